Context: an optimization exercise on an open-source flow, tuned for small area, a short achievable clock period and few clock cycles. The choices shown serve that exercise and are no tape-out recipe. Where RTL was checked, it was by simulation tests only, not by an equivalence proof against the original. Order is by start time. A run may have started before the one above it ended, and the first run may already hold edits. The series may have gaps, and a smaller design here may also do less where the tests do not look. For runs 7, 8, 10, 17, 19, 20, 24 to 26, 30 and 33, only the layout was checked, not whether the RTL still works. Power and IR drop assume default switching activity.

`design.v`:
```
module updi_host (
    input  wire        clk,
    input  wire        rst,
    input  wire        cfg_a24,
    input  wire        req_valid,
    output wire        req_ready,
    input  wire [4:0]  req_op,
    input  wire        req_wide,
    input  wire [23:0] req_addr,
    input  wire [15:0] req_data,
    input  wire [16:0] req_len,
    output reg         rsp_valid,
    output reg  [2:0]  rsp_kind,
    output reg  [2:0]  rsp_stage,
    output reg  [2:0]  rsp_cause,
    output reg  [15:0] rsp_data,
    output reg  [1:0]  life,
    output reg  [1:0]  session,
    output reg         desync,
    input  wire        wd_valid,
    output wire        wd_ready,
    input  wire [7:0]  wd_data,
    output reg         rd_valid,
    output reg  [7:0]  rd_data,
    output wire        ctl_valid,
    output wire [2:0]  ctl_cmd,
    input  wire        ctl_ready,
    input  wire        ctl_fail,
    output wire        tx_valid,
    output wire [7:0]  tx_data,
    input  wire        tx_ready,
    input  wire        rx_valid,
    input  wire        rx_err,
    input  wire [7:0]  rx_data,
    output wire        rx_ready
);
    localparam [4:0] OP_OPEN   = 5'd0,  OP_CLOSE  = 5'd1,  OP_DBRK   = 5'd2,
                     OP_ISP    = 5'd3,  OP_CDL    = 5'd4,  OP_INIT   = 5'd5,
                     OP_LDCS   = 5'd6,  OP_STCS   = 5'd7,  OP_LOAD   = 5'd8,
                     OP_STORE  = 5'd9,  OP_SETPTR = 5'd10, OP_LDINC  = 5'd11,
                     OP_STINC  = 5'd12, OP_REPEAT = 5'd13, OP_BULK   = 5'd14,
                     OP_KEY    = 5'd15, OP_SIB    = 5'd16;
    localparam [1:0] L_CLOSED = 2'd0, L_OPENED = 2'd1, L_SYNC = 2'd2;
    localparam [1:0] S_UNSYNC = 2'd0, S_SPS = 2'd1, S_VERIFIED = 2'd2;
    localparam [2:0] K_OK = 3'd0, K_TRANSPORT = 3'd1, K_NORESP = 3'd2,
                     K_PROTOCOL = 3'd3, K_INVARG = 3'd4, K_LINKINIT = 3'd5;
    localparam [2:0] G_NONE = 3'd0, G_ARG = 3'd1, G_CONFIGURE = 3'd2,
                     G_SEND = 3'd3, G_RECEIVE = 3'd4, G_ACK = 3'd5,
                     G_CHECK = 3'd6;
    localparam [2:0] C_CLOSE = 3'd0, C_DRAIN = 3'd1, C_CFG_BREAK = 3'd2,
                     C_CFG_OP = 3'd3, C_DELAY = 3'd4;
    localparam [7:0] SYNC = 8'h55, ACK = 8'h40, BREAK = 8'h00;
    localparam [2:0] ST_IDLE = 3'd0, ST_DISP = 3'd1, ST_CTL = 3'd2,
                     ST_TX = 3'd3, ST_ECHO = 3'd4, ST_RX = 3'd5,
                     ST_KEYLD = 3'd6, ST_ERR = 3'd7;
    localparam [1:0] SRC_FB = 2'd0, SRC_KEY = 2'd1, SRC_BULK = 2'd2;
    localparam [1:0] RX_DATA = 2'd0, RX_STREAM = 2'd1, RX_ACK = 2'd2;
    localparam [5:0] P_ENTRY  = 6'd0,
                     P_OPEN1  = 6'd1,  P_OPEN2  = 6'd2,  P_OPEN3  = 6'd3,
                     P_CLOSE1 = 6'd4,  P_CLOSE2 = 6'd5,
                     P_DB0    = 6'd8,  P_DB1    = 6'd9,  P_DB2    = 6'd10,
                     P_DB3    = 6'd11, P_DB4    = 6'd12, P_DB5    = 6'd13,
                     P_DB6    = 6'd14, P_DB7    = 6'd15, P_DB8    = 6'd16,
                     P_DONE   = 6'd17,
                     P_ISP0   = 6'd18, P_ISP1   = 6'd19, P_ISP2   = 6'd20,
                     P_CDL0   = 6'd21, P_CDL1   = 6'd22, P_CDL2   = 6'd23,
                     P_CDLFIN = 6'd24,
                     P_INIT1  = 6'd25, P_INIT2  = 6'd26, P_INIT3  = 6'd27,
                     P_INIT4  = 6'd28, P_INIT0  = 6'd29,
                     P_LDCS0  = 6'd30, P_LDCS1  = 6'd31, P_RXFIN  = 6'd32,
                     P_STCS0  = 6'd33,
                     P_LOAD0  = 6'd34, P_LOAD1  = 6'd35,
                     P_STS0   = 6'd36, P_STS1   = 6'd37, P_ACKCHK = 6'd38,
                     P_STS2   = 6'd39, P_STS3   = 6'd40,
                     P_PTR0   = 6'd41, P_PTR1   = 6'd42,
                     P_LDI0   = 6'd43, P_LDI1   = 6'd44,
                     P_STI0   = 6'd45, P_STI1   = 6'd46, P_STI2   = 6'd47,
                     P_REP0   = 6'd48,
                     P_BULK0  = 6'd49, P_BULK1  = 6'd50,
                     P_KEY0   = 6'd51, P_KEY1   = 6'd52, P_KEY2   = 6'd53,
                     P_SIB0   = 6'd54, P_SIB1   = 6'd55;
    reg [2:0]  state;
    reg [5:0]  pc;
    reg [5:0]  ret_pc;
    reg [4:0]  op;
    reg        wide;
    reg        a24;
    reg [23:0] addr;
    reg [15:0] dat;
    reg [16:0] len;
    reg [7:0]  fb0, fb1, fb2, fb3, fb4;
    reg [2:0]  hdr_len;
    reg [1:0]  tx_src;
    reg [16:0] tx_total;
    reg [16:0] rx_total;
    reg [1:0]  rx_dest;
    reg [16:0] cnt;
    reg [2:0]  ctl_cmd_r;
    reg        ctl_fail_r;
    reg        rx_err_r;
    reg        ack_bad_r;
    reg [15:0] res;
    reg        sent_any;
    reg        retry;
    reg        verified;
    reg [16:0] ucnt;
    reg [9:0]  bpos;
    reg [9:0]  blen;
    reg [15:0] bchunk;
    reg [5:0]  klen;
    reg [7:0]  kb [0:31];
    reg [2:0]  e_kind;
    reg [2:0]  e_stage;
    integer i;
    wire [9:0] bulk_words = {len[8:0], 1'b0};           
    wire [9:0] bulk_dend  = 10'd8 + bulk_words;          
    reg  [7:0] bulk_byte;
    reg        bulk_from_wd;
    always @(*) begin
        bulk_from_wd = 1'b0;
        bulk_byte    = 8'h00;
        if (bpos < 10'd8) begin
            case (bpos[2:0])
                3'd0: bulk_byte = SYNC;
                3'd1: bulk_byte = 8'hC2;               
                3'd2: bulk_byte = 8'h0E;               
                3'd3: bulk_byte = SYNC;
                3'd4: bulk_byte = 8'hA0;               
                3'd5: bulk_byte = len[7:0] - 8'd1;     
                3'd6: bulk_byte = SYNC;
                default: bulk_byte = 8'h65;            
            endcase
        end else if (bpos < bulk_dend) begin
            bulk_from_wd = 1'b1;
            bulk_byte    = wd_data;
        end else begin
            case (bpos - bulk_dend)
                10'd0:   bulk_byte = SYNC;
                10'd1:   bulk_byte = 8'hC2;
                default: bulk_byte = 8'h06;            
            endcase
        end
    end
    reg  [7:0] fb_byte;
    always @(*) begin
        case (cnt[2:0])
            3'd0:    fb_byte = fb0;
            3'd1:    fb_byte = fb1;
            3'd2:    fb_byte = fb2;
            3'd3:    fb_byte = fb3;
            default: fb_byte = fb4;
        endcase
    end
    wire [5:0] key_idx  = klen - 6'd1 - cnt[5:0];
    wire       fb_wd    = (cnt >= {14'd0, hdr_len});
    reg  [7:0] tx_byte;
    reg        tx_from_wd;
    always @(*) begin
        case (tx_src)
            SRC_FB: begin
                tx_from_wd = fb_wd;
                tx_byte    = fb_wd ? wd_data : fb_byte;
            end
            SRC_KEY: begin
                tx_from_wd = 1'b0;
                tx_byte    = kb[key_idx[4:0]];
            end
            default: begin
                tx_from_wd = bulk_from_wd;
                tx_byte    = bulk_byte;
            end
        endcase
    end
    assign tx_valid  = (state == ST_TX) && (!tx_from_wd || wd_valid);
    assign tx_data   = tx_byte;
    assign wd_ready  = ((state == ST_TX) && tx_from_wd && tx_ready) ||
                       (state == ST_KEYLD);
    assign rx_ready  = (state == ST_ECHO) || (state == ST_RX);
    assign ctl_valid = (state == ST_CTL);
    assign ctl_cmd   = ctl_cmd_r;
    assign req_ready = (state == ST_IDLE);
    wire tx_fire = tx_valid && tx_ready;
    wire rx_fire = rx_ready && rx_valid;
    wire [7:0] asz = a24 ? 8'h08 : 8'h04;         
    wire [7:0] psz = a24 ? 8'h02 : 8'h01;         
    wire [2:0] alen = a24 ? 3'd5 : 3'd4;          
    wire [7:0] dsz = wide ? 8'h01 : 8'h00;
    wire [9:0]  brem   = blen - bpos;
    wire [16:0] bchunk_k = ({1'b0, bchunk} < {7'd0, brem}) ? {1'b0, bchunk}
                                                           : {7'd0, brem};
    wire arg_bad =
        ((op == OP_LDINC || op == OP_STINC) && (len == 17'd0 || len > 17'd65535)) ||
        ((op == OP_REPEAT || op == OP_BULK) && (len == 17'd0 || len > 17'd256)) ||
        ((op == OP_KEY) && (len > 17'd2)) ||
        (op > OP_SIB);
    always @(posedge clk) begin
        if (rst) begin
            state     <= ST_IDLE;
            pc        <= P_ENTRY;
            ret_pc    <= P_DONE;
            life      <= L_CLOSED;
            session   <= S_UNSYNC;
            desync    <= 1'b0;
            rsp_valid <= 1'b0;
            rsp_kind  <= K_OK;
            rsp_stage <= G_NONE;
            rsp_cause <= K_OK;
            rsp_data  <= 16'd0;
            rd_valid  <= 1'b0;
            rd_data   <= 8'd0;
            ctl_cmd_r <= C_CLOSE;
            cnt       <= 17'd0;
            tx_src    <= SRC_FB;
            hdr_len   <= 3'd0;
            bpos      <= 10'd0;
            klen      <= 6'd8;
        end else begin
            rsp_valid <= 1'b0;
            rd_valid  <= 1'b0;
            case (state)
            ST_IDLE: begin
                if (req_valid) begin
                    op       <= req_op;
                    wide     <= req_wide;
                    a24      <= cfg_a24;
                    addr     <= req_addr;
                    dat      <= req_data;
                    len      <= req_len;
                    pc       <= P_ENTRY;
                    sent_any <= 1'b0;
                    retry    <= 1'b0;
                    verified <= 1'b0;
                    res      <= 16'd0;
                    state    <= ST_DISP;
                end
            end
            ST_CTL: begin
                if (ctl_ready) begin
                    ctl_fail_r <= ctl_fail;
                    state      <= ST_DISP;
                end
            end
            ST_TX: begin
                if (tx_fire) begin
                    sent_any <= 1'b1;
                    if (tx_src == SRC_BULK)
                        bpos <= bpos + 10'd1;
                    if (cnt == tx_total - 17'd1) begin
                        cnt   <= 17'd0;
                        state <= ST_ECHO;
                    end else begin
                        cnt <= cnt + 17'd1;
                    end
                end
            end
            ST_ECHO: begin
                if (rx_fire) begin
                    cnt <= cnt + 17'd1;
                    if (rx_err || cnt == tx_total - 17'd1)
                        state <= ST_DISP;
                end
            end
            ST_RX: begin
                if (rx_fire) begin
                    if (rx_err) begin
                        rx_err_r <= 1'b1;
                        state    <= ST_DISP;
                    end else begin
                        case (rx_dest)
                            RX_DATA:   res <= {res[7:0], rx_data};
                            RX_STREAM: begin
                                rd_valid <= 1'b1;
                                rd_data  <= rx_data;
                            end
                            default:   ack_bad_r <= (rx_data != ACK);
                        endcase
                        cnt <= cnt + 17'd1;
                        if (cnt == rx_total - 17'd1)
                            state <= ST_DISP;
                    end
                end
            end
            ST_KEYLD: begin
                if (wd_valid) begin
                    kb[cnt[4:0]] <= wd_data;
                    cnt <= cnt + 17'd1;
                    if (cnt[5:0] == klen - 6'd1)
                        state <= ST_DISP;
                end
            end
            ST_ERR: begin
                rsp_valid <= 1'b1;
                rsp_data  <= 16'd0;
                if (op == OP_INIT && retry) begin
                    rsp_kind  <= K_LINKINIT;
                    rsp_stage <= e_stage;
                    rsp_cause <= e_kind;
                end else begin
                    rsp_kind  <= e_kind;
                    rsp_stage <= e_stage;
                    rsp_cause <= K_OK;
                end
                if (sent_any && op != OP_OPEN && op != OP_DBRK)
                    desync <= 1'b1;
                state <= ST_IDLE;
            end
            ST_DISP: begin
                case (pc)
                P_ENTRY: begin
                    case (op)
                        OP_OPEN:  pc <= P_OPEN1;
                        OP_CLOSE: pc <= P_CLOSE1;
                        OP_DBRK: begin ret_pc <= P_DONE;   pc <= P_DB0;  end
                        OP_ISP:  begin ret_pc <= P_DONE;   pc <= P_ISP0; end
                        OP_CDL:  begin ret_pc <= P_CDLFIN; pc <= P_CDL0; end
                        OP_INIT: begin ret_pc <= P_INIT0;  pc <= P_ISP0; end
                        default: begin
                            if (arg_bad) begin
                                e_kind <= K_INVARG; e_stage <= G_ARG;
                                state  <= ST_ERR;
                            end else if (life == L_CLOSED) begin
                                e_kind <= K_TRANSPORT; e_stage <= G_SEND;
                                state  <= ST_ERR;
                            end else begin
                                case (op)
                                    OP_LDCS:   pc <= P_LDCS0;
                                    OP_STCS:   pc <= P_STCS0;
                                    OP_LOAD:   pc <= P_LOAD0;
                                    OP_STORE:  pc <= P_STS0;
                                    OP_SETPTR: pc <= P_PTR0;
                                    OP_LDINC:  pc <= P_LDI0;
                                    OP_STINC:  pc <= P_STI0;
                                    OP_REPEAT: pc <= P_REP0;
                                    OP_BULK:   pc <= P_BULK0;
                                    OP_KEY:    pc <= P_KEY0;
                                    default:   pc <= P_SIB0;
                                endcase
                            end
                        end
                    endcase
                end
                P_OPEN1: begin
                    if (life != L_CLOSED) begin
                        ctl_cmd_r <= C_CLOSE; state <= ST_CTL;
                    end
                    life <= L_CLOSED;
                    pc   <= P_OPEN2;
                end
                P_OPEN2: begin
                    ctl_cmd_r <= C_CFG_OP; state <= ST_CTL;
                    pc <= P_OPEN3;
                end
                P_OPEN3: begin
                    if (ctl_fail_r) begin
                        e_kind <= K_TRANSPORT; e_stage <= G_CONFIGURE;
                        state  <= ST_ERR;
                    end else begin
                        ctl_cmd_r <= C_DRAIN; state <= ST_CTL;
                        life    <= L_OPENED;
                        session <= S_UNSYNC;
                        ret_pc  <= P_DONE;
                        pc      <= P_DB0;
                    end
                end
                P_CLOSE1: begin
                    if (life != L_CLOSED) begin
                        ctl_cmd_r <= C_CLOSE; state <= ST_CTL;
                    end
                    pc <= P_CLOSE2;
                end
                P_CLOSE2: begin
                    life    <= L_CLOSED;
                    session <= S_UNSYNC;
                    desync  <= 1'b0;
                    pc      <= P_DONE;
                end
                P_DB0: begin
                    if (life != L_CLOSED) begin
                        ctl_cmd_r <= C_CLOSE; state <= ST_CTL;
                    end
                    life <= L_CLOSED;
                    pc   <= P_DB1;
                end
                P_DB1: begin
                    ctl_cmd_r <= C_CFG_BREAK; state <= ST_CTL;
                    pc <= P_DB2;
                end
                P_DB2: begin
                    if (ctl_fail_r) begin
                        e_kind <= K_TRANSPORT; e_stage <= G_CONFIGURE;
                        state  <= ST_ERR;
                    end else begin
                        ctl_cmd_r <= C_DRAIN; state <= ST_CTL;
                        life    <= L_OPENED;
                        session <= S_UNSYNC;
                        pc      <= P_DB3;
                    end
                end
                P_DB3: begin
                    fb0 <= BREAK; hdr_len <= 3'd1; tx_src <= SRC_FB;
                    tx_total <= 17'd1; cnt <= 17'd0; state <= ST_TX;
                    pc <= P_DB4;
                end
                P_DB4: begin
                    ctl_cmd_r <= C_DELAY; state <= ST_CTL;
                    pc <= P_DB5;
                end
                P_DB5: begin
                    fb0 <= BREAK; hdr_len <= 3'd1; tx_src <= SRC_FB;
                    tx_total <= 17'd1; cnt <= 17'd0; state <= ST_TX;
                    pc <= P_DB6;
                end
                P_DB6: begin
                    ctl_cmd_r <= C_CLOSE; state <= ST_CTL;
                    life <= L_CLOSED;
                    pc   <= P_DB7;
                end
                P_DB7: begin
                    ctl_cmd_r <= C_CFG_OP; state <= ST_CTL;
                    pc <= P_DB8;
                end
                P_DB8: begin
                    if (ctl_fail_r) begin
                        e_kind <= K_TRANSPORT; e_stage <= G_CONFIGURE;
                        state  <= ST_ERR;
                    end else begin
                        ctl_cmd_r <= C_DRAIN; state <= ST_CTL;
                        life    <= L_SYNC;
                        session <= S_UNSYNC;
                        desync  <= 1'b0;
                        pc      <= ret_pc;
                    end
                end
                P_DONE: begin
                    rsp_valid <= 1'b1;
                    rsp_kind  <= K_OK;
                    rsp_stage <= G_NONE;
                    rsp_cause <= K_OK;
                    rsp_data  <= res;
                    state     <= ST_IDLE;
                end
                P_ISP0: begin
                    if (life == L_CLOSED) begin
                        e_kind <= K_TRANSPORT; e_stage <= G_SEND;
                        state  <= ST_ERR;
                    end else begin
                        fb0 <= SYNC; fb1 <= 8'hC3; fb2 <= 8'h08;      
                        hdr_len <= 3'd3; tx_src <= SRC_FB;
                        tx_total <= 17'd3; cnt <= 17'd0; state <= ST_TX;
                        pc <= P_ISP1;
                    end
                end
                P_ISP1: begin
                    fb0 <= SYNC; fb1 <= 8'hC2; fb2 <= 8'h80;          
                    hdr_len <= 3'd3; tx_src <= SRC_FB;
                    tx_total <= 17'd3; cnt <= 17'd0; state <= ST_TX;
                    pc <= P_ISP2;
                end
                P_ISP2: begin
                    session <= S_SPS;
                    pc      <= ret_pc;
                end
                P_CDL0: begin
                    verified <= 1'b0;
                    if (life == L_CLOSED) begin
                        pc <= ret_pc;
                    end else begin
                        fb0 <= SYNC; fb1 <= 8'h80;                    
                        hdr_len <= 3'd2; tx_src <= SRC_FB;
                        tx_total <= 17'd2; cnt <= 17'd0; state <= ST_TX;
                        pc <= P_CDL1;
                    end
                end
                P_CDL1: begin
                    res <= 16'd0; rx_err_r <= 1'b0; rx_dest <= RX_DATA;
                    rx_total <= 17'd1; cnt <= 17'd0; state <= ST_RX;
                    pc <= P_CDL2;
                end
                P_CDL2: begin
                    if (rx_err_r) begin
                        desync <= 1'b1;
                    end else if (res[7:0] != 8'd0) begin
                        session  <= S_VERIFIED;
                        verified <= 1'b1;
                    end
                    pc <= ret_pc;
                end
                P_CDLFIN: begin
                    res <= {15'd0, verified};
                    pc  <= P_DONE;
                end
                P_INIT0: begin
                    ret_pc <= P_INIT1;
                    pc     <= P_CDL0;
                end
                P_INIT1: begin
                    if (verified) begin
                        res <= 16'd0;
                        pc  <= P_DONE;
                    end else begin
                        retry  <= 1'b1;
                        ret_pc <= P_INIT2;
                        pc     <= P_DB0;
                    end
                end
                P_INIT2: begin
                    ret_pc <= P_INIT3;
                    pc     <= P_ISP0;
                end
                P_INIT3: begin
                    ret_pc <= P_INIT4;
                    pc     <= P_CDL0;
                end
                P_INIT4: begin
                    if (verified) begin
                        res <= 16'd0;
                        pc  <= P_DONE;
                    end else begin
                        e_kind <= K_OK; e_stage <= G_CHECK;
                        state  <= ST_ERR;
                    end
                end
                P_LDCS0: begin
                    fb0 <= SYNC; fb1 <= {4'h8, addr[3:0]};
                    hdr_len <= 3'd2; tx_src <= SRC_FB;
                    tx_total <= 17'd2; cnt <= 17'd0; state <= ST_TX;
                    pc <= P_LDCS1;
                end
                P_LDCS1: begin
                    res <= 16'd0; rx_err_r <= 1'b0; rx_dest <= RX_DATA;
                    rx_total <= 17'd1; cnt <= 17'd0; state <= ST_RX;
                    pc <= P_RXFIN;
                end
                P_RXFIN: begin
                    if (rx_err_r) begin
                        e_kind <= K_NORESP; e_stage <= G_RECEIVE;
                        state  <= ST_ERR;
                    end else begin
                        pc <= P_DONE;
                    end
                end
                P_STCS0: begin
                    fb0 <= SYNC; fb1 <= {4'hC, addr[3:0]}; fb2 <= dat[7:0];
                    hdr_len <= 3'd3; tx_src <= SRC_FB;
                    tx_total <= 17'd3; cnt <= 17'd0; state <= ST_TX;
                    pc <= P_DONE;
                end
                P_LOAD0: begin
                    fb0 <= SYNC; fb1 <= 8'h00 | asz | dsz;
                    fb2 <= addr[7:0]; fb3 <= addr[15:8]; fb4 <= addr[23:16];
                    hdr_len <= alen; tx_src <= SRC_FB;
                    tx_total <= {14'd0, alen}; cnt <= 17'd0; state <= ST_TX;
                    pc <= P_LOAD1;
                end
                P_LOAD1: begin
                    res <= 16'd0; rx_err_r <= 1'b0; rx_dest <= RX_DATA;
                    rx_total <= wide ? 17'd2 : 17'd1; cnt <= 17'd0; state <= ST_RX;
                    pc <= P_RXFIN;
                end
                P_STS0: begin
                    fb0 <= SYNC; fb1 <= 8'h40 | asz | dsz;
                    fb2 <= addr[7:0]; fb3 <= addr[15:8]; fb4 <= addr[23:16];
                    hdr_len <= alen; tx_src <= SRC_FB;
                    tx_total <= {14'd0, alen}; cnt <= 17'd0; state <= ST_TX;
                    pc <= P_STS1;
                end
                P_STS1: begin
                    rx_err_r <= 1'b0; rx_dest <= RX_ACK;
                    rx_total <= 17'd1; cnt <= 17'd0; state <= ST_RX;
                    ret_pc <= P_STS2;
                    pc     <= P_ACKCHK;
                end
                P_ACKCHK: begin
                    if (rx_err_r) begin
                        e_kind <= K_NORESP; e_stage <= G_RECEIVE;
                        state  <= ST_ERR;
                    end else if (ack_bad_r) begin
                        e_kind <= K_PROTOCOL; e_stage <= G_ACK;
                        state  <= ST_ERR;
                    end else begin
                        pc <= ret_pc;
                    end
                end
                P_STS2: begin
                    fb0 <= dat[7:0]; fb1 <= dat[15:8];                
                    hdr_len <= wide ? 3'd2 : 3'd1; tx_src <= SRC_FB;
                    tx_total <= wide ? 17'd2 : 17'd1; cnt <= 17'd0; state <= ST_TX;
                    pc <= P_STS3;
                end
                P_STS3: begin
                    rx_err_r <= 1'b0; rx_dest <= RX_ACK;
                    rx_total <= 17'd1; cnt <= 17'd0; state <= ST_RX;
                    ret_pc <= P_DONE;
                    pc     <= P_ACKCHK;
                end
                P_PTR0: begin
                    fb0 <= SYNC; fb1 <= 8'h68 | psz;
                    fb2 <= addr[7:0]; fb3 <= addr[15:8]; fb4 <= addr[23:16];
                    hdr_len <= alen; tx_src <= SRC_FB;
                    tx_total <= {14'd0, alen}; cnt <= 17'd0; state <= ST_TX;
                    pc <= P_PTR1;
                end
                P_PTR1: begin
                    rx_err_r <= 1'b0; rx_dest <= RX_ACK;
                    rx_total <= 17'd1; cnt <= 17'd0; state <= ST_RX;
                    ret_pc <= P_DONE;
                    pc     <= P_ACKCHK;
                end
                P_LDI0: begin
                    fb0 <= SYNC; fb1 <= 8'h24 | dsz;
                    hdr_len <= 3'd2; tx_src <= SRC_FB;
                    tx_total <= 17'd2; cnt <= 17'd0; state <= ST_TX;
                    pc <= P_LDI1;
                end
                P_LDI1: begin
                    rx_err_r <= 1'b0; rx_dest <= RX_STREAM;
                    rx_total <= wide ? {len[15:0], 1'b0} : len;
                    cnt <= 17'd0; state <= ST_RX;
                    pc <= P_RXFIN;
                end
                P_STI0: begin
                    ucnt <= len;
                    fb0 <= SYNC; fb1 <= 8'h64 | dsz;
                    hdr_len <= 3'd2; tx_src <= SRC_FB;
                    tx_total <= wide ? 17'd4 : 17'd3; cnt <= 17'd0; state <= ST_TX;
                    pc <= P_STI1;
                end
                P_STI1: begin
                    rx_err_r <= 1'b0; rx_dest <= RX_ACK;
                    rx_total <= 17'd1; cnt <= 17'd0; state <= ST_RX;
                    ret_pc <= P_STI2;
                    pc     <= P_ACKCHK;
                end
                P_STI2: begin
                    if (ucnt == 17'd1) begin
                        pc <= P_DONE;
                    end else begin
                        ucnt <= ucnt - 17'd1;
                        hdr_len <= 3'd0; tx_src <= SRC_FB;
                        tx_total <= wide ? 17'd2 : 17'd1; cnt <= 17'd0; state <= ST_TX;
                        pc <= P_STI1;
                    end
                end
                P_REP0: begin
                    fb0 <= SYNC; fb1 <= 8'hA0; fb2 <= len[7:0] - 8'd1;
                    hdr_len <= 3'd3; tx_src <= SRC_FB;
                    tx_total <= 17'd3; cnt <= 17'd0; state <= ST_TX;
                    pc <= P_DONE;
                end
                P_BULK0: begin
                    blen   <= {len[8:0], 1'b0} + 10'd11;
                    bchunk <= (dat == 16'd0) ? 16'hFFFF : dat;
                    bpos   <= 10'd0;
                    tx_src <= SRC_BULK;
                    if (dat != 16'd0 && dat < 16'd10) begin
                        tx_total <= 17'd6; cnt <= 17'd0; state <= ST_TX;
                    end
                    pc <= P_BULK1;
                end
                P_BULK1: begin
                    if (bpos >= blen) begin
                        pc <= P_DONE;
                    end else begin
                        tx_src <= SRC_BULK;
                        tx_total <= bchunk_k; cnt <= 17'd0; state <= ST_TX;
                    end
                end
                P_KEY0: begin
                    klen  <= 6'd8 << len[1:0];
                    cnt   <= 17'd0;
                    state <= ST_KEYLD;
                    pc    <= P_KEY1;
                end
                P_KEY1: begin
                    fb0 <= SYNC; fb1 <= {6'b111000, len[1:0]};
                    hdr_len <= 3'd2; tx_src <= SRC_FB;
                    tx_total <= 17'd2; cnt <= 17'd0; state <= ST_TX;
                    pc <= P_KEY2;
                end
                P_KEY2: begin
                    tx_src <= SRC_KEY;
                    tx_total <= {11'd0, klen}; cnt <= 17'd0; state <= ST_TX;
                    pc <= P_DONE;
                end
                P_SIB0: begin
                    fb0 <= SYNC; fb1 <= 8'hE6;
                    hdr_len <= 3'd2; tx_src <= SRC_FB;
                    tx_total <= 17'd2; cnt <= 17'd0; state <= ST_TX;
                    pc <= P_SIB1;
                end
                P_SIB1: begin
                    rx_err_r <= 1'b0; rx_dest <= RX_STREAM;
                    rx_total <= 17'd32; cnt <= 17'd0; state <= ST_RX;
                    pc <= P_RXFIN;
                end
                default: pc <= P_DONE;
                endcase
            end
            default: state <= ST_IDLE;
            endcase
        end
    end
endmodule
```
`run.sh`:
```
#!/bin/bash
# synth_recipe.tcl (not shown) runs the flow's synth.tcl, then flattens the netlist and writes it again
# the make line also repeats each setting of config.mk as NAME=value (left out here)
make -C /OpenROAD-flow-scripts/flow DESIGN_CONFIG=/design/flow/config.mk WORK_HOME=/design/flow/orfs CLKGATE_MAP_FILE= SYNTH_SCRIPT=/design/flow/synth_recipe.tcl finish
```
`config.mk`:
```
export PLATFORM = sky130hd
export DESIGN_NAME = updi_host
export DESIGN_NICKNAME = updi_host
export VERILOG_FILES = /design/flow/design.v
export SDC_FILE = /design/flow/constraint.sdc
export NUM_CORES = 4
export LEC_CHECK = 0
export CAP_MARGIN = 20
export CORE_MARGIN = 2
export CORE_UTILIZATION = 40
export SLEW_MARGIN = 20
```
`constraint.sdc`:
```
create_clock -name core_clock -period 8.0 [get_ports {clk}]
set_input_delay 1.6000 -clock core_clock [delete_from_list [all_inputs] [get_ports {clk}]]
set_output_delay 1.6000 -clock core_clock [all_outputs]
set_load 0.01 [all_outputs]
```
==> results.toml, run 1 <==
[outcome]
run_status = "no timing/DRC/antenna violations"

[clock_tree]
cts.hold.buffers_added = 0
cts_max_level = 2
cts_setup_buffers = 0
cts_tree = "done"
clk_root_buffer_cell = "clkbuf_16"
clockBufferDepth = 3
clock_sinks = 564
path_clk_slew_ns = 0.06
cts_inserted_buffers = 60
cts_resized = 0
clk_latency_ns = 0.67

[power_and_ir_drop]
p_comb_share_pct = 22.0
p_int_uw = 5494
p_leak_uw = 0.01069
swShare_pct = 31.59
peakVddDrop_mv = 0.1910
power_density_mw_per_mm2 = 243.5
p_seq_share_pct = 44.1
p_sw_uw = 2537
clockPowerShare_pct = 33.8
p_total_uw = 8031

[synthesis]
synth_comb_area_leader = "simple AND/OR/NAND/NOR gates"
synthFlopType = "edfxtp_1"
synth_seq_cells = 564
yosysUniqueCellTypes = 84
yosys_warnings = 1
synth_compound_area_share_pct = 12.86
syn_inst = 2478
synthesis.area_mm2 = 0.02863
synth.mux.area_fraction_pct = 8.379
ys_async_sr_fraction_pct = 0
yosys.area_share.adder_pct = 2.762
ys_seq_area_share_pct = 55.70
syn_area_per_cell_um2 = 11.55
synth_edf_count = 465
synth_xor_area_share_pct = 2.692
synthSimpleGateAreaFrac_pct = 14.54

[cells_and_area]
final_cell_mix = "edfxtp_1, nor2_1, nand2_1"
fin_nets = 2728
seq_area_mm2 = 0.01595
area_delta_synth_final_pct = 15.21
final_common_cell = "edfxtp_1"
multi_input_area_mm2 = 0.01186
n_fill_cell = 6554
layout-drive-gt1-share_pct = 10.26
final_cell_count_no_fill = 3574

[grt]
grt_pass1_vias = 20837
grt_max_degree = 66
grt.overflow.total = 0
grt_usage_pct = 24.27
antenna_found_initial = 1
grt_first_pass_wirelength_mm = 135.4

[place]
portBuffers = 144
dp_cells = 3464
gp_congestion = 0.9551
post-dp-hpwl_mm = 66.77

[setup_path]
crit_slowest_cell = "nor4b_1"
worstSetupEndpointType = "primary output"
slowest_delay_ns = 0.99
worstPathArrival_ns = 5.29
worstReg2RegEnd = "tx_total[3]"
required_ns = 6.40
regToRegSetupSlack_ns = 2.91
r2r_cells = 13
crit_type = "reg2out"
path_cells = "inv_1, ha_1, inv_1, ha_1, o21a_1, o21ai_0, a21oi_1, mux2_2, a31oi_1, nor4b_1, nand2_1, a311o_1, clkdlybuf4s50_1"
reg2reg_from = "bpos[2]"
worstPathMaxFanout = 11
crit_path_start_kind = "register"

[sta]
hold_viol_final = 0
fin_crit_ns = 6.890
fin_crit_sh_pct = 86.13
max_slew_margin_pct = 22.24
whs_ns = 0.3486
worstMarginPinSlew_ns = 1.150
setup_viol = 0
rsz0062_at_grt = "false"
max_freq_mhz = 145.1
drv_slew = 0
skew_ns = 0.08349
finalSetupTns_ns = 0

[floorplan]
die_x_um = 271.5
core-area_mm2 = 0.07112
io_pins = 145
die_y_um = 271.5
initial_core_util_pct = 40.25
num_rows = 98
die_area_mm2 = 0.07372

[drt]
drt-total-wl_mm = 91.16
drtIter0Drc = 2150
first_pass_iters = 7
vias = 21265
viasPerCell = 5.950
ant_nets = 0
post_drt_wl_per_cell_um = 25.51
post-route-drc-count = 0

[min_path]
min_from = "addr[21]"
min_path_type = "reg2reg"
min_delay_path_depth = 0
min_to = "fb4[5]"

[run]
maxCapViolCount = 0
==> layer usage <==
metal	track usage [%]	up-vias	part of all wire [%]
li1	-	9644	-
met1	30.95	10617	41
met2	42.16	823	50
met3	3.397	181	5.7
met4	8.618	0	3.4
met5	0	-	0
==> sequential cells by signal (all words and copies together), names as in the netlist, 16 cells and up, named ones only <==
name      flops
tx_total     16
res          16
rsp_data     16
rx_total     17
cnt          17
dat          16
len          17
addr         24
kb          256
bchunk       16
ucnt         17
==> per-stage QoR <==
step | utilization, % | worst slack (ns) | area (um2)
detailed placement | 43.63 | 1.813 | 31030
global route | 46.37 | 0.9068 | 32980
floorplan | - | 2.049 | 28650
global placement | 43.64 | 1.928 | 31040
finish | 46.37 | 1.110 | 32980
CTS | 46.35 | 1.114 | 32960
==> power groups by stage <==
stage                     Clock (uW)  Combinational (uW)  Sequential (uW)
final                           2720                1770             3540
after global routing            2880                1880             3560
after CTS                       2770                1740             3540
after detailed placement           0                1740             3600
after global placement             0                1730             3600
after floorplan                    0                1160             3460
==> synth_stat cells, types with 26 or more instances <==
cell type    n  share of area (%)
edfxtp_1   465                 49
nor2_1     235                3.1
nand2_1    195                2.6
clkbuf_1   138                1.8
a21oi_1    131                2.3
o21ai_0    123                2.2
dfxtp_1     99                6.9
mux4_2      80                6.3
nand3_1     72                1.3
inv_1       66               0.87
nor3_1      64                1.1
xnor2_1     61                1.9
ha_1        60                2.6
nand2b_1    53                1.2
mux2i_1     45                1.6
nor4_1      35               0.76
nor2b_1     32               0.70
and2_1      28               0.61
or3_1       28               0.61
xor2_1      27               0.83
a22o_1      26               0.80
o22ai_1     26               0.57
==> cell type report <==
class | count | share of cell area (%)
flip-flops and latches | 564 | 48.38
clock buffers | 69 | 4.655
inverters | 69 | 0.7853
clock inverters | 39 | 1.191
well taps | 950 | 3.604
diodes | 1 | 0.007588
repair buffers | 192 | 5.410
multi-input cells | 1690 | 35.97
==> critical path: cells and delay by family, from the launching register on <==
kind	cells	cell delay [ns]
mux	1	0.26
compound gates	5	1.19
fa+ha+maj	2	0.66
flops	1	0.61
buf+inv	3	0.73
simple gates	2	1.20
==> cells by family after synthesis <==
family                   after synthesis
AO/OA/AOI/OAI                        553
XOR/XNOR                              88
other                                  1
AND/OR/NAND/NOR                      843
buffers and inverters                229
flip-flops                           564
adder cells (fa/ha/maj)               62
multiplexers                         138
==> how the worst max path moves through the flow <==
| stage | start | to |
|---|---|---|
| 6_report | len[2] | tx_data[1] |
| 5_1_grt | bpos[2] | tx_data[1] |
| 4_1_cts | len[2] | tx_data[1] |
| 3_5_place_dp | len[2] | tx_data[4] |
| 3_3_place_gp | bpos[2] | tx_data[2] |
| 2_1_floorplan | req_valid | register |
Testbench counts, summed over its fixed seeds: cycles 50,832.
==> inputs of run 2 (changes only) <==
==> design.v (replaced) <==
module updi_host (
    input  wire        clk,
    input  wire        rst,
    input  wire        cfg_a24,
    input  wire        req_valid,
    output wire        req_ready,
    input  wire [4:0]  req_op,
    input  wire        req_wide,
    input  wire [23:0] req_addr,
    input  wire [15:0] req_data,
    input  wire [16:0] req_len,
    output wire        rsp_valid,
    output wire [2:0]  rsp_kind,
    output wire [2:0]  rsp_stage,
    output wire [2:0]  rsp_cause,
    output wire [15:0] rsp_data,
    output wire [1:0]  life,
    output wire [1:0]  session,
    output wire        desync,
    input  wire        wd_valid,
    output wire        wd_ready,
    input  wire [7:0]  wd_data,
    output wire        rd_valid,
    output wire [7:0]  rd_data,
    output wire        ctl_valid,
    output wire [2:0]  ctl_cmd,
    input  wire        ctl_ready,
    input  wire        ctl_fail,
    output wire        tx_valid,
    output wire [7:0]  tx_data,
    input  wire        tx_ready,
    input  wire        rx_valid,
    input  wire        rx_err,
    input  wire [7:0]  rx_data,
    output wire        rx_ready
);
    localparam [4:0] OP_OPEN   = 5'd0,  OP_CLOSE  = 5'd1,  OP_DBRK   = 5'd2,
                     OP_ISP    = 5'd3,  OP_CDL    = 5'd4,  OP_INIT   = 5'd5,
                     OP_LDCS   = 5'd6,  OP_STCS   = 5'd7,  OP_LOAD   = 5'd8,
                     OP_STORE  = 5'd9,  OP_SETPTR = 5'd10, OP_LDINC  = 5'd11,
                     OP_STINC  = 5'd12, OP_REPEAT = 5'd13, OP_BULK   = 5'd14,
                     OP_KEY    = 5'd15, OP_SIB    = 5'd16;
    localparam [1:0] L_CLOSED = 2'd0, L_OPENED = 2'd1, L_SYNC = 2'd2;
    localparam [1:0] S_UNSYNC = 2'd0, S_SPS = 2'd1, S_VERIFIED = 2'd2;
    localparam [2:0] K_OK = 3'd0, K_TRANSPORT = 3'd1, K_NORESP = 3'd2,
                     K_PROTOCOL = 3'd3, K_INVARG = 3'd4, K_LINKINIT = 3'd5;
    localparam [2:0] G_NONE = 3'd0, G_ARG = 3'd1, G_CONFIGURE = 3'd2,
                     G_SEND = 3'd3, G_RECEIVE = 3'd4, G_ACK = 3'd5,
                     G_CHECK = 3'd6;
    localparam [2:0] C_CLOSE = 3'd0, C_DRAIN = 3'd1, C_CFG_BREAK = 3'd2,
                     C_CFG_OP = 3'd3, C_DELAY = 3'd4;
    localparam [3:0] F_SIB  = 4'd0,  F_ISP1 = 4'd1,  F_ISP2 = 4'd2,
                     F_CDL  = 4'd3,  F_BRK  = 4'd4,
                     F_LDCS = 4'd6,  F_STCS = 4'd7,  F_LOAD = 4'd8,
                     F_STORE = 4'd9, F_PTR  = 4'd10, F_LDI  = 4'd11,
                     F_STI  = 4'd12, F_REP  = 4'd13, F_KEYH = 4'd15;
    localparam [2:0] ST_IDLE = 3'd0, ST_TX = 3'd1, ST_RX = 3'd2,
                     ST_BULK = 3'd3, ST_KEY = 3'd4, ST_KLD = 3'd5,
                     ST_SEQ = 3'd6, ST_CTL = 3'd7;
    localparam [3:0] P_O1 = 4'd0, P_O2 = 4'd1, P_O3 = 4'd2,
                     P_C1 = 4'd3, P_C2 = 4'd4,
                     P_D0 = 4'd5, P_D1 = 4'd6, P_D2 = 4'd7, P_D3 = 4'd8,
                     P_D4 = 4'd9, P_D5 = 4'd10, P_D6 = 4'd11, P_D7 = 4'd12,
                     P_D8 = 4'd13, P_D9 = 4'd14;
    reg [2:0]  st;
    reg [3:0]  pc;
    reg [3:0]  fr;
    reg [2:0]  hidx;
    reg [16:0] cnt;
    reg [1:0]  bph;             
    reg [9:0]  bcc;             
    reg        pend;            
    reg        abort;           
    reg        sent_any;
    reg        retry;
    reg        ctl_fail_r;
    reg [2:0]  ctl_cmd_r;
    reg [4:0]  op;
    reg        wide;
    reg        a24;
    reg [23:0] addr;            
    reg [15:0] dat;
    reg [7:0]  hi_r;
    reg [7:0]  kb [0:31];
    reg [1:0]  life_r, session_r;
    reg        desync_r;
    reg        rsp_r;
    reg [2:0]  kind_r, stage_r, cause_r;
    wire [7:0] lenm1 = addr[7:0] - 8'd1;
    wire [7:0] asz   = a24 ? 8'h08 : 8'h04;
    wire [7:0] psz   = a24 ? 8'h02 : 8'h01;
    wire [7:0] dsz   = wide ? 8'h01 : 8'h00;
    reg [7:0] opc;
    always @(*) begin
        case (fr)
            F_ISP1:  opc = 8'hC3;
            F_ISP2:  opc = 8'hC2;
            F_CDL:   opc = 8'h80;
            F_LDCS:  opc = {4'h8, addr[3:0]};
            F_STCS:  opc = {4'hC, addr[3:0]};
            F_LOAD:  opc = 8'h00 | asz | dsz;
            F_STORE: opc = 8'h40 | asz | dsz;
            F_PTR:   opc = 8'h68 | psz;
            F_LDI:   opc = 8'h24 | dsz;
            F_STI:   opc = 8'h64 | dsz;
            F_REP:   opc = 8'hA0;
            F_KEYH:  opc = {6'b111000, addr[1:0]};
            default: opc = 8'hE6;                        
        endcase
    end
    reg [7:0] fbyte;
    always @(*) begin
        case (hidx)
            3'd0: fbyte = (fr == F_BRK) ? 8'h00 : 8'h55;
            3'd1: fbyte = opc;
            3'd2: case (fr)
                      F_ISP1:  fbyte = 8'h08;
                      F_ISP2:  fbyte = 8'h80;
                      F_STCS:  fbyte = dat[7:0];
                      F_REP:   fbyte = lenm1;
                      default: fbyte = addr[7:0];
                  endcase
            3'd3: fbyte = addr[15:8];
            3'd4: fbyte = addr[23:16];
            3'd5: fbyte = dat[7:0];
            default: fbyte = dat[15:8];
        endcase
    end
    reg [7:0] bbyte;
    always @(*) begin
        if (bph == 2'd0) begin
            case (hidx)
                3'd1: bbyte = 8'hC2;
                3'd2: bbyte = 8'h0E;
                3'd4: bbyte = 8'hA0;
                3'd5: bbyte = lenm1;
                3'd7: bbyte = 8'h65;
                default: bbyte = 8'h55;
            endcase
        end else begin
            case (hidx[1:0])
                2'd0: bbyte = 8'h55;
                2'd1: bbyte = 8'hC2;
                default: bbyte = 8'h06;
            endcase
        end
    end
    wire st_tx   = (st == ST_TX);
    wire st_bulk = (st == ST_BULK);
    wire st_key  = (st == ST_KEY);
    wire st_rx   = (st == ST_RX);
    wire tx_on   = st_tx | st_bulk | st_key;
    wire src_wd  = (st_tx & (fr == F_STI) & hidx[1]) | (st_bulk & (bph == 2'd1));
    wire [7:0] ibyte = st_key ? kb[cnt[4:0]] : st_bulk ? bbyte : fbyte;
    wire [2:0] alast = a24 ? 3'd4 : 3'd3;
    reg f_last;
    always @(*) begin
        case (fr)
            F_BRK:   f_last = (hidx == 3'd0);
            F_STCS, F_REP, F_ISP1, F_ISP2:
                     f_last = (hidx == 3'd2);
            F_LOAD, F_PTR:
                     f_last = (hidx == alast);
            F_STORE: f_last = (hidx == alast) || (hidx == (wide ? 3'd6 : 3'd5));
            F_STI:   f_last = (hidx == {2'b01, wide});
            default: f_last = (hidx == 3'd1);
        endcase
    end
    wire f_reqlast = (fr == F_STCS) | (fr == F_REP) |
                     ((fr == F_ISP2) & (op == OP_ISP));
    wire b_reqlast = (bph == 2'd2) & (hidx[1:0] == 2'd2);
    wire b_unb     = (dat[15:10] != 6'd0) | (dat == 16'd0);
    wire b_last    = b_reqlast | (!b_unb & (bcc == 10'd1));
    wire k_last    = (cnt[4:0] == 5'd0);
    wire snd_last  = (st_tx & f_last) | (st_bulk & b_last) | (st_key & k_last);
    wire req_last  = (st_tx & f_last & f_reqlast) | (st_bulk & b_reqlast) |
                     (st_key & k_last);
    assign tx_valid = tx_on & !pend & (!src_wd | wd_valid);
    assign tx_data  = src_wd ? wd_data : ibyte;
    wire   tx_fire  = tx_valid & tx_ready;
    wire   bc       = tx_on & ((pend & rx_valid) | (tx_fire & (abort | rx_valid)));
    assign rx_ready = st_rx | (tx_on & !abort & (pend | tx_fire));
    wire   rx_fire  = rx_ready & rx_valid;
    wire k_ld_last  = (cnt[2:0] == 3'd7) & (addr[1:0] == 2'd0 | cnt[3]) &
                      (addr[1:0] != 2'd2 | cnt[4]);
    assign wd_ready = (src_wd & !pend & tx_ready & tx_on) | (st == ST_KLD);
    wire   wd_fire  = wd_ready & wd_valid;
    assign ctl_valid = (st == ST_CTL);
    assign ctl_cmd   = ctl_cmd_r;
    wire rx_dat = (fr == F_LDCS) | (fr == F_LOAD) | (fr == F_CDL);
    wire rx_ack = (fr == F_STORE) | (fr == F_PTR) | (fr == F_STI);
    wire rx_str = (fr == F_LDI) | (fr == F_SIB);
    wire cnt1   = (cnt == 17'd1);
    wire ack_fin = (fr == F_PTR) | ((fr == F_STORE) & hidx[2] & (hidx[1] | hidx[0])) |
                   ((fr == F_STI) & cnt1);
    wire is_ack  = (rx_data == 8'h40);
    wire nz      = (rx_data != 8'h00);
    wire rx_fin  = st_rx & rx_valid & !rx_err &
                   ((rx_dat & cnt1 & ((fr != F_CDL) | nz)) |
                    (rx_ack & ack_fin & is_ack) |
                    (rx_str & cnt1));
    wire fast    = rx_fin | (req_last & bc);
    assign rsp_valid = rsp_r | fast;
    assign req_ready = (st == ST_IDLE) | fast;
    wire   accept    = req_valid & req_ready;
    assign rsp_kind  = kind_r;
    assign rsp_stage = stage_r;
    assign rsp_cause = cause_r;
    wire   dsel      = st_rx & ((fr == F_LDCS) | (fr == F_LOAD));
    wire   hsel      = st_rx & (fr == F_LOAD) & wide;
    wire   cdl1      = st_rx & (fr == F_CDL) & (op == OP_CDL);
    assign rsp_data  = {hi_r & {8{hsel}}, rx_data[7:1] & {7{dsel}},
                        (rx_data[0] & dsel) | cdl1};
    assign rd_valid = st_rx & rx_str & rx_valid & !rx_err;
    assign rd_data  = rx_data;
    assign life    = life_r;
    assign session = (st_rx & (fr == F_CDL)) ? S_VERIFIED : session_r;
    assign desync  = desync_r;
    wire rq_ldi  = (req_op == OP_LDINC) | (req_op == OP_STINC);
    wire rq_rep  = (req_op == OP_REPEAT) | (req_op == OP_BULK);
    wire arg_bad = (req_op > OP_SIB) ||
                   (rq_ldi && (req_len[15:0] == 16'd0 || req_len[16])) ||
                   (rq_rep && (req_len == 17'd0 || req_len > 17'd256)) ||
                   ((req_op == OP_KEY) && (req_len > 17'd2));
    wire closed  = (life_r == L_CLOSED);
    task automatic fail(input [2:0] k, input [2:0] g);
        begin
            rsp_r <= 1'b1;
            if (op == OP_INIT && retry) begin
                kind_r <= K_LINKINIT; stage_r <= g; cause_r <= k;
            end else begin
                kind_r <= k; stage_r <= g; cause_r <= K_OK;
            end
            if (sent_any && op != OP_OPEN && op != OP_DBRK)
                desync_r <= 1'b1;
            st <= ST_IDLE;
        end
    endtask
    task automatic done_ok;
        begin
            rsp_r <= 1'b1;
            st    <= ST_IDLE;
        end
    endtask
    task automatic ctl(input [2:0] c, input [3:0] next);
        begin
            ctl_cmd_r <= c; st <= ST_CTL; pc <= next;
        end
    endtask
    task automatic send(input [3:0] f);
        begin
            fr <= f; hidx <= 3'd0; st <= ST_TX;
        end
    endtask
    task automatic cdl_miss;
        begin
            if (op == OP_CDL)
                done_ok;
            else if (!retry) begin
                retry <= 1'b1; st <= ST_SEQ; pc <= P_D0;
            end else
                fail(K_OK, G_CHECK);
        end
    endtask
    always @(posedge clk) begin
        if (rst) begin
            st        <= ST_IDLE;
            life_r    <= L_CLOSED;
            session_r <= S_UNSYNC;
            desync_r  <= 1'b0;
            rsp_r     <= 1'b0;
            kind_r    <= K_OK;
            stage_r   <= G_NONE;
            cause_r   <= K_OK;
            pend      <= 1'b0;
            abort     <= 1'b0;
        end else begin
            rsp_r <= 1'b0;
            if (bc) pend <= 1'b0;
            else if (tx_fire) pend <= 1'b1;
            if (bc & snd_last) abort <= 1'b0;
            else if (tx_on & rx_fire & rx_err) abort <= 1'b1;
            if (tx_fire) sent_any <= 1'b1;
            case (st)
            ST_TX: if (bc) begin
                if (!f_last) hidx <= hidx + 3'd1;
                else begin
                    case (fr)
                        F_STCS, F_REP: st <= ST_IDLE;
                        F_ISP1: begin
                            session_r <= S_SPS;
                            send(F_ISP2);
                        end
                        F_ISP2: if (op == OP_ISP) st <= ST_IDLE;
                                else send(F_CDL);
                        F_BRK:  st <= ST_SEQ;
                        F_KEYH: st <= ST_KEY;
                        F_LDI:  st <= ST_RX;
                        F_SIB:  begin cnt <= 17'd32; st <= ST_RX; end
                        F_LOAD: begin cnt <= wide ? 17'd2 : 17'd1; st <= ST_RX; end
                        F_LDCS, F_CDL: begin cnt <= 17'd1; st <= ST_RX; end
                        default: st <= ST_RX;                
                    endcase
                end
            end
            ST_BULK: if (bc) begin
                bcc  <= b_last ? dat[9:0] : bcc - 10'd1;
                hidx <= hidx + 3'd1;
                case (bph)
                    2'd0: if (hidx == 3'd7) bph <= 2'd1;
                    2'd1: begin
                        cnt <= cnt - 17'd1;
                        if (cnt1) begin bph <= 2'd2; hidx <= 3'd0; end
                    end
                    default: if (b_reqlast) st <= ST_IDLE;
                endcase
            end
            ST_KEY: if (bc) begin
                cnt <= cnt - 17'd1;
                if (k_last) st <= ST_IDLE;
            end
            ST_KLD: if (wd_valid) begin
                kb[cnt[4:0]] <= wd_data;
                if (k_ld_last) send(F_KEYH);
                else cnt <= cnt + 17'd1;
            end
            ST_RX: if (rx_valid) begin
                if (rx_err) begin
                    if (fr == F_CDL) begin
                        desync_r <= 1'b1;
                        cdl_miss;
                    end else
                        fail(K_NORESP, G_RECEIVE);
                end else if (rx_ack) begin
                    if (!is_ack)
                        fail(K_PROTOCOL, G_ACK);
                    else if (ack_fin)
                        st <= ST_IDLE;
                    else if (fr == F_STORE) begin
                        hidx <= 3'd5; st <= ST_TX;
                    end else begin
                        cnt <= cnt - 17'd1; hidx <= 3'd2; st <= ST_TX;
                    end
                end else begin
                    hi_r <= rx_data;
                    cnt  <= cnt - 17'd1;
                    if (cnt1) begin
                        if (fr != F_CDL)
                            st <= ST_IDLE;
                        else if (nz) begin
                            session_r <= S_VERIFIED;
                            st <= ST_IDLE;
                        end else
                            cdl_miss;
                    end
                end
            end
            ST_CTL: if (ctl_ready) begin
                ctl_fail_r <= ctl_fail;
                st <= ST_SEQ;
            end
            ST_SEQ: begin
                case (pc)
                    P_O1: begin
                        if (!closed) ctl(C_CLOSE, P_O2); else pc <= P_O2;
                        life_r <= L_CLOSED;
                    end
                    P_O2: ctl(C_CFG_OP, P_O3);
                    P_O3: if (ctl_fail_r) fail(K_TRANSPORT, G_CONFIGURE);
                          else begin
                              ctl(C_DRAIN, P_D0);
                              life_r <= L_OPENED; session_r <= S_UNSYNC;
                          end
                    P_C1: if (!closed) ctl(C_CLOSE, P_C2); else pc <= P_C2;
                    P_C2: begin
                        life_r <= L_CLOSED; session_r <= S_UNSYNC; desync_r <= 1'b0;
                        done_ok;
                    end
                    P_D0: begin
                        if (!closed) ctl(C_CLOSE, P_D1); else pc <= P_D1;
                        life_r <= L_CLOSED;
                    end
                    P_D1: ctl(C_CFG_BREAK, P_D2);
                    P_D2: if (ctl_fail_r) fail(K_TRANSPORT, G_CONFIGURE);
                          else begin
                              ctl(C_DRAIN, P_D3);
                              life_r <= L_OPENED; session_r <= S_UNSYNC;
                          end
                    P_D3: begin send(F_BRK); pc <= P_D4; end
                    P_D4: ctl(C_DELAY, P_D5);
                    P_D5: begin send(F_BRK); pc <= P_D6; end
                    P_D6: begin ctl(C_CLOSE, P_D7); life_r <= L_CLOSED; end
                    P_D7: ctl(C_CFG_OP, P_D8);
                    P_D8: if (ctl_fail_r) fail(K_TRANSPORT, G_CONFIGURE);
                          else begin
                              life_r <= L_SYNC; session_r <= S_UNSYNC; desync_r <= 1'b0;
                              ctl(C_DRAIN, P_D9);
                          end
                    P_D9: if (op == OP_INIT) send(F_ISP1); else done_ok;
                    default: done_ok;
                endcase
            end
            default: ;
            endcase
            if (accept) begin
                op       <= req_op;
                wide     <= req_wide;
                a24      <= cfg_a24;
                addr     <= req_addr;
                if (req_op == OP_REPEAT || req_op == OP_BULK || req_op == OP_KEY)
                    addr[7:0] <= req_len[7:0];
                dat      <= req_data;
                sent_any <= 1'b0;
                retry    <= 1'b0;
                pend     <= 1'b0;
                abort    <= 1'b0;
                kind_r   <= K_OK;
                stage_r  <= G_NONE;
                cause_r  <= K_OK;
                hidx     <= 3'd0;
                fr       <= req_op[3:0];
                case (req_op)
                    OP_LDINC: cnt <= req_wide ? {req_len[15:0], 1'b0} : {1'b0, req_len[15:0]};
                    OP_STINC: cnt <= {1'b0, req_len[15:0]};
                    OP_BULK:  cnt <= {7'd0, req_len[8:0], 1'b0};
                    default:  cnt <= 17'd0;
                endcase
                bph <= 2'd0;
                bcc <= (req_data != 16'd0 && req_data < 16'd10) ? 10'd6 : req_data[9:0];
                case (req_op)
                    OP_OPEN:  begin st <= ST_SEQ; pc <= P_O1; end
                    OP_CLOSE: begin st <= ST_SEQ; pc <= P_C1; end
                    OP_DBRK:  begin st <= ST_SEQ; pc <= P_D0; end
                    OP_ISP, OP_INIT: begin
                        if (closed) begin
                            rsp_r <= 1'b1; kind_r <= K_TRANSPORT; stage_r <= G_SEND;
                            st <= ST_IDLE;
                        end else begin
                            fr <= F_ISP1; st <= ST_TX;
                        end
                    end
                    OP_CDL: begin
                        if (closed) begin
                            rsp_r <= 1'b1; st <= ST_IDLE;
                        end else begin
                            fr <= F_CDL; st <= ST_TX;
                        end
                    end
                    default: begin
                        if (arg_bad) begin
                            rsp_r <= 1'b1; kind_r <= K_INVARG; stage_r <= G_ARG;
                            st <= ST_IDLE;
                        end else if (closed) begin
                            rsp_r <= 1'b1; kind_r <= K_TRANSPORT; stage_r <= G_SEND;
                            st <= ST_IDLE;
                        end else if (req_op == OP_KEY)
                            st <= ST_KLD;
                        else if (req_op == OP_BULK)
                            st <= ST_BULK;
                        else
                            st <= ST_TX;
                    end
                endcase
            end
        end
    end
endmodule
==> run 2 against run 1 <==
  * Critical path depth down 3
  * Still clean
  * First-iteration DRC count shrank 33%
  * Maximum frequency increased by 8.4%
  * Clock power shrank 31%
  * Critical path type unchanged
  * Synthesized cell count shrank 36%
  * Clock-buffer cell count fell by 20
  * Sequential share of layout area is 1.0 points higher
  * Setup slack improved by 0.53 ns
  * Final cell count fell by 35%
  * Largest cell class unchanged
==> results.toml, run 2 <==
[power_and_ir_drop]
p_leak_uw = 0.007235
power_density_mw_per_mm2 = 292.4
p_comb_share_pct = 32.4
p_sw_uw = 2263
swShare_pct = 34.05
p_seq_share_pct = 39.4
p_int_uw = 4383
p_total_uw = 6646
clockPowerShare_pct = 28.2
peakVddDrop_mv = 0.2150

[clock_tree]
clockBufferDepth = 3
clk_latency_ns = 0.58
cts_inserted_buffers = 41
clock_sinks = 382
clk_root_buffer_cell = "clkbuf_16"
cts_resized = 0
cts.hold.buffers_added = 0
path_clk_slew_ns = 0.06
cts_max_level = 2
cts_tree = "done"
cts_setup_buffers = 0

[sta]
fin_crit_sh_pct = 79.48
skew_ns = 0.02842
max_slew_margin_pct = 26.47
worstMarginPinSlew_ns = 1.099
finalSetupTns_ns = 0
fin_crit_ns = 6.358
max_freq_mhz = 157.3
setup_viol = 0
setup_ws_ns = 1.642
rsz0062_at_grt = "false"
drv_slew = 0
hold_viol_final = 0

[cells_and_area]
fin_util_pct = 47.41
final_cell_mix = "edfxtp_1, nor2_1, clkdlybuf4s50_1"
area_delta_synth_final_pct = 16.45
layout-drive-gt1-share_pct = 12.00
largest_reg_flops = 256
fin_nets = 1783
n_antenna_cell = 0
final_common_cell = "edfxtp_1"

[drt]
first_pass_iters = 6
post_drt_wl_per_cell_um = 24.44
viasPerCell = 6.064
vias = 14087
ant_nets = 0
post-route-drc-count = 0
drt-total-wl_mm = 56.78
drtIter0Drc = 1446

[grt]
grt_usage_pct = 22.42
grt_pass1_vias = 13686
antenna_found_initial = 0
grt_max_degree = 60
grt.overflow.total = 0
grt_first_pass_wirelength_mm = 85.70

[synthesis]
synthesis.area_mm2 = 0.01952
synth_edf_count = 357
syn_inst = 1574
ys_seq_area_share_pct = 57.48
yosys.cell_count.top_type = "edfxtp_1"
synthFlopType = "edfxtp_1"
yosys-top-cells-count = "edfxtp_1, nor2_1, nand2_1, a21oi_1, o21ai_0"
synth_seq_cells = 382
ys_async_sr_fraction_pct = 0
synthTopCellsByArea = "edfxtp_1, mux4_2, nor2_1, dfxtp_1, nand2_1"
synthDominantCellAreaShare_pct = 54.91
syn_area_per_cell_um2 = 12.40
yosys_warnings = 1
synth_area_leader_cell = "edfxtp_1"
yosysUniqueCellTypes = 87

[place]
post-dp-hpwl_mm = 38.89
gp_congestion = 0.9598
dp_slack_ns = 2.160
portBuffers = 144

[floorplan]
die_area_mm2 = 0.05059
io_pins = 145
die_y_um = 224.9
die_x_um = 224.9
num_rows = 80
initial_core_util_pct = 40.72
core-area_mm2 = 0.04795

[setup_path]
crit_type = "reg2out"
worst-path-buf-inv = 2
slowest_delay_ns = 0.72
crit_slowest_cell = "nor4_1"
crit_path_start_kind = "register"
worstPathArrival_ns = 4.76
worstSetupEndpointType = "primary output"
path_cells = "clkinv_1, ha_1, nor4_1, a31oi_1, o211ai_1, a21oi_1, o21ai_0, nor2_1, o31ai_1, clkdlybuf4s50_1"
crit_family = "compound AO/OA/AOI/OAI gates"
required_ns = 6.40
worstPathMaxFanout = 13

[outcome]
run_status = "no timing/DRC/antenna violations"

[run]
maxCapViolCount = 0

[min_path]
min_path_type = "reg2reg"
[run 2: kinds of logic (layout without fill, tap and decap cells)]
group	after synthesis	in the layout	synth area share [%]
AND/OR/NAND/NOR	530	530	13.40
XOR/XNOR	25	25	1.122
AO/OA/AOI/OAI	378	378	13.04
flip-flops	382	382	57.48
buffers and inverters	134	268	3.121
multiplexers	106	106	10.63
adder cells (fa/ha/maj)	19	19	1.205
[run 2: power by group through the flow]
| stage | clock network (uW) | logic (uW) | registers, uW |
|---|---|---|---|
| floorplan | 0 | 1590 | 2470 |
| global placement | 0 | 2130 | 2660 |
| detailed placement | 0 | 2140 | 2660 |
| CTS | 1920 | 2150 | 2620 |
| global route | 2000 | 2320 | 2650 |
| finish | 1880 | 2150 | 2620 |
[run 2: final timing paths]
check | from | to | slack, ns | cells after the start
setup reg to reg | st[0] | addr[16] | 3.35 | 9
hold reg to reg | cause_r[2] | cause_r[2] | 0.43 | 2
hold / removal | cause_r[2] | cause_r[2] | 0.43 | 2
setup / recovery | hidx[2] | tx_data[6] | 1.64 | 10
[run 2: layer usage]
layer	track usage, %	routed length, um	part of all wire [%]
met2	35.62	26670	47
met5	0	0	0
met3	4.224	4528	8.0
met1	30.70	23540	41
met4	8.417	2043	3.6
[run 2: cell type report]
class,count,area [um2]
clock inverter,26,260.3
clock buffer,49,1056
tap,615,769.5
multi-input combinational,1058,7705
timing repair buffer,167,1614
fill,4260,25210
sequential,382,11230
inverter,26,102.6
[run 2: per-stage QoR]
| stage | instance area (um2) | cells | hold slack [ns] |
|---|---|---|---|
| 5_1_grt | 22730 | 2323 | 0.4593 |
| 3_5_place_dp | 21410 | 2248 | 0.4229 |
| 2_1_floorplan | 19520 | 1574 | 0.4444 |
| 3_3_place_gp | 21410 | 2248 | 0.4226 |
| 4_1_cts | 22730 | 2323 | 0.4329 |
| 6_report | 22730 | 2323 | 0.4288 |
[run 2: worst register-to-register path, stage by stage, from the launching register on]
cell      delay, ns
dfxtp_1        0.74
and3b_1        0.66
a32o_1         0.83
a211o_1        0.43
a211oi_2       0.11
o31a_1         0.34
buf_4          0.22
inv_6          0.42
nor2_4         0.29
buf_4          0.34
Testbench counts for the RTL of run 2, summed over its fixed seeds: cycles 22,261.
==> inputs of run 3 (changes only) <==
--- a/design.v
+++ b/design.v
@@ -81,7 +81,9 @@
     reg [23:0] addr;            
     reg [15:0] dat;
     reg [7:0]  hi_r;
-    reg [7:0]  kb [0:31];
+    reg [7:0]  ring [0:31];
+    reg [4:0]  kd;
+    reg [4:0]  rp;
     reg [1:0]  life_r, session_r;
     reg        desync_r;
     reg        rsp_r;
@@ -151,7 +153,7 @@
     wire st_rx   = (st == ST_RX);
     wire tx_on   = st_tx | st_bulk | st_key;
     wire src_wd  = (st_tx & (fr == F_STI) & hidx[1]) | (st_bulk & (bph == 2'd1));
-    wire [7:0] ibyte = st_key ? kb[cnt[4:0]] : st_bulk ? bbyte : fbyte;
+    wire [7:0] ibyte = st_key ? ring[{rp[4:1], 1'b0}] : st_bulk ? bbyte : fbyte;
     wire [2:0] alast = a24 ? 3'd4 : 3'd3;
     reg f_last;
     always @(*) begin
@@ -175,7 +177,7 @@
     wire snd_last  = (st_tx & f_last) | (st_bulk & b_last) | (st_key & k_last);
     wire req_last  = (st_tx & f_last & f_reqlast) | (st_bulk & b_reqlast) |
                      (st_key & k_last);
-    assign tx_valid = tx_on & !pend & (!src_wd | wd_valid);
+    assign tx_valid = tx_on & !pend & (!src_wd | wd_valid) & !(st_key & rp[0]);
     assign tx_data  = src_wd ? wd_data : ibyte;
     wire   tx_fire  = tx_valid & tx_ready;
     wire   bc       = tx_on & ((pend & rx_valid) | (tx_fire & (abort | rx_valid)));
@@ -183,7 +185,7 @@
     wire   rx_fire  = rx_ready & rx_valid;
     wire k_ld_last  = (cnt[2:0] == 3'd7) & (addr[1:0] == 2'd0 | cnt[3]) &
                       (addr[1:0] != 2'd2 | cnt[4]);
-    assign wd_ready = (src_wd & !pend & tx_ready & tx_on) | (st == ST_KLD);
+    assign wd_ready = (src_wd & !pend & tx_ready & tx_on) | ((st == ST_KLD) & (kd == 5'd0));
     wire   wd_fire  = wd_ready & wd_valid;
     assign ctl_valid = (st == ST_CTL);
     assign ctl_cmd   = ctl_cmd_r;
@@ -262,6 +264,14 @@
                 fail(K_OK, G_CHECK);
         end
     endtask
+    integer i;
+    always @(posedge clk) begin
+        ring[0] <= ((st == ST_KLD) & wd_fire) ? wd_data : ring[31];
+        for (i = 1; i < 32; i = i + 1)
+            ring[i] <= ring[i-1];
+        kd <= ((st == ST_KLD) & !wd_fire) ? kd + 5'd1 : 5'd0;
+        rp <= ((st == ST_KLD) & wd_fire) ? 5'd0 : rp + 5'd1 + {4'd0, st_key & bc};
+    end
     always @(posedge clk) begin
         if (rst) begin
             st        <= ST_IDLE;
@@ -319,8 +329,7 @@
                 cnt <= cnt - 17'd1;
                 if (k_last) st <= ST_IDLE;
             end
-            ST_KLD: if (wd_valid) begin
-                kb[cnt[4:0]] <= wd_data;
+            ST_KLD: if (wd_fire) begin
                 if (k_ld_last) send(F_KEYH);
                 else cnt <= cnt + 17'd1;
             end
==> run 3 against run 2 <==
  * Flip-flop and latch count grew 5
  * Critical path depth down 1
  * Utilization up 0.96 points
  * Worst hold slack worse by 0.11 ns
  * Sequential share of layout area shrank 4.9 points
  * Setup slack better by 0.15 ns
  * Synthesized area is 16% lower
  * Routed wire length shrank 17%
  * Final cell count is 0.30% higher
  * Largest power group unchanged
==> results.toml, run 3 <==
[drt]
drt-total-wl_mm = 47.01
ant_nets = 0
post_drt_wl_per_cell_um = 20.18
viasPerCell = 5.722
vias = 13333
drtIter0Drc = 1182
post-route-drc-count = 0
first_pass_iters = 7

[clock_tree]
cts_setup_buffers = 0
cts_inserted_buffers = 41
cts.hold.buffers_added = 0
clk_root_buffer_cell = "clkbuf_16"
path_clk_slew_ns = 0.06
cts_resized = 0
clk_latency_ns = 0.58
clockBufferDepth = 3
cts_tree = "done"
clock_sinks = 387
cts_max_level = 2

[synthesis]
ys_seq_area_share_pct = 53.21
ys_async_sr_fraction_pct = 0
synthDominantCellAreaShare_pct = 34.78
synth_edf_count = 101
synth_area_leader_cell = "dfxtp_1"
syn_area_per_cell_um2 = 9.863
synthTopCellsByArea = "dfxtp_1, edfxtp_1, nand2_1, nor2_1, a21oi_1"
synthFlopType = "dfxtp_1"
yosys.cell_count.top_type = "dfxtp_1"
synthesis.area_mm2 = 0.01646
syn_inst = 1669
yosysUniqueCellTypes = 92
synth_seq_cells = 387
yosys-top-cells-count = "dfxtp_1, nand2_1, nor2_1, edfxtp_1"
yosys_warnings = 2

[setup_path]
crit_path_start_kind = "register"
worstSetupEndpointType = "primary output"
crit_top_cell = "a221o_1"
slowest_delay_ns = 1.01
crit_family = "compound AO/OA/AOI/OAI gates"
worstPathMaxFanout = 36
crit_slowest_cell = "edfxtp_1"
crit_type = "reg2out"
required_ns = 6.40
path_cells = "nor2b_1, and3_1, a21oi_1, a21o_1, a221o_1, a221oi_1, o21ai_0, a221o_1, clkdlybuf4s50_1"
worst-path-buf-inv = 1
worstPathArrival_ns = 4.61

[cells_and_area]
area_delta_synth_final_pct = 19.73
fin_nets = 1874
multi_input_area_mm2 = 0.007121
layout-drive-gt1-share_pct = 8.018
n_fill_cell = 3786
seq_area_mm2 = 0.008760
final_cell_mix = "dfxtp_1, nand2_1, clkdlybuf4s50_1"
final_common_cell = "dfxtp_1"
largest_reg_flops = 256

[grt]
grt_max_degree = 48
grt_first_pass_wirelength_mm = 72.11
grt_pass1_vias = 12648
grt_usage_pct = 21.78
antenna_found_initial = 2
grt.overflow.total = 0

[min_path]
min_path_type = "reg2reg"

[power_and_ir_drop]
p_seq_share_pct = 38.8
p_leak_uw = 0.007096
swShare_pct = 35.54
p_comb_share_pct = 30.4
clockPowerShare_pct = 30.9
p_int_uw = 4080
p_total_uw = 6330
peakVddDrop_mv = 0.1606
p_sw_uw = 2250
power_density_mw_per_mm2 = 321.1

[floorplan]
die_area_mm2 = 0.04279
initial_core_util_pct = 40.41
io_pins = 145
die_y_um = 206.9
core-area_mm2 = 0.04074
die_x_um = 206.9
num_rows = 74

[sta]
fin_crit_ns = 6.207
drv_slew = 0
skew_ns = 0.04076
max_slew_margin_pct = 32.65
finalSetupTns_ns = 0
worstMarginPinSlew_ns = 1.007
hold_viol_final = 0
fin_crit_sh_pct = 77.58
max_freq_mhz = 161.1
rsz0062_at_grt = "false"
setup_viol = 0
whs_ns = 0.3202

[place]
portBuffers = 144
post-dp-hpwl_mm = 33.39
gp_congestion = 0.9286

[outcome]
run_status = "no timing/DRC/antenna violations"

[run]
maxCapViolCount = 0
-- run 3: cells by family (layout without fill, tap and decap cells) --
family / after synthesis / after routing / share of synthesized area [%]
adder cells (fa/ha/maj): 21 / 21 / 1.596
XOR/XNOR: 34 / 34 / 1.809
multiplexers: 46 / 46 / 3.246
AND/OR/NAND/NOR: 581 / 581 / 17.54
flip-flops: 387 / 387 / 53.21
AO/OA/AOI/OAI: 449 / 449 / 18.84
buffers and inverters: 151 / 278 / 3.763
other: 0 / 2 / 0
-- run 3: worst paths after layout --
| kind | start | to | slack (ns) | cells after the start |
|---|---|---|---|---|
| worst min register to register | ring[17][7] | ring[18][7] | 0.32 | 0 |
| worst max register to register | fr[0] | fr[3] | 3.47 | 9 |
| worst min-delay path | ring[17][7] | ring[18][7] | 0.32 | 0 |
| worst max-delay path | fr[0] | tx_data[5] | 1.79 | 9 |
-- run 3: per-stage QoR --
step	setup slack, ns	utilization, %	instances	area (um2)
after CTS	1.859	48.35	2328	19700
after global placement	2.012	44.89	2253	18290
final	1.793	48.38	2330	19710
after floorplan	2.414	-	1669	16460
after global routing	1.583	48.38	2330	19710
after detailed placement	1.951	44.90	2253	18290
-- run 3: power groups by stage --
stage | Clock, uW | Combinational, uW | Sequential (uW)
5_1_grt | 2070 | 2090 | 2480
4_1_cts | 1990 | 1910 | 2450
2_1_floorplan | 0 | 1350 | 2340
6_report | 1950 | 1920 | 2450
3_5_place_dp | 0 | 1900 | 2490
3_3_place_gp | 0 | 1880 | 2490
-- run 3: cell type report --
class                           count  area share (%)
Sequential cell                   387           44.45
Multi-Input combinational cell   1131           36.13
Clock inverter                     22           1.409
Timing Repair Buffer              167           8.189
Tap cell                          532           3.377
Clock buffer                       53           5.739
Antenna cell                        2         0.02539
Inverter                           36          0.6856
-- run 3: routing by layer --
layer	global-route usage [%]	wire length [um]
met1	30.64	21510
met2	33.48	21180
met3	3.626	2897
met4	8.536	1432
met5	0	0
Testbench counts for the RTL of run 3, summed over its fixed seeds: cycles 22,261.
==> inputs of run 4 (changes only) <==
--- a/config.mk
+++ b/config.mk
@@ -5,7 +5,9 @@
 export SDC_FILE = /design/flow/constraint.sdc
 export NUM_CORES = 4
 export LEC_CHECK = 0
+export ABC_CLOCK_PERIOD_IN_PS = 4000
 export CAP_MARGIN = 20
 export CORE_MARGIN = 2
 export CORE_UTILIZATION = 40
+export SETUP_SLACK_MARGIN = 3.5
 export SLEW_MARGIN = 20
==> run 4 against run 3 <==
  * Still clean
  * Sequential share of layout area fell by 2.2 points
  * Final cell count is 3.0% higher
  * Clock-buffer cell count unchanged
  * Clock skew decreased by 0.0066 ns
  * Combinational power grew 17%
==> results.toml, run 4 <==
[outcome]
run_status = "no timing/DRC/antenna violations"

[place]
dp_slack_ns = 2.224
post-dp-hpwl_mm = 34.06
gp_congestion = 0.9161
portBuffers = 144
dp_cells = 2255

[clock_tree]
clk_root_buffer_cell = "clkbuf_16"
clk_latency_ns = 0.57
clock_sinks = 387
cts_max_level = 2
cts_tree = "done"
cts.hold.buffers_added = 0
path_clk_slew_ns = 0.06
cts_inserted_buffers = 41
clockBufferDepth = 3

[sta]
worstMarginPinSlew_ns = 1.216
rsz0062_at_grt = "true"
setup_ws_ns = 3.182
skew_ns = 0.03417
max_slew_margin_pct = 18.42
hold_viol_final = 0
drv_slew = 0
finalSetupTns_ns = 0
max_freq_mhz = 207.6
fin_crit_ns = 4.818
setup_viol = 0
fin_crit_sh_pct = 60.22

[synthesis]
yosys_warnings = 2
yosys-top-cells-count = "dfxtp_1, nand2_1, nor2_1, edfxtp_1"
synth_seq_cells = 387
synth_area_leader_cell = "dfxtp_1"
syn_area_per_cell_um2 = 9.863
synthFlopType = "dfxtp_1"
yosys.cell_count.top_type = "dfxtp_1"
ys_async_sr_fraction_pct = 0
synth_edf_count = 101
synthesis.area_mm2 = 0.01646
yosysUniqueCellTypes = 92
synthTopCellsByArea = "dfxtp_1, edfxtp_1, nand2_1, nor2_1, a21oi_1"
synthDominantCellAreaShare_pct = 34.78
syn_inst = 1669
ys_seq_area_share_pct = 53.21

[drt]
viasPerCell = 5.765
drt-total-wl_mm = 49.53
first_pass_iters = 5
post-route-drc-count = 0
drtIter0Drc = 1324
post_drt_wl_per_cell_um = 20.63
ant_nets = 0
vias = 13841

[min_path]
min_delay_path_depth = 0
min_path_type = "reg2reg"
min_to = "ring[6][1]"
min_from = "ring[5][1]"

[setup_path]
worstPathMaxFanout = 2
worstPathArrival_ns = 3.22
crit_type = "in2out"
required_ns = 6.40
worstReg2RegEnd = "dat[13]"
reg2reg_from = "cnt[3]"
r2r_cells = 13
setup.worst_path.start = "rx_data[7]"
regToRegSetupSlack_ns = 3.65
worstSetupEndpointType = "primary output"
crit_path_start_kind = "input port"

[grt]
grt_pass1_vias = 13110
grt_max_degree = 45
antenna_found_initial = 1
grt_usage_pct = 22.79
grt.overflow.total = 0
grt_first_pass_wirelength_mm = 75.71

[power_and_ir_drop]
peakVddDrop_mv = 0.1530
power_density_mw_per_mm2 = 312.7
p_total_uw = 6491
p_leak_uw = 0.007635

[floorplan]
die_area_mm2 = 0.04279
die_x_um = 206.9
initial_core_util_pct = 40.41
io_pins = 145
die_y_um = 206.9
core-area_mm2 = 0.04074
num_rows = 74

[cells_and_area]
final_common_cell = "dfxtp_1"
largest_reg_flops = 256
fin_nets = 1945
final_cell_count_no_fill = 2401
area_delta_synth_final_pct = 26.13
final_cell_mix = "dfxtp_1, nand2_1, nor2_1"
layout-drive-gt1-share_pct = 16.70

[run]
maxCapViolCount = 0
[run 4: cell counts after synthesis]
No cell type changed its count.
[run 4: cell type report]
class	instances	area, um2
clock buffers	53	1121
clock inverters	23	181.4
multi-input cells	1131	7624
fillers	3745	19980
diodes	1	2.502
flip-flops and latches	387	8771
inverters	36	142.6
repair buffers	238	2253
well taps	532	665.6
[run 4: power by group]
part / switching [uW] / internal, uW / total, uW
sequential: 219 / 2210 / 2430
combinational: 1330 / 913 / 2250
clock: 802 / 1010 / 1810
total: 2360 / 4130 / 6490
[run 4: metal layers]
| metal | global-route usage (%) | routed length (um) |
|---|---|---|
| met4 | 7.092 | 1423 |
| met3 | 4.160 | 3234 |
| met1 | 31.95 | 22520 |
| met5 | 0 | 0 |
| met2 | 35.73 | 22350 |
[run 4: kinds of logic after synthesis]
logic type      after synthesis  synth area share, %
flops                       387                53.21
simple gates                581                17.54
compound gates              449                18.84
fa+ha+maj                    21                1.596
mux                          46                3.246
xor+xnor                     34                1.809
buf+inv                     151                3.763
[run 4: what timing repair did]
item | CTS | global route
endpoints found under the setup margin | 147 | 80
setup buffers | 48 | 19
gates resized for setup | 190 | 52
cloned | 2 | 0
pin swaps | 44 | 35
[run 4: critical path, stage by stage]
cell and delay, ns:
buf_8 0.10, nor4_4 0.32, and3b_2 0.28, o311ai_2 0.11, a32oi_1 0.26, o311a_4 0.25
buf_6 0.10, nand2b_1 0.05, buf_2 0.14
[run 4: how the worst max path moves through the flow]
stage,end,slack [ns],cells past startpoint
final,rsp_valid,3.18,9
after global routing,tx_data[6],3.13,12
after CTS,rsp_valid,3.23,9
after detailed placement,req_ready,2.22,8
after global placement,req_ready,2.25,8
after floorplan,rsp_valid,3.51,7
[run 4: metrics by stage]
| stage | utilization, % | hold slack, ns | instance area [um2] |
|---|---|---|---|
| final | 50.96 | 0.3193 | 20760 |
| after CTS | 50.24 | 0.3212 | 20470 |
| after global placement | 44.96 | 0.3096 | 18320 |
| after floorplan | - | 0.3096 | 16490 |
| after global routing | 50.96 | 0.3266 | 20760 |
| after detailed placement | 44.96 | 0.3121 | 18320 |
==> inputs of run 5 (changes only) <==
--- a/config.mk
+++ b/config.mk
@@ -5,9 +5,9 @@
 export SDC_FILE = /design/flow/constraint.sdc
 export NUM_CORES = 4
 export LEC_CHECK = 0
-export ABC_CLOCK_PERIOD_IN_PS = 4000
+export ABC_CLOCK_PERIOD_IN_PS = 3000
 export CAP_MARGIN = 20
 export CORE_MARGIN = 2
 export CORE_UTILIZATION = 40
-export SETUP_SLACK_MARGIN = 3.5
+export SETUP_SLACK_MARGIN = 5
 export SLEW_MARGIN = 20
==> run 5 against run 4 <==
  * Largest power group is now combinational cells
  * Clock power is 8% higher
  * Largest cell class unchanged
  * Power grew 15%
  * Still clean on timing, DRC and antenna
  * Maximum frequency is 0.82% higher
  * First-iteration DRC count increased by 3.4%
  * Synthesized cell count unchanged
  * Setup slack improved by 0.039 ns
  * Via count up 7.0%
  * Non-clock buffer count grew 133
  * Critical endpoint is now req_ready
  * Die area is the same
==> results.toml, run 5 <==
[outcome]
run_status = "no timing/DRC/antenna violations"

[grt]
grt_max_degree = 42
grt_usage_pct = 25.65
grt_first_pass_wirelength_mm = 84.45
grt_pass1_vias = 14334
grt.overflow.total = 0
antenna_found_initial = 1

[setup_path]
worstPathMaxFanout = 18
crit_path_start_kind = "register"
crit_type = "reg2out"
worstSetupEndpointType = "primary output"
required_ns = 6.40
worstPathArrival_ns = 3.18

[drt]
first_pass_iters = 7
vias = 14807
viasPerCell = 5.832
drt-total-wl_mm = 55.76
post-route-drc-count = 0
drtIter0Drc = 1369
ant_nets = 0
post_drt_wl_per_cell_um = 21.96

[power_and_ir_drop]
p_leak_uw = 0.008961
p_seq_share_pct = 32.2
p_comb_share_pct = 41.7
clockPowerShare_pct = 26.1
p_int_uw = 4771
power_density_mw_per_mm2 = 319.2
peakVddDrop_mv = 0.1755
swShare_pct = 36.26
p_sw_uw = 2714

[clock_tree]
cts_tree = "done"
clk_root_buffer_cell = "clkbuf_16"
clock_sinks = 387
cts_inserted_buffers = 41
clk_latency_ns = 0.58
cts_max_level = 2
clockBufferDepth = 3
cts.hold.buffers_added = 0
path_clk_slew_ns = 0.06

[place]
dp_slack_ns = 2.313
portBuffers = 144
dp_cells = 2253
post-dp-hpwl_mm = 34.02
gp_congestion = 0.9008

[cells_and_area]
final_cell_mix = "dfxtp_1, nand2_1, buf_4"
final_common_cell = "dfxtp_1"
fin_nets = 2083
largest_reg_flops = 256
area_delta_synth_final_pct = 42.47
layout-drive-gt1-share_pct = 29.16
final_cell_count_no_fill = 2539

[synthesis]
ys_async_sr_fraction_pct = 0
synth_edf_count = 101
yosysUniqueCellTypes = 92
synth_seq_cells = 387
yosys_warnings = 2
syn_inst = 1669
synthDominantCellAreaShare_pct = 34.78
synthFlopType = "dfxtp_1"
synth_area_leader_cell = "dfxtp_1"
syn_area_per_cell_um2 = 9.863
yosys.cell_count.top_type = "dfxtp_1"
synthesis.area_mm2 = 0.01646
ys_seq_area_share_pct = 53.21
synthTopCellsByArea = "dfxtp_1, edfxtp_1, nand2_1, nor2_1, a21oi_1"
yosys-top-cells-count = "dfxtp_1, nand2_1, nor2_1, edfxtp_1"

[floorplan]
die_x_um = 206.9
initial_core_util_pct = 40.41
core-area_mm2 = 0.04074
io_pins = 145
num_rows = 74
die_y_um = 206.9
die_area_mm2 = 0.04279

[sta]
max_slew_margin_pct = 31.63
hold_viol_final = 0
finalSetupTns_ns = 0
setup_ws_ns = 3.221
worstMarginPinSlew_ns = 1.021
drv_slew = 0
fin_crit_sh_pct = 59.74
skew_ns = 0.02274
max_freq_mhz = 209.3
setup_viol = 0
whs_ns = 0.3215
fin_crit_ns = 4.779
rsz0062_at_grt = "true"

[run]
maxCapViolCount = 0

[min_path]
min_path_type = "reg2reg"
==> run 5: cell types whose count changed in the layout (fill, tap and decap cells not counted), sizes merged <==
cell	delta
bufbuf	+3
clkinv	-8
inv	+8
dlygate4sd2	+19
dlymetal6s2s	+1
clkinvlp	+2
buf	+164
clkdlybuf4s15	-3
clkbuf	+4
bufinv	+1
clkdlybuf4s50	-53
==> run 5: logic make-up (layout without fill, tap and decap cells) <==
kind of cell    Yosys count  count (layout)  share of synthesized area [%]
simple gates            581             581                          17.54
compound gates          449             449                          18.84
flops                   387             387                          53.21
buf+inv                 151             488                          3.763
mux                      46              46                          3.246
xor+xnor                 34              34                          1.809
fa+ha+maj                21              21                          1.596
other cells               0               1                              0
==> run 5: worst paths after layout <==
kind / start / end / slack, ns / depth (start not counted)
setup / recovery: fr[0] / req_ready / 3.22 / 10
setup reg to reg: hidx[2] / addr[0] / 4.11 / 18
hold reg to reg: ring[11][7] / ring[12][7] / 0.32 / 0
hold / removal: ring[11][7] / ring[12][7] / 0.32 / 0
==> run 5: power by group through the flow <==
stage / registers [uW] / logic [uW] / clock network, uW
after global routing: 2430 / 3290 / 2070
after detailed placement: 2470 / 2030 / 0
after CTS: 2400 / 2920 / 1990
after global placement: 2470 / 2020 / 0
final: 2410 / 3120 / 1960
after floorplan: 2340 / 1500 / 0
==> run 5: worst max-delay path: stages, from the launching register on <==
cell and delay, ns:
edfxtp_1 0.44, buf_12 0.19, xor2_4 0.16, buf_4 0.16, o211ai_1 0.80, nor3_2 0.08, a32oi_1 0.23, o311a_4 0.25
buf_6 0.12, nand2_4 0.04, buf_6 0.12
==> run 5: area by class of cell <==
type	count	area, um2
repair buffers	371	4106
flip-flops and latches	387	8778
diodes	1	2.502
repair inverters	5	71.32
inverters	36	155.1
clock inverters	21	212.7
multi-input cells	1131	8249
clock buffers	55	1211
fillers	3403	17290
well taps	532	665.6
==> run 5: stage by stage <==
stage / util (%) / instance area [um2] / power (uW)
after floorplan: - / 17120 / 3846
after global placement: 45.96 / 18720 / 4486
after detailed placement: 45.96 / 18720 / 4504
after CTS: 56.30 / 22930 / 7320
after global routing: 57.57 / 23450 / 7788
final: 57.57 / 23450 / 7485
==> run 5: routing by layer <==
metal / GRT usage [%] / part of all wire [%] / vias to the layer above
met5: 0 / 0 / -
met4: 11.20 / 4.4 / 0
met3: 4.317 / 7.2 / 184
met2: 42.80 / 48 / 685
met1: 32.74 / 40 / 7145
li1: - / - / 6793
==> run 5: timing repair <==
item	CTS	global route
resized for setup	534	50
cloned	28	0
endpoints found under the setup margin	222	204
setup buffers	142	39
pin swaps	80	47
==> inputs of run 6 (changes only) <==
--- a/design.v
+++ b/design.v
@@ -80,19 +80,32 @@
     reg        a24;
     reg [23:0] addr;            
     reg [15:0] dat;
-    reg [7:0]  hi_r;
     reg [7:0]  ring [0:31];
-    reg [4:0]  kd;
     reg [4:0]  rp;
     reg [1:0]  life_r, session_r;
     reg        desync_r;
     reg        rsp_r;
-    reg [2:0]  kind_r, stage_r, cause_r;
-    wire [7:0] lenm1 = addr[7:0] - 8'd1;
+    reg [2:0]  ecode;           
+    localparam [2:0] E_OK = 3'd0, E_TSEND = 3'd1, E_TCFG = 3'd2, E_NORESP = 3'd3,
+                     E_PROTO = 3'd4, E_INVARG = 3'd5, E_LICFG = 3'd6,
+                     E_LICHK = 3'd7;
+    wire [7:0] lenm1 = addr[7:0];
     wire [7:0] asz   = a24 ? 8'h08 : 8'h04;
     wire [7:0] psz   = a24 ? 8'h02 : 8'h01;
     wire [7:0] dsz   = wide ? 8'h01 : 8'h00;
-    reg [7:0] opc;
+    reg [7:0] opc, opc_r, b2, b2_r;
+    always @(*) begin
+        case (fr)
+            F_ISP1:  b2 = 8'h08;
+            F_ISP2:  b2 = 8'h80;
+            F_STCS:  b2 = dat[7:0];
+            default: b2 = addr[7:0];                     
+        endcase
+    end
+    always @(posedge clk) begin
+        opc_r <= opc;
+        b2_r  <= b2;
+    end
     always @(*) begin
         case (fr)
             F_ISP1:  opc = 8'hC3;
@@ -114,14 +127,8 @@
     always @(*) begin
         case (hidx)
             3'd0: fbyte = (fr == F_BRK) ? 8'h00 : 8'h55;
-            3'd1: fbyte = opc;
-            3'd2: case (fr)
-                      F_ISP1:  fbyte = 8'h08;
-                      F_ISP2:  fbyte = 8'h80;
-                      F_STCS:  fbyte = dat[7:0];
-                      F_REP:   fbyte = lenm1;
-                      default: fbyte = addr[7:0];
-                  endcase
+            3'd1: fbyte = opc_r;
+            3'd2: fbyte = b2_r;
             3'd3: fbyte = addr[15:8];
             3'd4: fbyte = addr[23:16];
             3'd5: fbyte = dat[7:0];
@@ -185,7 +192,7 @@
     wire   rx_fire  = rx_ready & rx_valid;
     wire k_ld_last  = (cnt[2:0] == 3'd7) & (addr[1:0] == 2'd0 | cnt[3]) &
                       (addr[1:0] != 2'd2 | cnt[4]);
-    assign wd_ready = (src_wd & !pend & tx_ready & tx_on) | ((st == ST_KLD) & (kd == 5'd0));
+    assign wd_ready = (src_wd & !pend & tx_ready & tx_on) | ((st == ST_KLD) & ((rp == 5'd0) | (cnt[4:0] == 5'd0)));
     wire   wd_fire  = wd_ready & wd_valid;
     assign ctl_valid = (st == ST_CTL);
     assign ctl_cmd   = ctl_cmd_r;
@@ -197,21 +204,39 @@
                    ((fr == F_STI) & cnt1);
     wire is_ack  = (rx_data == 8'h40);
     wire nz      = (rx_data != 8'h00);
-    wire rx_fin  = st_rx & rx_valid & !rx_err &
-                   ((rx_dat & cnt1 & ((fr != F_CDL) | nz)) |
-                    (rx_ack & ack_fin & is_ack) |
-                    (rx_str & cnt1));
-    wire fast    = rx_fin | (req_last & bc);
+    wire y_any   = st_rx & cnt1 & ((rx_dat & (fr != F_CDL)) | rx_str);
+    wire y_ack   = st_rx & rx_ack & ack_fin;
+    wire y_cdl   = st_rx & cnt1 & (fr == F_CDL);
+    wire x_txv   = req_last & !pend & !(st_key & rp[0]);
+    wire x_pend  = req_last & pend;
+    wire x_abort = x_txv & abort;
+    wire rx_fin  = rx_valid & !rx_err & (y_any | (y_ack & is_ack) | (y_cdl & nz));
+    wire tx_fin  = (x_pend & rx_valid) | (x_abort & tx_ready) |
+                   (x_txv & tx_ready & rx_valid);
+    wire fast    = rx_fin | tx_fin;
     assign rsp_valid = rsp_r | fast;
     assign req_ready = (st == ST_IDLE) | fast;
     wire   accept    = req_valid & req_ready;
-    assign rsp_kind  = kind_r;
-    assign rsp_stage = stage_r;
-    assign rsp_cause = cause_r;
+    reg [2:0] ek, eg;
+    always @(*) begin
+        case (ecode)
+            E_TSEND:  begin ek = K_TRANSPORT; eg = G_SEND;      end
+            E_TCFG:   begin ek = K_TRANSPORT; eg = G_CONFIGURE; end
+            E_NORESP: begin ek = K_NORESP;    eg = G_RECEIVE;   end
+            E_PROTO:  begin ek = K_PROTOCOL;  eg = G_ACK;       end
+            E_INVARG: begin ek = K_INVARG;    eg = G_ARG;       end
+            E_LICFG:  begin ek = K_LINKINIT;  eg = G_CONFIGURE; end
+            E_LICHK:  begin ek = K_LINKINIT;  eg = G_CHECK;     end
+            default:  begin ek = K_OK;        eg = G_NONE;      end
+        endcase
+    end
+    assign rsp_kind  = ek;
+    assign rsp_stage = eg;
+    assign rsp_cause = (ecode == E_LICFG) ? K_TRANSPORT : K_OK;
     wire   dsel      = st_rx & ((fr == F_LDCS) | (fr == F_LOAD));
     wire   hsel      = st_rx & (fr == F_LOAD) & wide;
     wire   cdl1      = st_rx & (fr == F_CDL) & (op == OP_CDL);
-    assign rsp_data  = {hi_r & {8{hsel}}, rx_data[7:1] & {7{dsel}},
+    assign rsp_data  = {dat[15:8] & {8{hsel}}, rx_data[7:1] & {7{dsel}},
                         (rx_data[0] & dsel) | cdl1};
     assign rd_valid = st_rx & rx_str & rx_valid & !rx_err;
     assign rd_data  = rx_data;
@@ -225,14 +250,10 @@
                    (rq_rep && (req_len == 17'd0 || req_len > 17'd256)) ||
                    ((req_op == OP_KEY) && (req_len > 17'd2));
     wire closed  = (life_r == L_CLOSED);
-    task automatic fail(input [2:0] k, input [2:0] g);
+    task automatic fail(input [2:0] e);
         begin
             rsp_r <= 1'b1;
-            if (op == OP_INIT && retry) begin
-                kind_r <= K_LINKINIT; stage_r <= g; cause_r <= k;
-            end else begin
-                kind_r <= k; stage_r <= g; cause_r <= K_OK;
-            end
+            ecode <= e;
             if (sent_any && op != OP_OPEN && op != OP_DBRK)
                 desync_r <= 1'b1;
             st <= ST_IDLE;
@@ -261,7 +282,7 @@
             else if (!retry) begin
                 retry <= 1'b1; st <= ST_SEQ; pc <= P_D0;
             end else
-                fail(K_OK, G_CHECK);
+                fail(E_LICHK);
         end
     endtask
     integer i;
@@ -269,7 +290,6 @@
         ring[0] <= ((st == ST_KLD) & wd_fire) ? wd_data : ring[31];
         for (i = 1; i < 32; i = i + 1)
             ring[i] <= ring[i-1];
-        kd <= ((st == ST_KLD) & !wd_fire) ? kd + 5'd1 : 5'd0;
         rp <= ((st == ST_KLD) & wd_fire) ? 5'd0 : rp + 5'd1 + {4'd0, st_key & bc};
     end
     always @(posedge clk) begin
@@ -279,9 +299,7 @@
             session_r <= S_UNSYNC;
             desync_r  <= 1'b0;
             rsp_r     <= 1'b0;
-            kind_r    <= K_OK;
-            stage_r   <= G_NONE;
-            cause_r   <= K_OK;
+            ecode     <= E_OK;
             pend      <= 1'b0;
             abort     <= 1'b0;
         end else begin
@@ -339,10 +357,10 @@
                         desync_r <= 1'b1;
                         cdl_miss;
                     end else
-                        fail(K_NORESP, G_RECEIVE);
+                        fail(E_NORESP);
                 end else if (rx_ack) begin
                     if (!is_ack)
-                        fail(K_PROTOCOL, G_ACK);
+                        fail(E_PROTO);
                     else if (ack_fin)
                         st <= ST_IDLE;
                     else if (fr == F_STORE) begin
@@ -351,7 +369,7 @@
                         cnt <= cnt - 17'd1; hidx <= 3'd2; st <= ST_TX;
                     end
                 end else begin
-                    hi_r <= rx_data;
+                    dat[15:8] <= rx_data;
                     cnt  <= cnt - 17'd1;
                     if (cnt1) begin
                         if (fr != F_CDL)
@@ -375,7 +393,7 @@
                         life_r <= L_CLOSED;
                     end
                     P_O2: ctl(C_CFG_OP, P_O3);
-                    P_O3: if (ctl_fail_r) fail(K_TRANSPORT, G_CONFIGURE);
+                    P_O3: if (ctl_fail_r) fail((op == OP_INIT && retry) ? E_LICFG : E_TCFG);
                           else begin
                               ctl(C_DRAIN, P_D0);
                               life_r <= L_OPENED; session_r <= S_UNSYNC;
@@ -390,7 +408,7 @@
                         life_r <= L_CLOSED;
                     end
                     P_D1: ctl(C_CFG_BREAK, P_D2);
-                    P_D2: if (ctl_fail_r) fail(K_TRANSPORT, G_CONFIGURE);
+                    P_D2: if (ctl_fail_r) fail((op == OP_INIT && retry) ? E_LICFG : E_TCFG);
                           else begin
                               ctl(C_DRAIN, P_D3);
                               life_r <= L_OPENED; session_r <= S_UNSYNC;
@@ -400,7 +418,7 @@
                     P_D5: begin send(F_BRK); pc <= P_D6; end
                     P_D6: begin ctl(C_CLOSE, P_D7); life_r <= L_CLOSED; end
                     P_D7: ctl(C_CFG_OP, P_D8);
-                    P_D8: if (ctl_fail_r) fail(K_TRANSPORT, G_CONFIGURE);
+                    P_D8: if (ctl_fail_r) fail((op == OP_INIT && retry) ? E_LICFG : E_TCFG);
                           else begin
                               life_r <= L_SYNC; session_r <= S_UNSYNC; desync_r <= 1'b0;
                               ctl(C_DRAIN, P_D9);
@@ -416,16 +434,16 @@
                 wide     <= req_wide;
                 a24      <= cfg_a24;
                 addr     <= req_addr;
-                if (req_op == OP_REPEAT || req_op == OP_BULK || req_op == OP_KEY)
+                if (req_op == OP_REPEAT || req_op == OP_BULK)
+                    addr[7:0] <= req_len[7:0] - 8'd1;
+                if (req_op == OP_KEY)
                     addr[7:0] <= req_len[7:0];
                 dat      <= req_data;
                 sent_any <= 1'b0;
                 retry    <= 1'b0;
                 pend     <= 1'b0;
                 abort    <= 1'b0;
-                kind_r   <= K_OK;
-                stage_r  <= G_NONE;
-                cause_r  <= K_OK;
+                ecode    <= E_OK;
                 hidx     <= 3'd0;
                 fr       <= req_op[3:0];
                 case (req_op)
@@ -442,7 +460,7 @@
                     OP_DBRK:  begin st <= ST_SEQ; pc <= P_D0; end
                     OP_ISP, OP_INIT: begin
                         if (closed) begin
-                            rsp_r <= 1'b1; kind_r <= K_TRANSPORT; stage_r <= G_SEND;
+                            rsp_r <= 1'b1; ecode <= E_TSEND;
                             st <= ST_IDLE;
                         end else begin
                             fr <= F_ISP1; st <= ST_TX;
@@ -457,10 +475,10 @@
                     end
                     default: begin
                         if (arg_bad) begin
-                            rsp_r <= 1'b1; kind_r <= K_INVARG; stage_r <= G_ARG;
+                            rsp_r <= 1'b1; ecode <= E_INVARG;
                             st <= ST_IDLE;
                         end else if (closed) begin
-                            rsp_r <= 1'b1; kind_r <= K_TRANSPORT; stage_r <= G_SEND;
+                            rsp_r <= 1'b1; ecode <= E_TSEND;
                             st <= ST_IDLE;
                         end else if (req_op == OP_KEY)
                             st <= ST_KLD;
--- a/config.mk
+++ b/config.mk
@@ -5,9 +5,9 @@
 export SDC_FILE = /design/flow/constraint.sdc
 export NUM_CORES = 4
 export LEC_CHECK = 0
-export ABC_CLOCK_PERIOD_IN_PS = 3000
+export ABC_CLOCK_PERIOD_IN_PS = 4000
 export CAP_MARGIN = 20
 export CORE_MARGIN = 2
 export CORE_UTILIZATION = 40
-export SETUP_SLACK_MARGIN = 5
+export SETUP_SLACK_MARGIN = 3.5
 export SLEW_MARGIN = 20
==> run 6 against run 5 <==
  * Register-to-register slack got worse by 0.41 ns
  * Worst hold slack barely moved
  * Sequential share of layout area rose by 4.2 points
  * Clock skew fell by 0.00070 ns
  * Non-clock buffer count fell by 147
  * First-iteration DRC count rose by 7.7%
  * Clock power fell by 5%
  * Setup slack got worse by 0.22 ns
  * Die area rose by 1.4%
  * Synthesized cell count rose by 4.7%
==> results.toml, run 6 <==
[outcome]
run_status = "no timing/DRC/antenna violations"

[setup_path]
r2r_cells = 12
reg2reg_from = "hidx[2]"
setup.worst_path.start = "rx_data[4]"
crit_type = "in2out"
worstPathArrival_ns = 3.40
required_ns = 6.40
crit_path_start_kind = "input port"
regToRegSetupSlack_ns = 3.70
worstReg2RegEnd = "bph[1]"
worstPathMaxFanout = 4
worstSetupEndpointType = "primary output"

[sta]
max_slew_margin_pct = 29.01
fin_crit_ns = 4.999
drv_slew = 0
worstMarginPinSlew_ns = 1.059
finalSetupTns_ns = 0
max_freq_mhz = 200.0
fin_crit_sh_pct = 62.49
setup_viol = 0
whs_ns = 0.3215
hold_viol_final = 0
rsz0062_at_grt = "true"
skew_ns = 0.02204

[clock_tree]
clock_sinks = 383
clk_latency_ns = 0.57
cts.hold.buffers_added = 0
cts_inserted_buffers = 40
clk_root_buffer_cell = "clkbuf_16"
path_clk_slew_ns = 0.06
cts_tree = "done"
cts_max_level = 2
clockBufferDepth = 3

[grt]
grt_first_pass_wirelength_mm = 80.47
grt.overflow.total = 0
antenna_found_initial = 0
grt_max_degree = 64
grt_pass1_vias = 13932
grt_usage_pct = 23.54

[synthesis]
yosys-top-cells-count = "dfxtp_1, nand2_1, nor2_1, a21oi_1, o21ai_0"
yosysUniqueCellTypes = 106
synthDominantCellAreaShare_pct = 34.77
syn_inst = 1747
synth_seq_cells = 383
ys_seq_area_share_pct = 51.50
yosys.cell_count.top_type = "dfxtp_1"
syn_area_per_cell_um2 = 9.556
synthFlopType = "dfxtp_1"
yosys_warnings = 2
synthesis.area_mm2 = 0.01669
synth_area_leader_cell = "dfxtp_1"
synth_edf_count = 93
synthTopCellsByArea = "dfxtp_1, edfxtp_1, nand2_1, a21oi_1, o21ai_0"
ys_async_sr_fraction_pct = 0

[floorplan]
die_y_um = 208.3
die_area_mm2 = 0.04339
num_rows = 74
core-area_mm2 = 0.04102
initial_core_util_pct = 40.70
die_x_um = 208.3
io_pins = 145

[run]
maxCapViolCount = 0

[drt]
post_drt_wl_per_cell_um = 21.45
viasPerCell = 5.838
first_pass_iters = 5
vias = 14240
ant_nets = 0
drt-total-wl_mm = 52.32
post-route-drc-count = 0
drtIter0Drc = 1474

[power_and_ir_drop]
p_sw_uw = 2523
clockPowerShare_pct = 27.1
p_comb_share_pct = 36.9
p_seq_share_pct = 36.0
swShare_pct = 36.66
p_leak_uw = 0.007593
power_density_mw_per_mm2 = 332.3
p_int_uw = 4358
p_total_uw = 6881
peakVddDrop_mv = 0.1532

[place]
portBuffers = 142
gp_congestion = 0.9263
post-dp-hpwl_mm = 35.72

[min_path]
min_to = "ring[22][0]"
min_delay_path_depth = 0
min_from = "ring[21][0]"
min_path_type = "reg2reg"

[cells_and_area]
area_delta_synth_final_pct = 24.04
largest_reg_flops = 256
layout-drive-gt1-share_pct = 15.73
final_cell_mix = "dfxtp_1, nand2_1, nor2_1"
fin_util_pct = 50.49
fin_nets = 1986
final_common_cell = "dfxtp_1"
n_antenna_cell = 0
## run 6: metrics by stage
stage | worst slack, ns | instances | instance area [um2]
floorplan | 3.504 | 1748 | 16720
global placement | 2.278 | 2302 | 18290
detailed placement | 2.091 | 2303 | 18290
CTS | 2.967 | 2422 | 20430
global route | 2.949 | 2439 | 20710
finish | 3.001 | 2439 | 20710
## run 6: logic make-up (layout without fill, tap and decap cells)
group	count (synthesis)	in the layout	share of synthesized area [%]
buffers and inverters	171	328	4.692
adders and majority gates	19	19	1.394
DFF	383	383	51.50
AOI/OAI and AO/OA	495	495	20.27
xor gates and xnor gates	26	26	1.364
muxes	31	31	1.994
and+or+nand+nor	621	623	18.76
other	1	2	0.02246
## run 6: worst max-delay path by stage
stage	endpoint	cells after the start
global placement	addr[15]	9
CTS	rsp_valid	9
floorplan	req_ready	6
detailed placement	addr[15]	9
global route	rsp_valid	10
finish	rsp_valid	10
## run 6: what timing repair did
item,CTS,global route
setup buffers,47,15
pin swaps,28,27
gates cloned,3,2
endpoints found under the setup margin,136,127
gates resized for setup,177,50
## run 6: power groups by stage
stage	clock network, uW	logic (uW)	registers [uW]
after global placement	0	2080	2540
after floorplan	0	1570	2350
after global routing	1970	2740	2500
after CTS	1890	2430	2460
after detailed placement	0	2100	2540
final	1870	2540	2480
## run 6: layout make-up
type                            count  area [um2]
Clock buffer                       54        1136
Inverter                           35       142.6
Tap cell                          532       665.6
Timing Repair Buffer              224        2203
Fill cell                        3750       20310
Multi-Input combinational cell   1196        7764
Sequential cell                   383        8616
Clock inverter                     15       181.4
## run 6: layer usage
layer  routed length [um]  global-route usage (%)  up-vias
met2                24870                   39.66      593
met1                21940                   30.13     6859
met3                 3433                   3.894      117
li1                     -                       -     6671
met4                 2082                   9.328        0
met5                    0                       0        -
## run 6: worst max-delay path, stage by stage
cell and delay [ns]:
buf_8 0.10, or4_4 0.59, buf_6 0.16, nor2_4 0.13, and4_1 0.23, o21ai_2 0.09
a21oi_4 0.18, buf_6 0.13, or2_4 0.11, buf_6 0.09
Testbench counts for the RTL of run 6, summed over its fixed seeds: cycles 22,261.
==> inputs of run 7 (changes only) <==
==> design.v (replaced) <==
module updi_host (
    input  wire        clk,
    input  wire        rst,
    input  wire        cfg_a24,
    input  wire        req_valid,
    output wire        req_ready,
    input  wire [4:0]  req_op,
    input  wire        req_wide,
    input  wire [23:0] req_addr,
    input  wire [15:0] req_data,
    input  wire [16:0] req_len,
    output wire        rsp_valid,
    output wire [2:0]  rsp_kind,
    output wire [2:0]  rsp_stage,
    output wire [2:0]  rsp_cause,
    output wire [15:0] rsp_data,
    output wire [1:0]  life,
    output wire [1:0]  session,
    output wire        desync,
    input  wire        wd_valid,
    output wire        wd_ready,
    input  wire [7:0]  wd_data,
    output wire        rd_valid,
    output wire [7:0]  rd_data,
    output wire        ctl_valid,
    output wire [2:0]  ctl_cmd,
    input  wire        ctl_ready,
    input  wire        ctl_fail,
    output wire        tx_valid,
    output wire [7:0]  tx_data,
    input  wire        tx_ready,
    input  wire        rx_valid,
    input  wire        rx_err,
    input  wire [7:0]  rx_data,
    output wire        rx_ready
);
    localparam [4:0] OP_OPEN   = 5'd0,  OP_CLOSE  = 5'd1,  OP_DBRK   = 5'd2,
                     OP_ISP    = 5'd3,  OP_CDL    = 5'd4,  OP_INIT   = 5'd5,
                     OP_LDCS   = 5'd6,  OP_STCS   = 5'd7,  OP_LOAD   = 5'd8,
                     OP_STORE  = 5'd9,  OP_SETPTR = 5'd10, OP_LDINC  = 5'd11,
                     OP_STINC  = 5'd12, OP_REPEAT = 5'd13, OP_BULK   = 5'd14,
                     OP_KEY    = 5'd15, OP_SIB    = 5'd16;
    localparam [1:0] L_CLOSED = 2'd0, L_OPENED = 2'd1, L_SYNC = 2'd2;
    localparam [1:0] S_UNSYNC = 2'd0, S_SPS = 2'd1, S_VERIFIED = 2'd2;
    localparam [2:0] K_OK = 3'd0, K_TRANSPORT = 3'd1, K_NORESP = 3'd2,
                     K_PROTOCOL = 3'd3, K_INVARG = 3'd4, K_LINKINIT = 3'd5;
    localparam [2:0] G_NONE = 3'd0, G_ARG = 3'd1, G_CONFIGURE = 3'd2,
                     G_SEND = 3'd3, G_RECEIVE = 3'd4, G_ACK = 3'd5,
                     G_CHECK = 3'd6;
    localparam [2:0] C_CLOSE = 3'd0, C_DRAIN = 3'd1, C_CFG_BREAK = 3'd2,
                     C_CFG_OP = 3'd3, C_DELAY = 3'd4;
    localparam [3:0] F_SIB  = 4'd0,  F_ISP1 = 4'd1,  F_ISP2 = 4'd2,
                     F_CDL  = 4'd3,  F_BRK  = 4'd4,
                     F_LDCS = 4'd6,  F_STCS = 4'd7,  F_LOAD = 4'd8,
                     F_STORE = 4'd9, F_PTR  = 4'd10, F_LDI  = 4'd11,
                     F_STI  = 4'd12, F_REP  = 4'd13, F_KEYH = 4'd15;
    localparam [2:0] ST_IDLE = 3'd0, ST_TX = 3'd1, ST_RX = 3'd2,
                     ST_BULK = 3'd3, ST_KEY = 3'd4, ST_KLD = 3'd5,
                     ST_SEQ = 3'd6, ST_CTL = 3'd7;
    localparam [3:0] P_O1 = 4'd0, P_O2 = 4'd1, P_O3 = 4'd2,
                     P_C1 = 4'd3, P_C2 = 4'd4,
                     P_D0 = 4'd5, P_D1 = 4'd6, P_D2 = 4'd7, P_D3 = 4'd8,
                     P_D4 = 4'd9, P_D5 = 4'd10, P_D6 = 4'd11, P_D7 = 4'd12,
                     P_D8 = 4'd13, P_D9 = 4'd14;
    reg [2:0]  st;
    reg [3:0]  pc;
    reg [3:0]  fr;
    reg [2:0]  hidx;
    reg [16:0] cnt;
    reg [1:0]  bph;             
    reg [9:0]  bcc;             
    reg        pend;            
    reg        abort;           
    reg        sent_any;
    reg        retry;
    reg        ctl_fail_r;
    reg [2:0]  ctl_cmd_r;
    reg [4:0]  op;
    reg        wide;
    reg        a24;
    reg [23:0] addr;            
    reg [15:0] dat;
    reg [7:0]  ring [0:31];
    reg [4:0]  rp;
    reg [1:0]  life_r, session_r;
    reg        desync_r;
    reg        rsp_r;
    reg [2:0]  ecode;           
    localparam [2:0] E_OK = 3'd0, E_TSEND = 3'd1, E_TCFG = 3'd2, E_NORESP = 3'd3,
                     E_PROTO = 3'd4, E_INVARG = 3'd5, E_LICFG = 3'd6,
                     E_LICHK = 3'd7;
    reg [2:0]  n_st;
    reg [3:0]  n_pc, n_fr;
    reg [2:0]  n_hidx;
    reg [16:0] n_cnt;
    reg [1:0]  n_bph;
    reg [9:0]  n_bcc;
    reg        n_pend, n_abort, n_sent_any, n_retry, n_ctl_fail_r;
    reg [2:0]  n_ctl_cmd_r;
    reg [4:0]  n_op;
    reg        n_wide, n_a24;
    reg [23:0] n_addr;
    reg [15:0] n_dat;
    reg [1:0]  n_life_r, n_session_r;
    reg        n_desync_r, n_rsp_r;
    reg [2:0]  n_ecode;
    reg        f_txc, f_txw, f_srcwd, f_kld, f_rxa, f_rxc, f_rxw;
    reg        f_xtxv, f_xpend, f_xabort, f_yany, f_yack, f_ycdl;
    reg        f_idle, f_dsel, f_hsel, f_cdl1, f_sessv, f_rds, f_ctl;
    reg [7:0]  txb;             
    wire [7:0] asz   = a24 ? 8'h08 : 8'h04;
    wire [7:0] psz   = a24 ? 8'h02 : 8'h01;
    wire [7:0] dsz   = wide ? 8'h01 : 8'h00;
    reg [7:0] opc, b2;
    always @(*) begin
        case (fr)
            F_ISP1:  opc = 8'hC3;
            F_ISP2:  opc = 8'hC2;
            F_CDL:   opc = 8'h80;
            F_LDCS:  opc = {4'h8, addr[3:0]};
            F_STCS:  opc = {4'hC, addr[3:0]};
            F_LOAD:  opc = 8'h00 | asz | dsz;
            F_STORE: opc = 8'h40 | asz | dsz;
            F_PTR:   opc = 8'h68 | psz;
            F_LDI:   opc = 8'h24 | dsz;
            F_STI:   opc = 8'h64 | dsz;
            F_REP:   opc = 8'hA0;
            F_KEYH:  opc = {6'b111000, addr[1:0]};
            default: opc = 8'hE6;                        
        endcase
        case (fr)
            F_ISP1:  b2 = 8'h08;
            F_ISP2:  b2 = 8'h80;
            F_STCS:  b2 = dat[7:0];
            default: b2 = addr[7:0];                     
        endcase
    end
    function [7:0] bulk_byte(input [1:0] ph, input [2:0] ix, input [7:0] lm1);
        begin
            if (ph == 2'd0) begin
                case (ix)
                    3'd1: bulk_byte = 8'hC2;
                    3'd2: bulk_byte = 8'h0E;
                    3'd4: bulk_byte = 8'hA0;
                    3'd5: bulk_byte = lm1;
                    3'd7: bulk_byte = 8'h65;
                    default: bulk_byte = 8'h55;
                endcase
            end else begin
                case (ix[1:0])
                    2'd0: bulk_byte = 8'h55;
                    2'd1: bulk_byte = 8'hC2;
                    default: bulk_byte = 8'h06;
                endcase
            end
        end
    endfunction
    function f_last_of(input [3:0] f, input [2:0] ix, input a, input w);
        begin
            case (f)
                F_BRK:   f_last_of = (ix == 3'd0);
                F_STCS, F_REP, F_ISP1, F_ISP2:
                         f_last_of = (ix == 3'd2);
                F_LOAD, F_PTR:
                         f_last_of = (ix == (a ? 3'd4 : 3'd3));
                F_STORE: f_last_of = (ix == (a ? 3'd4 : 3'd3)) || (ix == (w ? 3'd6 : 3'd5));
                F_STI:   f_last_of = (ix == {2'b01, w});
                default: f_last_of = (ix == 3'd1);
            endcase
        end
    endfunction
    wire st_tx   = (st == ST_TX);
    wire st_bulk = (st == ST_BULK);
    wire st_key  = (st == ST_KEY);
    wire st_rx   = (st == ST_RX);
    wire tx_on   = st_tx | st_bulk | st_key;
    wire f_last    = f_last_of(fr, hidx, a24, wide);
    wire b_reqlast = (bph == 2'd2) & (hidx[1:0] == 2'd2);
    wire b_unb     = (dat[15:10] != 6'd0) | (dat == 16'd0);
    wire b_last    = b_reqlast | (!b_unb & (bcc == 10'd1));
    wire k_last    = (cnt[4:0] == 5'd0);
    wire snd_last  = (st_tx & f_last) | (st_bulk & b_last) | (st_key & k_last);
    assign tx_valid = f_txc | (f_txw & wd_valid);
    assign tx_data  = f_srcwd ? wd_data : txb;
    wire   tx_fire  = tx_valid & tx_ready;
    wire   bc       = (tx_on & pend & rx_valid) | (tx_fire & (abort | rx_valid));
    assign rx_ready = f_rxa | (tx_ready & (f_rxc | (f_rxw & wd_valid)));
    wire   rx_fire  = rx_ready & rx_valid;
    wire k_ld_last  = (cnt[2:0] == 3'd7) & (addr[1:0] == 2'd0 | cnt[3]) &
                      (addr[1:0] != 2'd2 | cnt[4]);
    assign wd_ready = f_kld | (f_txw & tx_ready);
    wire   wd_fire  = wd_ready & wd_valid;
    assign ctl_valid = f_ctl;
    assign ctl_cmd   = ctl_cmd_r;
    wire rx_dat = (fr == F_LDCS) | (fr == F_LOAD) | (fr == F_CDL);
    wire rx_ack = (fr == F_STORE) | (fr == F_PTR) | (fr == F_STI);
    wire rx_str = (fr == F_LDI) | (fr == F_SIB);
    wire cnt1   = (cnt == 17'd1);
    wire ack_fin = (fr == F_PTR) | ((fr == F_STORE) & hidx[2] & (hidx[1] | hidx[0])) |
                   ((fr == F_STI) & cnt1);
    wire is_ack  = (rx_data == 8'h40);
    wire nz      = (rx_data != 8'h00);
    wire rx_fin  = rx_valid & !rx_err & (f_yany | (f_yack & is_ack) | (f_ycdl & nz));
    wire tx_fin  = (f_xpend & rx_valid) | (f_xabort & tx_ready) |
                   (f_xtxv & tx_ready & rx_valid);
    wire fast    = rx_fin | tx_fin;
    assign rsp_valid = rsp_r | fast;
    assign req_ready = f_idle | fast;
    wire   accept    = req_valid & req_ready;
    reg [2:0] ek, eg;
    always @(*) begin
        case (ecode)
            E_TSEND:  begin ek = K_TRANSPORT; eg = G_SEND;      end
            E_TCFG:   begin ek = K_TRANSPORT; eg = G_CONFIGURE; end
            E_NORESP: begin ek = K_NORESP;    eg = G_RECEIVE;   end
            E_PROTO:  begin ek = K_PROTOCOL;  eg = G_ACK;       end
            E_INVARG: begin ek = K_INVARG;    eg = G_ARG;       end
            E_LICFG:  begin ek = K_LINKINIT;  eg = G_CONFIGURE; end
            E_LICHK:  begin ek = K_LINKINIT;  eg = G_CHECK;     end
            default:  begin ek = K_OK;        eg = G_NONE;      end
        endcase
    end
    assign rsp_kind  = ek;
    assign rsp_stage = eg;
    assign rsp_cause = (ecode == E_LICFG) ? K_TRANSPORT : K_OK;
    assign rsp_data  = {dat[15:8] & {8{f_hsel}}, rx_data[7:1] & {7{f_dsel}},
                        (rx_data[0] & f_dsel) | f_cdl1};
    assign rd_valid = f_rds & rx_valid & !rx_err;
    assign rd_data  = rx_data;
    assign life    = life_r;
    assign session = f_sessv ? S_VERIFIED : session_r;
    assign desync  = desync_r;
    wire rq_ldi  = (req_op == OP_LDINC) | (req_op == OP_STINC);
    wire rq_rep  = (req_op == OP_REPEAT) | (req_op == OP_BULK);
    wire arg_bad = (req_op > OP_SIB) ||
                   (rq_ldi && (req_len[15:0] == 16'd0 || req_len[16])) ||
                   (rq_rep && (req_len == 17'd0 || req_len > 17'd256)) ||
                   ((req_op == OP_KEY) && (req_len > 17'd2));
    wire closed  = (life_r == L_CLOSED);
    wire       k_load = (st == ST_KLD) & wd_fire;
    wire [4:0] n_rp   = k_load ? 5'd0 : rp + 5'd1 + {4'd0, st_key & bc};
    integer i;
    always @(posedge clk) begin
        ring[0] <= k_load ? wd_data : ring[31];
        for (i = 1; i < 32; i = i + 1)
            ring[i] <= ring[i-1];
        rp <= n_rp;
    end
    wire n_tx_on  = (n_st == ST_TX) | (n_st == ST_BULK) | (n_st == ST_KEY);
    wire n_srcwd  = ((n_st == ST_TX) & (n_fr == F_STI) & n_hidx[1]) |
                    ((n_st == ST_BULK) & (n_bph == 2'd1));
    wire n_kblk   = (n_st == ST_KEY) & n_rp[0];
    wire n_txc    = n_tx_on & !n_pend & !n_srcwd & !n_kblk;
    wire n_txw    = n_tx_on & !n_pend & n_srcwd;
    wire n_reqlast = ((n_st == ST_TX) & f_last_of(n_fr, n_hidx, n_a24, n_wide) &
                      ((n_fr == F_STCS) | (n_fr == F_REP) |
                       ((n_fr == F_ISP2) & (n_op == OP_ISP)))) |
                     ((n_st == ST_BULK) & (n_bph == 2'd2) & (n_hidx[1:0] == 2'd2)) |
                     ((n_st == ST_KEY) & (n_cnt[4:0] == 5'd0));
    wire n_strx   = (n_st == ST_RX);
    wire n_cnt1   = (n_cnt == 17'd1);
    wire n_rxdat  = (n_fr == F_LDCS) | (n_fr == F_LOAD);
    wire n_rxstr  = (n_fr == F_LDI) | (n_fr == F_SIB);
    wire n_ackfin = (n_fr == F_PTR) |
                    ((n_fr == F_STORE) & n_hidx[2] & (n_hidx[1] | n_hidx[0])) |
                    ((n_fr == F_STI) & n_cnt1);
    wire [7:0] n_kbyte = ring[{n_rp[4:1] - 4'd1, 1'b1}];
    reg  [7:0] n_byte;
    always @(*) begin
        case (n_st)
            ST_KEY:  n_byte = n_kbyte;
            ST_BULK: n_byte = bulk_byte(n_bph, n_hidx, addr[7:0]);
            default: case (n_hidx)
                         3'd0: n_byte = (n_fr == F_BRK) ? 8'h00 : 8'h55;
                         3'd1: n_byte = opc;
                         3'd2: n_byte = b2;
                         3'd3: n_byte = addr[15:8];
                         3'd4: n_byte = addr[23:16];
                         3'd5: n_byte = dat[7:0];
                         default: n_byte = dat[15:8];
                     endcase
        endcase
    end
    always @(posedge clk) begin
        txb      <= n_byte;
        f_txc    <= n_txc;
        f_txw    <= n_txw;
        f_srcwd  <= n_srcwd;
        f_kld    <= (n_st == ST_KLD) & ((n_rp == 5'd0) | (n_cnt[4:0] == 5'd0));
        f_rxa    <= n_strx | (n_tx_on & !n_abort & n_pend);
        f_rxc    <= n_txc & !n_abort;
        f_rxw    <= n_txw & !n_abort;
        f_xtxv   <= n_reqlast & !n_pend & !n_kblk;
        f_xpend  <= n_reqlast & n_pend;
        f_xabort <= n_reqlast & !n_pend & !n_kblk & n_abort;
        f_yany   <= n_strx & n_cnt1 & (n_rxdat | n_rxstr);
        f_yack   <= n_strx & n_ackfin &
                    ((n_fr == F_STORE) | (n_fr == F_PTR) | (n_fr == F_STI));
        f_ycdl   <= n_strx & n_cnt1 & (n_fr == F_CDL);
        f_idle   <= (n_st == ST_IDLE);
        f_dsel   <= n_strx & n_rxdat;
        f_hsel   <= n_strx & (n_fr == F_LOAD) & n_wide;
        f_cdl1   <= n_strx & (n_fr == F_CDL) & (n_op == OP_CDL);
        f_sessv  <= n_strx & (n_fr == F_CDL);
        f_rds    <= n_strx & n_rxstr;
        f_ctl    <= (n_st == ST_CTL);
    end
    always @(posedge clk) begin
        st <= n_st; pc <= n_pc; fr <= n_fr; hidx <= n_hidx; cnt <= n_cnt;
        bph <= n_bph; bcc <= n_bcc; pend <= n_pend; abort <= n_abort;
        sent_any <= n_sent_any; retry <= n_retry; ctl_fail_r <= n_ctl_fail_r;
        ctl_cmd_r <= n_ctl_cmd_r; op <= n_op; wide <= n_wide; a24 <= n_a24;
        addr <= n_addr; dat <= n_dat; life_r <= n_life_r; session_r <= n_session_r;
        desync_r <= n_desync_r; rsp_r <= n_rsp_r; ecode <= n_ecode;
    end
    task automatic fail(input [2:0] e);
        begin
            n_rsp_r = 1'b1;
            n_ecode = e;
            if (sent_any && op != OP_OPEN && op != OP_DBRK)
                n_desync_r = 1'b1;
            n_st = ST_IDLE;
        end
    endtask
    task automatic done_ok;
        begin
            n_rsp_r = 1'b1;
            n_st    = ST_IDLE;
        end
    endtask
    task automatic ctl(input [2:0] c, input [3:0] next);
        begin
            n_ctl_cmd_r = c; n_st = ST_CTL; n_pc = next;
        end
    endtask
    task automatic send(input [3:0] f);
        begin
            n_fr = f; n_hidx = 3'd0; n_st = ST_TX;
        end
    endtask
    task automatic cdl_miss;
        begin
            if (op == OP_CDL)
                done_ok;
            else if (!retry) begin
                n_retry = 1'b1; n_st = ST_SEQ; n_pc = P_D0;
            end else
                fail(E_LICHK);
        end
    endtask
    always @(*) begin
        n_st = st;
        n_pc = pc;
        n_fr = fr;
        n_hidx = hidx;
        n_cnt = cnt;
        n_bph = bph;
        n_bcc = bcc;
        n_pend = pend;
        n_abort = abort;
        n_sent_any = sent_any;
        n_retry = retry;
        n_ctl_fail_r = ctl_fail_r;
        n_ctl_cmd_r = ctl_cmd_r;
        n_op = op;
        n_wide = wide;
        n_a24 = a24;
        n_addr = addr;
        n_dat = dat;
        n_life_r = life_r;
        n_session_r = session_r;
        n_desync_r = desync_r;
        n_rsp_r = rsp_r;
        n_ecode = ecode;
        if (rst) begin
            n_st        = ST_IDLE;
            n_life_r    = L_CLOSED;
            n_session_r = S_UNSYNC;
            n_desync_r  = 1'b0;
            n_rsp_r     = 1'b0;
            n_ecode     = E_OK;
            n_pend      = 1'b0;
            n_abort     = 1'b0;
        end else begin
            n_rsp_r = 1'b0;
            if (bc) n_pend = 1'b0;
            else if (tx_fire) n_pend = 1'b1;
            if (bc & snd_last) n_abort = 1'b0;
            else if (tx_on & rx_fire & rx_err) n_abort = 1'b1;
            if (tx_fire) n_sent_any = 1'b1;
            case (st)
            ST_TX: if (bc) begin
                if (!f_last) n_hidx = hidx + 3'd1;
                else begin
                    case (fr)
                        F_STCS, F_REP: n_st = ST_IDLE;
                        F_ISP1: begin
                            n_session_r = S_SPS;
                            send(F_ISP2);
                        end
                        F_ISP2: if (op == OP_ISP) n_st = ST_IDLE;
                                else send(F_CDL);
                        F_BRK:  n_st = ST_SEQ;
                        F_KEYH: n_st = ST_KEY;
                        F_LDI:  n_st = ST_RX;
                        F_SIB:  begin n_cnt = 17'd32; n_st = ST_RX; end
                        F_LOAD: begin n_cnt = wide ? 17'd2 : 17'd1; n_st = ST_RX; end
                        F_LDCS, F_CDL: begin n_cnt = 17'd1; n_st = ST_RX; end
                        default: n_st = ST_RX;                
                    endcase
                end
            end
            ST_BULK: if (bc) begin
                n_bcc  = b_last ? dat[9:0] : bcc - 10'd1;
                n_hidx = hidx + 3'd1;
                case (bph)
                    2'd0: if (hidx == 3'd7) n_bph = 2'd1;
                    2'd1: begin
                        n_cnt = cnt - 17'd1;
                        if (cnt1) begin n_bph = 2'd2; n_hidx = 3'd0; end
                    end
                    default: if (b_reqlast) n_st = ST_IDLE;
                endcase
            end
            ST_KEY: if (bc) begin
                n_cnt = cnt - 17'd1;
                if (k_last) n_st = ST_IDLE;
            end
            ST_KLD: if (wd_fire) begin
                if (k_ld_last) send(F_KEYH);
                else n_cnt = cnt + 17'd1;
            end
            ST_RX: if (rx_valid) begin
                if (rx_err) begin
                    if (fr == F_CDL) begin
                        n_desync_r = 1'b1;
                        cdl_miss;
                    end else
                        fail(E_NORESP);
                end else if (rx_ack) begin
                    if (!is_ack)
                        fail(E_PROTO);
                    else if (ack_fin)
                        n_st = ST_IDLE;
                    else if (fr == F_STORE) begin
                        n_hidx = 3'd5; n_st = ST_TX;
                    end else begin
                        n_cnt = cnt - 17'd1; n_hidx = 3'd2; n_st = ST_TX;
                    end
                end else begin
                    n_dat[15:8] = rx_data;
                    n_cnt  = cnt - 17'd1;
                    if (cnt1) begin
                        if (fr != F_CDL)
                            n_st = ST_IDLE;
                        else if (nz) begin
                            n_session_r = S_VERIFIED;
                            n_st = ST_IDLE;
                        end else
                            cdl_miss;
                    end
                end
            end
            ST_CTL: if (ctl_ready) begin
                n_ctl_fail_r = ctl_fail;
                n_st = ST_SEQ;
            end
            ST_SEQ: begin
                case (pc)
                    P_O1: begin
                        if (!closed) ctl(C_CLOSE, P_O2); else n_pc = P_O2;
                        n_life_r = L_CLOSED;
                    end
                    P_O2: ctl(C_CFG_OP, P_O3);
                    P_O3: if (ctl_fail_r) fail((op == OP_INIT && retry) ? E_LICFG : E_TCFG);
                          else begin
                              ctl(C_DRAIN, P_D0);
                              n_life_r = L_OPENED; n_session_r = S_UNSYNC;
                          end
                    P_C1: if (!closed) ctl(C_CLOSE, P_C2); else n_pc = P_C2;
                    P_C2: begin
                        n_life_r = L_CLOSED; n_session_r = S_UNSYNC; n_desync_r = 1'b0;
                        done_ok;
                    end
                    P_D0: begin
                        if (!closed) ctl(C_CLOSE, P_D1); else n_pc = P_D1;
                        n_life_r = L_CLOSED;
                    end
                    P_D1: ctl(C_CFG_BREAK, P_D2);
                    P_D2: if (ctl_fail_r) fail((op == OP_INIT && retry) ? E_LICFG : E_TCFG);
                          else begin
                              ctl(C_DRAIN, P_D3);
                              n_life_r = L_OPENED; n_session_r = S_UNSYNC;
                          end
                    P_D3: begin send(F_BRK); n_pc = P_D4; end
                    P_D4: ctl(C_DELAY, P_D5);
                    P_D5: begin send(F_BRK); n_pc = P_D6; end
                    P_D6: begin ctl(C_CLOSE, P_D7); n_life_r = L_CLOSED; end
                    P_D7: ctl(C_CFG_OP, P_D8);
                    P_D8: if (ctl_fail_r) fail((op == OP_INIT && retry) ? E_LICFG : E_TCFG);
                          else begin
                              n_life_r = L_SYNC; n_session_r = S_UNSYNC; n_desync_r = 1'b0;
                              ctl(C_DRAIN, P_D9);
                          end
                    P_D9: if (op == OP_INIT) send(F_ISP1); else done_ok;
                    default: done_ok;
                endcase
            end
            default: ;
            endcase
            if (accept) begin
                n_op       = req_op;
                n_wide     = req_wide;
                n_a24      = cfg_a24;
                n_addr     = req_addr;
                if (req_op == OP_REPEAT || req_op == OP_BULK)
                    n_addr[7:0] = req_len[7:0] - 8'd1;
                if (req_op == OP_KEY)
                    n_addr[7:0] = req_len[7:0];
                n_dat      = req_data;
                n_sent_any = 1'b0;
                n_retry    = 1'b0;
                n_pend     = 1'b0;
                n_abort    = 1'b0;
                n_ecode    = E_OK;
                n_hidx     = 3'd0;
                n_fr       = req_op[3:0];
                case (req_op)
                    OP_LDINC: n_cnt = req_wide ? {req_len[15:0], 1'b0} : {1'b0, req_len[15:0]};
                    OP_STINC: n_cnt = {1'b0, req_len[15:0]};
                    OP_BULK:  n_cnt = {7'd0, req_len[8:0], 1'b0};
                    default:  n_cnt = 17'd0;
                endcase
                n_bph = 2'd0;
                n_bcc = (req_data != 16'd0 && req_data < 16'd10) ? 10'd6 : req_data[9:0];
                case (req_op)
                    OP_OPEN:  begin n_st = ST_SEQ; n_pc = P_O1; end
                    OP_CLOSE: begin n_st = ST_SEQ; n_pc = P_C1; end
                    OP_DBRK:  begin n_st = ST_SEQ; n_pc = P_D0; end
                    OP_ISP, OP_INIT: begin
                        if (closed) begin
                            n_rsp_r = 1'b1; n_ecode = E_TSEND;
                            n_st = ST_IDLE;
                        end else begin
                            n_fr = F_ISP1; n_st = ST_TX;
                        end
                    end
                    OP_CDL: begin
                        if (closed) begin
                            n_rsp_r = 1'b1; n_st = ST_IDLE;
                        end else begin
                            n_fr = F_CDL; n_st = ST_TX;
                        end
                    end
                    default: begin
                        if (arg_bad) begin
                            n_rsp_r = 1'b1; n_ecode = E_INVARG;
                            n_st = ST_IDLE;
                        end else if (closed) begin
                            n_rsp_r = 1'b1; n_ecode = E_TSEND;
                            n_st = ST_IDLE;
                        end else if (req_op == OP_KEY)
                            n_st = ST_KLD;
                        else if (req_op == OP_BULK)
                            n_st = ST_BULK;
                        else
                            n_st = ST_TX;
                    end
                endcase
            end
        end
    end
endmodule
==> run 7 against run 6 <==
  * Worst hold slack worse by 0.0042 ns
  * Largest power group unchanged
  * Sequential share of layout area down 2.5 points
  * Flip-flop and latch count grew 13
  * Synthesized area rose by 5.5%
  * Clock skew grew 0.0062 ns
  * Synthesized cell count rose by 13%
  * First-iteration DRC count grew 29%
==> results.toml, run 7 <==
[outcome]
run_status = "no timing/DRC/antenna violations"

[drt]
drt-total-wl_mm = 67.09
ant_nets = 0
post_drt_wl_per_cell_um = 24.57
post-route-drc-count = 0
first_pass_iters = 8
drtIter0Drc = 1897
vias = 16534
viasPerCell = 6.056

[sta]
fin_crit_ns = 4.539
rsz0062_at_grt = "true"
hold_viol_final = 0
skew_ns = 0.02829
drv_slew = 0
max_freq_mhz = 220.3
fin_crit_sh_pct = 56.74
worstMarginPinSlew_ns = 1.001
max_slew_margin_pct = 32.76
setup_viol = 0
finalSetupTns_ns = 0

[setup_path]
path_cells = "buf_4, nand2_1, a21oi_2, or2_4, nand2_1, ha_1, inv_1, ha_2, nand3_1, xor2_1, or2_4, buf_4, nand2_1, a21oi_1, a21oi_1, o22ai_1, a221oi_1, nand3_1, a221o_1"
crit_family = "compound AO/OA/AOI/OAI gates"
crit_path_start_kind = "input port"
crit_type = "in2reg"
crit_slowest_cell = "a221o_1"
worst-path-buf-inv = 3
required_ns = 8.48
worstSetupEndpointType = "register"
worstPathArrival_ns = 5.02
crit_top_cell = "nand2_1"
worstPathMaxFanout = 16
slowest_delay_ns = 0.37

[clock_tree]
clk_root_buffer_cell = "clkbuf_16"
cts_inserted_buffers = 42
path_clk_slew_ns = 0.06
clk_latency_ns = 0.60
cts_tree = "done"
clockBufferDepth = 3
cts_max_level = 2
clock_sinks = 396

[grt]
grt_pass1_vias = 15813
antenna_found_initial = 1
grt_max_degree = 50
grt_usage_pct = 28.85
grt_first_pass_wirelength_mm = 98.82
grt.overflow.total = 0

[min_path]
min_path_type = "reg2reg"

[cells_and_area]
fin_nets = 2213
final_cell_mix = "dfxtp_1, nand2_1, nor2_1"
largest_reg_flops = 256
final_cell_count_no_fill = 2730
area_delta_synth_final_pct = 23.99
layout-drive-gt1-share_pct = 14.65
final_common_cell = "dfxtp_1"
n_fill_cell = 4125

[floorplan]
initial_core_util_pct = 40.70
core-area_mm2 = 0.04327
die_x_um = 213.8
num_rows = 76
die_area_mm2 = 0.04572
die_y_um = 213.8
io_pins = 145

[power_and_ir_drop]
power_density_mw_per_mm2 = 331.9
p_total_uw = 7247
p_leak_uw = 0.008080
peakVddDrop_mv = 0.1868

[place]
portBuffers = 142
gp_congestion = 1.014
dp_cells = 2595
post-dp-hpwl_mm = 48.51

[synthesis]
synth_seq_cells = 396
yosys_warnings = 2
yosysUniqueCellTypes = 103
synthDominantCellAreaShare_pct = 38.20
synthFlopType = "dfxtp_1"
syn_inst = 1972
yosys-top-cells-count = "dfxtp_1, nand2_1, nor2_1, o21ai_0, a21oi_1"
yosys.cell_count.top_type = "dfxtp_1"
syn_area_per_cell_um2 = 8.930
synth_edf_count = 60
ys_seq_area_share_pct = 48.43
synthesis.area_mm2 = 0.01761
ys_async_sr_fraction_pct = 0
synthTopCellsByArea = "dfxtp_1, edfxtp_1, nand2_1, o21ai_0, a21oi_1"
synth_area_leader_cell = "dfxtp_1"

[run]
maxCapViolCount = 0
-- run 7: cells by family (layout without fill, tap and decap cells) --
logic type / count (synthesis) / count (layout) / synth area share (%)
buffers and inverters: 181 / 350 / 4.291
XOR/XNOR: 23 / 23 / 1.144
multiplexers: 25 / 25 / 1.499
adder cells (fa/ha/maj): 14 / 14 / 0.9947
other: 1 / 4 / 0.02129
AND/OR/NAND/NOR: 753 / 754 / 21.61
AO/OA/AOI/OAI: 579 / 579 / 22.02
flip-flops: 396 / 396 / 48.43
-- run 7: path summary, 6_finish.rpt --
| check | from | end | depth (start not counted) | slack [ns] |
|---|---|---|---|---|
| hold / removal | ring[6][3] | ring[7][3] | 0 | 0.32 |
| hold reg to reg | ring[6][3] | ring[7][3] | 0 | 0.32 |
| setup reg to reg | st[2] | txb[6] | 19 | 3.66 |
| setup / recovery | rx_valid | txb[6] | 19 | 3.46 |
-- run 7: stage by stage --
step           worst slack, ns  util, %  hold WS (ns)  instance area, um2
2_1_floorplan            3.504        -        0.3096               17660
3_3_place_gp             1.287    44.88        0.3096               19420
3_5_place_dp             1.214    44.89        0.3121               19420
4_1_cts                  3.503    49.52        0.3217               21430
5_1_grt                  3.459    50.45        0.3293               21830
6_report                 3.461    50.47        0.3174               21830
-- run 7: metal layers --
| metal | track usage (%) | vias up | share of wire (%) |
|---|---|---|---|
| met5 | 0 | - | 0 |
| met4 | 13.29 | 0 | 4.9 |
| met3 | 5.243 | 205 | 7.6 |
| met2 | 47.00 | 853 | 46 |
| met1 | 37.23 | 7921 | 41 |
| li1 | - | 7555 | - |
-- run 7: worst reg2reg max path: stages (launching register included) --
cell and delay [ns]:
dfxtp_1 0.30, buf_4 0.25, or3b_1 0.54, a21oi_2 0.30, or2_4 0.19, nand2_1 0.08
ha_1 0.24, inv_1 0.08, ha_2 0.23, nand3_1 0.10, xor2_1 0.15, or2_4 0.33
buf_4 0.20, nand2_1 0.07, a21oi_1 0.06, a21oi_1 0.17, o22ai_1 0.13, a221oi_1 0.25
nand3_1 0.18, a221o_1 0.38
-- run 7: what timing repair did --
action | CTS | global route
setup buffers | 27 | 25
hold buffers | 0 | 0
pin swaps | 20 | 25
resized for setup | 171 | 72
cloned | 1 | 3
endpoints found under the setup margin | 71 | 28
-- run 7: where the power goes --
part | internal, uW | switching (uW) | total (uW)
clock network | 1250 | 853 | 2110
logic | 908 | 1830 | 2730
registers | 2180 | 224 | 2410
-- run 7: cell type report --
| type | instances | area [um2] | share of cell area [%] |
|---|---|---|---|
| flip-flops and latches | 396 | 8529 | 39.06 |
| well taps | 585 | 732.0 | 3.352 |
| repair buffers | 220 | 2023 | 9.266 |
| multi-input cells | 1397 | 8767 | 40.15 |
| clock inverters | 19 | 260.3 | 1.192 |
| clock buffers | 58 | 1266 | 5.799 |
| inverters | 51 | 237.7 | 1.089 |
| repair inverters | 2 | 13.76 | 0.06303 |
| diodes | 2 | 5.005 | 0.02292 |
==> inputs of run 8 (changes only) <==
--- a/design.v
+++ b/design.v
@@ -105,8 +105,8 @@
     reg        n_desync_r, n_rsp_r;
     reg [2:0]  n_ecode;
     reg        f_txc, f_txw, f_srcwd, f_kld, f_rxa, f_rxc, f_rxw;
-    reg        f_xtxv, f_xpend, f_xabort, f_yany, f_yack, f_ycdl;
-    reg        f_idle, f_dsel, f_hsel, f_cdl1, f_sessv, f_rds, f_ctl;
+    reg        f_xtxv, f_xpend, f_xabort, f_yfin, f_yack;
+    reg        f_idle, f_dsel, f_hsel, f_cdl1, f_rds, f_ctl;
     reg [7:0]  txb;             
     wire [7:0] asz   = a24 ? 8'h08 : 8'h04;
     wire [7:0] psz   = a24 ? 8'h02 : 8'h01;
@@ -200,7 +200,9 @@
                    ((fr == F_STI) & cnt1);
     wire is_ack  = (rx_data == 8'h40);
     wire nz      = (rx_data != 8'h00);
-    wire rx_fin  = rx_valid & !rx_err & (f_yany | (f_yack & is_ack) | (f_ycdl & nz));
+    wire rx_fin  = rx_valid & f_yfin;
+    wire y_bad   = f_yack & !is_ack;
+    wire y_ok    = !rx_err & nz;
     wire tx_fin  = (f_xpend & rx_valid) | (f_xabort & tx_ready) |
                    (f_xtxv & tx_ready & rx_valid);
     wire fast    = rx_fin | tx_fin;
@@ -220,16 +222,16 @@
             default:  begin ek = K_OK;        eg = G_NONE;      end
         endcase
     end
-    assign rsp_kind  = ek;
-    assign rsp_stage = eg;
-    assign rsp_cause = (ecode == E_LICFG) ? K_TRANSPORT : K_OK;
+    assign rsp_kind  = !f_yfin ? ek : rx_err ? K_NORESP : y_bad ? K_PROTOCOL : K_OK;
+    assign rsp_stage = !f_yfin ? eg : rx_err ? G_RECEIVE : y_bad ? G_ACK : G_NONE;
+    assign rsp_cause = (ecode == E_LICFG) & !f_yfin ? K_TRANSPORT : K_OK;
     assign rsp_data  = {dat[15:8] & {8{f_hsel}}, rx_data[7:1] & {7{f_dsel}},
-                        (rx_data[0] & f_dsel) | f_cdl1};
+                        (rx_data[0] & f_dsel) | (f_cdl1 & y_ok)};
     assign rd_valid = f_rds & rx_valid & !rx_err;
     assign rd_data  = rx_data;
     assign life    = life_r;
-    assign session = f_sessv ? S_VERIFIED : session_r;
-    assign desync  = desync_r;
+    assign session = (f_cdl1 & y_ok) ? S_VERIFIED : session_r;
+    assign desync  = desync_r | (f_yfin & (rx_err | y_bad));
     wire rq_ldi  = (req_op == OP_LDINC) | (req_op == OP_STINC);
     wire rq_rep  = (req_op == OP_REPEAT) | (req_op == OP_BULK);
     wire arg_bad = (req_op > OP_SIB) ||
@@ -264,6 +266,8 @@
     wire n_ackfin = (n_fr == F_PTR) |
                     ((n_fr == F_STORE) & n_hidx[2] & (n_hidx[1] | n_hidx[0])) |
                     ((n_fr == F_STI) & n_cnt1);
+    wire n_yack   = n_strx & n_ackfin &
+                    ((n_fr == F_STORE) | (n_fr == F_PTR) | (n_fr == F_STI));
     wire [7:0] n_kbyte = ring[{n_rp[4:1] - 4'd1, 1'b1}];
     reg  [7:0] n_byte;
     always @(*) begin
@@ -293,15 +297,13 @@
         f_xtxv   <= n_reqlast & !n_pend & !n_kblk;
         f_xpend  <= n_reqlast & n_pend;
         f_xabort <= n_reqlast & !n_pend & !n_kblk & n_abort;
-        f_yany   <= n_strx & n_cnt1 & (n_rxdat | n_rxstr);
-        f_yack   <= n_strx & n_ackfin &
-                    ((n_fr == F_STORE) | (n_fr == F_PTR) | (n_fr == F_STI));
-        f_ycdl   <= n_strx & n_cnt1 & (n_fr == F_CDL);
+        f_yack   <= n_yack;
+        f_yfin   <= n_yack | (n_strx & n_cnt1 & (n_rxdat | n_rxstr |
+                                                 ((n_fr == F_CDL) & (n_op == OP_CDL))));
         f_idle   <= (n_st == ST_IDLE);
         f_dsel   <= n_strx & n_rxdat;
         f_hsel   <= n_strx & (n_fr == F_LOAD) & n_wide;
         f_cdl1   <= n_strx & (n_fr == F_CDL) & (n_op == OP_CDL);
-        f_sessv  <= n_strx & (n_fr == F_CDL);
         f_rds    <= n_strx & n_rxstr;
         f_ctl    <= (n_st == ST_CTL);
     end
@@ -431,7 +433,13 @@
                 else n_cnt = cnt + 17'd1;
             end
             ST_RX: if (rx_valid) begin
-                if (rx_err) begin
+                if (f_yfin) begin
+                    n_st = ST_IDLE;
+                    if (rx_err | (rx_ack & !is_ack))
+                        n_desync_r = 1'b1;
+                    if ((fr == F_CDL) & !rx_err & nz)
+                        n_session_r = S_VERIFIED;
+                end else if (rx_err) begin
                     if (fr == F_CDL) begin
                         n_desync_r = 1'b1;
                         cdl_miss;
@@ -455,7 +463,7 @@
                             n_st = ST_IDLE;
                         else if (nz) begin
                             n_session_r = S_VERIFIED;
-                            n_st = ST_IDLE;
+                            done_ok;
                         end else
                             cdl_miss;
                     end
==> run 8 against run 7 <==
  * Still clean on timing, DRC and antenna
  * Clock power shrank 8%
  * Design area grew 1.9%
  * Global-route usage shrank 0.17 points
  * Critical path type is now in2out
  * Critical endpoint is now rsp_stage[2]
  * Largest cell class unchanged
==> results.toml, run 8 <==
[outcome]
run_status = "no timing/DRC/antenna violations"

[grt]
grt.overflow.total = 0
antenna_found_initial = 0
grt_max_degree = 40
grt_usage_pct = 28.68
grt_pass1_vias = 16153
grt_first_pass_wirelength_mm = 101.0

[place]
portBuffers = 142
post-dp-hpwl_mm = 49.76
place_area_mm2 = 0.01958
gp_congestion = 1.007

[floorplan]
die_area_mm2 = 0.04580
initial_core_util_pct = 40.77
die_x_um = 214.0
core-area_mm2 = 0.04327
num_rows = 76
io_pins = 145
die_y_um = 214.0

[sta]
whs_ns = 0.3148
skew_ns = 0.01906
finalSetupTns_ns = 0
fin_crit_ns = 4.519
fin_crit_sh_pct = 56.48
max_slew_margin_pct = 37.53
rsz0062_at_grt = "true"
drv_slew = 0
max_freq_mhz = 221.3
setup_viol = 0
worstMarginPinSlew_ns = 0.9337
hold_viol_final = 0

[synthesis]
ys_async_sr_fraction_pct = 0
yosys.cell_count.top_type = "dfxtp_1"
synthFlopType = "dfxtp_1"
synthesis.area_mm2 = 0.01764
synthTopCellsByArea = "dfxtp_1, edfxtp_1, nand2_1, a21oi_1, o21ai_0"
yosys-top-cells-count = "dfxtp_1, nand2_1, nor2_1, a21oi_1, o21ai_0"
synthDominantCellAreaShare_pct = 37.90
ys_seq_area_share_pct = 48.12
yosysUniqueCellTypes = 99
synth_seq_cells = 394
synth_edf_count = 60
syn_inst = 1994
yosys_warnings = 2
synth_area_leader_cell = "dfxtp_1"
syn_area_per_cell_um2 = 8.847

[min_path]
min_delay_path_depth = 0
min_to = "ring[3][3]"
min_from = "ring[2][3]"
min_path_type = "reg2reg"

[clock_tree]
cts_tree = "done"
cts_inserted_buffers = 41
clk_latency_ns = 0.58
clk_root_buffer_cell = "clkbuf_16"
clock_sinks = 394
path_clk_slew_ns = 0.06
clockBufferDepth = 3
cts_max_level = 2
cts.hold.buffers_added = 0

[power_and_ir_drop]
p_seq_share_pct = 38.8
swShare_pct = 32.68
power_density_mw_per_mm2 = 251.3
p_int_uw = 3762
p_sw_uw = 1827
peakVddDrop_mv = 0.1871
p_leak_uw = 0.008333
p_comb_share_pct = 26.3
clockPowerShare_pct = 35.0

[cells_and_area]
largest_reg_flops = 256
fin_area_mm2 = 0.02224
fin_nets = 2271
final_common_cell = "dfxtp_1"
seq_area_mm2 = 0.008492
n_fill_cell = 4018
layout-drive-gt1-share_pct = 16.11
multi_input_area_mm2 = 0.009030
final_cell_mix = "dfxtp_1, nand2_1, nor2_1"
area_delta_synth_final_pct = 26.08

[setup_path]
required_ns = 6.40
r2r_cells = 12
worstReg2RegEnd = "f_yack"
reg2reg_from = "cnt[12]"
path_cells = "buf_8, nor4_4, nand3_2, and2_4, o21ai_2, o21ai_1, buf_2"
regToRegSetupSlack_ns = 3.66
crit_path_start_kind = "input port"
slowest_delay_ns = 0.37
crit_type = "in2out"
worstPathArrival_ns = 2.92
crit_slowest_cell = "nor4_4"
worstPathMaxFanout = 3
worstSetupEndpointType = "primary output"

[drt]
drtIter0Drc = 2102
drt-total-wl_mm = 68.56
ant_nets = 0
first_pass_iters = 6
post_drt_wl_per_cell_um = 24.63
vias = 16933
post-route-drc-count = 0
viasPerCell = 6.082

[run]
maxCapViolCount = 0
run 8: changes by cell type after synthesis, moves of 12 or more:
cell / previous run / this run
o211ai_1: 27 / 15
o32ai_1: 3 / 15
nand3_1: 63 / 51
or3_1: 12 / 26
a211o_1: 1 / 13
a21oi_1: 123 / 138
and3_1: 32 / 14
nand2_1: 238 / 262
and2_1: 22 / 34
run 8: worst max-delay path by stage:
stage	slack (ns)	startpoint	cells after the start	end
after CTS	3.44	tx_ready	14	f_yfin
after global routing	3.45	tx_ready	16	f_yfin
after detailed placement	1.53	rx_valid	12	txb[4]
after floorplan	3.32	tx_ready	16	f_yfin
final	3.48	rx_data[4]	7	rsp_stage[2]
after global placement	1.60	rx_valid	13	f_xtxv
run 8: logic make-up (layout without fill, tap and decap cells):
family | after synthesis | count (layout) | synth area share, %
muxes | 24 | 24 | 1.447
AOI/OAI and AO/OA | 600 | 601 | 22.99
and+or+nand+nor | 752 | 752 | 20.80
DFF | 394 | 394 | 48.12
xor gates and xnor gates | 24 | 24 | 1.192
buffers and inverters | 183 | 385 | 4.327
adders and majority gates | 16 | 16 | 1.106
other | 1 | 3 | 0.02126
run 8: per-stage QoR:
stage	cells	setup WS, ns	power, uW	util, %
after detailed placement	2630	1.526	3403	45.24
after global routing	2783	3.452	5759	51.40
after floorplan	1995	3.317	2939	-
after CTS	2743	3.444	5420	50.03
after global placement	2630	1.595	3403	45.24
final	2784	3.481	5589	51.41
run 8: metal layers:
layer | wire (um) | share of wire (%) | vias to the layer above | global-route usage (%)
li1 | - | - | 7647 | -
met1 | 27930 | 41 | 8091 | 37.52
met2 | 31140 | 45 | 996 | 46.05
met3 | 5671 | 8.3 | 199 | 4.232
met4 | 3822 | 5.6 | 0 | 14.83
met5 | 0 | 0 | - | 0
run 8: final cells by class:
class / count / area share, %
repair buffers: 260 / 10.74
clock buffers: 55 / 5.176
well taps: 585 / 3.291
inverters: 52 / 1.001
clock inverters: 18 / 1.001
diodes: 1 / 0.01125
multi-input cells: 1419 / 40.60
flip-flops and latches: 394 / 38.18
run 8: critical path, delay by kind of cell:
kind | cells | cell delay [ns]
simple gates | 3 | 0.80
buf+inv | 2 | 0.27
compound gates | 2 | 0.24
run 8: repair_timing:
| item | CTS | global route |
|---|---|---|
| pin swaps | 31 | 40 |
| setup buffers | 39 | 38 |
| setup endpoints to repair | 46 | 25 |
| gates cloned | 1 | 2 |
| gates resized for setup | 182 | 94 |
run 8: power groups by stage:
stage	Sequential [uW]	Combinational, uW	Clock, uW
after detailed placement	2200	1200	0
after global routing	2170	1530	2050
after floorplan	2150	787	0
final	2170	1470	1950
after CTS	2160	1280	1980
after global placement	2210	1200	0
==> inputs of run 9 (changes only) <==
==> design.v: back to that of run 6 <==
--- a/config.mk
+++ b/config.mk
@@ -9,5 +9,7 @@
 export CAP_MARGIN = 20
 export CORE_MARGIN = 2
 export CORE_UTILIZATION = 40
+export CTS_BUF_LIST = sky130_fd_sc_hd__clkbuf_4 sky130_fd_sc_hd__clkbuf_8
+export CTS_CLUSTER_SIZE = 30
 export SETUP_SLACK_MARGIN = 3.5
 export SLEW_MARGIN = 20
==> run 9 against run 8 <==
  * Register-to-register slack better by 0.29 ns
  * Clock power down 3%
  * Combinational power is 75% higher
  * Flip-flop and latch count shrank 11
  * Clock-buffer cell count rose by 36
  * Routed wire length fell by 22%
  * Still clean
  * Design area decreased by 6.3%
  * Critical path depth up 3
  * Worst hold slack worse by 0.0049 ns
==> results.toml, run 9 <==
[setup_path]
worstPathMaxFanout = 4
crit_path_start_kind = "input port"
regToRegSetupSlack_ns = 3.95
reg2reg_from = "fr[0]"
required_ns = 6.40
worstSetupEndpointType = "primary output"
worstPathArrival_ns = 3.40
crit_type = "in2out"
setup.worst_path.start = "rx_data[4]"

[synthesis]
ys_seq_area_share_pct = 51.50
syn_area_per_cell_um2 = 9.556
synthFlopType = "dfxtp_1"
synth_seq_cells = 383
synth_edf_count = 93
synth_area_leader_cell = "dfxtp_1"
ys_async_sr_fraction_pct = 0
yosys.cell_count.top_type = "dfxtp_1"
syn_inst = 1747
synthTopCellsByArea = "dfxtp_1, edfxtp_1, nand2_1, a21oi_1, o21ai_0"
yosys_warnings = 2
yosysUniqueCellTypes = 106
yosys-top-cells-count = "dfxtp_1, nand2_1, nor2_1, a21oi_1, o21ai_0"
synthesis.area_mm2 = 0.01669
synthDominantCellAreaShare_pct = 34.77

[floorplan]
num_rows = 74
io_pins = 145
initial_core_util_pct = 40.70
die_y_um = 208.3
die_x_um = 208.3
core-area_mm2 = 0.04102
die_area_mm2 = 0.04339

[cells_and_area]
multi_input_area_mm2 = 0.007816
layout-drive-gt1-share_pct = 18.59
area_delta_synth_final_pct = 24.87
largest_reg_flops = 256
n_fill_cell = 3743
n_antenna_cell = 0
fin_area_mm2 = 0.02085
seq_area_mm2 = 0.008615
final_common_cell = "dfxtp_1"
fin_nets = 2017
final_cell_mix = "dfxtp_1, nand2_1, nor2_1"

[sta]
fin_crit_sh_pct = 62.51
finalSetupTns_ns = 0
max_freq_mhz = 200.0
rsz0062_at_grt = "true"
hold_viol_final = 0
setup_viol = 0
fin_crit_ns = 5.001
skew_ns = 0.03558
max_slew_margin_pct = 27.17
worstMarginPinSlew_ns = 1.086
drv_slew = 0

[power_and_ir_drop]
power_density_mw_per_mm2 = 332.3
peakVddDrop_mv = 0.1668
p_leak_uw = 0.007753

[clock_tree]
cts_tree = "done"
cts.hold.buffers_added = 0
cts_max_level = 3
clock_sinks = 383
clk_latency_ns = 0.63
path_clk_slew_ns = 0.06
clockBufferDepth = 3
cts_inserted_buffers = 66
clk_root_buffer_cell = "clkbuf_8"

[run]
maxCapViolCount = 0

[drt]
first_pass_iters = 6
drt-total-wl_mm = 53.22
viasPerCell = 5.796
post_drt_wl_per_cell_um = 21.37
vias = 14433
post-route-drc-count = 0
drtIter0Drc = 1474
ant_nets = 0

[grt]
grt_pass1_vias = 14320
antenna_found_initial = 0
grt_usage_pct = 24.06
grt.overflow.total = 0
grt_first_pass_wirelength_mm = 81.99
grt_max_degree = 64

[outcome]
run_status = "no timing/DRC/antenna violations"

[place]
post-dp-hpwl_mm = 35.72
gp_congestion = 0.9263
place_area_mm2 = 0.01829
portBuffers = 142

[min_path]
min_path_type = "reg2reg"
min_from = "ring[25][3]"
==> run 9: routing by layer <==
| metal | global-route usage, % | part of all wire (%) |
|---|---|---|
| met5 | 0 | 0 |
| met4 | 10.99 | 3.9 |
| met3 | 4.302 | 6.3 |
| met2 | 40.33 | 48 |
| met1 | 30.21 | 42 |
==> run 9: cells by family (layout without fill, tap and decap cells) <==
logic type,Yosys count,in the layout,share of synthesized area (%)
mux,31,31,1.994
flops,383,383,51.50
simple gates,621,623,18.76
fa+ha+maj,19,19,1.394
buf+inv,171,378,4.692
xor+xnor,26,26,1.364
compound gates,495,496,20.27
other cells,1,2,0.02246
==> run 9: report_power, final <==
group	switching [uW]	total, uW	internal [uW]
clock network	816	1890	1070
logic	1530	2570	1040
registers	251	2480	2230
==> run 9: worst paths after layout <==
kind	to	depth (start not counted)
worst max-delay path	rsp_valid	10
worst min-delay path	ring[26][3]	0
worst max register to register	cnt[5]	10
worst min register to register	ring[26][3]	0
==> run 9: timing repair <==
action / CTS / global route
setup buffers: 56 / 11
pin swaps: 31 / 38
hold endpoints to repair: 0 / 0
cloned: 5 / 0
endpoints found under the setup margin: 131 / 44
gates resized for setup: 197 / 63
==> run 9: through the flow <==
| step | setup slack [ns] | hold slack, ns | power (uW) | instances | utilization [%] |
|---|---|---|---|---|---|
| floorplan | 3.504 | 0.3096 | 3925 | 1748 | - |
| detailed placement | 2.091 | 0.3121 | 4639 | 2303 | 44.60 |
| global placement | 2.278 | 0.3098 | 4620 | 2302 | 44.58 |
| global route | 2.964 | 0.3120 | 7260 | 2490 | 50.83 |
| CTS | 2.968 | 0.3108 | 6863 | 2479 | 50.31 |
| finish | 2.999 | 0.3099 | 6928 | 2490 | 50.83 |
==> run 9: worst max-delay path, stage by stage <==
cell     delay [ns]
buf_8          0.10
or4_4          0.60
buf_6          0.16
nor2_4         0.13
and4_1         0.23
o21ai_2        0.09
a21oi_4        0.18
buf_6          0.12
or2_4          0.11
buf_6          0.09
==> run 9: final cells by class <==
type,instances,share of cell area (%)
sequential,383,41.32
multi-input combinational,1197,37.49
timing repair buffer,228,10.53
clock buffer,91,5.498
tap,532,3.193
clock inverter,24,1.254
inverter,35,0.7082
Testbench counts for the RTL of run 9, summed over its fixed seeds: cycles 22,261.
==> inputs of run 10 (changes only) <==
==> design.v: back to that of run 8 <==
==> config.mk (replaced) <==
export PLATFORM = sky130hd
export DESIGN_NAME = updi_host
export DESIGN_NICKNAME = updi_host
export VERILOG_FILES = /design/flow/design.v
export SDC_FILE = /design/flow/constraint.sdc
export NUM_CORES = 4
export LEC_CHECK = 0
export ABC_AREA = 1
export CAP_MARGIN = 20
export CORE_MARGIN = 2
export CORE_UTILIZATION = 40
export SETUP_SLACK_MARGIN = 3.5
export SLEW_MARGIN = 20
==> run 10 against run 9 <==
  * Register-to-register slack lost 0.17 ns
  * Via count grew 12%
  * Non-clock buffer count shrank 46
  * Die area grew 3.9%
  * Worst hold slack gained 0.0073 ns
  * Final cell count grew 20%
  * Setup slack gained 0.52 ns
  * Critical path depth shrank 7
  * Critical endpoint is now tx_data[6]
  * Utilization shrank 1.0 points
  * First-iteration DRC count shrank 7.4%
  * Clock skew shrank 0.00079 ns
  * Routed wire length grew 17%
==> results.toml, run 10 <==
[grt]
antenna_found_initial = 2
grt_usage_pct = 27.58
grt_first_pass_wirelength_mm = 94.16
grt_max_degree = 42
grt_pass1_vias = 16074
grt.overflow.total = 0

[setup_path]
path_cells = "clkdlybuf4s50_1, mux2_2, clkdlybuf4s50_1"
worstReg2RegEnd = "txb[3]"
crit_path_start_kind = "input port"
worstPathMaxFanout = 2
worstSetupEndpointType = "primary output"
regToRegSetupSlack_ns = 3.78
worst-path-buf-inv = 2
reg2reg_from = "st[0]"
crit_type = "in2out"
cp.depth = 3
worstPathArrival_ns = 2.88
slowest_delay_ns = 0.49
r2r_cells = 30
crit_slowest_cell = "clkdlybuf4s50_1"
crit_top_cell = "clkdlybuf4s50_1"
crit_family = "buffers and inverters"
required_ns = 6.40

[floorplan]
initial_core_util_pct = 40.41
core-area_mm2 = 0.04298
die_area_mm2 = 0.04510
die_y_um = 212.4
die_x_um = 212.4
io_pins = 145
num_rows = 76

[drt]
viasPerCell = 5.417
drt-total-wl_mm = 62.41
ant_nets = 0
post_drt_wl_per_cell_um = 20.94
drtIter0Drc = 1365
first_pass_iters = 5
post-route-drc-count = 0
vias = 16143

[power_and_ir_drop]
p_leak_uw = 0.009225
clockPowerShare_pct = 26.6
p_seq_share_pct = 32.4
p_comb_share_pct = 41.0
swShare_pct = 41.52
p_int_uw = 4265
power_density_mw_per_mm2 = 340.8
p_sw_uw = 3029
peakVddDrop_mv = 0.1857

[min_path]
min_from = "ring[28][1]"
min_delay_path_depth = 0
min_to = "ring[29][1]"
min_path_type = "reg2reg"

[outcome]
run_status = "no timing/DRC/antenna violations"

[sta]
rsz0062_at_grt = "false"
worstMarginPinSlew_ns = 1.047
drv_slew = 0
fin_crit_sh_pct = 56.04
max_slew_margin_pct = 29.91
fin_crit_ns = 4.484
skew_ns = 0.03479
max_freq_mhz = 223.0
hold_viol_final = 0
finalSetupTns_ns = 0
setup_viol = 0

[clock_tree]
clockBufferDepth = 3
clk_latency_ns = 0.59
cts_inserted_buffers = 41
clk_root_buffer_cell = "clkbuf_16"
clock_sinks = 394
cts_tree = "done"
cts_max_level = 2
cts.hold.buffers_added = 0
path_clk_slew_ns = 0.06

[synthesis]
ys_async_sr_fraction_pct = 0
synthTopCellsByArea = "dfxtp_1, edfxtp_1, nand2_1, inv_1, o21ai_0"
yosys-top-cells-count = "nand2_1, dfxtp_1, inv_1, nor2_1, o21ai_0"
yosysUniqueCellTypes = 69
synth_area_leader_cell = "dfxtp_1"
ys_seq_area_share_pct = 48.88
yosys.cell_count.top_type = "nand2_1"
synthesis.area_mm2 = 0.01737
syn_inst = 2190
synth_edf_count = 60
yosys_warnings = 2
synth_seq_cells = 394
syn_area_per_cell_um2 = 7.930
synthDominantCellAreaShare_pct = 38.50
synthFlopType = "dfxtp_1"

[place]
portBuffers = 142
gp_congestion = 1.019
post-dp-hpwl_mm = 47.87

[cells_and_area]
final_common_cell = "nand2_1"
area_delta_synth_final_pct = 23.22
largest_reg_flops = 256
fin_util_pct = 49.79
final_cell_mix = "nand2_1, dfxtp_1, inv_1"
layout-drive-gt1-share_pct = 14.95
fin_nets = 2465

[run]
maxCapViolCount = 0
[run 10: metrics by stage]
stage               hold WS [ns]  cell area (um2)  total power [uW]  setup slack, ns  std cells
CTS                       0.3213            21030              7074            3.487       2958
global placement          0.3104            19290              4979            1.810       2870
detailed placement        0.3121            19290              4953            1.697       2870
global route              0.3178            21400              7675            3.486       2979
finish                    0.3173            21400              7294            3.516       2980
floorplan                 0.3096            17380              4021            3.506       2191
[run 10: worst max path at each step]
stage	slack, ns	startpoint	end
2_1_floorplan	3.51	wd_valid	txb[1]
3_3_place_gp	1.81	wd_valid	txb[7]
3_5_place_dp	1.70	wd_valid	txb[7]
4_1_cts	3.49	rx_valid	txb[4]
5_1_grt	3.49	wd_valid	txb[3]
6_report	3.52	wd_data[6]	tx_data[6]
[run 10: per-layer routing]
layer / share of wire [%] / vias to the layer above / global-route usage, %
met3: 6.8 / 152 / 4.786
li1: - / 7684 / -
met4: 4.7 / 0 / 13.09
met5: 0 / - / 0
met1: 43 / 7665 / 35.31
met2: 46 / 642 / 45.18
[run 10: cell families after synthesis]
logic type	synth area share, %
AO/OA/AOI/OAI	15.38
XOR/XNOR	0.7061
other	0.02159
AND/OR/NAND/NOR	25.00
adder cells (fa/ha/maj)	1.009
flip-flops	48.88
multiplexers	0.5188
buffers and inverters	8.487
[run 10: worst register-to-register path, delay by kind of cell, from the launching register on]
family / cells / cell delay [ns]
buf+inv: 7 / 0.75
fa+ha+maj: 2 / 0.35
flops: 1 / 0.41
simple gates: 18 / 2.05
compound gates: 3 / 0.51
[run 10: final cells by class]
| cell class | instances | area, um2 |
|---|---|---|
| diodes | 1 | 2.502 |
| clock buffers | 50 | 1131 |
| clock inverters | 25 | 247.7 |
| fillers | 4312 | 21580 |
| inverters | 317 | 1221 |
| multi-input cells | 1426 | 7869 |
| flip-flops and latches | 394 | 8492 |
| well taps | 585 | 732.0 |
| repair buffers | 182 | 1704 |
[run 10: repair_timing]
item / 4_1_cts / 5_1_grt
setup buffers: 13 / 21
setup endpoints to repair: 43 / 30
resized for setup: 131 / 79
pin swaps: 20 / 31
[run 10: power by group through the flow]
stage               logic [uW]  clock network, uW  registers [uW]
floorplan                 1710                  0            2310
global placement          2570                  0            2410
detailed placement        2550                  0            2400
CTS                       2750               1970            2360
global route              3240               2050            2380
finish                    2990               1940            2370
==> inputs of run 11 (changes only) <==
==> design.v: back to that of run 6 <==
==> run 11 against run 10 <==
  * Utilization up 2.3 points
  * Critical path depth up 25
  * Highest routed layer unchanged
  * Clock skew up 0.0067 ns
  * Combinational power down about 40%
  * Largest power group is now sequential cells
  * Routed wire length down 22%
  * Maximum frequency down 2.4%
==> results.toml, run 11 <==
[grt]
grt_pass1_vias = 13511
grt_max_degree = 49
antenna_found_initial = 0
grt_first_pass_wirelength_mm = 74.09
grt_usage_pct = 23.22
grt.overflow.total = 0

[clock_tree]
clockBufferDepth = 3
path_clk_slew_ns = 0.07
clk_root_buffer_cell = "clkbuf_16"
cts_tree = "done"
cts_max_level = 2
cts_inserted_buffers = 40
clk_latency_ns = 0.59
clock_sinks = 383
cts.hold.buffers_added = 0

[synthesis]
yosys.cell_count.top_type = "nand2_1"
ys_async_sr_fraction_pct = 0
synth_area_leader_cell = "dfxtp_1"
syn_inst = 1854
yosys-top-cells-count = "nand2_1, dfxtp_1, inv_1, nor2_1, o21ai_0"
ys_seq_area_share_pct = 54.59
yosysUniqueCellTypes = 63
synth_seq_cells = 383
synthFlopType = "dfxtp_1"
synth_edf_count = 93
syn_area_per_cell_um2 = 8.496
synthDominantCellAreaShare_pct = 36.86
synthesis.area_mm2 = 0.01575
yosys_warnings = 2
synthTopCellsByArea = "dfxtp_1, edfxtp_1, nand2_1, inv_1, nor2_1"

[drt]
viasPerCell = 5.220
post_drt_wl_per_cell_um = 18.42
ant_nets = 0
vias = 13848
drt-total-wl_mm = 48.87
drtIter0Drc = 1132
post-route-drc-count = 0
first_pass_iters = 5

[cells_and_area]
largest_reg_flops = 256
layout-drive-gt1-share_pct = 15.88
fin_nets = 2211
final_common_cell = "nand2_1"
n_fill_cell = 3612
n_antenna_cell = 0
final_cell_mix = "nand2_1, dfxtp_1, inv_1"
area_delta_synth_final_pct = 28.11
fin_area_mm2 = 0.02018

[place]
post-dp-hpwl_mm = 34.77
place_area_mm2 = 0.01763
gp_congestion = 0.9633
portBuffers = 142

[setup_path]
worstSetupEndpointType = "register"
crit_path_start_kind = "input port"
crit_type = "in2reg"
worstPathMaxFanout = 2
required_ns = 8.54
worstPathArrival_ns = 5.13

[sta]
hold_viol_final = 0
drv_slew = 0
whs_ns = 0.3102
rsz0062_at_grt = "true"
skew_ns = 0.04148
fin_crit_ns = 4.596
fin_crit_sh_pct = 57.45
finalSetupTns_ns = 0
setup_viol = 0
max_slew_margin_pct = 35.92
max_freq_mhz = 217.6
worstMarginPinSlew_ns = 0.9601

[power_and_ir_drop]
p_sw_uw = 2115
p_comb_share_pct = 29.9
power_density_mw_per_mm2 = 295.0
swShare_pct = 35.53
peakVddDrop_mv = 0.1398
p_int_uw = 3838
p_seq_share_pct = 39.4
clockPowerShare_pct = 30.7
p_leak_uw = 0.008539

[min_path]
min_path_type = "reg2reg"

[run]
maxCapViolCount = 0

[floorplan]
initial_core_util_pct = 40.66
num_rows = 72
die_x_um = 202.4
die_area_mm2 = 0.04098
io_pins = 145
core-area_mm2 = 0.03874
die_y_um = 202.4

[outcome]
run_status = "no timing/DRC/antenna violations"
==> run 11: cell types whose count changed after synthesis, sizes merged, moves of 10 or more <==
cell / change
nand3: -27
edfxtp: +33
nor3: -21
a221oi: +13
inv: -46
nand2: -111
a21oi: -51
clkbuf: -13
a22oi: -11
dfxtp: -44
nor4: -10
a31oi: +14
o21ai: -31
==> run 11: power groups by stage <==
stage	combinational, uW	sequential [uW]	clock [uW]
after floorplan	1050	2320	0
final	1780	2350	1830
after detailed placement	1580	2380	0
after global routing	1950	2360	1940
after global placement	1570	2380	0
after CTS	1710	2340	1860
==> run 11: cells by family (layout without fill, tap and decap cells) <==
logic type / Yosys count / count (layout) / synth area share (%)
and+or+nand+nor: 775 / 775 / 21.34
DFF: 383 / 383 / 54.59
AOI/OAI and AO/OA: 349 / 349 / 13.85
buffers and inverters: 313 / 593 / 7.928
adders and majority gates: 17 / 17 / 1.350
xor gates and xnor gates: 13 / 13 / 0.7229
muxes: 3 / 3 / 0.2065
other: 1 / 2 / 0.02381
==> run 11: final cells by class <==
class | instances | area [um2] | share of cell area, %
multi-input cells | 1159 | 6301 | 31.23
well taps | 518 | 648.1 | 3.212
clock inverters | 17 | 145.1 | 0.7192
clock buffers | 55 | 1149 | 5.692
inverters | 272 | 1051 | 5.208
repair buffers | 249 | 2280 | 11.30
flip-flops and latches | 383 | 8606 | 42.65
==> run 11: repair_timing <==
item                                    4_1_cts  5_1_grt
cloned                                        0        0
setup buffers                                86       17
pin swaps                                    22       33
gates resized for setup                     153       82
endpoints found under the setup margin       43       23
==> run 11: worst max-delay path, cell delays in order <==
cell     delay (ns)
buf_8          0.10
inv_4          0.05
nand4_1        0.17
nor2_4         0.25
inv_2          0.09
buf_6          0.12
buf_4          0.12
buf_6          0.11
buf_6          0.10
buf_6          0.10
buf_6          0.10
buf_4          0.12
buf_4          0.12
buf_4          0.12
buf_4          0.12
buf_6          0.10
buf_4          0.12
buf_4          0.12
buf_4          0.12
buf_6          0.11
buf_6          0.11
nor3_4         0.20
nor2_2         0.10
o31ai_2        0.33
nand4_1        0.18
nand2_1        0.11
nand2_1        0.05
nand2_1        0.07
==> run 11: metrics by stage <==
stage	power (uW)	cells	worst slack, ns	util, %
2_1_floorplan	3365	1855	3.651	-
3_3_place_gp	3951	2478	2.444	45.52
3_5_place_dp	3966	2478	2.395	45.52
4_1_cts	5912	2636	3.359	51.05
5_1_grt	6249	2653	3.353	52.09
6_report	5953	2653	3.404	52.09
==> run 11: final timing paths <==
kind           endpoint        from  slack (ns)  depth (start not counted)
max               rsp_r  rx_data[3]        3.40                         28
min          ring[4][5]  ring[3][5]        0.31                          0
max reg2reg     dat[13]     hidx[1]        4.03                         19
min reg2reg  ring[4][5]  ring[3][5]        0.31                          0
==> run 11: routing by layer <==
| layer | share of wire [%] | wire, um | up-vias | track usage (%) |
|---|---|---|---|---|
| li1 | - | - | 6725 | - |
| met1 | 42 | 20330 | 6458 | 28.31 |
| met2 | 49 | 23940 | 527 | 40.44 |
| met3 | 5.8 | 2838 | 138 | 4.257 |
| met4 | 3.6 | 1767 | 0 | 9.359 |
| met5 | 0 | 0 | - | 0 |
Testbench counts for the RTL of run 11, summed over its fixed seeds: cycles 22,261.
==> inputs of run 12 (changes only) <==
--- a/config.mk
+++ b/config.mk
@@ -9,5 +9,5 @@
 export CAP_MARGIN = 20
 export CORE_MARGIN = 2
 export CORE_UTILIZATION = 40
-export SETUP_SLACK_MARGIN = 3.5
+export SETUP_SLACK_MARGIN = 4.5
 export SLEW_MARGIN = 20
==> run 12 against run 11 <==
  * Utilization up 3.4 points
  * Critical path depth down 15
  * Non-clock buffer count up 46
  * Synthesized area unchanged
  * Clock power up 4%
  * Flip-flop and latch count unchanged
  * Critical endpoint is now rsp_valid
  * Highest routed layer unchanged
==> results.toml, run 12 <==
[outcome]
run_status = "no timing/DRC/antenna violations"

[drt]
post_drt_wl_per_cell_um = 19.26
post-route-drc-count = 0
viasPerCell = 5.281
first_pass_iters = 5
vias = 14274
ant_nets = 0
drt-total-wl_mm = 52.07
drtIter0Drc = 1151

[synthesis]
synthFlopType = "dfxtp_1"
synth_area_leader_cell = "dfxtp_1"
synthTopCellsByArea = "dfxtp_1, edfxtp_1, nand2_1, inv_1, nor2_1"
yosys.cell_count.top_type = "nand2_1"
yosys_warnings = 2
yosysUniqueCellTypes = 63
ys_async_sr_fraction_pct = 0
synth_edf_count = 93
syn_inst = 1854
synthesis.area_mm2 = 0.01575
syn_area_per_cell_um2 = 8.496
yosys-top-cells-count = "nand2_1, dfxtp_1, inv_1, nor2_1, o21ai_0"
ys_seq_area_share_pct = 54.59
synth_seq_cells = 383
synthDominantCellAreaShare_pct = 36.86

[place]
post-dp-hpwl_mm = 35.85
portBuffers = 142
gp_congestion = 0.9566

[grt]
antenna_found_initial = 0
grt_usage_pct = 24.52
grt_first_pass_wirelength_mm = 78.44
grt_max_degree = 43
grt.overflow.total = 0
grt_pass1_vias = 14117

[clock_tree]
cts.hold.buffers_added = 0
path_clk_slew_ns = 0.06
clock_sinks = 383
cts_inserted_buffers = 40
clk_latency_ns = 0.56
clockBufferDepth = 3
clk_root_buffer_cell = "clkbuf_16"
cts_max_level = 2
cts_tree = "done"

[setup_path]
crit_path_start_kind = "input port"
required_ns = 6.40
crit_type = "in2out"
worstPathMaxFanout = 3
r2r_cells = 13
worstPathArrival_ns = 2.94
path_cells = "buf_8, clkinv_4, nand4_1, nor2_4, inv_2, nor2_4, o21ai_2, nand2_1, nand2_1, nand2_2, and2_4, nand2_4, buf_6"
slowest_delay_ns = 0.22
worstSetupEndpointType = "primary output"
crit_slowest_cell = "nor2_4"
regToRegSetupSlack_ns = 4.48
worstReg2RegEnd = "cnt[0]"
reg2reg_from = "st[1]"

[power_and_ir_drop]
p_int_uw = 4156
p_leak_uw = 0.009110
power_density_mw_per_mm2 = 302.5
p_seq_share_pct = 36.2
p_total_uw = 6508
peakVddDrop_mv = 0.1820
clockPowerShare_pct = 29.4
swShare_pct = 36.14
p_comb_share_pct = 34.4
p_sw_uw = 2352

[sta]
hold_viol_final = 0
fin_crit_sh_pct = 56.70
max_slew_margin_pct = 42.82
drv_slew = 0
max_freq_mhz = 220.5
rsz0062_at_grt = "true"
fin_crit_ns = 4.536
setup_viol = 0
worstMarginPinSlew_ns = 0.8545
finalSetupTns_ns = 0
skew_ns = 0.01751

[min_path]
min_path_type = "reg2reg"
min_delay_path_depth = 0
min_to = "ring[14][6]"
min_from = "ring[13][6]"

[floorplan]
initial_core_util_pct = 40.66
die_area_mm2 = 0.04098
die_x_um = 202.4
io_pins = 145
core-area_mm2 = 0.03874
num_rows = 72
die_y_um = 202.4

[cells_and_area]
area_delta_synth_final_pct = 36.59
layout-drive-gt1-share_pct = 22.75
fin_util_pct = 55.54
largest_reg_flops = 256
final_common_cell = "nand2_1"
n_antenna_cell = 0
fin_nets = 2259
n_fill_cell = 3478
final_cell_mix = "nand2_1, dfxtp_1, inv_1"

[run]
maxCapViolCount = 0
==> run 12: what timing repair did <==
item	CTS	global route
setup buffers	106	41
cloned	2	3
setup endpoints to repair	188	96
pin swaps	62	68
resized for setup	374	138
==> run 12: layout make-up <==
type | instances | area [um2] | share of cell area [%]
clock buffers | 51 | 1134 | 5.269
clock inverters | 23 | 256.5 | 1.192
flip-flops and latches | 383 | 8625 | 40.09
well taps | 518 | 648.1 | 3.013
inverters | 272 | 1131 | 5.257
multi-input cells | 1161 | 6849 | 31.83
repair buffers | 295 | 2872 | 13.35
==> run 12: power groups by stage <==
stage	registers (uW)	clock network [uW]	logic [uW]
finish	2360	1910	2240
global route	2370	2030	2410
CTS	2350	1950	1960
detailed placement	2380	0	1610
global placement	2380	0	1600
floorplan	2320	0	1070
==> run 12: worst max-delay path: cells and delay by family <==
family	cells	cell delay, ns
AO/OA/AOI/OAI	1	0.05
AND/OR/NAND/NOR	8	0.95
buffers and inverters	4	0.32
==> run 12: kinds of logic after synthesis <==
kind of cell	count (synthesis)	share of synthesized area (%)
AND/OR/NAND/NOR	775	21.34
flip-flops	383	54.59
AO/OA/AOI/OAI	349	13.85
buffers and inverters	313	7.928
adder cells (fa/ha/maj)	17	1.350
XOR/XNOR	13	0.7229
multiplexers	3	0.2065
other	1	0.02381
==> run 12: how the worst max path moves through the flow <==
stage               start         to  slack, ns  depth (start not counted)
2_1_floorplan  rx_data[0]  rsp_valid       3.90                         11
3_3_place_gp   rx_data[0]  rsp_valid       2.50                         13
4_1_cts        rx_data[0]  rsp_valid       3.47                         13
3_5_place_dp   rx_data[0]  rsp_valid       2.49                         13
5_1_grt        rx_data[7]  rsp_valid       3.39                         13
6_report       rx_data[2]  rsp_valid       3.46                         13
==> run 12: per-stage QoR <==
| step | std cells | instance area (um2) | hold slack [ns] | setup slack, ns |
|---|---|---|---|---|
| 3_3_place_gp | 2477 | 17730 | 0.3106 | 2.503 |
| 2_1_floorplan | 1855 | 15870 | 0.3096 | 3.899 |
| 4_1_cts | 2659 | 20610 | 0.3200 | 3.472 |
| 5_1_grt | 2703 | 21510 | 0.3281 | 3.391 |
| 3_5_place_dp | 2477 | 17730 | 0.3121 | 2.490 |
| 6_report | 2703 | 21510 | 0.3243 | 3.464 |
==> run 12: layer usage <==
layer / routed length (um) / track usage (%) / vias to the layer above
li1: - / - / 6841
met4: 2433 / 10.77 / 0
met5: 0 / 0 / -
met1: 21420 / 30.46 / 6723
met3: 3167 / 4.047 / 159
met2: 25050 / 41.94 / 551
==> inputs of run 13 (changes only) <==
==> flow/run.sh (new file) <==
#!/bin/bash
set -o pipefail
export BUFFER_PORTS_ARGS="-buffer_cell sky130_fd_sc_hd__buf_1"
bash standard.sh > standard.log 2>&1
==> standard.sh (new file) <==
#!/bin/bash
# synth_recipe.tcl (not shown) runs the flow's synth.tcl, then flattens the netlist and writes it again
# the make line also repeats each setting of config.mk as NAME=value (left out here)
make -C /OpenROAD-flow-scripts/flow DESIGN_CONFIG=/design/flow/config.mk WORK_HOME=/design/flow/orfs CLKGATE_MAP_FILE= SYNTH_SCRIPT=/design/flow/synth_recipe.tcl "${@:-finish}"
--- a/config.mk
+++ b/config.mk
@@ -9,5 +9,5 @@
 export CAP_MARGIN = 20
 export CORE_MARGIN = 2
 export CORE_UTILIZATION = 40
-export SETUP_SLACK_MARGIN = 4.5
+export SETUP_SLACK_MARGIN = 3.5
 export SLEW_MARGIN = 20
removed: run.sh
==> run 13 against run 12 <==
  * Still clean on timing, DRC and antenna
  * Flip-flop and latch count is the same
  * Sequential share of layout area grew 5.2 points
  * Setup slack got worse by 0.13 ns
  * First-iteration DRC count fell by 5.8%
  * Utilization down 6.6 points
  * Power down 9.4%
  * Worst hold slack worse by 0.0076 ns
  * Die area did not move
  * Design area fell by 12%
  * Clock skew fell by 0.0010 ns
  * Combinational power decreased by 27%
  * Maximum frequency is 2.7% lower
  * Largest cell class unchanged
  * Highest routed layer unchanged
==> results.toml, run 13 <==
[outcome]
run_status = "no timing/DRC/antenna violations"

[cells_and_area]
fin_nets = 2177
largest_reg_flops = 256
final_cell_mix = "nand2_1, dfxtp_1, inv_1"
layout-drive-gt1-share_pct = 11.99
final_common_cell = "nand2_1"
n_antenna_cell = 0
area_delta_synth_final_pct = 20.45

[drt]
vias = 13772
post_drt_wl_per_cell_um = 18.63
route.met2.wl_mm = 23.76
ant_nets = 0
post-route-drc-count = 0
wl_met1_mm = 20.51
first_pass_iters = 5
viasPerCell = 5.256
drt-total-wl_mm = 48.80
drtIter0Drc = 1084
met3_length_mm = 2.780
routed.top_layer = "met4"

[grt]
grt_first_pass_wirelength_mm = 74.44
grt_usage_pct = 23.37
grt.overflow.total = 0
antenna_found_initial = 0
grt_pass1_vias = 13479
grt_max_degree = 73

[setup_path]
worstReg2RegEnd = "cnt[15]"
crit_type = "in2out"
required_ns = 6.40
r2r_cells = 12
worstPathMaxFanout = 3
crit_slowest_cell = "buf_4"
crit_top_cell = "nand2_2"
regToRegSetupSlack_ns = 3.96
worst-path-buf-inv = 6
path_cells = "buf_8, inv_4, nand4_1, buf_4, buf_6, nor2_4, nand2_2, inv_2, nand2_2, nand2_2, nand2_2, and2_4, nand2_4, buf_6"
cp.depth = 14
reg2reg_from = "st[1]"
slowest_delay_ns = 0.20
worstPathArrival_ns = 3.06
crit_family = "simple AND/OR/NAND/NOR gates"
crit_path_start_kind = "input port"
worstSetupEndpointType = "primary output"

[clock_tree]
path_clk_slew_ns = 0.06
clockBufferDepth = 3
cts_inserted_buffers = 39
clk_root_buffer_cell = "clkbuf_16"
clock_sinks = 383
clk_latency_ns = 0.58
cts_tree = "done"
cts.hold.buffers_added = 0
cts_max_level = 2

[sta]
drv_slew = 0
whs_ns = 0.3167
max_slew_margin_pct = 36.95
setup_viol = 0
fin_crit_ns = 4.662
skew_ns = 0.01651
worstMarginPinSlew_ns = 0.9448
setup_ws_ns = 3.338
rsz0062_at_grt = "true"
fin_crit_sh_pct = 58.27
max_freq_mhz = 214.5
finalSetupTns_ns = 0
hold_viol_final = 0

[floorplan]
core-area_mm2 = 0.03874
die_x_um = 202.4
io_pins = 145
die_area_mm2 = 0.04098
initial_core_util_pct = 40.66
num_rows = 72
die_y_um = 202.4

[synthesis]
synth_edf_count = 93
synthFlopType = "dfxtp_1"
ys_seq_area_share_pct = 54.59
yosys_warnings = 2
ys_async_sr_fraction_pct = 0
synthesis.area_mm2 = 0.01575
synthDominantCellAreaShare_pct = 36.86
synth_seq_cells = 383
yosysUniqueCellTypes = 63
synthTopCellsByArea = "dfxtp_1, edfxtp_1, nand2_1, inv_1, nor2_1"
syn_inst = 1854
yosys-top-cells-count = "nand2_1, dfxtp_1, inv_1, nor2_1, o21ai_0"
yosys.cell_count.top_type = "nand2_1"
syn_area_per_cell_um2 = 8.496
synth_area_leader_cell = "dfxtp_1"

[power_and_ir_drop]
power_density_mw_per_mm2 = 310.9
p_int_uw = 3820
peakVddDrop_mv = 0.2374
p_leak_uw = 0.007970
clockPowerShare_pct = 32.7
p_comb_share_pct = 27.7
p_seq_share_pct = 39.6
p_sw_uw = 2079
swShare_pct = 35.24

[min_path]
min_path_type = "reg2reg"
min_to = "ring[12][6]"
min_delay_path_depth = 0
min_from = "ring[11][6]"

[run]
maxCapViolCount = 0

[place]
dp_slack_ns = 2.997
portBuffers = 142
gp_congestion = 0.9180
post-dp-hpwl_mm = 35.30
[run 13: cell count changes in the layout (fill, tap and decap cells not counted), sizes merged]
| cell | previous run | this run |
|---|---|---|
| dlymetal6s2s | 7 | 0 |
| clkinv | 21 | 14 |
| clkbuf | 56 | 58 |
| inv | 264 | 269 |
| clkdlybuf4s15 | 2 | 0 |
| dlygate4sd2 | 6 | 0 |
| clkdlybuf4s50 | 92 | 0 |
| buf | 183 | 214 |
| clkinvlp | 8 | 2 |
| bufinv | 2 | 3 |
| nand2 | 366 | 364 |
[run 13: cell type report]
| class | instances | area, um2 |
|---|---|---|
| clock buffer | 56 | 1165 |
| sequential | 383 | 8598 |
| timing repair buffer | 216 | 1195 |
| fill | 3745 | 19770 |
| inverter | 272 | 1035 |
| multi-input combinational | 1159 | 6113 |
| tap | 518 | 648.1 |
| clock inverter | 16 | 217.7 |
[run 13: how the worst max path moves through the flow]
stage	from	endpoint	slack, ns
after floorplan	rx_data[3]	dat[10]	3.65
after global placement	rx_data[0]	dat[8]	3.10
after detailed placement	rx_data[0]	dat[15]	3.00
after CTS	rx_data[3]	rsp_valid	3.48
after global routing	rx_data[0]	rsp_valid	3.30
final	rx_data[0]	rsp_valid	3.34
[run 13: metal layers]
metal	global-route usage, %	up-vias
met5	0	-
met4	8.603	0
met3	4.418	112
met2	40.58	480
met1	28.81	6491
li1	-	6689
[run 13: cell families after synthesis]
logic type                 synth area share (%)
adders and majority gates                 1.350
buffers and inverters                     7.928
DFF                                       54.59
and+or+nand+nor                           21.34
AOI/OAI and AO/OA                         13.85
muxes                                    0.2065
xor gates and xnor gates                 0.7229
other                                   0.02381
[run 13: power groups by stage]
stage	clock [uW]	combinational, uW	sequential (uW)
6_report	1930	1630	2340
2_1_floorplan	0	1050	2320
3_3_place_gp	0	1480	2380
4_1_cts	1960	1570	2330
3_5_place_dp	0	1490	2380
5_1_grt	2040	1800	2350
[run 13: stage by stage]
step                power (uW)  std cells  instance area [um2]  utilization (%)
floorplan                 3365       1855                15760                -
global placement          3857       2478                16750            43.23
detailed placement        3872       2478                16750            43.23
CTS                       5860       2611                18720            48.33
global route              6194       2620                18970            48.98
finish                    5899       2620                18970            48.98
[run 13: repair_timing]
action                                  in CTS  in global routing
setup buffers                               61                  9
cloned                                       0                  0
pin swaps                                   12                 13
gates resized for setup                     45                 55
endpoints found under the setup margin      12                 22
==> inputs of run 14 (changes only) <==
--- a/design.v
+++ b/design.v
@@ -68,10 +68,8 @@
     reg [2:0]  hidx;
     reg [16:0] cnt;
     reg [1:0]  bph;             
-    reg [9:0]  bcc;             
     reg        pend;            
     reg        abort;           
-    reg        sent_any;
     reg        retry;
     reg        ctl_fail_r;
     reg [2:0]  ctl_cmd_r;
@@ -79,6 +77,7 @@
     reg        wide;
     reg        a24;
     reg [23:0] addr;            
+    wire [9:0] bcc = addr[17:8];
     reg [15:0] dat;
     reg [7:0]  ring [0:31];
     reg [4:0]  rp;
@@ -206,11 +205,14 @@
     wire nz      = (rx_data != 8'h00);
     wire y_any   = st_rx & cnt1 & ((rx_dat & (fr != F_CDL)) | rx_str);
     wire y_ack   = st_rx & rx_ack & ack_fin;
-    wire y_cdl   = st_rx & cnt1 & (fr == F_CDL);
+    wire y_cdl   = st_rx & cnt1 & (fr == F_CDL) & (op == OP_CDL);
+    wire y_fin   = y_any | y_ack | y_cdl;
     wire x_txv   = req_last & !pend & !(st_key & rp[0]);
     wire x_pend  = req_last & pend;
     wire x_abort = x_txv & abort;
-    wire rx_fin  = rx_valid & !rx_err & (y_any | (y_ack & is_ack) | (y_cdl & nz));
+    wire rx_fin  = rx_valid & y_fin;
+    wire y_bad   = y_ack & !is_ack;
+    wire y_ok    = !rx_err & nz;
     wire tx_fin  = (x_pend & rx_valid) | (x_abort & tx_ready) |
                    (x_txv & tx_ready & rx_valid);
     wire fast    = rx_fin | tx_fin;
@@ -230,19 +232,19 @@
             default:  begin ek = K_OK;        eg = G_NONE;      end
         endcase
     end
-    assign rsp_kind  = ek;
-    assign rsp_stage = eg;
-    assign rsp_cause = (ecode == E_LICFG) ? K_TRANSPORT : K_OK;
+    assign rsp_kind  = !y_fin ? ek : rx_err ? K_NORESP : y_bad ? K_PROTOCOL : K_OK;
+    assign rsp_stage = !y_fin ? eg : rx_err ? G_RECEIVE : y_bad ? G_ACK : G_NONE;
+    assign rsp_cause = ((ecode == E_LICFG) & !y_fin) ? K_TRANSPORT : K_OK;
     wire   dsel      = st_rx & ((fr == F_LDCS) | (fr == F_LOAD));
     wire   hsel      = st_rx & (fr == F_LOAD) & wide;
-    wire   cdl1      = st_rx & (fr == F_CDL) & (op == OP_CDL);
+    wire   cdl1      = y_cdl & y_ok;
     assign rsp_data  = {dat[15:8] & {8{hsel}}, rx_data[7:1] & {7{dsel}},
                         (rx_data[0] & dsel) | cdl1};
     assign rd_valid = st_rx & rx_str & rx_valid & !rx_err;
     assign rd_data  = rx_data;
     assign life    = life_r;
-    assign session = (st_rx & (fr == F_CDL)) ? S_VERIFIED : session_r;
-    assign desync  = desync_r;
+    assign session = cdl1 ? S_VERIFIED : session_r;
+    assign desync  = desync_r | (y_fin & (rx_err | y_bad));
     wire rq_ldi  = (req_op == OP_LDINC) | (req_op == OP_STINC);
     wire rq_rep  = (req_op == OP_REPEAT) | (req_op == OP_BULK);
     wire arg_bad = (req_op > OP_SIB) ||
@@ -254,7 +256,7 @@
         begin
             rsp_r <= 1'b1;
             ecode <= e;
-            if (sent_any && op != OP_OPEN && op != OP_DBRK)
+            if (op != OP_OPEN && op != OP_DBRK)
                 desync_r <= 1'b1;
             st <= ST_IDLE;
         end
@@ -308,7 +310,6 @@
             else if (tx_fire) pend <= 1'b1;
             if (bc & snd_last) abort <= 1'b0;
             else if (tx_on & rx_fire & rx_err) abort <= 1'b1;
-            if (tx_fire) sent_any <= 1'b1;
             case (st)
             ST_TX: if (bc) begin
                 if (!f_last) hidx <= hidx + 3'd1;
@@ -332,7 +333,7 @@
                 end
             end
             ST_BULK: if (bc) begin
-                bcc  <= b_last ? dat[9:0] : bcc - 10'd1;
+                addr[17:8] <= b_last ? dat[9:0] : bcc - 10'd1;
                 hidx <= hidx + 3'd1;
                 case (bph)
                     2'd0: if (hidx == 3'd7) bph <= 2'd1;
@@ -352,7 +353,13 @@
                 else cnt <= cnt + 17'd1;
             end
             ST_RX: if (rx_valid) begin
-                if (rx_err) begin
+                if (y_fin) begin
+                    st <= ST_IDLE;
+                    if (rx_err | y_bad)
+                        desync_r <= 1'b1;
+                    if (cdl1)
+                        session_r <= S_VERIFIED;
+                end else if (rx_err) begin
                     if (fr == F_CDL) begin
                         desync_r <= 1'b1;
                         cdl_miss;
@@ -376,7 +383,7 @@
                             st <= ST_IDLE;
                         else if (nz) begin
                             session_r <= S_VERIFIED;
-                            st <= ST_IDLE;
+                            done_ok;
                         end else
                             cdl_miss;
                     end
@@ -439,7 +446,6 @@
                 if (req_op == OP_KEY)
                     addr[7:0] <= req_len[7:0];
                 dat      <= req_data;
-                sent_any <= 1'b0;
                 retry    <= 1'b0;
                 pend     <= 1'b0;
                 abort    <= 1'b0;
@@ -453,7 +459,9 @@
                     default:  cnt <= 17'd0;
                 endcase
                 bph <= 2'd0;
-                bcc <= (req_data != 16'd0 && req_data < 16'd10) ? 10'd6 : req_data[9:0];
+                if (req_op == OP_BULK)
+                    addr[17:8] <= (req_data != 16'd0 && req_data < 16'd10) ? 10'd6
+                                                                          : req_data[9:0];
                 case (req_op)
                     OP_OPEN:  begin st <= ST_SEQ; pc <= P_O1; end
                     OP_CLOSE: begin st <= ST_SEQ; pc <= P_C1; end
==> run 14 against run 13 <==
  * Routed wire length shrank 0.76%
  * Maximum frequency grew 5.1%
  * Flip-flop and latch count shrank 11
  * Via count grew 0.36%
  * Worst hold slack is essentially flat
  * Final cell count grew 0.57%
  * Setup slack gained 0.23 ns
  * Clock skew grew 0.0052 ns
  * Critical path type unchanged
  * Highest routed layer unchanged
==> results.toml, run 14 <==
[power_and_ir_drop]
power_density_mw_per_mm2 = 323.2
p_comb_share_pct = 31.0
p_int_uw = 3751
p_sw_uw = 2204
p_seq_share_pct = 38.4
swShare_pct = 37.00
clockPowerShare_pct = 30.5
peakVddDrop_mv = 0.1805
p_leak_uw = 0.007729

[setup_path]
required_ns = 6.40
crit_path_start_kind = "input port"
worstPathArrival_ns = 2.84
crit_top_cell = "buf_1"
crit_slowest_cell = "buf_1"
worstPathMaxFanout = 9
crit_family = "buffers and inverters"
worstSetupEndpointType = "primary output"
crit_type = "in2out"
worst-path-buf-inv = 4
slowest_delay_ns = 0.40
path_cells = "buf_1, inv_1, nand3b_1, buf_4, nand2_1, buf_1"

[sta]
setup_ws_ns = 3.565
drv_slew = 0
whs_ns = 0.3169
rsz0062_at_grt = "true"
worstMarginPinSlew_ns = 0.7574
hold_viol_final = 0
fin_crit_sh_pct = 55.44
finalSetupTns_ns = 0
fin_crit_ns = 4.435
skew_ns = 0.02167
max_freq_mhz = 225.5
setup_viol = 0
max_slew_margin_pct = 49.43

[synthesis]
synthTopCellsByArea = "dfxtp_1, edfxtp_1, nand2_1, inv_1, nor2_1"
synthesis.area_mm2 = 0.01557
yosys_warnings = 2
syn_inst = 1910
ys_async_sr_fraction_pct = 0
yosys-top-cells-count = "nand2_1, dfxtp_1, inv_1, nor2_1, o21ai_0"
synth_seq_cells = 372
syn_area_per_cell_um2 = 8.150
yosys.cell_count.top_type = "nand2_1"
ys_seq_area_share_pct = 53.11
synth_area_leader_cell = "dfxtp_1"
synthFlopType = "dfxtp_1"
synth_edf_count = 82
synthDominantCellAreaShare_pct = 37.30
yosysUniqueCellTypes = 57

[grt]
antenna_found_initial = 0
grt_usage_pct = 23.74
grt_max_degree = 66
grt_first_pass_wirelength_mm = 75.11
grt_pass1_vias = 13374
grt.overflow.total = 0

[cells_and_area]
largest_reg_flops = 256
n_antenna_cell = 0
final_cell_mix = "nand2_1, dfxtp_1, inv_1"
n_fill_cell = 3829
seq_area_mm2 = 0.008268
final_common_cell = "nand2_1"
layout-drive-gt1-share_pct = 9.967
multi_input_area_mm2 = 0.006462
area_delta_synth_final_pct = 18.36
fin_area_mm2 = 0.01842
fin_nets = 2195

[floorplan]
num_rows = 72
die_y_um = 201.3
die_x_um = 201.3
initial_core_util_pct = 40.37
die_area_mm2 = 0.04051
core-area_mm2 = 0.03856
io_pins = 145

[drt]
first_pass_iters = 5
drtIter0Drc = 1196
viasPerCell = 5.245
post-route-drc-count = 0
ant_nets = 0
drt-total-wl_mm = 48.43
vias = 13821
post_drt_wl_per_cell_um = 18.38

[min_path]
min_path_type = "reg2reg"

[run]
maxCapViolCount = 0

[clock_tree]
cts_max_level = 2
path_clk_slew_ns = 0.06
cts_tree = "done"
clock_sinks = 372
clk_root_buffer_cell = "clkbuf_16"
cts_inserted_buffers = 39
clockBufferDepth = 3
clk_latency_ns = 0.56

[place]
dp_slack_ns = 3.219
gp_congestion = 0.9573
portBuffers = 142
post-dp-hpwl_mm = 35.84
place_area_mm2 = 0.01659

[outcome]
run_status = "no timing/DRC/antenna violations"
-- run 14: worst paths after layout --
path                            startpoint          end  slack (ns)  depth (start not counted)
worst min-delay path            ring[3][6]   ring[4][6]        0.32                          0
worst max-delay path                rx_err  rsp_data[0]        3.56                          6
worst min register to register  ring[3][6]   ring[4][6]        0.32                          0
worst max register to register       fr[2]        fr[1]        4.12                         15
-- run 14: per-stage QoR --
stage / power (uW) / cells / util [%]
finish: 5955 / 2635 / 47.78
global route: 6278 / 2635 / 47.78
CTS: 5828 / 2614 / 46.82
detailed placement: 3944 / 2538 / 43.03
global placement: 3939 / 2538 / 43.03
floorplan: 3380 / 1911 / -
-- run 14: what timing repair did --
action | in CTS | in global routing
setup buffers | 7 | 21
pin swaps | 1 | 11
endpoints found under the setup margin | 17 | 19
resized for setup | 40 | 55
hold buffers | 0 | 0
-- run 14: kinds of logic after synthesis --
family,count (synthesis),share of synthesized area (%)
AOI/OAI and AO/OA,345,13.60
xor gates and xnor gates,12,0.6752
adders and majority gates,17,1.366
buffers and inverters,287,7.427
DFF,372,53.11
other,1,0.02409
and+or+nand+nor,876,23.79
-- run 14: area by class of cell --
type	count	area share, %
multi-input cells	1252	35.08
flip-flops and latches	372	44.88
clock inverters	18	1.025
inverters	244	5.053
well taps	518	3.518
repair buffers	180	4.469
clock buffers	51	5.983
-- run 14: power groups by stage --
| stage | logic [uW] | registers (uW) | clock network (uW) |
|---|---|---|---|
| after floorplan | 1130 | 2250 | 0 |
| after global placement | 1610 | 2330 | 0 |
| after detailed placement | 1620 | 2330 | 0 |
| after CTS | 1690 | 2280 | 1860 |
| after global routing | 2040 | 2310 | 1920 |
| final | 1850 | 2290 | 1820 |
-- run 14: routing by layer --
| layer | global-route usage, % | wire (um) | share of wire [%] |
|---|---|---|---|
| met1 | 30.01 | 20390 | 42 |
| met2 | 39.83 | 22840 | 47 |
| met3 | 4.049 | 3132 | 6.5 |
| met4 | 10.77 | 2067 | 4.3 |
| met5 | 0 | 0 | 0 |
Testbench counts for the RTL of run 14, summed over its fixed seeds: cycles 22,269.
==> inputs of run 15 (changes only) <==
==> design.v: back to that of run 6 <==
--- a/config.mk
+++ b/config.mk
@@ -9,5 +9,7 @@
 export CAP_MARGIN = 20
 export CORE_MARGIN = 2
 export CORE_UTILIZATION = 40
+export CTS_CLUSTER_DIAMETER = 100
+export CTS_CLUSTER_SIZE = 25
 export SETUP_SLACK_MARGIN = 3.5
 export SLEW_MARGIN = 20
==> run 15 against run 14 <==
  * Still clean on timing, DRC and antenna
  * Critical path depth rose by 7
  * Utilization fell by 0.88 points
  * Sequential share of layout area rose by 2.5 points
  * Flip-flop and latch count rose by 11
  * Register-to-register slack got worse by 0.14 ns
==> results.toml, run 15 <==
[setup_path]
setup.worst_path.start = "rx_data[0]"
worstReg2RegEnd = "cnt[12]"
crit_family = "simple AND/OR/NAND/NOR gates"
cp.depth = 13
r2r_cells = 12
worstPathMaxFanout = 3
worst-path-buf-inv = 5
slowest_delay_ns = 0.21
path_cells = "buf_8, inv_4, nand4_1, buf_4, nor2_4, nand2_2, inv_2, nand2_2, nand2_1, nand2_2, and2_4, nand2_4, buf_6"
worstPathArrival_ns = 2.97
crit_type = "in2out"
crit_top_cell = "nand2_2"
cp-endpoint = "rsp_valid"
crit_slowest_cell = "buf_4"
regToRegSetupSlack_ns = 3.98
crit_path_start_kind = "input port"
required_ns = 6.40
worstSetupEndpointType = "primary output"
reg2reg_from = "st[1]"

[run]
maxCapViolCount = 0

[clock_tree]
clockBufferDepth = 3
clk_latency_ns = 0.56
cts_inserted_buffers = 21
path_clk_slew_ns = 0.09
clock_sinks = 383
cts_max_level = 1
cts_tree = "done"
clk_root_buffer_cell = "clkbuf_16"

[drt]
vias = 13634
drt-total-wl_mm = 48.07
ant_nets = 0
post_drt_wl_per_cell_um = 18.65
drtIter0Drc = 1016
viasPerCell = 5.289
first_pass_iters = 7
post-route-drc-count = 0

[synthesis]
yosys-top-cells-count = "nand2_1, dfxtp_1, inv_1, nor2_1, o21ai_0"
yosys_warnings = 2
synth_area_leader_cell = "dfxtp_1"
synthesis.area_mm2 = 0.01575
synthTopCellsByArea = "dfxtp_1, edfxtp_1, nand2_1, inv_1, nor2_1"
synth_seq_cells = 383
synthFlopType = "dfxtp_1"
synthDominantCellAreaShare_pct = 36.86
ys_seq_area_share_pct = 54.59
syn_inst = 1854
synth_edf_count = 93
ys_async_sr_fraction_pct = 0
syn_area_per_cell_um2 = 8.496
yosys.cell_count.top_type = "nand2_1"
yosysUniqueCellTypes = 63

[sta]
fin_crit_sh_pct = 57.18
drv_slew = 0
max_slew_margin_pct = 33.65
setup_viol = 0
fin_crit_ns = 4.574
skew_ns = 0.02375
hold_viol_final = 0
worstMarginPinSlew_ns = 0.9916
setup_ws_ns = 3.426
max_freq_mhz = 218.6
rsz0062_at_grt = "true"
finalSetupTns_ns = 0

[grt]
antenna_found_initial = 0
grt_max_degree = 73
grt_usage_pct = 22.80
grt.met3_usage_pct = 3.273
grt.overflow.total = 0
grt_first_pass_wirelength_mm = 73.19
use_met2_pct = 39.87
grt_use_met1_pct = 28.53
grt_busiest_layer = "met2"
grt_pass1_vias = 13334

[floorplan]
die_y_um = 202.4
io_pins = 145
core-area_mm2 = 0.03874
num_rows = 72
die_area_mm2 = 0.04098
die_x_um = 202.4
initial_core_util_pct = 40.66

[min_path]
min_delay_path_depth = 0
min_from = "ring[5][2]"
min_path_type = "reg2reg"

[power_and_ir_drop]
p_comb_share_pct = 31.9
peakVddDrop_mv = 0.1843
p_sw_uw = 1935
p_int_uw = 3186
p_seq_share_pct = 45.6
p_leak_uw = 0.007578
swShare_pct = 37.78
power_density_mw_per_mm2 = 281.8
p_total_uw = 5120
clockPowerShare_pct = 22.5

[cells_and_area]
final_common_cell = "nand2_1"
area_delta_synth_final_pct = 15.34
n_antenna_cell = 0
layout-drive-gt1-share_pct = 10.44
largest_reg_flops = 256
final_cell_mix = "nand2_1, dfxtp_1, inv_1"
fin_nets = 2158

[outcome]
run_status = "no timing/DRC/antenna violations"

[place]
portBuffers = 142
dp_slack_ns = 2.997
post-dp-hpwl_mm = 35.30
gp_congestion = 0.9180
-- run 15: cell count changes after synthesis, sizes merged, moves of 5 or more --
| cell | before | now |
|---|---|---|
| edfxtp | 82 | 93 |
| o21ai | 128 | 143 |
| a21oi | 76 | 51 |
| a211oi | 3 | 10 |
| o2111ai | 13 | 6 |
| nand2 | 446 | 364 |
| nor2 | 227 | 222 |
| nand3 | 111 | 94 |
| inv | 238 | 265 |
-- run 15: how the worst min path moves through the flow --
| stage | endpoint | slack (ns) |
|---|---|---|
| global placement | ring[12][2] | 0.31 |
| global route | ring[14][3] | 0.34 |
| CTS | ring[22][5] | 0.33 |
| floorplan | ring[10][0] | 0.31 |
| finish | ring[6][2] | 0.33 |
| detailed placement | ring[14][6] | 0.31 |
-- run 15: stage by stage --
step           instances  instance area (um2)  util (%)  hold slack, ns
2_1_floorplan       1855                15760         -          0.3096
3_3_place_gp        2478                16750     43.23          0.3098
3_5_place_dp        2478                16750     43.23          0.3121
4_1_cts             2568                17950     46.33          0.3336
5_1_grt             2578                18170     46.90          0.3372
6_report            2578                18170     46.90          0.3307
-- run 15: power by group through the flow --
stage	Sequential [uW]	Combinational [uW]	Clock [uW]
after floorplan	2320	1050	0
final	2340	1630	1150
after detailed placement	2380	1490	0
after global placement	2380	1480	0
after CTS	2330	1560	1180
after global routing	2350	1800	1250
-- run 15: cell type report --
cell class	count	area (um2)
inverter	272	1035
clock inverter	7	86.33
clock buffer	24	536.8
fill	3845	20570
timing repair buffer	215	1157
tap	518	648.1
sequential	383	8598
multi-input combinational	1159	6106
-- run 15: kinds of logic after synthesis --
kind of cell    after synthesis  share of synthesized area, %
flops                       383                         54.59
compound gates              349                         13.85
xor+xnor                     13                        0.7229
buf+inv                     313                         7.928
simple gates                775                         21.34
fa+ha+maj                    17                         1.350
mux                           3                        0.2065
other cells                   1                       0.02381
-- run 15: routing by layer --
metal	vias to the layer above	share of wire, %
li1	6611	-
met4	0	4.0
met3	118	5.3
met5	-	0
met1	6448	42
met2	457	49
-- run 15: timing repair --
action                                  4_1_cts  5_1_grt
cloned                                        0        0
pin swaps                                    11        9
hold buffers                                  0        0
setup buffers                                59       10
resized for setup                            44       47
endpoints found under the setup margin       12       24
Testbench counts for the RTL of run 15, summed over its fixed seeds: cycles 22,261.
==> inputs of run 16 (changes only) <==
==> design.v: back to that of run 14 <==
--- a/config.mk
+++ b/config.mk
@@ -11,5 +11,5 @@
 export CORE_UTILIZATION = 40
 export CTS_CLUSTER_DIAMETER = 100
 export CTS_CLUSTER_SIZE = 25
-export SETUP_SLACK_MARGIN = 3.5
+export SETUP_SLACK_MARGIN = 3.0
 export SLEW_MARGIN = 20
==> run 16 against run 15 <==
  * Setup slack worse by 0.22 ns
  * Routed wire length shrank 1.6%
  * Die area decreased by 1.2%
  * Still clean on timing, DRC and antenna
  * Via count fell by 0.91%
  * Combinational power is 2% higher
  * Clock skew rose by 0.0062 ns
  * Register-to-register slack got worse by 0.03 ns
  * Synthesized area fell by 1.2%
  * Final cell count decreased by 0.27%
  * Design area shrank 5.1%
  * Maximum frequency down 4.7%
  * Non-clock buffer count fell by 59
==> results.toml, run 16 <==
[outcome]
run_status = "no timing/DRC/antenna violations"

[drt]
post_drt_wl_per_cell_um = 18.40
ant_nets = 0
vias = 13510
drtIter0Drc = 1252
viasPerCell = 5.255
first_pass_iters = 5
post-route-drc-count = 0
drt-total-wl_mm = 47.32

[grt]
grt_pass1_vias = 13054
grt.met3_usage_pct = 3.547
grt.overflow.total = 0
grt_use_met1_pct = 29.92
grt_max_degree = 66
grt_first_pass_wirelength_mm = 73.98
use_met2_pct = 39.36
grt_busiest_layer = "met2"
grt_usage_pct = 23.15
antenna_found_initial = 0

[synthesis]
syn_inst = 1910
ys_async_sr_fraction_pct = 0
yosysUniqueCellTypes = 57
synthDominantCellAreaShare_pct = 37.30
synth_area_leader_cell = "dfxtp_1"
syn_area_per_cell_um2 = 8.150
yosys_warnings = 2
yosys.cell_count.top_type = "nand2_1"
yosys-top-cells-count = "nand2_1, dfxtp_1, inv_1, nor2_1, o21ai_0"
synthesis.area_mm2 = 0.01557
synthTopCellsByArea = "dfxtp_1, edfxtp_1, nand2_1, inv_1, nor2_1"
synth_edf_count = 82
synth_seq_cells = 372
synthFlopType = "dfxtp_1"
ys_seq_area_share_pct = 53.11

[sta]
worstMarginPinSlew_ns = 0.9976
drv_slew = 0
fin_crit_ns = 4.799
finalSetupTns_ns = 0
rsz0062_at_grt = "true"
hold_viol_final = 0
max_freq_mhz = 208.4
setup_viol = 0
skew_ns = 0.02998
max_slew_margin_pct = 33.24
fin_crit_sh_pct = 59.98

[setup_path]
worstReg2RegEnd = "cnt[16]"
worstPathArrival_ns = 3.20
regToRegSetupSlack_ns = 3.95
crit_type = "reg2out"
cp-endpoint = "tx_data[6]"
worstSetupEndpointType = "primary output"
reg2reg_from = "hidx[1]"
r2r_cells = 16
worstPathMaxFanout = 7
required_ns = 6.40
setup.worst_path.start = "hidx[1]"
crit_path_start_kind = "register"

[place]
post-dp-hpwl_mm = 35.84
portBuffers = 142
gp_congestion = 0.9573

[floorplan]
num_rows = 72
die_area_mm2 = 0.04051
die_y_um = 201.3
die_x_um = 201.3
core-area_mm2 = 0.03856
initial_core_util_pct = 40.37
io_pins = 145

[clock_tree]
clockBufferDepth = 3
cts.hold.buffers_added = 0
cts_inserted_buffers = 20
clk_latency_ns = 0.56
clock_sinks = 372
cts_tree = "done"
cts_max_level = 1
clk_root_buffer_cell = "clkbuf_16"
path_clk_slew_ns = 0.10

[cells_and_area]
layout-drive-gt1-share_pct = 4.286
fin_util_pct = 44.72
fin_nets = 2152
n_antenna_cell = 0
n_fill_cell = 3941
area_delta_synth_final_pct = 10.76
final_common_cell = "nand2_1"
largest_reg_flops = 256
final_cell_mix = "nand2_1, dfxtp_1, inv_1"

[power_and_ir_drop]
peakVddDrop_mv = 0.1436
power_density_mw_per_mm2 = 293.7
p_leak_uw = 0.007210
p_total_uw = 5063

[run]
maxCapViolCount = 0

[min_path]
min_path_type = "reg2reg"
[run 16: how the worst min path moves through the flow]
stage | from | to | slack [ns] | depth (start not counted)
after floorplan | ring[9][0] | ring[10][0] | 0.31 | 0
after global placement | ring[11][6] | ring[12][6] | 0.31 | 0
after detailed placement | ring[13][1] | ring[14][1] | 0.31 | 0
after CTS | ring[9][4] | ring[10][4] | 0.33 | 0
after global routing | ring[9][4] | ring[10][4] | 0.34 | 0
final | ring[9][4] | ring[10][4] | 0.33 | 0
[run 16: logic make-up (layout without fill, tap and decap cells)]
kind of cell | count (synthesis) | in the layout | share of synthesized area [%]
AO/OA/AOI/OAI | 345 | 345 | 13.60
XOR/XNOR | 12 | 12 | 0.6752
adder cells (fa/ha/maj) | 17 | 17 | 1.366
buffers and inverters | 287 | 429 | 7.427
flip-flops | 372 | 372 | 53.11
other | 1 | 2 | 0.02409
AND/OR/NAND/NOR | 876 | 876 | 23.79
[run 16: layout make-up]
type / instances / area (um2) / area share (%)
clock inverters: 5 / 85.08 / 0.4935
multi-input cells: 1252 / 6163 / 35.75
inverters: 244 / 923.4 / 5.356
clock buffers: 24 / 515.5 / 2.990
flip-flops and latches: 372 / 8268 / 47.95
well taps: 518 / 648.1 / 3.759
repair buffers: 156 / 638.1 / 3.701
[run 16: timing repair]
action	in CTS	in global routing
pin swaps	0	0
setup buffers	1	3
endpoints found under the setup margin	3	10
gates resized for setup	0	6
[run 16: report_power, final]
| part | total (uW) | internal (uW) | switching [uW] | leakage, uW |
|---|---|---|---|---|
| clock network | 1110 | 479 | 634 | 0.000288 |
| registers | 2280 | 2120 | 158 | 0.00311 |
| logic | 1670 | 486 | 1180 | 0.00381 |
| total | 5060 | 3090 | 1970 | 0.00721 |
[run 16: layer usage]
layer	wire [um]	up-vias
met3	2911	93
met2	22490	470
li1	-	6638
met1	20050	6309
met4	1862	0
met5	0	-
[run 16: through the flow]
step	hold WS (ns)	setup slack [ns]	area [um2]	instances
4_1_cts	0.3273	3.035	17200	2568
3_5_place_dp	0.3121	3.219	16590	2538
3_3_place_gp	0.3097	3.229	16590	2538
6_report	0.3262	3.201	17240	2571
5_1_grt	0.3358	2.953	17240	2571
2_1_floorplan	0.3096	3.720	15570	1911
[run 16: worst max-delay path, cell delays in order, from the launching register on]
cell	delay, ns
edfxtp_1	0.44
inv_1	0.16
ha_1	0.24
nand2_1	0.18
inv_1	0.17
nand2_1	0.08
o21ai_0	0.07
a221oi_1	0.29
nand3_1	0.11
a21oi_1	0.17
o21ai_0	0.14
a21oi_1	0.32
a21oi_1	0.13
buf_1	0.15
Testbench counts for the RTL of run 16, summed over its fixed seeds: cycles 22,269.
==> inputs of run 17 (changes only) <==
==> design.v (replaced) <==
module updi_host (
    input  wire        clk,
    input  wire        rst,
    input  wire        cfg_a24,
    input  wire        req_valid,
    output wire        req_ready,
    input  wire [4:0]  req_op,
    input  wire        req_wide,
    input  wire [23:0] req_addr,
    input  wire [15:0] req_data,
    input  wire [16:0] req_len,
    output wire        rsp_valid,
    output wire [2:0]  rsp_kind,
    output wire [2:0]  rsp_stage,
    output wire [2:0]  rsp_cause,
    output wire [15:0] rsp_data,
    output wire [1:0]  life,
    output wire [1:0]  session,
    output wire        desync,
    input  wire        wd_valid,
    output wire        wd_ready,
    input  wire [7:0]  wd_data,
    output wire        rd_valid,
    output wire [7:0]  rd_data,
    output wire        ctl_valid,
    output wire [2:0]  ctl_cmd,
    input  wire        ctl_ready,
    input  wire        ctl_fail,
    output wire        tx_valid,
    output wire [7:0]  tx_data,
    input  wire        tx_ready,
    input  wire        rx_valid,
    input  wire        rx_err,
    input  wire [7:0]  rx_data,
    output wire        rx_ready
);
    localparam [4:0] OP_OPEN   = 5'd0,  OP_CLOSE  = 5'd1,  OP_DBRK   = 5'd2,
                     OP_ISP    = 5'd3,  OP_CDL    = 5'd4,  OP_INIT   = 5'd5,
                     OP_LDCS   = 5'd6,  OP_STCS   = 5'd7,  OP_LOAD   = 5'd8,
                     OP_STORE  = 5'd9,  OP_SETPTR = 5'd10, OP_LDINC  = 5'd11,
                     OP_STINC  = 5'd12, OP_REPEAT = 5'd13, OP_BULK   = 5'd14,
                     OP_KEY    = 5'd15, OP_SIB    = 5'd16;
    localparam [1:0] L_CLOSED = 2'd0, L_OPENED = 2'd1, L_SYNC = 2'd2;
    localparam [1:0] S_UNSYNC = 2'd0, S_SPS = 2'd1, S_VERIFIED = 2'd2;
    localparam [2:0] K_OK = 3'd0, K_TRANSPORT = 3'd1, K_NORESP = 3'd2,
                     K_PROTOCOL = 3'd3, K_INVARG = 3'd4, K_LINKINIT = 3'd5;
    localparam [2:0] G_NONE = 3'd0, G_ARG = 3'd1, G_CONFIGURE = 3'd2,
                     G_SEND = 3'd3, G_RECEIVE = 3'd4, G_ACK = 3'd5,
                     G_CHECK = 3'd6;
    localparam [2:0] C_CLOSE = 3'd0, C_DRAIN = 3'd1, C_CFG_BREAK = 3'd2,
                     C_CFG_OP = 3'd3, C_DELAY = 3'd4;
    localparam [3:0] F_SIB  = 4'd0,  F_ISP1 = 4'd1,  F_ISP2 = 4'd2,
                     F_CDL  = 4'd3,  F_BRK  = 4'd4,
                     F_LDCS = 4'd6,  F_STCS = 4'd7,  F_LOAD = 4'd8,
                     F_STORE = 4'd9, F_PTR  = 4'd10, F_LDI  = 4'd11,
                     F_STI  = 4'd12, F_REP  = 4'd13, F_KEYH = 4'd15;
    localparam [2:0] ST_IDLE = 3'd0, ST_TX = 3'd1, ST_RX = 3'd2,
                     ST_BULK = 3'd3, ST_KEY = 3'd4, ST_KLD = 3'd5,
                     ST_SEQ = 3'd6, ST_CTL = 3'd7;
    localparam [3:0] P_O1 = 4'd0, P_O2 = 4'd1, P_O3 = 4'd2,
                     P_C1 = 4'd3, P_C2 = 4'd4,
                     P_D0 = 4'd5, P_D1 = 4'd6, P_D2 = 4'd7, P_D3 = 4'd8,
                     P_D4 = 4'd9, P_D5 = 4'd10, P_D6 = 4'd11, P_D7 = 4'd12,
                     P_D8 = 4'd13, P_D9 = 4'd14;
    reg [2:0]  st;
    reg [3:0]  pc;
    reg [3:0]  fr;
    reg [2:0]  hidx;
    reg [16:0] cnt;
    reg [1:0]  bph;             
    reg [9:0]  bcc;             
    reg        pend;            
    reg        abort;           
    reg        sent_any;
    reg        retry;
    reg        ctl_fail_r;
    reg [2:0]  ctl_cmd_r;
    reg [4:0]  op;
    reg        wide;
    reg        a24;
    reg [23:0] addr;            
    reg [15:0] dat;
    reg [7:0]  ring [0:31];
    reg [4:0]  rp;
    reg [1:0]  life_r, session_r;
    reg        desync_r;
    reg        rsp_r;
    reg [2:0]  ecode;           
    localparam [2:0] E_OK = 3'd0, E_TSEND = 3'd1, E_TCFG = 3'd2, E_NORESP = 3'd3,
                     E_PROTO = 3'd4, E_INVARG = 3'd5, E_LICFG = 3'd6,
                     E_LICHK = 3'd7;
    reg [2:0]  n_st;
    reg [3:0]  n_pc, n_fr;
    reg [2:0]  n_hidx;
    reg [16:0] n_cnt;
    reg [1:0]  n_bph;
    reg [9:0]  n_bcc;
    reg        n_pend, n_abort, n_sent_any, n_retry, n_ctl_fail_r;
    reg [2:0]  n_ctl_cmd_r;
    reg [4:0]  n_op;
    reg        n_wide, n_a24;
    reg [23:0] n_addr;
    reg [15:0] n_dat;
    reg [1:0]  n_life_r, n_session_r;
    reg        n_desync_r, n_rsp_r;
    reg [2:0]  n_ecode;
    reg        n_res;               
    reg        f_txc, f_txw, f_srcwd, f_kld, f_rxa, f_rxc, f_rxw;
    reg        f_yfin, f_yack, f_res;
    reg        f_idle, f_rds, f_ctl;
    reg [7:0]  txb;             
    wire [7:0] asz   = a24 ? 8'h08 : 8'h04;
    wire [7:0] psz   = a24 ? 8'h02 : 8'h01;
    wire [7:0] dsz   = wide ? 8'h01 : 8'h00;
    reg [7:0] opc, b2;
    always @(*) begin
        case (fr)
            F_ISP1:  opc = 8'hC3;
            F_ISP2:  opc = 8'hC2;
            F_CDL:   opc = 8'h80;
            F_LDCS:  opc = {4'h8, addr[3:0]};
            F_STCS:  opc = {4'hC, addr[3:0]};
            F_LOAD:  opc = 8'h00 | asz | dsz;
            F_STORE: opc = 8'h40 | asz | dsz;
            F_PTR:   opc = 8'h68 | psz;
            F_LDI:   opc = 8'h24 | dsz;
            F_STI:   opc = 8'h64 | dsz;
            F_REP:   opc = 8'hA0;
            F_KEYH:  opc = {6'b111000, addr[1:0]};
            default: opc = 8'hE6;                        
        endcase
        case (fr)
            F_ISP1:  b2 = 8'h08;
            F_ISP2:  b2 = 8'h80;
            F_STCS:  b2 = dat[7:0];
            default: b2 = addr[7:0];                     
        endcase
    end
    function [7:0] bulk_byte(input [1:0] ph, input [2:0] ix, input [7:0] lm1);
        begin
            if (ph == 2'd0) begin
                case (ix)
                    3'd1: bulk_byte = 8'hC2;
                    3'd2: bulk_byte = 8'h0E;
                    3'd4: bulk_byte = 8'hA0;
                    3'd5: bulk_byte = lm1;
                    3'd7: bulk_byte = 8'h65;
                    default: bulk_byte = 8'h55;
                endcase
            end else begin
                case (ix[1:0])
                    2'd0: bulk_byte = 8'h55;
                    2'd1: bulk_byte = 8'hC2;
                    default: bulk_byte = 8'h06;
                endcase
            end
        end
    endfunction
    function f_last_of(input [3:0] f, input [2:0] ix, input a, input w);
        begin
            case (f)
                F_BRK:   f_last_of = (ix == 3'd0);
                F_STCS, F_REP, F_ISP1, F_ISP2:
                         f_last_of = (ix == 3'd2);
                F_LOAD, F_PTR:
                         f_last_of = (ix == (a ? 3'd4 : 3'd3));
                F_STORE: f_last_of = (ix == (a ? 3'd4 : 3'd3)) || (ix == (w ? 3'd6 : 3'd5));
                F_STI:   f_last_of = (ix == {2'b01, w});
                default: f_last_of = (ix == 3'd1);
            endcase
        end
    endfunction
    wire st_tx   = (st == ST_TX);
    wire st_bulk = (st == ST_BULK);
    wire st_key  = (st == ST_KEY);
    wire st_rx   = (st == ST_RX);
    wire tx_on   = st_tx | st_bulk | st_key;
    wire f_last    = f_last_of(fr, hidx, a24, wide);
    wire b_reqlast = (bph == 2'd2) & (hidx[1:0] == 2'd2);
    wire b_unb     = (dat[15:10] != 6'd0) | (dat == 16'd0);
    wire b_last    = b_reqlast | (!b_unb & (bcc == 10'd1));
    wire k_last    = (cnt[4:0] == 5'd0);
    wire snd_last  = (st_tx & f_last) | (st_bulk & b_last) | (st_key & k_last);
    assign tx_valid = f_txc | (f_txw & wd_valid);
    assign tx_data  = f_srcwd ? wd_data : txb;
    wire   tx_fire  = tx_valid & tx_ready;
    wire   bc       = (tx_on & pend & rx_valid) | (tx_fire & (abort | rx_valid));
    assign rx_ready = f_rxa | (tx_ready & (f_rxc | (f_rxw & wd_valid)));
    wire   rx_fire  = rx_ready & rx_valid;
    wire k_ld_last  = (cnt[2:0] == 3'd7) & (addr[1:0] == 2'd0 | cnt[3]) &
                      (addr[1:0] != 2'd2 | cnt[4]);
    assign wd_ready = f_kld | (f_txw & tx_ready);
    wire   wd_fire  = wd_ready & wd_valid;
    assign ctl_valid = f_ctl;
    assign ctl_cmd   = ctl_cmd_r;
    wire rx_dat = (fr == F_LDCS) | (fr == F_LOAD) | (fr == F_CDL);
    wire rx_ack = (fr == F_STORE) | (fr == F_PTR) | (fr == F_STI);
    wire rx_str = (fr == F_LDI) | (fr == F_SIB);
    wire cnt1   = (cnt == 17'd1);
    wire ack_fin = (fr == F_PTR) | ((fr == F_STORE) & hidx[2] & (hidx[1] | hidx[0])) |
                   ((fr == F_STI) & cnt1);
    wire is_ack  = (rx_data == 8'h40);
    wire nz      = (rx_data != 8'h00);
    wire y_bad   = f_yack & !is_ack;
    wire y_ok    = !rx_err & nz;
    assign rsp_valid = rsp_r;
    assign req_ready = f_idle;
    wire   accept    = req_valid & req_ready;
    reg [2:0] ek, eg;
    always @(*) begin
        case (ecode)
            E_TSEND:  begin ek = K_TRANSPORT; eg = G_SEND;      end
            E_TCFG:   begin ek = K_TRANSPORT; eg = G_CONFIGURE; end
            E_NORESP: begin ek = K_NORESP;    eg = G_RECEIVE;   end
            E_PROTO:  begin ek = K_PROTOCOL;  eg = G_ACK;       end
            E_INVARG: begin ek = K_INVARG;    eg = G_ARG;       end
            E_LICFG:  begin ek = K_LINKINIT;  eg = G_CONFIGURE; end
            E_LICHK:  begin ek = K_LINKINIT;  eg = G_CHECK;     end
            default:  begin ek = K_OK;        eg = G_NONE;      end
        endcase
    end
    assign rsp_kind  = ek;
    assign rsp_stage = eg;
    assign rsp_cause = (ecode == E_LICFG) ? K_TRANSPORT : K_OK;
    assign rsp_data  = dat & {16{f_res}};
    assign rd_valid = f_rds & rx_valid & !rx_err;
    assign rd_data  = rx_data;
    assign life    = life_r;
    assign session = session_r;
    assign desync  = desync_r;
    wire rq_ldi  = (req_op == OP_LDINC) | (req_op == OP_STINC);
    wire rq_rep  = (req_op == OP_REPEAT) | (req_op == OP_BULK);
    wire arg_bad = (req_op > OP_SIB) ||
                   (rq_ldi && (req_len[15:0] == 16'd0 || req_len[16])) ||
                   (rq_rep && (req_len == 17'd0 || req_len > 17'd256)) ||
                   ((req_op == OP_KEY) && (req_len > 17'd2));
    wire closed  = (life_r == L_CLOSED);
    wire       k_load = (st == ST_KLD) & wd_fire;
    wire [4:0] n_rp   = k_load ? 5'd0 : rp + 5'd1 + {4'd0, st_key & bc};
    integer i;
    always @(posedge clk) begin
        ring[0] <= k_load ? wd_data : ring[31];
        for (i = 1; i < 32; i = i + 1)
            ring[i] <= ring[i-1];
        rp <= n_rp;
    end
    wire n_tx_on  = (n_st == ST_TX) | (n_st == ST_BULK) | (n_st == ST_KEY);
    wire n_srcwd  = ((n_st == ST_TX) & (n_fr == F_STI) & n_hidx[1]) |
                    ((n_st == ST_BULK) & (n_bph == 2'd1));
    wire n_kblk   = (n_st == ST_KEY) & n_rp[0];
    wire n_txc    = n_tx_on & !n_pend & !n_srcwd & !n_kblk;
    wire n_txw    = n_tx_on & !n_pend & n_srcwd;
    wire n_reqlast = ((n_st == ST_TX) & f_last_of(n_fr, n_hidx, n_a24, n_wide) &
                      ((n_fr == F_STCS) | (n_fr == F_REP) |
                       ((n_fr == F_ISP2) & (n_op == OP_ISP)))) |
                     ((n_st == ST_BULK) & (n_bph == 2'd2) & (n_hidx[1:0] == 2'd2)) |
                     ((n_st == ST_KEY) & (n_cnt[4:0] == 5'd0));
    wire n_strx   = (n_st == ST_RX);
    wire n_cnt1   = (n_cnt == 17'd1);
    wire n_rxdat  = (n_fr == F_LDCS) | (n_fr == F_LOAD);
    wire n_rxstr  = (n_fr == F_LDI) | (n_fr == F_SIB);
    wire n_ackfin = (n_fr == F_PTR) |
                    ((n_fr == F_STORE) & n_hidx[2] & (n_hidx[1] | n_hidx[0])) |
                    ((n_fr == F_STI) & n_cnt1);
    wire n_yack   = n_strx & n_ackfin &
                    ((n_fr == F_STORE) | (n_fr == F_PTR) | (n_fr == F_STI));
    wire [7:0] n_kbyte = ring[{n_rp[4:1] - 4'd1, 1'b1}];
    reg  [7:0] n_byte;
    always @(*) begin
        case (n_st)
            ST_KEY:  n_byte = n_kbyte;
            ST_BULK: n_byte = bulk_byte(n_bph, n_hidx, addr[7:0]);
            default: case (n_hidx)
                         3'd0: n_byte = (n_fr == F_BRK) ? 8'h00 : 8'h55;
                         3'd1: n_byte = opc;
                         3'd2: n_byte = b2;
                         3'd3: n_byte = addr[15:8];
                         3'd4: n_byte = addr[23:16];
                         3'd5: n_byte = dat[7:0];
                         default: n_byte = dat[15:8];
                     endcase
        endcase
    end
    always @(posedge clk) begin
        txb      <= n_byte;
        f_txc    <= n_txc;
        f_txw    <= n_txw;
        f_srcwd  <= n_srcwd;
        f_kld    <= (n_st == ST_KLD) & ((n_rp == 5'd0) | (n_cnt[4:0] == 5'd0));
        f_rxa    <= n_strx | (n_tx_on & !n_abort & n_pend);
        f_rxc    <= n_txc & !n_abort;
        f_rxw    <= n_txw & !n_abort;
        f_yack   <= n_yack;
        f_yfin   <= n_yack | (n_strx & n_cnt1 & (n_rxdat | n_rxstr |
                                                 ((n_fr == F_CDL) & (n_op == OP_CDL))));
        f_idle   <= (n_st == ST_IDLE);
        f_res    <= n_res;
        f_rds    <= n_strx & n_rxstr;
        f_ctl    <= (n_st == ST_CTL);
    end
    always @(posedge clk) begin
        st <= n_st; pc <= n_pc; fr <= n_fr; hidx <= n_hidx; cnt <= n_cnt;
        bph <= n_bph; bcc <= n_bcc; pend <= n_pend; abort <= n_abort;
        sent_any <= n_sent_any; retry <= n_retry; ctl_fail_r <= n_ctl_fail_r;
        ctl_cmd_r <= n_ctl_cmd_r; op <= n_op; wide <= n_wide; a24 <= n_a24;
        addr <= n_addr; dat <= n_dat; life_r <= n_life_r; session_r <= n_session_r;
        desync_r <= n_desync_r; rsp_r <= n_rsp_r; ecode <= n_ecode;
    end
    task automatic fail(input [2:0] e);
        begin
            n_rsp_r = 1'b1;
            n_ecode = e;
            if (sent_any && op != OP_OPEN && op != OP_DBRK)
                n_desync_r = 1'b1;
            n_st = ST_IDLE;
        end
    endtask
    task automatic done_ok;
        begin
            n_rsp_r = 1'b1;
            n_st    = ST_IDLE;
        end
    endtask
    task automatic ctl(input [2:0] c, input [3:0] next);
        begin
            n_ctl_cmd_r = c; n_st = ST_CTL; n_pc = next;
        end
    endtask
    task automatic send(input [3:0] f);
        begin
            n_fr = f; n_hidx = 3'd0; n_st = ST_TX;
        end
    endtask
    task automatic cdl_miss;
        begin
            if (op == OP_CDL)
                done_ok;
            else if (!retry) begin
                n_retry = 1'b1; n_st = ST_SEQ; n_pc = P_D0;
            end else
                fail(E_LICHK);
        end
    endtask
    always @(*) begin
        n_st = st;
        n_pc = pc;
        n_fr = fr;
        n_hidx = hidx;
        n_cnt = cnt;
        n_bph = bph;
        n_bcc = bcc;
        n_pend = pend;
        n_abort = abort;
        n_sent_any = sent_any;
        n_retry = retry;
        n_ctl_fail_r = ctl_fail_r;
        n_ctl_cmd_r = ctl_cmd_r;
        n_op = op;
        n_wide = wide;
        n_a24 = a24;
        n_addr = addr;
        n_dat = dat;
        n_life_r = life_r;
        n_session_r = session_r;
        n_desync_r = desync_r;
        n_rsp_r = rsp_r;
        n_ecode = ecode;
        n_res = 1'b0;
        if (rst) begin
            n_st        = ST_IDLE;
            n_life_r    = L_CLOSED;
            n_session_r = S_UNSYNC;
            n_desync_r  = 1'b0;
            n_rsp_r     = 1'b0;
            n_ecode     = E_OK;
            n_pend      = 1'b0;
            n_abort     = 1'b0;
        end else begin
            n_rsp_r = 1'b0;
            if (bc) n_pend = 1'b0;
            else if (tx_fire) n_pend = 1'b1;
            if (bc & snd_last) n_abort = 1'b0;
            else if (tx_on & rx_fire & rx_err) n_abort = 1'b1;
            if (tx_fire) n_sent_any = 1'b1;
            case (st)
            ST_TX: if (bc) begin
                if (!f_last) n_hidx = hidx + 3'd1;
                else begin
                    case (fr)
                        F_STCS, F_REP: done_ok;
                        F_ISP1: begin
                            n_session_r = S_SPS;
                            send(F_ISP2);
                        end
                        F_ISP2: if (op == OP_ISP) done_ok;
                                else send(F_CDL);
                        F_BRK:  n_st = ST_SEQ;
                        F_KEYH: n_st = ST_KEY;
                        F_LDI:  n_st = ST_RX;
                        F_SIB:  begin n_cnt = 17'd32; n_st = ST_RX; end
                        F_LOAD: begin n_cnt = wide ? 17'd2 : 17'd1; n_st = ST_RX; n_dat = 16'd0; end
                        F_LDCS: begin n_cnt = 17'd1; n_st = ST_RX; n_dat = 16'd0; end
                        F_CDL:  begin n_cnt = 17'd1; n_st = ST_RX; end
                        default: n_st = ST_RX;                
                    endcase
                end
            end
            ST_BULK: if (bc) begin
                n_bcc  = b_last ? dat[9:0] : bcc - 10'd1;
                n_hidx = hidx + 3'd1;
                case (bph)
                    2'd0: if (hidx == 3'd7) n_bph = 2'd1;
                    2'd1: begin
                        n_cnt = cnt - 17'd1;
                        if (cnt1) begin n_bph = 2'd2; n_hidx = 3'd0; end
                    end
                    default: if (b_reqlast) done_ok;
                endcase
            end
            ST_KEY: if (bc) begin
                n_cnt = cnt - 17'd1;
                if (k_last) done_ok;
            end
            ST_KLD: if (wd_fire) begin
                if (k_ld_last) send(F_KEYH);
                else n_cnt = cnt + 17'd1;
            end
            ST_RX: if (rx_valid) begin
                if (f_yfin) begin
                    n_rsp_r = 1'b1;
                    n_st    = ST_IDLE;
                    n_res   = rx_dat;
                    if (rx_err) begin
                        n_ecode = (fr == F_CDL) ? E_OK : E_NORESP;
                        n_desync_r = 1'b1;
                    end else if (rx_ack & !is_ack) begin
                        n_ecode = E_PROTO;
                        n_desync_r = 1'b1;
                    end
                    if (fr == F_CDL) begin
                        n_dat = {15'd0, y_ok};
                        if (y_ok) n_session_r = S_VERIFIED;
                    end else
                        n_dat = {dat[7:0], rx_data};
                end else if (rx_err) begin
                    if (fr == F_CDL) begin
                        n_desync_r = 1'b1;
                        cdl_miss;
                    end else
                        fail(E_NORESP);
                end else if (rx_ack) begin
                    if (!is_ack)
                        fail(E_PROTO);
                    else if (ack_fin)
                        done_ok;
                    else if (fr == F_STORE) begin
                        n_hidx = 3'd5; n_st = ST_TX;
                    end else begin
                        n_cnt = cnt - 17'd1; n_hidx = 3'd2; n_st = ST_TX;
                    end
                end else begin
                    n_dat  = {dat[7:0], rx_data};
                    n_cnt  = cnt - 17'd1;
                    if (cnt1) begin
                        if (fr != F_CDL)
                            done_ok;
                        else if (nz) begin
                            n_session_r = S_VERIFIED;
                            done_ok;
                        end else
                            cdl_miss;
                    end
                end
            end
            ST_CTL: if (ctl_ready) begin
                n_ctl_fail_r = ctl_fail;
                n_st = ST_SEQ;
            end
            ST_SEQ: begin
                case (pc)
                    P_O1: begin
                        if (!closed) ctl(C_CLOSE, P_O2); else n_pc = P_O2;
                        n_life_r = L_CLOSED;
                    end
                    P_O2: ctl(C_CFG_OP, P_O3);
                    P_O3: if (ctl_fail_r) fail((op == OP_INIT && retry) ? E_LICFG : E_TCFG);
                          else begin
                              ctl(C_DRAIN, P_D0);
                              n_life_r = L_OPENED; n_session_r = S_UNSYNC;
                          end
                    P_C1: if (!closed) ctl(C_CLOSE, P_C2); else n_pc = P_C2;
                    P_C2: begin
                        n_life_r = L_CLOSED; n_session_r = S_UNSYNC; n_desync_r = 1'b0;
                        done_ok;
                    end
                    P_D0: begin
                        if (!closed) ctl(C_CLOSE, P_D1); else n_pc = P_D1;
                        n_life_r = L_CLOSED;
                    end
                    P_D1: ctl(C_CFG_BREAK, P_D2);
                    P_D2: if (ctl_fail_r) fail((op == OP_INIT && retry) ? E_LICFG : E_TCFG);
                          else begin
                              ctl(C_DRAIN, P_D3);
                              n_life_r = L_OPENED; n_session_r = S_UNSYNC;
                          end
                    P_D3: begin send(F_BRK); n_pc = P_D4; end
                    P_D4: ctl(C_DELAY, P_D5);
                    P_D5: begin send(F_BRK); n_pc = P_D6; end
                    P_D6: begin ctl(C_CLOSE, P_D7); n_life_r = L_CLOSED; end
                    P_D7: ctl(C_CFG_OP, P_D8);
                    P_D8: if (ctl_fail_r) fail((op == OP_INIT && retry) ? E_LICFG : E_TCFG);
                          else begin
                              n_life_r = L_SYNC; n_session_r = S_UNSYNC; n_desync_r = 1'b0;
                              ctl(C_DRAIN, P_D9);
                          end
                    P_D9: if (op == OP_INIT) send(F_ISP1); else done_ok;
                    default: done_ok;
                endcase
            end
            default: ;
            endcase
            if (accept) begin
                n_op       = req_op;
                n_wide     = req_wide;
                n_a24      = cfg_a24;
                n_addr     = req_addr;
                if (req_op == OP_REPEAT || req_op == OP_BULK)
                    n_addr[7:0] = req_len[7:0] - 8'd1;
                if (req_op == OP_KEY)
                    n_addr[7:0] = req_len[7:0];
                n_dat      = req_data;
                n_sent_any = 1'b0;
                n_retry    = 1'b0;
                n_pend     = 1'b0;
                n_abort    = 1'b0;
                n_ecode    = E_OK;
                n_hidx     = 3'd0;
                n_fr       = req_op[3:0];
                case (req_op)
                    OP_LDINC: n_cnt = req_wide ? {req_len[15:0], 1'b0} : {1'b0, req_len[15:0]};
                    OP_STINC: n_cnt = {1'b0, req_len[15:0]};
                    OP_BULK:  n_cnt = {7'd0, req_len[8:0], 1'b0};
                    default:  n_cnt = 17'd0;
                endcase
                n_bph = 2'd0;
                n_bcc = (req_data != 16'd0 && req_data < 16'd10) ? 10'd6 : req_data[9:0];
                case (req_op)
                    OP_OPEN:  begin n_st = ST_SEQ; n_pc = P_O1; end
                    OP_CLOSE: begin n_st = ST_SEQ; n_pc = P_C1; end
                    OP_DBRK:  begin n_st = ST_SEQ; n_pc = P_D0; end
                    OP_ISP, OP_INIT: begin
                        if (closed) begin
                            n_rsp_r = 1'b1; n_ecode = E_TSEND;
                            n_st = ST_IDLE;
                        end else begin
                            n_fr = F_ISP1; n_st = ST_TX;
                        end
                    end
                    OP_CDL: begin
                        if (closed) begin
                            n_rsp_r = 1'b1; n_st = ST_IDLE;
                        end else begin
                            n_fr = F_CDL; n_st = ST_TX;
                        end
                    end
                    default: begin
                        if (arg_bad) begin
                            n_rsp_r = 1'b1; n_ecode = E_INVARG;
                            n_st = ST_IDLE;
                        end else if (closed) begin
                            n_rsp_r = 1'b1; n_ecode = E_TSEND;
                            n_st = ST_IDLE;
                        end else if (req_op == OP_KEY)
                            n_st = ST_KLD;
                        else if (req_op == OP_BULK)
                            n_st = ST_BULK;
                        else
                            n_st = ST_TX;
                    end
                endcase
            end
        end
    end
endmodule
--- a/config.mk
+++ b/config.mk
@@ -11,5 +11,5 @@
 export CORE_UTILIZATION = 40
 export CTS_CLUSTER_DIAMETER = 100
 export CTS_CLUSTER_SIZE = 25
-export SETUP_SLACK_MARGIN = 3.0
+export SETUP_SLACK_MARGIN = 4.5
 export SLEW_MARGIN = 20
==> run 17 against run 16 <==
  * Sequential power grew 2%
  * Final cell count is 16% higher
  * Synthesized area grew 9.2%
  * Critical path depth increased by 17
  * Register-to-register slack better by 0.37 ns
  * Global-route usage is 2.6 points higher
  * Combinational power rose by 55%
  * Clock power hardly changed
  * First-iteration DRC count is 14% higher
==> results.toml, run 17 <==
[floorplan]
num_rows = 75
io_pins = 145
die_y_um = 210.2
die_area_mm2 = 0.04418
core-area_mm2 = 0.04195
die_x_um = 210.2
initial_core_util_pct = 40.54

[sta]
skew_ns = 0.03376
max_slew_margin_pct = 33.94
hold_viol_final = 0
fin_crit_ns = 3.852
rsz0062_at_grt = "true"
setup_ws_ns = 4.148
max_freq_mhz = 259.6
finalSetupTns_ns = 0
worstMarginPinSlew_ns = 0.9909
setup_viol = 0
fin_crit_sh_pct = 48.15
drv_slew = 0

[clock_tree]
clk_root_buffer_cell = "clkbuf_16"
clk_latency_ns = 0.57
cts_tree = "done"
path_clk_slew_ns = 0.10
cts.hold.buffers_added = 0
cts_inserted_buffers = 20
cts_max_level = 1
clock_sinks = 388
clockBufferDepth = 3

[power_and_ir_drop]
power_density_mw_per_mm2 = 293.4
p_leak_uw = 0.009047
peakVddDrop_mv = 0.1709

[synthesis]
yosys.cell_count.top_type = "nand2_1"
synthDominantCellAreaShare_pct = 38.38
synth_seq_cells = 388
yosys-top-cells-count = "nand2_1, dfxtp_1, inv_1, nor2_1, nand3_1"
synthFlopType = "dfxtp_1"
ys_async_sr_fraction_pct = 0
synthTopCellsByArea = "dfxtp_1, nand2_1, edfxtp_1, inv_1, nor2_1"
synth_edf_count = 62
synthesis.area_mm2 = 0.01700
ys_seq_area_share_pct = 49.33
syn_inst = 2219
synth_area_leader_cell = "dfxtp_1"
yosysUniqueCellTypes = 56
syn_area_per_cell_um2 = 7.663
yosys_warnings = 2

[setup_path]
worstPathMaxFanout = 8
slowest_delay_ns = 0.23
worstPathArrival_ns = 4.36
crit_slowest_cell = "nor2_4"
worstSetupEndpointType = "register"
r2r_cells = 19
regToRegSetupSlack_ns = 4.32
required_ns = 8.50
crit_type = "in2reg"
crit_top_cell = "nand2_4"
crit_path_start_kind = "input port"

[drt]
drt-total-wl_mm = 58.79
drtIter0Drc = 1428
viasPerCell = 5.467
ant_nets = 0
post_drt_wl_per_cell_um = 19.74
first_pass_iters = 8
post-route-drc-count = 0
vias = 16281

[cells_and_area]
largest_reg_flops = 256
n_fill_cell = 4083
area_delta_synth_final_pct = 21.10
n_antenna_cell = 0
fin_util_pct = 49.09
fin_nets = 2537
final_common_cell = "nand2_1"
layout-drive-gt1-share_pct = 17.38
final_cell_mix = "nand2_1, dfxtp_1, inv_1"

[grt]
grt_first_pass_wirelength_mm = 88.21
grt.overflow.total = 0
antenna_found_initial = 1
grt_usage_pct = 25.76
grt_pass1_vias = 15115
grt_max_degree = 42

[place]
portBuffers = 142
gp_congestion = 0.9991
dp_slack_ns = 2.457
post-dp-hpwl_mm = 43.11

[outcome]
run_status = "no timing/DRC/antenna violations"

[min_path]
min_delay_path_depth = 0
min_path_type = "reg2reg"

[run]
maxCapViolCount = 0
## run 17: worst max-delay path: cells and delay by family
| family | cells | cell delay [ns] |
|---|---|---|
| compound gates | 3 | 0.35 |
| fa+ha+maj | 2 | 0.29 |
| simple gates | 17 | 1.44 |
| buf+inv | 8 | 0.65 |
## run 17: timing repair
item | in CTS | in global routing
pin swaps | 74 | 33
gates cloned | 3 | 0
gates resized for setup | 228 | 101
setup buffers | 87 | 13
setup endpoints to repair | 60 | 47
## run 17: logic make-up (layout without fill, tap and decap cells)
family          Yosys count  after routing  synth area share [%]
fa+ha+maj                14             14                 1.030
xor+xnor                 20             20                 1.030
flops                   388            388                 49.33
other cells               1              2               0.02205
simple gates           1025           1027                 25.57
mux                       8              8                0.5298
compound gates          395            395                 14.01
buf+inv                 368            585                 8.477
## run 17: metal layers
metal | vias up | GRT usage, % | share of wire (%)
li1 | 7784 | - | -
met1 | 7574 | 36.13 | 44
met2 | 775 | 39.83 | 43
met3 | 148 | 4.172 | 8.1
met4 | 0 | 9.905 | 4.1
met5 | - | 0 | 0
## run 17: layout make-up
| cell class | count | area (um2) | share of cell area [%] |
|---|---|---|---|
| sequential | 388 | 8389 | 40.74 |
| multi-input combinational | 1466 | 8069 | 39.19 |
| timing repair buffer | 254 | 1665 | 8.088 |
| inverter | 304 | 1219 | 5.918 |
| tap | 539 | 674.4 | 3.275 |
| clock buffer | 21 | 514.2 | 2.497 |
| clock inverter | 6 | 60.06 | 0.2917 |
## run 17: per-stage QoR
step                power (uW)  cell area [um2]  cells  hold WS [ns]
floorplan                 3783            17160   2220        0.3096
detailed placement        4440            18140   2848        0.3121
global route              6375            20590   2978        0.3366
global placement          4440            18140   2848        0.3097
finish                    6042            20590   2978        0.3258
CTS                       5922            20150   2965        0.3304
## run 17: where the power goes
part           switching (uW)  internal, uW  leakage [uW]
Clock                     639           476      0.000287
Sequential                181          2150       0.00322
Combinational            1770           822       0.00554
Total                    2590          3450       0.00905
## run 17: final timing paths
path | start | end
worst max-delay path | wd_valid | txb[2]
worst min-delay path | ring[18][0] | ring[19][0]
worst max register to register | st[0] | txb[2]
worst min register to register | ring[18][0] | ring[19][0]
==> inputs of run 18 (changes only) <==
==> design.v: back to that of run 14 <==
--- a/config.mk
+++ b/config.mk
@@ -11,5 +11,5 @@
 export CORE_UTILIZATION = 40
 export CTS_CLUSTER_DIAMETER = 100
 export CTS_CLUSTER_SIZE = 25
-export SETUP_SLACK_MARGIN = 4.5
+export SETUP_SLACK_MARGIN = 3.5
 export SLEW_MARGIN = 20
==> run 18 against run 17 <==
  * Still clean
  * Non-clock buffer count is 69 lower
  * Worst hold slack better by 0.0040 ns
  * Global-route usage down 2.5 points
  * Sequential power decreased by 2%
  * Via count fell by 16%
  * Utilization fell by 3.0 points
  * First-iteration DRC count decreased by 16%
  * Critical endpoint is now tx_data[0]
  * Largest cell class unchanged
==> results.toml, run 18 <==
[synthesis]
synthDominantCellAreaShare_pct = 37.30
syn_inst = 1910
synth_edf_count = 82
synth_seq_cells = 372
yosys_warnings = 2
ys_async_sr_fraction_pct = 0
yosys.cell_count.top_type = "nand2_1"
synthesis.area_mm2 = 0.01557
synthTopCellsByArea = "dfxtp_1, edfxtp_1, nand2_1, inv_1, nor2_1"
synth_area_leader_cell = "dfxtp_1"
ys_seq_area_share_pct = 53.11
synthFlopType = "dfxtp_1"
syn_area_per_cell_um2 = 8.150
yosys-top-cells-count = "nand2_1, dfxtp_1, inv_1, nor2_1, o21ai_0"
yosysUniqueCellTypes = 57

[sta]
max_freq_mhz = 222.3
worstMarginPinSlew_ns = 0.7604
rsz0062_at_grt = "true"
skew_ns = 0.02918
fin_crit_sh_pct = 56.22
finalSetupTns_ns = 0
hold_viol_final = 0
max_slew_margin_pct = 49.31
drv_slew = 0
fin_crit_ns = 4.498
setup_viol = 0

[cells_and_area]
area_delta_synth_final_pct = 14.25
final_cell_mix = "nand2_1, dfxtp_1, inv_1"
final_common_cell = "nand2_1"
n_antenna_cell = 0
largest_reg_flops = 256
fin_nets = 2181
layout-drive-gt1-share_pct = 8.790

[floorplan]
initial_core_util_pct = 40.37
die_area_mm2 = 0.04051
die_y_um = 201.3
core-area_mm2 = 0.03856
die_x_um = 201.3
io_pins = 145
num_rows = 72

[setup_path]
crit_slowest_cell = "edfxtp_1"
slowest_delay_ns = 0.42
regToRegSetupSlack_ns = 4.19
path_cells = "buf_4, ha_1, ha_4, inv_1, nand3_2, inv_1, a21oi_1, a21oi_1, a31oi_1, clkbuf_2"
r2r_cells = 14
crit_path_start_kind = "register"
worstPathArrival_ns = 2.90
reg2reg_from = "fr[2]"
required_ns = 6.40
worstPathMaxFanout = 8
worstSetupEndpointType = "primary output"
worstReg2RegEnd = "fr[1]"
crit_type = "reg2out"

[place]
gp_congestion = 0.9573
post-dp-hpwl_mm = 35.84
portBuffers = 142

[run]
maxCapViolCount = 0

[min_path]
min_to = "ring[10][4]"
min_path_type = "reg2reg"
min_from = "ring[9][4]"
min_delay_path_depth = 0

[drt]
first_pass_iters = 5
drtIter0Drc = 1194
post_drt_wl_per_cell_um = 18.40
drt-total-wl_mm = 47.84
vias = 13715
ant_nets = 0
viasPerCell = 5.275
post-route-drc-count = 0

[clock_tree]
cts_tree = "done"
cts_max_level = 1
cts_inserted_buffers = 20
clock_sinks = 372
clockBufferDepth = 3
clk_latency_ns = 0.56
path_clk_slew_ns = 0.11
clk_root_buffer_cell = "clkbuf_16"

[grt]
antenna_found_initial = 0
grt_pass1_vias = 13135
grt_usage_pct = 23.23
grt_first_pass_wirelength_mm = 74.25
grt.overflow.total = 0
grt_max_degree = 66

[power_and_ir_drop]
p_total_uw = 5256
power_density_mw_per_mm2 = 295.6
p_leak_uw = 0.007407
peakVddDrop_mv = 0.1428

[outcome]
run_status = "no timing/DRC/antenna violations"
==> run 18: cell count changes in the layout (fill, tap and decap cells not counted), moves of 20 or more <==
cell / before / now
buf_1: 107 / 135
buf_6: 41 / 1
inv_1: 252 / 219
nand2_2: 48 / 12
nand2_1: 461 / 431
edfxtp_1: 62 / 82
buf_4: 88 / 43
nand3_1: 128 / 106
dfxtp_1: 325 / 290
==> run 18: power breakdown <==
part	leakage, uW	switching, uW	internal, uW	total (uW)
combinational	0.00401	1280	587	1860
sequential	0.00311	153	2120	2280
clock	0.000288	636	479	1120
==> run 18: cells by family after synthesis <==
group / count (synthesis) / share of synthesized area [%]
other: 1 / 0.02409
buffers and inverters: 287 / 7.427
and+or+nand+nor: 876 / 23.79
DFF: 372 / 53.11
xor gates and xnor gates: 12 / 0.6752
AOI/OAI and AO/OA: 345 / 13.60
adders and majority gates: 17 / 1.366
==> run 18: area by class of cell <==
| class | instances | area, um2 |
|---|---|---|
| Clock buffer | 24 | 515.5 |
| Clock inverter | 5 | 85.08 |
| Fill cell | 3888 | 20770 |
| Inverter | 244 | 932.1 |
| Multi-Input combinational cell | 1252 | 6465 |
| Sequential cell | 372 | 8268 |
| Tap cell | 518 | 648.1 |
| Timing Repair Buffer | 185 | 870.8 |
==> run 18: metal layers <==
| layer | part of all wire [%] | GRT usage, % | routed length (um) | up-vias |
|---|---|---|---|---|
| met4 | 4.1 | 9.139 | 1951 | 0 |
| met2 | 47 | 39.13 | 22640 | 489 |
| met5 | 0 | 0 | 0 | - |
| met3 | 6.7 | 3.547 | 3199 | 91 |
| met1 | 42 | 30.04 | 20060 | 6430 |
| li1 | - | - | - | 6705 |
==> run 18: critical path, delay by kind of cell, from the launching register on <==
family,cells,cell delay [ns]
simple gates,1,0.16
flops,1,0.42
fa+ha+maj,2,0.48
compound gates,3,0.62
buf+inv,4,0.66
==> run 18: how the worst max path moves through the flow <==
stage | slack [ns] | start | end
2_1_floorplan | 3.72 | rx_data[5] | rsp_stage[2]
3_3_place_gp | 3.23 | rx_data[0] | session[0]
3_5_place_dp | 3.22 | rx_data[0] | session[0]
4_1_cts | 3.40 | hidx[1] | tx_data[6]
5_1_grt | 3.43 | hidx[1] | tx_data[6]
6_report | 3.50 | hidx[0] | tx_data[0]
==> run 18: metrics by stage <==
step,hold slack [ns],instances,util [%],cell area [um2],setup slack [ns]
after floorplan,0.3096,1911,-,15570,3.720
after global placement,0.3097,2538,43.03,16590,3.229
after detailed placement,0.3121,2538,43.03,16590,3.219
after CTS,0.3273,2573,45.01,17350,3.400
after global routing,0.3358,2600,46.13,17780,3.428
final,0.3298,2600,46.13,17780,3.502
==> run 18: repair_timing <==
action	CTS	global route
setup endpoints to repair	17	19
pin swaps	1	14
setup buffers	6	27
resized for setup	38	65
hold buffers	0	0
Testbench counts for the RTL of run 18, summed over its fixed seeds: cycles 22,269.
==> inputs of run 19 (changes only) <==
==> design.v (replaced) <==
module updi_host (
    input  wire        clk,
    input  wire        rst,
    input  wire        cfg_a24,
    input  wire        req_valid,
    output wire        req_ready,
    input  wire [4:0]  req_op,
    input  wire        req_wide,
    input  wire [23:0] req_addr,
    input  wire [15:0] req_data,
    input  wire [16:0] req_len,
    output wire        rsp_valid,
    output wire [2:0]  rsp_kind,
    output wire [2:0]  rsp_stage,
    output wire [2:0]  rsp_cause,
    output wire [15:0] rsp_data,
    output wire [1:0]  life,
    output wire [1:0]  session,
    output wire        desync,
    input  wire        wd_valid,
    output wire        wd_ready,
    input  wire [7:0]  wd_data,
    output wire        rd_valid,
    output wire [7:0]  rd_data,
    output wire        ctl_valid,
    output wire [2:0]  ctl_cmd,
    input  wire        ctl_ready,
    input  wire        ctl_fail,
    output wire        tx_valid,
    output wire [7:0]  tx_data,
    input  wire        tx_ready,
    input  wire        rx_valid,
    input  wire        rx_err,
    input  wire [7:0]  rx_data,
    output wire        rx_ready
);
    localparam [4:0] OP_OPEN   = 5'd0,  OP_CLOSE  = 5'd1,  OP_DBRK   = 5'd2,
                     OP_ISP    = 5'd3,  OP_CDL    = 5'd4,  OP_INIT   = 5'd5,
                     OP_LDCS   = 5'd6,  OP_STCS   = 5'd7,  OP_LOAD   = 5'd8,
                     OP_STORE  = 5'd9,  OP_SETPTR = 5'd10, OP_LDINC  = 5'd11,
                     OP_STINC  = 5'd12, OP_REPEAT = 5'd13, OP_BULK   = 5'd14,
                     OP_KEY    = 5'd15, OP_SIB    = 5'd16;
    localparam [1:0] L_CLOSED = 2'd0, L_OPENED = 2'd1, L_SYNC = 2'd2;
    localparam [1:0] S_UNSYNC = 2'd0, S_SPS = 2'd1, S_VERIFIED = 2'd2;
    localparam [2:0] K_OK = 3'd0, K_TRANSPORT = 3'd1, K_NORESP = 3'd2,
                     K_PROTOCOL = 3'd3, K_INVARG = 3'd4, K_LINKINIT = 3'd5;
    localparam [2:0] G_NONE = 3'd0, G_ARG = 3'd1, G_CONFIGURE = 3'd2,
                     G_SEND = 3'd3, G_RECEIVE = 3'd4, G_ACK = 3'd5,
                     G_CHECK = 3'd6;
    localparam [2:0] C_CLOSE = 3'd0, C_DRAIN = 3'd1, C_CFG_BREAK = 3'd2,
                     C_CFG_OP = 3'd3, C_DELAY = 3'd4;
    localparam [3:0] F_SIB  = 4'd0,  F_ISP1 = 4'd1,  F_ISP2 = 4'd2,
                     F_CDL  = 4'd3,  F_BRK  = 4'd4,
                     F_LDCS = 4'd6,  F_STCS = 4'd7,  F_LOAD = 4'd8,
                     F_STORE = 4'd9, F_PTR  = 4'd10, F_LDI  = 4'd11,
                     F_STI  = 4'd12, F_REP  = 4'd13, F_KEYH = 4'd15;
    localparam [2:0] ST_IDLE = 3'd0, ST_TX = 3'd1, ST_RX = 3'd2,
                     ST_BULK = 3'd3, ST_KEY = 3'd4, ST_KLD = 3'd5,
                     ST_SEQ = 3'd6, ST_CTL = 3'd7;
    localparam [3:0] P_O1 = 4'd0, P_O2 = 4'd1, P_O3 = 4'd2,
                     P_C1 = 4'd3, P_C2 = 4'd4,
                     P_D0 = 4'd5, P_D1 = 4'd6, P_D2 = 4'd7, P_D3 = 4'd8,
                     P_D4 = 4'd9, P_D5 = 4'd10, P_D6 = 4'd11, P_D7 = 4'd12,
                     P_D8 = 4'd13, P_D9 = 4'd14;
    reg [2:0]  st;
    reg [3:0]  pc;
    reg [3:0]  fr;
    reg [2:0]  hidx;
    reg [16:0] cnt;
    reg [1:0]  bph;             
    reg [9:0]  bcc;             
    reg        pend;            
    reg        abort;           
    reg        retry;
    reg        ctl_fail_r;
    reg [2:0]  ctl_cmd_r;
    reg [4:0]  op;
    reg        wide;
    reg        a24;
    reg [23:0] addr;            
    reg [15:0] dat;
    reg [7:0]  ring [0:31];
    reg [4:0]  rp;
    reg [1:0]  life_r, session_r;
    reg        desync_r;
    reg        rsp_r;
    reg [2:0]  ecode;           
    localparam [2:0] E_OK = 3'd0, E_TSEND = 3'd1, E_TCFG = 3'd2, E_NORESP = 3'd3,
                     E_PROTO = 3'd4, E_INVARG = 3'd5, E_LICFG = 3'd6,
                     E_LICHK = 3'd7;
    reg [2:0]  n_st;
    reg [3:0]  n_pc, n_fr;
    reg [2:0]  n_hidx;
    reg [16:0] n_cnt;
    reg [1:0]  n_bph;
    reg [9:0]  n_bcc;
    reg        n_pend, n_abort, n_retry, n_ctl_fail_r;
    reg [2:0]  n_ctl_cmd_r;
    reg [4:0]  n_op;
    reg        n_wide, n_a24;
    reg [23:0] n_addr;
    reg [15:0] n_dat;
    reg [1:0]  n_life_r, n_session_r;
    reg        n_desync_r, n_rsp_r;
    reg [2:0]  n_ecode;
    reg        n_res;               
    reg        f_txc, f_txw, f_srcwd, f_kld, f_rxa, f_rxc, f_rxw;
    reg        f_res;
    reg        f_idle, f_rds, f_ctl;
    reg [7:0]  txb;             
    wire [7:0] asz   = a24 ? 8'h08 : 8'h04;
    wire [7:0] psz   = a24 ? 8'h02 : 8'h01;
    wire [7:0] dsz   = wide ? 8'h01 : 8'h00;
    reg [7:0] opc, b2;
    always @(*) begin
        case (fr)
            F_ISP1:  opc = 8'hC3;
            F_ISP2:  opc = 8'hC2;
            F_CDL:   opc = 8'h80;
            F_LDCS:  opc = {4'h8, addr[3:0]};
            F_STCS:  opc = {4'hC, addr[3:0]};
            F_LOAD:  opc = 8'h00 | asz | dsz;
            F_STORE: opc = 8'h40 | asz | dsz;
            F_PTR:   opc = 8'h68 | psz;
            F_LDI:   opc = 8'h24 | dsz;
            F_STI:   opc = 8'h64 | dsz;
            F_REP:   opc = 8'hA0;
            F_KEYH:  opc = {6'b111000, addr[1:0]};
            default: opc = 8'hE6;                        
        endcase
        case (fr)
            F_ISP1:  b2 = 8'h08;
            F_ISP2:  b2 = 8'h80;
            F_STCS:  b2 = dat[7:0];
            default: b2 = addr[7:0];                     
        endcase
    end
    function [7:0] bulk_byte(input [1:0] ph, input [2:0] ix, input [7:0] lm1);
        begin
            if (ph == 2'd0) begin
                case (ix)
                    3'd1: bulk_byte = 8'hC2;
                    3'd2: bulk_byte = 8'h0E;
                    3'd4: bulk_byte = 8'hA0;
                    3'd5: bulk_byte = lm1;
                    3'd7: bulk_byte = 8'h65;
                    default: bulk_byte = 8'h55;
                endcase
            end else begin
                case (ix[1:0])
                    2'd0: bulk_byte = 8'h55;
                    2'd1: bulk_byte = 8'hC2;
                    default: bulk_byte = 8'h06;
                endcase
            end
        end
    endfunction
    function f_last_of(input [3:0] f, input [2:0] ix, input a, input w);
        begin
            case (f)
                F_BRK:   f_last_of = (ix == 3'd0);
                F_STCS, F_REP, F_ISP1, F_ISP2:
                         f_last_of = (ix == 3'd2);
                F_LOAD, F_PTR:
                         f_last_of = (ix == (a ? 3'd4 : 3'd3));
                F_STORE: f_last_of = (ix == (a ? 3'd4 : 3'd3)) || (ix == (w ? 3'd6 : 3'd5));
                F_STI:   f_last_of = (ix == {2'b01, w});
                default: f_last_of = (ix == 3'd1);
            endcase
        end
    endfunction
    wire st_tx   = (st == ST_TX);
    wire st_bulk = (st == ST_BULK);
    wire st_key  = (st == ST_KEY);
    wire st_rx   = (st == ST_RX);
    wire tx_on   = st_tx | st_bulk | st_key;
    wire f_last    = f_last_of(fr, hidx, a24, wide);
    wire b_reqlast = (bph == 2'd2) & (hidx[1:0] == 2'd2);
    wire b_unb     = (dat[15:10] != 6'd0) | (dat == 16'd0);
    wire b_last    = b_reqlast | (!b_unb & (bcc == 10'd1));
    wire k_last    = (cnt[4:0] == 5'd0);
    wire snd_last  = (st_tx & f_last) | (st_bulk & b_last) | (st_key & k_last);
    assign tx_valid = f_txc | (f_txw & wd_valid);
    assign tx_data  = f_srcwd ? wd_data : txb;
    wire   tx_fire  = tx_valid & tx_ready;
    wire   bc       = (tx_on & pend & rx_valid) | (tx_fire & (abort | rx_valid));
    assign rx_ready = f_rxa | (tx_ready & (f_rxc | (f_rxw & wd_valid)));
    wire   rx_fire  = rx_ready & rx_valid;
    wire k_ld_last  = (cnt[2:0] == 3'd7) & (addr[1:0] == 2'd0 | cnt[3]) &
                      (addr[1:0] != 2'd2 | cnt[4]);
    assign wd_ready = f_kld | (f_txw & tx_ready);
    wire   wd_fire  = wd_ready & wd_valid;
    assign ctl_valid = f_ctl;
    assign ctl_cmd   = ctl_cmd_r;
    wire rx_dat = (fr == F_LDCS) | (fr == F_LOAD) | (fr == F_CDL);
    wire rx_ack = (fr == F_STORE) | (fr == F_PTR) | (fr == F_STI);
    wire rx_str = (fr == F_LDI) | (fr == F_SIB);
    wire cnt1   = (cnt == 17'd1);
    wire ack_fin = (fr == F_PTR) | ((fr == F_STORE) & hidx[2] & (hidx[1] | hidx[0])) |
                   ((fr == F_STI) & cnt1);
    wire is_ack  = (rx_data == 8'h40);
    wire nz      = (rx_data != 8'h00);
    wire y_any   = st_rx & cnt1 & ((rx_dat & (fr != F_CDL)) | rx_str);
    wire y_ack   = st_rx & rx_ack & ack_fin;
    wire y_cdl   = st_rx & cnt1 & (fr == F_CDL) & (op == OP_CDL);
    wire y_fin   = y_any | y_ack | y_cdl;
    wire y_ok    = !rx_err & nz;
    assign rsp_valid = rsp_r;
    assign req_ready = f_idle;
    wire   accept    = req_valid & req_ready;
    reg [2:0] ek, eg;
    always @(*) begin
        case (ecode)
            E_TSEND:  begin ek = K_TRANSPORT; eg = G_SEND;      end
            E_TCFG:   begin ek = K_TRANSPORT; eg = G_CONFIGURE; end
            E_NORESP: begin ek = K_NORESP;    eg = G_RECEIVE;   end
            E_PROTO:  begin ek = K_PROTOCOL;  eg = G_ACK;       end
            E_INVARG: begin ek = K_INVARG;    eg = G_ARG;       end
            E_LICFG:  begin ek = K_LINKINIT;  eg = G_CONFIGURE; end
            E_LICHK:  begin ek = K_LINKINIT;  eg = G_CHECK;     end
            default:  begin ek = K_OK;        eg = G_NONE;      end
        endcase
    end
    assign rsp_kind  = ek;
    assign rsp_stage = eg;
    assign rsp_cause = (ecode == E_LICFG) ? K_TRANSPORT : K_OK;
    assign rsp_data  = dat & {16{f_res}};
    assign rd_valid = f_rds & rx_valid & !rx_err;
    assign rd_data  = rx_data;
    assign life    = life_r;
    assign session = session_r;
    assign desync  = desync_r;
    wire rq_ldi  = (req_op == OP_LDINC) | (req_op == OP_STINC);
    wire rq_rep  = (req_op == OP_REPEAT) | (req_op == OP_BULK);
    wire arg_bad = (req_op > OP_SIB) ||
                   (rq_ldi && (req_len[15:0] == 16'd0 || req_len[16])) ||
                   (rq_rep && (req_len == 17'd0 || req_len > 17'd256)) ||
                   ((req_op == OP_KEY) && (req_len > 17'd2));
    wire closed  = (life_r == L_CLOSED);
    wire       k_load = (st == ST_KLD) & wd_fire;
    wire [4:0] n_rp   = k_load ? 5'd0 : rp + 5'd1 + {4'd0, st_key & bc};
    integer i;
    always @(posedge clk) begin
        ring[0] <= k_load ? wd_data : ring[31];
        for (i = 1; i < 32; i = i + 1)
            ring[i] <= ring[i-1];
        rp <= n_rp;
    end
    wire n_tx_on  = (n_st == ST_TX) | (n_st == ST_BULK) | (n_st == ST_KEY);
    wire n_srcwd  = ((n_st == ST_TX) & (n_fr == F_STI) & n_hidx[1]) |
                    ((n_st == ST_BULK) & (n_bph == 2'd1));
    wire n_kblk   = (n_st == ST_KEY) & n_rp[0];
    wire n_txc    = n_tx_on & !n_pend & !n_srcwd & !n_kblk;
    wire n_txw    = n_tx_on & !n_pend & n_srcwd;
    wire n_strx   = (n_st == ST_RX);
    wire n_rxstr  = (n_fr == F_LDI) | (n_fr == F_SIB);
    wire [7:0] n_kbyte = ring[{n_rp[4:1] - 4'd1, 1'b1}];
    reg  [7:0] n_byte;
    always @(*) begin
        case (n_st)
            ST_KEY:  n_byte = n_kbyte;
            ST_BULK: n_byte = bulk_byte(n_bph, n_hidx, addr[7:0]);
            default: case (n_hidx)
                         3'd0: n_byte = (n_fr == F_BRK) ? 8'h00 : 8'h55;
                         3'd1: n_byte = opc;
                         3'd2: n_byte = b2;
                         3'd3: n_byte = addr[15:8];
                         3'd4: n_byte = addr[23:16];
                         3'd5: n_byte = dat[7:0];
                         default: n_byte = dat[15:8];
                     endcase
        endcase
    end
    always @(posedge clk) begin
        txb      <= n_byte;
        f_txc    <= n_txc;
        f_txw    <= n_txw;
        f_srcwd  <= n_srcwd;
        f_kld    <= (n_st == ST_KLD) & ((n_rp == 5'd0) | (n_cnt[4:0] == 5'd0));
        f_rxa    <= n_strx | (n_tx_on & !n_abort & n_pend);
        f_rxc    <= n_txc & !n_abort;
        f_rxw    <= n_txw & !n_abort;
        f_idle   <= (n_st == ST_IDLE);
        f_res    <= n_res;
        f_rds    <= n_strx & n_rxstr;
        f_ctl    <= (n_st == ST_CTL);
    end
    always @(posedge clk) begin
        st <= n_st; pc <= n_pc; fr <= n_fr; hidx <= n_hidx; cnt <= n_cnt;
        bph <= n_bph; bcc <= n_bcc; pend <= n_pend; abort <= n_abort;
        retry <= n_retry; ctl_fail_r <= n_ctl_fail_r;
        ctl_cmd_r <= n_ctl_cmd_r; op <= n_op; wide <= n_wide; a24 <= n_a24;
        addr <= n_addr; dat <= n_dat; life_r <= n_life_r; session_r <= n_session_r;
        desync_r <= n_desync_r; rsp_r <= n_rsp_r; ecode <= n_ecode;
    end
    task automatic fail(input [2:0] e);
        begin
            n_rsp_r = 1'b1;
            n_ecode = e;
            if (op != OP_OPEN && op != OP_DBRK)
                n_desync_r = 1'b1;
            n_st = ST_IDLE;
        end
    endtask
    task automatic done_ok;
        begin
            n_rsp_r = 1'b1;
            n_st    = ST_IDLE;
        end
    endtask
    task automatic ctl(input [2:0] c, input [3:0] next);
        begin
            n_ctl_cmd_r = c; n_st = ST_CTL; n_pc = next;
        end
    endtask
    task automatic send(input [3:0] f);
        begin
            n_fr = f; n_hidx = 3'd0; n_st = ST_TX;
        end
    endtask
    task automatic cdl_miss;
        begin
            if (op == OP_CDL)
                done_ok;
            else if (!retry) begin
                n_retry = 1'b1; n_st = ST_SEQ; n_pc = P_D0;
            end else
                fail(E_LICHK);
        end
    endtask
    always @(*) begin
        n_st = st;
        n_pc = pc;
        n_fr = fr;
        n_hidx = hidx;
        n_cnt = cnt;
        n_bph = bph;
        n_bcc = bcc;
        n_pend = pend;
        n_abort = abort;
        n_retry = retry;
        n_ctl_fail_r = ctl_fail_r;
        n_ctl_cmd_r = ctl_cmd_r;
        n_op = op;
        n_wide = wide;
        n_a24 = a24;
        n_addr = addr;
        n_dat = dat;
        n_life_r = life_r;
        n_session_r = session_r;
        n_desync_r = desync_r;
        n_rsp_r = rsp_r;
        n_ecode = ecode;
        n_res = 1'b0;
        if (rst) begin
            n_st        = ST_IDLE;
            n_life_r    = L_CLOSED;
            n_session_r = S_UNSYNC;
            n_desync_r  = 1'b0;
            n_rsp_r     = 1'b0;
            n_ecode     = E_OK;
            n_pend      = 1'b0;
            n_abort     = 1'b0;
        end else begin
            n_rsp_r = 1'b0;
            if (bc) n_pend = 1'b0;
            else if (tx_fire) n_pend = 1'b1;
            if (bc & snd_last) n_abort = 1'b0;
            else if (tx_on & rx_fire & rx_err) n_abort = 1'b1;
            case (st)
            ST_TX: if (bc) begin
                if (!f_last) n_hidx = hidx + 3'd1;
                else begin
                    case (fr)
                        F_STCS, F_REP: done_ok;
                        F_ISP1: begin
                            n_session_r = S_SPS;
                            send(F_ISP2);
                        end
                        F_ISP2: if (op == OP_ISP) done_ok;
                                else send(F_CDL);
                        F_BRK:  n_st = ST_SEQ;
                        F_KEYH: n_st = ST_KEY;
                        F_LDI:  n_st = ST_RX;
                        F_SIB:  begin n_cnt = 17'd32; n_st = ST_RX; end
                        F_LOAD: begin n_cnt = wide ? 17'd2 : 17'd1; n_st = ST_RX; n_dat = 16'd0; end
                        F_LDCS: begin n_cnt = 17'd1; n_st = ST_RX; n_dat = 16'd0; end
                        F_CDL:  begin n_cnt = 17'd1; n_st = ST_RX; end
                        default: n_st = ST_RX;                
                    endcase
                end
            end
            ST_BULK: if (bc) begin
                n_bcc  = b_last ? dat[9:0] : bcc - 10'd1;
                n_hidx = hidx + 3'd1;
                case (bph)
                    2'd0: if (hidx == 3'd7) n_bph = 2'd1;
                    2'd1: begin
                        n_cnt = cnt - 17'd1;
                        if (cnt1) begin n_bph = 2'd2; n_hidx = 3'd0; end
                    end
                    default: if (b_reqlast) done_ok;
                endcase
            end
            ST_KEY: if (bc) begin
                n_cnt = cnt - 17'd1;
                if (k_last) done_ok;
            end
            ST_KLD: if (wd_fire) begin
                if (k_ld_last) send(F_KEYH);
                else n_cnt = cnt + 17'd1;
            end
            ST_RX: if (rx_valid) begin
                if (y_fin) begin
                    n_rsp_r = 1'b1;
                    n_st    = ST_IDLE;
                    n_res   = rx_dat;
                    if (rx_err) begin
                        n_ecode = (fr == F_CDL) ? E_OK : E_NORESP;
                        n_desync_r = 1'b1;
                    end else if (rx_ack & !is_ack) begin
                        n_ecode = E_PROTO;
                        n_desync_r = 1'b1;
                    end
                    if (fr == F_CDL) begin
                        n_dat = {15'd0, y_ok};
                        if (y_ok) n_session_r = S_VERIFIED;
                    end else
                        n_dat = {dat[7:0], rx_data};
                end else if (rx_err) begin
                    if (fr == F_CDL) begin
                        n_desync_r = 1'b1;
                        cdl_miss;
                    end else
                        fail(E_NORESP);
                end else if (rx_ack) begin
                    if (!is_ack)
                        fail(E_PROTO);
                    else if (ack_fin)
                        done_ok;
                    else if (fr == F_STORE) begin
                        n_hidx = 3'd5; n_st = ST_TX;
                    end else begin
                        n_cnt = cnt - 17'd1; n_hidx = 3'd2; n_st = ST_TX;
                    end
                end else begin
                    n_dat  = {dat[7:0], rx_data};
                    n_cnt  = cnt - 17'd1;
                    if (cnt1) begin
                        if (fr != F_CDL)
                            done_ok;
                        else if (nz) begin
                            n_session_r = S_VERIFIED;
                            done_ok;
                        end else
                            cdl_miss;
                    end
                end
            end
            ST_CTL: if (ctl_ready) begin
                n_ctl_fail_r = ctl_fail;
                n_st = ST_SEQ;
            end
            ST_SEQ: begin
                case (pc)
                    P_O1: begin
                        if (!closed) ctl(C_CLOSE, P_O2); else n_pc = P_O2;
                        n_life_r = L_CLOSED;
                    end
                    P_O2: ctl(C_CFG_OP, P_O3);
                    P_O3: if (ctl_fail_r) fail((op == OP_INIT && retry) ? E_LICFG : E_TCFG);
                          else begin
                              ctl(C_DRAIN, P_D0);
                              n_life_r = L_OPENED; n_session_r = S_UNSYNC;
                          end
                    P_C1: if (!closed) ctl(C_CLOSE, P_C2); else n_pc = P_C2;
                    P_C2: begin
                        n_life_r = L_CLOSED; n_session_r = S_UNSYNC; n_desync_r = 1'b0;
                        done_ok;
                    end
                    P_D0: begin
                        if (!closed) ctl(C_CLOSE, P_D1); else n_pc = P_D1;
                        n_life_r = L_CLOSED;
                    end
                    P_D1: ctl(C_CFG_BREAK, P_D2);
                    P_D2: if (ctl_fail_r) fail((op == OP_INIT && retry) ? E_LICFG : E_TCFG);
                          else begin
                              ctl(C_DRAIN, P_D3);
                              n_life_r = L_OPENED; n_session_r = S_UNSYNC;
                          end
                    P_D3: begin send(F_BRK); n_pc = P_D4; end
                    P_D4: ctl(C_DELAY, P_D5);
                    P_D5: begin send(F_BRK); n_pc = P_D6; end
                    P_D6: begin ctl(C_CLOSE, P_D7); n_life_r = L_CLOSED; end
                    P_D7: ctl(C_CFG_OP, P_D8);
                    P_D8: if (ctl_fail_r) fail((op == OP_INIT && retry) ? E_LICFG : E_TCFG);
                          else begin
                              n_life_r = L_SYNC; n_session_r = S_UNSYNC; n_desync_r = 1'b0;
                              ctl(C_DRAIN, P_D9);
                          end
                    P_D9: if (op == OP_INIT) send(F_ISP1); else done_ok;
                    default: done_ok;
                endcase
            end
            default: ;
            endcase
            if (accept) begin
                n_op       = req_op;
                n_wide     = req_wide;
                n_a24      = cfg_a24;
                n_addr     = req_addr;
                if (req_op == OP_REPEAT || req_op == OP_BULK)
                    n_addr[7:0] = req_len[7:0] - 8'd1;
                if (req_op == OP_KEY)
                    n_addr[7:0] = req_len[7:0];
                n_dat      = req_data;
                n_retry    = 1'b0;
                n_pend     = 1'b0;
                n_abort    = 1'b0;
                n_ecode    = E_OK;
                n_hidx     = 3'd0;
                n_fr       = req_op[3:0];
                case (req_op)
                    OP_LDINC: n_cnt = req_wide ? {req_len[15:0], 1'b0} : {1'b0, req_len[15:0]};
                    OP_STINC: n_cnt = {1'b0, req_len[15:0]};
                    OP_BULK:  n_cnt = {7'd0, req_len[8:0], 1'b0};
                    default:  n_cnt = 17'd0;
                endcase
                n_bph = 2'd0;
                n_bcc = (req_data != 16'd0 && req_data < 16'd10) ? 10'd6 : req_data[9:0];
                case (req_op)
                    OP_OPEN:  begin n_st = ST_SEQ; n_pc = P_O1; end
                    OP_CLOSE: begin n_st = ST_SEQ; n_pc = P_C1; end
                    OP_DBRK:  begin n_st = ST_SEQ; n_pc = P_D0; end
                    OP_ISP, OP_INIT: begin
                        if (closed) begin
                            n_rsp_r = 1'b1; n_ecode = E_TSEND;
                            n_st = ST_IDLE;
                        end else begin
                            n_fr = F_ISP1; n_st = ST_TX;
                        end
                    end
                    OP_CDL: begin
                        if (closed) begin
                            n_rsp_r = 1'b1; n_st = ST_IDLE;
                        end else begin
                            n_fr = F_CDL; n_st = ST_TX;
                        end
                    end
                    default: begin
                        if (arg_bad) begin
                            n_rsp_r = 1'b1; n_ecode = E_INVARG;
                            n_st = ST_IDLE;
                        end else if (closed) begin
                            n_rsp_r = 1'b1; n_ecode = E_TSEND;
                            n_st = ST_IDLE;
                        end else if (req_op == OP_KEY)
                            n_st = ST_KLD;
                        else if (req_op == OP_BULK)
                            n_st = ST_BULK;
                        else
                            n_st = ST_TX;
                    end
                endcase
            end
        end
    end
endmodule
--- a/config.mk
+++ b/config.mk
@@ -11,5 +11,5 @@
 export CORE_UTILIZATION = 40
 export CTS_CLUSTER_DIAMETER = 100
 export CTS_CLUSTER_SIZE = 25
-export SETUP_SLACK_MARGIN = 3.5
+export SETUP_SLACK_MARGIN = 4.0
 export SLEW_MARGIN = 20
==> run 19 against run 18 <==
  * Utilization shrank 0.78 points
  * Global-route usage is 0.45 points higher
  * Power is 15% higher
  * Sequential share of layout area fell by 1.6 points
  * Critical path type is now in2reg
  * Worst hold slack about the same
  * Design area is 6.5% higher
  * Final cell count grew 8.1%
  * Die area rose by 8.3%
  * Critical path depth up 17
==> results.toml, run 19 <==
[outcome]
run_status = "no timing/DRC/antenna violations"

[cells_and_area]
final_common_cell = "nand2_1"
final_cell_count_no_fill = 2811
fin_nets = 2369
area_delta_synth_final_pct = 12.18
largest_reg_flops = 256
layout-drive-gt1-share_pct = 9.067
n_antenna_cell = 0
final_cell_mix = "nand2_1, dfxtp_1, inv_1"
n_fill_cell = 4228

[power_and_ir_drop]
p_total_uw = 6068
peakVddDrop_mv = 0.1954
power_density_mw_per_mm2 = 320.5
p_leak_uw = 0.008262

[setup_path]
setup.worst_path.start = "wd_valid"
worstPathArrival_ns = 4.39
crit_type = "in2reg"
regToRegSetupSlack_ns = 4.16
crit_slowest_cell = "nand4_1"
required_ns = 8.44
reg2reg_from = "st[0]"
r2r_cells = 28
worstSetupEndpointType = "register"
crit_path_start_kind = "input port"
worstPathMaxFanout = 6
slowest_delay_ns = 0.25
cp-endpoint = "txb[3]"
worstReg2RegEnd = "txb[3]"

[drt]
post-route-drc-count = 0
first_pass_iters = 7
drt-total-wl_mm = 53.06
viasPerCell = 5.343
post_drt_wl_per_cell_um = 18.88
ant_nets = 0
vias = 15020
drtIter0Drc = 1377

[sta]
setup_viol = 0
drv_slew = 0
fin_crit_ns = 3.945
max_freq_mhz = 253.5
rsz0062_at_grt = "true"
setup_ws_ns = 4.055
finalSetupTns_ns = 0
whs_ns = 0.3297
worstMarginPinSlew_ns = 0.9300
skew_ns = 0.02902
max_slew_margin_pct = 37.77
hold_viol_final = 0
fin_crit_sh_pct = 49.31

[grt]
grt.overflow.total = 0
use_met2_pct = 41.09
antenna_found_initial = 0
grt_max_degree = 49
grt.met3_usage_pct = 2.484
grt_use_met1_pct = 30.64
grt_pass1_vias = 14294
grt_busiest_layer = "met2"
grt_first_pass_wirelength_mm = 81.24
grt_usage_pct = 23.68

[clock_tree]
cts_inserted_buffers = 20
clk_latency_ns = 0.57
clock_sinks = 386
cts.hold.buffers_added = 0
clk_root_buffer_cell = "clkbuf_16"
clockBufferDepth = 3
cts_tree = "done"
path_clk_slew_ns = 0.09
cts_max_level = 1

[synthesis]
synthDominantCellAreaShare_pct = 36.53
ys_async_sr_fraction_pct = 0
synth_seq_cells = 386
synth_edf_count = 78
synthFlopType = "dfxtp_1"
synthTopCellsByArea = "dfxtp_1, edfxtp_1, nand2_1, inv_1, nor2_1"
syn_area_per_cell_um2 = 7.937
yosys_warnings = 2
yosys-top-cells-count = "nand2_1, dfxtp_1, inv_1, nor2_1, o21ai_0"
syn_inst = 2127
yosysUniqueCellTypes = 63
synth_area_leader_cell = "dfxtp_1"
synthesis.area_mm2 = 0.01688
yosys.cell_count.top_type = "nand2_1"
ys_seq_area_share_pct = 50.40

[floorplan]
num_rows = 75
die_x_um = 209.4
io_pins = 145
core-area_mm2 = 0.04176
initial_core_util_pct = 40.43
die_y_um = 209.4
die_area_mm2 = 0.04386

[place]
gp_congestion = 0.9504
dp_cells = 2763
portBuffers = 142
dp_slack_ns = 2.836
post-dp-hpwl_mm = 41.30

[min_path]
min_from = "ring[18][0]"
min_path_type = "reg2reg"

[run]
maxCapViolCount = 0
[run 19: changes by cell type in the layout (fill, tap and decap cells not counted), sizes merged, moves of 10 or more]
cell    before  now
o21ai      128  148
buf        180  166
nand2      446  489
a221oi      23    5
xor2         9   20
a31oi       17    6
a22oi        9   21
nor2       227  258
dfxtp      290  308
a22o        10    0
nand3      111  148
inv        239  281
[run 19: cell type report]
class	count	area, um2	area share (%)
repair buffers	168	744.5	3.931
inverters	285	1074	5.669
multi-input cells	1405	7356	38.84
clock buffers	23	511.7	2.702
well taps	539	674.4	3.561
clock inverters	5	68.82	0.3634
flip-flops and latches	386	8508	44.93
[run 19: timing repair]
item                                    4_1_cts  5_1_grt
cloned                                        1        1
setup buffers                                 7       11
resized for setup                            21       38
pin swaps                                     8       23
endpoints found under the hold margin         0        0
endpoints found under the setup margin       14       15
[run 19: metrics by stage]
step / area [um2] / utilization (%)
global placement: 18000 / 43.11
floorplan: 17020 / -
CTS: 18720 / 44.82
finish: 18940 / 45.35
global route: 18940 / 45.35
detailed placement: 18000 / 43.11
[run 19: kinds of logic after synthesis]
kind of cell	count (synthesis)	share of synthesized area, %
muxes	8	0.5337
and+or+nand+nor	1004	26.26
buffers and inverters	339	7.982
AOI/OAI and AO/OA	350	12.47
xor gates and xnor gates	25	1.297
adders and majority gates	14	1.038
other	1	0.02221
DFF	386	50.40
[run 19: per-layer routing]
metal / share of wire, % / vias to the layer above
li1: - / 7318
met1: 43 / 7064
met2: 48 / 536
met4: 3.9 / 0
met3: 4.9 / 102
met5: 0 / -
[run 19: power breakdown]
part,switching [uW],internal (uW)
clock network,635,473
registers,187,2160
logic,1770,842
[run 19: how the worst min path moves through the flow]
stage                   to  slack [ns]  cells past startpoint
2_1_floorplan  ring[11][0]        0.31                      0
3_3_place_gp    ring[7][1]        0.31                      0
3_5_place_dp   ring[15][3]        0.31                      0
4_1_cts         ring[9][4]        0.33                      0
5_1_grt         ring[5][4]        0.34                      0
6_report       ring[19][0]        0.33                      0
[run 19: worst max-delay path, delay by kind of cell]
family,cells,cell delay (ns)
simple gates,17,1.79
compound gates,3,0.30
buf+inv,4,0.29
fa+ha+maj,2,0.29
xor+xnor,1,0.14
==> inputs of run 20 (changes only) <==
--- a/config.mk
+++ b/config.mk
@@ -11,5 +11,5 @@
 export CORE_UTILIZATION = 40
 export CTS_CLUSTER_DIAMETER = 100
 export CTS_CLUSTER_SIZE = 25
-export SETUP_SLACK_MARGIN = 4.0
+export SETUP_SLACK_MARGIN = 4.5
 export SLEW_MARGIN = 20
==> run 20 against run 19 <==
  * Still clean
  * Global-route usage rose by 0.75 points
  * Sequential share of layout area down 2.6 points
  * Maximum frequency decreased by 3.2%
  * Synthesized area unchanged
  * Die area unchanged
  * Power increased by 5.5%
  * Combinational power increased by 12%
  * Via count increased by 2.5%
  * Critical endpoint unchanged
==> results.toml, run 20 <==
[clock_tree]
clk_latency_ns = 0.56
clk_root_buffer_cell = "clkbuf_16"
clock_sinks = 386
path_clk_slew_ns = 0.10
cts_max_level = 1
cts_inserted_buffers = 20
clockBufferDepth = 3
cts_tree = "done"
cts.hold.buffers_added = 0

[power_and_ir_drop]
p_leak_uw = 0.008789
clockPowerShare_pct = 17.7
peakVddDrop_mv = 0.1850
p_sw_uw = 2713
swShare_pct = 42.37
p_int_uw = 3690
p_seq_share_pct = 36.7
p_comb_share_pct = 45.6
power_density_mw_per_mm2 = 318.5
p_total_uw = 6402

[grt]
grt_pass1_vias = 14797
grt_usage_pct = 24.42
grt.overflow.total = 0
grt_first_pass_wirelength_mm = 83.70
grt_max_degree = 49
antenna_found_initial = 0

[sta]
setup_ws_ns = 3.923
worstMarginPinSlew_ns = 0.8361
max_freq_mhz = 245.3
rsz0062_at_grt = "true"
fin_crit_sh_pct = 50.96
skew_ns = 0.01886
drv_slew = 0
hold_viol_final = 0
finalSetupTns_ns = 0
fin_crit_ns = 4.077
setup_viol = 0
max_slew_margin_pct = 44.12
whs_ns = 0.3281

[synthesis]
yosysUniqueCellTypes = 63
yosys-top-cells-count = "nand2_1, dfxtp_1, inv_1, nor2_1, o21ai_0"
synthTopCellsByArea = "dfxtp_1, edfxtp_1, nand2_1, inv_1, nor2_1"
yosys.cell_count.top_type = "nand2_1"
synthesis.area_mm2 = 0.01688
yosys_warnings = 2
ys_async_sr_fraction_pct = 0
synth_seq_cells = 386
synthDominantCellAreaShare_pct = 36.53
synth_area_leader_cell = "dfxtp_1"
ys_seq_area_share_pct = 50.40
synthFlopType = "dfxtp_1"
syn_area_per_cell_um2 = 7.937
syn_inst = 2127
synth_edf_count = 78

[drt]
drtIter0Drc = 1388
post-route-drc-count = 0
viasPerCell = 5.373
drt-total-wl_mm = 55.39
post_drt_wl_per_cell_um = 19.33
ant_nets = 0
vias = 15399
first_pass_iters = 5

[place]
portBuffers = 142
post-dp-hpwl_mm = 42.14
dp_slack_ns = 2.803
gp_congestion = 0.9794

[setup_path]
worstPathMaxFanout = 6
worstSetupEndpointType = "register"
crit_type = "in2reg"
worstPathArrival_ns = 4.51
crit_path_start_kind = "input port"
required_ns = 8.44

[floorplan]
die_y_um = 209.4
die_area_mm2 = 0.04386
io_pins = 145
core-area_mm2 = 0.04176
num_rows = 75
die_x_um = 209.4
initial_core_util_pct = 40.43

[run]
maxCapViolCount = 0

[cells_and_area]
fin_util_pct = 48.13
n_antenna_cell = 0
area_delta_synth_final_pct = 19.06
layout-drive-gt1-share_pct = 16.97
final_cell_mix = "nand2_1, dfxtp_1, inv_1"
final_common_cell = "nand2_1"
largest_reg_flops = 256
fin_nets = 2424
n_fill_cell = 4071

[outcome]
run_status = "no timing/DRC/antenna violations"

[min_path]
min_path_type = "reg2reg"
## run 20: changes by cell type in the layout (fill, tap and decap cells not counted), sizes merged
| cell | change |
|---|---|
| buf | +47 |
| clkinv | +1 |
| clkbuf | +9 |
| clkinvlp | +5 |
| inv | -7 |
## run 20: routing by layer
layer  vias to the layer above  GRT usage [%]  part of all wire [%]
li1                       7423              -                     -
met4                         0          9.729                   4.5
met3                       128          2.634                   5.2
met1                      7262          30.50                    42
met2                       586          43.22                    49
met5                         -              0                     0
## run 20: logic make-up after synthesis
family	after synthesis	share of synthesized area [%]
simple gates	1004	26.26
flops	386	50.40
compound gates	350	12.47
buf+inv	339	7.982
xor+xnor	25	1.297
fa+ha+maj	14	1.038
mux	8	0.5337
other cells	1	0.02221
## run 20: layout make-up
type	instances	area, um2	area share [%]
inverter	285	1121	5.578
multi-input combinational	1405	7742	38.52
clock inverter	4	57.56	0.2864
sequential	386	8512	42.35
tap	539	674.4	3.355
clock buffer	24	556.8	2.770
timing repair buffer	223	1435	7.140
## run 20: final timing paths
check / start / endpoint / slack (ns) / cells past startpoint
worst max-delay path: wd_valid / txb[3] / 3.92 / 27
worst min-delay path: ring[12][5] / ring[13][5] / 0.33 / 0
worst max register to register: st[0] / txb[3] / 4.14 / 28
worst min register to register: ring[12][5] / ring[13][5] / 0.33 / 0
## run 20: what timing repair did
action	CTS	global route
setup endpoints to repair	76	55
pin swaps	34	44
gates cloned	2	0
resized for setup	118	155
setup buffers	31	43
## run 20: stage by stage
stage | instances | instance area, um2
6_report | 2866 | 20100
3_3_place_gp | 2762 | 18030
4_1_cts | 2823 | 19330
5_1_grt | 2866 | 20100
3_5_place_dp | 2762 | 18030
2_1_floorplan | 2128 | 17080
## run 20: worst max-delay path, cell delays in order
cell      delay, ns
buf_8          0.08
nand2_4        0.05
nand2_4        0.06
nand2_2        0.04
inv_2          0.08
o21ai_4        0.08
nand2_8        0.08
nand2_4        0.06
ha_4           0.17
inv_4          0.06
ha_4           0.14
nand2_2        0.05
inv_2          0.08
nand2_2        0.06
xor2_1         0.15
nor2_2         0.19
nand3b_1       0.23
nand2_4        0.17
nor2_4         0.07
nand2_4        0.10
o22ai_2        0.09
nor2_1         0.13
nand4_1        0.23
nor2_1         0.19
nor2_1         0.07
a21oi_1        0.12
nand2_1        0.09
## run 20: power by group through the flow
| stage | clock network (uW) | logic (uW) | registers (uW) |
|---|---|---|---|
| CTS | 1170 | 2630 | 2340 |
| global route | 1230 | 3180 | 2360 |
| finish | 1140 | 2920 | 2350 |
| global placement | 0 | 2310 | 2390 |
| detailed placement | 0 | 2350 | 2390 |
| floorplan | 0 | 1690 | 2290 |
==> inputs of run 21 (changes only) <==
--- a/design.v
+++ b/design.v
@@ -253,8 +253,13 @@
     wire n_txc    = n_tx_on & !n_pend & !n_srcwd & !n_kblk;
     wire n_txw    = n_tx_on & !n_pend & n_srcwd;
     wire n_strx   = (n_st == ST_RX);
+    wire acc_sess = (req_op == OP_ISP) | (req_op == OP_CDL) | (req_op == OP_INIT);
+    wire acc_req  = (req_op >= OP_LDCS) & (req_op <= OP_SIB) & !arg_bad;
+    wire acc_txon = !closed & (acc_sess | (acc_req & (req_op != OP_KEY)));
+    wire acc_kld  = !closed & acc_req & (req_op == OP_KEY);
+    wire acc_idle = !acc_txon & !acc_kld & (req_op > OP_DBRK);
     wire n_rxstr  = (n_fr == F_LDI) | (n_fr == F_SIB);
-    wire [7:0] n_kbyte = ring[{n_rp[4:1] - 4'd1, 1'b1}];
+    wire [7:0] n_kbyte = ring[{rp[4:1], 1'b1}];
     reg  [7:0] n_byte;
     always @(*) begin
         case (n_st)
@@ -272,26 +277,26 @@
         endcase
     end
     always @(posedge clk) begin
-        txb      <= n_byte;
-        f_txc    <= n_txc;
-        f_txw    <= n_txw;
-        f_srcwd  <= n_srcwd;
-        f_kld    <= (n_st == ST_KLD) & ((n_rp == 5'd0) | (n_cnt[4:0] == 5'd0));
-        f_rxa    <= n_strx | (n_tx_on & !n_abort & n_pend);
-        f_rxc    <= n_txc & !n_abort;
-        f_rxw    <= n_txw & !n_abort;
-        f_idle   <= (n_st == ST_IDLE);
-        f_res    <= n_res;
-        f_rds    <= n_strx & n_rxstr;
-        f_ctl    <= (n_st == ST_CTL);
+        txb      <= acc ? 8'h55   : n_byte;
+        f_txc    <= acc ? acc_txon : n_txc;
+        f_txw    <= !acc & n_txw;
+        f_srcwd  <= !acc & n_srcwd;
+        f_kld    <= acc ? acc_kld : (n_st == ST_KLD) & ((n_rp == 5'd0) | (n_cnt[4:0] == 5'd0));
+        f_rxa    <= !acc & (n_strx | (n_tx_on & !n_abort & n_pend));
+        f_rxc    <= acc ? acc_txon : n_txc & !n_abort;
+        f_rxw    <= !acc & n_txw & !n_abort;
+        f_idle   <= acc ? acc_idle : (n_st == ST_IDLE);
+        f_res    <= !acc & n_res;
+        f_rds    <= !acc & n_strx & n_rxstr;
+        f_ctl    <= !acc & (n_st == ST_CTL);
     end
     always @(posedge clk) begin
-        st <= n_st; pc <= n_pc; fr <= n_fr; hidx <= n_hidx; cnt <= n_cnt;
-        bph <= n_bph; bcc <= n_bcc; pend <= n_pend; abort <= n_abort;
-        retry <= n_retry; ctl_fail_r <= n_ctl_fail_r;
-        ctl_cmd_r <= n_ctl_cmd_r; op <= n_op; wide <= n_wide; a24 <= n_a24;
-        addr <= n_addr; dat <= n_dat; life_r <= n_life_r; session_r <= n_session_r;
-        desync_r <= n_desync_r; rsp_r <= n_rsp_r; ecode <= n_ecode;
+        st <= m_st; pc <= m_pc; fr <= m_fr; hidx <= m_hidx; cnt <= m_cnt;
+        bph <= m_bph; bcc <= m_bcc; pend <= m_pend; abort <= m_abort;
+        retry <= m_retry; ctl_fail_r <= m_ctl_fail_r;
+        ctl_cmd_r <= m_ctl_cmd_r; op <= m_op; wide <= m_wide; a24 <= m_a24;
+        addr <= m_addr; dat <= m_dat; life_r <= m_life_r; session_r <= m_session_r;
+        desync_r <= m_desync_r; rsp_r <= m_rsp_r; ecode <= m_ecode;
     end
     task automatic fail(input [2:0] e);
         begin
@@ -504,65 +509,112 @@
             end
             default: ;
             endcase
-            if (accept) begin
-                n_op       = req_op;
-                n_wide     = req_wide;
-                n_a24      = cfg_a24;
-                n_addr     = req_addr;
-                if (req_op == OP_REPEAT || req_op == OP_BULK)
-                    n_addr[7:0] = req_len[7:0] - 8'd1;
-                if (req_op == OP_KEY)
-                    n_addr[7:0] = req_len[7:0];
-                n_dat      = req_data;
-                n_retry    = 1'b0;
-                n_pend     = 1'b0;
-                n_abort    = 1'b0;
-                n_ecode    = E_OK;
-                n_hidx     = 3'd0;
-                n_fr       = req_op[3:0];
-                case (req_op)
-                    OP_LDINC: n_cnt = req_wide ? {req_len[15:0], 1'b0} : {1'b0, req_len[15:0]};
-                    OP_STINC: n_cnt = {1'b0, req_len[15:0]};
-                    OP_BULK:  n_cnt = {7'd0, req_len[8:0], 1'b0};
-                    default:  n_cnt = 17'd0;
-                endcase
-                n_bph = 2'd0;
-                n_bcc = (req_data != 16'd0 && req_data < 16'd10) ? 10'd6 : req_data[9:0];
-                case (req_op)
-                    OP_OPEN:  begin n_st = ST_SEQ; n_pc = P_O1; end
-                    OP_CLOSE: begin n_st = ST_SEQ; n_pc = P_C1; end
-                    OP_DBRK:  begin n_st = ST_SEQ; n_pc = P_D0; end
-                    OP_ISP, OP_INIT: begin
-                        if (closed) begin
-                            n_rsp_r = 1'b1; n_ecode = E_TSEND;
-                            n_st = ST_IDLE;
-                        end else begin
-                            n_fr = F_ISP1; n_st = ST_TX;
-                        end
-                    end
-                    OP_CDL: begin
-                        if (closed) begin
-                            n_rsp_r = 1'b1; n_st = ST_IDLE;
-                        end else begin
-                            n_fr = F_CDL; n_st = ST_TX;
-                        end
+        end
+    end
+    reg [2:0] m_st;
+    reg [3:0] m_pc;
+    reg [3:0] m_fr;
+    reg [2:0] m_hidx;
+    reg [16:0] m_cnt;
+    reg [1:0] m_bph;
+    reg [9:0] m_bcc;
+    reg  m_pend;
+    reg  m_abort;
+    reg  m_retry;
+    reg  m_ctl_fail_r;
+    reg [2:0] m_ctl_cmd_r;
+    reg [4:0] m_op;
+    reg  m_wide;
+    reg  m_a24;
+    reg [23:0] m_addr;
+    reg [15:0] m_dat;
+    reg [1:0] m_life_r;
+    reg [1:0] m_session_r;
+    reg  m_desync_r;
+    reg  m_rsp_r;
+    reg [2:0] m_ecode;
+    wire acc = accept & !rst;
+    always @(*) begin
+        m_st = n_st;
+        m_pc = n_pc;
+        m_fr = n_fr;
+        m_hidx = n_hidx;
+        m_cnt = n_cnt;
+        m_bph = n_bph;
+        m_bcc = n_bcc;
+        m_pend = n_pend;
+        m_abort = n_abort;
+        m_retry = n_retry;
+        m_ctl_fail_r = n_ctl_fail_r;
+        m_ctl_cmd_r = n_ctl_cmd_r;
+        m_op = n_op;
+        m_wide = n_wide;
+        m_a24 = n_a24;
+        m_addr = n_addr;
+        m_dat = n_dat;
+        m_life_r = n_life_r;
+        m_session_r = n_session_r;
+        m_desync_r = n_desync_r;
+        m_rsp_r = n_rsp_r;
+        m_ecode = n_ecode;
+        if (acc) begin
+            m_op       = req_op;
+            m_wide     = req_wide;
+            m_a24      = cfg_a24;
+            m_addr     = req_addr;
+            if (req_op == OP_REPEAT || req_op == OP_BULK)
+                m_addr[7:0] = req_len[7:0] - 8'd1;
+            if (req_op == OP_KEY)
+                m_addr[7:0] = req_len[7:0];
+            m_dat      = req_data;
+            m_retry    = 1'b0;
+            m_pend     = 1'b0;
+            m_abort    = 1'b0;
+            m_ecode    = E_OK;
+            m_hidx     = 3'd0;
+            m_fr       = req_op[3:0];
+            case (req_op)
+                OP_LDINC: m_cnt = req_wide ? {req_len[15:0], 1'b0} : {1'b0, req_len[15:0]};
+                OP_STINC: m_cnt = {1'b0, req_len[15:0]};
+                OP_BULK:  m_cnt = {7'd0, req_len[8:0], 1'b0};
+                default:  m_cnt = 17'd0;
+            endcase
+            m_bph = 2'd0;
+            m_bcc = (req_data != 16'd0 && req_data < 16'd10) ? 10'd6 : req_data[9:0];
+            case (req_op)
+                OP_OPEN:  begin m_st = ST_SEQ; m_pc = P_O1; end
+                OP_CLOSE: begin m_st = ST_SEQ; m_pc = P_C1; end
+                OP_DBRK:  begin m_st = ST_SEQ; m_pc = P_D0; end
+                OP_ISP, OP_INIT: begin
+                    if (closed) begin
+                        m_rsp_r = 1'b1; m_ecode = E_TSEND;
+                        m_st = ST_IDLE;
+                    end else begin
+                        m_fr = F_ISP1; m_st = ST_TX;
                     end
-                    default: begin
-                        if (arg_bad) begin
-                            n_rsp_r = 1'b1; n_ecode = E_INVARG;
-                            n_st = ST_IDLE;
-                        end else if (closed) begin
-                            n_rsp_r = 1'b1; n_ecode = E_TSEND;
-                            n_st = ST_IDLE;
-                        end else if (req_op == OP_KEY)
-                            n_st = ST_KLD;
-                        else if (req_op == OP_BULK)
-                            n_st = ST_BULK;
-                        else
-                            n_st = ST_TX;
+                end
+                OP_CDL: begin
+                    if (closed) begin
+                        m_rsp_r = 1'b1; m_st = ST_IDLE;
+                    end else begin
+                        m_fr = F_CDL; m_st = ST_TX;
                     end
-                endcase
-            end
+                end
+                default: begin
+                    if (arg_bad) begin
+                        m_rsp_r = 1'b1; m_ecode = E_INVARG;
+                        m_st = ST_IDLE;
+                    end else if (closed) begin
+                        m_rsp_r = 1'b1; m_ecode = E_TSEND;
+                        m_st = ST_IDLE;
+                    end else if (req_op == OP_KEY)
+                        m_st = ST_KLD;
+                    else if (req_op == OP_BULK)
+                        m_st = ST_BULK;
+                    else
+                        m_st = ST_TX;
+                end
+            endcase
         end
     end
 endmodule
--- a/config.mk
+++ b/config.mk
@@ -11,5 +11,5 @@
 export CORE_UTILIZATION = 40
 export CTS_CLUSTER_DIAMETER = 100
 export CTS_CLUSTER_SIZE = 25
-export SETUP_SLACK_MARGIN = 4.5
+export SETUP_SLACK_MARGIN = 4.0
 export SLEW_MARGIN = 20
==> run 21 against run 20 <==
  * Final cell count down 3.7%
  * Largest cell class unchanged
  * Clock-buffer cell count unchanged
  * Design area down 7.6%
  * Power decreased by 32%
  * Via count is 3.1% lower
  * Setup slack better by 0.14 ns
  * Clock power barely moved
  * Non-clock buffer count is 70 lower
  * Worst hold slack got worse by 0.0050 ns
  * Critical endpoint is now rd_valid
==> results.toml, run 21 <==
[outcome]
run_status = "no timing/DRC/antenna violations"

[floorplan]
die_x_um = 209.9
initial_core_util_pct = 40.50
num_rows = 75
io_pins = 145
die_y_um = 209.9
die_area_mm2 = 0.04404
core-area_mm2 = 0.04185

[clock_tree]
clk_root_buffer_cell = "clkbuf_16"
cts_resized = 0
clock_sinks = 386
cts.hold.buffers_added = 0
cts_inserted_buffers = 20
cts_max_level = 1
clockBufferDepth = 3
cts_tree = "done"
path_clk_slew_ns = 0.10
cts_setup_buffers = 0
clk_latency_ns = 0.57

[cells_and_area]
final_common_cell = "nand2_1"
fin_nets = 2317
n_fill_cell = 4294
layout-drive-gt1-share_pct = 6.754
area_delta_synth_final_pct = 9.589
n_antenna_cell = 0
largest_reg_flops = 256
final_cell_mix = "nand2_1, dfxtp_1, inv_1"

[synthesis]
synthTopCellsByArea = "dfxtp_1, edfxtp_1, nand2_1, inv_1, nor2_1"
synthesis.area_mm2 = 0.01695
synthDominantCellAreaShare_pct = 36.61
synth_compound_area_share_pct = 13.06
syn_area_per_cell_um2 = 8.106
synth_edf_count = 76
ys_async_sr_fraction_pct = 0
synthSimpleGateAreaFrac_pct = 25.64
ys_seq_area_share_pct = 50.08
synth_seq_cells = 386
synth_area_leader_cell = "dfxtp_1"
synthFlopType = "dfxtp_1"
yosys.area_share.adder_pct = 1.033
synth.mux.area_fraction_pct = 0.5905
yosysUniqueCellTypes = 61
yosys.cell_count.top_type = "nand2_1"
synth_xor_area_share_pct = 1.240
synth_comb_area_leader = "simple AND/OR/NAND/NOR gates"
syn_inst = 2091
yosys_warnings = 2
yosys-top-cells-count = "nand2_1, dfxtp_1, inv_1, nor2_1, nand3_1"

[sta]
fin_crit_ns = 3.933
hold_viol_final = 0
finalSetupTns_ns = 0
drv_slew = 0
setup_viol = 0
max_slew_margin_pct = 39.89
skew_ns = 0.03003
max_freq_mhz = 254.3
setup_ws_ns = 4.067
rsz0062_at_grt = "false"
worstMarginPinSlew_ns = 0.8947
fin_crit_sh_pct = 49.16

[run]
maxCapViolCount = 0

[setup_path]
worstSetupEndpointType = "primary output"
r2r_cells = 18
crit_path_start_kind = "input port"
worstPathArrival_ns = 2.33
slowest_delay_ns = 0.48
path_cells = "buf_1, nor2_1, buf_1"
crit_top_cell = "buf_1"
crit_slowest_cell = "buf_1"
worstPathMaxFanout = 8
crit_type = "in2out"
required_ns = 6.40

[drt]
drt-total-wl_mm = 54.23
first_pass_iters = 6
viasPerCell = 5.405
post-route-drc-count = 0
drtIter0Drc = 1322
vias = 14918
post_drt_wl_per_cell_um = 19.65
ant_nets = 0

[place]
gp_congestion = 0.9695
portBuffers = 142
dp_slack_ns = 3.522
post-dp-hpwl_mm = 41.98

[grt]
grt_max_degree = 59
grt_pass1_vias = 14296
grt_first_pass_wirelength_mm = 82.41
antenna_found_initial = 0
grt.overflow.total = 0
grt_usage_pct = 24.05

[power_and_ir_drop]
peakVddDrop_mv = 0.1552
p_leak_uw = 0.007762
power_density_mw_per_mm2 = 234.2

[min_path]
min_path_type = "reg2reg"
min_delay_path_depth = 0
-- run 21: cell types whose count changed after synthesis, moves of 8 or more --
cell and change:
a22o_1 +11, nand2_2 +14, a21oi_1 +8, o21ai_0 -14, nand2_1 -79, o211ai_1 +11
nand4_1 +9
-- run 21: logic make-up (layout without fill, tap and decap cells) --
family,after synthesis,count (layout)
flip-flops,386,386
buffers and inverters,344,472
AO/OA/AOI/OAI,360,360
adder cells (fa/ha/maj),14,14
AND/OR/NAND/NOR,953,954
multiplexers,9,9
other,1,2
XOR/XNOR,24,24
-- run 21: final cells by class --
cell class / instances / area, um2 / share of cell area, %
clock buffers: 24 / 515.5 / 2.775
clock inverters: 5 / 81.33 / 0.4378
inverters: 290 / 1095 / 5.894
multi-input cells: 1363 / 7098 / 38.21
flip-flops and latches: 386 / 8488 / 45.70
well taps: 539 / 674.4 / 3.631
repair buffers: 153 / 623.1 / 3.354
-- run 21: path summary, 6_finish.rpt --
| check | slack (ns) | from | to |
|---|---|---|---|
| hold / removal | 0.32 | ring[28][6] | ring[29][6] |
| hold reg to reg | 0.32 | ring[28][6] | ring[29][6] |
| setup / recovery | 4.07 | rx_err | rd_valid |
| setup reg to reg | 4.38 | st[0] | txb[1] |
-- run 21: layer usage --
layer | GRT usage [%] | share of wire (%) | vias to the layer above
met2 | 41.98 | 48 | 480
met4 | 6.994 | 2.9 | 0
li1 | - | - | 7232
met5 | 0 | 0 | -
met1 | 31.76 | 44 | 7123
met3 | 2.185 | 5.0 | 83
-- run 21: critical path: cells and delay by family --
kind | cells | cell delay, ns
buffers and inverters | 2 | 0.63
AND/OR/NAND/NOR | 1 | 0.10
-- run 21: power by group --
group / switching (uW) / internal [uW]
Combinational: 762 / 326
Sequential: 80.3 / 2050
Clock: 642 / 492
-- run 21: stage by stage --
step | hold slack [ns] | std cells | total power [uW] | util, % | cell area, um2
final | 0.3231 | 2760 | 4351 | 44.38 | 18580
after global routing | 0.3306 | 2760 | 4556 | 44.38 | 18580
after CTS | 0.3237 | 2759 | 4371 | 44.30 | 18540
after detailed placement | 0.3121 | 2730 | 3250 | 42.88 | 17940
after global placement | 0.3105 | 2729 | 3257 | 42.83 | 17930
after floorplan | 0.3096 | 2092 | 2847 | - | 16950
Testbench counts for the RTL of run 21, summed over its fixed seeds: cycles 23,533.
==> inputs of run 22 (changes only) <==
--- a/config.mk
+++ b/config.mk
@@ -11,5 +11,5 @@
 export CORE_UTILIZATION = 40
 export CTS_CLUSTER_DIAMETER = 100
 export CTS_CLUSTER_SIZE = 25
-export SETUP_SLACK_MARGIN = 4.0
+export SETUP_SLACK_MARGIN = 4.3
 export SLEW_MARGIN = 20
==> run 22 against run 21 <==
  * Still clean on timing, DRC and antenna
  * Clock skew rose by 0.0089 ns
  * Clock power up 4%
  * Design area is 2.6% higher
  * Clock-buffer cell count rose by 1
  * Routed wire length up 2.9%
  * Flip-flop and latch count stayed put
  * Die area stayed put
  * Maximum frequency up 4.9%
  * Highest routed layer unchanged
==> results.toml, run 22 <==
[floorplan]
io_pins = 145
die_area_mm2 = 0.04404
core-area_mm2 = 0.04185
initial_core_util_pct = 40.50
die_y_um = 209.9
num_rows = 75
die_x_um = 209.9

[synthesis]
yosys-top-cells-count = "nand2_1, dfxtp_1, inv_1, nor2_1, nand3_1"
ys_async_sr_fraction_pct = 0
yosysUniqueCellTypes = 61
synth_xor_area_share_pct = 1.240
synth_seq_cells = 386
synthSimpleGateAreaFrac_pct = 25.64
syn_inst = 2091
syn_area_per_cell_um2 = 8.106
synthFlopType = "dfxtp_1"
synthTopCellsByArea = "dfxtp_1, edfxtp_1, nand2_1, inv_1, nor2_1"
synth.mux.area_fraction_pct = 0.5905
yosys.cell_count.top_type = "nand2_1"
synthDominantCellAreaShare_pct = 36.61
ys_seq_area_share_pct = 50.08
synth_compound_area_share_pct = 13.06
synthesis.area_mm2 = 0.01695
synth_edf_count = 76
yosys_warnings = 2
yosys.area_share.adder_pct = 1.033
synth_area_leader_cell = "dfxtp_1"
synth_comb_area_leader = "simple AND/OR/NAND/NOR gates"

[outcome]
run_status = "no timing/DRC/antenna violations"

[setup_path]
setup.worst_path.start = "wd_valid"
worstReg2RegEnd = "f_kld"
crit_type = "in2out"
reg2reg_from = "cnt[1]"
required_ns = 6.40
worstSetupEndpointType = "primary output"
worstPathMaxFanout = 2
regToRegSetupSlack_ns = 4.48
cp-endpoint = "rx_ready"
worstPathArrival_ns = 2.15
r2r_cells = 24
crit_path_start_kind = "input port"

[grt]
grt_pass1_vias = 14443
grt_first_pass_wirelength_mm = 83.83
grt_usage_pct = 24.64
grt_max_degree = 47
grt.overflow.total = 0
antenna_found_initial = 0

[sta]
drv_slew = 0
max_slew_margin_pct = 40.18
max_freq_mhz = 266.8
fin_crit_ns = 3.749
skew_ns = 0.03888
fin_crit_sh_pct = 46.86
whs_ns = 0.3062
finalSetupTns_ns = 0
worstMarginPinSlew_ns = 0.8891
rsz0062_at_grt = "true"
hold_viol_final = 0
setup_viol = 0

[clock_tree]
path_clk_slew_ns = 0.09
clk_root_buffer_cell = "clkbuf_16"
clock_sinks = 386
cts_max_level = 1
clk_latency_ns = 0.59
cts_tree = "done"
cts_inserted_buffers = 21
clockBufferDepth = 3

[cells_and_area]
final_cell_mix = "nand2_1, dfxtp_1, inv_1"
final_cell_count_no_fill = 2784
n_antenna_cell = 0
fin_nets = 2340
largest_reg_flops = 256
layout-drive-gt1-share_pct = 9.800
final_common_cell = "nand2_1"
fin_util_pct = 45.56
area_delta_synth_final_pct = 12.49

[min_path]
min_path_type = "reg2reg"
min_delay_path_depth = 0

[drt]
viasPerCell = 5.429
drt-total-wl_mm = 55.80
post-route-drc-count = 0
first_pass_iters = 6
post_drt_wl_per_cell_um = 20.04
vias = 15114
ant_nets = 0
drtIter0Drc = 1217

[run]
maxCapViolCount = 0

[place]
gp_congestion = 1.011
post-dp-hpwl_mm = 42.73
dp_cells = 2732
portBuffers = 142

[power_and_ir_drop]
p_leak_uw = 0.007973
peakVddDrop_mv = 0.1482
power_density_mw_per_mm2 = 232.1
p_total_uw = 4425
run 22: per-stage QoR:
| stage | setup WS, ns | area [um2] |
|---|---|---|
| after CTS | 4.226 | 18710 |
| after global routing | 4.142 | 19070 |
| final | 4.251 | 19070 |
| after global placement | 3.357 | 17950 |
| after detailed placement | 3.259 | 17960 |
| after floorplan | 4.316 | 16960 |
run 22: area by class of cell:
type | instances | area (um2)
clock buffers | 25 | 540.5
clock inverters | 6 | 80.08
fillers | 4262 | 22790
inverters | 290 | 1100
multi-input cells | 1366 | 7355
flip-flops and latches | 386 | 8489
well taps | 539 | 674.4
repair buffers | 172 | 828.3
run 22: routing by layer:
layer / global-route usage [%] / part of all wire [%] / wire length, um / up-vias
li1: - / - / - / 7289
met1: 32.10 / 42 / 23460 / 7184
met2: 42.03 / 48 / 26740 / 542
met3: 3.382 / 6.3 / 3529 / 99
met4: 8.486 / 3.7 / 2068 / 0
met5: 0 / 0 / 0 / -
run 22: worst min-delay path by stage:
| stage | end | from |
|---|---|---|
| after floorplan | ring[11][0] | ring[10][0] |
| after global placement | ring[11][1] | ring[10][1] |
| after detailed placement | ring[23][2] | ring[22][2] |
| after CTS | ring[1][2] | ring[0][2] |
| after global routing | ring[1][2] | ring[0][2] |
| final | ring[1][2] | ring[0][2] |
run 22: logic make-up (layout without fill, tap and decap cells):
kind of cell,count (synthesis),after routing
AOI/OAI and AO/OA,360,360
muxes,9,9
other,1,2
DFF,386,386
buffers and inverters,344,493
xor gates and xnor gates,24,24
adders and majority gates,14,14
and+or+nand+nor,953,957
run 22: power by group:
| group | total [uW] | switching [uW] | internal (uW) |
|---|---|---|---|
| Sequential | 2120 | 75.1 | 2050 |
| Clock | 1170 | 664 | 504 |
| Combinational | 1130 | 782 | 353 |
run 22: critical path, stage by stage:
cell	delay [ns]
buf_6	0.10
a21oi_2	0.10
nor2_1	0.05
nor2_1	0.10
inv_2	0.07
buf_6	0.12
run 22: repair_timing:
action	in CTS	in global routing
gates resized for setup	30	60
setup buffers	2	15
pin swaps	2	12
hold endpoints to repair	0	0
endpoints found under the setup margin	57	69
gates cloned	0	4
hold buffers	0	0
==> inputs of run 23 (changes only) <==
--- a/config.mk
+++ b/config.mk
@@ -11,5 +11,5 @@
 export CORE_UTILIZATION = 40
 export CTS_CLUSTER_DIAMETER = 100
 export CTS_CLUSTER_SIZE = 25
-export SETUP_SLACK_MARGIN = 4.3
+export SETUP_SLACK_MARGIN = 4.6
 export SLEW_MARGIN = 20
==> run 23 against run 22 <==
  * Die area unchanged
  * Sequential power about the same
  * Flip-flop and latch count unchanged
  * Worst hold slack better by 0.0039 ns
  * Combinational power about the same
  * Routed wire length up 3.4%
  * Clock power up 6%
  * Synthesized area unchanged
  * Non-clock buffer count up 20
  * Setup slack better by 0.0027 ns
==> results.toml, run 23 <==
[outcome]
run_status = "no timing/DRC/antenna violations"

[sta]
drv_slew = 0
max_freq_mhz = 266.9
worstMarginPinSlew_ns = 1.001
skew_ns = 0.03404
max_slew_margin_pct = 31.55
fin_crit_ns = 3.746
setup_ws_ns = 4.254
fin_crit_sh_pct = 46.83
setup_viol = 0
rsz0062_at_grt = "true"
finalSetupTns_ns = 0
whs_ns = 0.3100
hold_viol_final = 0

[clock_tree]
cts_max_level = 1
clk_root_buffer_cell = "clkbuf_16"
clk_latency_ns = 0.57
cts_tree = "done"
clock_sinks = 386
cts_inserted_buffers = 21
clockBufferDepth = 3
path_clk_slew_ns = 0.10

[synthesis]
synthesis.area_mm2 = 0.01695
synthTopCellsByArea = "dfxtp_1, edfxtp_1, nand2_1, inv_1, nor2_1"
synthDominantCellAreaShare_pct = 36.61
yosys_warnings = 2
yosysUniqueCellTypes = 61
syn_area_per_cell_um2 = 8.106
synth_area_leader_cell = "dfxtp_1"
synth_edf_count = 76
syn_inst = 2091
yosys-top-cells-count = "nand2_1, dfxtp_1, inv_1, nor2_1, nand3_1"
synthFlopType = "dfxtp_1"
yosys.cell_count.top_type = "nand2_1"
ys_seq_area_share_pct = 50.08
ys_async_sr_fraction_pct = 0
synth_seq_cells = 386

[setup_path]
crit_family = "buffers and inverters"
worstSetupEndpointType = "primary output"
worstPathArrival_ns = 2.15
worst-path-buf-inv = 3
setup.worst_path.start = "wd_valid"
crit_top_cell = "nor2_1"
required_ns = 6.40
slowest_delay_ns = 0.13
reg2reg_from = "fr[3]"
worstPathMaxFanout = 2
crit_slowest_cell = "buf_6"
crit_type = "in2out"
crit_path_start_kind = "input port"
path_cells = "buf_8, a21oi_2, nor2_1, nor2_1, inv_1, buf_6"

[cells_and_area]
area_delta_synth_final_pct = 16.33
largest_reg_flops = 256
final_cell_mix = "nand2_1, dfxtp_1, inv_1"
fin_area_mm2 = 0.01972
layout-drive-gt1-share_pct = 12.97
final_cell_count_no_fill = 2806
n_antenna_cell = 0
final_common_cell = "nand2_1"
fin_nets = 2362
n_fill_cell = 4201

[drt]
ant_nets = 0
post-route-drc-count = 0
post_drt_wl_per_cell_um = 20.56
viasPerCell = 5.432
vias = 15241
drtIter0Drc = 1372
first_pass_iters = 5
drt-total-wl_mm = 57.69

[floorplan]
io_pins = 145
die_y_um = 209.9
core-area_mm2 = 0.04185
initial_core_util_pct = 40.50
die_x_um = 209.9
die_area_mm2 = 0.04404
num_rows = 75

[min_path]
min_path_type = "reg2reg"
min_from = "ring[24][6]"

[place]
dp_cells = 2729
dp_slack_ns = 3.363
portBuffers = 142
place_area_mm2 = 0.01799
gp_congestion = 0.9917
post-dp-hpwl_mm = 43.22

[grt]
grt_pass1_vias = 14685
grt_first_pass_wirelength_mm = 85.62
grt_max_degree = 45
antenna_found_initial = 1
grt.overflow.total = 0
grt_usage_pct = 25.22

[power_and_ir_drop]
peakVddDrop_mv = 0.1981
p_leak_uw = 0.008308
power_density_mw_per_mm2 = 229.2

[run]
maxCapViolCount = 0
[run 23: kinds of logic (layout without fill, tap and decap cells)]
family | Yosys count | in the layout | share of synthesized area, %
adder cells (fa/ha/maj) | 14 | 14 | 1.033
AO/OA/AOI/OAI | 360 | 361 | 13.06
buffers and inverters | 344 | 513 | 8.334
other | 1 | 2 | 0.02212
AND/OR/NAND/NOR | 953 | 958 | 25.64
multiplexers | 9 | 9 | 0.5906
flip-flops | 386 | 386 | 50.08
XOR/XNOR | 24 | 24 | 1.240
[run 23: layout make-up]
class | instances | area [um2] | share of cell area, %
Sequential cell | 386 | 8492 | 43.07
Multi-Input combinational cell | 1368 | 7503 | 38.05
Timing Repair Buffer | 192 | 1271 | 6.447
Inverter | 290 | 1097 | 5.565
Tap cell | 539 | 674.4 | 3.420
Clock buffer | 23 | 554.3 | 2.811
Clock inverter | 8 | 125.1 | 0.6346
[run 23: worst paths after layout]
check / depth (start not counted) / to / slack [ns]
hold / removal: 0 / ring[25][6] / 0.31
setup / recovery: 6 / rx_ready / 4.25
hold reg to reg: 0 / ring[25][6] / 0.31
setup reg to reg: 22 / f_kld / 4.61
[run 23: where the power goes]
group          switching [uW]  internal (uW)  total [uW]
Clock                     668            567        1240
Sequential               80.3           2050        2130
Combinational             787            368        1160
Total                    1540           2980        4520
[run 23: timing repair]
| item | CTS | global route |
|---|---|---|
| resized for setup | 106 | 90 |
| pin swaps | 11 | 15 |
| hold buffers | 0 | 0 |
| endpoints found under the setup margin | 90 | 66 |
| setup buffers | 20 | 20 |
| endpoints found under the hold margin | 0 | 0 |
| cloned | 2 | 4 |
[run 23: metal layers]
layer / part of all wire [%] / vias to the layer above / GRT usage [%] / wire [um]
li1: - / 7332 / - / -
met1: 43 / 7234 / 33.06 / 24780
met2: 47 / 550 / 41.71 / 27060
met3: 6.0 / 123 / 3.950 / 3488
met4: 4.1 / 2 / 10.12 / 2342
met5: 0.029 / - / 0 / 17
[run 23: per-stage QoR]
stage / util (%) / power [uW]
finish: 47.11 / 4519
global route: 47.11 / 4724
CTS: 45.95 / 4507
detailed placement: 43.00 / 3246
global placement: 42.96 / 3251
floorplan: - / 2855
==> inputs of run 24 (changes only) <==
--- a/design.v
+++ b/design.v
@@ -105,7 +105,7 @@
     reg [2:0]  n_ecode;
     reg        n_res;               
     reg        f_txc, f_txw, f_srcwd, f_kld, f_rxa, f_rxc, f_rxw;
-    reg        f_res;
+    reg        f_res, f_yd, f_ydd, f_xtxv, f_xpend, f_xabort;
     reg        f_idle, f_rds, f_ctl;
     reg [7:0]  txb;             
     wire [7:0] asz   = a24 ? 8'h08 : 8'h04;
@@ -205,8 +205,12 @@
     wire y_cdl   = st_rx & cnt1 & (fr == F_CDL) & (op == OP_CDL);
     wire y_fin   = y_any | y_ack | y_cdl;
     wire y_ok    = !rx_err & nz;
-    assign rsp_valid = rsp_r;
-    assign req_ready = f_idle;
+    wire tx_fin  = (f_xpend & rx_valid) | (f_xabort & tx_ready) |
+                   (f_xtxv & tx_ready & rx_valid);
+    wire fast    = tx_fin | (f_yd & rx_valid);
+    wire d_err   = f_yd & rx_err;
+    assign rsp_valid = rsp_r | fast;
+    assign req_ready = f_idle | fast;
     wire   accept    = req_valid & req_ready;
     reg [2:0] ek, eg;
     always @(*) begin
@@ -221,15 +225,15 @@
             default:  begin ek = K_OK;        eg = G_NONE;      end
         endcase
     end
-    assign rsp_kind  = ek;
-    assign rsp_stage = eg;
+    assign rsp_kind  = ek | {1'b0, d_err, 1'b0};          
+    assign rsp_stage = eg | {d_err, 2'b00};               
     assign rsp_cause = (ecode == E_LICFG) ? K_TRANSPORT : K_OK;
-    assign rsp_data  = dat & {16{f_res}};
+    assign rsp_data  = f_ydd ? {dat[7:0], rx_data} : (dat & {16{f_res}});
     assign rd_valid = f_rds & rx_valid & !rx_err;
     assign rd_data  = rx_data;
     assign life    = life_r;
     assign session = session_r;
-    assign desync  = desync_r;
+    assign desync  = desync_r | d_err;
     wire rq_ldi  = (req_op == OP_LDINC) | (req_op == OP_STINC);
     wire rq_rep  = (req_op == OP_REPEAT) | (req_op == OP_BULK);
     wire arg_bad = (req_op > OP_SIB) ||
@@ -253,6 +257,15 @@
     wire n_txc    = n_tx_on & !n_pend & !n_srcwd & !n_kblk;
     wire n_txw    = n_tx_on & !n_pend & n_srcwd;
     wire n_strx   = (n_st == ST_RX);
+    wire n_cnt1   = (n_cnt == 17'd1);
+    wire n_kblk2  = (n_st == ST_KEY) & n_rp[0];
+    wire n_reqlast = ((n_st == ST_TX) & f_last_of(n_fr, n_hidx, n_a24, n_wide) &
+                      ((n_fr == F_STCS) | (n_fr == F_REP) |
+                       ((n_fr == F_ISP2) & (n_op == OP_ISP)))) |
+                     ((n_st == ST_BULK) & (n_bph == 2'd2) & (n_hidx[1:0] == 2'd2)) |
+                     ((n_st == ST_KEY) & (n_cnt[4:0] == 5'd0));
+    wire n_ydd    = n_strx & n_cnt1 & ((n_fr == F_LDCS) | (n_fr == F_LOAD));
+    wire n_yd     = n_ydd | (n_strx & n_cnt1 & ((n_fr == F_LDI) | (n_fr == F_SIB)));
     wire acc_sess = (req_op == OP_ISP) | (req_op == OP_CDL) | (req_op == OP_INIT);
     wire acc_req  = (req_op >= OP_LDCS) & (req_op <= OP_SIB) & !arg_bad;
     wire acc_txon = !closed & (acc_sess | (acc_req & (req_op != OP_KEY)));
@@ -287,6 +300,11 @@
         f_rxw    <= !acc & n_txw & !n_abort;
         f_idle   <= acc ? acc_idle : (n_st == ST_IDLE);
         f_res    <= !acc & n_res;
+        f_yd     <= !acc & n_yd;
+        f_ydd    <= !acc & n_ydd;
+        f_xtxv   <= !acc & n_reqlast & !n_pend & !n_kblk2;
+        f_xpend  <= !acc & n_reqlast & n_pend;
+        f_xabort <= !acc & n_reqlast & !n_pend & !n_kblk2 & n_abort;
         f_rds    <= !acc & n_strx & n_rxstr;
         f_ctl    <= !acc & (n_st == ST_CTL);
     end
@@ -377,12 +395,12 @@
                 if (!f_last) n_hidx = hidx + 3'd1;
                 else begin
                     case (fr)
-                        F_STCS, F_REP: done_ok;
+                        F_STCS, F_REP: n_st = ST_IDLE;      
                         F_ISP1: begin
                             n_session_r = S_SPS;
                             send(F_ISP2);
                         end
-                        F_ISP2: if (op == OP_ISP) done_ok;
+                        F_ISP2: if (op == OP_ISP) n_st = ST_IDLE;
                                 else send(F_CDL);
                         F_BRK:  n_st = ST_SEQ;
                         F_KEYH: n_st = ST_KEY;
@@ -404,19 +422,22 @@
                         n_cnt = cnt - 17'd1;
                         if (cnt1) begin n_bph = 2'd2; n_hidx = 3'd0; end
                     end
-                    default: if (b_reqlast) done_ok;
+                    default: if (b_reqlast) n_st = ST_IDLE;
                 endcase
             end
             ST_KEY: if (bc) begin
                 n_cnt = cnt - 17'd1;
-                if (k_last) done_ok;
+                if (k_last) n_st = ST_IDLE;
             end
             ST_KLD: if (wd_fire) begin
                 if (k_ld_last) send(F_KEYH);
                 else n_cnt = cnt + 17'd1;
             end
             ST_RX: if (rx_valid) begin
-                if (y_fin) begin
+                if (y_any) begin
+                    n_st = ST_IDLE;
+                    if (rx_err) n_desync_r = 1'b1;
+                end else if (y_fin) begin
                     n_rsp_r = 1'b1;
                     n_st    = ST_IDLE;
                     n_res   = rx_dat;
--- a/config.mk
+++ b/config.mk
@@ -11,5 +11,5 @@
 export CORE_UTILIZATION = 40
 export CTS_CLUSTER_DIAMETER = 100
 export CTS_CLUSTER_SIZE = 25
-export SETUP_SLACK_MARGIN = 4.6
+export SETUP_SLACK_MARGIN = 4.3
 export SLEW_MARGIN = 20
==> run 24 against run 23 <==
  * Largest power group unchanged
  * Synthesized area is 2.6% higher
  * Largest cell class unchanged
  * Final cell count is 4.9% higher
  * Combinational power up 24%
  * Critical endpoint is now req_ready
==> results.toml, run 24 <==
[power_and_ir_drop]
peakVddDrop_mv = 0.1814
p_sw_uw = 1738
clockPowerShare_pct = 23.6
p_leak_uw = 0.008295
swShare_pct = 36.43
p_comb_share_pct = 30.3
p_seq_share_pct = 46.2
power_density_mw_per_mm2 = 239.1
p_int_uw = 3032

[drt]
post_drt_wl_per_cell_um = 20.08
vias = 16195
drt-total-wl_mm = 59.13
drtIter0Drc = 1645
first_pass_iters = 6
post-route-drc-count = 0
ant_nets = 0
viasPerCell = 5.501

[sta]
worstMarginPinSlew_ns = 1.179
whs_ns = 0.3316
hold_viol_final = 0
max_slew_margin_pct = 21.12
max_freq_mhz = 244.3
drv_slew = 0
skew_ns = 0.01527
fin_crit_sh_pct = 51.16
finalSetupTns_ns = 0
rsz0062_at_grt = "true"
setup_viol = 0
fin_crit_ns = 4.093

[clock_tree]
clk_root_buffer_cell = "clkbuf_16"
clockBufferDepth = 3
cts_max_level = 1
path_clk_slew_ns = 0.09
cts_inserted_buffers = 20
cts_tree = "done"
clock_sinks = 391
clk_latency_ns = 0.55

[outcome]
run_status = "no timing/DRC/antenna violations"

[synthesis]
synth_compound_area_share_pct = 15.62
syn_area_per_cell_um2 = 7.928
yosys-top-cells-count = "nand2_1, dfxtp_1, nor2_1, inv_1, o21ai_0"
yosys_warnings = 2
yosys.area_share.adder_pct = 1.007
synthFlopType = "dfxtp_1"
synth_xor_area_share_pct = 1.057
syn_inst = 2194
synth_area_leader_cell = "dfxtp_1"
synthDominantCellAreaShare_pct = 37.63
synth_seq_cells = 391
yosysUniqueCellTypes = 66
synth_comb_area_leader = "simple AND/OR/NAND/NOR gates"
synthTopCellsByArea = "dfxtp_1, edfxtp_1, nand2_1, nor2_1, inv_1"
ys_seq_area_share_pct = 48.68
ys_async_sr_fraction_pct = 0
synthSimpleGateAreaFrac_pct = 25.56
synth_edf_count = 64
yosys.cell_count.top_type = "nand2_1"
synthesis.area_mm2 = 0.01739
synth.mux.area_fraction_pct = 0.5179

[cells_and_area]
final_cell_mix = "nand2_1, dfxtp_1, nor2_1"
fin_util_pct = 46.41
final_common_cell = "nand2_1"
n_fill_cell = 4390
largest_reg_flops = 256
n_antenna_cell = 0
fin_nets = 2456
layout-drive-gt1-share_pct = 12.67
area_delta_synth_final_pct = 14.69

[grt]
grt_first_pass_wirelength_mm = 88.48
grt_use_met1_pct = 32.97
grt.met3_usage_pct = 2.880
grt_busiest_layer = "met2"
use_met2_pct = 43.72
grt.overflow.total = 0
antenna_found_initial = 0
grt_usage_pct = 25.59
grt_pass1_vias = 15148
grt_max_degree = 46

[floorplan]
core-area_mm2 = 0.04298
initial_core_util_pct = 40.47
die_x_um = 212.5
num_rows = 76
die_y_um = 212.5
io_pins = 145
die_area_mm2 = 0.04517

[setup_path]
worstPathArrival_ns = 2.49
worstPathMaxFanout = 2
worstSetupEndpointType = "primary output"
crit_type = "in2out"
reg2reg_from = "fr[2]"
setup.worst_path.start = "tx_ready"
required_ns = 6.40
crit_path_start_kind = "input port"
regToRegSetupSlack_ns = 4.51

[place]
portBuffers = 142
gp_congestion = 0.9710
post-dp-hpwl_mm = 43.97

[min_path]
min_path_type = "reg2reg"
min_from = "ring[18][3]"

[run]
maxCapViolCount = 0
==> run 24: cell types whose count changed after synthesis, sizes merged, moves of 7 or more <==
cell	delta
nor3	-7
dfxtp	+17
inv	-26
nand2	+34
nor2	+8
a221oi	+8
nor4	+11
edfxtp	-12
nand4	-16
o211ai	+8
o21ai	+63
==> run 24: critical path, stage by stage <==
cell	delay, ns
buf_8	0.09
a211o_1	0.24
a22o_1	0.19
or2_4	0.24
buf_6	0.12
==> run 24: layout make-up <==
type	count	area [um2]	area share, %
repair inverters	3	17.52	0.08781
well taps	585	732.0	3.669
clock inverters	5	47.55	0.2383
multi-input cells	1480	7978	39.99
clock buffers	23	533.0	2.672
flip-flops and latches	391	8471	42.46
repair buffers	195	1149	5.758
inverters	262	1022	5.124
==> run 24: through the flow <==
stage               cells  setup WS (ns)  cell area [um2]  power, uW
floorplan            2195          4.143            17410       3128
global placement     2873          3.021            18470       3593
detailed placement   2873          3.044            18470       3587
CTS                  2923          3.900            19450       4738
global route         2944          3.875            19950       5010
finish               2944          3.907            19950       4770
==> run 24: cell families after synthesis <==
| kind of cell | count (synthesis) |
|---|---|
| and+or+nand+nor | 992 |
| AOI/OAI and AO/OA | 441 |
| DFF | 391 |
| buffers and inverters | 326 |
| xor gates and xnor gates | 21 |
| adders and majority gates | 14 |
| muxes | 8 |
| other | 1 |
==> run 24: power by group through the flow <==
| stage | clock network, uW | logic [uW] | registers (uW) |
|---|---|---|---|
| final | 1120 | 1440 | 2200 |
| after global routing | 1220 | 1580 | 2210 |
| after CTS | 1150 | 1390 | 2200 |
| after detailed placement | 0 | 1340 | 2240 |
| after global placement | 0 | 1350 | 2250 |
| after floorplan | 0 | 954 | 2170 |
==> run 24: final timing paths <==
path | to | cells after the start
worst min-delay path | ring[19][3] | 0
worst max register to register | txb[4] | 23
worst max-delay path | req_ready | 5
worst min register to register | ring[19][3] | 0
==> run 24: routing by layer <==
metal	vias up	wire [um]
met5	-	0
met4	0	2220
met3	118	3623
met2	647	28490
met1	7705	24800
li1	7725	-
==> run 24: timing repair <==
| action | CTS | global route |
|---|---|---|
| endpoints found under the setup margin | 77 | 52 |
| pin swaps | 13 | 28 |
| gates resized for setup | 77 | 110 |
| hold buffers | 0 | 0 |
| setup buffers | 19 | 17 |
| cloned | 3 | 4 |
==> inputs of run 25 (changes only) <==
--- a/design.v
+++ b/design.v
@@ -68,7 +68,6 @@
     reg [2:0]  hidx;
     reg [16:0] cnt;
     reg [1:0]  bph;             
-    reg [9:0]  bcc;             
     reg        pend;            
     reg        abort;           
     reg        retry;
@@ -78,6 +77,7 @@
     reg        wide;
     reg        a24;
     reg [23:0] addr;            
+    wire [9:0] bcc = addr[17:8];
     reg [15:0] dat;
     reg [7:0]  ring [0:31];
     reg [4:0]  rp;
@@ -93,7 +93,6 @@
     reg [2:0]  n_hidx;
     reg [16:0] n_cnt;
     reg [1:0]  n_bph;
-    reg [9:0]  n_bcc;
     reg        n_pend, n_abort, n_retry, n_ctl_fail_r;
     reg [2:0]  n_ctl_cmd_r;
     reg [4:0]  n_op;
@@ -104,9 +103,7 @@
     reg        n_desync_r, n_rsp_r;
     reg [2:0]  n_ecode;
     reg        n_res;               
-    reg        f_txc, f_txw, f_srcwd, f_kld, f_rxa, f_rxc, f_rxw;
-    reg        f_res, f_yd, f_ydd, f_xtxv, f_xpend, f_xabort;
-    reg        f_idle, f_rds, f_ctl;
+    reg        f_res;
     reg [7:0]  txb;             
     wire [7:0] asz   = a24 ? 8'h08 : 8'h04;
     wire [7:0] psz   = a24 ? 8'h02 : 8'h01;
@@ -180,17 +177,23 @@
     wire b_last    = b_reqlast | (!b_unb & (bcc == 10'd1));
     wire k_last    = (cnt[4:0] == 5'd0);
     wire snd_last  = (st_tx & f_last) | (st_bulk & b_last) | (st_key & k_last);
+    wire   src_wd   = (st_tx & (fr == F_STI) & hidx[1]) | (st_bulk & (bph == 2'd1));
+    wire   f_txc    = tx_on & !pend & !src_wd & !(st_key & rp[0]);
+    wire   f_txw    = tx_on & !pend & src_wd;
+    wire   f_rxa    = st_rx | (tx_on & !abort & pend);
+    wire   f_srcwd  = src_wd;
     assign tx_valid = f_txc | (f_txw & wd_valid);
     assign tx_data  = f_srcwd ? wd_data : txb;
     wire   tx_fire  = tx_valid & tx_ready;
     wire   bc       = (tx_on & pend & rx_valid) | (tx_fire & (abort | rx_valid));
-    assign rx_ready = f_rxa | (tx_ready & (f_rxc | (f_rxw & wd_valid)));
+    assign rx_ready = f_rxa | (tx_ready & !abort & (f_txc | (f_txw & wd_valid)));
     wire   rx_fire  = rx_ready & rx_valid;
     wire k_ld_last  = (cnt[2:0] == 3'd7) & (addr[1:0] == 2'd0 | cnt[3]) &
                       (addr[1:0] != 2'd2 | cnt[4]);
+    wire   f_kld    = (st == ST_KLD) & ((rp == 5'd0) | (cnt[4:0] == 5'd0));
     assign wd_ready = f_kld | (f_txw & tx_ready);
     wire   wd_fire  = wd_ready & wd_valid;
-    assign ctl_valid = f_ctl;
+    assign ctl_valid = (st == ST_CTL);
     assign ctl_cmd   = ctl_cmd_r;
     wire rx_dat = (fr == F_LDCS) | (fr == F_LOAD) | (fr == F_CDL);
     wire rx_ack = (fr == F_STORE) | (fr == F_PTR) | (fr == F_STI);
@@ -205,12 +208,8 @@
     wire y_cdl   = st_rx & cnt1 & (fr == F_CDL) & (op == OP_CDL);
     wire y_fin   = y_any | y_ack | y_cdl;
     wire y_ok    = !rx_err & nz;
-    wire tx_fin  = (f_xpend & rx_valid) | (f_xabort & tx_ready) |
-                   (f_xtxv & tx_ready & rx_valid);
-    wire fast    = tx_fin | (f_yd & rx_valid);
-    wire d_err   = f_yd & rx_err;
-    assign rsp_valid = rsp_r | fast;
-    assign req_ready = f_idle | fast;
+    assign rsp_valid = rsp_r;
+    assign req_ready = (st == ST_IDLE);
     wire   accept    = req_valid & req_ready;
     reg [2:0] ek, eg;
     always @(*) begin
@@ -225,15 +224,15 @@
             default:  begin ek = K_OK;        eg = G_NONE;      end
         endcase
     end
-    assign rsp_kind  = ek | {1'b0, d_err, 1'b0};          
-    assign rsp_stage = eg | {d_err, 2'b00};               
+    assign rsp_kind  = ek;
+    assign rsp_stage = eg;
     assign rsp_cause = (ecode == E_LICFG) ? K_TRANSPORT : K_OK;
-    assign rsp_data  = f_ydd ? {dat[7:0], rx_data} : (dat & {16{f_res}});
-    assign rd_valid = f_rds & rx_valid & !rx_err;
+    assign rsp_data  = dat & {16{f_res}};
+    assign rd_valid = st_rx & rx_str & rx_valid & !rx_err;
     assign rd_data  = rx_data;
     assign life    = life_r;
     assign session = session_r;
-    assign desync  = desync_r | d_err;
+    assign desync  = desync_r;
     wire rq_ldi  = (req_op == OP_LDINC) | (req_op == OP_STINC);
     wire rq_rep  = (req_op == OP_REPEAT) | (req_op == OP_BULK);
     wire arg_bad = (req_op > OP_SIB) ||
@@ -257,15 +256,6 @@
     wire n_txc    = n_tx_on & !n_pend & !n_srcwd & !n_kblk;
     wire n_txw    = n_tx_on & !n_pend & n_srcwd;
     wire n_strx   = (n_st == ST_RX);
-    wire n_cnt1   = (n_cnt == 17'd1);
-    wire n_kblk2  = (n_st == ST_KEY) & n_rp[0];
-    wire n_reqlast = ((n_st == ST_TX) & f_last_of(n_fr, n_hidx, n_a24, n_wide) &
-                      ((n_fr == F_STCS) | (n_fr == F_REP) |
-                       ((n_fr == F_ISP2) & (n_op == OP_ISP)))) |
-                     ((n_st == ST_BULK) & (n_bph == 2'd2) & (n_hidx[1:0] == 2'd2)) |
-                     ((n_st == ST_KEY) & (n_cnt[4:0] == 5'd0));
-    wire n_ydd    = n_strx & n_cnt1 & ((n_fr == F_LDCS) | (n_fr == F_LOAD));
-    wire n_yd     = n_ydd | (n_strx & n_cnt1 & ((n_fr == F_LDI) | (n_fr == F_SIB)));
     wire acc_sess = (req_op == OP_ISP) | (req_op == OP_CDL) | (req_op == OP_INIT);
     wire acc_req  = (req_op >= OP_LDCS) & (req_op <= OP_SIB) & !arg_bad;
     wire acc_txon = !closed & (acc_sess | (acc_req & (req_op != OP_KEY)));
@@ -291,26 +281,11 @@
     end
     always @(posedge clk) begin
         txb      <= acc ? 8'h55   : n_byte;
-        f_txc    <= acc ? acc_txon : n_txc;
-        f_txw    <= !acc & n_txw;
-        f_srcwd  <= !acc & n_srcwd;
-        f_kld    <= acc ? acc_kld : (n_st == ST_KLD) & ((n_rp == 5'd0) | (n_cnt[4:0] == 5'd0));
-        f_rxa    <= !acc & (n_strx | (n_tx_on & !n_abort & n_pend));
-        f_rxc    <= acc ? acc_txon : n_txc & !n_abort;
-        f_rxw    <= !acc & n_txw & !n_abort;
-        f_idle   <= acc ? acc_idle : (n_st == ST_IDLE);
         f_res    <= !acc & n_res;
-        f_yd     <= !acc & n_yd;
-        f_ydd    <= !acc & n_ydd;
-        f_xtxv   <= !acc & n_reqlast & !n_pend & !n_kblk2;
-        f_xpend  <= !acc & n_reqlast & n_pend;
-        f_xabort <= !acc & n_reqlast & !n_pend & !n_kblk2 & n_abort;
-        f_rds    <= !acc & n_strx & n_rxstr;
-        f_ctl    <= !acc & (n_st == ST_CTL);
     end
     always @(posedge clk) begin
         st <= m_st; pc <= m_pc; fr <= m_fr; hidx <= m_hidx; cnt <= m_cnt;
-        bph <= m_bph; bcc <= m_bcc; pend <= m_pend; abort <= m_abort;
+        bph <= m_bph; pend <= m_pend; abort <= m_abort;
         retry <= m_retry; ctl_fail_r <= m_ctl_fail_r;
         ctl_cmd_r <= m_ctl_cmd_r; op <= m_op; wide <= m_wide; a24 <= m_a24;
         addr <= m_addr; dat <= m_dat; life_r <= m_life_r; session_r <= m_session_r;
@@ -358,7 +333,6 @@
         n_hidx = hidx;
         n_cnt = cnt;
         n_bph = bph;
-        n_bcc = bcc;
         n_pend = pend;
         n_abort = abort;
         n_retry = retry;
@@ -395,12 +369,12 @@
                 if (!f_last) n_hidx = hidx + 3'd1;
                 else begin
                     case (fr)
-                        F_STCS, F_REP: n_st = ST_IDLE;      
+                        F_STCS, F_REP: done_ok;
                         F_ISP1: begin
                             n_session_r = S_SPS;
                             send(F_ISP2);
                         end
-                        F_ISP2: if (op == OP_ISP) n_st = ST_IDLE;
+                        F_ISP2: if (op == OP_ISP) done_ok;
                                 else send(F_CDL);
                         F_BRK:  n_st = ST_SEQ;
                         F_KEYH: n_st = ST_KEY;
@@ -414,7 +388,7 @@
                 end
             end
             ST_BULK: if (bc) begin
-                n_bcc  = b_last ? dat[9:0] : bcc - 10'd1;
+                n_addr[17:8] = b_last ? dat[9:0] : bcc - 10'd1;
                 n_hidx = hidx + 3'd1;
                 case (bph)
                     2'd0: if (hidx == 3'd7) n_bph = 2'd1;
@@ -422,22 +396,19 @@
                         n_cnt = cnt - 17'd1;
                         if (cnt1) begin n_bph = 2'd2; n_hidx = 3'd0; end
                     end
-                    default: if (b_reqlast) n_st = ST_IDLE;
+                    default: if (b_reqlast) done_ok;
                 endcase
             end
             ST_KEY: if (bc) begin
                 n_cnt = cnt - 17'd1;
-                if (k_last) n_st = ST_IDLE;
+                if (k_last) done_ok;
             end
             ST_KLD: if (wd_fire) begin
                 if (k_ld_last) send(F_KEYH);
                 else n_cnt = cnt + 17'd1;
             end
             ST_RX: if (rx_valid) begin
-                if (y_any) begin
-                    n_st = ST_IDLE;
-                    if (rx_err) n_desync_r = 1'b1;
-                end else if (y_fin) begin
+                if (y_fin) begin
                     n_rsp_r = 1'b1;
                     n_st    = ST_IDLE;
                     n_res   = rx_dat;
@@ -538,7 +509,6 @@
     reg [2:0] m_hidx;
     reg [16:0] m_cnt;
     reg [1:0] m_bph;
-    reg [9:0] m_bcc;
     reg  m_pend;
     reg  m_abort;
     reg  m_retry;
@@ -562,7 +532,6 @@
         m_hidx = n_hidx;
         m_cnt = n_cnt;
         m_bph = n_bph;
-        m_bcc = n_bcc;
         m_pend = n_pend;
         m_abort = n_abort;
         m_retry = n_retry;
@@ -601,7 +570,9 @@
                 default:  m_cnt = 17'd0;
             endcase
             m_bph = 2'd0;
-            m_bcc = (req_data != 16'd0 && req_data < 16'd10) ? 10'd6 : req_data[9:0];
+            if (req_op == OP_BULK)
+                m_addr[17:8] = (req_data != 16'd0 && req_data < 16'd10) ? 10'd6
+                                                                       : req_data[9:0];
             case (req_op)
                 OP_OPEN:  begin m_st = ST_SEQ; m_pc = P_O1; end
                 OP_CLOSE: begin m_st = ST_SEQ; m_pc = P_C1; end
--- a/config.mk
+++ b/config.mk
@@ -11,5 +11,5 @@
 export CORE_UTILIZATION = 40
 export CTS_CLUSTER_DIAMETER = 100
 export CTS_CLUSTER_SIZE = 25
-export SETUP_SLACK_MARGIN = 4.3
+export SETUP_SLACK_MARGIN = 4.5
 export SLEW_MARGIN = 20
==> run 25 against run 24 <==
  * Still clean on timing, DRC and antenna
  * Routed wire length fell by 10%
  * Utilization rose by 2.2 points
  * Setup slack improved by 0.25 ns
  * Critical endpoint is now rd_valid
  * Largest cell class unchanged
  * Largest power group unchanged
==> results.toml, run 25 <==
[drt]
first_pass_iters = 6
viasPerCell = 5.437
post-route-drc-count = 0
vias = 14408
ant_nets = 0
drt-total-wl_mm = 53.16
post_drt_wl_per_cell_um = 20.06
drtIter0Drc = 1183

[grt]
grt_usage_pct = 25.12
use_met2_pct = 44.88
grt_busiest_layer = "met2"
grt_first_pass_wirelength_mm = 80.02
grt_max_degree = 50
antenna_found_initial = 0
grt.met3_usage_pct = 3.096
grt_use_met1_pct = 31.23
grt.overflow.total = 0
grt_pass1_vias = 13910

[power_and_ir_drop]
peakVddDrop_mv = 0.1343
power_density_mw_per_mm2 = 246.2
p_leak_uw = 0.007902

[sta]
drv_slew = 0
max_freq_mhz = 260.3
setup_ws_ns = 4.158
setup_viol = 0
rsz0062_at_grt = "true"
fin_crit_sh_pct = 48.02
whs_ns = 0.3277
worstMarginPinSlew_ns = 1.026
fin_crit_ns = 3.842
hold_viol_final = 0
finalSetupTns_ns = 0
max_slew_margin_pct = 31.31
skew_ns = 0.02489

[floorplan]
io_pins = 145
num_rows = 72
initial_core_util_pct = 40.50
die_area_mm2 = 0.04073
core-area_mm2 = 0.03865
die_x_um = 201.8
die_y_um = 201.8

[cells_and_area]
n_fill_cell = 3747
fin_nets = 2229
n_antenna_cell = 0
final_cell_mix = "nand2_1, dfxtp_1, inv_1"
final_common_cell = "nand2_1"
largest_reg_flops = 256
layout-drive-gt1-share_pct = 14.45
area_delta_synth_final_pct = 19.94

[clock_tree]
cts_inserted_buffers = 20
cts_max_level = 1
clockBufferDepth = 3
clock_sinks = 366
clk_root_buffer_cell = "clkbuf_16"
clk_latency_ns = 0.56
cts_tree = "done"
path_clk_slew_ns = 0.09

[synthesis]
synth_area_leader_cell = "dfxtp_1"
synthDominantCellAreaShare_pct = 37.73
synthesis.area_mm2 = 0.01565
yosys_warnings = 2
syn_inst = 1918
ys_seq_area_share_pct = 51.35
syn_area_per_cell_um2 = 8.161
ys_async_sr_fraction_pct = 0
yosys-top-cells-count = "nand2_1, dfxtp_1, inv_1, nor2_1, o21ai_0"
yosysUniqueCellTypes = 64
yosys.cell_count.top_type = "nand2_1"
synthTopCellsByArea = "dfxtp_1, edfxtp_1, nand2_1, inv_1, nor2_1"
synth_seq_cells = 366
synthFlopType = "dfxtp_1"
synth_edf_count = 71

[setup_path]
worstPathArrival_ns = 2.24
worstSetupEndpointType = "primary output"
path_cells = "buf_12, nor2_4, inv_2, nor3_4, buf_2"
worstPathMaxFanout = 2
slowest_delay_ns = 0.22
crit_type = "in2out"
crit_slowest_cell = "nor3_4"
crit_family = "buffers and inverters"
worst-path-buf-inv = 3
required_ns = 6.40
crit_path_start_kind = "input port"

[place]
dp_slack_ns = 3.325
gp_congestion = 0.9838
portBuffers = 142
post-dp-hpwl_mm = 39.07

[run]
maxCapViolCount = 0

[outcome]
run_status = "no timing/DRC/antenna violations"

[min_path]
min_path_type = "reg2reg"
run 25: cell types whose count changed after synthesis, sizes merged, moves of 15 or more:
cell    before  now
o21ai      202  124
nand3      153  112
nor2       266  228
dfxtp      327  295
nand2      464  439
inv        259  242
o211ai      26   11
run 25: where the power goes:
part | internal, uW | switching, uW | total (uW) | leakage, uW
Clock | 478 | 619 | 1100 | 0.000291
Sequential | 1990 | 115 | 2110 | 0.00307
Combinational | 478 | 940 | 1420 | 0.00454
run 25: cells by family (layout without fill, tap and decap cells):
logic type	after synthesis	in the layout	synth area share, %
multiplexers	8	8	0.5756
flip-flops	366	366	51.35
AO/OA/AOI/OAI	336	336	13.58
adder cells (fa/ha/maj)	14	14	1.119
XOR/XNOR	16	16	0.8953
buffers and inverters	296	506	7.490
other	1	2	0.02396
AND/OR/NAND/NOR	881	884	24.96
run 25: worst paths after layout:
| path | start | end | slack [ns] | depth (start not counted) |
|---|---|---|---|---|
| min reg2reg | ring[28][4] | ring[29][4] | 0.33 | 0 |
| max reg2reg | fr[0] | txb[0] | 4.52 | 26 |
| max | rx_err | rd_valid | 4.16 | 5 |
| min | ring[28][4] | ring[29][4] | 0.33 | 0 |
run 25: cell type report:
| type | count | area (um2) | area share, % |
|---|---|---|---|
| flip-flops and latches | 366 | 8065 | 42.96 |
| multi-input cells | 1260 | 6949 | 37.02 |
| repair buffers | 229 | 1524 | 8.118 |
| inverters | 249 | 984.7 | 5.245 |
| well taps | 518 | 648.1 | 3.452 |
| clock buffers | 22 | 508.0 | 2.706 |
| clock inverters | 6 | 93.84 | 0.4999 |
run 25: stage by stage:
stage / util, % / instances / area (um2) / power [uW]
after floorplan: - / 1919 / 15750 / 2956
after global placement: 43.35 / 2542 / 16750 / 3414
after detailed placement: 43.35 / 2542 / 16750 / 3415
after CTS: 46.98 / 2616 / 18160 / 4603
after global routing: 48.58 / 2650 / 18770 / 4867
final: 48.58 / 2650 / 18770 / 4622
run 25: layer usage:
metal,vias to the layer above,part of all wire [%],wire length (um)
met2,538,49,26200
li1,6869,-,-
met3,115,5.4,2896
met4,0,4.4,2317
met1,6886,41,21740
met5,-,0,0
run 25: worst reg2reg max path, delay by kind of cell (launching register included):
family	cells	cell delay, ns
flip-flops	1	0.39
AND/OR/NAND/NOR	20	2.24
buffers and inverters	5	0.65
AO/OA/AOI/OAI	1	0.08
run 25: what timing repair did:
| action | 4_1_cts | 5_1_grt |
|---|---|---|
| setup buffers | 44 | 32 |
| endpoints found under the setup margin | 85 | 72 |
| pin swaps | 18 | 33 |
| gates resized for setup | 111 | 98 |
| hold buffers | 0 | 0 |
| gates cloned | 2 | 2 |
==> inputs of run 26 (changes only) <==
--- a/config.mk
+++ b/config.mk
@@ -11,5 +11,5 @@
 export CORE_UTILIZATION = 40
 export CTS_CLUSTER_DIAMETER = 100
 export CTS_CLUSTER_SIZE = 25
-export SETUP_SLACK_MARGIN = 4.5
+export SETUP_SLACK_MARGIN = 4.3
 export SLEW_MARGIN = 20
==> run 26 against run 25 <==
  * First-iteration DRC count down 6.2%
  * Routed wire length down 4.7%
  * Combinational power about the same
  * Global-route usage down 0.75 points
  * Worst hold slack worse by 0.023 ns
  * Die area unchanged
  * Critical path type unchanged
  * Critical endpoint unchanged
  * Largest power group unchanged
==> results.toml, run 26 <==
[floorplan]
die_y_um = 201.8
io_pins = 145
die_area_mm2 = 0.04073
die_x_um = 201.8
num_rows = 72
initial_core_util_pct = 40.50
core-area_mm2 = 0.03865

[clock_tree]
clk_latency_ns = 0.57
cts_max_level = 1
cts_inserted_buffers = 19
clock_sinks = 366
cts_tree = "done"
path_clk_slew_ns = 0.09
clockBufferDepth = 3
clk_root_buffer_cell = "clkbuf_16"

[setup_path]
worstPathMaxFanout = 5
slowest_delay_ns = 0.20
worst-path-buf-inv = 3
path_cells = "buf_12, nor2_4, inv_2, nor3_4, buf_2"
worstSetupEndpointType = "primary output"
crit_path_start_kind = "input port"
crit_slowest_cell = "nor3_4"
crit_family = "buffers and inverters"
crit_type = "in2out"
worstPathArrival_ns = 2.24
required_ns = 6.40

[place]
dp_cells = 2543
place_area_mm2 = 0.01673
post-dp-hpwl_mm = 37.56
portBuffers = 142
gp_congestion = 0.9869

[synthesis]
synth_seq_cells = 366
yosys.cell_count.top_type = "nand2_1"
syn_area_per_cell_um2 = 8.161
yosys.area_share.adder_pct = 1.119
synth_edf_count = 71
synthDominantCellAreaShare_pct = 37.73
synthFlopType = "dfxtp_1"
ys_seq_area_share_pct = 51.35
synth.mux.area_fraction_pct = 0.5755
synth_area_leader_cell = "dfxtp_1"
synthTopCellsByArea = "dfxtp_1, edfxtp_1, nand2_1, inv_1, nor2_1"
synth_compound_area_share_pct = 13.58
yosys_warnings = 2
synth_comb_area_leader = "simple AND/OR/NAND/NOR gates"
syn_inst = 1918
synthSimpleGateAreaFrac_pct = 24.96
yosys-top-cells-count = "nand2_1, dfxtp_1, inv_1, nor2_1, o21ai_0"
ys_async_sr_fraction_pct = 0
synthesis.area_mm2 = 0.01565
synth_xor_area_share_pct = 0.8953
yosysUniqueCellTypes = 64

[power_and_ir_drop]
peakVddDrop_mv = 0.1334
p_sw_uw = 1637
p_seq_share_pct = 46.1
p_leak_uw = 0.007659
p_int_uw = 2929
swShare_pct = 35.85
clockPowerShare_pct = 23.4
power_density_mw_per_mm2 = 250.4
p_comb_share_pct = 30.5

[sta]
fin_crit_ns = 3.841
max_freq_mhz = 260.3
fin_crit_sh_pct = 48.02
setup_viol = 0
rsz0062_at_grt = "true"
hold_viol_final = 0
finalSetupTns_ns = 0
worstMarginPinSlew_ns = 1.072
drv_slew = 0
max_slew_margin_pct = 28.10
skew_ns = 0.04301

[run]
maxCapViolCount = 0

[grt]
grt_usage_pct = 24.37
grt_first_pass_wirelength_mm = 77.80
grt_max_degree = 63
grt.overflow.total = 0
grt_pass1_vias = 13729
antenna_found_initial = 1

[drt]
viasPerCell = 5.349
post_drt_wl_per_cell_um = 19.23
ant_nets = 0
drtIter0Drc = 1110
vias = 14089
first_pass_iters = 7
drt-total-wl_mm = 50.64
post-route-drc-count = 0

[cells_and_area]
fin_area_mm2 = 0.01824
fin_util_pct = 47.18
final_cell_mix = "nand2_1, dfxtp_1, inv_1"
final_cell_count_no_fill = 2634
layout-drive-gt1-share_pct = 10.92
area_delta_synth_final_pct = 16.50
largest_reg_flops = 256
final_common_cell = "nand2_1"
fin_nets = 2213

[min_path]
min_path_type = "reg2reg"

[outcome]
run_status = "no timing/DRC/antenna violations"
-- run 26: cell counts after synthesis --
No cell type changed its count.
-- run 26: cell type report --
type / instances / area, um2
clock buffers: 22 / 508.0
clock inverters: 4 / 50.05
flip-flops and latches: 366 / 8061
fillers: 3781 / 20410
repair buffers: 216 / 1319
multi-input cells: 1258 / 6684
inverters: 249 / 962.2
well taps: 518 / 648.1
diodes: 1 / 2.502
-- run 26: timing repair --
| action | in CTS | in global routing |
|---|---|---|
| pin swaps | 14 | 13 |
| setup buffers | 40 | 22 |
| hold buffers | 0 | 0 |
| gates cloned | 2 | 0 |
| setup endpoints to repair | 61 | 37 |
| gates resized for setup | 59 | 67 |
-- run 26: final timing paths --
| check | end | depth (start not counted) | slack, ns | from |
|---|---|---|---|---|
| worst max-delay path | rd_valid | 5 | 4.16 | rx_err |
| worst min-delay path | ring[17][1] | 0 | 0.30 | ring[16][1] |
| worst max register to register | abort | 31 | 4.43 | st[0] |
| worst min register to register | ring[17][1] | 0 | 0.30 | ring[16][1] |
-- run 26: per-layer routing --
layer  track usage [%]  vias to the layer above  wire length, um
met1             31.23                     6639            21320
met3             3.144                      124             2859
met5                 0                        -                0
li1                  -                     6826                -
met2             41.35                      500            24180
met4             10.45                        0             2291
-- run 26: stage by stage --
| stage | setup slack (ns) | hold slack (ns) | power, uW |
|---|---|---|---|
| after floorplan | 4.301 | 0.3096 | 2953 |
| after global placement | 3.361 | 0.3101 | 3414 |
| after detailed placement | 3.286 | 0.3121 | 3402 |
| after CTS | 4.126 | 0.3016 | 4536 |
| after global routing | 4.125 | 0.3244 | 4809 |
| final | 4.159 | 0.3049 | 4565 |
-- run 26: logic make-up after synthesis --
| logic type | after synthesis |
|---|---|
| buffers and inverters | 296 |
| AO/OA/AOI/OAI | 336 |
| flip-flops | 366 |
| XOR/XNOR | 16 |
| multiplexers | 8 |
| AND/OR/NAND/NOR | 881 |
| adder cells (fa/ha/maj) | 14 |
| other | 1 |
-- run 26: power groups by stage --
stage / clock network [uW] / registers (uW) / logic (uW)
floorplan: 0 / 2090 / 868
global placement: 0 / 2150 / 1270
detailed placement: 0 / 2150 / 1250
CTS: 1100 / 2100 / 1340
global route: 1160 / 2120 / 1530
finish: 1070 / 2110 / 1390
==> inputs of run 27 (changes only) <==
--- a/design.v
+++ b/design.v
@@ -103,6 +103,7 @@
     reg        n_desync_r, n_rsp_r;
     reg [2:0]  n_ecode;
     reg        n_res;               
+    reg        f_txc, f_txw, f_srcwd, f_rxa;
     reg        f_res;
     reg [7:0]  txb;             
     wire [7:0] asz   = a24 ? 8'h08 : 8'h04;
@@ -177,11 +178,6 @@
     wire b_last    = b_reqlast | (!b_unb & (bcc == 10'd1));
     wire k_last    = (cnt[4:0] == 5'd0);
     wire snd_last  = (st_tx & f_last) | (st_bulk & b_last) | (st_key & k_last);
-    wire   src_wd   = (st_tx & (fr == F_STI) & hidx[1]) | (st_bulk & (bph == 2'd1));
-    wire   f_txc    = tx_on & !pend & !src_wd & !(st_key & rp[0]);
-    wire   f_txw    = tx_on & !pend & src_wd;
-    wire   f_rxa    = st_rx | (tx_on & !abort & pend);
-    wire   f_srcwd  = src_wd;
     assign tx_valid = f_txc | (f_txw & wd_valid);
     assign tx_data  = f_srcwd ? wd_data : txb;
     wire   tx_fire  = tx_valid & tx_ready;
@@ -281,6 +277,10 @@
     end
     always @(posedge clk) begin
         txb      <= acc ? 8'h55   : n_byte;
+        f_txc    <= acc ? acc_txon : n_txc;
+        f_txw    <= !acc & n_txw;
+        f_srcwd  <= !acc & n_srcwd;
+        f_rxa    <= !acc & (n_strx | (n_tx_on & !n_abort & n_pend));
         f_res    <= !acc & n_res;
     end
     always @(posedge clk) begin
==> run 27 against run 26 <==
  * Sequential share of layout area up 1.0 points
  * Maximum frequency down 0.41%
  * Highest routed layer unchanged
  * Utilization down 1.8 points
  * Clock-buffer cell count down 1
  * Critical path depth up 1
  * Flip-flop and latch count up 4
  * Synthesized area up 2.1%
  * Still clean
==> results.toml, run 27 <==
[setup_path]
crit_slowest_cell = "nor2_2"
reg2reg_from = "fr[0]"
worst-path-buf-inv = 3
worstSetupEndpointType = "primary output"
worstPathArrival_ns = 2.26
cp.depth = 6
crit_family = "simple AND/OR/NAND/NOR gates"
worstPathMaxFanout = 6
path_cells = "buf_6, inv_2, nor2_4, nand2_1, nor2_2, buf_2"
required_ns = 6.40
setup.worst_path.start = "rx_valid"
crit_path_start_kind = "input port"
slowest_delay_ns = 0.17
r2r_cells = 12
crit_type = "in2out"

[place]
post-dp-hpwl_mm = 38.78
portBuffers = 142
gp_congestion = 0.9817

[drt]
post-route-drc-count = 0
first_pass_iters = 6
drtIter0Drc = 1197
viasPerCell = 5.371
post_drt_wl_per_cell_um = 19.09
vias = 14254
ant_nets = 0
drt-total-wl_mm = 50.66

[synthesis]
syn_inst = 1978
synthFlopType = "dfxtp_1"
yosys-top-cells-count = "nand2_1, dfxtp_1, inv_1, nor2_1, nand3_1"
synthDominantCellAreaShare_pct = 37.46
synthTopCellsByArea = "dfxtp_1, edfxtp_1, nand2_1, inv_1, nor2_1"
yosys_warnings = 2
syn_area_per_cell_um2 = 8.078
synth_edf_count = 71
synth_seq_cells = 370
synthesis.area_mm2 = 0.01598
ys_async_sr_fraction_pct = 0
yosys.cell_count.top_type = "nand2_1"
synth_area_leader_cell = "dfxtp_1"
yosysUniqueCellTypes = 59
ys_seq_area_share_pct = 50.80

[cells_and_area]
n_fill_cell = 3997
final_cell_mix = "nand2_1, dfxtp_1, inv_1"
area_delta_synth_final_pct = 12.40
multi_input_area_mm2 = 0.006735
largest_reg_flops = 256
n_antenna_cell = 0
fin_nets = 2227
seq_area_mm2 = 0.008120
layout-drive-gt1-share_pct = 8.455
final_common_cell = "nand2_1"

[grt]
antenna_found_initial = 0
grt_usage_pct = 23.78
grt_max_degree = 49
grt_first_pass_wirelength_mm = 76.41
grt_pass1_vias = 13442
grt.overflow.total = 0

[sta]
setup_viol = 0
hold_viol_final = 0
fin_crit_sh_pct = 48.22
max_freq_mhz = 259.2
worstMarginPinSlew_ns = 1.151
drv_slew = 0
fin_crit_ns = 3.857
max_slew_margin_pct = 21.31
skew_ns = 0.03645
rsz0062_at_grt = "true"
finalSetupTns_ns = 0

[power_and_ir_drop]
peakVddDrop_mv = 0.1514
p_total_uw = 4137
p_leak_uw = 0.007554
power_density_mw_per_mm2 = 230.4

[clock_tree]
path_clk_slew_ns = 0.09
cts_max_level = 1
clk_root_buffer_cell = "clkbuf_16"
clk_latency_ns = 0.56
clock_sinks = 370
clockBufferDepth = 3
cts_inserted_buffers = 19
cts_tree = "done"
cts.hold.buffers_added = 0

[min_path]
min_delay_path_depth = 0
min_from = "ring[2][1]"
min_path_type = "reg2reg"

[floorplan]
core-area_mm2 = 0.03955
io_pins = 145
die_area_mm2 = 0.04156
initial_core_util_pct = 40.40
die_x_um = 203.9
die_y_um = 203.9
num_rows = 73

[run]
maxCapViolCount = 0

[outcome]
run_status = "no timing/DRC/antenna violations"
==> run 27: power by group <==
group / internal (uW) / leakage (uW) / switching [uW]
Combinational: 319 / 0.00417 / 688
Sequential: 1960 / 0.00310 / 76.1
Clock: 494 / 0.000282 / 598
==> run 27: cell families (layout without fill, tap and decap cells) <==
| kind of cell | Yosys count | in the layout | share of synthesized area [%] |
|---|---|---|---|
| AO/OA/AOI/OAI | 348 | 348 | 13.79 |
| XOR/XNOR | 14 | 14 | 0.7674 |
| adder cells (fa/ha/maj) | 14 | 14 | 1.096 |
| buffers and inverters | 320 | 470 | 8.010 |
| flip-flops | 370 | 370 | 50.80 |
| multiplexers | 8 | 8 | 0.5638 |
| other | 1 | 2 | 0.02347 |
| AND/OR/NAND/NOR | 903 | 903 | 24.95 |
==> run 27: area by class of cell <==
| class | count | share of cell area [%] |
|---|---|---|
| Clock buffer | 21 | 2.807 |
| Clock inverter | 5 | 0.3901 |
| Inverter | 268 | 5.691 |
| Multi-Input combinational cell | 1289 | 37.50 |
| Sequential cell | 370 | 45.21 |
| Tap cell | 525 | 3.657 |
| Timing Repair Buffer | 176 | 4.744 |
==> run 27: stage by stage <==
step                cells  area (um2)  setup WS [ns]  hold WS (ns)  utilization [%]
finish               2654       17960          4.143        0.3243            45.41
global route         2654       17960          4.110        0.3388            45.41
CTS                  2644       17740          4.166        0.3246            44.85
detailed placement   2605       17000          3.498        0.3121            42.97
global placement     2605       16990          3.472        0.3108            42.97
floorplan            1979       15990          4.312        0.3096                -
==> run 27: repair_timing <==
action	in CTS	in global routing
pin swaps	8	7
endpoints found under the setup margin	17	32
setup buffers	13	10
resized for setup	25	41
==> run 27: worst register-to-register path, delay by kind of cell (launching register included) <==
| family | cells | cell delay [ns] |
|---|---|---|
| buf+inv | 3 | 0.70 |
| flops | 1 | 0.51 |
| compound gates | 1 | 0.34 |
| simple gates | 8 | 1.69 |
==> run 27: final timing paths <==
| kind | endpoint | slack [ns] |
|---|---|---|
| max | rd_valid | 4.14 |
| min | ring[3][1] | 0.32 |
| max reg2reg | dat[14] | 4.50 |
| min reg2reg | ring[3][1] | 0.32 |
==> run 27: routing by layer <==
metal | up-vias | share of wire (%) | global-route usage (%)
met1 | 6770 | 43 | 30.94
met2 | 471 | 48 | 40.79
met4 | 0 | 3.8 | 8.811
met3 | 101 | 5.1 | 2.519
li1 | 6912 | - | -
met5 | - | 0 | 0
Testbench counts for the RTL of run 27, summed over its fixed seeds: cycles 23,533.
==> inputs of run 28 (changes only) <==
--- a/config.mk
+++ b/config.mk
@@ -11,5 +11,5 @@
 export CORE_UTILIZATION = 40
 export CTS_CLUSTER_DIAMETER = 100
 export CTS_CLUSTER_SIZE = 25
-export SETUP_SLACK_MARGIN = 4.3
+export SETUP_SLACK_MARGIN = 4.15
 export SLEW_MARGIN = 20
==> run 28 against run 27 <==
  * Still clean on timing, DRC and antenna
  * Power shrank 0.57%
  * Critical path depth down 1
  * Via count shrank 0.49%
  * Sequential power barely moved
  * Worst hold slack improved by 0.0022 ns
  * Critical endpoint unchanged
==> results.toml, run 28 <==
[clock_tree]
cts_max_level = 1
clockBufferDepth = 3
clk_latency_ns = 0.56
cts_tree = "done"
cts.hold.buffers_added = 0
clock_sinks = 370
path_clk_slew_ns = 0.09
cts_inserted_buffers = 19
clk_root_buffer_cell = "clkbuf_16"

[floorplan]
die_area_mm2 = 0.04156
die_y_um = 203.9
io_pins = 145
core-area_mm2 = 0.03955
die_x_um = 203.9
initial_core_util_pct = 40.40
num_rows = 73

[synthesis]
synthDominantCellAreaShare_pct = 37.46
yosysUniqueCellTypes = 59
synthTopCellsByArea = "dfxtp_1, edfxtp_1, nand2_1, inv_1, nor2_1"
yosys-top-cells-count = "nand2_1, dfxtp_1, inv_1, nor2_1, nand3_1"
synth_edf_count = 71
synthFlopType = "dfxtp_1"
synth_seq_cells = 370
syn_area_per_cell_um2 = 8.078
synthesis.area_mm2 = 0.01598
ys_async_sr_fraction_pct = 0
syn_inst = 1978
synth_area_leader_cell = "dfxtp_1"
ys_seq_area_share_pct = 50.80
yosys_warnings = 2
yosys.cell_count.top_type = "nand2_1"

[drt]
vias = 14184
ant_nets = 0
drt-total-wl_mm = 50.35
post-route-drc-count = 0
first_pass_iters = 6
post_drt_wl_per_cell_um = 19.07
viasPerCell = 5.373
drtIter0Drc = 1259

[min_path]
min_delay_path_depth = 0
min_from = "ring[2][1]"
min_to = "ring[3][1]"
min_path_type = "reg2reg"

[power_and_ir_drop]
p_seq_share_pct = 49.6
clockPowerShare_pct = 26.6
p_total_uw = 4114
peakVddDrop_mv = 0.1520
power_density_mw_per_mm2 = 232.3
p_leak_uw = 0.007440
p_comb_share_pct = 23.8
p_sw_uw = 1355
swShare_pct = 32.94
p_int_uw = 2759

[grt]
grt_pass1_vias = 13428
grt_first_pass_wirelength_mm = 76.25
antenna_found_initial = 0
grt_usage_pct = 23.68
grt.overflow.total = 0
grt_max_degree = 49

[sta]
rsz0062_at_grt = "true"
fin_crit_sh_pct = 48.59
drv_slew = 0
finalSetupTns_ns = 0
hold_viol_final = 0
fin_crit_ns = 3.887
skew_ns = 0.03601
max_freq_mhz = 257.3
setup_viol = 0
max_slew_margin_pct = 23.09
worstMarginPinSlew_ns = 1.125

[cells_and_area]
area_delta_synth_final_pct = 10.82
final_common_cell = "nand2_1"
n_antenna_cell = 0
final_cell_mix = "nand2_1, dfxtp_1, inv_1"
layout-drive-gt1-share_pct = 6.998
n_fill_cell = 4009
fin_nets = 2213
largest_reg_flops = 256
multi_input_area_mm2 = 0.006646
seq_area_mm2 = 0.008119

[place]
portBuffers = 142
gp_congestion = 0.9817
post-dp-hpwl_mm = 38.78

[setup_path]
r2r_cells = 15
crit_type = "in2out"
required_ns = 6.40
crit_path_start_kind = "input port"
worstReg2RegEnd = "f_txc"
reg2reg_from = "st[0]"
crit_family = "buffers and inverters"
slowest_delay_ns = 0.16
worstPathArrival_ns = 2.29
crit_slowest_cell = "buf_2"
path_cells = "buf_2, inv_4, nand2_1, nor2_2, buf_2"
setup.worst_path.start = "rx_err"
worstSetupEndpointType = "primary output"
crit_top_cell = "buf_2"
regToRegSetupSlack_ns = 4.47
worstPathMaxFanout = 10
worst-path-buf-inv = 3

[outcome]
run_status = "no timing/DRC/antenna violations"

[run]
maxCapViolCount = 0
-- run 28: cell types whose count changed in the layout (fill, tap and decap cells not counted), sizes merged --
cell	change
clkinvlp	-2
buf	-12
inv	+2
clkbuf	-2
-- run 28: layer usage --
| layer | wire length (um) | vias to the layer above | track usage (%) | part of all wire [%] |
|---|---|---|---|---|
| li1 | - | 6882 | - | - |
| met5 | 0 | - | 0 | 0 |
| met1 | 21460 | 6695 | 30.66 | 43 |
| met3 | 2767 | 105 | 2.631 | 5.5 |
| met4 | 1937 | 0 | 8.785 | 3.8 |
| met2 | 24190 | 502 | 40.69 | 48 |
-- run 28: power groups by stage --
stage / combinational, uW / sequential [uW] / clock [uW]
after global routing: 1080 / 2050 / 1180
final: 981 / 2040 / 1090
after floorplan: 657 / 2040 / 0
after detailed placement: 967 / 2080 / 0
after global placement: 962 / 2080 / 0
after CTS: 976 / 2040 / 1110
-- run 28: stage by stage --
step / cells / cell area [um2] / util, % / worst slack, ns / hold slack [ns]
after global routing: 2640 / 17710 / 44.78 / 4.065 / 0.3388
after global placement: 2605 / 16990 / 42.97 / 3.472 / 0.3108
after floorplan: 1979 / 15990 / - / 4.312 / 0.3096
after CTS: 2639 / 17680 / 44.70 / 4.097 / 0.3246
final: 2640 / 17710 / 44.78 / 4.113 / 0.3264
after detailed placement: 2605 / 17000 / 42.97 / 3.498 / 0.3121
-- run 28: what timing repair did --
action | 4_1_cts | 5_1_grt
pin swaps | 6 | 2
setup endpoints to repair | 5 | 20
resized for setup | 16 | 10
setup buffers | 8 | 1
-- run 28: worst max-delay path by stage --
stage,endpoint,slack (ns),depth (start not counted)
2_1_floorplan,dat[0],4.31,7
3_3_place_gp,txb[1],3.47,18
3_5_place_dp,txb[1],3.50,18
4_1_cts,rd_valid,4.10,6
5_1_grt,f_txc,4.07,19
6_report,rd_valid,4.11,5
-- run 28: area by class of cell --
type                       instances  share of cell area [%]
clock buffer                      21                   2.847
clock inverter                     5                  0.3957
inverter                         268                   5.716
multi-input combinational       1289                   37.53
sequential                       370                   45.85
tap                              525                   3.709
timing repair buffer             162                   3.950
-- run 28: cell families (layout without fill, tap and decap cells) --
group	count (synthesis)	count (layout)	synth area share [%]
fa+ha+maj	14	14	1.096
xor+xnor	14	14	0.7674
mux	8	8	0.5638
buf+inv	320	456	8.010
flops	370	370	50.80
compound gates	348	348	13.79
simple gates	903	903	24.95
other cells	1	2	0.02347
==> inputs of run 29 (changes only) <==
--- a/config.mk
+++ b/config.mk
@@ -8,8 +8,8 @@
 export ABC_AREA = 1
 export CAP_MARGIN = 20
 export CORE_MARGIN = 2
-export CORE_UTILIZATION = 40
+export CORE_UTILIZATION = 50
 export CTS_CLUSTER_DIAMETER = 100
 export CTS_CLUSTER_SIZE = 25
-export SETUP_SLACK_MARGIN = 4.15
+export SETUP_SLACK_MARGIN = 4.3
 export SLEW_MARGIN = 20
==> run 29 against run 28 <==
  * Clock skew decreased by 0.0028 ns
  * Maximum frequency rose by 1.9%
  * Via count is 0.70% lower
  * Critical path depth is 1 higher
  * Design area is 0.76% higher
  * Flip-flop and latch count is the same
  * Power is 0.71% lower
  * Synthesized cell count stayed put
  * Clock-buffer cell count rose by 1
  * Final cell count down 4.2%
  * Largest power group unchanged
==> results.toml, run 29 <==
[sta]
rsz0062_at_grt = "true"
fin_crit_sh_pct = 47.70
max_freq_mhz = 262.1
setup_ws_ns = 4.184
drv_slew = 0
fin_crit_ns = 3.816
skew_ns = 0.03320
finalSetupTns_ns = 0
worstMarginPinSlew_ns = 1.130
setup_viol = 0
hold_viol_final = 0
max_slew_margin_pct = 22.69

[clock_tree]
clock_sinks = 370
clk_latency_ns = 0.53
cts_tree = "done"
clk_root_buffer_cell = "clkbuf_16"
path_clk_slew_ns = 0.09
cts_max_level = 1
clockBufferDepth = 3
cts_inserted_buffers = 19
cts.hold.buffers_added = 0

[cells_and_area]
final_common_cell = "nand2_1"
area_delta_synth_final_pct = 11.67
fin_nets = 2227
final_cell_count_no_fill = 2530
seq_area_mm2 = 0.008123
fin_util_pct = 56.69
n_antenna_cell = 0
largest_reg_flops = 256
final_cell_mix = "nand2_1, dfxtp_1, inv_1"
n_fill_cell = 3049
multi_input_area_mm2 = 0.006738
layout-drive-gt1-share_pct = 8.459

[setup_path]
reg2reg_from = "fr[1]"
crit_type = "in2out"
crit_path_start_kind = "input port"
worstPathArrival_ns = 2.22
worstSetupEndpointType = "primary output"
worstPathMaxFanout = 2
required_ns = 6.40
setup.worst_path.start = "wd_valid"

[synthesis]
yosys.cell_count.top_type = "nand2_1"
synth_seq_cells = 370
synth_edf_count = 71
synthDominantCellAreaShare_pct = 37.46
synthTopCellsByArea = "dfxtp_1, edfxtp_1, nand2_1, inv_1, nor2_1"
yosys_warnings = 2
syn_area_per_cell_um2 = 8.078
synthFlopType = "dfxtp_1"
synthesis.area_mm2 = 0.01598
yosysUniqueCellTypes = 59
yosys-top-cells-count = "nand2_1, dfxtp_1, inv_1, nor2_1, nand3_1"
syn_inst = 1978
ys_async_sr_fraction_pct = 0
synth_area_leader_cell = "dfxtp_1"
ys_seq_area_share_pct = 50.80

[power_and_ir_drop]
p_leak_uw = 0.007615
p_total_uw = 4085
peakVddDrop_mv = 0.1640
power_density_mw_per_mm2 = 228.9

[place]
dp_slack_ns = 3.402
portBuffers = 142
post-dp-hpwl_mm = 37.33
gp_congestion = 1.001
dp_cells = 2484

[grt]
grt_usage_pct = 28.86
grt_max_degree = 51
grt_first_pass_wirelength_mm = 75.53
grt.overflow.total = 0
antenna_found_initial = 0
grt_pass1_vias = 13398

[floorplan]
die_x_um = 182.8
initial_core_util_pct = 50.77
die_y_um = 182.8
num_rows = 65
die_area_mm2 = 0.03340
io_pins = 145
core-area_mm2 = 0.03147

[drt]
drt-total-wl_mm = 49.28
ant_nets = 0
drtIter0Drc = 1289
first_pass_iters = 6
vias = 14085
viasPerCell = 5.567
post_drt_wl_per_cell_um = 19.48
post-route-drc-count = 0

[outcome]
run_status = "no timing/DRC/antenna violations"

[run]
maxCapViolCount = 0

[min_path]
min_path_type = "reg2reg"
min_from = "ring[16][5]"
[run 29: cell types whose count changed in the layout (fill, tap and decap cells not counted), sizes merged]
cell / delta
buf: +12
clkbuf: +2
bufbuf: +1
bufinv: -1
clkinvlp: -1
[run 29: repair_timing]
item	CTS	global route
setup endpoints to repair	45	46
gates cloned	1	0
pin swaps	8	8
setup buffers	8	12
gates resized for setup	43	39
[run 29: report_power, final]
group          total (uW)  leakage (uW)  switching [uW]  internal (uW)
sequential           2040       0.00310            76.2           1960
clock                1030      0.000260             584            451
combinational        1010       0.00425             684            327
total                4080       0.00762            1340           2740
[run 29: worst max-delay path, stage by stage]
cell and delay [ns]:
buf_8 0.10, a21oi_4 0.12, nor2_2 0.06, a21oi_2 0.15
inv_1 0.05, buf_2 0.13
[run 29: cells by family (layout without fill, tap and decap cells)]
| kind of cell | Yosys count | after routing | synth area share, % |
|---|---|---|---|
| adder cells (fa/ha/maj) | 14 | 14 | 1.096 |
| AO/OA/AOI/OAI | 348 | 348 | 13.79 |
| multiplexers | 8 | 8 | 0.5638 |
| XOR/XNOR | 14 | 14 | 0.7674 |
| buffers and inverters | 320 | 469 | 8.010 |
| other | 1 | 2 | 0.02347 |
| flip-flops | 370 | 370 | 50.80 |
| AND/OR/NAND/NOR | 903 | 903 | 24.95 |
[run 29: final cells by class]
cell class                      instances  area share, %
Clock buffer                           22          2.784
Clock inverter                          3         0.1893
Inverter                              268          5.708
Multi-Input combinational cell       1289          37.76
Sequential cell                       370          45.52
Tap cell                              402          2.819
Timing Repair Buffer                  176          5.217
[run 29: per-stage QoR]
stage / hold slack [ns] / cell area (um2)
floorplan: 0.3096 / 15990
global placement: 0.3108 / 16860
detailed placement: 0.3121 / 16860
CTS: 0.3286 / 17620
global route: 0.3384 / 17840
finish: 0.3309 / 17840
[run 29: routing by layer]
metal  wire length (um)  track usage (%)  share of wire, %  vias to the layer above
li1                   -                -                 -                     6896
met5                  0                0                 0                        -
met4               2037            10.82               4.1                        0
met1              21050            37.36                43                     6603
met2              23660            50.08                48                      490
met3               2532            2.998               5.1                       96
[run 29: final timing paths]
path                                    end  cells past startpoint  slack (ns)
worst max register to register      dat[11]                     12        4.37
worst min-delay path            ring[17][5]                      0        0.33
worst min register to register  ring[17][5]                      0        0.33
worst max-delay path               rx_ready                      6        4.18
==> inputs of run 30 (changes only) <==
--- a/design.v
+++ b/design.v
@@ -103,7 +103,6 @@
     reg        n_desync_r, n_rsp_r;
     reg [2:0]  n_ecode;
     reg        n_res;               
-    reg        f_txc, f_txw, f_srcwd, f_rxa;
     reg        f_res;
     reg [7:0]  txb;             
     wire [7:0] asz   = a24 ? 8'h08 : 8'h04;
@@ -178,6 +177,11 @@
     wire b_last    = b_reqlast | (!b_unb & (bcc == 10'd1));
     wire k_last    = (cnt[4:0] == 5'd0);
     wire snd_last  = (st_tx & f_last) | (st_bulk & b_last) | (st_key & k_last);
+    wire   src_wd   = (st_tx & (fr == F_STI) & hidx[1]) | (st_bulk & (bph == 2'd1));
+    wire   f_txc    = tx_on & !pend & !src_wd & !(st_key & rp[0]);
+    wire   f_txw    = tx_on & !pend & src_wd;
+    wire   f_rxa    = st_rx | (tx_on & !abort & pend);
+    wire   f_srcwd  = src_wd;
     assign tx_valid = f_txc | (f_txw & wd_valid);
     assign tx_data  = f_srcwd ? wd_data : txb;
     wire   tx_fire  = tx_valid & tx_ready;
@@ -277,10 +281,6 @@
     end
     always @(posedge clk) begin
         txb      <= acc ? 8'h55   : n_byte;
-        f_txc    <= acc ? acc_txon : n_txc;
-        f_txw    <= !acc & n_txw;
-        f_srcwd  <= !acc & n_srcwd;
-        f_rxa    <= !acc & (n_strx | (n_tx_on & !n_abort & n_pend));
         f_res    <= !acc & n_res;
     end
     always @(posedge clk) begin
==> run 30 against run 29 <==
  * Critical path depth rose by 20
  * Clock skew fell by 0.0012 ns
  * Sequential share of layout area fell by 0.74 points
  * Setup slack got worse by 0.15 ns
  * Worst hold slack got worse by 0.0055 ns
  * Synthesized cell count fell by 3.0%
  * Non-clock buffer count rose by 36
  * Global-route usage rose by 1.3 points
  * Utilization rose by 2.0 points
  * Routed wire length rose by 3.4%
==> results.toml, run 30 <==
[power_and_ir_drop]
p_leak_uw = 0.007653
p_sw_uw = 1664
p_int_uw = 2931
p_seq_share_pct = 45.7
peakVddDrop_mv = 0.2104
p_comb_share_pct = 31.3
clockPowerShare_pct = 23.0
power_density_mw_per_mm2 = 255.2
swShare_pct = 36.22

[sta]
worstMarginPinSlew_ns = 1.079
drv_slew = 0
max_freq_mhz = 252.4
finalSetupTns_ns = 0
whs_ns = 0.3253
max_slew_margin_pct = 27.81
hold_viol_final = 0
fin_crit_ns = 3.963
skew_ns = 0.03198
setup_viol = 0
fin_crit_sh_pct = 49.53
rsz0062_at_grt = "true"

[place]
portBuffers = 142
gp_congestion = 0.9743
post-dp-hpwl_mm = 37.73
dp_cells = 2418

[cells_and_area]
final_cell_mix = "nand2_1, dfxtp_1, inv_1"
final_common_cell = "nand2_1"
layout-drive-gt1-share_pct = 10.66
final_cell_count_no_fill = 2506
n_antenna_cell = 0
seq_area_mm2 = 0.008064
largest_reg_flops = 256
multi_input_area_mm2 = 0.006665
area_delta_synth_final_pct = 15.04
fin_nets = 2209
n_fill_cell = 2906

[setup_path]
worstPathArrival_ns = 4.35
crit_path_start_kind = "input port"
worstSetupEndpointType = "register"
regToRegSetupSlack_ns = 4.19
slowest_delay_ns = 0.13
crit_type = "in2reg"
crit_slowest_cell = "buf_4"
crit_top_cell = "buf_4"
required_ns = 8.39
reg2reg_from = "st[1]"
worstPathMaxFanout = 2
setup.worst_path.start = "wd_valid"

[floorplan]
die_y_um = 180.9
initial_core_util_pct = 51.04
die_area_mm2 = 0.03274
die_x_um = 180.9
num_rows = 64
core-area_mm2 = 0.03067
io_pins = 145

[synthesis]
yosysUniqueCellTypes = 64
synth_xor_area_share_pct = 0.8953
synth_seq_cells = 366
yosys-top-cells-count = "nand2_1, dfxtp_1, inv_1, nor2_1, o21ai_0"
synth.mux.area_fraction_pct = 0.5755
synthesis.area_mm2 = 0.01565
ys_seq_area_share_pct = 51.35
synth_compound_area_share_pct = 13.58
synthTopCellsByArea = "dfxtp_1, edfxtp_1, nand2_1, inv_1, nor2_1"
synth_comb_area_leader = "simple AND/OR/NAND/NOR gates"
yosys_warnings = 2
yosys.cell_count.top_type = "nand2_1"
synth_edf_count = 71
ys_async_sr_fraction_pct = 0
synthFlopType = "dfxtp_1"
syn_area_per_cell_um2 = 8.161
syn_inst = 1918
yosys.area_share.adder_pct = 1.119
synthSimpleGateAreaFrac_pct = 24.96
synth_area_leader_cell = "dfxtp_1"
synthDominantCellAreaShare_pct = 37.73

[grt]
grt_first_pass_wirelength_mm = 77.61
grt_usage_pct = 30.12
grt_max_degree = 64
grt_pass1_vias = 13537
antenna_found_initial = 0
grt.overflow.total = 0

[clock_tree]
cts_tree = "done"
clk_root_buffer_cell = "clkbuf_16"
clockBufferDepth = 3
clock_sinks = 366
cts_inserted_buffers = 19
cts_max_level = 1
path_clk_slew_ns = 0.10
cts.hold.buffers_added = 0
clk_latency_ns = 0.54

[drt]
post_drt_wl_per_cell_um = 20.33
first_pass_iters = 6
ant_nets = 0
drtIter0Drc = 1414
post-route-drc-count = 0
vias = 14330
viasPerCell = 5.718
drt-total-wl_mm = 50.95

[min_path]
min_from = "ring[22][1]"
min_path_type = "reg2reg"

[run]
maxCapViolCount = 0

[outcome]
run_status = "no timing/DRC/antenna violations"
## run 30: cell count changes after synthesis, moves of 5 or more
cell	previous run	this run
nand2_1	383	419
nor3_1	37	22
inv_1	248	228
nand3_1	140	109
o21ai_0	124	115
o211ai_1	16	11
a211oi_1	4	10
nand4_1	38	49
nor2_1	228	207
a32o_1	13	7
## run 30: worst paths after layout
kind / endpoint / cells past startpoint
max: abort / 26
min: ring[23][1] / 0
max reg2reg: abort / 30
min reg2reg: ring[23][1] / 0
## run 30: stage by stage
| step | power, uW | setup WS (ns) | cell area (um2) | util (%) |
|---|---|---|---|---|
| 2_1_floorplan | 2953 | 4.301 | 15700 | - |
| 6_report | 4595 | 4.037 | 18010 | 58.71 |
| 3_3_place_gp | 3429 | 3.367 | 16550 | 53.97 |
| 4_1_cts | 4530 | 4.015 | 17600 | 57.39 |
| 3_5_place_dp | 3421 | 3.390 | 16550 | 53.97 |
| 5_1_grt | 4824 | 3.960 | 18010 | 58.71 |
## run 30: worst max-delay path, delay by kind of cell
kind	cells	cell delay, ns
buffers and inverters	18	2.16
and+or+nand+nor	7	0.50
AOI/OAI and AO/OA	1	0.07
## run 30: logic make-up after synthesis
family | Yosys count
other | 1
adders and majority gates | 14
AOI/OAI and AO/OA | 336
muxes | 8
buffers and inverters | 296
DFF | 366
xor gates and xnor gates | 16
and+or+nand+nor | 881
## run 30: routing by layer
metal | GRT usage (%) | vias up | part of all wire [%]
met5 | 0 | - | 0
li1 | - | 6827 | -
met4 | 13.12 | 0 | 4.9
met2 | 51.19 | 595 | 48
met1 | 38.71 | 6786 | 41
met3 | 3.588 | 122 | 6.1
## run 30: area by class of cell
class / instances / area share [%]
sequential: 366 / 44.78
multi-input combinational: 1258 / 37.01
timing repair buffer: 212 / 7.018
inverter: 249 / 5.385
clock buffer: 22 / 2.821
tap: 396 / 2.752
clock inverter: 3 / 0.2293
## run 30: power groups by stage
stage / clock (uW) / sequential (uW) / combinational (uW)
floorplan: 0 / 2090 / 868
detailed placement: 0 / 2140 / 1280
global route: 1140 / 2120 / 1570
CTS: 1080 / 2090 / 1360
global placement: 0 / 2150 / 1280
finish: 1060 / 2100 / 1440
## run 30: repair_timing
item / in CTS / in global routing
endpoints found under the hold margin: 0 / 0
setup buffers: 38 / 23
setup endpoints to repair: 76 / 73
pin swaps: 12 / 11
cloned: 2 / 0
gates resized for setup: 53 / 68
==> inputs of run 31 (changes only) <==
--- a/design.v
+++ b/design.v
@@ -103,6 +103,7 @@
     reg        n_desync_r, n_rsp_r;
     reg [2:0]  n_ecode;
     reg        n_res;               
+    reg        f_txc, f_txw, f_srcwd, f_rxa;
     reg        f_res;
     reg [7:0]  txb;             
     wire [7:0] asz   = a24 ? 8'h08 : 8'h04;
@@ -177,11 +178,6 @@
     wire b_last    = b_reqlast | (!b_unb & (bcc == 10'd1));
     wire k_last    = (cnt[4:0] == 5'd0);
     wire snd_last  = (st_tx & f_last) | (st_bulk & b_last) | (st_key & k_last);
-    wire   src_wd   = (st_tx & (fr == F_STI) & hidx[1]) | (st_bulk & (bph == 2'd1));
-    wire   f_txc    = tx_on & !pend & !src_wd & !(st_key & rp[0]);
-    wire   f_txw    = tx_on & !pend & src_wd;
-    wire   f_rxa    = st_rx | (tx_on & !abort & pend);
-    wire   f_srcwd  = src_wd;
     assign tx_valid = f_txc | (f_txw & wd_valid);
     assign tx_data  = f_srcwd ? wd_data : txb;
     wire   tx_fire  = tx_valid & tx_ready;
@@ -281,6 +277,10 @@
     end
     always @(posedge clk) begin
         txb      <= acc ? 8'h55   : n_byte;
+        f_txc    <= acc ? acc_txon : n_txc;
+        f_txw    <= !acc & n_txw;
+        f_srcwd  <= !acc & n_srcwd;
+        f_rxa    <= !acc & (n_strx | (n_tx_on & !n_abort & n_pend));
         f_res    <= !acc & n_res;
     end
     always @(posedge clk) begin
--- a/config.mk
+++ b/config.mk
@@ -11,5 +11,5 @@
 export CORE_UTILIZATION = 50
 export CTS_CLUSTER_DIAMETER = 100
 export CTS_CLUSTER_SIZE = 25
-export SETUP_SLACK_MARGIN = 4.3
+export SETUP_SLACK_MARGIN = 4.15
 export SLEW_MARGIN = 20
==> run 31 against run 30 <==
  * Flip-flop and latch count is 4 higher
  * Design area is 2.5% lower
  * Utilization is 2.9 points lower
  * Final cell count is 0.40% higher
  * Maximum frequency is 0.13% higher
==> results.toml, run 31 <==
[synthesis]
synth_seq_cells = 370
synthDominantCellAreaShare_pct = 37.46
synth_edf_count = 71
yosys-top-cells-count = "nand2_1, dfxtp_1, inv_1, nor2_1, nand3_1"
syn_inst = 1978
yosys.cell_count.top_type = "nand2_1"
yosysUniqueCellTypes = 59
synth_area_leader_cell = "dfxtp_1"
syn_area_per_cell_um2 = 8.078
synthTopCellsByArea = "dfxtp_1, edfxtp_1, nand2_1, inv_1, nor2_1"
synthesis.area_mm2 = 0.01598
yosys_warnings = 2
synthFlopType = "dfxtp_1"
ys_seq_area_share_pct = 50.80
ys_async_sr_fraction_pct = 0

[sta]
hold_viol_final = 0
max_freq_mhz = 252.7
fin_crit_ns = 3.957
setup_viol = 0
fin_crit_sh_pct = 49.47
finalSetupTns_ns = 0
worstMarginPinSlew_ns = 1.080
rsz0062_at_grt = "true"
drv_slew = 0
skew_ns = 0.03211
max_slew_margin_pct = 26.16

[drt]
ant_nets = 0
first_pass_iters = 6
post_drt_wl_per_cell_um = 19.53
drt-total-wl_mm = 49.14
post-route-drc-count = 0
vias = 14074
viasPerCell = 5.594
drtIter0Drc = 1223

[floorplan]
initial_core_util_pct = 50.77
io_pins = 145
die_area_mm2 = 0.03340
die_y_um = 182.8
num_rows = 65
die_x_um = 182.8
core-area_mm2 = 0.03147

[setup_path]
worstPathArrival_ns = 2.36
required_ns = 6.40
r2r_cells = 12
worstPathMaxFanout = 6
worstSetupEndpointType = "primary output"
crit_type = "in2out"
crit_path_start_kind = "input port"

[clock_tree]
clock_sinks = 370
clk_root_buffer_cell = "clkbuf_16"
cts_tree = "done"
cts.hold.buffers_added = 0
cts_max_level = 1
clockBufferDepth = 3
cts_inserted_buffers = 19
path_clk_slew_ns = 0.09
clk_latency_ns = 0.53

[min_path]
min_path_type = "reg2reg"
min_delay_path_depth = 0

[power_and_ir_drop]
p_comb_share_pct = 24.3
swShare_pct = 32.99
peakVddDrop_mv = 0.1647
clockPowerShare_pct = 25.5
p_leak_uw = 0.007436
p_sw_uw = 1339
p_int_uw = 2721
p_seq_share_pct = 50.2
power_density_mw_per_mm2 = 231.2

[grt]
grt.overflow.total = 0
grt_first_pass_wirelength_mm = 74.91
grt_max_degree = 51
grt_pass1_vias = 13309
grt_usage_pct = 28.58
antenna_found_initial = 0

[outcome]
run_status = "no timing/DRC/antenna violations"

[place]
portBuffers = 142
gp_congestion = 1.001
post-dp-hpwl_mm = 37.33

[cells_and_area]
area_delta_synth_final_pct = 9.897
fin_util_pct = 55.79
final_common_cell = "nand2_1"
final_cell_mix = "nand2_1, dfxtp_1, inv_1"
n_antenna_cell = 0
fin_nets = 2213
largest_reg_flops = 256
layout-drive-gt1-share_pct = 6.859

[run]
maxCapViolCount = 0
-- run 31: cell families (layout without fill, tap and decap cells) --
group / count (synthesis) / after routing / share of synthesized area (%)
mux: 8 / 8 / 0.5638
compound gates: 348 / 348 / 13.79
simple gates: 903 / 903 / 24.95
fa+ha+maj: 14 / 14 / 1.096
flops: 370 / 370 / 50.80
xor+xnor: 14 / 14 / 0.7674
other cells: 1 / 2 / 0.02347
buf+inv: 320 / 455 / 8.010
-- run 31: power groups by stage --
stage / logic [uW] / registers, uW / clock network (uW)
floorplan: 657 / 2040 / 0
global placement: 968 / 2080 / 0
detailed placement: 968 / 2080 / 0
CTS: 977 / 2040 / 1060
global route: 1080 / 2040 / 1130
finish: 986 / 2040 / 1040
-- run 31: what timing repair did --
| action | 4_1_cts | 5_1_grt |
|---|---|---|
| setup endpoints to repair | 4 | 32 |
| pin swaps | 4 | 5 |
| gates resized for setup | 19 | 10 |
| setup buffers | 2 | 4 |
| cloned | 0 | 1 |
-- run 31: worst paths after layout --
check	slack (ns)	endpoint	startpoint
max	4.04	rd_valid	rx_valid
min	0.33	ring[1][0]	ring[0][0]
max reg2reg	4.39	dat[11]	fr[1]
min reg2reg	0.33	ring[1][0]	ring[0][0]
-- run 31: cell type report --
cell class	instances	area, um2
Timing Repair Buffer	162	739.5
Sequential cell	370	8119
Tap cell	402	503.0
Multi-Input combinational cell	1289	6661
Clock inverter	3	33.78
Inverter	268	1007
Clock buffer	22	496.7
Fill cell	3079	13910
-- run 31: critical path: stages --
cell	delay, ns
buf_2	0.15
inv_1	0.10
nor2_4	0.14
nand2_1	0.08
nor2_1	0.13
clkbuf_2	0.15
-- run 31: per-layer routing --
| layer | vias to the layer above | global-route usage (%) | wire length [um] |
|---|---|---|---|
| met2 | 475 | 49.83 | 23520 |
| met3 | 94 | 2.581 | 2357 |
| met1 | 6632 | 37.45 | 21250 |
| met4 | 0 | 9.696 | 2021 |
| li1 | 6873 | - | - |
| met5 | - | 0 | 0 |
-- run 31: metrics by stage --
step / cell area, um2 / setup WS, ns / cells / hold slack, ns / total power (uW)
after floorplan: 15990 / 4.312 / 1979 / 0.3096 / 2699
after global placement: 16860 / 3.391 / 2484 / 0.3108 / 3045
after detailed placement: 16860 / 3.402 / 2484 / 0.3121 / 3046
after CTS: 17460 / 3.963 / 2511 / 0.3286 / 4070
after global routing: 17560 / 4.005 / 2516 / 0.3384 / 4255
final: 17560 / 4.043 / 2516 / 0.3301 / 4060
Testbench counts for the RTL of run 31, summed over its fixed seeds: cycles 23,533.
==> inputs of run 32 (changes only) <==
--- a/config.mk
+++ b/config.mk
@@ -8,8 +8,8 @@
 export ABC_AREA = 1
 export CAP_MARGIN = 20
 export CORE_MARGIN = 2
-export CORE_UTILIZATION = 50
+export CORE_UTILIZATION = 60
 export CTS_CLUSTER_DIAMETER = 100
 export CTS_CLUSTER_SIZE = 25
-export SETUP_SLACK_MARGIN = 4.15
+export SETUP_SLACK_MARGIN = 4.3
 export SLEW_MARGIN = 20
==> run 32 against run 31 <==
  * Design area up 0.78%
  * Global-route usage rose by 5.3 points
  * Sequential power about the same
  * Register-to-register slack better by 0.06 ns
  * Worst hold slack got worse by 0.0025 ns
  * Die area shrank 16%
  * Final cell count down 2.3%
  * Maximum frequency up 4.2%
  * Critical path depth did not move
  * Flip-flop and latch count unchanged
  * Synthesized area did not move
  * Combinational power rose by 4%
==> results.toml, run 32 <==
[setup_path]
crit_path_start_kind = "input port"
worstPathMaxFanout = 2
worstPathArrival_ns = 2.20
worstSetupEndpointType = "primary output"
required_ns = 6.40
crit_type = "in2out"

[place]
post-dp-hpwl_mm = 36.61
portBuffers = 142
gp_congestion = 1.031

[sta]
skew_ns = 0.02184
fin_crit_ns = 3.796
max_slew_margin_pct = 27.21
worstMarginPinSlew_ns = 1.064
setup_viol = 0
rsz0062_at_grt = "true"
max_freq_mhz = 263.4
drv_slew = 0
fin_crit_sh_pct = 47.45
finalSetupTns_ns = 0
hold_viol_final = 0

[grt]
grt_busiest_layer = "met2"
grt.met3_usage_pct = 3.782
grt.overflow.total = 0
grt_usage_pct = 33.92
grt_pass1_vias = 14019
use_met2_pct = 58.38
grt_use_met1_pct = 43.14
antenna_found_initial = 0
grt_first_pass_wirelength_mm = 75.20
grt_max_degree = 64

[synthesis]
synth_area_leader_cell = "dfxtp_1"
synthesis.area_mm2 = 0.01598
yosys_warnings = 2
synth_seq_cells = 370
ys_seq_area_share_pct = 50.80
synth_edf_count = 71
ys_async_sr_fraction_pct = 0
syn_area_per_cell_um2 = 8.078
yosys-top-cells-count = "nand2_1, dfxtp_1, inv_1, nor2_1, nand3_1"
syn_inst = 1978
synthDominantCellAreaShare_pct = 37.46
yosysUniqueCellTypes = 59
yosys.cell_count.top_type = "nand2_1"
synthTopCellsByArea = "dfxtp_1, edfxtp_1, nand2_1, inv_1, nor2_1"
synthFlopType = "dfxtp_1"

[power_and_ir_drop]
power_density_mw_per_mm2 = 231.7
p_total_uw = 4101
peakVddDrop_mv = 0.1484
p_leak_uw = 0.007567

[cells_and_area]
fin_util_pct = 67.72
n_fill_cell = 2194
n_antenna_cell = 0
area_delta_synth_final_pct = 10.75
fin_nets = 2221
seq_area_mm2 = 0.008123
layout-drive-gt1-share_pct = 8.243
largest_reg_flops = 256
final_cell_mix = "nand2_1, dfxtp_1, inv_1"
final_common_cell = "nand2_1"
multi_input_area_mm2 = 0.006698

[floorplan]
die_area_mm2 = 0.02795
core-area_mm2 = 0.02613
die_y_um = 167.2
num_rows = 59
die_x_um = 167.2
io_pins = 145
initial_core_util_pct = 61.15

[drt]
post-route-drc-count = 0
first_pass_iters = 25
vias = 14654
ant_nets = 0
drt-total-wl_mm = 49.61
drtIter0Drc = 1744
viasPerCell = 5.962
post_drt_wl_per_cell_um = 20.18

[clock_tree]
cts_max_level = 1
clk_root_buffer_cell = "clkbuf_16"
clk_latency_ns = 0.53
cts_inserted_buffers = 19
clockBufferDepth = 3
clock_sinks = 370
cts_tree = "done"
path_clk_slew_ns = 0.09
cts.hold.buffers_added = 0

[run]
maxCapViolCount = 0

[min_path]
min_path_type = "reg2reg"

[outcome]
run_status = "no timing/DRC/antenna violations"
[run 32: cell counts after synthesis]
No cell type changed its count.
[run 32: final timing paths]
| path | to | slack, ns | depth (start not counted) | from |
|---|---|---|---|---|
| min | ring[29][6] | 0.33 | 0 | ring[28][6] |
| min reg2reg | ring[29][6] | 0.33 | 0 | ring[28][6] |
| max | rx_ready | 4.20 | 6 | wd_valid |
| max reg2reg | dat[8] | 4.45 | 12 | fr[0] |
[run 32: repair_timing]
item | 4_1_cts | 5_1_grt
gates resized for setup | 42 | 46
setup buffers | 5 | 10
setup endpoints to repair | 23 | 32
pin swaps | 5 | 6
gates cloned | 1 | 0
[run 32: final cells by class]
cell class	instances	area share, %
timing repair buffer	170	5.126
clock buffer	21	2.729
sequential	370	45.90
multi-input combinational	1289	37.85
inverter	268	5.762
tap	335	2.368
clock inverter	5	0.2687
[run 32: per-layer routing]
layer  wire length (um)  share of wire, %
met1              19620                40
met2              23830                48
met3               3665               7.4
met4               2492               5.0
met5                  0                 0
[run 32: kinds of logic after synthesis]
kind of cell	count (synthesis)	share of synthesized area (%)
flip-flops	370	50.80
AND/OR/NAND/NOR	903	24.95
other	1	0.02347
multiplexers	8	0.5638
AO/OA/AOI/OAI	348	13.79
XOR/XNOR	14	0.7674
buffers and inverters	320	8.010
adder cells (fa/ha/maj)	14	1.096
[run 32: metrics by stage]
step / hold WS [ns] / setup WS (ns) / cell area, um2 / std cells
after global placement: 0.3099 / 3.837 / 16760 / 2416
final: 0.3276 / 4.204 / 17700 / 2458
after global routing: 0.3363 / 4.166 / 17700 / 2458
after floorplan: 0.3096 / 4.312 / 15990 / 1979
after CTS: 0.3277 / 4.176 / 17500 / 2448
after detailed placement: 0.3121 / 3.800 / 16760 / 2416
[run 32: critical path, cell delays in order]
cell	delay (ns)
buf_8	0.10
a21oi_4	0.12
nor2_2	0.06
a21oi_2	0.14
inv_1	0.05
buf_2	0.13
[run 32: power breakdown]
group	switching [uW]	internal, uW
Sequential	74.0	1960
Combinational	700	332
Clock	588	444
==> inputs of run 33 (changes only) <==
--- a/design.v
+++ b/design.v
@@ -104,7 +104,7 @@
     reg [2:0]  n_ecode;
     reg        n_res;               
     reg        f_txc, f_txw, f_srcwd, f_rxa;
-    reg        f_res;
+    reg        f_res, f_xtxv, f_xpend, f_xabort;
     reg [7:0]  txb;             
     wire [7:0] asz   = a24 ? 8'h08 : 8'h04;
     wire [7:0] psz   = a24 ? 8'h02 : 8'h01;
@@ -204,8 +204,10 @@
     wire y_cdl   = st_rx & cnt1 & (fr == F_CDL) & (op == OP_CDL);
     wire y_fin   = y_any | y_ack | y_cdl;
     wire y_ok    = !rx_err & nz;
-    assign rsp_valid = rsp_r;
-    assign req_ready = (st == ST_IDLE);
+    wire   tx_fin    = (f_xpend & rx_valid) | (f_xabort & tx_ready) |
+                       (f_xtxv & tx_ready & rx_valid);
+    assign rsp_valid = rsp_r | tx_fin;
+    assign req_ready = (st == ST_IDLE) | tx_fin;
     wire   accept    = req_valid & req_ready;
     reg [2:0] ek, eg;
     always @(*) begin
@@ -249,6 +251,11 @@
     wire n_srcwd  = ((n_st == ST_TX) & (n_fr == F_STI) & n_hidx[1]) |
                     ((n_st == ST_BULK) & (n_bph == 2'd1));
     wire n_kblk   = (n_st == ST_KEY) & n_rp[0];
+    wire n_reqlast = ((n_st == ST_TX) & f_last_of(n_fr, n_hidx, n_a24, n_wide) &
+                      ((n_fr == F_STCS) | (n_fr == F_REP) |
+                       ((n_fr == F_ISP2) & (n_op == OP_ISP)))) |
+                     ((n_st == ST_BULK) & (n_bph == 2'd2) & (n_hidx[1:0] == 2'd2)) |
+                     ((n_st == ST_KEY) & (n_cnt[4:0] == 5'd0));
     wire n_txc    = n_tx_on & !n_pend & !n_srcwd & !n_kblk;
     wire n_txw    = n_tx_on & !n_pend & n_srcwd;
     wire n_strx   = (n_st == ST_RX);
@@ -282,6 +289,9 @@
         f_srcwd  <= !acc & n_srcwd;
         f_rxa    <= !acc & (n_strx | (n_tx_on & !n_abort & n_pend));
         f_res    <= !acc & n_res;
+        f_xtxv   <= !acc & n_reqlast & !n_pend & !n_kblk;
+        f_xpend  <= !acc & n_reqlast & n_pend;
+        f_xabort <= !acc & n_reqlast & !n_pend & !n_kblk & n_abort;
     end
     always @(posedge clk) begin
         st <= m_st; pc <= m_pc; fr <= m_fr; hidx <= m_hidx; cnt <= m_cnt;
@@ -369,12 +379,12 @@
                 if (!f_last) n_hidx = hidx + 3'd1;
                 else begin
                     case (fr)
-                        F_STCS, F_REP: done_ok;
+                        F_STCS, F_REP: n_st = ST_IDLE;      
                         F_ISP1: begin
                             n_session_r = S_SPS;
                             send(F_ISP2);
                         end
-                        F_ISP2: if (op == OP_ISP) done_ok;
+                        F_ISP2: if (op == OP_ISP) n_st = ST_IDLE;
                                 else send(F_CDL);
                         F_BRK:  n_st = ST_SEQ;
                         F_KEYH: n_st = ST_KEY;
@@ -396,12 +406,12 @@
                         n_cnt = cnt - 17'd1;
                         if (cnt1) begin n_bph = 2'd2; n_hidx = 3'd0; end
                     end
-                    default: if (b_reqlast) done_ok;
+                    default: if (b_reqlast) n_st = ST_IDLE;
                 endcase
             end
             ST_KEY: if (bc) begin
                 n_cnt = cnt - 17'd1;
-                if (k_last) done_ok;
+                if (k_last) n_st = ST_IDLE;
             end
             ST_KLD: if (wd_fire) begin
                 if (k_ld_last) send(F_KEYH);
==> run 33 against run 32 <==
  * Still clean
  * Non-clock buffer count increased by 9
  * Routed wire length increased by 6.5%
  * Design area increased by 3.3%
  * Worst hold slack improved by 0.00097 ns
  * Maximum frequency decreased by 5.0%
  * Sequential power increased by 7%
  * Synthesized area increased by 1.7%
  * Utilization increased by 0.49 points
  * Final cell count increased by 3.1%
  * Sequential share of layout area decreased by 1.4 points
  * Clock-buffer cell count increased by 1
  * Setup slack got worse by 0.20 ns
  * Critical path type unchanged
==> results.toml, run 33 <==
[outcome]
run_status = "no timing/DRC/antenna violations"

[synthesis]
synth_seq_cells = 373
syn_area_per_cell_um2 = 7.977
synthFlopType = "dfxtp_1"
synthesis.area_mm2 = 0.01625
synth_area_leader_cell = "dfxtp_1"
yosys_warnings = 2
ys_seq_area_share_pct = 50.02
synth_edf_count = 66
synthDominantCellAreaShare_pct = 37.82
syn_inst = 2037
yosys.cell_count.top_type = "nand2_1"
synthTopCellsByArea = "dfxtp_1, edfxtp_1, nand2_1, inv_1, nor2_1"
yosys-top-cells-count = "nand2_1, dfxtp_1, inv_1, nor2_1, nand3_1"
ys_async_sr_fraction_pct = 0
yosysUniqueCellTypes = 61

[sta]
skew_ns = 0.02702
max_freq_mhz = 250.2
setup_viol = 0
finalSetupTns_ns = 0
worstMarginPinSlew_ns = 1.312
rsz0062_at_grt = "true"
fin_crit_sh_pct = 49.96
fin_crit_ns = 3.997
max_slew_margin_pct = 10.25
drv_slew = 0
whs_ns = 0.3286
hold_viol_final = 0

[drt]
drtIter0Drc = 1765
post-route-drc-count = 0
drt-total-wl_mm = 52.84
viasPerCell = 6.052
post_drt_wl_per_cell_um = 20.84
first_pass_iters = 6
ant_nets = 0
vias = 15341

[cells_and_area]
fin_nets = 2292
largest_reg_flops = 256
final_common_cell = "nand2_1"
fin_area_mm2 = 0.01828
area_delta_synth_final_pct = 12.50
layout-drive-gt1-share_pct = 9.891
final_cell_mix = "nand2_1, dfxtp_1, inv_1"
n_antenna_cell = 0

[power_and_ir_drop]
p_leak_uw = 0.007807
p_sw_uw = 2026
p_seq_share_pct = 43.1
power_density_mw_per_mm2 = 277.6
p_int_uw = 3049
clockPowerShare_pct = 20.6
p_comb_share_pct = 36.3
swShare_pct = 39.92
peakVddDrop_mv = 0.1420

[clock_tree]
clockBufferDepth = 3
cts_tree = "done"
clk_root_buffer_cell = "clkbuf_16"
cts_max_level = 1
clk_latency_ns = 0.55
path_clk_slew_ns = 0.10
cts.hold.buffers_added = 0
cts_inserted_buffers = 19
clock_sinks = 373

[grt]
grt_max_degree = 61
grt_pass1_vias = 14389
grt.overflow.total = 0
grt_usage_pct = 36.08
grt_first_pass_wirelength_mm = 80.12
antenna_found_initial = 0

[setup_path]
crit_path_start_kind = "input port"
required_ns = 6.40
crit_type = "in2out"
r2r_cells = 21
worstPathMaxFanout = 3
worstSetupEndpointType = "primary output"
worstPathArrival_ns = 2.40

[place]
gp_congestion = 1.015
post-dp-hpwl_mm = 39.34
portBuffers = 142
place_area_mm2 = 0.01706

[floorplan]
die_area_mm2 = 0.02841
num_rows = 60
io_pins = 145
die_y_um = 168.6
core-area_mm2 = 0.02680
die_x_um = 168.6
initial_core_util_pct = 60.63

[min_path]
min_delay_path_depth = 0
min_path_type = "reg2reg"

[run]
maxCapViolCount = 0
-- run 33: final timing paths --
check | slack, ns | startpoint | endpoint
min | 0.33 | ring[20][5] | ring[21][5]
max reg2reg | 4.55 | cnt[8] | f_xabort
max | 4.00 | rx_valid | req_ready
min reg2reg | 0.33 | ring[20][5] | ring[21][5]
-- run 33: power by group through the flow --
stage	combinational, uW	sequential (uW)	clock, uW
after floorplan	1170	2140	0
after global placement	1660	2220	0
after detailed placement	1670	2220	0
after CTS	1730	2180	1050
after global routing	2000	2200	1110
final	1840	2190	1050
-- run 33: metal layers --
layer | vias up | routed length (um) | part of all wire (%) | track usage (%)
met5 | - | 0 | 0 | 0
met4 | 0 | 3298 | 6.2 | 19.23
met3 | 167 | 3958 | 7.5 | 4.302
met2 | 885 | 25180 | 48 | 61.48
met1 | 7167 | 20400 | 39 | 45.10
li1 | 7122 | - | - | -
-- run 33: repair_timing --
| item | in CTS | in global routing |
|---|---|---|
| setup buffers | 5 | 22 |
| gates resized for setup | 55 | 90 |
| setup endpoints to repair | 73 | 25 |
| cloned | 0 | 1 |
| pin swaps | 8 | 38 |
-- run 33: stage by stage --
step | worst slack, ns | util (%) | std cells | total power, uW
after detailed placement | 3.344 | 63.66 | 2481 | 3892
after CTS | 4.024 | 66.45 | 2512 | 4948
final | 4.003 | 68.21 | 2535 | 5075
after floorplan | 4.311 | - | 2038 | 3312
after global placement | 3.358 | 63.66 | 2481 | 3881
after global routing | 4.002 | 68.21 | 2535 | 5313
-- run 33: layout make-up --
cell class,instances,area (um2)
flip-flops and latches,373,8129
multi-input cells,1354,7184
inverters,262,1011
clock buffers,22,486.7
repair buffers,179,997.2
well taps,341,426.7
clock inverters,4,45.04
fillers,2223,8521
-- run 33: worst max-delay path, cell delays in order --
cell,delay [ns]
buf_12,0.10
a21oi_2,0.11
nor2_1,0.06
a21oi_2,0.23
nand2_1,0.13
buf_2,0.16
-- run 33: kinds of logic (layout without fill, tap and decap cells) --
family	after synthesis	in the layout	synth area share, %
multiplexers	8	8	0.5544
other	1	2	0.02308
AND/OR/NAND/NOR	927	928	25.09
adder cells (fa/ha/maj)	14	14	1.078
buffers and inverters	312	467	7.561
AO/OA/AOI/OAI	377	377	14.32
flip-flops	373	373	50.02
XOR/XNOR	25	25	1.348

[separate check: timing with driven ports]
The results above use ideal ports. As a check the final layouts listed here were re-extracted and re-timed, cells and wires unchanged.
Step 1 sets driving cells, clkbuf_16 on the clock port and buf_2 on the other inputs (assumed; they add their load-dependent delay and slew).
Step 2 moves the port delays by t, midway between the first and last clock arrival at a register: inputs arrive t later, outputs are due t later. That takes back most of the time a late clock gives input paths.
a / b / c = no drivers / after step 1 / after step 2; a / b = the first two.
| run | t (ns) | slack for setup (ns) | clock arrival spread, ns | worst register clock-pin slew, ns |
|---|---|---|---|---|
| run 1 | 0.696 | 1.110 / 1.042 / 1.738 | 0.088 / 0.087 | 0.07 / 0.07 |
| run 2 | 0.622 | 1.642 / 1.588 / 2.188 | 0.030 / 0.030 | 0.07 / 0.07 |
| run 3 | 0.621 | 1.793 / 1.734 / 1.993 | 0.041 / 0.041 | 0.07 / 0.07 |
| run 4 | 0.609 | 3.182 / 3.142 / 2.965 | 0.037 / 0.037 | 0.06 / 0.06 |
| run 5 | 0.625 | 3.221 / 3.163 / 3.188 | 0.023 / 0.023 | 0.07 / 0.07 |
| run 6 | 0.611 | 3.001 / 2.956 / 2.662 | 0.023 / 0.023 | 0.06 / 0.06 |
| run 7 | 0.646 | 3.461 / 3.484 / 2.838 | 0.030 / 0.030 | 0.07 / 0.07 |
| run 8 | 0.629 | 3.481 / 3.442 / 2.915 | 0.023 / 0.023 | 0.06 / 0.06 |
| run 9 | 0.663 | 2.999 / 2.955 / 2.955 | 0.035 / 0.035 | 0.07 / 0.07 |
| run 10 | 0.635 | 3.516 / 3.491 / 3.056 | 0.035 / 0.035 | 0.08 / 0.08 |
| run 11 | 0.623 | 3.404 / 3.366 / 2.797 | 0.041 / 0.041 | 0.07 / 0.07 |
| run 12 | 0.613 | 3.464 / 3.423 / 3.085 | 0.021 / 0.021 | 0.07 / 0.07 |
| run 13 | 0.628 | 3.338 / 3.300 / 2.873 | 0.018 / 0.018 | 0.07 / 0.07 |
| run 14 | 0.607 | 3.565 / 3.531 / 3.542 | 0.025 / 0.025 | 0.07 / 0.07 |
| run 15 | 0.604 | 3.426 / 3.388 / 2.923 | 0.031 / 0.032 | 0.10 / 0.10 |
| run 16 | 0.596 | 3.201 / 3.147 / 3.185 | 0.030 / 0.030 | 0.11 / 0.11 |
| run 17 | 0.605 | 4.148 / 4.097 / 3.519 | 0.034 / 0.034 | 0.10 / 0.10 |
| run 18 | 0.601 | 3.502 / 3.447 / 3.521 | 0.030 / 0.029 | 0.11 / 0.11 |
| run 19 | 0.611 | 4.055 / 4.056 / 3.445 | 0.033 / 0.033 | 0.11 / 0.11 |
| run 20 | 0.603 | 3.923 / 3.923 / 3.320 | 0.026 / 0.027 | 0.10 / 0.10 |
| run 21 | 0.609 | 4.067 / 4.044 / 3.585 | 0.031 / 0.031 | 0.10 / 0.10 |
| run 22 | 0.623 | 4.251 / 4.183 / 3.684 | 0.045 / 0.046 | 0.10 / 0.10 |
| run 23 | 0.613 | 4.254 / 4.188 / 3.791 | 0.037 / 0.037 | 0.10 / 0.10 |
| run 24 | 0.601 | 3.907 / 3.854 / 3.702 | 0.020 / 0.019 | 0.11 / 0.11 |
| run 25 | 0.597 | 4.158 / 4.113 / 3.901 | 0.028 / 0.028 | 0.10 / 0.10 |
| run 26 | 0.599 | 4.159 / 4.111 / 3.773 | 0.045 / 0.045 | 0.10 / 0.10 |
| run 27 | 0.600 | 4.143 / 4.100 / 3.916 | 0.041 / 0.042 | 0.10 / 0.10 |
| run 28 | 0.599 | 4.113 / 4.092 / 3.644 | 0.042 / 0.041 | 0.10 / 0.10 |
| run 29 | 0.568 | 4.184 / 4.144 / 3.876 | 0.035 / 0.035 | 0.10 / 0.10 |
| run 30 | 0.579 | 4.037 / 4.051 / 3.473 | 0.035 / 0.035 | 0.11 / 0.11 |
| run 31 | 0.568 | 4.043 / 4.003 / 3.803 | 0.035 / 0.034 | 0.10 / 0.10 |
| run 32 | 0.571 | 4.204 / 4.164 / 3.994 | 0.026 / 0.025 | 0.11 / 0.11 |
| run 33 | 0.587 | 4.003 / 3.946 / 3.652 | 0.029 / 0.029 | 0.12 / 0.12 |
After both steps every run listed still meets setup and hold. For run 17, which loses most, drivers alone change the setup slack by -0.051 ns; drivers and shift together by -0.629 ns.
